From an optimization exercise on the open Yosys and OpenROAD flow, aimed at small area, a short achievable clock period and few clock cycles per item; shortcuts taken in it are not production practice.
Where RTL was checked, it was by simulation tests only, not by an equivalence proof against the original.
The runs stand in the order in which they began. Some may have run side by side, so a run need not build on the results above it, and the first need not be the original design.
Some runs may be left out. An edit can pass the tests and still lose a function that they never use.
For runs 2 to 4, 9 to 12, 15, 28 and 36 to 38, only the layout was checked, not whether the RTL still works.
Power and IR drop assume default switching activity.

--- flow/design.v ---
module ct_meas (
    input  wire        clk,
    input  wire        rst,         
    input  wire        start,       
    input  wire        mode,        
    input  wire [1:0]  chan,        
    input  wire [15:0] raw,         
    output wire        ready,
    output reg         done,
    output reg         accept,
    output reg  [1:0]  chan_next,
    output reg  [34:0] ohms,
    output reg  [15:0] vmv,
    output reg  [27:0] digits,      
    output reg         alert
);
    localparam [2:0] S_IDLE  = 3'd0,
                     S_CHECK = 3'd1,
                     S_LOAD  = 3'd2,
                     S_DIV   = 3'd3,
                     S_BCD   = 3'd4,
                     S_DONE  = 3'd5;
    localparam integer RAW_LO = 8000;
    localparam integer RAW_HI = 24000;
    reg [2:0]  state;
    reg        r_mode;
    reg [1:0]  r_chan;
    reg [15:0] r_raw;
    reg [45:0] dvd;         
    reg [26:0] rem;
    reg [25:0] dvs;
    reg [5:0]  cnt;
    reg [34:0] bin;
    reg [27:0] bcd;
    assign ready = (state == S_IDLE);
    wire signed [16:0] s     = {r_raw[15], r_raw};
    wire               s_low  = (s <= RAW_LO);
    wire               s_high = (s >= RAW_HI);
    wire               r_acc  = (!s_low && !s_high) ||
                                (r_chan == 2'd3 && s_low) ||
                                (r_chan == 2'd0 && s_high);
    wire [1:0]         r_next = r_acc ? r_chan :
                                s_low ? r_chan + 2'd1 : r_chan - 2'd1;
    reg [29:0] kconst;
    always @(*) begin
        case (r_chan)
            2'd0:    kconst = 30'd986000;
            2'd1:    kconst = 30'd9750000;
            2'd2:    kconst = 30'd100000000;
            default: kconst = 30'd668000000;
        endcase
    end
    wire [16:0] t_r   = 17'd32768 - s[16:0];            
    wire [46:0] n_r   = t_r * kconst;                    
    wire [25:0] d_r   = r_raw[15:0] * 10'd1000;         
    wire [45:0] x_r   = {n_r[44:0], 1'b0} + {20'd0, d_r};   
    wire [25:0] y_r   = {d_r[24:0], 1'b0};              
    wire [16:0] a_v   = r_raw[15] ? (17'd0 - s[16:0]) : {1'b0, r_raw};
    wire [45:0] x_v   = a_v * 13'd5489 + 46'd4000;
    wire [25:0] y_v   = 26'd8000;
    wire [26:0] rem_sh  = {rem[25:0], dvd[45]};
    wire [27:0] rem_sub = {1'b0, rem_sh} - {2'b0, dvs};
    wire        q_bit   = !rem_sub[27];
    reg [27:0] bcd_adj;
    integer i;
    always @(*) begin
        for (i = 0; i < 7; i = i + 1) begin
            if (bcd[4*i +: 4] >= 4'd5)
                bcd_adj[4*i +: 4] = bcd[4*i +: 4] + 4'd3;
            else
                bcd_adj[4*i +: 4] = bcd[4*i +: 4];
        end
    end
    wire [34:0] quot   = dvd[34:0];
    wire [14:0] mag_v  = dvd[14:0];
    always @(posedge clk) begin
        if (rst) begin
            state <= S_IDLE;
            done  <= 1'b0;
        end else begin
            done <= 1'b0;
            case (state)
                S_IDLE: begin
                    if (start) begin
                        r_mode <= mode;
                        r_chan <= chan;
                        r_raw  <= raw;
                        state  <= S_CHECK;
                    end
                end
                S_CHECK: begin
                    if (r_mode) begin
                        accept    <= 1'b1;
                        chan_next <= r_chan;
                        state     <= S_LOAD;
                    end else begin
                        accept    <= r_acc;
                        chan_next <= r_next;
                        state     <= r_acc ? S_LOAD : S_DONE;
                    end
                end
                S_LOAD: begin
                    dvd   <= r_mode ? x_v : x_r;
                    dvs   <= r_mode ? y_v : y_r;
                    rem   <= 27'd0;
                    cnt   <= 6'd46;
                    state <= S_DIV;
                end
                S_DIV: begin
                    rem <= q_bit ? rem_sub[26:0] : rem_sh;
                    dvd <= {dvd[44:0], q_bit};
                    cnt <= cnt - 6'd1;
                    if (cnt == 6'd1)
                        state <= S_BCD;
                end
                S_BCD: begin
                    if (cnt == 6'd0) begin
                        if (r_mode) begin
                            vmv <= r_raw[15] ? (16'd0 - {1'b0, mag_v}) : {1'b0, mag_v};
                            bin <= {20'd0, mag_v};
                            alert <= 1'b0;
                        end else begin
                            ohms  <= quot;
                            bin   <= quot;
                            alert <= (quot <= 35'd80);
                        end
                        bcd <= 28'd0;
                        cnt <= 6'd35;
                    end else begin
                        {bcd, bin} <= {bcd_adj[26:0], bin, 1'b0};
                        cnt <= cnt - 6'd1;
                        if (cnt == 6'd1)
                            state <= S_DONE;
                    end
                end
                S_DONE: begin
                    digits <= bcd;
                    done   <= 1'b1;
                    state  <= S_IDLE;
                end
                default: state <= S_IDLE;
            endcase
        end
    end
endmodule
--- flow/run.sh ---
#!/bin/bash
# synth_recipe.tcl (not shown) runs the flow's synth.tcl, then flattens the netlist and writes it again
# the make line also repeats each setting of config.mk as NAME=value (left out here)
make -C /OpenROAD-flow-scripts/flow DESIGN_CONFIG=/design/flow/config.mk WORK_HOME=/design/flow/orfs CLKGATE_MAP_FILE= SYNTH_SCRIPT=/design/flow/synth_recipe.tcl finish
--- flow/config.mk ---
export PLATFORM = sky130hd
export DESIGN_NAME = ct_meas
export DESIGN_NICKNAME = ct_meas
export VERILOG_FILES = /design/flow/design.v
export SDC_FILE = /design/flow/constraint.sdc
export NUM_CORES = 4
export LEC_CHECK = 0
export CAP_MARGIN = 20
export CORE_MARGIN = 2
export CORE_UTILIZATION = 40
export SLEW_MARGIN = 20
--- flow/constraint.sdc ---
create_clock -name core_clock -period 10.0 [get_ports {clk}]
set_input_delay 2.0000 -clock core_clock [delete_from_list [all_inputs] [get_ports {clk}]]
set_output_delay 2.0000 -clock core_clock [all_outputs]
set_load 0.01 [all_outputs]
==> results.sh, run 1 <==
export IMPL_numClockSinks=269
export IMPL_stdcell_area_sq_um=37000
export IMPL_rsz0062_at_grt="false"
export IMPL_synth_compound_gate_area_share_pct=8.55
export IMPL_seqCellArea_sq_um=8040
export IMPL_die_height_microns=292
export IMPL_clock_root_buffer="clkbuf_16"
export IMPL_synth_area_sq_um=33200
export IMPL_synth_simple_gate_area_share_pct=11.2
export IMPL_tns_ns=0
export IMPL_syn_area_per_cell_sq_um=9.97
export IMPL_period_needed_ns=9.34
export IMPL_dp_hpwl_microns=69800
export IMPL_multiInputGateArea_sq_um=22300
export IMPL_placed_area_sq_um=35900
export IMPL_worst_hold_slack_ns=0.484
export IMPL_syn_to_final_growth_pct=11.2
export IMPL_ff2ff_setup_slack_ns=0.66
export IMPL_n_fill_cell=7847
export IMPL_die_width_microns=292
export IMPL_timing_fmax_ghz=0.107
export IMPL_clockBufferDepth=3
export IMPL_worstSetupEndpointType="flop"
export IMPL_coreArea_sq_um=82200
export IMPL_final_nets=4332
export IMPL_die_area_sq_um=85400
export IMPL_cts_tree="built"
export IMPL_finalClockSkew_ns=0.0472
export IMPL_layout_commonest_cell="inv_1"
export IMPL_cp_start_kind="flop"
export IMPL_antenna_found_initial=0
export IMPL_crit_fanout=7
export IMPL_synthCells=3333
export IMPL_numCtsBuffers=34
export IMPL_setup_viol=0
export IMPL_gp_congestion=0.937
export IMPL_wl_microns=83400
export IMPL_ys_seq_area_share_pct=24.2
export IMPL_drc_errors=0
export IMPL_worst_slew_pin_slew_ns=1.07
export IMPL_grt_remaining_overflow=0
export IMPL_port_buffers=106
export IMPL_grt_pass1_wl_microns=134000
export IMPL_ant_nets=0
export IMPL_syn_num_nets=4190
export IMPL_synth_main_ff_cell="edfxtp_1"
export IMPL_n_antenna_cell=0
export IMPL_relSlewSlack_pct=26.8
export IMPL_required_ns=10.29
export IMPL_synth_edf_count=265
export IMPL_final_cell_mix="inv_1 (699), fa_1 (454), ha_1 (381)"
export IMPL_worstSetupPathType="reg2reg"
export IMPL_cpMostUsedCell="inv_1"
export IMPL_status="no timing/DRC/antenna violations"
export IMPL_cp_slowest_cell="or4b_2"
export IMPL_async_flop_share_pct=0
export IMPL_io_pins=107
export IMPL_slowest_delay_ns=0.60
export IMPL_vias=22872
export IMPL_maxSlewViolCount=0
export IMPL_synth_comb_area_leader="adder cells"
export IMPL_via_per_inst=5.01
export IMPL_insertion_delay_ns=0.57
export IMPL_cap_violations=0
export IMPL_synth_fa_ha_area_share_pct=41.7
export IMPL_rows=105
export IMPL_synthXorXnorAreaFrac_pct=4.63
export IMPL_wire_per_inst_microns=18.3
export IMPL_grt_usage_pct=20.1
export IMPL_cts_clk_slew_worst_paths_ns=0.06
export IMPL_grt_start_max_net_pins=73
export IMPL_min_period_over_period_pct=93.4
export IMPL_ys_warn_count=1
export IMPL_synthDistinctLibCells=85
export IMPL_cts_hold_buf=0
export IMPL_worstPathArrival_ns=9.64
export IMPL_ys_ff_latch=269
export IMPL_hold_viol_final=0
export IMPL_holdCritPathClass="reg2reg"
export IMPL_synthMuxAreaShare_pct=0.817
export IMPL_first_global_vias=23787
export IMPL_initial_core_util_pct=40.4
export IMPL_drtPass1Iterations=5
export IMPL_htree_levels=2
export IMPL_drive_above_1_share_pct=5.20
export IMPL_drt_first_iter_violations=1559
[per-stage QoR]
stage	cells	worst slack, ns	utilization [%]
2_1_floorplan	3333	0.760	-
3_3_place_gp	4507	0.544	43.7
3_5_place_dp	4507	0.397	43.7
4_1_cts	4566	0.397	44.9
5_1_grt	4568	0.0182	45.0
6_report	4568	0.655	45.0
[Yosys cell counts (4+ instances only)]
master     number  area [sq um]
or3_1          13          81.3
xor2_1         43           377
a21o_1         36           270
nand3_1        53           265
and3_1         20           125
nand2b_1       47           294
or2_2          16           100
o21ai_0       107           536
o211ai_1       11          82.6
nand2_1       280          1050
o21a_1         17           128
edfxtp_1      265          7960
nor3_1         47           235
and2_1         48           300
o31a_1          4          35.0
a22o_1         14           123
o2111ai_1       4          35.0
o2bb2ai_1       5          43.8
nor4_1         10          62.6
a31oi_1        15          93.8
nor2b_1        17           106
a21boi_0        5          37.5
nor2_1        221           830
dfxtp_1         4          80.1
a21oi_1       139           696
o31ai_1        14           105
inv_1         700          2630
a211oi_1       16           120
clkbuf_1       65           244
ha_1          381          4770
xnor2_1       131          1150
buf_2           7          35.0
nand4_1        14          87.6
o21bai_1       15           113
mux2i_1        26           260
fa_1          454          9090
[cells by family after synthesis]
group,after synthesis
AOI/OAI and AO/OA,442
xor gates and xnor gates,175
adders and majority gates,835
buffers and inverters,782
DFF,269
muxes,27
and+or+nand+nor,803
[timing repair]
item                                    CTS  global route
setup buffers                             0             2
resized for setup                         0             6
hold endpoints to repair                  0             0
endpoints found under the setup margin    0            16
[critical path: cells and delay by family (launching register included)]
kind | cells | cell delay [ns]
muxes | 1 | 0.18
DFF | 1 | 0.38
and+or+nand+nor | 13 | 3.06
adders and majority gates | 9 | 4.20
AOI/OAI and AO/OA | 1 | 0.22
xor gates and xnor gates | 1 | 0.27
buffers and inverters | 9 | 0.77
[layout make-up]
class / count / share of cell area, %
Inverter: 702 / 7.13
Clock buffer: 39 / 2.35
Sequential cell: 269 / 21.7
Tap cell: 1070 / 3.62
Multi-Input combinational cell: 2282 / 60.2
Timing Repair Buffer: 186 / 4.49
Clock inverter: 20 / 0.433
[registers in the layout, summed over array words and instances (netlist names)]
signal and flops:
chan_next 2, vmv 16, done 1, state 3, digits 28, bcd 28
bin 35, accept 1, alert 1, r_raw 16, cnt 6, r_chan 2
rem 26, dvd 46, r_mode 1, dvs 22, ohms 35
[per-layer routing]
layer	wire (microns)	track usage (%)	up-vias
met5	0	0	-
met4	1770	4.63	0
met3	4080	2.78	93
met2	38100	32.6	531
met1	39400	28.5	11236
li1	-	-	11012
[final timing paths]
path / from / end / depth (start not counted)
min reg2reg: bcd[27] / digits[27] / 0
max: r_raw[1] / dvd[45] / 34
min: bcd[27] / digits[27] / 0
max reg2reg: r_raw[1] / dvd[45] / 34
Testbench counts, summed over its fixed seeds: cycles 147,584, items 2,048.
Power of run 1 is not shown: default switching activity piles up to over one toggle a cycle in this logic, so the estimate is an artifact.
==> run 2: changes to the inputs <==
==> flow/design.v (replaced) <==
module ct_meas (
    input  wire        clk,
    input  wire        rst,         
    input  wire        start,       
    input  wire        mode,        
    input  wire [1:0]  chan,        
    input  wire [15:0] raw,         
    output wire        ready,
    output reg         done,
    output reg         accept,
    output reg  [1:0]  chan_next,
    output wire [34:0] ohms,
    output wire [15:0] vmv,
    output wire [27:0] digits,      
    output reg         alert
);
    localparam [1:0] S_IDLE = 2'd0,
                     S_INIT = 2'd1,
                     S_DIV  = 2'd2,
                     S_CORR = 2'd3;
    localparam [26:0] VDIV = 27'd48904255;     
    reg [1:0]  state;
    reg [15:0] s;
    reg [1:0]  ch;
    reg        md;
    reg        slo, shi;       
    reg        al;             
    reg        nodiv;          
    reg [26:0] rem;            
    reg [5:0]  cnt;            
    reg        first;
    reg        xb;             
    reg        qd;             
    reg [34:0] q;
    reg [27:0] bcd;
    reg        vneg;
    wire neg  = s[15];
    wire last = (cnt == 6'd1);
    assign ohms   = q;
    assign vmv    = q[15:0] ^ {16{vneg}};
    assign digits = bcd;
    assign ready = (state == S_IDLE) || (state == S_CORR) ||
                   (state == S_INIT && nodiv) ||
                   (state == S_DIV && last && md && !neg);
    wire take = start && ready;
    wire signed [15:0] sraw = raw;
    wire in_lo  = (sraw <= 16'sd8000);
    wire in_hi  = (sraw >= 16'sd24000);
    wire in_pos = !raw[15] && (raw != 16'd0);
    wire in_acc = (!in_lo && !in_hi) || (chan == 2'd3 && in_lo) ||
                  (chan == 2'd0 && in_hi);
    reg [15:0] thr;
    always @(*) begin
        case (chan)
            2'd0:    thr = 16'd30294;
            2'd1:    thr = 16'd32499;
            2'd2:    thr = 16'd32741;
            default: thr = 16'd32764;
        endcase
    end
    wire in_al    = !mode && (sraw > $signed(thr));
    wire in_nodiv = !mode && (!in_acc || !in_pos);
    wire       acc_i = md || (!slo && !shi) || (ch == 2'd3 && slo) ||
                       (ch == 2'd0 && shi);
    wire [1:0] cn_i  = (md || acc_i) ? ch : slo ? ch + 2'd1 : ch - 2'd1;
    reg [3:0] blen;
    integer j;
    always @(*) begin
        blen = 4'd0;
        for (j = 0; j < 15; j = j + 1)
            if (s[j]) blen = j[3:0] + 4'd1;
    end
    reg [15:0] r_init;
    reg [5:0]  k_init;
    always @(*) begin
        case ({ch, blen})
            {2'd0, 4'd13}: begin r_init = 16'd3944; k_init = 6'd14; end
            {2'd0, 4'd14}: begin r_init = 16'd7888; k_init = 6'd13; end
            {2'd0, 4'd15}: begin r_init = 16'd15776; k_init = 6'd12; end
            {2'd1, 4'd13}: begin r_init = 16'd2437; k_init = 6'd18; end
            {2'd1, 4'd14}: begin r_init = 16'd4875; k_init = 6'd17; end
            {2'd1, 4'd15}: begin r_init = 16'd9750; k_init = 6'd16; end
            {2'd2, 4'd13}: begin r_init = 16'd3125; k_init = 6'd21; end
            {2'd2, 4'd14}: begin r_init = 16'd6250; k_init = 6'd20; end
            {2'd2, 4'd15}: begin r_init = 16'd12500; k_init = 6'd19; end
            {2'd3, 4'd1}: begin r_init = 16'd0; k_init = 6'd36; end
            {2'd3, 4'd2}: begin r_init = 16'd1; k_init = 6'd35; end
            {2'd3, 4'd3}: begin r_init = 16'd2; k_init = 6'd34; end
            {2'd3, 4'd4}: begin r_init = 16'd5; k_init = 6'd33; end
            {2'd3, 4'd5}: begin r_init = 16'd10; k_init = 6'd32; end
            {2'd3, 4'd6}: begin r_init = 16'd20; k_init = 6'd31; end
            {2'd3, 4'd7}: begin r_init = 16'd40; k_init = 6'd30; end
            {2'd3, 4'd8}: begin r_init = 16'd81; k_init = 6'd29; end
            {2'd3, 4'd9}: begin r_init = 16'd163; k_init = 6'd28; end
            {2'd3, 4'd10}: begin r_init = 16'd326; k_init = 6'd27; end
            {2'd3, 4'd11}: begin r_init = 16'd652; k_init = 6'd26; end
            {2'd3, 4'd12}: begin r_init = 16'd1304; k_init = 6'd25; end
            {2'd3, 4'd13}: begin r_init = 16'd2609; k_init = 6'd24; end
            {2'd3, 4'd14}: begin r_init = 16'd5218; k_init = 6'd23; end
            {2'd3, 4'd15}: begin r_init = 16'd10437; k_init = 6'd22; end
            default: begin r_init = 16'bx; k_init = 6'bx; end
        endcase
    end
    wire [26:0] rem_init = md ? {1'b0, {s, 10'd746} ^ {26{neg}}} : {11'd0, r_init};
    wire [5:0]  cnt_init = md ? 6'd15 : k_init;
    wire [5:0]  cnt_nx   = (state == S_INIT) ? cnt_init : cnt - 6'd1;
    reg [19:0] kc;
    always @(*) begin
        case (ch)
            2'd0:    kc = 20'd986;
            2'd1:    kc = 20'd9750;
            2'd2:    kc = 20'd100000;
            default: kc = 20'd668000;
        endcase
    end
    wire [14:0] vtail = neg ? 15'd25600 : 15'd8192;
    wire [5:0]  kidx  = cnt_nx - 6'd17;
    wire        xb_nx = md ? vtail[cnt_nx[3:0] - 4'd1]
                           : (cnt_nx >= 6'd17 && kc[kidx[4:0]]);
    wire        sgn   = rem[26];
    wire [26:0] t     = {rem[25:0], xb};
    wire [26:0] dvs   = md ? VDIV : {11'd0, s};
    wire [26:0] rem_n = t + (dvs ^ {27{!sgn}}) + {26'd0, !sgn};
    wire        qb    = !rem_n[26];
    reg [27:0] bcd_adj;
    integer i;
    always @(*) begin
        for (i = 0; i < 7; i = i + 1)
            bcd_adj[4*i +: 4] = (bcd[4*i +: 4] >= 4'd5) ? bcd[4*i +: 4] + 4'd3
                                                        : bcd[4*i +: 4];
    end
    wire [34:0] addk  = md ? 35'd0 : (35'd0 - {15'd0, kc});
    wire [34:0] q_cor = q + addk + {34'd0, !md && qd};
    reg [27:0] kb;
    always @(*) begin
        case ({md, ch})
            3'd0:    kb = 28'h9999014;
            3'd1:    kb = 28'h9990250;
            3'd2:    kb = 28'h9900000;
            3'd3:    kb = 28'h9332000;
            default: kb = 28'h0000000;
        endcase
    end
    reg [27:0] bcd_cor;
    reg        bc;
    reg [4:0]  dsum;
    always @(*) begin
        bc = md || qd;
        for (i = 0; i < 7; i = i + 1) begin
            dsum = {1'b0, bcd[4*i +: 4]} + {1'b0, kb[4*i +: 4]} + {4'd0, bc};
            if (dsum >= 5'd10) begin
                bcd_cor[4*i +: 4] = dsum[3:0] - 4'd10;
                bc = 1'b1;
            end else begin
                bcd_cor[4*i +: 4] = dsum[3:0];
                bc = 1'b0;
            end
        end
    end
    always @(posedge clk) begin
        if (take) begin
            s     <= raw;
            ch    <= chan;
            md    <= mode;
            slo   <= in_lo;
            shi   <= in_hi;
            al    <= in_al;
            nodiv <= in_nodiv;
        end
        rem   <= (state == S_INIT) ? rem_init : rem_n;
        cnt   <= cnt_nx;
        xb    <= xb_nx;
        first <= (state == S_INIT);
        qd    <= qb;
        if (state == S_INIT) begin
            accept    <= acc_i;
            chan_next <= cn_i;
            alert     <= al;
            vneg      <= md && neg;
        end
        if (state == S_DIV && !(last && !md)) begin
            q   <= first ? {34'd0, qb} : {q[33:0], qb};
            bcd <= first ? {27'd0, qb} : {bcd_adj[26:0], qb};
        end
        if (state == S_CORR) begin
            q   <= q_cor;
            bcd <= bcd_cor;
        end
        if (rst) begin
            state <= S_IDLE;
            done  <= 1'b0;
        end else begin
            done <= 1'b0;
            case (state)
                S_IDLE: if (take) state <= S_INIT;
                S_INIT: begin
                    if (nodiv) begin
                        done  <= 1'b1;
                        state <= take ? S_INIT : S_IDLE;
                    end else
                        state <= S_DIV;
                end
                S_DIV: begin
                    if (last) begin
                        if (md && !neg) begin
                            done  <= 1'b1;
                            state <= take ? S_INIT : S_IDLE;
                        end else
                            state <= S_CORR;
                    end
                end
                default: begin       
                    done  <= 1'b1;
                    state <= take ? S_INIT : S_IDLE;
                end
            endcase
        end
    end
endmodule
==> results.sh, run 2 <==
export IMPL_status="failed layout checks"
export IMPL_violations="setup timing"
export IMPL_largest_register_ffs=35
export IMPL_final_nets=1670
export IMPL_clock_root_buffer="clkbuf_16"
export IMPL_drt_first_iter_violations=777
export IMPL_largestRegisters="q (35), bcd (28), rem (27)"
export IMPL_initial_core_util_pct=40.4
export IMPL_synth_area_leader_cell="edfxtp_1"
export IMPL_vias=10631
export IMPL_period_needed_ns=10.64
export IMPL_power_density_nw_per_um2=303
export IMPL_relSlewSlack_pct=23.3
export IMPL_cts_clk_slew_worst_paths_ns=0.07
export IMPL_async_flop_share_pct=0
export IMPL_gp_congestion=0.881
export IMPL_worst_hold_slack_ns=0.439
export IMPL_wire_per_inst_microns=17.1
export IMPL_drive_above_1_share_pct=12.2
export IMPL_critPathLaunch="ch[0]"
export IMPL_p_seq_share_pct=20.8
export IMPL_die_area_sq_um=31100
export IMPL_slowest_delay_ns=0.57
export IMPL_p_clk_share_pct=15.3
export IMPL_port_buffers=106
export IMPL_ff2ff_setup_slack_ns=-0.64
export IMPL_rsz0062_at_grt="true"
export IMPL_synth_commonest_cells="ha_1 (136), a21oi_1 (122), nand2_1 (105)"
export IMPL_die_height_microns=176
export IMPL_reg2reg_from="ch[0]"
export IMPL_grt_start_max_net_pins=64
export IMPL_rows=63
export IMPL_top_register="q"
export IMPL_cts_tree="built"
export IMPL_dp_cells=1864
export IMPL_ir_drop_uv=128
export IMPL_grt_usage_pct=21.0
export IMPL_crit_fanout=3
export IMPL_setup_viol=3
export IMPL_grt_pass1_wl_microns=52400
export IMPL_worstSetupPathType="reg2reg"
export IMPL_n_antenna_cell=0
export IMPL_clockBufferDepth=2
export IMPL_cpMostUsedCell="fa_2"
export IMPL_dp_hpwl_microns=23900
export IMPL_ys_ff_latch=130
export IMPL_coreArea_sq_um=29400
export IMPL_ys_warn_count=1
export IMPL_tns_ns=-1.87
export IMPL_synth_main_ff_cell="edfxtp_1"
export IMPL_timing_fmax_ghz=0.0939
export IMPL_p_leak_uw=0.00585
export IMPL_fin_cells=1904
export IMPL_synth_area_sq_um=11900
export IMPL_holdCritPathClass="reg2reg"
export IMPL_worst_slew_pin_slew_ns=1.12
export IMPL_numCtsBuffers=17
export IMPL_worst_slack_ns=-0.644
export IMPL_final_cell_mix="ha_1 (122), a21oi_1 (121), clkdlybuf4s50_1 (106)"
export IMPL_synth_top_area_share_pct=23.0
export IMPL_ys_seq_area_share_pct=29.6
export IMPL_netlist_top_cells_area="edfxtp_1 (23%), ha_1 (14%), dfxtp_1 (6.6%)"
export IMPL_reg2reg_depth=61
export IMPL_htree_levels=4
export IMPL_layout_commonest_cell="ha_1"
export IMPL_io_pins=107
export IMPL_syn_num_nets=1528
export IMPL_grt_remaining_overflow=0
export IMPL_finalClockSkew_ns=0.0134
export IMPL_wl_microns=32600
export IMPL_drtPass1Iterations=6
export IMPL_cp_endpoint="bcd[27]"
export IMPL_synthDistinctLibCells=85
export IMPL_synth_edf_count=91
export IMPL_cap_violations=0
export IMPL_via_per_inst=5.58
export IMPL_synthCells=1359
export IMPL_swShare_pct=43.9
export IMPL_syn_area_per_cell_sq_um=8.73
export IMPL_first_global_vias=10107
export IMPL_drc_errors=0
export IMPL_insertion_delay_ns=0.43
export IMPL_switchingPower_uw=1950
export IMPL_syn_to_final_growth_pct=23.8
export IMPL_yosysMostFrequentCell="ha_1"
export IMPL_required_ns=10.16
export IMPL_worstSetupEndpointType="flop"
export IMPL_cp_start_kind="flop"
export IMPL_internal_power_uw=2500
export IMPL_worstPathArrival_ns=10.81
export IMPL_antenna_found_initial=0
export IMPL_ant_nets=0
export IMPL_cp_slowest_cell="fa_2"
export IMPL_combinationalPowerShare_pct=63.8
export IMPL_min_period_over_period_pct=106
export IMPL_pre_cts_slack_ns=-1.14
export IMPL_hold_viol_final=0
export IMPL_r2r_end="bcd[27]"
export IMPL_die_width_microns=176
export IMPL_maxSlewViolCount=0
export IMPL_numClockSinks=130
-- run 2: changes by cell type in the layout (fill, tap and decap cells not counted), sizes merged, moves of 41 or more --
| cell | previous run | this run |
|---|---|---|
| nand2 | 280 | 106 |
| nor2 | 223 | 102 |
| and2 | 48 | 7 |
| o22ai | 1 | 42 |
| edfxtp | 265 | 91 |
| fa | 454 | 11 |
| ha | 381 | 136 |
| inv | 706 | 84 |
| xnor2 | 132 | 84 |
-- run 2: how the worst min path moves through the flow --
stage	from	end	slack, ns	cells after the start
2_1_floorplan	al	alert	0.40	0
3_3_place_gp	al	alert	0.43	0
3_5_place_dp	al	alert	0.41	0
4_1_cts	al	alert	0.44	0
5_1_grt	al	alert	0.45	0
6_report	al	alert	0.44	0
-- run 2: power groups by stage --
stage | registers [uW] | logic [uW] | clock network (uW)
3_3_place_gp | 934 | 2720 | 0
4_1_cts | 926 | 2810 | 695
6_report | 926 | 2840 | 682
5_1_grt | 945 | 3160 | 716
3_5_place_dp | 936 | 2740 | 0
2_1_floorplan | 890 | 2070 | 0
-- run 2: kinds of logic (layout without fill, tap and decap cells) --
kind of cell	count (synthesis)	count (layout)	share of synthesized area, %
adder cells (fa/ha/maj)	147	147	16.2
multiplexers	8	8	0.802
AO/OA/AOI/OAI	417	417	22.4
XOR/XNOR	143	143	10.6
flip-flops	130	130	29.6
AND/OR/NAND/NOR	381	381	15.9
other	1	1	0.0316
buffers and inverters	132	287	4.51
-- run 2: area by class of cell --
cell class | count | area, sq um
clock buffers | 17 | 425
clock inverters | 15 | 193
fillers | 2756 | 14700
inverters | 79 | 317
multi-input cells | 1097 | 8160
flip-flops and latches | 130 | 3510
well taps | 390 | 488
repair buffers | 176 | 1590
-- run 2: layer usage --
layer  share of wire [%]  wire, microns  up-vias  global-route usage, %
met1                  49          15900     5074                   29.5
met5                   0              0        -                      0
met3                 4.7           1540       30                   3.32
met2                  45          14700      260                   33.8
li1                    -              -     5267                      -
met4                 1.3            425        0                   5.27
-- run 2: timing repair --
| action | in CTS | in global routing |
|---|---|---|
| gates resized for setup | 15 | 8 |
| pin swaps | 28 | 3 |
| setup buffers | 7 | 1 |
| endpoints found under the hold margin | 0 | 0 |
| hold buffers | 0 | 0 |
| setup endpoints to repair | 4 | 6 |
-- run 2: metrics by stage --
stage	power [uW]	instance area, sq um	utilization [%]
finish	4450	14700	50.0
floorplan	2960	12100	-
detailed placement	3680	13900	47.2
CTS	4430	14600	49.8
global route	4820	14700	50.0
global placement	3650	13900	47.2
-- run 2: critical path: cells and delay by family (launching register included) --
| family | cells | cell delay (ns) |
|---|---|---|
| buf+inv | 10 | 0.72 |
| xor+xnor | 5 | 0.84 |
| simple gates | 14 | 1.42 |
| fa+ha+maj | 19 | 5.01 |
| flops | 1 | 0.49 |
| compound gates | 13 | 1.87 |
==> run 3: changes to the inputs <==
--- a/flow/design.v
+++ b/flow/design.v
@@ -20,6 +20,28 @@
                      S_CORR = 2'd3;
     localparam [26:0] VDIV = 27'd48904255;     
     reg [1:0]  state;
+    function automatic [26:0] add27(input [26:0] a, input [26:0] b, input ci);
+        integer n;
+        reg c;
+        begin
+            c = ci;
+            for (n = 0; n < 27; n = n + 1) begin
+                add27[n] = a[n] ^ b[n] ^ c;
+                c = (a[n] & b[n]) | (c & (a[n] ^ b[n]));
+            end
+        end
+    endfunction
+    function automatic [34:0] add35(input [34:0] a, input [34:0] b, input ci);
+        integer n;
+        reg c;
+        begin
+            c = ci;
+            for (n = 0; n < 35; n = n + 1) begin
+                add35[n] = a[n] ^ b[n] ^ c;
+                c = (a[n] & b[n]) | (c & (a[n] ^ b[n]));
+            end
+        end
+    endfunction
     reg [15:0] s;
     reg [1:0]  ch;
     reg        md;
@@ -120,7 +142,7 @@
     wire        sgn   = rem[26];
     wire [26:0] t     = {rem[25:0], xb};
     wire [26:0] dvs   = md ? VDIV : {11'd0, s};
-    wire [26:0] rem_n = t + (dvs ^ {27{!sgn}}) + {26'd0, !sgn};
+    wire [26:0] rem_n = add27(t, dvs ^ {27{!sgn}}, !sgn);
     wire        qb    = !rem_n[26];
     reg [27:0] bcd_adj;
     integer i;
@@ -130,7 +152,7 @@
                                                         : bcd[4*i +: 4];
     end
     wire [34:0] addk  = md ? 35'd0 : (35'd0 - {15'd0, kc});
-    wire [34:0] q_cor = q + addk + {34'd0, !md && qd};
+    wire [34:0] q_cor = add35(q, addk, !md && qd);
     reg [27:0] kb;
     always @(*) begin
         case ({md, ch})
==> results.sh, run 3 <==
export IMPL_status="failed layout checks"
export IMPL_violations="setup timing"
export IMPL_io_pins=107
export IMPL_synthMuxAreaShare_pct=1.07
export IMPL_cap_violations=0
export IMPL_wire_per_inst_microns=16.4
export IMPL_finalClockSkew_ns=0.0117
export IMPL_synth_fa_ha_area_share_pct=22.0
export IMPL_power_density_nw_per_um2=275
export IMPL_numClockSinks=130
export IMPL_rsz0062_at_grt="true"
export IMPL_drc_errors=0
export IMPL_clock_root_buffer="clkbuf_16"
export IMPL_worst_slack_ns=-3.24
export IMPL_drtPass1Iterations=5
export IMPL_final_cell_mix="buf_4 (131), inv_1 (119), clkdlybuf4s50_1 (106)"
export IMPL_port_buffers=106
export IMPL_wl_microns=27000
export IMPL_largestRegisters="q (35), bcd (28), rem (27)"
export IMPL_cp_num_buf_inv=3
export IMPL_p_leak_uw=0.00551
export IMPL_synth_simple_gate_area_share_pct=12.3
export IMPL_die_height_microns=167
export IMPL_worstPathArrival_ns=13.38
export IMPL_synth_compound_gate_area_share_pct=17.2
export IMPL_ant_nets=0
export IMPL_antenna_found_initial=0
export IMPL_syn_area_per_cell_sq_um=9.63
export IMPL_hold_viol_final=0
export IMPL_n_antenna_cell=0
export IMPL_holdCritPathClass="reg2reg"
export IMPL_ff2ff_setup_slack_ns=-3.24
export IMPL_grt_start_max_net_pins=64
export IMPL_tns_ns=-26.39
export IMPL_drive_above_1_share_pct=23.0
export IMPL_cpMostUsedCell="fa_2"
export IMPL_maxSlewViolCount=0
export IMPL_synthXorXnorAreaFrac_pct=7.68
export IMPL_coreArea_sq_um=26100
export IMPL_ys_seq_area_share_pct=33.1
export IMPL_async_flop_share_pct=0
export IMPL_min_period_over_period_pct=132
export IMPL_synth_area_sq_um=10600
export IMPL_grt_pass1_wl_microns=44400
export IMPL_clockBufferDepth=2
export IMPL_grt_usage_pct=19.7
export IMPL_crit_fanout=4
export IMPL_numCtsBuffers=17
export IMPL_via_per_inst=5.30
export IMPL_cts_tree="built"
export IMPL_syn_num_nets=1269
export IMPL_final_nets=1471
export IMPL_grt_remaining_overflow=0
export IMPL_setup_viol=22
export IMPL_gp_congestion=0.901
export IMPL_relSlewSlack_pct=31.5
export IMPL_synth_comb_area_leader="adder cells"
export IMPL_htree_levels=4
export IMPL_initial_core_util_pct=40.7
export IMPL_worstSetupPathType="reg2reg"
export IMPL_synth_area_leader_cell="edfxtp_1"
export IMPL_top_register="q"
export IMPL_dp_hpwl_microns=19500
export IMPL_synth_top_area_share_pct=25.8
export IMPL_die_area_sq_um=27800
export IMPL_slowest_delay_ns=0.51
export IMPL_cp_start_kind="flop"
export IMPL_largest_register_ffs=35
export IMPL_required_ns=10.14
export IMPL_synth_main_ff_cell="edfxtp_1"
export IMPL_timing_fmax_ghz=0.0755
export IMPL_worstSetupEndpointType="flop"
export IMPL_syn_to_final_growth_pct=30.9
export IMPL_vias=8747
export IMPL_synthDistinctLibCells=76
export IMPL_synthCells=1101
export IMPL_total_power_uw=3810
export IMPL_ys_warn_count=1
export IMPL_ys_ff_latch=130
export IMPL_first_global_vias=8514
export IMPL_cts_hold_buf=0
export IMPL_ir_drop_uv=127
export IMPL_drt_first_iter_violations=566
export IMPL_synth_edf_count=91
export IMPL_rows=59
export IMPL_layout_commonest_cell="buf_4"
export IMPL_netlist_top_cells_area="edfxtp_1 (26%), fa_1 (13%), ha_1 (9.3%)"
export IMPL_insertion_delay_ns=0.43
export IMPL_synth_commonest_cells="inv_1 (125), edfxtp_1 (91), ha_1 (79)"
export IMPL_worst_slew_pin_slew_ns=1.03
export IMPL_die_width_microns=167
export IMPL_yosysMostFrequentCell="inv_1"
export IMPL_cp_slowest_cell="edfxtp_1"
export IMPL_path_delay_family="adder cells"
export IMPL_cts_clk_slew_worst_paths_ns=0.06
export IMPL_period_needed_ns=13.24
## run 3: cell count changes in the layout (fill, tap and decap cells not counted), sizes merged, moves of 31 or more
cell	before	now
fa	11	67
nor2	102	71
buf	70	133
nand2	106	71
ha	136	79
a21oi	122	60
inv	84	127
## run 3: area by class of cell
cell class | count | area, sq um
clock inverters | 15 | 136
flip-flops and latches | 130 | 3510
well taps | 335 | 419
fillers | 2372 | 12200
clock buffers | 17 | 425
inverters | 127 | 485
repair buffers | 240 | 2110
multi-input cells | 787 | 6800
## run 3: final timing paths
check | start | end | cells past startpoint
max | ch[0] | q[34] | 42
min | al | alert | 0
max reg2reg | ch[0] | q[34] | 42
min reg2reg | al | alert | 0
## run 3: cell families after synthesis
family,Yosys count
flops,130
fa+ha+maj,146
xor+xnor,93
simple gates,260
compound gates,277
mux,11
buf+inv,184
## run 3: report_power, final
part           total [uW]  leakage (uW)  switching, uW  internal, uW
sequential            892       0.00117            113           780
combinational        2310       0.00406           1170          1150
clock                 608      0.000271            264           344
## run 3: routing by layer
| layer | part of all wire, % | track usage [%] | vias to the layer above |
|---|---|---|---|
| met3 | 4.6 | 3.33 | 35 |
| met1 | 46 | 26.4 | 4201 |
| met2 | 48 | 33.1 | 248 |
| met5 | 0 | 0 | - |
| li1 | - | - | 4263 |
| met4 | 1.8 | 5.55 | 0 |
## run 3: repair_timing
| action | 4_1_cts | 5_1_grt |
|---|---|---|
| setup buffers | 25 | 4 |
| pin swaps | 32 | 7 |
| endpoints found under the setup margin | 25 | 25 |
| resized for setup | 37 | 16 |
| cloned | 1 | 0 |
## run 3: stage by stage
step           hold WS [ns]  cells  worst slack [ns]  cell area, sq um  utilization [%]
2_1_floorplan         0.400   1101             -3.55             10900                -
3_3_place_gp          0.408   1589             -3.25             12900             49.4
3_5_place_dp          0.409   1589             -3.33             12900             49.4
4_1_cts               0.425   1647             -3.30             13800             53.0
5_1_grt               0.431   1651             -3.54             13900             53.3
6_report              0.422   1651             -3.24             13900             53.3
## run 3: worst register-to-register path: cells and delay by family (launching register included)
family,cells,cell delay [ns]
fa+ha+maj,34,11.49
flops,1,0.51
simple gates,2,0.36
xor+xnor,2,0.28
buf+inv,3,0.21
compound gates,1,0.09
==> run 4: changes to the inputs <==
--- a/flow/design.v
+++ b/flow/design.v
@@ -12,7 +12,7 @@
     output wire [34:0] ohms,
     output wire [15:0] vmv,
     output wire [27:0] digits,      
-    output reg         alert
+    output wire        alert
 );
     localparam [1:0] S_IDLE = 2'd0,
                      S_INIT = 2'd1,
@@ -20,50 +20,29 @@
                      S_CORR = 2'd3;
     localparam [26:0] VDIV = 27'd48904255;     
     reg [1:0]  state;
-    function automatic [26:0] add27(input [26:0] a, input [26:0] b, input ci);
-        integer n;
-        reg c;
-        begin
-            c = ci;
-            for (n = 0; n < 27; n = n + 1) begin
-                add27[n] = a[n] ^ b[n] ^ c;
-                c = (a[n] & b[n]) | (c & (a[n] ^ b[n]));
-            end
-        end
-    endfunction
-    function automatic [34:0] add35(input [34:0] a, input [34:0] b, input ci);
-        integer n;
-        reg c;
-        begin
-            c = ci;
-            for (n = 0; n < 35; n = n + 1) begin
-                add35[n] = a[n] ^ b[n] ^ c;
-                c = (a[n] & b[n]) | (c & (a[n] ^ b[n]));
-            end
-        end
-    endfunction
     reg [15:0] s;
     reg [1:0]  ch;
     reg        md;
     reg        slo, shi;       
-    reg        al;             
     reg        nodiv;          
     reg [26:0] rem;            
     reg [5:0]  cnt;            
-    reg        first;
     reg        xb;             
     reg        qd;             
     reg [34:0] q;
     reg [27:0] bcd;
-    reg        vneg;
+    reg        vneg;           
+    reg        rmode;          
     wire neg  = s[15];
     wire last = (cnt == 6'd1);
+    wire vpos = md && !neg;    
     assign ohms   = q;
     assign vmv    = q[15:0] ^ {16{vneg}};
     assign digits = bcd;
+    assign alert  = rmode && (q[34:7] == 28'd0) && (q[6:0] <= 7'd80);
     assign ready = (state == S_IDLE) || (state == S_CORR) ||
                    (state == S_INIT && nodiv) ||
-                   (state == S_DIV && last && md && !neg);
+                   (state == S_DIV && last && vpos);
     wire take = start && ready;
     wire signed [15:0] sraw = raw;
     wire in_lo  = (sraw <= 16'sd8000);
@@ -71,16 +50,6 @@
     wire in_pos = !raw[15] && (raw != 16'd0);
     wire in_acc = (!in_lo && !in_hi) || (chan == 2'd3 && in_lo) ||
                   (chan == 2'd0 && in_hi);
-    reg [15:0] thr;
-    always @(*) begin
-        case (chan)
-            2'd0:    thr = 16'd30294;
-            2'd1:    thr = 16'd32499;
-            2'd2:    thr = 16'd32741;
-            default: thr = 16'd32764;
-        endcase
-    end
-    wire in_al    = !mode && (sraw > $signed(thr));
     wire in_nodiv = !mode && (!in_acc || !in_pos);
     wire       acc_i = md || (!slo && !shi) || (ch == 2'd3 && slo) ||
                        (ch == 2'd0 && shi);
@@ -124,7 +93,7 @@
         endcase
     end
     wire [26:0] rem_init = md ? {1'b0, {s, 10'd746} ^ {26{neg}}} : {11'd0, r_init};
-    wire [5:0]  cnt_init = md ? 6'd15 : k_init;
+    wire [5:0]  cnt_init = md ? (neg ? 6'd16 : 6'd15) : k_init;
     wire [5:0]  cnt_nx   = (state == S_INIT) ? cnt_init : cnt - 6'd1;
     reg [19:0] kc;
     always @(*) begin
@@ -135,49 +104,61 @@
             default: kc = 20'd668000;
         endcase
     end
+    wire [3:0]  vidx  = cnt_nx[3:0] - (neg ? 4'd2 : 4'd1);
     wire [14:0] vtail = neg ? 15'd25600 : 15'd8192;
     wire [5:0]  kidx  = cnt_nx - 6'd17;
-    wire        xb_nx = md ? vtail[cnt_nx[3:0] - 4'd1]
+    wire        xb_nx = md ? (vidx != 4'd15 && vtail[vidx])
                            : (cnt_nx >= 6'd17 && kc[kidx[4:0]]);
+    reg [27:0] kb6;
+    always @(*) begin
+        case ({md, ch})
+            3'd0:    kb6 = 28'hFFFF67A;    
+            3'd1:    kb6 = 28'hFFF68B6;    
+            3'd2:    kb6 = 28'hFF66666;    
+            3'd3:    kb6 = 28'hF998666;    
+            default: kb6 = 28'h6666666;
+        endcase
+    end
+    wire        corr  = (state == S_CORR);
     wire        sgn   = rem[26];
     wire [26:0] t     = {rem[25:0], xb};
     wire [26:0] dvs   = md ? VDIV : {11'd0, s};
-    wire [26:0] rem_n = add27(t, dvs ^ {27{!sgn}}, !sgn);
-    wire        qb    = !rem_n[26];
+    wire [26:0] ad_a  = corr ? bcd[26:0] : t;
+    wire [26:0] ad_b  = corr ? kb6[26:0] : (dvs ^ {27{!sgn}});
+    wire        ad_c  = corr ? (md || qd) : !sgn;
+    wire [27:0] ad_s  = {1'b0, ad_a} + {1'b0, ad_b} + {27'd0, ad_c};
+    wire [26:0] rem_n = ad_s[26:0];
+    wire        qb    = !ad_s[26];
     reg [27:0] bcd_adj;
+    reg [3:0]  dd;
     integer i;
     always @(*) begin
+        for (i = 0; i < 7; i = i + 1) begin
+            dd = bcd[4*i +: 4];
+            bcd_adj[4*i+3] = dd[3] | (dd[2] & dd[1]) | (dd[2] & dd[0]);
+            bcd_adj[4*i+2] = (dd[3] & dd[0]) | (dd[2] & !dd[1] & !dd[0]);
+            bcd_adj[4*i+1] = (dd[3] & !dd[0]) | (!dd[2] & dd[1]) | (dd[1] & dd[0]);
+            bcd_adj[4*i+0] = (dd[3] & !dd[0]) | (!dd[3] & !dd[2] & dd[0]) |
+                             (dd[2] & dd[1] & !dd[0]);
+        end
+    end
+    wire [19:0] kneg  = md ? 20'd0 : (20'd0 - kc);
+    wire [20:0] lo_s  = {1'b0, q[19:0]} + {1'b0, kneg} + {20'd0, !md && qd};
+    wire [14:0] hi_s  = q[34:20] - {14'd0, !md && !lo_s[20]};
+    wire [34:0] q_cor = {hi_s, lo_s[19:0]};
+    wire [27:0] xs    = {bcd[27] ^ kb6[27] ^ ad_s[27], ad_s[26:0]};
+    wire [6:0]  dcy;
+    genvar g;
+    generate
+        for (g = 0; g < 6; g = g + 1) begin : dcarry
+            assign dcy[g] = xs[4*g+4] ^ bcd[4*g+4] ^ kb6[4*g+4];
+        end
+    endgenerate
+    assign dcy[6] = (bcd[27] & kb6[27]) | (ad_s[27] & (bcd[27] ^ kb6[27]));
+    reg [27:0] bcd_cor;
+    always @(*) begin
         for (i = 0; i < 7; i = i + 1)
-            bcd_adj[4*i +: 4] = (bcd[4*i +: 4] >= 4'd5) ? bcd[4*i +: 4] + 4'd3
-                                                        : bcd[4*i +: 4];
-    end
-    wire [34:0] addk  = md ? 35'd0 : (35'd0 - {15'd0, kc});
-    wire [34:0] q_cor = add35(q, addk, !md && qd);
-    reg [27:0] kb;
-    always @(*) begin
-        case ({md, ch})
-            3'd0:    kb = 28'h9999014;
-            3'd1:    kb = 28'h9990250;
-            3'd2:    kb = 28'h9900000;
-            3'd3:    kb = 28'h9332000;
-            default: kb = 28'h0000000;
-        endcase
-    end
-    reg [27:0] bcd_cor;
-    reg        bc;
-    reg [4:0]  dsum;
-    always @(*) begin
-        bc = md || qd;
-        for (i = 0; i < 7; i = i + 1) begin
-            dsum = {1'b0, bcd[4*i +: 4]} + {1'b0, kb[4*i +: 4]} + {4'd0, bc};
-            if (dsum >= 5'd10) begin
-                bcd_cor[4*i +: 4] = dsum[3:0] - 4'd10;
-                bc = 1'b1;
-            end else begin
-                bcd_cor[4*i +: 4] = dsum[3:0];
-                bc = 1'b0;
-            end
-        end
+            bcd_cor[4*i +: 4] = dcy[i] ? xs[4*i +: 4] : xs[4*i +: 4] - 4'd6;
     end
     always @(posedge clk) begin
         if (take) begin
@@ -186,27 +167,27 @@
             md    <= mode;
             slo   <= in_lo;
             shi   <= in_hi;
-            al    <= in_al;
             nodiv <= in_nodiv;
         end
-        rem   <= (state == S_INIT) ? rem_init : rem_n;
-        cnt   <= cnt_nx;
-        xb    <= xb_nx;
-        first <= (state == S_INIT);
-        qd    <= qb;
+        rem <= (state == S_INIT) ? rem_init : rem_n;
+        cnt <= cnt_nx;
+        xb  <= xb_nx;
+        qd  <= (state != S_INIT) && qb;
         if (state == S_INIT) begin
             accept    <= acc_i;
             chan_next <= cn_i;
-            alert     <= al;
             vneg      <= md && neg;
-        end
-        if (state == S_DIV && !(last && !md)) begin
-            q   <= first ? {34'd0, qb} : {q[33:0], qb};
-            bcd <= first ? {27'd0, qb} : {bcd_adj[26:0], qb};
-        end
-        if (state == S_CORR) begin
+            rmode     <= !md;
+        end
+        if (state == S_INIT) begin
+            q   <= 35'd0;
+            bcd <= 28'd0;
+        end else if (state == S_CORR) begin
             q   <= q_cor;
             bcd <= bcd_cor;
+        end else begin
+            q   <= {q[33:0], vpos ? qb : qd};
+            bcd <= {bcd_adj[26:0], vpos ? qb : qd};
         end
         if (rst) begin
             state <= S_IDLE;
@@ -224,7 +205,7 @@
                 end
                 S_DIV: begin
                     if (last) begin
-                        if (md && !neg) begin
+                        if (vpos) begin
                             done  <= 1'b1;
                             state <= take ? S_INIT : S_IDLE;
                         end else
==> results.sh, run 4 <==
export IMPL_slowest_delay_ns=0.91
export IMPL_holdCritPathClass="reg2reg"
export IMPL_cts_tree="built"
export IMPL_synthDistinctLibCells=82
export IMPL_min_period_over_period_pct=61.4
export IMPL_ys_ff_latch=128
export IMPL_ys_seq_area_share_pct=27.5
export IMPL_grt_start_max_net_pins=73
export IMPL_cap_violations=0
export IMPL_worstPathArrival_ns=6.44
export IMPL_syn_to_final_growth_pct=18.1
export IMPL_clockBufferDepth=2
export IMPL_coreArea_sq_um=25200
export IMPL_post_cts_buffers=0
export IMPL_final_cell_mix="nor2_1 (124), clkdlybuf4s50_1 (106), a21oi_1 (105)"
export IMPL_antenna_found_initial=0
export IMPL_yosysMostFrequentCell="nor2_1"
export IMPL_worstSetupEndpointType="flop"
export IMPL_worstSetupPathType="reg2reg"
export IMPL_largest_register_ffs=35
export IMPL_syn_num_nets=1364
export IMPL_die_height_microns=164
export IMPL_fin_cells=1661
export IMPL_cts_clk_slew_worst_paths_ns=0.07
export IMPL_first_global_vias=8914
export IMPL_port_buffers=106
export IMPL_async_flop_share_pct=0
export IMPL_initial_core_util_pct=40.9
export IMPL_crit_fanout=29
export IMPL_required_ns=10.30
export IMPL_cts_hold_buf=0
export IMPL_synth_main_ff_cell="dfxtp_1"
export IMPL_drt_first_iter_violations=844
export IMPL_drtPass1Iterations=5
export IMPL_wire_per_inst_microns=18.5
export IMPL_setup_viol=0
export IMPL_dp_hpwl_microns=22500
export IMPL_synth_top_area_share_pct=19.7
export IMPL_synth_commonest_cells="nor2_1 (124), a21oi_1 (105), dfxtp_1 (101)"
export IMPL_ant_nets=0
export IMPL_timing_fmax_ghz=0.163
export IMPL_insertion_delay_ns=0.43
export IMPL_gp_congestion=0.940
export IMPL_grt_remaining_overflow=0
export IMPL_drive_above_1_share_pct=6.76
export IMPL_relSlewSlack_pct=37.3
export IMPL_ys_warn_count=1
export IMPL_die_area_sq_um=27000
export IMPL_wl_microns=30800
export IMPL_clock_root_buffer="clkbuf_16"
export IMPL_die_width_microns=164
export IMPL_status="no timing/DRC/antenna violations"
export IMPL_maxSlewViolCount=0
export IMPL_n_fill_cell=2464
export IMPL_worst_hold_slack_ns=0.502
export IMPL_synth_edf_count=27
export IMPL_rows=58
export IMPL_cpMostUsedCell="ha_1"
export IMPL_drc_errors=0
export IMPL_netlist_top_cells_area="dfxtp_1 (20%), ha_1 (10%), edfxtp_1 (7.9%)"
export IMPL_crit_path_cell_trace="inv_1, ha_1, nor2_1, xnor2_1, nor2_1, ha_1, a21o_1, or3_1, o211ai_1, nand2_1, nor4_1, o41ai_1, a21o_1, a211oi_1, ha_1, nor4b_1, nand2b_1, nor4_1, mux2_2, nand2_1, a21oi_1"
export IMPL_cp_slowest_cell="edfxtp_1"
export IMPL_via_per_inst=5.79
export IMPL_synth_area_sq_um=10300
export IMPL_cp_start_kind="flop"
export IMPL_dp_cells=1629
export IMPL_tns_ns=0
export IMPL_htree_levels=4
export IMPL_period_needed_ns=6.14
export IMPL_synthCells=1254
export IMPL_io_pins=107
export IMPL_hold_viol_final=0
export IMPL_synth_area_leader_cell="dfxtp_1"
export IMPL_numClockSinks=128
export IMPL_numCtsBuffers=17
export IMPL_grt_usage_pct=22.7
export IMPL_syn_area_per_cell_sq_um=8.20
export IMPL_finalClockSkew_ns=0.0108
export IMPL_final_nets=1428
export IMPL_grt_pass1_wl_microns=48000
export IMPL_vias=9622
export IMPL_layout_commonest_cell="nor2_1"
export IMPL_cts_resized=0
export IMPL_largestRegisters="q (35), rem (27), bcd (21)"
export IMPL_n_antenna_cell=0
export IMPL_worst_slew_pin_slew_ns=0.939
export IMPL_top_register="q"
export IMPL_rsz0062_at_grt="false"
-- run 4: cell types whose count changed in the layout (fill, tap and decap cells not counted), moves of 27 or more --
cell and delta:
a211oi_1 +31, a21oi_1 +47, buf_4 -123, dfxtp_1 +62, edfxtp_1 -64, fa_2 -65, inv_1 -54, mux2_2 +27
nor2_1 +56, o21ai_0 +47, o22ai_1 -41
-- run 4: final timing paths --
| path | from | endpoint | slack (ns) | cells past startpoint |
|---|---|---|---|---|
| hold / removal | q[20] | q[21] | 0.50 | 2 |
| setup reg to reg | ch[1] | q[29] | 3.86 | 21 |
| setup / recovery | ch[1] | q[29] | 3.86 | 21 |
| hold reg to reg | q[20] | q[21] | 0.50 | 2 |
-- run 4: area by class of cell --
type | count | area [sq um] | area share (%)
sequential | 128 | 2830 | 23.3
clock inverter | 12 | 119 | 0.978
tap | 330 | 413 | 3.40
timing repair buffer | 114 | 1120 | 9.22
clock buffer | 20 | 468 | 3.85
multi-input combinational | 989 | 6940 | 57.1
inverter | 68 | 258 | 2.12
-- run 4: kinds of logic (layout without fill, tap and decap cells) --
family	Yosys count	in the layout	synth area share, %
adder cells (fa/ha/maj)	88	88	11.1
AO/OA/AOI/OAI	403	403	25.4
other	1	1	0.0365
multiplexers	47	47	5.06
flip-flops	128	128	27.5
XOR/XNOR	112	112	9.67
AND/OR/NAND/NOR	338	338	16.0
buffers and inverters	137	214	5.22
-- run 4: metrics by stage --
step / instance area, sq um / setup WS, ns / utilization (%)
floorplan: 10300 / 5.12 / -
CTS: 12200 / 3.96 / 48.3
global route: 12200 / 3.21 / 48.3
global placement: 11600 / 4.21 / 45.9
detailed placement: 11600 / 3.99 / 45.9
finish: 12200 / 3.86 / 48.3
-- run 4: worst max-delay path: cells and delay by family (launching register included) --
kind,cells,cell delay [ns]
fa+ha+maj,3,0.89
flops,1,0.91
simple gates,9,2.08
xor+xnor,1,0.16
mux,1,0.36
buf+inv,1,0.34
compound gates,6,1.25
-- run 4: per-layer routing --
metal  routed length (microns)  track usage, %  up-vias  share of wire [%]
li1                          -               -     4690                  -
met1                     14600            32.0     4572                 47
met2                     13500            34.7      312                 44
met3                      1990            4.45       48                6.5
met4                       716            7.63        0                2.3
met5                         0               0        -                  0
Power of run 4 is not shown: the default activity estimate is doubtful for this run.
==> run 5: changes to the inputs <==
--- a/flow/design.v
+++ b/flow/design.v
@@ -54,47 +54,29 @@
     wire       acc_i = md || (!slo && !shi) || (ch == 2'd3 && slo) ||
                        (ch == 2'd0 && shi);
     wire [1:0] cn_i  = (md || acc_i) ? ch : slo ? ch + 2'd1 : ch - 2'd1;
-    reg [3:0] blen;
-    integer j;
-    always @(*) begin
-        blen = 4'd0;
-        for (j = 0; j < 15; j = j + 1)
-            if (s[j]) blen = j[3:0] + 4'd1;
-    end
+    wire [1:0] lsel = s[14] ? 2'd3 : (s[13] || ch != 2'd3) ? 2'd2 : s[12] ? 2'd1 : 2'd0;
     reg [15:0] r_init;
     reg [5:0]  k_init;
-    always @(*) begin
-        case ({ch, blen})
-            {2'd0, 4'd13}: begin r_init = 16'd3944; k_init = 6'd14; end
-            {2'd0, 4'd14}: begin r_init = 16'd7888; k_init = 6'd13; end
-            {2'd0, 4'd15}: begin r_init = 16'd15776; k_init = 6'd12; end
-            {2'd1, 4'd13}: begin r_init = 16'd2437; k_init = 6'd18; end
-            {2'd1, 4'd14}: begin r_init = 16'd4875; k_init = 6'd17; end
-            {2'd1, 4'd15}: begin r_init = 16'd9750; k_init = 6'd16; end
-            {2'd2, 4'd13}: begin r_init = 16'd3125; k_init = 6'd21; end
-            {2'd2, 4'd14}: begin r_init = 16'd6250; k_init = 6'd20; end
-            {2'd2, 4'd15}: begin r_init = 16'd12500; k_init = 6'd19; end
-            {2'd3, 4'd1}: begin r_init = 16'd0; k_init = 6'd36; end
-            {2'd3, 4'd2}: begin r_init = 16'd1; k_init = 6'd35; end
-            {2'd3, 4'd3}: begin r_init = 16'd2; k_init = 6'd34; end
-            {2'd3, 4'd4}: begin r_init = 16'd5; k_init = 6'd33; end
-            {2'd3, 4'd5}: begin r_init = 16'd10; k_init = 6'd32; end
-            {2'd3, 4'd6}: begin r_init = 16'd20; k_init = 6'd31; end
-            {2'd3, 4'd7}: begin r_init = 16'd40; k_init = 6'd30; end
-            {2'd3, 4'd8}: begin r_init = 16'd81; k_init = 6'd29; end
-            {2'd3, 4'd9}: begin r_init = 16'd163; k_init = 6'd28; end
-            {2'd3, 4'd10}: begin r_init = 16'd326; k_init = 6'd27; end
-            {2'd3, 4'd11}: begin r_init = 16'd652; k_init = 6'd26; end
-            {2'd3, 4'd12}: begin r_init = 16'd1304; k_init = 6'd25; end
-            {2'd3, 4'd13}: begin r_init = 16'd2609; k_init = 6'd24; end
-            {2'd3, 4'd14}: begin r_init = 16'd5218; k_init = 6'd23; end
-            {2'd3, 4'd15}: begin r_init = 16'd10437; k_init = 6'd22; end
-            default: begin r_init = 16'bx; k_init = 6'bx; end
+    reg        x_init;
+    always @(*) begin
+        case ({ch, lsel})
+            {2'd0, 2'd3}: begin r_init = 16'd15776; k_init = 6'd12; x_init = 1'b0; end
+            {2'd0, 2'd2}: begin r_init = 16'd7888; k_init = 6'd13; x_init = 1'b0; end
+            {2'd1, 2'd3}: begin r_init = 16'd9750; k_init = 6'd16; x_init = 1'b0; end
+            {2'd1, 2'd2}: begin r_init = 16'd4875; k_init = 6'd17; x_init = 1'b0; end
+            {2'd2, 2'd3}: begin r_init = 16'd12500; k_init = 6'd19; x_init = 1'b0; end
+            {2'd2, 2'd2}: begin r_init = 16'd6250; k_init = 6'd20; x_init = 1'b0; end
+            {2'd3, 2'd3}: begin r_init = 16'd10437; k_init = 6'd22; x_init = 1'b1; end
+            {2'd3, 2'd2}: begin r_init = 16'd5218; k_init = 6'd23; x_init = 1'b1; end
+            {2'd3, 2'd1}: begin r_init = 16'd2609; k_init = 6'd24; x_init = 1'b0; end
+            {2'd3, 2'd0}: begin r_init = 16'd0; k_init = 6'd36; x_init = 1'b1; end
+            default: begin r_init = 16'bx; k_init = 6'bx; x_init = 1'bx; end
         endcase
     end
     wire [26:0] rem_init = md ? {1'b0, {s, 10'd746} ^ {26{neg}}} : {11'd0, r_init};
     wire [5:0]  cnt_init = md ? (neg ? 6'd16 : 6'd15) : k_init;
     wire [5:0]  cnt_nx   = (state == S_INIT) ? cnt_init : cnt - 6'd1;
+    wire        xb_init  = md ? neg : x_init;
     reg [19:0] kc;
     always @(*) begin
         case (ch)
@@ -104,11 +86,12 @@
             default: kc = 20'd668000;
         endcase
     end
-    wire [3:0]  vidx  = cnt_nx[3:0] - (neg ? 4'd2 : 4'd1);
+    wire [3:0]  vidx  = cnt[3:0] - (neg ? 4'd3 : 4'd2);
     wire [14:0] vtail = neg ? 15'd25600 : 15'd8192;
-    wire [5:0]  kidx  = cnt_nx - 6'd17;
-    wire        xb_nx = md ? (vidx != 4'd15 && vtail[vidx])
-                           : (cnt_nx >= 6'd17 && kc[kidx[4:0]]);
+    wire [5:0]  kidx  = cnt - 6'd18;
+    wire        xb_nx = (state == S_INIT) ? xb_init :
+                        md ? (cnt >= (neg ? 6'd3 : 6'd2) && vtail[vidx])
+                           : (cnt >= 6'd18 && kc[kidx[4:0]]);
     reg [27:0] kb6;
     always @(*) begin
         case ({md, ch})
==> results.sh, run 5 <==
export IMPL_ys_seq_area_share_pct=28.4
export IMPL_final_cell_mix="nor2_1 (119), clkdlybuf4s50_1 (106), dfxtp_1 (101)"
export IMPL_syn_area_per_cell_sq_um=8.24
export IMPL_reg2reg_from="ch[1]"
export IMPL_r2r_end="q[34]"
export IMPL_largestRegisters="q (35), rem (27), bcd (21)"
export IMPL_io_pins=107
export IMPL_final_nets=1386
export IMPL_rows=57
export IMPL_largest_register_ffs=35
export IMPL_post_cts_buffers=0
export IMPL_synth_main_ff_cell="dfxtp_1"
export IMPL_drc_errors=0
export IMPL_whs_endpoint="q[22]"
export IMPL_synth_area_leader_cell="dfxtp_1"
export IMPL_synthCells=1209
export IMPL_via_per_inst=5.67
export IMPL_drive_above_1_share_pct=6.92
export IMPL_coreArea_sq_um=24400
export IMPL_worst_slack_ns=3.63
export IMPL_grt_pass1_wl_microns=45200
export IMPL_cp_start_kind="flop"
export IMPL_initial_core_util_pct=40.9
export IMPL_grt_remaining_overflow=0
export IMPL_finalClockSkew_ns=0.0108
export IMPL_yosysMostFrequentCell="nor2_1"
export IMPL_tns_ns=0
export IMPL_reg2reg_depth=21
export IMPL_n_antenna_cell=0
export IMPL_hold_viol_final=0
export IMPL_setup_viol=0
export IMPL_worstSetupPathType="reg2reg"
export IMPL_synth_commonest_cells="nor2_1 (119), dfxtp_1 (101), a21oi_1 (98)"
export IMPL_rsz0062_at_grt="false"
export IMPL_die_area_sq_um=26200
export IMPL_grt_use_met1_pct=30.1
export IMPL_netlist_top_cells_area="dfxtp_1 (20%), ha_1 (11%), edfxtp_1 (8.1%)"
export IMPL_required_ns=10.29
export IMPL_async_flop_share_pct=0
export IMPL_top_register="q"
export IMPL_timing_fmax_ghz=0.157
export IMPL_relSlewSlack_pct=32.0
export IMPL_cts_clk_slew_worst_paths_ns=0.06
export IMPL_ys_ff_latch=128
export IMPL_syn_num_nets=1321
export IMPL_cts_hold_buf=0
export IMPL_cts_resized=0
export IMPL_status="no timing/DRC/antenna violations"
export IMPL_synthDistinctLibCells=73
export IMPL_antenna_found_initial=0
export IMPL_ys_warn_count=1
export IMPL_cts_tree="built"
export IMPL_synth_edf_count=27
export IMPL_wire_per_inst_microns=17.6
export IMPL_cap_violations=0
export IMPL_syn_to_final_growth_pct=18.9
export IMPL_gr_usage_met2_pct=34.1
export IMPL_crit_fanout=23
export IMPL_synth_top_area_share_pct=20.3
export IMPL_ff2ff_setup_slack_ns=3.63
export IMPL_drtPass1Iterations=5
export IMPL_numCtsBuffers=17
export IMPL_grt_start_max_net_pins=68
export IMPL_htree_levels=4
export IMPL_busiest_layer="met2"
export IMPL_worstSetupEndpointType="flop"
export IMPL_holdCritPathClass="reg2reg"
export IMPL_synth_area_sq_um=9970
export IMPL_die_height_microns=162
export IMPL_drt_first_iter_violations=700
export IMPL_grtUsageMet3_pct=3.47
export IMPL_period_needed_ns=6.37
export IMPL_die_width_microns=162
export IMPL_clock_root_buffer="clkbuf_16"
export IMPL_worst_slew_pin_slew_ns=1.02
export IMPL_dp_hpwl_microns=20800
export IMPL_gp_congestion=0.905
export IMPL_hold_depth=2
export IMPL_maxSlewViolCount=0
export IMPL_worstPathArrival_ns=6.66
export IMPL_ant_nets=0
export IMPL_min_period_over_period_pct=63.7
export IMPL_port_buffers=106
export IMPL_insertion_delay_ns=0.43
export IMPL_wl_microns=28400
export IMPL_pre_cts_slack_ns=3.72
export IMPL_grt_usage_pct=21.5
export IMPL_numClockSinks=128
export IMPL_first_global_vias=8480
export IMPL_layout_commonest_cell="nor2_1"
export IMPL_hold_start="q[21]"
export IMPL_clockBufferDepth=2
export IMPL_vias=9138
## run 5: cell count changes in the layout (fill, tap and decap cells not counted), moves of 6 or more
cell | previous run | this run
a211oi_1 | 36 | 30
a21oi_1 | 105 | 98
inv_1 | 65 | 57
nand2_1 | 70 | 90
nand3_1 | 18 | 27
nand4_1 | 3 | 11
o21ai_0 | 96 | 84
o21bai_1 | 11 | 4
xnor2_1 | 78 | 71
## run 5: layout make-up
class                      instances  area [sq um]
timing repair buffer             112          1110
inverter                          57           214
clock buffer                      18           439
tap                              324           405
multi-input combinational        958          6700
fill                            2446         12500
sequential                       128          2830
clock inverter                    14           155
## run 5: worst max-delay path by stage
stage / start / to / slack (ns) / cells after the start
5_1_grt: ch[1] / q[34] / 3.04 / 21
6_report: ch[1] / q[34] / 3.63 / 21
3_5_place_dp: ch[1] / q[34] / 3.72 / 21
2_1_floorplan: ch[1] / q[34] / 4.84 / 23
4_1_cts: ch[1] / q[34] / 3.65 / 21
3_3_place_gp: ch[1] / q[34] / 3.94 / 20
## run 5: metrics by stage
step,util (%),hold slack (ns),std cells,instance area (sq um)
final,48.6,0.522,1611,11900
after global routing,48.6,0.564,1611,11900
after CTS,48.6,0.524,1611,11900
after detailed placement,46.1,0.524,1579,11300
after global placement,46.1,0.512,1579,11300
after floorplan,-,0.518,1209,9970
## run 5: kinds of logic after synthesis
group / Yosys count / synth area share (%)
XOR/XNOR: 107 / 9.48
multiplexers: 49 / 5.34
AND/OR/NAND/NOR: 344 / 16.0
flip-flops: 128 / 28.4
adder cells (fa/ha/maj): 90 / 11.6
buffers and inverters: 123 / 4.63
AO/OA/AOI/OAI: 368 / 24.5
## run 5: per-layer routing
metal / vias up / wire, microns / share of wire [%]
li1: 4528 / - / -
met1: 4307 / 13600 / 48
met2: 260 / 12700 / 45
met3: 43 / 1530 / 5.4
met4: 0 / 572 / 2.0
met5: - / 0 / 0
## run 5: worst max-delay path, stage by stage, from the launching register on
cell and delay, ns:
edfxtp_1 0.79, inv_1 0.43, ha_1 0.44, nor2_1 0.42, nor2_1 0.19, nand2_1 0.15, fa_1 0.22, nor2b_1 0.06
o21ai_0 0.21, a21oi_1 0.14, o211ai_1 0.26, a21oi_1 0.14, o41ai_2 0.42, o211ai_1 0.23, o211a_1 0.24, a2111oi_0 0.60
ha_1 0.30, nand3_1 0.14, nor4b_1 0.36, mux2_2 0.37, nand2_1 0.06, a21oi_1 0.07
Testbench counts for the RTL of run 5, summed over its fixed seeds: cycles 32,440, items 2,048.
Power of run 5 is not shown: the default activity estimate is doubtful for this run.
==> run 6: changes to the inputs <==
--- a/flow/config.mk
+++ b/flow/config.mk
@@ -8,4 +8,5 @@
 export CAP_MARGIN = 20
 export CORE_MARGIN = 2
 export CORE_UTILIZATION = 40
+export SETUP_SLACK_MARGIN = 5
 export SLEW_MARGIN = 20
==> results.sh, run 6 <==
export IMPL_period_needed_ns=4.78
export IMPL_die_width_microns=162
export IMPL_synth_commonest_cells="nor2_1 (119), dfxtp_1 (101), a21oi_1 (98)"
export IMPL_gp_congestion=0.918
export IMPL_largest_register_ffs=35
export IMPL_drt_first_iter_violations=812
export IMPL_n_fill_cell=2389
export IMPL_ys_warn_count=1
export IMPL_cp_start_kind="flop"
export IMPL_drtPass1Iterations=8
export IMPL_via_per_inst=5.74
export IMPL_hold_depth=2
export IMPL_first_global_vias=8728
export IMPL_status="no timing/DRC/antenna violations"
export IMPL_hold_start="q[21]"
export IMPL_insertion_delay_ns=0.44
export IMPL_antenna_found_initial=0
export IMPL_numCtsBuffers=17
export IMPL_finalClockSkew_ns=0.0127
export IMPL_required_ns=10.37
export IMPL_layout_commonest_cell="nor2_1"
export IMPL_holdCritPathClass="reg2reg"
export IMPL_ys_ff_latch=128
export IMPL_htree_levels=4
export IMPL_yosysMostFrequentCell="nor2_1"
export IMPL_worstPathArrival_ns=5.16
export IMPL_n_antenna_cell=0
export IMPL_grt_pass1_wl_microns=47300
export IMPL_worstSetupEndpointType="flop"
export IMPL_final_cell_mix="nor2_1 (115), clkdlybuf4s50_1 (106), dfxtp_1 (101)"
export IMPL_synth_edf_count=27
export IMPL_min_period_over_period_pct=47.8
export IMPL_hold_viol_final=0
export IMPL_ys_seq_area_share_pct=28.4
export IMPL_setup_viol=0
export IMPL_async_flop_share_pct=0
export IMPL_seqCellArea_sq_um=2830
export IMPL_grt_remaining_overflow=0
export IMPL_ant_nets=0
export IMPL_wl_microns=29700
export IMPL_rsz0062_at_grt="true"
export IMPL_clock_root_buffer="clkbuf_16"
export IMPL_synth_main_ff_cell="dfxtp_1"
export IMPL_maxSlewViolCount=0
export IMPL_synth_area_sq_um=9970
export IMPL_r2r_end="bcd[26]"
export IMPL_timing_fmax_ghz=0.209
export IMPL_worst_slew_pin_slew_ns=0.988
export IMPL_numClockSinks=128
export IMPL_grt_usage_pct=22.4
export IMPL_die_area_sq_um=26200
export IMPL_io_pins=107
export IMPL_worstSetupPathType="reg2reg"
export IMPL_tns_ns=0
export IMPL_synth_area_leader_cell="dfxtp_1"
export IMPL_whs_endpoint="q[22]"
export IMPL_largestRegisters="q (35), rem (27), bcd (21)"
export IMPL_ff2ff_setup_slack_ns=5.22
export IMPL_cts_hold_buf=0
export IMPL_coreArea_sq_um=24400
export IMPL_synthDistinctLibCells=73
export IMPL_syn_to_final_growth_pct=22.8
export IMPL_syn_area_per_cell_sq_um=8.24
export IMPL_reg2reg_from="state[0]"
export IMPL_port_buffers=106
export IMPL_reg2reg_depth=18
export IMPL_top_register="q"
export IMPL_wire_per_inst_microns=18.2
export IMPL_syn_num_nets=1321
export IMPL_vias=9392
export IMPL_drive_above_1_share_pct=10.9
export IMPL_netlist_top_cells_area="dfxtp_1 (20%), ha_1 (11%), edfxtp_1 (8.1%)"
export IMPL_die_height_microns=162
export IMPL_crit_fanout=40
export IMPL_final_nets=1412
export IMPL_cts_clk_slew_worst_paths_ns=0.07
export IMPL_relSlewSlack_pct=34.0
export IMPL_initial_core_util_pct=40.9
export IMPL_clockBufferDepth=2
export IMPL_cts_tree="built"
export IMPL_synth_top_area_share_pct=20.3
export IMPL_synthCells=1209
export IMPL_drc_errors=0
export IMPL_multiInputGateArea_sq_um=6870
export IMPL_grt_start_max_net_pins=66
export IMPL_cap_violations=0
export IMPL_dp_hpwl_microns=20700
export IMPL_rows=57
## run 6: what timing repair did
action	4_1_cts	5_1_grt
gates resized for setup	15	27
setup buffers	14	13
endpoints found under the setup margin	28	23
pin swaps	3	11
## run 6: layout make-up
type | instances | share of cell area, %
clock buffer | 18 | 3.68
tap | 324 | 3.31
multi-input combinational | 958 | 56.1
clock inverter | 14 | 0.961
inverter | 57 | 1.84
sequential | 128 | 23.1
timing repair buffer | 138 | 10.9
## run 6: worst max path at each step
stage / start / end / slack (ns) / cells past startpoint
finish: state[0] / bcd[26] / 5.22 / 18
global route: ch[1] / q[34] / 4.97 / 21
CTS: ch[1] / q[34] / 4.92 / 21
detailed placement: ch[1] / q[34] / 3.96 / 20
global placement: ch[1] / q[34] / 4.13 / 20
floorplan: ch[0] / q[34] / 5.01 / 21
## run 6: critical path, cell delays in order, from the launching register on
cell,delay (ns)
dfxtp_1,0.46
ha_4,0.32
inv_1,0.06
buf_4,0.29
o31a_1,0.37
fa_1,0.41
fa_1,0.42
a21o_1,0.23
a221oi_4,0.41
o41a_4,0.25
a22o_4,0.17
o21a_1,0.14
nor3_2,0.06
o22ai_1,0.22
xnor2_2,0.14
ha_1,0.29
inv_1,0.03
a311oi_1,0.24
o31a_1,0.17
## run 6: metal layers
metal  GRT usage [%]  part of all wire (%)  up-vias
met2            34.8                    44      327
met1            32.0                    47     4430
met4            6.44                   2.3        0
met3            3.96                   6.5       49
li1                -                     -     4586
met5               0                     0        -
## run 6: kinds of logic (layout without fill, tap and decap cells)
kind of cell	Yosys count	in the layout	synth area share, %
flops	128	128	28.4
mux	49	49	5.34
fa+ha+maj	90	90	11.6
simple gates	344	344	16.0
buf+inv	123	227	4.63
xor+xnor	107	107	9.48
compound gates	368	368	24.5
## run 6: stage by stage
| step | utilization [%] | hold WS, ns | instances | setup slack, ns | cell area, sq um |
|---|---|---|---|---|---|
| global route | 50.2 | 0.556 | 1637 | 4.97 | 12200 |
| global placement | 46.1 | 0.516 | 1578 | 4.13 | 11300 |
| CTS | 49.3 | 0.524 | 1624 | 4.92 | 12000 |
| floorplan | - | 0.518 | 1209 | 5.01 | 9970 |
| finish | 50.2 | 0.528 | 1637 | 5.22 | 12200 |
| detailed placement | 46.1 | 0.515 | 1578 | 3.96 | 11300 |
Power of run 6 is not shown: the default activity estimate is doubtful for this run.
==> run 7: changes to the inputs <==
--- a/flow/design.v
+++ b/flow/design.v
@@ -14,10 +14,9 @@
     output wire [27:0] digits,      
     output wire        alert
 );
-    localparam [1:0] S_IDLE = 2'd0,
-                     S_INIT = 2'd1,
-                     S_DIV  = 2'd2,
-                     S_CORR = 2'd3;
+    localparam [1:0] F_IDLE = 2'd0,
+                     F_INIT = 2'd1,
+                     F_DIV  = 2'd2;
     localparam [26:0] VDIV = 27'd48904255;     
     reg [1:0]  state;
     reg [15:0] s;
@@ -27,22 +26,24 @@
     reg        nodiv;          
     reg [26:0] rem;            
     reg [5:0]  cnt;            
+    reg        first;          
     reg        xb;             
     reg        qd;             
     reg [34:0] q;
     reg [27:0] bcd;
+    reg        fin;            
+    reg        b_md, b_neg, b_acc;
+    reg [1:0]  b_ch, b_cn;
     reg        vneg;           
     reg        rmode;          
     wire neg  = s[15];
     wire last = (cnt == 6'd1);
-    wire vpos = md && !neg;    
     assign ohms   = q;
     assign vmv    = q[15:0] ^ {16{vneg}};
     assign digits = bcd;
     assign alert  = rmode && (q[34:7] == 28'd0) && (q[6:0] <= 7'd80);
-    assign ready = (state == S_IDLE) || (state == S_CORR) ||
-                   (state == S_INIT && nodiv) ||
-                   (state == S_DIV && last && vpos);
+    assign ready = (state == F_IDLE) || (state == F_INIT && nodiv) ||
+                   (state == F_DIV && last);
     wire take = start && ready;
     wire signed [15:0] sraw = raw;
     wire in_lo  = (sraw <= 16'sd8000);
@@ -74,8 +75,7 @@
         endcase
     end
     wire [26:0] rem_init = md ? {1'b0, {s, 10'd746} ^ {26{neg}}} : {11'd0, r_init};
-    wire [5:0]  cnt_init = md ? (neg ? 6'd16 : 6'd15) : k_init;
-    wire [5:0]  cnt_nx   = (state == S_INIT) ? cnt_init : cnt - 6'd1;
+    wire [5:0]  cnt_init = md ? 6'd15 : k_init;
     wire        xb_init  = md ? neg : x_init;
     reg [19:0] kc;
     always @(*) begin
@@ -86,15 +86,15 @@
             default: kc = 20'd668000;
         endcase
     end
-    wire [3:0]  vidx  = cnt[3:0] - (neg ? 4'd3 : 4'd2);
+    wire [3:0]  vidx  = cnt[3:0] - 4'd2;
     wire [14:0] vtail = neg ? 15'd25600 : 15'd8192;
     wire [5:0]  kidx  = cnt - 6'd18;
-    wire        xb_nx = (state == S_INIT) ? xb_init :
-                        md ? (cnt >= (neg ? 6'd3 : 6'd2) && vtail[vidx])
+    wire        xb_nx = (state == F_INIT) ? xb_init :
+                        md ? (cnt >= 6'd2 && vtail[vidx])
                            : (cnt >= 6'd18 && kc[kidx[4:0]]);
     reg [27:0] kb6;
     always @(*) begin
-        case ({md, ch})
+        case ({b_md, b_ch})
             3'd0:    kb6 = 28'hFFFF67A;    
             3'd1:    kb6 = 28'hFFF68B6;    
             3'd2:    kb6 = 28'hFF66666;    
@@ -102,13 +102,12 @@
             default: kb6 = 28'h6666666;
         endcase
     end
-    wire        corr  = (state == S_CORR);
     wire        sgn   = rem[26];
     wire [26:0] t     = {rem[25:0], xb};
     wire [26:0] dvs   = md ? VDIV : {11'd0, s};
-    wire [26:0] ad_a  = corr ? bcd[26:0] : t;
-    wire [26:0] ad_b  = corr ? kb6[26:0] : (dvs ^ {27{!sgn}});
-    wire        ad_c  = corr ? (md || qd) : !sgn;
+    wire [26:0] ad_a  = fin ? bcd[26:0] : t;
+    wire [26:0] ad_b  = fin ? kb6[26:0] : (dvs ^ {27{!sgn}});
+    wire        ad_c  = fin ? (b_md ? b_neg : qd) : !sgn;
     wire [27:0] ad_s  = {1'b0, ad_a} + {1'b0, ad_b} + {27'd0, ad_c};
     wire [26:0] rem_n = ad_s[26:0];
     wire        qb    = !ad_s[26];
@@ -125,10 +124,20 @@
                              (dd[2] & dd[1] & !dd[0]);
         end
     end
-    wire [19:0] kneg  = md ? 20'd0 : (20'd0 - kc);
-    wire [20:0] lo_s  = {1'b0, q[19:0]} + {1'b0, kneg} + {20'd0, !md && qd};
-    wire [14:0] hi_s  = q[34:20] - {14'd0, !md && !lo_s[20]};
-    wire [34:0] q_cor = {hi_s, lo_s[19:0]};
+    wire qin = md ? qb : (qd && !first);
+    reg [19:0] kneg;
+    always @(*) begin
+        case ({b_md, b_ch})
+            3'd0:    kneg = 20'd1047590;  
+            3'd1:    kneg = 20'd1038826;  
+            3'd2:    kneg = 20'd948576;   
+            3'd3:    kneg = 20'd380576;   
+            default: kneg = 20'd0;
+        endcase
+    end
+    wire [20:0] lo_s  = {1'b0, q[19:0]} + {1'b0, kneg} + {20'd0, !b_md && qd};
+    wire [14:0] hi_m1 = q[34:20] - 15'd1;
+    wire [34:0] q_cor = {(!b_md && !lo_s[20]) ? hi_m1 : q[34:20], lo_s[19:0]};
     wire [27:0] xs    = {bcd[27] ^ kb6[27] ^ ad_s[27], ad_s[26:0]};
     wire [6:0]  dcy;
     genvar g;
@@ -152,53 +161,43 @@
             shi   <= in_hi;
             nodiv <= in_nodiv;
         end
-        rem <= (state == S_INIT) ? rem_init : rem_n;
-        cnt <= cnt_nx;
-        xb  <= xb_nx;
-        qd  <= (state != S_INIT) && qb;
-        if (state == S_INIT) begin
-            accept    <= acc_i;
-            chan_next <= cn_i;
-            vneg      <= md && neg;
-            rmode     <= !md;
-        end
-        if (state == S_INIT) begin
-            q   <= 35'd0;
-            bcd <= 28'd0;
-        end else if (state == S_CORR) begin
-            q   <= q_cor;
-            bcd <= bcd_cor;
+        rem   <= (state == F_INIT) ? rem_init : rem_n;
+        cnt   <= (state == F_INIT) ? cnt_init : cnt - 6'd1;
+        xb    <= xb_nx;
+        qd    <= qb;
+        first <= (state == F_INIT);
+        if (state == F_INIT) begin
+            b_md  <= md;
+            b_neg <= neg;
+            b_ch  <= ch;
+            b_acc <= acc_i;
+            b_cn  <= cn_i;
+        end
+        if (fin) begin
+            q         <= q_cor;
+            bcd       <= bcd_cor;
+            accept    <= b_acc;
+            chan_next <= b_cn;
+            vneg      <= b_md && b_neg;
+            rmode     <= !b_md;
+        end else if (first) begin
+            q   <= {34'd0, qin};
+            bcd <= {27'd0, qin};
         end else begin
-            q   <= {q[33:0], vpos ? qb : qd};
-            bcd <= {bcd_adj[26:0], vpos ? qb : qd};
+            q   <= {q[33:0], qin};
+            bcd <= {bcd_adj[26:0], qin};
         end
         if (rst) begin
-            state <= S_IDLE;
+            state <= F_IDLE;
+            fin   <= 1'b0;
             done  <= 1'b0;
         end else begin
-            done <= 1'b0;
+            done <= fin;
+            fin  <= (state == F_INIT && nodiv) || (state == F_DIV && last);
             case (state)
-                S_IDLE: if (take) state <= S_INIT;
-                S_INIT: begin
-                    if (nodiv) begin
-                        done  <= 1'b1;
-                        state <= take ? S_INIT : S_IDLE;
-                    end else
-                        state <= S_DIV;
-                end
-                S_DIV: begin
-                    if (last) begin
-                        if (vpos) begin
-                            done  <= 1'b1;
-                            state <= take ? S_INIT : S_IDLE;
-                        end else
-                            state <= S_CORR;
-                    end
-                end
-                default: begin       
-                    done  <= 1'b1;
-                    state <= take ? S_INIT : S_IDLE;
-                end
+                F_IDLE: if (take) state <= F_INIT;
+                F_INIT: state <= nodiv ? (take ? F_INIT : F_IDLE) : F_DIV;
+                default: if (last) state <= take ? F_INIT : F_IDLE;
             endcase
         end
     end
==> results.sh, run 7 <==
export IMPL_holdCritPathClass="reg2reg"
export IMPL_worstSetupPathType="reg2out"
export IMPL_htree_levels=4
export IMPL_port_buffers=106
export IMPL_grt_usage_pct=21.8
export IMPL_period_needed_ns=4.83
export IMPL_synth_commonest_cells="o21ai_0 (112), nand2_1 (107), a21oi_1 (100)"
export IMPL_wl_microns=29000
export IMPL_drtPass1Iterations=6
export IMPL_cap_violations=0
export IMPL_yosysMostFrequentCell="o21ai_0"
export IMPL_rows=58
export IMPL_synthCells=1197
export IMPL_timing_fmax_ghz=0.207
export IMPL_io_pins=107
export IMPL_grt_pass1_wl_microns=46000
export IMPL_tns_ns=0
export IMPL_cp_start_kind="flop"
export IMPL_largestRegisters="q (35), bcd (28), rem (27)"
export IMPL_vias=9064
export IMPL_cts_hold_buf=0
export IMPL_setup_viol=0
export IMPL_grt_remaining_overflow=0
export IMPL_ys_warn_count=1
export IMPL_min_period_over_period_pct=48.3
export IMPL_synth_main_ff_cell="dfxtp_1"
export IMPL_hold_viol_final=0
export IMPL_grt_start_max_net_pins=63
export IMPL_crit_fanout=5
export IMPL_drc_errors=0
export IMPL_first_global_vias=8612
export IMPL_clockBufferDepth=2
export IMPL_hold_start="b_cn[0]"
export IMPL_worst_slew_pin_slew_ns=0.975
export IMPL_antenna_found_initial=0
export IMPL_coreArea_sq_um=25100
export IMPL_finalClockSkew_ns=0.00952
export IMPL_layout_commonest_cell="o21ai_0"
export IMPL_worstPathArrival_ns=2.83
export IMPL_drive_above_1_share_pct=7.28
export IMPL_ant_nets=0
export IMPL_critPathLaunch="q[22]"
export IMPL_wire_per_inst_microns=18.0
export IMPL_seqCellArea_sq_um=3240
export IMPL_synth_top_area_share_pct=17.3
export IMPL_synthDistinctLibCells=85
export IMPL_final_cell_mix="o21ai_0 (112), nand2_1 (107), clkdlybuf4s50_1 (106)"
export IMPL_cts_clk_slew_worst_paths_ns=0.07
export IMPL_n_fill_cell=2458
export IMPL_async_flop_share_pct=0
export IMPL_insertion_delay_ns=0.44
export IMPL_synth_area_sq_um=10200
export IMPL_ys_seq_area_share_pct=31.7
export IMPL_netlist_top_cells_area="dfxtp_1 (17%), edfxtp_1 (14%), ha_1 (9.1%)"
export IMPL_numCtsBuffers=17
export IMPL_rsz0062_at_grt="true"
export IMPL_numClockSinks=137
export IMPL_syn_area_per_cell_sq_um=8.53
export IMPL_initial_core_util_pct=40.7
export IMPL_die_width_microns=164
export IMPL_reg2reg_from="rem[26]"
export IMPL_multiInputGateArea_sq_um=6480
export IMPL_via_per_inst=5.64
export IMPL_maxSlewViolCount=0
export IMPL_status="no timing/DRC/antenna violations"
export IMPL_cts_tree="built"
export IMPL_die_area_sq_um=26800
export IMPL_clock_root_buffer="clkbuf_16"
export IMPL_n_antenna_cell=0
export IMPL_largest_register_ffs=35
export IMPL_gp_congestion=0.873
export IMPL_top_register="q"
export IMPL_worst_hold_slack_ns=0.420
export IMPL_syn_to_final_growth_pct=18.2
export IMPL_syn_num_nets=1297
export IMPL_synth_edf_count=49
export IMPL_drt_first_iter_violations=607
export IMPL_final_nets=1365
export IMPL_dp_hpwl_microns=21300
export IMPL_synth_area_leader_cell="dfxtp_1"
export IMPL_die_height_microns=164
export IMPL_worstSetupEndpointType="output port"
export IMPL_relSlewSlack_pct=34.9
export IMPL_required_ns=8.00
export IMPL_ys_ff_latch=137
## run 7: per-layer routing
metal	GRT usage (%)	share of wire (%)
met3	3.84	5.9
met4	6.66	2.0
met1	29.7	47
met5	0	0
met2	35.4	45
## run 7: cell type report
cell class	count	share of cell area (%)
clock inverters	14	1.10
multi-input cells	939	53.7
clock buffers	18	3.73
inverters	56	1.74
repair buffers	114	9.48
well taps	330	3.42
flip-flops and latches	137	26.8
## run 7: worst max-delay path: stages, from the launching register on
cell	delay, ns
edfxtp_1	0.45
nor3_2	0.30
nand3_1	0.18
or3b_2	0.57
a2111oi_1	0.29
clkdlybuf4s50_1	0.61
## run 7: cell families (layout without fill, tap and decap cells)
| kind of cell | after synthesis | after routing | share of synthesized area (%) |
|---|---|---|---|
| muxes | 41 | 41 | 4.37 |
| and+or+nand+nor | 320 | 320 | 15.0 |
| DFF | 137 | 137 | 31.7 |
| AOI/OAI and AO/OA | 380 | 380 | 23.3 |
| xor gates and xnor gates | 120 | 120 | 10.9 |
| buffers and inverters | 121 | 202 | 4.99 |
| adders and majority gates | 78 | 78 | 9.85 |
## run 7: what timing repair did
item                                    in CTS  in global routing
endpoints found under the setup margin       0                  3
setup buffers                                0                  0
gates resized for setup                      0                  3
## run 7: final timing paths
| kind | endpoint | slack [ns] | depth (start not counted) |
|---|---|---|---|
| worst max-delay path | alert | 5.17 | 5 |
| worst min-delay path | chan_next[0] | 0.42 | 0 |
| worst max register to register | bcd[23] | 5.41 | 14 |
| worst min register to register | chan_next[0] | 0.42 | 0 |
## run 7: stage by stage
stage / area [sq um] / cells / util [%] / setup slack [ns]
after floorplan: 10200 / 1197 / - / 5.69
after global placement: 11400 / 1575 / 45.6 / 5.28
after detailed placement: 11500 / 1576 / 45.7 / 5.24
after CTS: 12100 / 1608 / 48.0 / 5.05
after global routing: 12100 / 1608 / 48.1 / 4.97
final: 12100 / 1608 / 48.1 / 5.17
Testbench counts for the RTL of run 7, summed over its fixed seeds: cycles 30,778, items 2,048.
Power of run 7 is not shown: the default activity estimate is doubtful for this run.
==> run 8: changes to the inputs <==
==> flow/flow/run.sh (new file) <==
#!/bin/bash
set -euo pipefail
MARGIN=$(cat flow/margin.txt)
bash standard.sh SETUP_SLACK_MARGIN="$MARGIN" finish > flow_standard.log 2>&1
==> flow/flow/margin.txt (new file) <==
6.5
==> flow/standard.sh (new file) <==
#!/bin/bash
# synth_recipe.tcl (not shown) runs the flow's synth.tcl, then flattens the netlist and writes it again
# the make line also repeats each setting of config.mk as NAME=value (left out here)
make -C /OpenROAD-flow-scripts/flow DESIGN_CONFIG=/design/flow/config.mk WORK_HOME=/design/flow/orfs CLKGATE_MAP_FILE= SYNTH_SCRIPT=/design/flow/synth_recipe.tcl "${@:-finish}"
removed: flow/run.sh
==> results.sh, run 8 <==
export IMPL_antenna_found_initial=0
export IMPL_gp_congestion=0.928
export IMPL_die_height_microns=164
export IMPL_synth_area_sq_um=10200
export IMPL_wl_microns=31300
export IMPL_drt_first_iter_violations=594
export IMPL_numClockSinks=137
export IMPL_vias=9593
export IMPL_io_pins=107
export IMPL_relSlewSlack_pct=37.2
export IMPL_maxSlewViolCount=0
export IMPL_synth_main_ff_cell="dfxtp_1"
export IMPL_drtPass1Iterations=5
export IMPL_syn_num_nets=1297
export IMPL_cp_num_buf_inv=1
export IMPL_synth_top_area_share_pct=17.3
export IMPL_initial_core_util_pct=40.7
export IMPL_clockBufferDepth=2
export IMPL_grt_start_max_net_pins=47
export IMPL_drc_errors=0
export IMPL_netlist_top_cells_area="dfxtp_1 (17%), edfxtp_1 (14%), ha_1 (9.1%)"
export IMPL_largestRegisters="q (35), bcd (28), rem (27)"
export IMPL_clock_root_buffer="clkbuf_16"
export IMPL_insertion_delay_ns=0.43
export IMPL_synthCells=1197
export IMPL_crit_path_cell_trace="nor3_4, nand3_2, or3b_4, a2111oi_4, buf_2"
export IMPL_ys_warn_count=1
export IMPL_grt_pass1_wl_microns=48200
export IMPL_die_width_microns=164
export IMPL_synthDistinctLibCells=85
export IMPL_pre_cts_slack_ns=5.59
export IMPL_crit_fanout=4
export IMPL_timing_fmax_ghz=0.248
export IMPL_required_ns=8.00
export IMPL_period_needed_ns=4.03
export IMPL_syn_to_final_growth_pct=34.2
export IMPL_n_fill_cell=2319
export IMPL_cts_hold_buf=0
export IMPL_rsz0062_at_grt="true"
export IMPL_status="no timing/DRC/antenna violations"
export IMPL_final_cell_mix="nand2_1 (107), o21ai_0 (93), a21oi_1 (82)"
export IMPL_largest_register_ffs=35
export IMPL_min_period_over_period_pct=40.3
export IMPL_synth_commonest_cells="o21ai_0 (112), nand2_1 (107), a21oi_1 (100)"
export IMPL_worstSetupEndpointType="output port"
export IMPL_worstPathArrival_ns=2.03
export IMPL_async_flop_share_pct=0
export IMPL_worst_slew_pin_slew_ns=0.942
export IMPL_yosysMostFrequentCell="o21ai_0"
export IMPL_setup_viol=0
export IMPL_holdCritPathClass="reg2reg"
export IMPL_cts_tree="built"
export IMPL_synth_edf_count=49
export IMPL_htree_levels=4
export IMPL_ys_ff_latch=137
export IMPL_cap_violations=0
export IMPL_grt_remaining_overflow=0
export IMPL_hold_viol_final=0
export IMPL_grt_usage_pct=22.9
export IMPL_multiInputGateArea_sq_um=7080
export IMPL_syn_area_per_cell_sq_um=8.53
export IMPL_die_area_sq_um=26800
export IMPL_final_nets=1465
export IMPL_first_global_vias=9023
export IMPL_worstSetupPathType="reg2out"
export IMPL_seqCellArea_sq_um=3300
export IMPL_drive_above_1_share_pct=23.5
export IMPL_port_buffers=106
export IMPL_finalClockSkew_ns=0.00967
export IMPL_n_antenna_cell=0
export IMPL_dp_hpwl_microns=20900
export IMPL_wire_per_inst_microns=18.3
export IMPL_worst_slack_ns=5.97
export IMPL_tns_ns=0
export IMPL_cp_start_kind="flop"
export IMPL_slowest_delay_ns=0.45
export IMPL_ys_seq_area_share_pct=31.7
export IMPL_cts_clk_slew_worst_paths_ns=0.07
export IMPL_rows=58
export IMPL_numCtsBuffers=17
export IMPL_ant_nets=0
export IMPL_path_delay_family="simple AND/OR/NAND/NOR gates"
export IMPL_via_per_inst=5.62
export IMPL_layout_commonest_cell="nand2_1"
export IMPL_top_register="q"
export IMPL_synth_area_leader_cell="dfxtp_1"
export IMPL_cp_slowest_cell="or3b_4"
export IMPL_coreArea_sq_um=25100
export IMPL_worst_hold_slack_ns=0.423
==> run 8: changes by cell type in the layout (fill, tap and decap cells not counted), sizes merged, moves of 3 or more <==
cell           delta
clkinvlp          +4
dlygate4sd2      +18
clkdlybuf4s15     +4
inv               -6
clkdlybuf4s50    -35
dlymetal6s2s     +11
buf             +100
clkbuf            +3
==> run 8: kinds of logic (layout without fill, tap and decap cells) <==
logic type | after synthesis | after routing | synth area share, %
AO/OA/AOI/OAI | 380 | 380 | 23.3
multiplexers | 41 | 41 | 4.37
adder cells (fa/ha/maj) | 78 | 78 | 9.85
flip-flops | 137 | 137 | 31.7
buffers and inverters | 121 | 302 | 4.99
XOR/XNOR | 120 | 120 | 10.9
AND/OR/NAND/NOR | 320 | 320 | 15.0
==> run 8: path summary, 6_finish.rpt <==
path / to / cells past startpoint / slack, ns / from
min: accept / 0 / 0.42 / b_acc
max reg2reg: bcd[23] / 16 / 6.16 / b_md
max: alert / 5 / 5.97 / q[22]
min reg2reg: accept / 0 / 0.42 / b_acc
==> run 8: repair_timing <==
action | 4_1_cts | 5_1_grt
gates resized for setup | 164 | 86
cloned | 1 | 1
pin swaps | 50 | 47
endpoints found under the setup margin | 93 | 80
setup buffers | 70 | 29
==> run 8: layout make-up <==
type                       count  area share [%]
tap                          330            3.01
inverter                      56            1.64
multi-input combinational    939            51.7
clock inverter                12           0.977
sequential                   137            24.1
timing repair buffer         214            15.0
clock buffer                  20            3.57
==> run 8: metal layers <==
metal | vias up | GRT usage, % | share of wire [%]
li1 | 4661 | - | -
met1 | 4574 | 29.8 | 44
met2 | 308 | 38.6 | 48
met3 | 50 | 4.07 | 5.7
met4 | 0 | 7.30 | 2.3
met5 | - | 0 | 0
==> run 8: metrics by stage <==
| stage | cells | util (%) | instance area (sq um) |
|---|---|---|---|
| floorplan | 1197 | - | 10300 |
| detailed placement | 1575 | 45.9 | 11500 |
| finish | 1708 | 54.6 | 13700 |
| CTS | 1678 | 52.5 | 13200 |
| global placement | 1575 | 45.9 | 11500 |
| global route | 1708 | 54.6 | 13700 |
Power of run 8 is not shown: the default activity estimate is doubtful for this run.
==> run 9: changes to the inputs <==
--- a/flow/design.v
+++ b/flow/design.v
@@ -25,9 +25,9 @@
     reg        slo, shi;       
     reg        nodiv;          
     reg [26:0] rem;            
-    reg [5:0]  cnt;            
+    reg [4:0]  cnt;            
     reg        first;          
-    reg        xb;             
+    reg [1:0]  xb;             
     reg        qd;             
     reg [34:0] q;
     reg [27:0] bcd;
@@ -37,7 +37,7 @@
     reg        vneg;           
     reg        rmode;          
     wire neg  = s[15];
-    wire last = (cnt == 6'd1);
+    wire last = (cnt == 5'd1);
     assign ohms   = q;
     assign vmv    = q[15:0] ^ {16{vneg}};
     assign digits = bcd;
@@ -57,26 +57,26 @@
     wire [1:0] cn_i  = (md || acc_i) ? ch : slo ? ch + 2'd1 : ch - 2'd1;
     wire [1:0] lsel = s[14] ? 2'd3 : (s[13] || ch != 2'd3) ? 2'd2 : s[12] ? 2'd1 : 2'd0;
     reg [15:0] r_init;
-    reg [5:0]  k_init;
-    reg        x_init;
+    reg [4:0]  k_init;
+    reg [1:0]  x_init;
     always @(*) begin
         case ({ch, lsel})
-            {2'd0, 2'd3}: begin r_init = 16'd15776; k_init = 6'd12; x_init = 1'b0; end
-            {2'd0, 2'd2}: begin r_init = 16'd7888; k_init = 6'd13; x_init = 1'b0; end
-            {2'd1, 2'd3}: begin r_init = 16'd9750; k_init = 6'd16; x_init = 1'b0; end
-            {2'd1, 2'd2}: begin r_init = 16'd4875; k_init = 6'd17; x_init = 1'b0; end
-            {2'd2, 2'd3}: begin r_init = 16'd12500; k_init = 6'd19; x_init = 1'b0; end
-            {2'd2, 2'd2}: begin r_init = 16'd6250; k_init = 6'd20; x_init = 1'b0; end
-            {2'd3, 2'd3}: begin r_init = 16'd10437; k_init = 6'd22; x_init = 1'b1; end
-            {2'd3, 2'd2}: begin r_init = 16'd5218; k_init = 6'd23; x_init = 1'b1; end
-            {2'd3, 2'd1}: begin r_init = 16'd2609; k_init = 6'd24; x_init = 1'b0; end
-            {2'd3, 2'd0}: begin r_init = 16'd0; k_init = 6'd36; x_init = 1'b1; end
-            default: begin r_init = 16'bx; k_init = 6'bx; x_init = 1'bx; end
-        endcase
-    end
-    wire [26:0] rem_init = md ? {1'b0, {s, 10'd746} ^ {26{neg}}} : {11'd0, r_init};
-    wire [5:0]  cnt_init = md ? 6'd15 : k_init;
-    wire        xb_init  = md ? neg : x_init;
+            {2'd0, 2'd3}: begin r_init = 16'd15776; k_init = 5'd6; x_init = 2'b00; end
+            {2'd0, 2'd2}: begin r_init = 16'd3944; k_init = 5'd7; x_init = 2'b00; end
+            {2'd1, 2'd3}: begin r_init = 16'd9750; k_init = 5'd8; x_init = 2'b00; end
+            {2'd1, 2'd2}: begin r_init = 16'd2437; k_init = 5'd9; x_init = 2'b10; end
+            {2'd2, 2'd3}: begin r_init = 16'd6250; k_init = 5'd10; x_init = 2'b00; end
+            {2'd2, 2'd2}: begin r_init = 16'd6250; k_init = 5'd10; x_init = 2'b00; end
+            {2'd3, 2'd3}: begin r_init = 16'd10437; k_init = 5'd11; x_init = 2'b10; end
+            {2'd3, 2'd2}: begin r_init = 16'd2609; k_init = 5'd12; x_init = 2'b01; end
+            {2'd3, 2'd1}: begin r_init = 16'd2609; k_init = 5'd12; x_init = 2'b01; end
+            {2'd3, 2'd0}: begin r_init = 16'd0; k_init = 5'd18; x_init = 2'b10; end
+            default: begin r_init = 16'bx; k_init = 5'bx; x_init = 2'bx; end
+        endcase
+    end
+    wire [26:0] rem_init = md ? {2'b0, {s, 9'd373} ^ {25{neg}}} : {11'd0, r_init};
+    wire [4:0]  cnt_init = md ? 5'd8 : k_init;
+    wire [1:0]  xb_init  = md ? {neg, neg} : x_init;
     reg [19:0] kc;
     always @(*) begin
         case (ch)
@@ -86,12 +86,15 @@
             default: kc = 20'd668000;
         endcase
     end
-    wire [3:0]  vidx  = cnt[3:0] - 4'd2;
-    wire [14:0] vtail = neg ? 15'd25600 : 15'd8192;
-    wire [5:0]  kidx  = cnt - 6'd18;
-    wire        xb_nx = (state == F_INIT) ? xb_init :
-                        md ? (cnt >= 6'd2 && vtail[vidx])
-                           : (cnt >= 6'd18 && kc[kidx[4:0]]);
+    wire [5:0]  c_nx  = {cnt - 5'd1, 1'b0};
+    wire [15:0] vtail = neg ? 16'd58368 : 16'd8192;
+    wire [3:0]  vi1   = c_nx[3:0] - 4'd1;
+    wire [3:0]  vi2   = c_nx[3:0] - 4'd2;
+    wire [5:0]  ki1   = c_nx - 6'd17;
+    wire [5:0]  ki2   = c_nx - 6'd18;
+    wire [1:0]  xb_nx = (state == F_INIT) ? xb_init :
+                        md ? {c_nx >= 6'd2 && vtail[vi1], c_nx >= 6'd2 && vtail[vi2]}
+                           : {c_nx >= 6'd18 && kc[ki1[4:0]], c_nx >= 6'd18 && kc[ki2[4:0]]};
     reg [27:0] kb6;
     always @(*) begin
         case ({b_md, b_ch})
@@ -103,28 +106,39 @@
         endcase
     end
     wire        sgn   = rem[26];
-    wire [26:0] t     = {rem[25:0], xb};
+    wire [26:0] t     = {rem[25:0], xb[1]};
     wire [26:0] dvs   = md ? VDIV : {11'd0, s};
     wire [26:0] ad_a  = fin ? bcd[26:0] : t;
     wire [26:0] ad_b  = fin ? kb6[26:0] : (dvs ^ {27{!sgn}});
     wire        ad_c  = fin ? (b_md ? b_neg : qd) : !sgn;
     wire [27:0] ad_s  = {1'b0, ad_a} + {1'b0, ad_b} + {27'd0, ad_c};
-    wire [26:0] rem_n = ad_s[26:0];
-    wire        qb    = !ad_s[26];
-    reg [27:0] bcd_adj;
-    reg [3:0]  dd;
+    wire        qb1   = !ad_s[26];
+    wire        sgn2  = ad_s[26];
+    wire [26:0] t2    = {ad_s[25:0], xb[0]};
+    wire [26:0] ad2_s = t2 + (dvs ^ {27{!sgn2}}) + {26'd0, !sgn2};
+    wire [26:0] rem_n = ad2_s;
+    wire        qb2   = !ad2_s[26];
+    function automatic [27:0] add3(input [27:0] b);
+        integer n;
+        reg [3:0] d;
+        begin
+            for (n = 0; n < 7; n = n + 1) begin
+                d = b[4*n +: 4];
+                add3[4*n+3] = d[3] | (d[2] & d[1]) | (d[2] & d[0]);
+                add3[4*n+2] = (d[3] & d[0]) | (d[2] & !d[1] & !d[0]);
+                add3[4*n+1] = (d[3] & !d[0]) | (!d[2] & d[1]) | (d[1] & d[0]);
+                add3[4*n+0] = (d[3] & !d[0]) | (!d[3] & !d[2] & d[0]) |
+                              (d[2] & d[1] & !d[0]);
+            end
+        end
+    endfunction
     integer i;
-    always @(*) begin
-        for (i = 0; i < 7; i = i + 1) begin
-            dd = bcd[4*i +: 4];
-            bcd_adj[4*i+3] = dd[3] | (dd[2] & dd[1]) | (dd[2] & dd[0]);
-            bcd_adj[4*i+2] = (dd[3] & dd[0]) | (dd[2] & !dd[1] & !dd[0]);
-            bcd_adj[4*i+1] = (dd[3] & !dd[0]) | (!dd[2] & dd[1]) | (dd[1] & dd[0]);
-            bcd_adj[4*i+0] = (dd[3] & !dd[0]) | (!dd[3] & !dd[2] & dd[0]) |
-                             (dd[2] & dd[1] & !dd[0]);
-        end
-    end
-    wire qin = md ? qb : (qd && !first);
+    wire qin1 = md ? qb1 : (qd && !first);
+    wire qin2 = md ? qb2 : qb1;
+    wire [27:0] adj1   = add3(bcd);
+    wire [27:0] bcd_h  = {adj1[26:0], qin1};
+    wire [27:0] adj2   = add3(bcd_h);
+    wire [27:0] bcd_sh = {adj2[26:0], qin2};
     reg [19:0] kneg;
     always @(*) begin
         case ({b_md, b_ch})
@@ -162,9 +176,9 @@
             nodiv <= in_nodiv;
         end
         rem   <= (state == F_INIT) ? rem_init : rem_n;
-        cnt   <= (state == F_INIT) ? cnt_init : cnt - 6'd1;
+        cnt   <= (state == F_INIT) ? cnt_init : cnt - 5'd1;
         xb    <= xb_nx;
-        qd    <= qb;
+        qd    <= qb2;
         first <= (state == F_INIT);
         if (state == F_INIT) begin
             b_md  <= md;
@@ -181,11 +195,11 @@
             vneg      <= b_md && b_neg;
             rmode     <= !b_md;
         end else if (first) begin
-            q   <= {34'd0, qin};
-            bcd <= {27'd0, qin};
+            q   <= {33'd0, qin1, qin2};
+            bcd <= {26'd0, qin1, qin2};
         end else begin
-            q   <= {q[33:0], qin};
-            bcd <= {bcd_adj[26:0], qin};
+            q   <= {q[32:0], qin1, qin2};
+            bcd <= bcd_sh;
         end
         if (rst) begin
             state <= F_IDLE;
==> flow/run.sh (new file) <==
#!/bin/bash
# synth_recipe.tcl (not shown) runs the flow's synth.tcl, then flattens the netlist and writes it again
# the make line also repeats each setting of config.mk as NAME=value (left out here)
make -C /OpenROAD-flow-scripts/flow DESIGN_CONFIG=/design/flow/config.mk WORK_HOME=/design/flow/orfs CLKGATE_MAP_FILE= SYNTH_SCRIPT=/design/flow/synth_recipe.tcl finish
removed: flow/flow/run.sh
removed: flow/flow/margin.txt
removed: flow/standard.sh
==> results.sh, run 9 <==
export IMPL_status="no timing/DRC/antenna violations"
export IMPL_async_flop_share_pct=0
export IMPL_maxSlewViolCount=0
export IMPL_numCtsBuffers=17
export IMPL_largest_register_ffs=35
export IMPL_tns_ns=0
export IMPL_top_register="q"
export IMPL_holdCritPathClass="reg2reg"
export IMPL_setup_viol=0
export IMPL_finalClockSkew_ns=0.0147
export IMPL_wire_per_inst_microns=18.8
export IMPL_min_period_over_period_pct=62.7
export IMPL_vias=11627
export IMPL_drt_first_iter_violations=915
export IMPL_multiInputGateArea_sq_um=8930
export IMPL_first_global_vias=10929
export IMPL_dp_hpwl_microns=26700
export IMPL_via_per_inst=5.79
export IMPL_grt_usage_pct=23.8
export IMPL_gp_congestion=0.923
export IMPL_drc_errors=0
export IMPL_cts_tree="built"
export IMPL_worstSetupPathType="reg2reg"
export IMPL_synth_edf_count=49
export IMPL_syn_to_final_growth_pct=26.3
export IMPL_ys_warn_count=1
export IMPL_ys_ff_latch=137
export IMPL_clockBufferDepth=2
export IMPL_ff2ff_setup_slack_ns=3.73
export IMPL_n_antenna_cell=0
export IMPL_drtPass1Iterations=5
export IMPL_largestRegisters="q (35), bcd (28), rem (27)"
export IMPL_synthDistinctLibCells=89
export IMPL_ys_seq_area_share_pct=26.7
export IMPL_hold_viol_final=0
export IMPL_period_needed_ns=6.27
export IMPL_syn_num_nets=1598
export IMPL_initial_core_util_pct=40.8
export IMPL_fin_util_pct=51.5
export IMPL_die_height_microns=178
export IMPL_cp_start_kind="flop"
export IMPL_grt_start_max_net_pins=43
export IMPL_final_nets=1719
export IMPL_required_ns=10.32
export IMPL_relSlewSlack_pct=34.2
export IMPL_synth_main_ff_cell="dfxtp_1"
export IMPL_coreArea_sq_um=29700
export IMPL_timing_fmax_ghz=0.160
export IMPL_die_width_microns=178
export IMPL_rsz0062_at_grt="true"
export IMPL_io_pins=107
export IMPL_insertion_delay_ns=0.44
export IMPL_synthCells=1484
export IMPL_grt_pass1_wl_microns=59000
export IMPL_wl_microns=37700
export IMPL_synth_commonest_cells="nand2_1 (137), a21oi_1 (120), o21ai_0 (117)"
export IMPL_crit_fanout=8
export IMPL_numClockSinks=137
export IMPL_antenna_found_initial=0
export IMPL_worstPathArrival_ns=6.59
export IMPL_cp_slowest_cell="edfxtp_1"
export IMPL_yosysMostFrequentCell="nand2_1"
export IMPL_final_cell_mix="nand2_1 (134), a21oi_1 (108), clkdlybuf4s50_1 (106)"
export IMPL_seqCellArea_sq_um=3240
export IMPL_worstSetupEndpointType="flop"
export IMPL_drive_above_1_share_pct=16.7
export IMPL_htree_levels=4
export IMPL_cap_violations=0
export IMPL_n_fill_cell=2751
export IMPL_slowest_delay_ns=0.50
export IMPL_layout_commonest_cell="nand2_1"
export IMPL_netlist_top_cells_area="dfxtp_1 (15%), edfxtp_1 (12%), ha_1 (9.0%)"
export IMPL_port_buffers=106
export IMPL_synth_area_leader_cell="dfxtp_1"
export IMPL_cts_clk_slew_worst_paths_ns=0.07
export IMPL_synth_area_sq_um=12100
export IMPL_clock_root_buffer="clkbuf_16"
export IMPL_synth_top_area_share_pct=14.5
export IMPL_rows=63
export IMPL_grt_remaining_overflow=0
export IMPL_ant_nets=0
export IMPL_die_area_sq_um=31700
export IMPL_syn_area_per_cell_sq_um=8.17
export IMPL_worst_slew_pin_slew_ns=0.979
export IMPL_cts_hold_buf=0
## run 9: cell types whose count changed in the layout (fill, tap and decap cells not counted), moves of 22 or more
cell / delta
nor2_1: +24
xor2_1: +22
clkdlybuf4s50_1: +35
dfxtp_1: +31
nand2_1: +27
dfxtp_2: -23
a21oi_1: +26
xnor2_1: +30
## run 9: kinds of logic (layout without fill, tap and decap cells)
group / Yosys count / count (layout) / synth area share, %
compound gates: 454 / 454 / 24.3
simple gates: 453 / 453 / 18.0
xor+xnor: 170 / 170 / 12.7
flops: 137 / 137 / 26.7
buf+inv: 129 / 263 / 4.07
fa+ha+maj: 97 / 97 / 10.2
mux: 44 / 44 / 4.09
## run 9: path summary, 6_finish.rpt
kind	end	cells past startpoint	start
setup / recovery	qd	27	md
hold / removal	accept	0	b_acc
setup reg to reg	qd	27	md
hold reg to reg	accept	0	b_acc
## run 9: worst max-delay path, delay by kind of cell (launching register included)
kind                     cells  cell delay (ns)
AO/OA/AOI/OAI               12             2.49
adder cells (fa/ha/maj)      3             1.13
AND/OR/NAND/NOR              6             0.85
flip-flops                   1             0.50
XOR/XNOR                     3             0.46
buffers and inverters        2             0.36
multiplexers                 1             0.34
## run 9: area by class of cell
type	instances	area share, %
clock buffers	17	2.78
repair buffers	186	11.9
multi-input cells	1218	58.4
well taps	390	3.19
flip-flops and latches	137	21.2
inverters	45	1.14
clock inverters	15	1.45
## run 9: timing repair
action / CTS / global route
resized for setup: 67 / 50
gates cloned: 4 / 0
setup endpoints to repair: 35 / 32
pin swaps: 33 / 38
setup buffers: 46 / 20
## run 9: metal layers
| metal | vias to the layer above | part of all wire, % | global-route usage (%) |
|---|---|---|---|
| met3 | 56 | 5.6 | 3.45 |
| met5 | - | 0 | 0 |
| met1 | 5546 | 46 | 32.0 |
| li1 | 5634 | - | - |
| met4 | 0 | 2.1 | 6.42 |
| met2 | 391 | 47 | 39.7 |
## run 9: stage by stage
| stage | cells | hold WS [ns] | worst slack (ns) | cell area (sq um) |
|---|---|---|---|---|
| final | 2008 | 0.416 | 3.73 | 15300 |
| after global routing | 2008 | 0.432 | 3.55 | 15300 |
| after floorplan | 1484 | 0.400 | 4.02 | 12400 |
| after global placement | 1906 | 0.401 | 2.84 | 13600 |
| after detailed placement | 1906 | 0.420 | 2.70 | 13600 |
| after CTS | 1988 | 0.417 | 3.77 | 15000 |
Power of run 9 is left out: the tool's default activity adds up to more than one toggle a clock period on the data nets, which glitch-free logic cannot reach.
==> run 10: changes to the inputs <==
--- a/flow/design.v
+++ b/flow/design.v
@@ -12,7 +12,7 @@
     output wire [34:0] ohms,
     output wire [15:0] vmv,
     output wire [27:0] digits,      
-    output wire        alert
+    output reg         alert
 );
     localparam [1:0] F_IDLE = 2'd0,
                      F_INIT = 2'd1,
@@ -32,16 +32,14 @@
     reg [34:0] q;
     reg [27:0] bcd;
     reg        fin;            
-    reg        b_md, b_neg, b_acc;
+    reg        b_md, b_neg, b_acc, b_al;
     reg [1:0]  b_ch, b_cn;
     reg        vneg;           
-    reg        rmode;          
     wire neg  = s[15];
     wire last = (cnt == 5'd1);
     assign ohms   = q;
     assign vmv    = q[15:0] ^ {16{vneg}};
     assign digits = bcd;
-    assign alert  = rmode && (q[34:7] == 28'd0) && (q[6:0] <= 7'd80);
     assign ready = (state == F_IDLE) || (state == F_INIT && nodiv) ||
                    (state == F_DIV && last);
     wire take = start && ready;
@@ -111,11 +109,13 @@
     wire [26:0] ad_a  = fin ? bcd[26:0] : t;
     wire [26:0] ad_b  = fin ? kb6[26:0] : (dvs ^ {27{!sgn}});
     wire        ad_c  = fin ? (b_md ? b_neg : qd) : !sgn;
-    wire [27:0] ad_s  = {1'b0, ad_a} + {1'b0, ad_b} + {27'd0, ad_c};
+    wire [28:0] ad_w  = {1'b0, ad_a, 1'b1} + {1'b0, ad_b, ad_c};    
+    wire [27:0] ad_s  = ad_w[28:1];
     wire        qb1   = !ad_s[26];
     wire        sgn2  = ad_s[26];
     wire [26:0] t2    = {ad_s[25:0], xb[0]};
-    wire [26:0] ad2_s = t2 + (dvs ^ {27{!sgn2}}) + {26'd0, !sgn2};
+    wire [27:0] ad2_w = {t2, 1'b1} + {dvs ^ {27{!sgn2}}, !sgn2};
+    wire [26:0] ad2_s = ad2_w[27:1];
     wire [26:0] rem_n = ad2_s;
     wire        qb2   = !ad2_s[26];
     function automatic [27:0] add3(input [27:0] b);
@@ -149,7 +149,8 @@
             default: kneg = 20'd0;
         endcase
     end
-    wire [20:0] lo_s  = {1'b0, q[19:0]} + {1'b0, kneg} + {20'd0, !b_md && qd};
+    wire [21:0] lo_w  = {1'b0, q[19:0], 1'b1} + {1'b0, kneg, !b_md && qd};
+    wire [20:0] lo_s  = lo_w[21:1];
     wire [14:0] hi_m1 = q[34:20] - 15'd1;
     wire [34:0] q_cor = {(!b_md && !lo_s[20]) ? hi_m1 : q[34:20], lo_s[19:0]};
     wire [27:0] xs    = {bcd[27] ^ kb6[27] ^ ad_s[27], ad_s[26:0]};
@@ -186,6 +187,7 @@
             b_ch  <= ch;
             b_acc <= acc_i;
             b_cn  <= cn_i;
+            b_al  <= !md && ch == 2'd0 && !neg && s >= 16'd30295;
         end
         if (fin) begin
             q         <= q_cor;
@@ -193,7 +195,7 @@
             accept    <= b_acc;
             chan_next <= b_cn;
             vneg      <= b_md && b_neg;
-            rmode     <= !b_md;
+            alert     <= b_al;
         end else if (first) begin
             q   <= {33'd0, qin1, qin2};
             bcd <= {26'd0, qin1, qin2};
==> results.sh, run 10 <==
export IMPL_netlist_top_cells_area="dfxtp_1 (14%), edfxtp_1 (12%), ha_1 (8.9%)"
export IMPL_multiInputGateArea_sq_um=10100
export IMPL_largestRegisters="q (35), bcd (28), rem (27)"
export IMPL_via_per_inst=6.02
export IMPL_dp_hpwl_microns=28200
export IMPL_grt_usage_pct=25.1
export IMPL_fin_util_pct=56.1
export IMPL_n_fill_cell=2670
export IMPL_ys_seq_area_share_pct=26.1
export IMPL_io_pins=107
export IMPL_top_register="q"
export IMPL_die_height_microns=181
export IMPL_status="no timing/DRC/antenna violations"
export IMPL_synth_area_leader_cell="dfxtp_1"
export IMPL_holdCritPathClass="reg2reg"
export IMPL_die_width_microns=181
export IMPL_syn_to_final_growth_pct=37.4
export IMPL_cts_hold_buf=0
export IMPL_required_ns=10.31
export IMPL_async_flop_share_pct=0
export IMPL_hold_viol_final=0
export IMPL_worstSetupPathType="reg2reg"
export IMPL_timing_fmax_ghz=0.170
export IMPL_synthDistinctLibCells=87
export IMPL_drtPass1Iterations=6
export IMPL_clock_root_buffer="clkbuf_16"
export IMPL_min_period_over_period_pct=58.7
export IMPL_largest_register_ffs=35
export IMPL_wl_microns=44700
export IMPL_vias=13129
export IMPL_synth_area_sq_um=12500
export IMPL_cts_tree="built"
export IMPL_cts_clk_slew_worst_paths_ns=0.07
export IMPL_ys_ff_latch=138
export IMPL_grt_remaining_overflow=0
export IMPL_worst_hold_slack_ns=0.426
export IMPL_synth_top_area_share_pct=14.1
export IMPL_syn_num_nets=1689
export IMPL_drt_first_iter_violations=1257
export IMPL_worstSetupEndpointType="flop"
export IMPL_maxSlewViolCount=0
export IMPL_layout_commonest_cell="nand2_1"
export IMPL_tns_ns=0
export IMPL_syn_area_per_cell_sq_um=7.94
export IMPL_numClockSinks=138
export IMPL_coreArea_sq_um=30700
export IMPL_seqCellArea_sq_um=3270
export IMPL_period_needed_ns=5.87
export IMPL_finalClockSkew_ns=0.0150
export IMPL_setup_viol=0
export IMPL_synthCells=1576
export IMPL_rows=64
export IMPL_worstPathArrival_ns=6.18
export IMPL_relSlewSlack_pct=26.0
export IMPL_numCtsBuffers=17
export IMPL_wire_per_inst_microns=20.5
export IMPL_gp_congestion=0.949
export IMPL_cp_start_kind="flop"
export IMPL_clockBufferDepth=2
export IMPL_crit_fanout=7
export IMPL_first_global_vias=12204
export IMPL_ys_warn_count=1
export IMPL_initial_core_util_pct=40.8
export IMPL_insertion_delay_ns=0.43
export IMPL_port_buffers=106
export IMPL_rsz0062_at_grt="true"
export IMPL_grt_pass1_wl_microns=66400
export IMPL_cap_violations=0
export IMPL_die_area_sq_um=32700
export IMPL_final_cell_mix="nand2_1 (142), nor2_1 (113), clkdlybuf4s50_1 (106)"
export IMPL_final_nets=1883
export IMPL_synth_main_ff_cell="dfxtp_1"
export IMPL_htree_levels=4
export IMPL_worst_slew_pin_slew_ns=1.09
export IMPL_drc_errors=0
export IMPL_yosysMostFrequentCell="nand2_1"
export IMPL_drive_above_1_share_pct=23.6
export IMPL_synth_edf_count=50
export IMPL_ant_nets=0
export IMPL_synth_commonest_cells="nand2_1 (149), nor2_1 (133), o21ai_0 (124)"
export IMPL_antenna_found_initial=1
export IMPL_grt_start_max_net_pins=62
## run 10: cell count changes in the layout (fill, tap and decap cells not counted), sizes merged, moves of 10 or more
cell and delta:
buf +77, nor2 +25, nand3 +13, xor2 -13
nand2 +12, xnor2 +10
## run 10: cell type report
cell class / instances / share of cell area [%]
multi-input combinational: 1301 / 58.8
clock inverter: 10 / 0.575
timing repair buffer: 261 / 14.7
clock buffer: 22 / 2.95
antenna: 1 / 0.0145
tap: 396 / 2.88
inverter: 51 / 1.12
sequential: 138 / 19.0
## run 10: per-layer routing
layer  vias to the layer above  global-route usage (%)  share of wire [%]
met5                         -                       0                  0
met4                         0                    8.10                3.6
met3                       144                    3.95                7.4
met2                       633                    41.0                 46
met1                      6213                    33.8                 43
li1                       6139                       -                  -
## run 10: cell families after synthesis
logic type                 count (synthesis)  share of synthesized area (%)
AOI/OAI and AO/OA                        471                           24.3
xor gates and xnor gates                 166                           11.6
adders and majority gates                 96                           9.61
buffers and inverters                    138                           4.32
DFF                                      138                           26.1
muxes                                     42                           3.64
and+or+nand+nor                          525                           20.5
## run 10: through the flow
| step | setup slack (ns) | cells | area (sq um) |
|---|---|---|---|
| detailed placement | 2.93 | 2002 | 13900 |
| CTS | 4.29 | 2137 | 16200 |
| floorplan | 4.41 | 1576 | 12800 |
| global route | 3.98 | 2179 | 17200 |
| global placement | 3.11 | 2002 | 13900 |
| finish | 4.13 | 2180 | 17200 |
## run 10: final timing paths
path	from	end	slack, ns	depth (start not counted)
setup / recovery	b_md	bcd[0]	4.13	26
hold reg to reg	b_cn[0]	chan_next[0]	0.43	0
hold / removal	b_cn[0]	chan_next[0]	0.43	0
setup reg to reg	b_md	bcd[0]	4.13	26
## run 10: critical path, cell delays in order (launching register included)
cell	delay (ns)
edfxtp_1	0.50
buf_6	0.18
buf_8	0.11
nor2_4	0.11
and3_4	0.25
nor2_4	0.08
ha_4	0.25
nand4_1	0.19
buf_4	0.16
nor2_1	0.03
a22o_1	0.24
or3_4	0.40
buf_4	0.15
o211a_4	0.29
xnor2_2	0.15
ha_1	0.35
a21o_1	0.25
nor2_1	0.21
a21oi_2	0.11
o41ai_4	0.08
o22ai_2	0.15
a31oi_4	0.22
o22ai_2	0.14
a311o_1	0.35
a311oi_4	0.42
and4_4	0.29
o31ai_2	0.07
## run 10: repair_timing
item / in CTS / in global routing
setup buffers: 98 / 42
pin swaps: 76 / 99
gates cloned: 5 / 0
endpoints found under the setup margin: 42 / 30
resized for setup: 172 / 137
Power of run 10 is left out for the same reason.
==> run 11: changes to the inputs <==
--- a/flow/design.v
+++ b/flow/design.v
@@ -25,9 +25,9 @@
     reg        slo, shi;       
     reg        nodiv;          
     reg [26:0] rem;            
-    reg [4:0]  cnt;            
+    reg [5:0]  cnt;            
     reg        first;          
-    reg [1:0]  xb;             
+    reg        xb;             
     reg        qd;             
     reg [34:0] q;
     reg [27:0] bcd;
@@ -36,7 +36,7 @@
     reg [1:0]  b_ch, b_cn;
     reg        vneg;           
     wire neg  = s[15];
-    wire last = (cnt == 5'd1);
+    wire last = (cnt == 6'd1);
     assign ohms   = q;
     assign vmv    = q[15:0] ^ {16{vneg}};
     assign digits = bcd;
@@ -55,26 +55,26 @@
     wire [1:0] cn_i  = (md || acc_i) ? ch : slo ? ch + 2'd1 : ch - 2'd1;
     wire [1:0] lsel = s[14] ? 2'd3 : (s[13] || ch != 2'd3) ? 2'd2 : s[12] ? 2'd1 : 2'd0;
     reg [15:0] r_init;
-    reg [4:0]  k_init;
-    reg [1:0]  x_init;
+    reg [5:0]  k_init;
+    reg        x_init;
     always @(*) begin
         case ({ch, lsel})
-            {2'd0, 2'd3}: begin r_init = 16'd15776; k_init = 5'd6; x_init = 2'b00; end
-            {2'd0, 2'd2}: begin r_init = 16'd3944; k_init = 5'd7; x_init = 2'b00; end
-            {2'd1, 2'd3}: begin r_init = 16'd9750; k_init = 5'd8; x_init = 2'b00; end
-            {2'd1, 2'd2}: begin r_init = 16'd2437; k_init = 5'd9; x_init = 2'b10; end
-            {2'd2, 2'd3}: begin r_init = 16'd6250; k_init = 5'd10; x_init = 2'b00; end
-            {2'd2, 2'd2}: begin r_init = 16'd6250; k_init = 5'd10; x_init = 2'b00; end
-            {2'd3, 2'd3}: begin r_init = 16'd10437; k_init = 5'd11; x_init = 2'b10; end
-            {2'd3, 2'd2}: begin r_init = 16'd2609; k_init = 5'd12; x_init = 2'b01; end
-            {2'd3, 2'd1}: begin r_init = 16'd2609; k_init = 5'd12; x_init = 2'b01; end
-            {2'd3, 2'd0}: begin r_init = 16'd0; k_init = 5'd18; x_init = 2'b10; end
-            default: begin r_init = 16'bx; k_init = 5'bx; x_init = 2'bx; end
-        endcase
-    end
-    wire [26:0] rem_init = md ? {2'b0, {s, 9'd373} ^ {25{neg}}} : {11'd0, r_init};
-    wire [4:0]  cnt_init = md ? 5'd8 : k_init;
-    wire [1:0]  xb_init  = md ? {neg, neg} : x_init;
+            {2'd0, 2'd3}: begin r_init = 16'd15776; k_init = 6'd12; x_init = 1'b0; end
+            {2'd0, 2'd2}: begin r_init = 16'd7888; k_init = 6'd13; x_init = 1'b0; end
+            {2'd1, 2'd3}: begin r_init = 16'd9750; k_init = 6'd16; x_init = 1'b0; end
+            {2'd1, 2'd2}: begin r_init = 16'd4875; k_init = 6'd17; x_init = 1'b0; end
+            {2'd2, 2'd3}: begin r_init = 16'd12500; k_init = 6'd19; x_init = 1'b0; end
+            {2'd2, 2'd2}: begin r_init = 16'd6250; k_init = 6'd20; x_init = 1'b0; end
+            {2'd3, 2'd3}: begin r_init = 16'd10437; k_init = 6'd22; x_init = 1'b1; end
+            {2'd3, 2'd2}: begin r_init = 16'd5218; k_init = 6'd23; x_init = 1'b1; end
+            {2'd3, 2'd1}: begin r_init = 16'd2609; k_init = 6'd24; x_init = 1'b0; end
+            {2'd3, 2'd0}: begin r_init = 16'd0; k_init = 6'd36; x_init = 1'b1; end
+            default: begin r_init = 16'bx; k_init = 6'bx; x_init = 1'bx; end
+        endcase
+    end
+    wire [26:0] rem_init = md ? {1'b0, {s, 10'd746} ^ {26{neg}}} : {11'd0, r_init};
+    wire [5:0]  cnt_init = md ? 6'd15 : k_init;
+    wire        xb_init  = md ? neg : x_init;
     reg [19:0] kc;
     always @(*) begin
         case (ch)
@@ -84,15 +84,12 @@
             default: kc = 20'd668000;
         endcase
     end
-    wire [5:0]  c_nx  = {cnt - 5'd1, 1'b0};
-    wire [15:0] vtail = neg ? 16'd58368 : 16'd8192;
-    wire [3:0]  vi1   = c_nx[3:0] - 4'd1;
-    wire [3:0]  vi2   = c_nx[3:0] - 4'd2;
-    wire [5:0]  ki1   = c_nx - 6'd17;
-    wire [5:0]  ki2   = c_nx - 6'd18;
-    wire [1:0]  xb_nx = (state == F_INIT) ? xb_init :
-                        md ? {c_nx >= 6'd2 && vtail[vi1], c_nx >= 6'd2 && vtail[vi2]}
-                           : {c_nx >= 6'd18 && kc[ki1[4:0]], c_nx >= 6'd18 && kc[ki2[4:0]]};
+    wire [3:0]  vidx  = cnt[3:0] - 4'd2;
+    wire [14:0] vtail = neg ? 15'd25600 : 15'd8192;
+    wire [5:0]  kidx  = cnt - 6'd18;
+    wire        xb_nx = (state == F_INIT) ? xb_init :
+                        md ? (cnt >= 6'd2 && vtail[vidx])
+                           : (cnt >= 6'd18 && kc[kidx[4:0]]);
     reg [27:0] kb6;
     always @(*) begin
         case ({b_md, b_ch})
@@ -104,41 +101,29 @@
         endcase
     end
     wire        sgn   = rem[26];
-    wire [26:0] t     = {rem[25:0], xb[1]};
+    wire [26:0] t     = {rem[25:0], xb};
     wire [26:0] dvs   = md ? VDIV : {11'd0, s};
     wire [26:0] ad_a  = fin ? bcd[26:0] : t;
     wire [26:0] ad_b  = fin ? kb6[26:0] : (dvs ^ {27{!sgn}});
     wire        ad_c  = fin ? (b_md ? b_neg : qd) : !sgn;
     wire [28:0] ad_w  = {1'b0, ad_a, 1'b1} + {1'b0, ad_b, ad_c};    
     wire [27:0] ad_s  = ad_w[28:1];
-    wire        qb1   = !ad_s[26];
-    wire        sgn2  = ad_s[26];
-    wire [26:0] t2    = {ad_s[25:0], xb[0]};
-    wire [27:0] ad2_w = {t2, 1'b1} + {dvs ^ {27{!sgn2}}, !sgn2};
-    wire [26:0] ad2_s = ad2_w[27:1];
-    wire [26:0] rem_n = ad2_s;
-    wire        qb2   = !ad2_s[26];
-    function automatic [27:0] add3(input [27:0] b);
-        integer n;
-        reg [3:0] d;
-        begin
-            for (n = 0; n < 7; n = n + 1) begin
-                d = b[4*n +: 4];
-                add3[4*n+3] = d[3] | (d[2] & d[1]) | (d[2] & d[0]);
-                add3[4*n+2] = (d[3] & d[0]) | (d[2] & !d[1] & !d[0]);
-                add3[4*n+1] = (d[3] & !d[0]) | (!d[2] & d[1]) | (d[1] & d[0]);
-                add3[4*n+0] = (d[3] & !d[0]) | (!d[3] & !d[2] & d[0]) |
-                              (d[2] & d[1] & !d[0]);
-            end
-        end
-    endfunction
+    wire [26:0] rem_n = ad_s[26:0];
+    wire        qb    = !ad_s[26];
+    reg [27:0] bcd_adj;
+    reg [3:0]  dd;
     integer i;
-    wire qin1 = md ? qb1 : (qd && !first);
-    wire qin2 = md ? qb2 : qb1;
-    wire [27:0] adj1   = add3(bcd);
-    wire [27:0] bcd_h  = {adj1[26:0], qin1};
-    wire [27:0] adj2   = add3(bcd_h);
-    wire [27:0] bcd_sh = {adj2[26:0], qin2};
+    always @(*) begin
+        for (i = 0; i < 7; i = i + 1) begin
+            dd = bcd[4*i +: 4];
+            bcd_adj[4*i+3] = dd[3] | (dd[2] & dd[1]) | (dd[2] & dd[0]);
+            bcd_adj[4*i+2] = (dd[3] & dd[0]) | (dd[2] & !dd[1] & !dd[0]);
+            bcd_adj[4*i+1] = (dd[3] & !dd[0]) | (!dd[2] & dd[1]) | (dd[1] & dd[0]);
+            bcd_adj[4*i+0] = (dd[3] & !dd[0]) | (!dd[3] & !dd[2] & dd[0]) |
+                             (dd[2] & dd[1] & !dd[0]);
+        end
+    end
+    wire qin = md ? qb : (qd && !first);
     reg [19:0] kneg;
     always @(*) begin
         case ({b_md, b_ch})
@@ -177,9 +162,9 @@
             nodiv <= in_nodiv;
         end
         rem   <= (state == F_INIT) ? rem_init : rem_n;
-        cnt   <= (state == F_INIT) ? cnt_init : cnt - 5'd1;
+        cnt   <= (state == F_INIT) ? cnt_init : cnt - 6'd1;
         xb    <= xb_nx;
-        qd    <= qb2;
+        qd    <= qb;
         first <= (state == F_INIT);
         if (state == F_INIT) begin
             b_md  <= md;
@@ -197,11 +182,11 @@
             vneg      <= b_md && b_neg;
             alert     <= b_al;
         end else if (first) begin
-            q   <= {33'd0, qin1, qin2};
-            bcd <= {26'd0, qin1, qin2};
+            q   <= {34'd0, qin};
+            bcd <= {27'd0, qin};
         end else begin
-            q   <= {q[32:0], qin1, qin2};
-            bcd <= bcd_sh;
+            q   <= {q[33:0], qin};
+            bcd <= {bcd_adj[26:0], qin};
         end
         if (rst) begin
             state <= F_IDLE;
==> flow/flow/run.sh (new file) <==
#!/bin/bash
set -euo pipefail
MARGIN=$(cat flow/margin.txt)
bash standard.sh SETUP_SLACK_MARGIN="$MARGIN" finish > flow_standard.log 2>&1
==> flow/flow/margin.txt (new file) <==
6.5
==> flow/standard.sh (new file) <==
#!/bin/bash
# synth_recipe.tcl (not shown) runs the flow's synth.tcl, then flattens the netlist and writes it again
# the make line also repeats each setting of config.mk as NAME=value (left out here)
make -C /OpenROAD-flow-scripts/flow DESIGN_CONFIG=/design/flow/config.mk WORK_HOME=/design/flow/orfs CLKGATE_MAP_FILE= SYNTH_SCRIPT=/design/flow/synth_recipe.tcl "${@:-finish}"
removed: flow/run.sh
==> results.sh, run 11 <==
export IMPL_cts_tree="built"
export IMPL_port_buffers=106
export IMPL_ff2ff_setup_slack_ns=6.09
export IMPL_reg2reg_from="md"
export IMPL_synth_comb_area_leader="compound AO/OA/AOI/OAI gates"
export IMPL_syn_num_nets=1283
export IMPL_initial_core_util_pct=40.6
export IMPL_synthCells=1184
export IMPL_insertion_delay_ns=0.44
export IMPL_hold_viol_final=0
export IMPL_n_fill_cell=2214
export IMPL_n_antenna_cell=0
export IMPL_tns_ns=0
export IMPL_layout_commonest_cell="nand2_1"
export IMPL_numCtsBuffers=17
export IMPL_cts_hold_buf=0
export IMPL_drc_errors=0
export IMPL_first_global_vias=8977
export IMPL_dp_hpwl_microns=20100
export IMPL_worstPathArrival_ns=4.21
export IMPL_synthXorXnorAreaFrac_pct=11.9
export IMPL_grt_start_max_net_pins=43
export IMPL_reg2reg_depth=17
export IMPL_final_nets=1448
export IMPL_netlist_top_cells_area="dfxtp_1 (17%), edfxtp_1 (15%), ha_1 (9.2%)"
export IMPL_synth_main_ff_cell="dfxtp_1"
export IMPL_critPathLaunch="md"
export IMPL_ys_warn_count=1
export IMPL_synth_compound_gate_area_share_pct=21.4
export IMPL_via_per_inst=5.52
export IMPL_wl_microns=30800
export IMPL_status="no timing/DRC/antenna violations"
export IMPL_synthMuxAreaShare_pct=4.32
export IMPL_worst_slew_pin_slew_ns=0.915
export IMPL_synth_top_area_share_pct=17.3
export IMPL_holdCritPathClass="reg2reg"
export IMPL_die_height_microns=163
export IMPL_largestRegisters="q (35), bcd (28), rem (27)"
export IMPL_synth_fa_ha_area_share_pct=9.74
export IMPL_timing_fmax_ghz=0.256
export IMPL_crit_fanout=7
export IMPL_synthDistinctLibCells=88
export IMPL_worstSetupEndpointType="flop"
export IMPL_yosysMostFrequentCell="nand2_1"
export IMPL_async_flop_share_pct=0
export IMPL_numClockSinks=138
export IMPL_clockBufferDepth=2
export IMPL_top_register="q"
export IMPL_rsz0062_at_grt="true"
export IMPL_relSlewSlack_pct=39.0
export IMPL_synth_area_sq_um=10200
export IMPL_drive_above_1_share_pct=25.1
export IMPL_drtPass1Iterations=5
export IMPL_synth_simple_gate_area_share_pct=16.1
export IMPL_coreArea_sq_um=25000
export IMPL_worstSetupPathType="reg2reg"
export IMPL_vias=9345
export IMPL_largest_register_ffs=35
export IMPL_syn_to_final_growth_pct=36.1
export IMPL_final_cell_mix="nand2_1 (114), o21ai_0 (100), clkdlybuf4s50_1 (84)"
export IMPL_drt_first_iter_violations=589
export IMPL_ant_nets=0
export IMPL_hold_depth=0
export IMPL_antenna_found_initial=0
export IMPL_ys_seq_area_share_pct=32.1
export IMPL_cp_endpoint="bcd[27]"
export IMPL_grt_pass1_wl_microns=47500
export IMPL_syn_area_per_cell_sq_um=8.58
export IMPL_finalClockSkew_ns=0.0170
export IMPL_r2r_end="bcd[27]"
export IMPL_grt_remaining_overflow=0
export IMPL_setup_viol=0
export IMPL_maxSlewViolCount=0
export IMPL_die_width_microns=163
export IMPL_io_pins=107
export IMPL_min_period_over_period_pct=39.1
export IMPL_period_needed_ns=3.91
export IMPL_grt_usage_pct=22.8
export IMPL_wire_per_inst_microns=18.2
export IMPL_clock_root_buffer="clkbuf_16"
export IMPL_cts_clk_slew_worst_paths_ns=0.07
export IMPL_rows=58
export IMPL_cap_violations=0
export IMPL_die_area_sq_um=26700
export IMPL_synth_edf_count=50
export IMPL_synth_commonest_cells="nand2_1 (120), o21ai_0 (112), dfxtp_1 (88)"
export IMPL_htree_levels=4
export IMPL_synth_area_leader_cell="dfxtp_1"
export IMPL_ys_ff_latch=138
export IMPL_required_ns=10.30
export IMPL_cp_start_kind="flop"
export IMPL_gp_congestion=0.930
## run 11: how the worst min path moves through the flow
| stage | start | endpoint |
|---|---|---|
| after floorplan | b_acc | accept |
| after global placement | b_al | alert |
| after detailed placement | b_al | alert |
| after CTS | b_al | alert |
| after global routing | b_al | alert |
| final | b_al | alert |
## run 11: cell families (layout without fill, tap and decap cells)
kind of cell / count (synthesis) / in the layout
fa+ha+maj: 78 / 78
flops: 138 / 138
compound gates: 343 / 343
xor+xnor: 129 / 129
mux: 39 / 39
buf+inv: 112 / 290
simple gates: 345 / 345
## run 11: layer usage
metal | vias to the layer above | share of wire [%] | track usage [%] | wire length, microns
met5 | - | 0 | 0 | 0
met3 | 53 | 5.5 | 3.94 | 1700
met2 | 292 | 48 | 38.2 | 14900
met4 | 0 | 2.4 | 7.72 | 730
li1 | 4564 | - | - | -
met1 | 4436 | 44 | 29.6 | 13500
## run 11: area by class of cell
| cell class | instances | area [sq um] | share of cell area, % |
|---|---|---|---|
| repair buffers | 200 | 1960 | 14.2 |
| flip-flops and latches | 138 | 3310 | 24.0 |
| well taps | 330 | 413 | 2.99 |
| clock buffers | 17 | 425 | 3.08 |
| multi-input cells | 934 | 7290 | 52.7 |
| clock inverters | 15 | 214 | 1.55 |
| inverters | 58 | 220 | 1.59 |
## run 11: worst max-delay path, stage by stage, from the launching register on
cell and delay, ns:
edfxtp_1 0.43, buf_6 0.17, buf_16 0.13, nand2b_1 0.15, xnor2_1 0.13, nor2_1 0.23, ha_4 0.29, and4_4 0.20
a21oi_2 0.16, o21ai_2 0.08, a31o_4 0.24, a211oi_4 0.24, o311ai_2 0.16, a31o_2 0.28, a21oi_2 0.16, fa_2 0.47
xnor2_1 0.16, o22ai_1 0.08
## run 11: stage by stage
| step | util, % | instance area, sq um | cells | hold slack [ns] | worst slack (ns) |
|---|---|---|---|---|---|
| after global routing | 55.2 | 13800 | 1692 | 0.433 | 5.97 |
| after detailed placement | 46.3 | 11600 | 1572 | 0.408 | 5.55 |
| after floorplan | - | 10400 | 1184 | 0.400 | 6.38 |
| final | 55.2 | 13800 | 1692 | 0.421 | 6.09 |
| after global placement | 46.3 | 11600 | 1572 | 0.405 | 5.65 |
| after CTS | 52.8 | 13200 | 1668 | 0.425 | 6.22 |
## run 11: what timing repair did
item / 4_1_cts / 5_1_grt
cloned: 5 / 1
pin swaps: 54 / 44
gates resized for setup: 128 / 104
setup endpoints to repair: 85 / 65
setup buffers: 59 / 22
Power of run 11 is not shown: the default activity estimate is doubtful for this run.
## Run 12: large edit since run 11, in outline
flow/design.v: 205 -> 218 lines; modules unchanged: 0
  ct_meas: edited, 205 -> 218 lines, shown in part
==> module ct_meas, changes in run 12, first 37 of 195 lines <==
@@ -25,9 +25,9 @@
     reg        slo, shi;       
     reg        nodiv;          
     reg [26:0] rem;            
-    reg [5:0]  cnt;            
+    reg [4:0]  cnt;            
     reg        first;          
-    reg        xb;             
+    reg [1:0]  xb;             
     reg        qd;             
     reg [34:0] q;
     reg [27:0] bcd;
@@ -36,7 +36,7 @@
     reg [1:0]  b_ch, b_cn;
     reg        vneg;           
     wire neg  = s[15];
-    wire last = (cnt == 6'd1);
+    wire last = (cnt == 5'd1);
     assign ohms   = q;
     assign vmv    = q[15:0] ^ {16{vneg}};
     assign digits = bcd;
@@ -55,26 +55,26 @@
     wire [1:0] cn_i  = (md || acc_i) ? ch : slo ? ch + 2'd1 : ch - 2'd1;
     wire [1:0] lsel = s[14] ? 2'd3 : (s[13] || ch != 2'd3) ? 2'd2 : s[12] ? 2'd1 : 2'd0;
     reg [15:0] r_init;
-    reg [5:0]  k_init;
-    reg        x_init;
+    reg [4:0]  k_init;
+    reg [1:0]  x_init;
     always @(*) begin
         case ({ch, lsel})
-            {2'd0, 2'd3}: begin r_init = 16'd15776; k_init = 6'd12; x_init = 1'b0; end
-            {2'd0, 2'd2}: begin r_init = 16'd7888; k_init = 6'd13; x_init = 1'b0; end
-            {2'd1, 2'd3}: begin r_init = 16'd9750; k_init = 6'd16; x_init = 1'b0; end
-            {2'd1, 2'd2}: begin r_init = 16'd4875; k_init = 6'd17; x_init = 1'b0; end
-            {2'd2, 2'd3}: begin r_init = 16'd12500; k_init = 6'd19; x_init = 1'b0; end
-            {2'd2, 2'd2}: begin r_init = 16'd6250; k_init = 6'd20; x_init = 1'b0; end
removed: flow/flow/run.sh
removed: flow/flow/margin.txt
removed: flow/standard.sh
==> flow/run.sh (new file) <==
#!/bin/bash
# synth_recipe.tcl (not shown) runs the flow's synth.tcl, then flattens the netlist and writes it again
# the make line also repeats each setting of config.mk as NAME=value (left out here)
make -C /OpenROAD-flow-scripts/flow DESIGN_CONFIG=/design/flow/config.mk WORK_HOME=/design/flow/orfs CLKGATE_MAP_FILE= SYNTH_SCRIPT=/design/flow/synth_recipe.tcl finish
--- a/flow/config.mk
+++ b/flow/config.mk
@@ -8,5 +8,5 @@
 export CAP_MARGIN = 20
 export CORE_MARGIN = 2
 export CORE_UTILIZATION = 40
-export SETUP_SLACK_MARGIN = 5
+export SETUP_SLACK_MARGIN = 3
 export SLEW_MARGIN = 20
==> results.sh, run 12 <==
export IMPL_yosysMostFrequentCell="nand2_1"
export IMPL_drive_above_1_share_pct=4.98
export IMPL_hold_depth=0
export IMPL_dp_hpwl_microns=26300
export IMPL_die_width_microns=182
export IMPL_final_nets=1791
export IMPL_critPathLaunch="rem[26]"
export IMPL_coreArea_sq_um=31400
export IMPL_syn_area_per_cell_sq_um=8.01
export IMPL_clockBufferDepth=2
export IMPL_rows=65
export IMPL_insertion_delay_ns=0.44
export IMPL_die_height_microns=182
export IMPL_layout_commonest_cell="nand2_1"
export IMPL_worstSetupEndpointType="flop"
export IMPL_die_area_sq_um=33200
export IMPL_synth_top_area_share_pct=13.9
export IMPL_top_register="q"
export IMPL_grt_remaining_overflow=0
export IMPL_ys_warn_count=1
export IMPL_largest_register_ffs=35
export IMPL_setup_viol=0
export IMPL_worstSetupPathType="reg2reg"
export IMPL_syn_num_nets=1720
export IMPL_final_cell_mix="nand2_1 (153), o21ai_0 (138), xnor2_1 (131)"
export IMPL_gr_usage_met2_pct=33.9
export IMPL_worstPathArrival_ns=6.88
export IMPL_period_needed_ns=6.53
export IMPL_whs_endpoint="alert"
export IMPL_grtUsageMet3_pct=4.11
export IMPL_synth_main_ff_cell="dfxtp_1"
export IMPL_via_per_inst=5.75
export IMPL_clock_root_buffer="clkbuf_16"
export IMPL_syn_to_final_growth_pct=16.2
export IMPL_rsz0062_at_grt="false"
export IMPL_ff2ff_setup_slack_ns=3.47
export IMPL_largestRegisters="q (35), bcd (28), rem (27)"
export IMPL_antenna_found_initial=1
export IMPL_status="no timing/DRC/antenna violations"
export IMPL_drtPass1Iterations=5
export IMPL_initial_core_util_pct=40.4
export IMPL_crit_fanout=29
export IMPL_timing_fmax_ghz=0.153
export IMPL_grt_pass1_wl_microns=57800
export IMPL_wl_microns=35700
export IMPL_ys_ff_latch=138
export IMPL_relSlewSlack_pct=27.1
export IMPL_gp_congestion=0.915
export IMPL_reg2reg_depth=25
export IMPL_busiest_layer="met2"
export IMPL_drc_errors=0
export IMPL_ant_nets=0
export IMPL_holdCritPathClass="reg2reg"
export IMPL_cap_violations=0
export IMPL_io_pins=107
export IMPL_maxSlewViolCount=0
export IMPL_hold_start="b_al"
export IMPL_netlist_top_cells_area="dfxtp_1 (14%), edfxtp_1 (12%), ha_1 (11%)"
export IMPL_async_flop_share_pct=0
export IMPL_numCtsBuffers=17
export IMPL_reg2reg_from="rem[26]"
export IMPL_required_ns=10.35
export IMPL_cts_tree="built"
export IMPL_synthDistinctLibCells=80
export IMPL_min_period_over_period_pct=65.3
export IMPL_cts_clk_slew_worst_paths_ns=0.06
export IMPL_synth_area_sq_um=12700
export IMPL_worst_slew_pin_slew_ns=1.09
export IMPL_grt_usage_pct=21.3
export IMPL_cp_start_kind="flop"
export IMPL_grt_start_max_net_pins=44
export IMPL_hold_viol_final=0
export IMPL_synth_edf_count=50
export IMPL_finalClockSkew_ns=0.0165
export IMPL_ys_seq_area_share_pct=25.7
export IMPL_drt_first_iter_violations=858
export IMPL_first_global_vias=11129
export IMPL_htree_levels=4
export IMPL_grt_use_met1_pct=29.3
export IMPL_wire_per_inst_microns=17.2
export IMPL_synthCells=1584
export IMPL_numClockSinks=138
export IMPL_vias=11903
export IMPL_synth_commonest_cells="nand2_1 (153), o21ai_0 (139), xnor2_1 (132)"
export IMPL_port_buffers=106
export IMPL_synth_area_leader_cell="dfxtp_1"
export IMPL_tns_ns=0
export IMPL_r2r_end="q[0]"
[run 12: changes by cell type after synthesis, sizes merged, moves of 10 or more]
cell / delta
xnor2: +67
ha: +39
a21oi: +38
nor2: +34
nand2: +33
clkbuf: +25
mux2: -24
o21ai: +16
a31oi: +14
nor2b: +13
o21a: +12
a211oi: +10
[run 12: worst max-delay path by stage]
stage	end	slack [ns]	cells past startpoint
2_1_floorplan	bcd[0]	3.13	28
3_3_place_gp	bcd[0]	2.93	24
3_5_place_dp	q[0]	2.78	24
4_1_cts	q[0]	3.06	24
5_1_grt	q[0]	3.11	26
6_report	q[0]	3.47	25
[run 12: area by class of cell]
type,instances,area (sq um)
antenna,1,2.50
clock buffer,20,458
clock inverter,12,138
fill,3122,16600
inverter,63,240
multi-input combinational,1313,8960
sequential,138,3260
tap,402,503
timing repair buffer,122,1180
[run 12: cell families after synthesis]
| family | after synthesis | share of synthesized area, % |
|---|---|---|
| and+or+nand+nor | 467 | 17.4 |
| xor gates and xnor gates | 195 | 13.6 |
| DFF | 138 | 25.7 |
| AOI/OAI and AO/OA | 518 | 26.5 |
| buffers and inverters | 133 | 4.01 |
| muxes | 17 | 1.39 |
| adders and majority gates | 116 | 11.4 |
[run 12: routing by layer]
layer  wire length (microns)  share of wire [%]  vias to the layer above
li1                        -                  -                     5932
met1                   17200                 48                     5577
met2                   15800                 44                      342
met3                    1960                5.5                       52
met4                     834                2.3                        0
met5                       0                  0                        -
[run 12: timing repair]
action / 4_1_cts / 5_1_grt
endpoints found under the setup margin: 5 / 7
hold buffers: 0 / 0
pin swaps: 0 / 1
resized for setup: 1 / 8
gates cloned: 0 / 0
setup buffers: 3 / 2
[run 12: metrics by stage]
step	std cells	utilization (%)	hold slack (ns)	worst slack, ns	cell area (sq um)
2_1_floorplan	1584	-	0.400	3.13	12700
3_3_place_gp	2033	44.8	0.406	2.93	14100
3_5_place_dp	2033	44.8	0.410	2.78	14100
4_1_cts	2068	46.8	0.423	3.06	14700
5_1_grt	2070	47.0	0.436	3.11	14800
6_report	2071	47.0	0.419	3.47	14800
[run 12: worst max-delay path: stages (launching register included)]
cell and delay (ns):
dfxtp_1 0.30, buf_4 0.29, clkinvlp_4 0.32, xnor2_1 0.25, ha_1 0.28, nor2b_1 0.15, o31a_1 0.30, o21ai_1 0.34
o211ai_1 0.13, buf_4 0.17, o211ai_1 0.20, buf_6 0.31, xnor2_1 0.16, ha_1 0.31, a21o_1 0.21, a21o_1 0.18
a21o_1 0.17, a211oi_1 0.28, o31ai_1 0.16, a2111oi_2 0.43, a21oi_1 0.23, a211oi_4 0.37, o22a_1 0.27, o41ai_4 0.12
mux2_2 0.30, nor3_1 0.18
Power of run 12 is left out: the tool's default activity adds up to more than one toggle a clock period on the data nets, which glitch-free logic cannot reach.
--- run 13: outline of the changes from run 12 ---
flow/design.v: 218 -> 203 lines; modules unchanged: 0
  ct_meas: edited, 218 -> 203 lines, shown in part
==> module ct_meas, changes in run 13, first 32 of 171 lines <==
@@ -25,9 +25,9 @@
     reg        slo, shi;       
     reg        nodiv;          
     reg [26:0] rem;            
-    reg [4:0]  cnt;            
+    reg [5:0]  cnt;            
     reg        first;          
-    reg [1:0]  xb;             
+    reg        xb;             
     reg        qd;             
     reg [34:0] q;
     reg [27:0] bcd;
@@ -36,7 +36,7 @@
     reg [1:0]  b_ch, b_cn;
     reg        vneg;           
     wire neg  = s[15];
-    wire last = (cnt == 5'd1);
+    wire last = (cnt == 6'd1);
     assign ohms   = q;
     assign vmv    = q[15:0] ^ {16{vneg}};
     assign digits = bcd;
@@ -55,26 +55,26 @@
     wire [1:0] cn_i  = (md || acc_i) ? ch : slo ? ch + 2'd1 : ch - 2'd1;
     wire [1:0] lsel = s[14] ? 2'd3 : (s[13] || ch != 2'd3) ? 2'd2 : s[12] ? 2'd1 : 2'd0;
     reg [15:0] r_init;
-    reg [4:0]  k_init;
-    reg [1:0]  x_init;
+    reg [5:0]  k_init;
+    reg        x_init;
     always @(*) begin
         case ({ch, lsel})
-            {2'd0, 2'd3}: begin r_init = 16'd15776; k_init = 5'd6; x_init = 2'b00; end
removed: flow/run.sh
==> flow/flow/run.sh (new file) <==
#!/bin/bash
# Own flow: the standard layout (standard synthesis unchanged), with
# - port buffers of a plain buffer cell (every port still gets one).
set -euo pipefail
MARGIN=$(cat flow/margin.txt)
PORTBUF=$(cat flow/portbuf.txt)
bash standard.sh SETUP_SLACK_MARGIN="$MARGIN" "BUFFER_PORTS_ARGS=-buffer_cell $PORTBUF" finish > flow_standard.log 2>&1
==> flow/flow/margin.txt (new file) <==
7
==> flow/flow/portbuf.txt (new file) <==
sky130_fd_sc_hd__buf_2
==> flow/standard.sh (new file) <==
#!/bin/bash
# synth_recipe.tcl (not shown) runs the flow's synth.tcl, then flattens the netlist and writes it again
# the make line also repeats each setting of config.mk as NAME=value (left out here)
make -C /OpenROAD-flow-scripts/flow DESIGN_CONFIG=/design/flow/config.mk WORK_HOME=/design/flow/orfs CLKGATE_MAP_FILE= SYNTH_SCRIPT=/design/flow/synth_recipe.tcl "${@:-finish}"
--- a/flow/config.mk
+++ b/flow/config.mk
@@ -8,5 +8,5 @@
 export CAP_MARGIN = 20
 export CORE_MARGIN = 2
 export CORE_UTILIZATION = 40
-export SETUP_SLACK_MARGIN = 3
+export SETUP_SLACK_MARGIN = 5
 export SLEW_MARGIN = 20
==> results.sh, run 13 <==
export IMPL_port_buffers=106
export IMPL_synth_top_area_share_pct=16.8
export IMPL_insertion_delay_ns=0.43
export IMPL_hold_viol_final=0
export IMPL_ant_nets=0
export IMPL_worstSetupPathType="reg2reg"
export IMPL_period_needed_ns=3.68
export IMPL_clock_root_buffer="clkbuf_16"
export IMPL_timing_fmax_ghz=0.272
export IMPL_p_leak_uw=0.00619
export IMPL_synthDistinctLibCells=76
export IMPL_largest_register_ffs=35
export IMPL_synth_main_ff_cell="dfxtp_1"
export IMPL_tns_ns=0
export IMPL_ff2ff_setup_slack_ns=6.32
export IMPL_routed_wl_met2_microns=14900
export IMPL_ys_seq_area_share_pct=31.1
export IMPL_numClockSinks=138
export IMPL_wire_per_inst_microns=16.6
export IMPL_synthCells=1255
export IMPL_met1_length_microns=13700
export IMPL_initial_core_util_pct=40.5
export IMPL_r2r_end="bcd[27]"
export IMPL_vias=10179
export IMPL_rsz0062_at_grt="true"
export IMPL_top_register="q"
export IMPL_power_density_nw_per_um2=356
export IMPL_worst_slew_pin_slew_ns=1.03
export IMPL_coreArea_sq_um=25900
export IMPL_final_cell_mix="buf_4 (135), buf_2 (105), nand2_1 (97)"
export IMPL_syn_num_nets=1371
export IMPL_drc_errors=0
export IMPL_synth_edf_count=50
export IMPL_worst_slack_ns=6.32
export IMPL_holdCritPathClass="reg2reg"
export IMPL_status="no timing/DRC/antenna violations"
export IMPL_first_global_vias=9713
export IMPL_drt_first_iter_violations=680
export IMPL_crit_fanout=5
export IMPL_whs_endpoint="accept"
export IMPL_dp_hpwl_microns=19500
export IMPL_clockBufferDepth=2
export IMPL_pre_cts_slack_ns=5.85
export IMPL_grt_usage_pct=21.3
export IMPL_maxSlewViolCount=0
export IMPL_grt_start_max_net_pins=44
export IMPL_ys_warn_count=1
export IMPL_netlist_top_cells_area="dfxtp_1 (17%), edfxtp_1 (14%), ha_1 (11%)"
export IMPL_grt_remaining_overflow=0
export IMPL_syn_to_final_growth_pct=37.5
export IMPL_die_width_microns=166
export IMPL_ys_ff_latch=138
export IMPL_finalClockSkew_ns=0.0170
export IMPL_cts_clk_slew_worst_paths_ns=0.07
export IMPL_rows=59
export IMPL_wl_microns=30700
export IMPL_via_per_inst=5.52
export IMPL_yosysMostFrequentCell="o21ai_0"
export IMPL_reg2reg_from="b_md"
export IMPL_synth_area_sq_um=10500
export IMPL_relSlewSlack_pct=31.4
export IMPL_hold_depth=0
export IMPL_hold_start="b_acc"
export IMPL_antenna_found_initial=0
export IMPL_drtPass1Iterations=5
export IMPL_highest_layer="met4"
export IMPL_ir_drop_uv=215
export IMPL_reg2reg_depth=18
export IMPL_cts_tree="built"
export IMPL_drive_above_1_share_pct=35.7
export IMPL_htree_levels=4
export IMPL_layout_commonest_cell="buf_4"
export IMPL_synth_area_leader_cell="dfxtp_1"
export IMPL_syn_area_per_cell_sq_um=8.35
export IMPL_setup_viol=0
export IMPL_n_antenna_cell=0
export IMPL_cap_violations=0
export IMPL_gp_congestion=0.875
export IMPL_synth_commonest_cells="o21ai_0 (118), nor2_1 (108), nand2_1 (105)"
export IMPL_cts_hold_buf=0
export IMPL_die_height_microns=166
export IMPL_wl_met3_microns=1250
export IMPL_grt_pass1_wl_microns=48800
export IMPL_numCtsBuffers=17
export IMPL_io_pins=107
export IMPL_min_period_over_period_pct=36.8
export IMPL_final_nets=1611
export IMPL_async_flop_share_pct=0
export IMPL_worstPathArrival_ns=3.96
export IMPL_worstSetupEndpointType="flop"
export IMPL_largestRegisters="q (35), bcd (28), rem (27)"
export IMPL_cp_start_kind="flop"
export IMPL_required_ns=10.28
export IMPL_die_area_sq_um=27500
run 13: logic make-up (layout without fill, tap and decap cells):
family,count (synthesis),count (layout),share of synthesized area (%)
fa+ha+maj,97,97,11.5
xor+xnor,152,152,12.9
mux,15,15,1.61
flops,138,138,31.1
simple gates,344,345,15.1
buf+inv,115,367,4.24
compound gates,394,394,23.5
run 13: worst max-delay path, cell delays in order, from the launching register on:
cell,delay [ns]
edfxtp_1,0.53
nor2b_4,0.18
nor2b_4,0.24
inv_4,0.08
ha_4,0.27
nand2_2,0.05
a211oi_2,0.26
o311ai_2,0.16
a211o_1,0.35
a21oi_2,0.18
o21ai_2,0.09
o21ai_2,0.19
xnor2_2,0.10
ha_2,0.20
o31ai_2,0.17
o31ai_1,0.10
nor2_1,0.13
xor2_1,0.16
o22ai_1,0.09
run 13: cell type report:
cell class | instances | area, sq um
Clock inverter | 15 | 134
Sequential cell | 138 | 3390
Multi-Input combinational cell | 1003 | 7800
Fill cell | 2304 | 11500
Clock buffer | 17 | 425
Inverter | 60 | 236
Tap cell | 335 | 419
Timing Repair Buffer | 275 | 2010
run 13: report_power, final:
part	total (uW)	switching, uW	internal (uW)
combinational	3500	1740	1760
sequential	1010	199	813
clock	618	289	329
run 13: through the flow:
stage | total power, uW | hold slack (ns) | cell area, sq um | utilization, % | cells
floorplan | 2950 | 0.400 | 10800 | - | 1255
global placement | 3440 | 0.403 | 11500 | 44.5 | 1650
detailed placement | 3470 | 0.406 | 11500 | 44.5 | 1650
CTS | 4650 | 0.420 | 13600 | 52.6 | 1808
global route | 5500 | 0.424 | 14400 | 55.6 | 1843
finish | 5130 | 0.419 | 14400 | 55.6 | 1843
run 13: worst max-delay path by stage:
stage	endpoint	start	slack (ns)
floorplan	bcd[27]	b_ch[0]	6.48
finish	bcd[27]	b_md	6.32
CTS	bcd[27]	b_md	6.39
global route	bcd[27]	b_md	6.14
detailed placement	bcd[27]	b_md	5.85
global placement	bcd[27]	b_md	5.98
run 13: repair_timing:
action | in CTS | in global routing
cloned | 3 | 0
endpoints found under the setup margin | 138 | 115
pin swaps | 73 | 110
setup buffers | 123 | 35
gates resized for setup | 155 | 128
endpoints found under the hold margin | 0 | 0
run 13: metal layers:
metal,global-route usage [%],up-vias
li1,-,4993
met5,0,-
met4,7.26,0
met3,3.22,54
met2,36.6,287
met1,27.4,4845
Testbench counts for the RTL of run 13, summed over its fixed seeds: cycles 30,778, items 2,048.
==> run 14: changes to the inputs <==
==> flow/flow/run.sh (replaced) <==
#!/bin/bash
set -euo pipefail
MARGIN=$(cat flow/margin.txt)
bash standard.sh SETUP_SLACK_MARGIN="$MARGIN" finish > flow_standard.log 2>&1
==> flow/flow/margin.txt (replaced) <==
6.5
removed: flow/flow/portbuf.txt
==> results.sh, run 14 <==
export IMPL_status="no timing/DRC/antenna violations"
export IMPL_period_needed_ns=3.69
export IMPL_synth_area_leader_cell="dfxtp_1"
export IMPL_timing_fmax_ghz=0.271
export IMPL_cap_violations=0
export IMPL_required_ns=10.29
export IMPL_r2r_end="bcd[27]"
export IMPL_fin_cells=1749
export IMPL_synth_top_area_share_pct=16.8
export IMPL_drt_first_iter_violations=647
export IMPL_grt_pass1_wl_microns=43500
export IMPL_worst_slew_pin_slew_ns=0.922
export IMPL_syn_to_final_growth_pct=28.0
export IMPL_layout_commonest_cell="o21ai_0"
export IMPL_tns_ns=0
export IMPL_hold_depth=0
export IMPL_critPathLaunch="b_md"
export IMPL_hold_start="b_acc"
export IMPL_met1_length_microns=13800
export IMPL_reg2reg_depth=19
export IMPL_final_nets=1517
export IMPL_die_area_sq_um=27500
export IMPL_htree_levels=4
export IMPL_drive_above_1_share_pct=15.7
export IMPL_largestRegisters="q (35), bcd (28), rem (27)"
export IMPL_slowest_delay_ns=0.45
export IMPL_synth_main_ff_cell="dfxtp_1"
export IMPL_gp_congestion=0.853
export IMPL_finalClockSkew_ns=0.0124
export IMPL_port_buffers=106
export IMPL_worstSetupPathType="reg2reg"
export IMPL_n_fill_cell=2431
export IMPL_largest_register_ffs=35
export IMPL_cts_clk_slew_worst_paths_ns=0.07
export IMPL_grt_start_max_net_pins=57
export IMPL_antenna_found_initial=1
export IMPL_syn_num_nets=1371
export IMPL_yosysMostFrequentCell="o21ai_0"
export IMPL_setup_viol=0
export IMPL_vias=9569
export IMPL_numClockSinks=138
export IMPL_relSlewSlack_pct=38.6
export IMPL_wire_per_inst_microns=16.1
export IMPL_synth_area_sq_um=10500
export IMPL_drtPass1Iterations=7
export IMPL_dp_hpwl_microns=19400
export IMPL_async_flop_share_pct=0
export IMPL_rows=59
export IMPL_ys_seq_area_share_pct=31.1
export IMPL_cp_slowest_cell="edfxtp_1"
export IMPL_whs_endpoint="accept"
export IMPL_n_antenna_cell=0
export IMPL_synthCells=1255
export IMPL_cts_hold_buf=0
export IMPL_via_per_inst=5.47
export IMPL_ys_warn_count=1
export IMPL_grt_remaining_overflow=0
export IMPL_crit_path_cell_trace="buf_6, nor2b_4, nor2b_4, inv_4, ha_4, a21o_1, maj3_1, a21oi_2, o21a_1, a21oi_2, o21ai_2, o21ai_2, xnor2_2, ha_4, o31ai_1, o31ai_1, nor2_1, xor2_1, o22ai_1"
export IMPL_insertion_delay_ns=0.43
export IMPL_hold_viol_final=0
export IMPL_synth_commonest_cells="o21ai_0 (118), nor2_1 (108), nand2_1 (105)"
export IMPL_worstSetupEndpointType="flop"
export IMPL_top_register="q"
export IMPL_synthDistinctLibCells=76
export IMPL_crit_fanout=6
export IMPL_cp_start_kind="flop"
export IMPL_ir_drop_uv=129
export IMPL_syn_area_per_cell_sq_um=8.35
export IMPL_highest_layer="met5"
export IMPL_coreArea_sq_um=25900
export IMPL_rsz0062_at_grt="true"
export IMPL_p_leak_uw=0.00550
export IMPL_wl_met3_microns=1390
export IMPL_stdcell_area_sq_um=13400
export IMPL_dp_cells=1648
export IMPL_grt_usage_pct=19.2
export IMPL_drc_errors=0
export IMPL_clock_root_buffer="clkbuf_16"
export IMPL_worstPathArrival_ns=3.98
export IMPL_initial_core_util_pct=40.5
export IMPL_die_width_microns=166
export IMPL_path_delay_family="compound AO/OA/AOI/OAI gates"
export IMPL_wl_microns=28200
export IMPL_cts_tree="built"
export IMPL_maxSlewViolCount=0
export IMPL_power_density_nw_per_um2=332
export IMPL_first_global_vias=8525
export IMPL_final_cell_mix="o21ai_0 (110), nor2_1 (107), nand2_1 (101)"
export IMPL_routed_wl_met2_microns=12500
export IMPL_clockBufferDepth=2
export IMPL_placed_area_sq_um=11900
export IMPL_synth_edf_count=50
export IMPL_cp_num_buf_inv=2
export IMPL_netlist_top_cells_area="dfxtp_1 (17%), edfxtp_1 (14%), ha_1 (11%)"
export IMPL_ys_ff_latch=138
export IMPL_reg2reg_from="b_md"
export IMPL_min_period_over_period_pct=36.9
export IMPL_ant_nets=0
export IMPL_numCtsBuffers=17
export IMPL_ff2ff_setup_slack_ns=6.31
export IMPL_io_pins=107
export IMPL_die_height_microns=166
export IMPL_holdCritPathClass="reg2reg"
-- run 14: cell counts after synthesis --
Identical to the previous run, type by type.
-- run 14: layer usage --
metal | vias to the layer above | GRT usage, %
li1 | 4800 | -
met1 | 4472 | 26.7
met3 | 36 | 3.19
met5 | - | 0
met2 | 259 | 30.5
met4 | 2 | 6.05
-- run 14: where the power goes --
part	total, uW	internal [uW]	switching (uW)	leakage, uW
logic	2770	1370	1410	0.00396
registers	1030	799	228	0.00125
clock network	647	358	289	0.000292
total	4450	2520	1930	0.00550
-- run 14: worst max-delay path by stage --
stage | endpoint | slack, ns | depth (start not counted)
2_1_floorplan | bcd[27] | 6.47 | 18
3_3_place_gp | q[29] | 5.84 | 12
3_5_place_dp | q[29] | 5.74 | 10
4_1_cts | ready | 6.29 | 4
5_1_grt | bcd[27] | 6.15 | 18
6_report | bcd[27] | 6.31 | 19
-- run 14: final cells by class --
cell class	count	area, sq um	share of cell area [%]
timing repair buffer	181	1690	12.6
clock buffer	17	425	3.17
tap	335	419	3.12
clock inverter	15	171	1.28
sequential	138	3330	24.8
inverter	60	233	1.73
multi-input combinational	1003	7160	53.3
-- run 14: timing repair --
action / in CTS / in global routing
setup buffers: 27 / 38
gates cloned: 0 / 4
gates resized for setup: 80 / 55
setup endpoints to repair: 81 / 56
pin swaps: 28 / 38
-- run 14: worst register-to-register path: stages (launching register included) --
cell	delay, ns
edfxtp_1	0.45
buf_6	0.16
nor2b_4	0.11
nor2b_4	0.28
inv_4	0.09
ha_4	0.18
a21o_1	0.16
maj3_1	0.37
a21oi_2	0.16
o21a_1	0.18
a21oi_2	0.08
o21ai_2	0.19
o21ai_2	0.09
xnor2_2	0.17
ha_4	0.18
o31ai_1	0.19
o31ai_1	0.10
nor2_1	0.14
xor2_1	0.16
o22ai_1	0.09
-- run 14: metrics by stage --
| stage | hold WS [ns] | total power (uW) | utilization (%) | setup slack (ns) |
|---|---|---|---|---|
| detailed placement | 0.406 | 3510 | 45.9 | 5.74 |
| finish | 0.422 | 4450 | 51.8 | 6.31 |
| global placement | 0.405 | 3490 | 45.9 | 5.84 |
| CTS | 0.424 | 4270 | 49.6 | 6.29 |
| global route | 0.432 | 4820 | 51.8 | 6.15 |
| floorplan | 0.400 | 2880 | - | 6.47 |
-- run 14: kinds of logic after synthesis --
family	share of synthesized area [%]
AO/OA/AOI/OAI	23.5
adder cells (fa/ha/maj)	11.5
buffers and inverters	4.24
AND/OR/NAND/NOR	15.1
multiplexers	1.61
flip-flops	31.1
XOR/XNOR	12.9
==> run 15: changes to the inputs <==
--- a/flow/design.v
+++ b/flow/design.v
@@ -14,19 +14,18 @@
     output wire [27:0] digits,      
     output reg         alert
 );
-    localparam [1:0] F_IDLE = 2'd0,
-                     F_INIT = 2'd1,
-                     F_DIV  = 2'd2;
+    localparam [1:0] F_IDLE  = 2'd0,
+                     F_NODIV = 2'd1,
+                     F_DIV   = 2'd2;
     localparam [26:0] VDIV = 27'd48904255;     
     reg [1:0]  state;
     reg [15:0] s;
     reg [1:0]  ch;
     reg        md;
     reg        slo, shi;       
-    reg        nodiv;          
     reg [26:0] rem;            
     reg [5:0]  cnt;            
-    reg        first;          
+    reg        step1, step2;   
     reg        xb;             
     reg        qd;             
     reg [34:0] q;
@@ -40,7 +39,7 @@
     assign ohms   = q;
     assign vmv    = q[15:0] ^ {16{vneg}};
     assign digits = bcd;
-    assign ready = (state == F_IDLE) || (state == F_INIT && nodiv) ||
+    assign ready = (state == F_IDLE) || (state == F_NODIV) ||
                    (state == F_DIV && last);
     wire take = start && ready;
     wire signed [15:0] sraw = raw;
@@ -50,15 +49,13 @@
     wire in_acc = (!in_lo && !in_hi) || (chan == 2'd3 && in_lo) ||
                   (chan == 2'd0 && in_hi);
     wire in_nodiv = !mode && (!in_acc || !in_pos);
-    wire       acc_i = md || (!slo && !shi) || (ch == 2'd3 && slo) ||
-                       (ch == 2'd0 && shi);
-    wire [1:0] cn_i  = (md || acc_i) ? ch : slo ? ch + 2'd1 : ch - 2'd1;
-    wire [1:0] lsel = s[14] ? 2'd3 : (s[13] || ch != 2'd3) ? 2'd2 : s[12] ? 2'd1 : 2'd0;
+    wire [1:0] lsel = raw[14] ? 2'd3 : (raw[13] || chan != 2'd3) ? 2'd2 :
+                      raw[12] ? 2'd1 : 2'd0;
     reg [15:0] r_init;
     reg [5:0]  k_init;
     reg        x_init;
     always @(*) begin
-        case ({ch, lsel})
+        case ({chan, lsel})
             {2'd0, 2'd3}: begin r_init = 16'd15776; k_init = 6'd12; x_init = 1'b0; end
             {2'd0, 2'd2}: begin r_init = 16'd7888; k_init = 6'd13; x_init = 1'b0; end
             {2'd1, 2'd3}: begin r_init = 16'd9750; k_init = 6'd16; x_init = 1'b0; end
@@ -72,9 +69,12 @@
             default: begin r_init = 16'bx; k_init = 6'bx; x_init = 1'bx; end
         endcase
     end
-    wire [26:0] rem_init = md ? {1'b0, {s, 10'd746} ^ {26{neg}}} : {11'd0, r_init};
-    wire [5:0]  cnt_init = md ? 6'd15 : k_init;
-    wire        xb_init  = md ? neg : x_init;
+    wire [26:0] rem_init = mode ? {1'b0, {raw, 10'd746} ^ {26{raw[15]}}} : {11'd0, r_init};
+    wire [5:0]  cnt_init = mode ? 6'd16 : k_init;
+    wire        xb_init  = mode ? raw[15] : x_init;
+    wire       acc_i = md || (!slo && !shi) || (ch == 2'd3 && slo) ||
+                       (ch == 2'd0 && shi);
+    wire [1:0] cn_i  = (md || acc_i) ? ch : slo ? ch + 2'd1 : ch - 2'd1;
     reg [19:0] kc;
     always @(*) begin
         case (ch)
@@ -84,29 +84,18 @@
             default: kc = 20'd668000;
         endcase
     end
-    wire [3:0]  vidx  = cnt[3:0] - 4'd2;
+    wire [3:0]  vidx  = cnt[3:0] - 4'd3;
     wire [14:0] vtail = neg ? 15'd25600 : 15'd8192;
     wire [5:0]  kidx  = cnt - 6'd18;
-    wire        xb_nx = (state == F_INIT) ? xb_init :
-                        md ? (cnt >= 6'd2 && vtail[vidx])
+    wire        xb_nx = take ? xb_init :
+                        md ? (cnt >= 6'd3 && cnt <= 6'd17 && vtail[vidx])
                            : (cnt >= 6'd18 && kc[kidx[4:0]]);
-    reg [27:0] kb6;
-    always @(*) begin
-        case ({b_md, b_ch})
-            3'd0:    kb6 = 28'hFFFF67A;    
-            3'd1:    kb6 = 28'hFFF68B6;    
-            3'd2:    kb6 = 28'hFF66666;    
-            3'd3:    kb6 = 28'hF998666;    
-            default: kb6 = 28'h6666666;
-        endcase
-    end
     wire        sgn   = rem[26];
     wire [26:0] t     = {rem[25:0], xb};
     wire [26:0] dvs   = md ? VDIV : {11'd0, s};
     wire [27:0] ad_w  = {t, 1'b1} + {dvs ^ {27{!sgn}}, !sgn};    
-    wire [26:0] ad_s  = ad_w[27:1];
-    wire [26:0] rem_n = ad_s;
-    wire        qb    = !ad_s[26];
+    wire [26:0] rem_n = ad_w[27:1];
+    wire        qb    = !rem_n[26];
     reg [27:0] bcd_adj;
     reg [3:0]  dd;
     integer i;
@@ -120,7 +109,6 @@
                              (dd[2] & dd[1] & !dd[0]);
         end
     end
-    wire qin = md ? qb : (qd && !first);
     reg [19:0] kneg;
     always @(*) begin
         case ({b_md, b_ch})
@@ -135,6 +123,16 @@
     wire [20:0] lo_s  = lo_w[21:1];
     wire [14:0] hi_m1 = q[34:20] - 15'd1;
     wire [34:0] q_cor = {(!b_md && !lo_s[20]) ? hi_m1 : q[34:20], lo_s[19:0]};
+    reg [27:0] kb6;
+    always @(*) begin
+        case ({b_md, b_ch})
+            3'd0:    kb6 = 28'hFFFF67A;    
+            3'd1:    kb6 = 28'hFFF68B6;    
+            3'd2:    kb6 = 28'hFF66666;    
+            3'd3:    kb6 = 28'hF998666;    
+            default: kb6 = 28'h6666666;
+        endcase
+    end
     wire [29:0] bc_w  = {1'b0, bcd, 1'b1} + {1'b0, kb6, b_md ? b_neg : qd};
     wire [27:0] xs    = bc_w[28:1];
     wire [6:0]  dcy;
@@ -152,19 +150,19 @@
     end
     always @(posedge clk) begin
         if (take) begin
-            s     <= raw;
-            ch    <= chan;
-            md    <= mode;
-            slo   <= in_lo;
-            shi   <= in_hi;
-            nodiv <= in_nodiv;
-        end
-        rem   <= (state == F_INIT) ? rem_init : rem_n;
-        cnt   <= (state == F_INIT) ? cnt_init : cnt - 6'd1;
+            s   <= raw;
+            ch  <= chan;
+            md  <= mode;
+            slo <= in_lo;
+            shi <= in_hi;
+        end
+        rem   <= take ? rem_init : rem_n;
+        cnt   <= take ? cnt_init : cnt - 6'd1;
         xb    <= xb_nx;
         qd    <= qb;
-        first <= (state == F_INIT);
-        if (state == F_INIT) begin
+        step1 <= take && !in_nodiv;
+        step2 <= step1;
+        if (state != F_IDLE && (step1 || state == F_NODIV)) begin
             b_md  <= md;
             b_neg <= neg;
             b_ch  <= ch;
@@ -179,12 +177,12 @@
             chan_next <= b_cn;
             vneg      <= b_md && b_neg;
             alert     <= b_al;
-        end else if (first) begin
-            q   <= {34'd0, qin};
-            bcd <= {27'd0, qin};
+        end else if (step2) begin
+            q   <= {34'd0, qd};
+            bcd <= {27'd0, qd};
         end else begin
-            q   <= {q[33:0], qin};
-            bcd <= {bcd_adj[26:0], qin};
+            q   <= {q[33:0], qd};
+            bcd <= {bcd_adj[26:0], qd};
         end
         if (rst) begin
             state <= F_IDLE;
@@ -192,12 +190,11 @@
             done  <= 1'b0;
         end else begin
             done <= fin;
-            fin  <= (state == F_INIT && nodiv) || (state == F_DIV && last);
-            case (state)
-                F_IDLE: if (take) state <= F_INIT;
-                F_INIT: state <= nodiv ? (take ? F_INIT : F_IDLE) : F_DIV;
-                default: if (last) state <= take ? F_INIT : F_IDLE;
-            endcase
+            fin  <= (state == F_NODIV) || (state == F_DIV && last);
+            if (take)
+                state <= in_nodiv ? F_NODIV : F_DIV;
+            else if (state != F_DIV || last)
+                state <= F_IDLE;
         end
     end
 endmodule
==> flow/flow/run.sh (replaced) <==
#!/bin/bash
# Own flow: the standard layout (standard synthesis unchanged), with
# - port buffers of a plain buffer cell (every port still gets one).
set -euo pipefail
MARGIN=$(cat flow/margin.txt)
PORTBUF=$(cat flow/portbuf.txt)
bash standard.sh SETUP_SLACK_MARGIN="$MARGIN" "BUFFER_PORTS_ARGS=-buffer_cell $PORTBUF" finish > flow_standard.log 2>&1
==> flow/flow/portbuf.txt (new file) <==
sky130_fd_sc_hd__buf_2
==> results.sh, run 15 <==
export IMPL_reg2reg_depth=15
export IMPL_synth_area_sq_um=11000
export IMPL_maxSlewViolCount=0
export IMPL_cts_clk_slew_worst_paths_ns=0.07
export IMPL_dp_hpwl_microns=21000
export IMPL_largest_register_ffs=35
export IMPL_ys_warn_count=1
export IMPL_relSlewSlack_pct=39.7
export IMPL_holdCritPathClass="reg2reg"
export IMPL_rsz0062_at_grt="true"
export IMPL_whs_endpoint="step2"
export IMPL_final_cell_mix="o21ai_0 (118), nand2_1 (105), buf_2 (102)"
export IMPL_largestRegisters="q (35), bcd (28), rem (27)"
export IMPL_drt_first_iter_violations=595
export IMPL_worstPathArrival_ns=4.22
export IMPL_layout_commonest_cell="o21ai_0"
export IMPL_worst_slew_pin_slew_ns=0.892
export IMPL_coreArea_sq_um=27000
export IMPL_top_register="q"
export IMPL_async_flop_share_pct=0
export IMPL_min_period_over_period_pct=39.0
export IMPL_io_pins=107
export IMPL_clock_root_buffer="clkbuf_16"
export IMPL_antenna_found_initial=0
export IMPL_grt_start_max_net_pins=69
export IMPL_netlist_top_cells_area="dfxtp_1 (16%), edfxtp_1 (13%), ha_1 (11%)"
export IMPL_status="no timing/DRC/antenna violations"
export IMPL_syn_to_final_growth_pct=22.5
export IMPL_tns_ns=0
export IMPL_wl_microns=30200
export IMPL_r2r_end="bcd[26]"
export IMPL_hold_start="step1"
export IMPL_ys_ff_latch=138
export IMPL_numCtsBuffers=17
export IMPL_fin_cells=1802
export IMPL_finalClockSkew_ns=0.0127
export IMPL_hold_viol_final=0
export IMPL_slowest_delay_ns=0.44
export IMPL_gp_congestion=0.897
export IMPL_hold_depth=0
export IMPL_worstSetupEndpointType="flop"
export IMPL_drc_errors=0
export IMPL_path_delay_family="compound AO/OA/AOI/OAI gates"
export IMPL_synth_edf_count=49
export IMPL_power_density_nw_per_um2=301
export IMPL_grt_remaining_overflow=0
export IMPL_final_nets=1567
export IMPL_crit_path_cell_trace="buf_12, nor3_4, inv_2, ha_4, a21o_1, a21oi_2, maj3_2, o21ba_4, a211o_4, a21oi_4, mux2i_2, nand3_1, ha_2, or3_1, a32o_1"
export IMPL_die_height_microns=170
export IMPL_p_leak_uw=0.00583
export IMPL_crit_fanout=6
export IMPL_ir_drop_uv=114
export IMPL_period_needed_ns=3.90
export IMPL_initial_core_util_pct=40.7
export IMPL_wire_per_inst_microns=16.8
export IMPL_ff2ff_setup_slack_ns=6.10
export IMPL_synth_main_ff_cell="dfxtp_1"
export IMPL_yosysMostFrequentCell="o21ai_0"
export IMPL_worstSetupPathType="reg2reg"
export IMPL_cp_start_kind="flop"
export IMPL_die_area_sq_um=28800
export IMPL_synth_top_area_share_pct=16.2
export IMPL_grt_pass1_wl_microns=48500
export IMPL_numClockSinks=138
export IMPL_required_ns=10.32
export IMPL_syn_num_nets=1426
export IMPL_drive_above_1_share_pct=21.9
export IMPL_via_per_inst=5.62
export IMPL_total_power_uw=4050
export IMPL_port_buffers=106
export IMPL_first_global_vias=9483
export IMPL_cp_slowest_cell="edfxtp_1"
export IMPL_synth_area_leader_cell="dfxtp_1"
export IMPL_timing_fmax_ghz=0.256
export IMPL_insertion_delay_ns=0.44
export IMPL_ys_seq_area_share_pct=29.6
export IMPL_die_width_microns=170
export IMPL_grt_usage_pct=21.0
export IMPL_htree_levels=4
export IMPL_cap_violations=0
export IMPL_reg2reg_from="b_md"
export IMPL_vias=10131
export IMPL_cts_tree="built"
export IMPL_n_antenna_cell=0
export IMPL_clockBufferDepth=2
export IMPL_drtPass1Iterations=5
export IMPL_rows=60
export IMPL_synthDistinctLibCells=91
export IMPL_setup_viol=0
export IMPL_ant_nets=0
export IMPL_syn_area_per_cell_sq_um=8.40
export IMPL_dp_cells=1704
export IMPL_cp_num_buf_inv=2
export IMPL_synth_commonest_cells="o21ai_0 (122), nand2_1 (109), a21oi_1 (103)"
export IMPL_synthCells=1307
==> run 15: cell types whose count changed in the layout (fill, tap and decap cells not counted), sizes merged, moves of 8 or more <==
cell / previous run / this run
clkdlybuf4s50: 85 / 0
and3: 5 / 14
xnor2: 96 / 72
nor2: 109 / 84
nand3: 27 / 41
xor2: 55 / 63
dlygate4sd2: 18 / 0
a21oi: 95 / 104
o22ai: 28 / 17
buf: 73 / 176
==> run 15: layout make-up <==
type                    instances  area [sq um]
multi-input cells            1049          7710
clock inverters                15           145
flip-flops and latches        138          3270
fillers                      2525         13500
well taps                     341           427
inverters                      64           253
repair buffers                178          1210
clock buffers                  17           425
==> run 15: timing repair <==
action	in CTS	in global routing
endpoints found under the setup margin	64	50
hold buffers	0	0
gates cloned	2	1
gates resized for setup	63	47
pin swaps	25	45
setup buffers	40	23
==> run 15: power by group <==
part	total (uW)	internal (uW)	switching, uW
Clock	630	332	297
Sequential	955	755	200
Combinational	2470	1150	1320
==> run 15: stage by stage <==
step / cell area (sq um) / hold slack, ns / setup WS, ns / util (%)
6_report: 13400 / 0.384 / 6.10 / 49.9
5_1_grt: 13400 / 0.388 / 5.99 / 49.9
4_1_cts: 13100 / 0.376 / 6.09 / 48.4
3_5_place_dp: 11800 / 0.353 / 5.56 / 44.0
3_3_place_gp: 11800 / 0.366 / 5.64 / 44.0
2_1_floorplan: 11100 / 0.331 / 6.15 / -
==> run 15: worst reg2reg max path, cell delays in order (launching register included) <==
cell and delay, ns:
edfxtp_1 0.44, buf_12 0.17, nor3_4 0.27, inv_2 0.12, ha_4 0.28, a21o_1 0.12
a21oi_2 0.07, maj3_2 0.35, o21ba_4 0.22, a211o_4 0.36, a21oi_4 0.16, mux2i_2 0.26
nand3_1 0.12, ha_2 0.26, or3_1 0.34, a32o_1 0.25
==> run 15: logic make-up (layout without fill, tap and decap cells) <==
group                      after synthesis  count (layout)  synth area share (%)
buffers and inverters                  121             274                  4.58
adders and majority gates               99              99                  11.3
and+or+nand+nor                        377             377                  17.0
muxes                                   13              13                  1.33
AOI/OAI and AO/OA                      420             421                  24.6
xor gates and xnor gates               139             139                  11.6
DFF                                    138             138                  29.6
==> run 15: per-layer routing <==
metal  part of all wire [%]  global-route usage, %  up-vias
li1                       -                      -     5067
met1                     45                   26.8     4811
met2                     49                   36.5      216
met3                    3.7                   3.43       37
met4                    2.2                   6.47        0
met5                      0                      0        -
==> run 15: how the worst max path moves through the flow <==
stage | start | to | cells past startpoint
after detailed placement | raw[15] | state[1] | 11
after CTS | b_md | bcd[26] | 16
final | b_md | bcd[26] | 15
after global placement | raw[15] | state[1] | 11
after global routing | b_md | bcd[26] | 16
after floorplan | b_md | bcd[26] | 17
==> run 16: changes to the inputs <==
--- a/flow/design.v
+++ b/flow/design.v
@@ -5,7 +5,7 @@
     input  wire        mode,        
     input  wire [1:0]  chan,        
     input  wire [15:0] raw,         
-    output wire        ready,
+    output reg         ready,
     output reg         done,
     output reg         accept,
     output reg  [1:0]  chan_next,
@@ -34,13 +34,17 @@
     reg        b_md, b_neg, b_acc, b_al;
     reg [1:0]  b_ch, b_cn;
     reg        vneg;           
+    reg [6:0]  dfix;           
     wire neg  = s[15];
     wire last = (cnt == 6'd1);
     assign ohms   = q;
     assign vmv    = q[15:0] ^ {16{vneg}};
-    assign digits = bcd;
-    assign ready = (state == F_IDLE) || (state == F_NODIV) ||
-                   (state == F_DIV && last);
+    genvar g;
+    generate
+        for (g = 0; g < 7; g = g + 1) begin : dout
+            assign digits[4*g +: 4] = dfix[g] ? bcd[4*g +: 4] - 4'd6 : bcd[4*g +: 4];
+        end
+    endgenerate
     wire take = start && ready;
     wire signed [15:0] sraw = raw;
     wire in_lo  = (sraw <= 16'sd8000);
@@ -136,18 +140,12 @@
     wire [29:0] bc_w  = {1'b0, bcd, 1'b1} + {1'b0, kb6, b_md ? b_neg : qd};
     wire [27:0] xs    = bc_w[28:1];
     wire [6:0]  dcy;
-    genvar g;
     generate
         for (g = 0; g < 6; g = g + 1) begin : dcarry
             assign dcy[g] = xs[4*g+4] ^ bcd[4*g+4] ^ kb6[4*g+4];
         end
     endgenerate
     assign dcy[6] = bc_w[29];
-    reg [27:0] bcd_cor;
-    always @(*) begin
-        for (i = 0; i < 7; i = i + 1)
-            bcd_cor[4*i +: 4] = dcy[i] ? xs[4*i +: 4] : xs[4*i +: 4] - 4'd6;
-    end
     always @(posedge clk) begin
         if (take) begin
             s   <= raw;
@@ -172,7 +170,8 @@
         end
         if (fin) begin
             q         <= q_cor;
-            bcd       <= bcd_cor;
+            bcd       <= xs;
+            dfix      <= ~dcy;
             accept    <= b_acc;
             chan_next <= b_cn;
             vneg      <= b_md && b_neg;
@@ -188,7 +187,9 @@
             state <= F_IDLE;
             fin   <= 1'b0;
             done  <= 1'b0;
+            ready <= 1'b1;
         end else begin
+            ready <= take ? in_nodiv : (state != F_DIV || cnt <= 6'd2);
             done <= fin;
             fin  <= (state == F_NODIV) || (state == F_DIV && last);
             if (take)
==> flow/flow/portbuf.txt (replaced) <==
sky130_fd_sc_hd__buf_1
==> results.sh, run 16 <==
export IMPL_synth_commonest_cells="nand2_1 (126), ha_1 (123), a21oi_1 (101)"
export IMPL_cts_clk_slew_worst_paths_ns=0.06
export IMPL_coreArea_sq_um=28600
export IMPL_setup_viol=0
export IMPL_ys_seq_area_share_pct=30.1
export IMPL_synth_area_sq_um=11600
export IMPL_drc_errors=0
export IMPL_synth_top_area_share_pct=15.6
export IMPL_drt_first_iter_violations=648
export IMPL_insertion_delay_ns=0.43
export IMPL_largestRegisters="q (35), bcd (28), rem (27)"
export IMPL_die_width_microns=174
export IMPL_rows=62
export IMPL_period_needed_ns=3.48
export IMPL_dp_hpwl_microns=22300
export IMPL_final_nets=1642
export IMPL_synthCells=1372
export IMPL_drive_above_1_share_pct=16.1
export IMPL_cp_start_kind="flop"
export IMPL_gp_congestion=0.896
export IMPL_finalClockSkew_ns=0.00961
export IMPL_busiest_layer="met2"
export IMPL_grt_pass1_wl_microns=51000
export IMPL_syn_to_final_growth_pct=20.8
export IMPL_numCtsBuffers=17
export IMPL_top_register="q"
export IMPL_p_seq_share_pct=25.1
export IMPL_p_clk_share_pct=15.2
export IMPL_gr_usage_met2_pct=35.1
export IMPL_synth_edf_count=56
export IMPL_cap_violations=0
export IMPL_io_pins=107
export IMPL_ys_ff_latch=146
export IMPL_n_antenna_cell=0
export IMPL_clockBufferDepth=2
export IMPL_final_cell_mix="nand2_1 (122), ha_1 (102), nor2_1 (97)"
export IMPL_grt_usage_pct=20.6
export IMPL_antenna_found_initial=0
export IMPL_via_per_inst=5.53
export IMPL_worst_slew_pin_slew_ns=0.685
export IMPL_synth_main_ff_cell="dfxtp_1"
export IMPL_syn_num_nets=1517
export IMPL_die_area_sq_um=30300
export IMPL_syn_area_per_cell_sq_um=8.44
export IMPL_grt_start_max_net_pins=63
export IMPL_maxSlewViolCount=0
export IMPL_relSlewSlack_pct=54.2
export IMPL_synth_area_leader_cell="dfxtp_1"
export IMPL_vias=10468
export IMPL_n_fill_cell=2674
export IMPL_first_global_vias=9910
export IMPL_switchingPower_uw=1810
export IMPL_htree_levels=4
export IMPL_p_leak_uw=0.00571
export IMPL_ant_nets=0
export IMPL_required_ns=8.00
export IMPL_tns_ns=0
export IMPL_initial_core_util_pct=40.5
export IMPL_port_buffers=106
export IMPL_layout_commonest_cell="nand2_1"
export IMPL_worstPathArrival_ns=1.48
export IMPL_internal_power_uw=2270
export IMPL_yosysMostFrequentCell="nand2_1"
export IMPL_grt_use_met1_pct=26.7
export IMPL_netlist_top_cells_area="dfxtp_1 (16%), edfxtp_1 (15%), ha_1 (13%)"
export IMPL_wire_per_inst_microns=16.7
export IMPL_die_height_microns=174
export IMPL_rsz0062_at_grt="true"
export IMPL_hold_viol_final=0
export IMPL_numClockSinks=146
export IMPL_grt_remaining_overflow=0
export IMPL_min_period_over_period_pct=34.8
export IMPL_largest_register_ffs=35
export IMPL_crit_fanout=4
export IMPL_swShare_pct=44.3
export IMPL_cts_tree="built"
export IMPL_combinationalPowerShare_pct=59.7
export IMPL_power_density_nw_per_um2=292
export IMPL_drtPass1Iterations=5
export IMPL_holdCritPathClass="reg2reg"
export IMPL_worstSetupEndpointType="output port"
export IMPL_status="no timing/DRC/antenna violations"
export IMPL_wl_microns=31700
export IMPL_worstSetupPathType="reg2out"
export IMPL_synthDistinctLibCells=84
export IMPL_async_flop_share_pct=0
export IMPL_timing_fmax_ghz=0.287
export IMPL_total_power_uw=4080
export IMPL_grtUsageMet3_pct=2.87
export IMPL_clock_root_buffer="clkbuf_16"
export IMPL_ir_drop_uv=194
export IMPL_ys_warn_count=1
run 16: cell types whose count changed after synthesis, sizes merged, moves of 10 or more:
| cell | before | now |
|---|---|---|
| ha | 97 | 123 |
| nand2 | 109 | 126 |
| nand3 | 41 | 23 |
| inv | 64 | 74 |
| nor2 | 84 | 100 |
| o22ai | 17 | 32 |
| o21ai | 126 | 97 |
run 16: what timing repair did:
action	in CTS	in global routing
endpoints found under the setup margin	110	61
pin swaps	25	29
setup buffers	38	19
gates resized for setup	109	73
hold buffers	0	0
cloned	1	0
run 16: layout make-up:
type | count | area [sq um] | area share, %
clock buffers | 20 | 458 | 3.27
clock inverters | 12 | 106 | 0.760
inverters | 75 | 324 | 2.32
multi-input cells | 1083 | 8020 | 57.3
repair buffers | 174 | 1050 | 7.48
well taps | 384 | 480 | 3.43
flip-flops and latches | 146 | 3550 | 25.4
run 16: layer usage:
metal	vias to the layer above	part of all wire, %
li1	5208	-
met5	-	0
met4	0	2.5
met2	278	49
met1	4936	44
met3	46	4.4
run 16: power groups by stage:
stage	clock (uW)	sequential, uW	combinational [uW]
after floorplan	0	935	1750
after global placement	0	1030	2130
after detailed placement	0	1030	2140
after CTS	634	1020	2310
after global routing	660	1050	2720
final	621	1020	2440
run 16: stage by stage:
| step | instances | hold WS [ns] | cell area [sq um] | utilization [%] | setup WS (ns) |
|---|---|---|---|---|---|
| after global placement | 1802 | 0.351 | 12300 | 42.8 | 5.53 |
| after detailed placement | 1803 | 0.360 | 12300 | 42.9 | 5.49 |
| after global routing | 1894 | 0.377 | 14000 | 48.9 | 6.42 |
| after CTS | 1874 | 0.372 | 13500 | 47.3 | 6.46 |
| final | 1894 | 0.373 | 14000 | 48.9 | 6.52 |
| after floorplan | 1372 | 0.331 | 11600 | - | 6.50 |
run 16: path summary, 6_finish.rpt:
path	start	end	slack, ns	depth (start not counted)
max	bcd[5]	digits[7]	6.52	5
min reg2reg	step1	step2	0.37	0
max reg2reg	b_md	q[33]	6.62	16
min	step1	step2	0.37	0
run 16: cells by family (layout without fill, tap and decap cells):
family,Yosys count,after routing,synth area share (%)
AOI/OAI and AO/OA,423,423,24.0
and+or+nand+nor,383,383,15.7
DFF,146,146,30.1
buffers and inverters,143,281,4.97
xor gates and xnor gates,135,135,10.3
adders and majority gates,126,126,13.6
muxes,16,16,1.45
run 16: critical path, cell delays in order (launching register included):
cell and delay, ns:
dfxtp_4 0.36, ha_4 0.17, inv_4 0.05, ha_4 0.18
mux2i_1 0.14, buf_2 0.17
Testbench counts for the RTL of run 16, summed over its fixed seeds: cycles 29,712, items 2,048.
==> run 17: changes to the inputs <==
==> flow/flow/portbuf.txt (replaced) <==
sky130_fd_sc_hd__buf_2
==> results.sh, run 17 <==
export IMPL_syn_to_final_growth_pct=20.8
export IMPL_tns_ns=0
export IMPL_grt_remaining_overflow=0
export IMPL_holdCritPathClass="reg2reg"
export IMPL_vias=10479
export IMPL_ir_drop_uv=175
export IMPL_total_power_uw=4140
export IMPL_worstSetupEndpointType="output port"
export IMPL_io_pins=107
export IMPL_ys_seq_area_share_pct=30.1
export IMPL_cp_slowest_cell="dfxtp_4"
export IMPL_grt_pass1_wl_microns=51500
export IMPL_required_ns=8.00
export IMPL_drt_first_iter_violations=557
export IMPL_synth_main_ff_cell="dfxtp_1"
export IMPL_wire_per_inst_microns=16.9
export IMPL_cpMostUsedCell="ha_4"
export IMPL_relSlewSlack_pct=53.0
export IMPL_drtPass1Iterations=5
export IMPL_clockBufferDepth=2
export IMPL_synth_area_sq_um=11600
export IMPL_numCtsBuffers=17
export IMPL_crit_path_cell_trace="ha_4, inv_4, ha_4, mux2i_4, buf_2"
export IMPL_cap_violations=0
export IMPL_cts_clk_slew_worst_paths_ns=0.06
export IMPL_insertion_delay_ns=0.43
export IMPL_cts_hold_buf=0
export IMPL_maxSlewViolCount=0
export IMPL_numClockSinks=146
export IMPL_clock_root_buffer="clkbuf_16"
export IMPL_grt_start_max_net_pins=63
export IMPL_synth_commonest_cells="nand2_1 (126), ha_1 (123), a21oi_1 (101)"
export IMPL_yosysMostFrequentCell="nand2_1"
export IMPL_n_antenna_cell=0
export IMPL_synth_top_area_share_pct=15.6
export IMPL_ys_ff_latch=146
export IMPL_rows=62
export IMPL_min_period_over_period_pct=34.9
export IMPL_cp_start_kind="flop"
export IMPL_largest_register_ffs=35
export IMPL_final_nets=1635
export IMPL_top_register="q"
export IMPL_syn_num_nets=1517
export IMPL_crit_fanout=4
export IMPL_stdcell_area_sq_um=14000
export IMPL_async_flop_share_pct=0
export IMPL_via_per_inst=5.55
export IMPL_die_height_microns=174
export IMPL_status="no timing/DRC/antenna violations"
export IMPL_port_buffers=106
export IMPL_drive_above_1_share_pct=20.9
export IMPL_period_needed_ns=3.49
export IMPL_finalClockSkew_ns=0.0146
export IMPL_worstPathArrival_ns=1.49
export IMPL_drc_errors=0
export IMPL_dp_hpwl_microns=22700
export IMPL_slowest_delay_ns=0.36
export IMPL_coreArea_sq_um=28600
export IMPL_synthDistinctLibCells=84
export IMPL_layout_commonest_cell="nand2_1"
export IMPL_wl_microns=31900
export IMPL_synthCells=1372
export IMPL_setup_viol=0
export IMPL_synth_edf_count=56
export IMPL_die_width_microns=174
export IMPL_grt_usage_pct=20.8
export IMPL_hold_viol_final=0
export IMPL_p_leak_uw=0.00596
export IMPL_gp_congestion=0.887
export IMPL_largestRegisters="q (35), bcd (28), rem (27)"
export IMPL_initial_core_util_pct=40.5
export IMPL_syn_area_per_cell_sq_um=8.44
export IMPL_antenna_found_initial=0
export IMPL_htree_levels=4
export IMPL_netlist_top_cells_area="dfxtp_1 (16%), edfxtp_1 (15%), ha_1 (13%)"
export IMPL_final_cell_mix="nand2_1 (123), ha_1 (103), buf_2 (101)"
export IMPL_synth_area_leader_cell="dfxtp_1"
export IMPL_cts_tree="built"
export IMPL_die_area_sq_um=30300
export IMPL_ant_nets=0
export IMPL_worstSetupPathType="reg2out"
export IMPL_worst_slew_pin_slew_ns=0.705
export IMPL_ys_warn_count=1
export IMPL_timing_fmax_ghz=0.287
export IMPL_fin_util_pct=48.9
export IMPL_first_global_vias=10025
export IMPL_power_density_nw_per_um2=296
export IMPL_placed_area_sq_um=12400
export IMPL_rsz0062_at_grt="true"
==> run 17: cell counts after synthesis <==
No cell type changed its count.
==> run 17: what timing repair did <==
item,CTS,global route
setup endpoints to repair,101,61
gates cloned,0,0
endpoints found under the hold margin,0,0
pin swaps,20,32
setup buffers,37,19
gates resized for setup,94,50
==> run 17: cells by family after synthesis <==
| family | after synthesis | synth area share (%) |
|---|---|---|
| AO/OA/AOI/OAI | 423 | 24.0 |
| AND/OR/NAND/NOR | 383 | 15.7 |
| XOR/XNOR | 135 | 10.3 |
| flip-flops | 146 | 30.1 |
| adder cells (fa/ha/maj) | 126 | 13.6 |
| buffers and inverters | 143 | 4.97 |
| multiplexers | 16 | 1.45 |
==> run 17: path summary, 6_finish.rpt <==
kind,startpoint,end,slack [ns],cells past startpoint
hold / removal,step1,step2,0.36,0
hold reg to reg,step1,step2,0.36,0
setup reg to reg,b_md,q[21],6.62,12
setup / recovery,bcd[1],digits[3],6.51,5
==> run 17: stage by stage <==
stage	instances	worst slack, ns	hold WS, ns
floorplan	1372	6.50	0.331
global placement	1799	5.61	0.353
detailed placement	1799	5.42	0.358
CTS	1868	6.46	0.366
global route	1887	6.42	0.374
finish	1887	6.51	0.361
==> run 17: critical path, delay by kind of cell (launching register included) <==
kind | cells | cell delay [ns]
adders and majority gates | 2 | 0.36
buffers and inverters | 2 | 0.21
DFF | 1 | 0.36
muxes | 1 | 0.14
==> run 17: area by class of cell <==
type / count / area [sq um]
fill: 2766 / 14600
multi-input combinational: 1083 / 8000
sequential: 146 / 3550
timing repair buffer: 167 / 1060
clock buffer: 24 / 526
tap: 384 / 480
inverter: 75 / 310
clock inverter: 8 / 60.1
==> run 17: report_power, final <==
group	total [uW]	internal [uW]	leakage [uW]	switching (uW)
sequential	1030	819	0.00133	206
clock	638	372	0.000284	267
combinational	2470	1130	0.00435	1340
==> run 17: layer usage <==
| layer | global-route usage [%] | routed length (microns) |
|---|---|---|
| met1 | 26.9 | 14300 |
| met2 | 35.7 | 15700 |
| met3 | 2.97 | 1340 |
| met4 | 6.51 | 607 |
| met5 | 0 | 0 |
==> run 18: changes to the inputs <==
--- a/flow/design.v
+++ b/flow/design.v
@@ -36,6 +36,7 @@
     reg        vneg;           
     reg [6:0]  dfix;           
     wire neg  = s[15];
+    wire b_vpos = b_md && !b_neg;    
     wire last = (cnt == 6'd1);
     assign ohms   = q;
     assign vmv    = q[15:0] ^ {16{vneg}};
@@ -74,7 +75,7 @@
         endcase
     end
     wire [26:0] rem_init = mode ? {1'b0, {raw, 10'd746} ^ {26{raw[15]}}} : {11'd0, r_init};
-    wire [5:0]  cnt_init = mode ? 6'd16 : k_init;
+    wire [5:0]  cnt_init = mode ? (raw[15] ? 6'd16 : 6'd15) : k_init;
     wire        xb_init  = mode ? raw[15] : x_init;
     wire       acc_i = md || (!slo && !shi) || (ch == 2'd3 && slo) ||
                        (ch == 2'd0 && shi);
@@ -88,11 +89,11 @@
             default: kc = 20'd668000;
         endcase
     end
-    wire [3:0]  vidx  = cnt[3:0] - 4'd3;
+    wire [3:0]  vidx  = cnt[3:0] - (neg ? 4'd3 : 4'd2);
     wire [14:0] vtail = neg ? 15'd25600 : 15'd8192;
     wire [5:0]  kidx  = cnt - 6'd18;
     wire        xb_nx = take ? xb_init :
-                        md ? (cnt >= 6'd3 && cnt <= 6'd17 && vtail[vidx])
+                        md ? (cnt >= (neg ? 6'd3 : 6'd2) && vtail[vidx])
                            : (cnt >= 6'd18 && kc[kidx[4:0]]);
     wire        sgn   = rem[26];
     wire [26:0] t     = {rem[25:0], xb};
@@ -168,14 +169,14 @@
             b_cn  <= cn_i;
             b_al  <= !md && ch == 2'd0 && !neg && s >= 16'd30295;
         end
-        if (fin) begin
-            q         <= q_cor;
-            bcd       <= xs;
-            dfix      <= ~dcy;
-            accept    <= b_acc;
-            chan_next <= b_cn;
-            vneg      <= b_md && b_neg;
-            alert     <= b_al;
+        dfix      <= b_vpos ? 7'd0 : ~dcy;
+        accept    <= b_acc;
+        chan_next <= b_cn;
+        vneg      <= b_md && b_neg;
+        alert     <= b_al;
+        if (fin && !b_vpos) begin
+            q   <= q_cor;
+            bcd <= xs;
         end else if (step2) begin
             q   <= {34'd0, qd};
             bcd <= {27'd0, qd};
==> results.sh, run 18 <==
export IMPL_status="no timing/DRC/antenna violations"
export IMPL_ys_warn_count=1
export IMPL_finalClockSkew_ns=0.0202
export IMPL_required_ns=10.33
export IMPL_period_needed_ns=3.79
export IMPL_drtPass1Iterations=6
export IMPL_worst_slack_ns=6.21
export IMPL_timing_fmax_ghz=0.264
export IMPL_p_leak_uw=0.00625
export IMPL_n_antenna_cell=0
export IMPL_largest_register_ffs=35
export IMPL_cts_clk_slew_worst_paths_ns=0.07
export IMPL_ff2ff_setup_slack_ns=6.21
export IMPL_drt_first_iter_violations=797
export IMPL_worstPathArrival_ns=4.12
export IMPL_syn_area_per_cell_sq_um=8.60
export IMPL_hold_start="b_cn[1]"
export IMPL_top_register="q"
export IMPL_setup_viol=0
export IMPL_slowest_delay_ns=0.38
export IMPL_rows=60
export IMPL_ys_ff_latch=146
export IMPL_wire_per_inst_microns=17.2
export IMPL_layout_commonest_cell="buf_4"
export IMPL_synth_comb_area_leader="compound AO/OA/AOI/OAI gates"
export IMPL_grt_remaining_overflow=0
export IMPL_seqCellArea_sq_um=3430
export IMPL_ir_drop_uv=133
export IMPL_async_flop_share_pct=0
export IMPL_cap_violations=0
export IMPL_gp_congestion=0.875
export IMPL_via_per_inst=5.54
export IMPL_grt_pass1_wl_microns=49400
export IMPL_yosysMostFrequentCell="ha_1"
export IMPL_crit_fanout=4
export IMPL_cts_tree="built"
export IMPL_stdcell_area_sq_um=14200
export IMPL_synth_area_leader_cell="dfxtp_1"
export IMPL_worst_slew_pin_slew_ns=1.08
export IMPL_synth_commonest_cells="ha_1 (123), a21oi_1 (103), dfxtp_1 (102)"
export IMPL_path_delay_family="buffers and inverters"
export IMPL_ant_nets=0
export IMPL_final_cell_mix="buf_4 (111), ha_1 (102), buf_2 (101)"
export IMPL_drc_errors=0
export IMPL_insertion_delay_ns=0.44
export IMPL_synthCells=1283
export IMPL_grt_start_max_net_pins=81
export IMPL_holdCritPathClass="reg2reg"
export IMPL_die_width_microns=170
export IMPL_coreArea_sq_um=27000
export IMPL_drive_above_1_share_pct=27.3
export IMPL_ys_seq_area_share_pct=30.5
export IMPL_vias=10202
export IMPL_cp_start_kind="flop"
export IMPL_synthMuxAreaShare_pct=2.28
export IMPL_synth_fa_ha_area_share_pct=14.4
export IMPL_cpMostUsedCell="buf_4"
export IMPL_final_nets=1634
export IMPL_tns_ns=0
export IMPL_pre_cts_slack_ns=5.35
export IMPL_synth_compound_gate_area_share_pct=21.5
export IMPL_total_power_uw=4050
export IMPL_port_buffers=106
export IMPL_synth_edf_count=44
export IMPL_first_global_vias=9553
export IMPL_synth_top_area_share_pct=18.5
export IMPL_io_pins=107
export IMPL_synthXorXnorAreaFrac_pct=11.8
export IMPL_maxSlewViolCount=0
export IMPL_cp_slowest_cell="dfxtp_4"
export IMPL_synth_simple_gate_area_share_pct=14.8
export IMPL_worst_hold_slack_ns=0.347
export IMPL_multiInputGateArea_sq_um=7670
export IMPL_placed_area_sq_um=11800
export IMPL_grt_usage_pct=21.3
export IMPL_reg2reg_from="bcd[1]"
export IMPL_critPathLaunch="bcd[1]"
export IMPL_syn_num_nets=1428
export IMPL_die_area_sq_um=28900
export IMPL_worstSetupEndpointType="flop"
export IMPL_relSlewSlack_pct=27.6
export IMPL_initial_core_util_pct=40.8
export IMPL_cp_num_buf_inv=24
export IMPL_min_period_over_period_pct=37.9
export IMPL_worstSetupPathType="reg2reg"
export IMPL_synth_main_ff_cell="dfxtp_1"
export IMPL_numCtsBuffers=17
export IMPL_antenna_found_initial=0
export IMPL_synthDistinctLibCells=76
export IMPL_syn_to_final_growth_pct=28.7
export IMPL_die_height_microns=170
export IMPL_largestRegisters="q (35), bcd (28), rem (27)"
export IMPL_synth_area_sq_um=11000
export IMPL_n_fill_cell=2449
export IMPL_power_density_nw_per_um2=285
export IMPL_netlist_top_cells_area="dfxtp_1 (19%), ha_1 (14%), edfxtp_1 (12%)"
export IMPL_htree_levels=4
export IMPL_wl_microns=31600
export IMPL_clock_root_buffer="clkbuf_16"
export IMPL_rsz0062_at_grt="true"
export IMPL_clockBufferDepth=2
export IMPL_hold_viol_final=0
export IMPL_dp_hpwl_microns=20500
export IMPL_numClockSinks=146
[run 18: final cells by class]
type | instances | area share [%]
multi-input combinational | 1006 | 54.0
sequential | 146 | 24.1
timing repair buffer | 247 | 12.4
clock buffer | 22 | 3.58
tap | 341 | 3.00
inverter | 71 | 2.08
clock inverter | 10 | 0.749
[run 18: final timing paths]
path | to | cells past startpoint
min reg2reg | chan_next[1] | 0
max reg2reg | bcd[1] | 28
max | bcd[1] | 28
min | chan_next[1] | 0
[run 18: repair_timing]
| item | 4_1_cts | 5_1_grt |
|---|---|---|
| setup buffers | 108 | 24 |
| cloned | 2 | 0 |
| hold buffers | 0 | 0 |
| pin swaps | 21 | 36 |
| endpoints found under the setup margin | 86 | 68 |
| resized for setup | 97 | 93 |
[run 18: where the power goes]
part | internal [uW] | switching, uW | total [uW]
sequential | 793 | 200 | 993
combinational | 1140 | 1240 | 2380
clock | 394 | 280 | 674
total | 2330 | 1720 | 4050
[run 18: logic make-up (layout without fill, tap and decap cells)]
logic type,after synthesis,in the layout
adder cells (fa/ha/maj),128,128
AO/OA/AOI/OAI,375,375
AND/OR/NAND/NOR,334,334
multiplexers,22,22
flip-flops,146,146
XOR/XNOR,147,147
buffers and inverters,131,350
[run 18: per-layer routing]
metal	GRT usage, %	vias up	part of all wire, %
met2	35.1	331	46
met3	3.26	43	5.2
met1	29.0	4827	47
li1	-	5001	-
met5	0	-	0
met4	6.32	0	2.0
[run 18: metrics by stage]
step | utilization, % | instances
final | 52.6 | 1843
after global routing | 52.6 | 1843
after CTS | 50.6 | 1819
after detailed placement | 43.8 | 1677
after global placement | 43.8 | 1677
after floorplan | - | 1283
[run 18: worst register-to-register path: cells and delay by family, from the launching register on]
family                     cells  cell delay (ns)
AOI/OAI and AO/OA              3             0.37
adders and majority gates      1             0.16
DFF                            1             0.38
buffers and inverters         24             2.79
Testbench counts for the RTL of run 18, summed over its fixed seeds: cycles 29,389, items 2,048.
==> run 19: changes to the inputs <==
==> flow/flow/margin.txt (replaced) <==
6.0
==> results.sh, run 19 <==
export IMPL_power_density_nw_per_um2=291
export IMPL_htree_levels=4
export IMPL_final_cell_mix="ha_1 (122), buf_2 (105), a21oi_1 (103)"
export IMPL_largestRegisters="q (35), bcd (28), rem (27)"
export IMPL_status="no timing/DRC/antenna violations"
export IMPL_synth_simple_gate_area_share_pct=14.8
export IMPL_tns_ns=0
export IMPL_crit_fanout=9
export IMPL_hold_viol_final=0
export IMPL_timing_fmax_ghz=0.258
export IMPL_rows=60
export IMPL_synth_area_sq_um=11000
export IMPL_dp_hpwl_microns=20800
export IMPL_ys_warn_count=1
export IMPL_worst_hold_slack_ns=0.350
export IMPL_p_leak_uw=0.00554
export IMPL_ys_ff_latch=146
export IMPL_period_needed_ns=3.88
export IMPL_fin_util_pct=46.3
export IMPL_ant_nets=0
export IMPL_largest_register_ffs=35
export IMPL_numClockSinks=146
export IMPL_antenna_found_initial=0
export IMPL_finalClockSkew_ns=0.00958
export IMPL_syn_num_nets=1428
export IMPL_stdcell_area_sq_um=12500
export IMPL_die_height_microns=170
export IMPL_clockBufferDepth=2
export IMPL_die_width_microns=170
export IMPL_drive_above_1_share_pct=13.9
export IMPL_drc_errors=0
export IMPL_layout_commonest_cell="ha_1"
export IMPL_io_pins=107
export IMPL_synth_commonest_cells="ha_1 (123), a21oi_1 (103), dfxtp_1 (102)"
export IMPL_wl_microns=28600
export IMPL_worstSetupEndpointType="output port"
export IMPL_insertion_delay_ns=0.43
export IMPL_async_flop_share_pct=0
export IMPL_drtPass1Iterations=5
export IMPL_clock_root_buffer="clkbuf_16"
export IMPL_port_buffers=106
export IMPL_drt_first_iter_violations=692
export IMPL_via_per_inst=5.48
export IMPL_synth_fa_ha_area_share_pct=14.4
export IMPL_synth_comb_area_leader="compound AO/OA/AOI/OAI gates"
export IMPL_seqCellArea_sq_um=3360
export IMPL_setup_viol=0
export IMPL_worstPathArrival_ns=1.88
export IMPL_initial_core_util_pct=40.8
export IMPL_cp_start_kind="flop"
export IMPL_syn_to_final_growth_pct=13.3
export IMPL_worst_slack_ns=6.12
export IMPL_synth_top_area_share_pct=18.5
export IMPL_die_area_sq_um=28900
export IMPL_worstSetupPathType="reg2out"
export IMPL_numCtsBuffers=17
export IMPL_synthDistinctLibCells=76
export IMPL_pre_cts_slack_ns=5.37
export IMPL_coreArea_sq_um=27000
export IMPL_wire_per_inst_microns=16.6
export IMPL_grt_pass1_wl_microns=45600
export IMPL_grt_usage_pct=19.7
export IMPL_syn_area_per_cell_sq_um=8.60
export IMPL_grt_remaining_overflow=0
export IMPL_netlist_top_cells_area="dfxtp_1 (19%), ha_1 (14%), edfxtp_1 (12%)"
export IMPL_vias=9407
export IMPL_cts_tree="built"
export IMPL_rsz0062_at_grt="false"
export IMPL_holdCritPathClass="reg2reg"
export IMPL_n_fill_cell=2615
export IMPL_worst_slew_pin_slew_ns=1.03
export IMPL_synthMuxAreaShare_pct=2.28
export IMPL_maxSlewViolCount=0
export IMPL_synth_main_ff_cell="dfxtp_1"
export IMPL_first_global_vias=8840
export IMPL_synth_compound_gate_area_share_pct=21.5
export IMPL_gp_congestion=0.890
export IMPL_relSlewSlack_pct=31.4
export IMPL_yosysMostFrequentCell="ha_1"
export IMPL_synthCells=1283
export IMPL_top_register="q"
export IMPL_ys_seq_area_share_pct=30.5
export IMPL_synth_edf_count=44
export IMPL_min_period_over_period_pct=38.8
export IMPL_synthXorXnorAreaFrac_pct=11.8
export IMPL_multiInputGateArea_sq_um=7210
export IMPL_required_ns=8.00
export IMPL_placed_area_sq_um=11800
export IMPL_cap_violations=0
export IMPL_n_antenna_cell=0
export IMPL_final_nets=1509
export IMPL_synth_area_leader_cell="dfxtp_1"
export IMPL_cts_clk_slew_worst_paths_ns=0.07
export IMPL_grt_start_max_net_pins=81
export IMPL_ir_drop_uv=130
==> run 19: critical path, stage by stage, from the launching register on <==
cell and delay, ns:
dfxtp_1 0.53, ha_1 0.20, inv_1 0.05, ha_1 0.26, mux2i_1 0.23, buf_2 0.18
==> run 19: repair_timing <==
item / 4_1_cts / 5_1_grt
hold buffers: 0 / 0
cloned: 0 / 0
setup endpoints to repair: 28 / 39
setup buffers: 4 / 6
pin swaps: 0 / 3
resized for setup: 4 / 10
==> run 19: area by class of cell <==
class                   instances  area share, %
flip-flops and latches        146           26.9
clock buffers                  20           3.74
inverters                      71           2.19
repair buffers                122           5.29
clock inverters                12          0.771
multi-input cells            1006           57.7
well taps                     341           3.41
==> run 19: where the power goes <==
group	internal (uW)	leakage, uW	switching, uW
Sequential	779	0.00131	202
Combinational	924	0.00396	1100
Clock	343	0.000267	280
==> run 19: worst paths after layout <==
kind	cells past startpoint	from	end	slack (ns)
max reg2reg	13	b_ch[0]	dfix[6]	6.29
min reg2reg	0	b_cn[1]	chan_next[1]	0.35
min	0	b_cn[1]	chan_next[1]	0.35
max	5	bcd[1]	digits[3]	6.12
==> run 19: metrics by stage <==
step                      total power (uW)  std cells
final                                 3630       1718
after CTS                             3630       1712
after detailed placement              2970       1676
after global placement                2960       1676
after global routing                  3930       1718
after floorplan                       2510       1283
==> run 19: kinds of logic after synthesis <==
kind of cell,Yosys count
AO/OA/AOI/OAI,375
AND/OR/NAND/NOR,334
XOR/XNOR,147
flip-flops,146
buffers and inverters,131
adder cells (fa/ha/maj),128
multiplexers,22
==> run 19: metal layers <==
metal	up-vias	track usage [%]	routed length [microns]
li1	4756	-	-
met1	4427	27.5	14300
met2	195	31.4	12700
met3	29	3.19	1170
met4	0	5.46	480
met5	-	0	0
==> run 20: changes to the inputs <==
==> flow/flow/margin.txt (replaced) <==
6.25
==> results.sh, run 20 <==
export IMPL_final_cell_mix="ha_1 (121), a21oi_1 (103), buf_2 (101)"
export IMPL_setup_viol=0
export IMPL_syn_area_per_cell_sq_um=8.60
export IMPL_first_global_vias=8768
export IMPL_die_area_sq_um=28900
export IMPL_async_flop_share_pct=0
export IMPL_clock_root_buffer="clkbuf_16"
export IMPL_maxSlewViolCount=0
export IMPL_syn_num_nets=1428
export IMPL_ir_drop_uv=122
export IMPL_insertion_delay_ns=0.43
export IMPL_synth_area_leader_cell="dfxtp_1"
export IMPL_combinationalPowerShare_pct=55.9
export IMPL_r2r_end="rem[23]"
export IMPL_pre_cts_slack_ns=5.39
export IMPL_dp_hpwl_microns=20500
export IMPL_ant_nets=0
export IMPL_coreArea_sq_um=27000
export IMPL_rows=60
export IMPL_worst_slew_pin_slew_ns=0.995
export IMPL_finalClockSkew_ns=0.0142
export IMPL_internal_power_uw=2070
export IMPL_cp_slowest_cell="dfxtp_1"
export IMPL_layout_commonest_cell="ha_1"
export IMPL_drt_first_iter_violations=649
export IMPL_final_nets=1526
export IMPL_worstSetupEndpointType="output port"
export IMPL_largest_register_ffs=35
export IMPL_synthCells=1283
export IMPL_reg2reg_depth=12
export IMPL_worst_path_stages=5
export IMPL_syn_to_final_growth_pct=15.8
export IMPL_n_antenna_cell=0
export IMPL_p_leak_uw=0.00567
export IMPL_cts_tree="built"
export IMPL_synth_top_area_share_pct=18.5
export IMPL_synthDistinctLibCells=76
export IMPL_grt_remaining_overflow=0
export IMPL_cp_endpoint="digits[7]"
export IMPL_switchingPower_uw=1580
export IMPL_fin_util_pct=47.3
export IMPL_cts_clk_slew_worst_paths_ns=0.06
export IMPL_grt_start_max_net_pins=81
export IMPL_io_pins=107
export IMPL_relSlewSlack_pct=33.7
export IMPL_cp_start_kind="flop"
export IMPL_swShare_pct=43.3
export IMPL_timing_fmax_ghz=0.271
export IMPL_cpMostUsedCell="ha_1"
export IMPL_die_width_microns=170
export IMPL_ys_warn_count=1
export IMPL_rsz0062_at_grt="true"
export IMPL_drtPass1Iterations=5
export IMPL_status="no timing/DRC/antenna violations"
export IMPL_netlist_top_cells_area="dfxtp_1 (19%), ha_1 (14%), edfxtp_1 (12%)"
export IMPL_worst_slack_ns=6.31
export IMPL_drive_above_1_share_pct=16.4
export IMPL_n_fill_cell=2577
export IMPL_vias=9508
export IMPL_hold_viol_final=0
export IMPL_power_density_nw_per_um2=286
export IMPL_gp_congestion=0.869
export IMPL_drc_errors=0
export IMPL_path_delay_family="flip-flops"
export IMPL_grt_usage_pct=19.4
export IMPL_synth_main_ff_cell="dfxtp_1"
export IMPL_synth_commonest_cells="ha_1 (123), a21oi_1 (103), dfxtp_1 (102)"
export IMPL_antenna_found_initial=0
export IMPL_port_buffers=106
export IMPL_p_seq_share_pct=26.8
export IMPL_crit_fanout=6
export IMPL_via_per_inst=5.48
export IMPL_synth_edf_count=44
export IMPL_numClockSinks=146
export IMPL_holdCritPathClass="reg2reg"
export IMPL_worstSetupPathType="reg2out"
export IMPL_wire_per_inst_microns=16.4
export IMPL_yosysMostFrequentCell="ha_1"
export IMPL_largestRegisters="q (35), bcd (28), rem (27)"
export IMPL_crit_path_cell_trace="ha_1, inv_1, ha_1, mux2i_1, buf_2"
export IMPL_required_ns=8.00
export IMPL_ys_ff_latch=146
export IMPL_ff2ff_setup_slack_ns=6.43
export IMPL_period_needed_ns=3.69
export IMPL_die_height_microns=170
export IMPL_grt_pass1_wl_microns=45000
export IMPL_reg2reg_from="md"
export IMPL_numCtsBuffers=17
export IMPL_ys_seq_area_share_pct=30.5
export IMPL_initial_core_util_pct=40.8
export IMPL_wl_microns=28400
export IMPL_tns_ns=0
export IMPL_min_period_over_period_pct=36.9
export IMPL_cp_num_buf_inv=2
export IMPL_clockBufferDepth=2
export IMPL_cap_violations=0
export IMPL_p_clk_share_pct=17.3
export IMPL_htree_levels=4
export IMPL_slowest_delay_ns=0.45
export IMPL_top_register="q"
export IMPL_synth_area_sq_um=11000
export IMPL_critPathLaunch="bcd[6]"
export IMPL_worstPathArrival_ns=1.69
[run 20: cell count changes in the layout (fill, tap and decap cells not counted), moves of 2 or more]
| cell | previous run | this run |
|---|---|---|
| buf_4 | 16 | 32 |
| nor3_1 | 16 | 14 |
| o21ai_1 | 2 | 5 |
| o21ai_0 | 82 | 79 |
| nor3_2 | 0 | 3 |
| clkbuf_4 | 0 | 2 |
| inv_8 | 0 | 3 |
| buf_2 | 105 | 101 |
| dfxtp_2 | 1 | 8 |
| nand2_2 | 2 | 0 |
| dfxtp_1 | 101 | 92 |
| dfxtp_4 | 0 | 2 |
[run 20: worst reg2reg max path, delay by kind of cell (launching register included)]
| family | cells | cell delay, ns |
|---|---|---|
| fa+ha+maj | 1 | 0.40 |
| simple gates | 3 | 0.35 |
| flops | 1 | 0.58 |
| xor+xnor | 2 | 0.77 |
| compound gates | 5 | 1.05 |
| buf+inv | 1 | 0.28 |
[run 20: routing by layer]
metal / part of all wire [%] / global-route usage [%] / vias up
met5: 0 / 0 / -
met3: 4.3 / 2.88 / 30
met1: 49 / 27.0 / 4448
met4: 1.9 / 5.98 / 0
met2: 45 / 31.0 / 248
li1: - / - / 4782
[run 20: layout make-up]
type                       instances  area [sq um]  area share [%]
multi-input combinational       1006          7280            57.0
sequential                       146          3380            26.5
timing repair buffer             139           840            6.57
clock buffer                      18           429            3.36
tap                              341           427            3.34
inverter                          71           274            2.14
clock inverter                    14           145            1.14
[run 20: logic make-up after synthesis]
| group | Yosys count | share of synthesized area (%) |
|---|---|---|
| flip-flops | 146 | 30.5 |
| XOR/XNOR | 147 | 11.8 |
| multiplexers | 22 | 2.28 |
| adder cells (fa/ha/maj) | 128 | 14.4 |
| AO/OA/AOI/OAI | 375 | 21.5 |
| AND/OR/NAND/NOR | 334 | 14.8 |
| buffers and inverters | 131 | 4.82 |
[run 20: repair_timing]
item                                    in CTS  in global routing
setup buffers                                8                 17
cloned                                       0                  1
endpoints found under the setup margin      55                 41
resized for setup                           15                 34
pin swaps                                    4                  2
hold buffers                                 0                  0
[run 20: power groups by stage]
stage          combinational [uW]  sequential [uW]  clock, uW
3_5_place_dp                 1970              989          0
4_1_cts                      2000              978        646
2_1_floorplan                1610              900          0
5_1_grt                      2280             1000        670
6_report                     2040              980        631
3_3_place_gp                 1960              986          0
[run 20: worst min-delay path by stage]
stage             from      endpoint  slack [ns]  cells past startpoint
4_1_cts        b_cn[1]  chan_next[1]        0.35                      0
5_1_grt        b_cn[1]  chan_next[1]        0.36                      0
2_1_floorplan    b_acc        accept        0.32                      0
6_report       b_cn[1]  chan_next[1]        0.34                      0
3_5_place_dp   b_cn[0]  chan_next[0]        0.34                      0
3_3_place_gp   b_cn[1]  chan_next[1]        0.33                      0
[run 20: stage by stage]
stage	hold WS, ns	cells	total power, uW	area (sq um)
after floorplan	0.323	1283	2510	11100
after global placement	0.332	1677	2950	11800
after detailed placement	0.339	1677	2960	11800
after CTS	0.350	1717	3630	12500
after global routing	0.365	1735	3950	12800
final	0.343	1735	3650	12800
==> run 21: changes to the inputs <==
--- a/flow/config.mk
+++ b/flow/config.mk
@@ -8,5 +8,6 @@
 export CAP_MARGIN = 20
 export CORE_MARGIN = 2
 export CORE_UTILIZATION = 40
+export CTS_BUF_LIST = sky130_fd_sc_hd__clkbuf_4 sky130_fd_sc_hd__clkbuf_8
 export SETUP_SLACK_MARGIN = 5
 export SLEW_MARGIN = 20
==> results.sh, run 21 <==
export IMPL_combinationalPowerShare_pct=58.5
export IMPL_crit_path_cell_trace="buf_8, clkinvlp_4, ha_4, or4b_4, nor3_2, a31oi_1, o221ai_2, mux2i_1, a21oi_1, o21bai_1, nand2_1, a21o_1"
export IMPL_top_register="q"
export IMPL_rsz0062_at_grt="true"
export IMPL_cp_slowest_cell="or4b_4"
export IMPL_timing_fmax_ghz=0.270
export IMPL_syn_to_final_growth_pct=14.1
export IMPL_grt_usage_pct=19.3
export IMPL_first_global_vias=8766
export IMPL_final_cell_mix="ha_1 (121), a21oi_1 (103), buf_2 (102)"
export IMPL_swShare_pct=44.7
export IMPL_worstPathArrival_ns=4.06
export IMPL_largest_register_ffs=35
export IMPL_wl_microns=28300
export IMPL_wire_per_inst_microns=16.3
export IMPL_ant_nets=0
export IMPL_synth_edf_count=44
export IMPL_port_buffers=106
export IMPL_insertion_delay_ns=0.46
export IMPL_syn_num_nets=1428
export IMPL_numCtsBuffers=17
export IMPL_hold_viol_final=0
export IMPL_power_density_nw_per_um2=277
export IMPL_synthDistinctLibCells=76
export IMPL_drtPass1Iterations=5
export IMPL_ys_warn_count=1
export IMPL_clockBufferDepth=2
export IMPL_cts_tree="built"
export IMPL_syn_area_per_cell_sq_um=8.60
export IMPL_final_nets=1527
export IMPL_cp_start_kind="primary input"
export IMPL_synthCells=1283
export IMPL_switchingPower_uw=1560
export IMPL_layout_commonest_cell="ha_1"
export IMPL_p_seq_share_pct=28.1
export IMPL_grt_start_max_net_pins=81
export IMPL_gp_congestion=0.869
export IMPL_async_flop_share_pct=0
export IMPL_numClockSinks=146
export IMPL_synth_area_leader_cell="dfxtp_1"
export IMPL_holdCritPathClass="reg2reg"
export IMPL_period_needed_ns=3.70
export IMPL_path_delay_family="compound AO/OA/AOI/OAI gates"
export IMPL_dp_hpwl_microns=20500
export IMPL_tns_ns=0
export IMPL_slowest_delay_ns=0.47
export IMPL_setup_viol=0
export IMPL_htree_levels=4
export IMPL_cts_clk_slew_worst_paths_ns=0.10
export IMPL_clock_root_buffer="clkbuf_8"
export IMPL_p_leak_uw=0.00558
export IMPL_finalClockSkew_ns=0.0214
export IMPL_maxSlewViolCount=0
export IMPL_initial_core_util_pct=40.8
export IMPL_worstSetupPathType="in2reg"
export IMPL_ys_seq_area_share_pct=30.5
export IMPL_synth_top_area_share_pct=18.5
export IMPL_status="no timing/DRC/antenna violations"
export IMPL_relSlewSlack_pct=35.7
export IMPL_netlist_top_cells_area="dfxtp_1 (19%), ha_1 (14%), edfxtp_1 (12%)"
export IMPL_n_antenna_cell=0
export IMPL_worstSetupEndpointType="flop"
export IMPL_vias=9460
export IMPL_rows=60
export IMPL_min_period_over_period_pct=37.0
export IMPL_p_clk_share_pct=13.4
export IMPL_coreArea_sq_um=27000
export IMPL_drc_errors=0
export IMPL_ir_drop_uv=114
export IMPL_ys_ff_latch=146
export IMPL_synth_main_ff_cell="dfxtp_1"
export IMPL_cts_hold_buf=0
export IMPL_worst_slew_pin_slew_ns=0.965
export IMPL_via_per_inst=5.45
export IMPL_grt_remaining_overflow=0
export IMPL_cap_violations=0
export IMPL_yosysMostFrequentCell="ha_1"
export IMPL_cp_num_buf_inv=2
export IMPL_die_width_microns=170
export IMPL_die_area_sq_um=28900
export IMPL_drive_above_1_share_pct=16.9
export IMPL_required_ns=10.37
export IMPL_synth_commonest_cells="ha_1 (123), a21oi_1 (103), dfxtp_1 (102)"
export IMPL_die_height_microns=170
export IMPL_synth_area_sq_um=11000
export IMPL_worst_hold_slack_ns=0.349
export IMPL_io_pins=107
export IMPL_drt_first_iter_violations=619
export IMPL_grt_pass1_wl_microns=44900
export IMPL_internal_power_uw=1930
export IMPL_antenna_found_initial=0
export IMPL_largestRegisters="q (35), bcd (28), rem (27)"
export IMPL_crit_fanout=4
## run 21: cell counts after synthesis
No cell type changed its count.
## run 21: what timing repair did
| action | 4_1_cts | 5_1_grt |
|---|---|---|
| resized for setup | 19 | 36 |
| endpoints found under the hold margin | 0 | 0 |
| cloned | 0 | 1 |
| endpoints found under the setup margin | 58 | 37 |
| pin swaps | 2 | 6 |
| setup buffers | 10 | 16 |
## run 21: stage by stage
stage                     worst slack [ns]  instances  utilization [%]  cell area, sq um  power, uW
after global routing                  6.19       1736             46.6             12600       3790
after detailed placement              5.39       1677             43.8             11800       2960
after floorplan                       6.07       1283                -             11100       2510
final                                 6.30       1736             46.6             12600       3490
after CTS                             6.25       1719             45.6             12300       3470
after global placement                5.41       1677             43.8             11800       2950
## run 21: area by class of cell
cell class	instances	area (sq um)
Tap cell	341	427
Multi-Input combinational cell	1006	7260
Inverter	71	278
Sequential cell	146	3400
Clock inverter	14	145
Fill cell	2593	14400
Clock buffer	18	241
Timing Repair Buffer	140	845
## run 21: metal layers
metal,global-route usage (%),part of all wire [%]
met1,27.2,49
met2,30.5,44
met3,2.88,4.1
met4,5.95,2.1
met5,0,0
## run 21: final timing paths
path	start	end	slack [ns]	cells past startpoint
max	raw[14]	ready	6.30	12
min	b_cn[1]	chan_next[1]	0.35	0
max reg2reg	md	rem[23]	6.46	12
min reg2reg	b_cn[1]	chan_next[1]	0.35	0
## run 21: cells by family after synthesis
group | count (synthesis) | share of synthesized area, %
AOI/OAI and AO/OA | 375 | 21.5
xor gates and xnor gates | 147 | 11.8
adders and majority gates | 128 | 14.4
buffers and inverters | 131 | 4.82
DFF | 146 | 30.5
muxes | 22 | 2.28
and+or+nand+nor | 334 | 14.8
## run 21: power groups by stage
stage	logic [uW]	registers [uW]	clock network, uW
floorplan	1610	900	0
global placement	1960	986	0
CTS	2010	974	482
global route	2280	1010	505
detailed placement	1970	989	0
finish	2050	982	468
## run 21: worst reg2reg max path: cells and delay by family, from the launching register on
kind / cells / cell delay, ns
AOI/OAI and AO/OA: 5 / 1.04
xor gates and xnor gates: 2 / 0.77
DFF: 1 / 0.58
adders and majority gates: 1 / 0.40
and+or+nand+nor: 3 / 0.35
buffers and inverters: 1 / 0.28
==> run 22: changes to the inputs <==
--- a/flow/design.v
+++ b/flow/design.v
@@ -92,7 +92,7 @@
     wire [3:0]  vidx  = cnt[3:0] - (neg ? 4'd3 : 4'd2);
     wire [14:0] vtail = neg ? 15'd25600 : 15'd8192;
     wire [5:0]  kidx  = cnt - 6'd18;
-    wire        xb_nx = take ? xb_init :
+    wire        xb_nx = ready ? xb_init :
                         md ? (cnt >= (neg ? 6'd3 : 6'd2) && vtail[vidx])
                            : (cnt >= 6'd18 && kc[kidx[4:0]]);
     wire        sgn   = rem[26];
@@ -148,15 +148,15 @@
     endgenerate
     assign dcy[6] = bc_w[29];
     always @(posedge clk) begin
-        if (take) begin
+        if (ready) begin
             s   <= raw;
             ch  <= chan;
             md  <= mode;
             slo <= in_lo;
             shi <= in_hi;
         end
-        rem   <= take ? rem_init : rem_n;
-        cnt   <= take ? cnt_init : cnt - 6'd1;
+        rem   <= ready ? rem_init : rem_n;
+        cnt   <= ready ? cnt_init : cnt - 6'd1;
         xb    <= xb_nx;
         qd    <= qb;
         step1 <= take && !in_nodiv;
--- a/flow/config.mk
+++ b/flow/config.mk
@@ -8,6 +8,5 @@
 export CAP_MARGIN = 20
 export CORE_MARGIN = 2
 export CORE_UTILIZATION = 40
-export CTS_BUF_LIST = sky130_fd_sc_hd__clkbuf_4 sky130_fd_sc_hd__clkbuf_8
 export SETUP_SLACK_MARGIN = 5
 export SLEW_MARGIN = 20
==> results.sh, run 22 <==
export IMPL_status="no timing/DRC/antenna violations"
export IMPL_path_delay_family="adder cells"
export IMPL_power_density_nw_per_um2=238
export IMPL_synth_edf_count=44
export IMPL_syn_area_per_cell_sq_um=8.59
export IMPL_cpMostUsedCell="ha_1"
export IMPL_synth_area_leader_cell="dfxtp_1"
export IMPL_setup_viol=0
export IMPL_whs_endpoint="chan_next[1]"
export IMPL_fin_util_pct=46.6
export IMPL_wire_per_inst_microns=16.9
export IMPL_cap_violations=0
export IMPL_ir_drop_uv=101
export IMPL_swShare_pct=42.2
export IMPL_r2r_end="q[23]"
export IMPL_first_global_vias=9066
export IMPL_syn_num_nets=1458
export IMPL_worstSetupEndpointType="output port"
export IMPL_htree_levels=4
export IMPL_p_seq_share_pct=30.0
export IMPL_worst_slew_pin_slew_ns=0.957
export IMPL_synthCells=1313
export IMPL_final_nets=1548
export IMPL_cp_slowest_cell="dfxtp_4"
export IMPL_reg2reg_from="b_md"
export IMPL_numCtsBuffers=17
export IMPL_ant_nets=0
export IMPL_coreArea_sq_um=27800
export IMPL_drc_errors=0
export IMPL_crit_path_cell_trace="ha_1, inv_1, ha_1, mux2i_1, buf_2"
export IMPL_synth_area_sq_um=11300
export IMPL_p_leak_uw=0.00567
export IMPL_ys_seq_area_share_pct=29.8
export IMPL_p_clk_share_pct=20.6
export IMPL_grt_pass1_wl_microns=48100
export IMPL_worstSetupPathType="reg2out"
export IMPL_clockBufferDepth=2
export IMPL_drtPass1Iterations=5
export IMPL_holdCritPathClass="reg2reg"
export IMPL_combinationalPowerShare_pct=49.4
export IMPL_cp_num_buf_inv=2
export IMPL_cp_start_kind="flop"
export IMPL_cts_hold_buf=0
export IMPL_grt_remaining_overflow=0
export IMPL_top_register="q"
export IMPL_rsz0062_at_grt="true"
export IMPL_yosysMostFrequentCell="ha_1"
export IMPL_die_height_microns=172
export IMPL_insertion_delay_ns=0.42
export IMPL_synthDistinctLibCells=80
export IMPL_vias=9819
export IMPL_internal_power_uw=1780
export IMPL_hold_depth=0
export IMPL_gp_congestion=0.918
export IMPL_relSlewSlack_pct=36.0
export IMPL_cts_clk_slew_worst_paths_ns=0.07
export IMPL_numClockSinks=146
export IMPL_synth_commonest_cells="ha_1 (123), dfxtp_1 (102), nor2_1 (101)"
export IMPL_cts_tree="built"
export IMPL_required_ns=8.00
export IMPL_port_buffers=106
export IMPL_grt_start_max_net_pins=64
export IMPL_die_width_microns=172
export IMPL_period_needed_ns=3.66
export IMPL_largest_register_ffs=35
export IMPL_worst_hold_slack_ns=0.347
export IMPL_dp_hpwl_microns=22000
export IMPL_die_area_sq_um=29500
export IMPL_worstPathArrival_ns=1.66
export IMPL_switchingPower_uw=1300
export IMPL_largestRegisters="q (35), bcd (28), rem (27)"
export IMPL_total_power_uw=3080
export IMPL_ys_warn_count=1
export IMPL_layout_commonest_cell="ha_1"
export IMPL_maxSlewViolCount=0
export IMPL_ff2ff_setup_slack_ns=6.38
export IMPL_min_period_over_period_pct=36.6
export IMPL_ys_ff_latch=146
export IMPL_hold_viol_final=0
export IMPL_drive_above_1_share_pct=15.6
export IMPL_antenna_found_initial=0
export IMPL_synth_main_ff_cell="dfxtp_1"
export IMPL_synth_top_area_share_pct=18.1
export IMPL_reg2reg_depth=14
export IMPL_via_per_inst=5.47
export IMPL_async_flop_share_pct=0
export IMPL_hold_start="b_cn[1]"
export IMPL_n_fill_cell=2756
export IMPL_tns_ns=0
export IMPL_syn_to_final_growth_pct=14.8
export IMPL_drt_first_iter_violations=725
export IMPL_netlist_top_cells_area="dfxtp_1 (18%), ha_1 (14%), edfxtp_1 (12%)"
export IMPL_clock_root_buffer="clkbuf_16"
export IMPL_n_antenna_cell=0
export IMPL_rows=61
export IMPL_grt_usage_pct=20.5
export IMPL_slowest_delay_ns=0.40
export IMPL_final_cell_mix="ha_1 (121), buf_2 (104), nor2_1 (98)"
export IMPL_timing_fmax_ghz=0.274
export IMPL_wl_microns=30400
export IMPL_crit_fanout=7
export IMPL_finalClockSkew_ns=0.0174
export IMPL_initial_core_util_pct=40.6
export IMPL_io_pins=107
## run 22: how the worst max path moves through the flow
stage / startpoint / endpoint / slack, ns / cells after the start
3_5_place_dp: b_md / q[28] / 5.20 / 15
3_3_place_gp: b_md / q[27] / 5.31 / 15
5_1_grt: md / rem[20] / 6.18 / 12
6_report: bcd[14] / digits[15] / 6.34 / 5
2_1_floorplan: raw[15] / ready / 6.27 / 12
4_1_cts: bcd[1] / digits[3] / 6.26 / 5
## run 22: logic make-up after synthesis
logic type | count (synthesis) | synth area share (%)
xor gates and xnor gates | 139 | 10.9
muxes | 22 | 2.20
adders and majority gates | 129 | 14.2
buffers and inverters | 148 | 5.29
AOI/OAI and AO/OA | 388 | 22.4
and+or+nand+nor | 341 | 15.1
DFF | 146 | 29.8
## run 22: routing by layer
| metal | global-route usage [%] | vias to the layer above | wire length [microns] |
|---|---|---|---|
| li1 | - | 4924 | - |
| met1 | 28.2 | 4630 | 14400 |
| met2 | 34.2 | 229 | 14300 |
| met3 | 2.36 | 36 | 1220 |
| met4 | 5.01 | 0 | 496 |
| met5 | 0 | - | 0 |
## run 22: power groups by stage
stage	registers, uW	clock network [uW]	logic [uW]
after floorplan	855	0	1190
after global placement	935	0	1470
after detailed placement	936	0	1480
after CTS	922	645	1500
after global routing	946	673	1710
final	926	635	1520
## run 22: layout make-up
| cell class | instances | area, sq um | share of cell area, % |
|---|---|---|---|
| Clock buffer | 17 | 425 | 3.29 |
| Sequential cell | 146 | 3380 | 26.2 |
| Clock inverter | 15 | 146 | 1.13 |
| Inverter | 84 | 325 | 2.51 |
| Timing Repair Buffer | 135 | 776 | 5.99 |
| Multi-Input combinational cell | 1019 | 7410 | 57.3 |
| Tap cell | 378 | 473 | 3.66 |
## run 22: timing repair
item,4_1_cts,5_1_grt
cloned,1,0
setup buffers,9,12
gates resized for setup,12,34
setup endpoints to repair,54,44
pin swaps,3,13
## run 22: stage by stage
step                      area, sq um  setup WS, ns  cells
after global placement          12100          5.31   1740
after CTS                       12700          6.26   1782
final                           12900          6.34   1794
after floorplan                 11300          6.27   1313
after detailed placement        12100          5.20   1740
after global routing            12900          6.18   1794
Testbench counts for the RTL of run 22, summed over its fixed seeds: cycles 29,389, items 2,048.
==> run 23: changes to the inputs <==
--- a/flow/config.mk
+++ b/flow/config.mk
@@ -8,5 +8,6 @@
 export CAP_MARGIN = 20
 export CORE_MARGIN = 2
 export CORE_UTILIZATION = 40
+export CTS_BUF_LIST = sky130_fd_sc_hd__clkbuf_4 sky130_fd_sc_hd__clkbuf_8
 export SETUP_SLACK_MARGIN = 5
 export SLEW_MARGIN = 20
==> results.sh, run 23 <==
export IMPL_status="no timing/DRC/antenna violations"
export IMPL_first_global_vias=9081
export IMPL_timing_fmax_ghz=0.273
export IMPL_synth_area_leader_cell="dfxtp_1"
export IMPL_cpMostUsedCell="ha_1"
export IMPL_syn_to_final_growth_pct=14.0
export IMPL_hold_viol_final=0
export IMPL_ys_seq_area_share_pct=29.8
export IMPL_rows=61
export IMPL_via_per_inst=5.50
export IMPL_cts_clk_slew_worst_paths_ns=0.11
export IMPL_period_needed_ns=3.66
export IMPL_drive_above_1_share_pct=16.5
export IMPL_drtPass1Iterations=5
export IMPL_die_area_sq_um=29500
export IMPL_hold_depth=0
export IMPL_synth_main_ff_cell="dfxtp_1"
export IMPL_cts_hold_buf=0
export IMPL_async_flop_share_pct=0
export IMPL_syn_area_per_cell_sq_um=8.59
export IMPL_rsz0062_at_grt="true"
export IMPL_required_ns=8.00
export IMPL_largest_register_ffs=35
export IMPL_drt_first_iter_violations=714
export IMPL_die_height_microns=172
export IMPL_setup_viol=0
export IMPL_worst_slack_ns=6.34
export IMPL_finalClockSkew_ns=0.0295
export IMPL_synth_area_sq_um=11300
export IMPL_n_antenna_cell=0
export IMPL_vias=9899
export IMPL_dp_hpwl_microns=22000
export IMPL_gp_congestion=0.918
export IMPL_htree_levels=4
export IMPL_ant_nets=0
export IMPL_final_cell_mix="ha_1 (120), buf_2 (103), nor2_1 (98)"
export IMPL_holdCritPathClass="reg2reg"
export IMPL_cts_tree="built"
export IMPL_layout_commonest_cell="ha_1"
export IMPL_grt_usage_pct=20.5
export IMPL_syn_num_nets=1458
export IMPL_insertion_delay_ns=0.46
export IMPL_wire_per_inst_microns=17.0
export IMPL_wl_microns=30500
export IMPL_clockBufferDepth=2
export IMPL_grt_start_max_net_pins=64
export IMPL_slowest_delay_ns=0.42
export IMPL_clock_root_buffer="clkbuf_8"
export IMPL_worstPathArrival_ns=1.66
export IMPL_cp_start_kind="flop"
export IMPL_crit_path_cell_trace="ha_1, inv_1, ha_1, mux2i_1, buf_2"
export IMPL_worstSetupEndpointType="output port"
export IMPL_numCtsBuffers=17
export IMPL_synth_edf_count=44
export IMPL_die_width_microns=172
export IMPL_crit_fanout=6
export IMPL_worstSetupPathType="reg2out"
export IMPL_power_density_nw_per_um2=229
export IMPL_netlist_top_cells_area="dfxtp_1 (18%), ha_1 (14%), edfxtp_1 (12%)"
export IMPL_io_pins=107
export IMPL_reg2reg_depth=14
export IMPL_synth_commonest_cells="ha_1 (123), dfxtp_1 (102), nor2_1 (101)"
export IMPL_synth_top_area_share_pct=18.1
export IMPL_coreArea_sq_um=27800
export IMPL_grt_remaining_overflow=0
export IMPL_initial_core_util_pct=40.6
export IMPL_worst_slew_pin_slew_ns=0.957
export IMPL_ys_warn_count=1
export IMPL_cap_violations=0
export IMPL_synthCells=1313
export IMPL_ir_drop_uv=74.0
export IMPL_ys_ff_latch=146
export IMPL_cp_slowest_cell="dfxtp_2"
export IMPL_pre_cts_slack_ns=5.20
export IMPL_grt_pass1_wl_microns=48100
export IMPL_antenna_found_initial=0
export IMPL_p_leak_uw=0.00562
export IMPL_min_period_over_period_pct=36.6
export IMPL_final_nets=1555
export IMPL_maxSlewViolCount=0
export IMPL_tns_ns=0
export IMPL_drc_errors=0
export IMPL_largestRegisters="q (35), bcd (28), rem (27)"
export IMPL_port_buffers=106
export IMPL_synthDistinctLibCells=80
export IMPL_numClockSinks=146
export IMPL_yosysMostFrequentCell="ha_1"
export IMPL_top_register="q"
export IMPL_relSlewSlack_pct=35.9
## run 23: kinds of logic (layout without fill, tap and decap cells)
group	after synthesis	after routing	share of synthesized area [%]
mux	22	22	2.20
simple gates	341	341	15.1
flops	146	146	29.8
fa+ha+maj	129	129	14.2
xor+xnor	139	139	10.9
buf+inv	148	258	5.29
compound gates	388	388	22.4
## run 23: per-stage QoR
step | hold WS [ns] | utilization, % | std cells | instance area (sq um) | power, uW
2_1_floorplan | 0.323 | - | 1313 | 11300 | 2050
3_3_place_gp | 0.331 | 43.5 | 1740 | 12100 | 2410
6_report | 0.351 | 46.3 | 1801 | 12900 | 2940
5_1_grt | 0.362 | 46.3 | 1801 | 12900 | 3190
4_1_cts | 0.357 | 45.2 | 1779 | 12500 | 2910
3_5_place_dp | 0.339 | 43.5 | 1740 | 12100 | 2420
## run 23: final timing paths
check | start | endpoint | slack (ns)
setup reg to reg | b_md | q[20] | 6.38
hold / removal | b_cn[1] | chan_next[1] | 0.35
setup / recovery | bcd[9] | digits[11] | 6.34
hold reg to reg | b_cn[1] | chan_next[1] | 0.35
## run 23: area by class of cell
class	count	area, sq um
clock buffer	17	234
clock inverter	15	146
fill	2767	14900
inverter	84	325
multi-input combinational	1019	7420
sequential	146	3410
tap	378	473
timing repair buffer	142	848
## run 23: what timing repair did
action / 4_1_cts / 5_1_grt
pin swaps: 3 / 11
setup buffers: 6 / 21
gates resized for setup: 19 / 41
setup endpoints to repair: 58 / 44
cloned: 1 / 1
## run 23: layer usage
metal | up-vias | wire (microns) | GRT usage [%]
met5 | - | 0 | 0
met4 | 0 | 646 | 5.52
met3 | 46 | 1370 | 2.54
met2 | 268 | 14400 | 34.3
met1 | 4653 | 14200 | 28.0
li1 | 4932 | - | -
## run 23: report_power, final
group          switching (uW)  internal (uW)
clock                     266            203
sequential                180            746
combinational             839            707
## run 23: critical path: cells and delay by family (launching register included)
family / cells / cell delay [ns]
fa+ha+maj: 2 / 0.47
buf+inv: 2 / 0.19
flops: 1 / 0.42
mux: 1 / 0.13
==> run 24: changes to the inputs <==
--- a/flow/config.mk
+++ b/flow/config.mk
@@ -7,7 +7,8 @@
 export LEC_CHECK = 0
 export CAP_MARGIN = 20
 export CORE_MARGIN = 2
-export CORE_UTILIZATION = 40
+export CORE_UTILIZATION = 60
 export CTS_BUF_LIST = sky130_fd_sc_hd__clkbuf_4 sky130_fd_sc_hd__clkbuf_8
+export PLACE_DENSITY = 0.75
 export SETUP_SLACK_MARGIN = 5
 export SLEW_MARGIN = 20
==> results.sh, run 24 <==
export IMPL_clock_root_buffer="clkbuf_8"
export IMPL_first_global_vias=9331
export IMPL_power_density_nw_per_um2=237
export IMPL_grt_start_max_net_pins=79
export IMPL_hold_viol_final=0
export IMPL_tns_ns=0
export IMPL_ys_seq_area_share_pct=29.8
export IMPL_n_antenna_cell=0
export IMPL_ys_warn_count=1
export IMPL_min_period_over_period_pct=36.6
export IMPL_rows=50
export IMPL_layout_commonest_cell="ha_1"
export IMPL_yosysMostFrequentCell="ha_1"
export IMPL_ir_drop_uv=121
export IMPL_cp_num_buf_inv=2
export IMPL_numClockSinks=146
export IMPL_syn_area_per_cell_sq_um=8.59
export IMPL_synthDistinctLibCells=80
export IMPL_netlist_top_cells_area="dfxtp_1 (18%), ha_1 (14%), edfxtp_1 (12%)"
export IMPL_gp_congestion=0.943
export IMPL_synth_area_sq_um=11300
export IMPL_wl_microns=28400
export IMPL_insertion_delay_ns=0.47
export IMPL_async_flop_share_pct=0
export IMPL_holdCritPathClass="reg2reg"
export IMPL_largestRegisters="q (35), bcd (28), rem (27)"
export IMPL_cts_hold_buf=0
export IMPL_cpMostUsedCell="ha_1"
export IMPL_worstSetupPathType="reg2out"
export IMPL_synthCells=1313
export IMPL_period_needed_ns=3.66
export IMPL_cts_clk_slew_worst_paths_ns=0.08
export IMPL_relSlewSlack_pct=40.5
export IMPL_drive_above_1_share_pct=15.2
export IMPL_crit_path_cell_trace="ha_1, inv_1, ha_1, a21oi_1, buf_2"
export IMPL_largest_register_ffs=35
export IMPL_maxSlewViolCount=0
export IMPL_die_width_microns=141
export IMPL_synth_top_area_share_pct=18.1
export IMPL_p_leak_uw=0.00556
export IMPL_cp_slowest_cell="dfxtp_2"
export IMPL_drc_errors=0
export IMPL_initial_core_util_pct=60.7
export IMPL_coreArea_sq_um=18600
export IMPL_via_per_inst=6.07
export IMPL_required_ns=8.00
export IMPL_synth_area_leader_cell="dfxtp_1"
export IMPL_rsz0062_at_grt="true"
export IMPL_top_register="q"
export IMPL_vias=9960
export IMPL_synth_commonest_cells="ha_1 (123), dfxtp_1 (102), nor2_1 (101)"
export IMPL_die_height_microns=141
export IMPL_die_area_sq_um=19900
export IMPL_ys_ff_latch=146
export IMPL_crit_fanout=6
export IMPL_synth_main_ff_cell="dfxtp_1"
export IMPL_timing_fmax_ghz=0.273
export IMPL_drt_first_iter_violations=585
export IMPL_slowest_delay_ns=0.40
export IMPL_final_cell_mix="ha_1 (122), buf_2 (104), nor2_1 (100)"
export IMPL_cap_violations=0
export IMPL_synth_edf_count=44
export IMPL_status="no timing/DRC/antenna violations"
export IMPL_grt_usage_pct=28.4
export IMPL_numCtsBuffers=17
export IMPL_final_nets=1540
export IMPL_cts_tree="built"
export IMPL_dp_hpwl_microns=20500
export IMPL_worst_slew_pin_slew_ns=0.892
export IMPL_syn_to_final_growth_pct=11.1
export IMPL_path_delay_family="adder cells"
export IMPL_worstSetupEndpointType="output port"
export IMPL_wire_per_inst_microns=17.3
export IMPL_grt_remaining_overflow=0
export IMPL_finalClockSkew_ns=0.00928
export IMPL_setup_viol=0
export IMPL_antenna_found_initial=0
export IMPL_syn_num_nets=1458
export IMPL_cp_start_kind="flop"
export IMPL_io_pins=107
export IMPL_n_fill_cell=1573
export IMPL_worstPathArrival_ns=1.66
export IMPL_grt_pass1_wl_microns=46000
export IMPL_port_buffers=106
export IMPL_worst_hold_slack_ns=0.351
export IMPL_drtPass1Iterations=5
export IMPL_clockBufferDepth=2
export IMPL_htree_levels=4
export IMPL_ant_nets=0
[run 24: final timing paths]
path / to / from / slack [ns] / depth (start not counted)
setup / recovery: digits[19] / bcd[17] / 6.34 / 5
hold / removal: alert / b_al / 0.35 / 0
setup reg to reg: q[30] / b_md / 6.39 / 13
hold reg to reg: alert / b_al / 0.35 / 0
[run 24: report_power, final]
group          total [uW]  internal (uW)  switching, uW
registers             927            743            184
logic                1540            697            840
clock network         501            260            242
total                2960           1700           1270
[run 24: cell families (layout without fill, tap and decap cells)]
group,Yosys count,count (layout),share of synthesized area [%]
AOI/OAI and AO/OA,388,388,22.4
xor gates and xnor gates,139,139,10.9
adders and majority gates,129,129,14.2
buffers and inverters,148,243,5.29
DFF,146,146,29.8
muxes,22,22,2.20
and+or+nand+nor,341,341,15.1
[run 24: through the flow]
step | std cells | setup WS, ns | instance area, sq um | power, uW | utilization, %
after floorplan | 1313 | 6.27 | 11300 | 2050 | -
after global placement | 1596 | 5.80 | 11900 | 2390 | 64.0
after detailed placement | 1596 | 5.69 | 11900 | 2420 | 64.0
after CTS | 1635 | 6.26 | 12400 | 2930 | 66.9
after global routing | 1642 | 6.20 | 12500 | 3190 | 67.4
final | 1642 | 6.34 | 12500 | 2960 | 67.4
[run 24: timing repair]
item / 4_1_cts / 5_1_grt
pin swaps: 2 / 2
cloned: 1 / 0
resized for setup: 26 / 18
endpoints found under the hold margin: 0 / 0
endpoints found under the setup margin: 61 / 27
setup buffers: 6 / 7
[run 24: final cells by class]
cell class | instances | area [sq um] | share of cell area (%)
Tap cell | 234 | 293 | 2.34
Clock buffer | 20 | 263 | 2.10
Timing Repair Buffer | 127 | 709 | 5.66
Sequential cell | 146 | 3390 | 27.1
Clock inverter | 12 | 156 | 1.25
Inverter | 84 | 330 | 2.64
Multi-Input combinational cell | 1019 | 7380 | 58.9
[run 24: routing by layer]
layer / vias to the layer above / GRT usage [%] / share of wire [%] / routed length (microns)
met2: 299 / 48.5 / 49 / 13800
li1: 4903 / - / - / -
met4: 0 / 10.8 / 2.7 / 759
met3: 54 / 4.14 / 4.7 / 1350
met1: 4704 / 36.4 / 44 / 12500
met5: - / 0 / 0 / 0
==> run 25: changes to the inputs <==
--- a/flow/config.mk
+++ b/flow/config.mk
@@ -7,8 +7,8 @@
 export LEC_CHECK = 0
 export CAP_MARGIN = 20
 export CORE_MARGIN = 2
-export CORE_UTILIZATION = 60
+export CORE_UTILIZATION = 70
 export CTS_BUF_LIST = sky130_fd_sc_hd__clkbuf_4 sky130_fd_sc_hd__clkbuf_8
-export PLACE_DENSITY = 0.75
+export PLACE_DENSITY = 0.85
 export SETUP_SLACK_MARGIN = 5
 export SLEW_MARGIN = 20
==> results.sh, run 25 <==
export IMPL_synth_area_sq_um=11300
export IMPL_antenna_found_initial=0
export IMPL_synthDistinctLibCells=80
export IMPL_hold_viol_final=0
export IMPL_relSlewSlack_pct=41.9
export IMPL_period_needed_ns=3.67
export IMPL_grt_use_met1_pct=41.1
export IMPL_via_per_inst=6.33
export IMPL_cp_start_kind="flop"
export IMPL_hold_depth=0
export IMPL_finalClockSkew_ns=0.0136
export IMPL_tns_ns=0
export IMPL_worstPathArrival_ns=1.67
export IMPL_maxSlewViolCount=0
export IMPL_clock_root_buffer="clkbuf_8"
export IMPL_drtPass1Iterations=7
export IMPL_largest_register_ffs=35
export IMPL_async_flop_share_pct=0
export IMPL_dp_hpwl_microns=20400
export IMPL_reg2reg_depth=12
export IMPL_cap_violations=0
export IMPL_first_global_vias=9466
export IMPL_worstSetupEndpointType="output port"
export IMPL_die_height_microns=131
export IMPL_coreArea_sq_um=15800
export IMPL_rows=46
export IMPL_rsz0062_at_grt="false"
export IMPL_dp_cells=1578
export IMPL_final_cell_mix="ha_1 (120), buf_2 (103), nor2_1 (98)"
export IMPL_syn_area_per_cell_sq_um=8.59
export IMPL_ys_warn_count=1
export IMPL_worst_slew_pin_slew_ns=0.871
export IMPL_netlist_top_cells_area="dfxtp_1 (18%), ha_1 (14%), edfxtp_1 (12%)"
export IMPL_ant_nets=0
export IMPL_largestRegisters="q (35), bcd (28), rem (27)"
export IMPL_pre_cts_slack_ns=5.67
export IMPL_vias=10323
export IMPL_numClockSinks=146
export IMPL_status="no timing/DRC/antenna violations"
export IMPL_wl_microns=29400
export IMPL_syn_to_final_growth_pct=12.0
export IMPL_critPathLaunch="bcd[18]"
export IMPL_cts_tree="built"
export IMPL_synth_area_leader_cell="dfxtp_1"
export IMPL_grt_usage_pct=33.4
export IMPL_n_fill_cell=1090
export IMPL_setup_viol=0
export IMPL_busiest_layer="met2"
export IMPL_synth_edf_count=44
export IMPL_ir_drop_uv=135
export IMPL_stdcell_area_sq_um=12600
export IMPL_holdCritPathClass="reg2reg"
export IMPL_worst_slack_ns=6.33
export IMPL_worst_path_stages=5
export IMPL_min_period_over_period_pct=36.7
export IMPL_synth_commonest_cells="ha_1 (123), dfxtp_1 (102), nor2_1 (101)"
export IMPL_cts_clk_slew_worst_paths_ns=0.09
export IMPL_cp_endpoint="digits[19]"
export IMPL_cp_slowest_cell="dfxtp_4"
export IMPL_r2r_end="rem[19]"
export IMPL_grt_start_max_net_pins=79
export IMPL_gp_congestion=0.958
export IMPL_io_pins=107
export IMPL_crit_path_cell_trace="ha_1, inv_1, ha_1, a21oi_1, buf_2"
export IMPL_wire_per_inst_microns=18.0
export IMPL_initial_core_util_pct=71.2
export IMPL_grt_pass1_wl_microns=45500
export IMPL_numCtsBuffers=17
export IMPL_power_density_nw_per_um2=235
export IMPL_required_ns=8.00
export IMPL_top_register="q"
export IMPL_drc_errors=0
export IMPL_gr_usage_met2_pct=59.0
export IMPL_port_buffers=106
export IMPL_timing_fmax_ghz=0.272
export IMPL_p_leak_uw=0.00562
export IMPL_syn_num_nets=1458
export IMPL_htree_levels=4
export IMPL_grt_remaining_overflow=0
export IMPL_hold_start="b_cn[0]"
export IMPL_synthCells=1313
export IMPL_die_width_microns=131
export IMPL_yosysMostFrequentCell="ha_1"
export IMPL_reg2reg_from="md"
export IMPL_drt_first_iter_violations=789
export IMPL_clockBufferDepth=2
export IMPL_crit_fanout=7
export IMPL_grtUsageMet3_pct=5.05
export IMPL_drive_above_1_share_pct=16.4
export IMPL_die_area_sq_um=17100
export IMPL_cp_num_buf_inv=2
export IMPL_final_nets=1547
export IMPL_path_delay_family="adder cells"
export IMPL_ff2ff_setup_slack_ns=6.35
export IMPL_slowest_delay_ns=0.40
export IMPL_fin_cells=1631
export IMPL_insertion_delay_ns=0.47
export IMPL_n_antenna_cell=0
export IMPL_synth_main_ff_cell="dfxtp_1"
export IMPL_worstSetupPathType="reg2out"
export IMPL_ys_seq_area_share_pct=29.8
export IMPL_ys_ff_latch=146
export IMPL_layout_commonest_cell="ha_1"
export IMPL_placed_area_sq_um=11900
export IMPL_synth_top_area_share_pct=18.1
export IMPL_cpMostUsedCell="ha_1"
[run 25: cell counts after synthesis]
No cell type changed its count.
[run 25: metal layers]
layer  share of wire (%)  up-vias  wire [microns]
met5                   0        -               0
met4                 2.3        0             665
met3                 6.4       53            1880
met2                  50      449           14700
met1                  41     4907           12100
li1                    -     4914               -
[run 25: how the worst min path moves through the flow]
stage              endpoint  slack, ns
2_1_floorplan        accept       0.32
3_3_place_gp         accept       0.33
3_5_place_dp   chan_next[0]       0.33
4_1_cts        chan_next[0]       0.35
5_1_grt        chan_next[0]       0.36
6_report       chan_next[0]       0.35
[run 25: per-stage QoR]
step	utilization, %	hold slack, ns	power, uW
final	79.8	0.349	2970
after global routing	79.8	0.358	3180
after CTS	78.3	0.349	2910
after detailed placement	75.0	0.330	2420
after global placement	75.0	0.329	2370
after floorplan	-	0.323	2050
[run 25: cells by family after synthesis]
kind of cell,share of synthesized area (%)
AND/OR/NAND/NOR,15.1
AO/OA/AOI/OAI,22.4
buffers and inverters,5.29
multiplexers,2.20
adder cells (fa/ha/maj),14.2
flip-flops,29.8
XOR/XNOR,10.9
[run 25: timing repair]
| item | CTS | global route |
|---|---|---|
| cloned | 1 | 0 |
| hold buffers | 0 | 0 |
| gates resized for setup | 25 | 35 |
| pin swaps | 2 | 10 |
| setup buffers | 6 | 14 |
| hold endpoints to repair | 0 | 0 |
| setup endpoints to repair | 64 | 40 |
[run 25: area by class of cell]
class	count	area [sq um]	share of cell area (%)
clock buffers	20	269	2.13
clock inverters	12	134	1.06
inverters	84	334	2.65
multi-input cells	1019	7460	59.1
flip-flops and latches	146	3400	26.9
well taps	216	270	2.14
repair buffers	134	764	6.05
[run 25: power breakdown]
part	leakage, uW	internal, uW	switching, uW
clock network	0.000202	238	244
logic	0.00409	698	864
registers	0.00133	744	183
==> run 26: changes to the inputs <==
--- a/flow/design.v
+++ b/flow/design.v
@@ -36,7 +36,6 @@
     reg        vneg;           
     reg [6:0]  dfix;           
     wire neg  = s[15];
-    wire b_vpos = b_md && !b_neg;    
     wire last = (cnt == 6'd1);
     assign ohms   = q;
     assign vmv    = q[15:0] ^ {16{vneg}};
@@ -61,21 +60,21 @@
     reg        x_init;
     always @(*) begin
         case ({chan, lsel})
-            {2'd0, 2'd3}: begin r_init = 16'd15776; k_init = 6'd12; x_init = 1'b0; end
-            {2'd0, 2'd2}: begin r_init = 16'd7888; k_init = 6'd13; x_init = 1'b0; end
-            {2'd1, 2'd3}: begin r_init = 16'd9750; k_init = 6'd16; x_init = 1'b0; end
-            {2'd1, 2'd2}: begin r_init = 16'd4875; k_init = 6'd17; x_init = 1'b0; end
-            {2'd2, 2'd3}: begin r_init = 16'd12500; k_init = 6'd19; x_init = 1'b0; end
-            {2'd2, 2'd2}: begin r_init = 16'd6250; k_init = 6'd20; x_init = 1'b0; end
-            {2'd3, 2'd3}: begin r_init = 16'd10437; k_init = 6'd22; x_init = 1'b1; end
-            {2'd3, 2'd2}: begin r_init = 16'd5218; k_init = 6'd23; x_init = 1'b1; end
-            {2'd3, 2'd1}: begin r_init = 16'd2609; k_init = 6'd24; x_init = 1'b0; end
-            {2'd3, 2'd0}: begin r_init = 16'd0; k_init = 6'd36; x_init = 1'b1; end
+            {2'd0, 2'd3}: begin r_init = 16'd31552 | {11'd0, raw[15:11]}; k_init = 6'd11; x_init = raw[10]; end
+            {2'd0, 2'd2}: begin r_init = 16'd15776 | {12'd0, raw[15:12]}; k_init = 6'd12; x_init = raw[11]; end
+            {2'd1, 2'd3}: begin r_init = 16'd19500 | {15'd0, raw[15:15]}; k_init = 6'd15; x_init = raw[14]; end
+            {2'd1, 2'd2}: begin r_init = 16'd9750; k_init = 6'd16; x_init = raw[15]; end
+            {2'd2, 2'd3}: begin r_init = 16'd25000; k_init = 6'd18; x_init = 1'b0; end
+            {2'd2, 2'd2}: begin r_init = 16'd12500; k_init = 6'd19; x_init = 1'b0; end
+            {2'd3, 2'd3}: begin r_init = 16'd20875; k_init = 6'd21; x_init = 1'b0; end
+            {2'd3, 2'd2}: begin r_init = 16'd10437; k_init = 6'd22; x_init = 1'b1; end
+            {2'd3, 2'd1}: begin r_init = 16'd5218; k_init = 6'd23; x_init = 1'b1; end
+            {2'd3, 2'd0}: begin r_init = 16'd1; k_init = 6'd35; x_init = 1'b0; end
             default: begin r_init = 16'bx; k_init = 6'bx; x_init = 1'bx; end
         endcase
     end
     wire [26:0] rem_init = mode ? {1'b0, {raw, 10'd746} ^ {26{raw[15]}}} : {11'd0, r_init};
-    wire [5:0]  cnt_init = mode ? (raw[15] ? 6'd16 : 6'd15) : k_init;
+    wire [5:0]  cnt_init = mode ? 6'd15 : k_init;
     wire        xb_init  = mode ? raw[15] : x_init;
     wire       acc_i = md || (!slo && !shi) || (ch == 2'd3 && slo) ||
                        (ch == 2'd0 && shi);
@@ -89,24 +88,26 @@
             default: kc = 20'd668000;
         endcase
     end
-    wire [3:0]  vidx  = cnt[3:0] - (neg ? 4'd3 : 4'd2);
+    wire [3:0]  vidx  = cnt[3:0] - 4'd2;
     wire [14:0] vtail = neg ? 15'd25600 : 15'd8192;
     wire [5:0]  kidx  = cnt - 6'd18;
     wire        xb_nx = ready ? xb_init :
-                        md ? (cnt >= (neg ? 6'd3 : 6'd2) && vtail[vidx])
-                           : (cnt >= 6'd18 && kc[kidx[4:0]]);
+                        cnt < 6'd2 ? 1'b0 :
+                        md ? vtail[vidx] :
+                        cnt >= 6'd18 ? kc[kidx[4:0]] : s[vidx];
     wire        sgn   = rem[26];
     wire [26:0] t     = {rem[25:0], xb};
-    wire [26:0] dvs   = md ? VDIV : {11'd0, s};
+    wire [26:0] dvs   = md ? VDIV : {10'd0, s, 1'b0};
     wire [27:0] ad_w  = {t, 1'b1} + {dvs ^ {27{!sgn}}, !sgn};    
     wire [26:0] rem_n = ad_w[27:1];
     wire        qb    = !rem_n[26];
+    wire [27:0] bcd_sh = {bcd[26:0], qd};
     reg [27:0] bcd_adj;
     reg [3:0]  dd;
     integer i;
     always @(*) begin
         for (i = 0; i < 7; i = i + 1) begin
-            dd = bcd[4*i +: 4];
+            dd = bcd_sh[4*i +: 4];
             bcd_adj[4*i+3] = dd[3] | (dd[2] & dd[1]) | (dd[2] & dd[0]);
             bcd_adj[4*i+2] = (dd[3] & dd[0]) | (dd[2] & !dd[1] & !dd[0]);
             bcd_adj[4*i+1] = (dd[3] & !dd[0]) | (!dd[2] & dd[1]) | (dd[1] & dd[0]);
@@ -124,10 +125,10 @@
             default: kneg = 20'd0;
         endcase
     end
-    wire [21:0] lo_w  = {1'b0, q[19:0], 1'b1} + {1'b0, kneg, !b_md && qd};
-    wire [20:0] lo_s  = lo_w[21:1];
-    wire [14:0] hi_m1 = q[34:20] - 15'd1;
-    wire [34:0] q_cor = {(!b_md && !lo_s[20]) ? hi_m1 : q[34:20], lo_s[19:0]};
+    wire [34:0] q_sh  = {q[33:0], qd};
+    wire [20:0] lo_s  = {1'b0, q_sh[19:0]} + {1'b0, kneg};
+    wire [14:0] hi_m1 = q_sh[34:20] - 15'd1;
+    wire [34:0] q_cor = {(!b_md && !lo_s[20]) ? hi_m1 : q_sh[34:20], lo_s[19:0]};
     reg [27:0] kb6;
     always @(*) begin
         case ({b_md, b_ch})
@@ -138,12 +139,12 @@
             default: kb6 = 28'h6666666;
         endcase
     end
-    wire [29:0] bc_w  = {1'b0, bcd, 1'b1} + {1'b0, kb6, b_md ? b_neg : qd};
+    wire [29:0] bc_w  = {1'b0, bcd_sh, 1'b1} + {1'b0, kb6, b_md && b_neg};
     wire [27:0] xs    = bc_w[28:1];
     wire [6:0]  dcy;
     generate
         for (g = 0; g < 6; g = g + 1) begin : dcarry
-            assign dcy[g] = xs[4*g+4] ^ bcd[4*g+4] ^ kb6[4*g+4];
+            assign dcy[g] = xs[4*g+4] ^ bcd_sh[4*g+4] ^ kb6[4*g+4];
         end
     endgenerate
     assign dcy[6] = bc_w[29];
@@ -169,12 +170,12 @@
             b_cn  <= cn_i;
             b_al  <= !md && ch == 2'd0 && !neg && s >= 16'd30295;
         end
-        dfix      <= b_vpos ? 7'd0 : ~dcy;
+        dfix      <= ~dcy;
         accept    <= b_acc;
         chan_next <= b_cn;
         vneg      <= b_md && b_neg;
         alert     <= b_al;
-        if (fin && !b_vpos) begin
+        if (fin) begin
             q   <= q_cor;
             bcd <= xs;
         end else if (step2) begin
@@ -182,7 +183,7 @@
             bcd <= {27'd0, qd};
         end else begin
             q   <= {q[33:0], qd};
-            bcd <= {bcd_adj[26:0], qd};
+            bcd <= bcd_adj;
         end
         if (rst) begin
             state <= F_IDLE;
--- a/flow/config.mk
+++ b/flow/config.mk
@@ -7,8 +7,8 @@
 export LEC_CHECK = 0
 export CAP_MARGIN = 20
 export CORE_MARGIN = 2
-export CORE_UTILIZATION = 70
+export CORE_UTILIZATION = 60
 export CTS_BUF_LIST = sky130_fd_sc_hd__clkbuf_4 sky130_fd_sc_hd__clkbuf_8
-export PLACE_DENSITY = 0.85
+export PLACE_DENSITY = 0.75
 export SETUP_SLACK_MARGIN = 5
 export SLEW_MARGIN = 20
==> results.sh, run 26 <==
export IMPL_synth_area_sq_um=10800
export IMPL_final_cell_mix="o21ai_0 (139), nand2_1 (129), dfxtp_1 (112)"
export IMPL_fin_cells=1651
export IMPL_synth_area_leader_cell="dfxtp_1"
export IMPL_via_per_inst=6.00
export IMPL_numClockSinks=146
export IMPL_grt_use_met1_pct=36.6
export IMPL_top_register="q"
export IMPL_synth_edf_count=29
export IMPL_worstPathArrival_ns=4.03
export IMPL_initial_core_util_pct=61.8
export IMPL_synth_top_area_share_pct=21.8
export IMPL_critPathLaunch="raw[3]"
export IMPL_syn_to_final_growth_pct=12.7
export IMPL_ir_drop_uv=173
export IMPL_cap_violations=0
export IMPL_drtPass1Iterations=6
export IMPL_required_ns=10.36
export IMPL_n_fill_cell=1515
export IMPL_ys_warn_count=1
export IMPL_largest_register_ffs=35
export IMPL_reg2reg_from="b_md"
export IMPL_gp_congestion=0.879
export IMPL_hold_start="b_acc"
export IMPL_worstSetupEndpointType="flop"
export IMPL_layout_commonest_cell="o21ai_0"
export IMPL_yosysMostFrequentCell="o21ai_0"
export IMPL_min_period_over_period_pct=36.6
export IMPL_grtUsageMet3_pct=4.24
export IMPL_timing_fmax_ghz=0.273
export IMPL_die_height_microns=138
export IMPL_largestRegisters="q (35), bcd (28), rem (27)"
export IMPL_dp_cells=1584
export IMPL_p_leak_uw=0.00520
export IMPL_n_antenna_cell=0
export IMPL_coreArea_sq_um=17400
export IMPL_rsz0062_at_grt="true"
export IMPL_cp_start_kind="primary input"
export IMPL_maxSlewViolCount=0
export IMPL_worstSetupPathType="in2reg"
export IMPL_netlist_top_cells_area="dfxtp_1 (22%), ha_1 (11%), edfxtp_1 (8.1%)"
export IMPL_drc_errors=0
export IMPL_port_buffers=106
export IMPL_final_nets=1527
export IMPL_synth_main_ff_cell="dfxtp_1"
export IMPL_io_pins=107
export IMPL_grt_start_max_net_pins=79
export IMPL_cts_clk_slew_worst_paths_ns=0.09
export IMPL_hold_viol_final=0
export IMPL_drt_first_iter_violations=657
export IMPL_period_needed_ns=3.66
export IMPL_die_area_sq_um=19000
export IMPL_wire_per_inst_microns=16.5
export IMPL_dp_hpwl_microns=19500
export IMPL_worst_slew_pin_slew_ns=1.07
export IMPL_status="no timing/DRC/antenna violations"
export IMPL_die_width_microns=138
export IMPL_syn_num_nets=1433
export IMPL_clockBufferDepth=2
export IMPL_holdCritPathClass="reg2reg"
export IMPL_tns_ns=0
export IMPL_crit_fanout=3
export IMPL_insertion_delay_ns=0.47
export IMPL_synthDistinctLibCells=84
export IMPL_grt_usage_pct=28.5
export IMPL_antenna_found_initial=0
export IMPL_busiest_layer="met2"
export IMPL_finalClockSkew_ns=0.0123
export IMPL_synthCells=1319
export IMPL_synth_commonest_cells="o21ai_0 (141), nand2_1 (132), dfxtp_1 (117)"
export IMPL_gr_usage_met2_pct=48.6
export IMPL_ant_nets=0
export IMPL_vias=9909
export IMPL_grt_remaining_overflow=0
export IMPL_worst_hold_slack_ns=0.348
export IMPL_grt_pass1_wl_microns=43100
export IMPL_htree_levels=4
export IMPL_first_global_vias=8897
export IMPL_cts_tree="built"
export IMPL_numCtsBuffers=17
export IMPL_wl_microns=27300
export IMPL_drive_above_1_share_pct=16.7
export IMPL_async_flop_share_pct=0
export IMPL_syn_area_per_cell_sq_um=8.16
export IMPL_power_density_nw_per_um2=253
export IMPL_ys_ff_latch=146
export IMPL_ys_seq_area_share_pct=29.9
export IMPL_rows=48
export IMPL_cts_hold_buf=0
export IMPL_setup_viol=0
export IMPL_clock_root_buffer="clkbuf_8"
export IMPL_relSlewSlack_pct=28.8
-- run 26: final timing paths --
kind	to	slack [ns]	cells past startpoint
setup / recovery	state[1]	6.34	9
hold / removal	accept	0.35	0
setup reg to reg	q[33]	6.37	13
hold reg to reg	accept	0.35	0
-- run 26: cells by family (layout without fill, tap and decap cells) --
group           count (synthesis)  after routing  share of synthesized area, %
mux                            15             15                          2.11
simple gates                  397            397                          17.6
flops                         146            146                          29.9
fa+ha+maj                      94             94                          10.9
xor+xnor                      141            141                          11.5
compound gates                403            403                          23.1
buf+inv                       123            230                          4.89
-- run 26: metrics by stage --
| stage | setup slack [ns] | utilization, % | power (uW) | area (sq um) |
|---|---|---|---|---|
| 3_5_place_dp | 5.31 | 64.8 | 2540 | 11300 |
| 3_3_place_gp | 5.45 | 64.8 | 2510 | 11300 |
| 6_report | 6.34 | 69.6 | 3070 | 12100 |
| 5_1_grt | 6.18 | 69.6 | 3330 | 12100 |
| 2_1_floorplan | 6.17 | - | 2150 | 10800 |
| 4_1_cts | 6.25 | 68.1 | 3040 | 11900 |
-- run 26: critical path, cell delays in order --
cell      delay, ns
buf_2          0.12
or4_4          0.55
nor3_4         0.22
nor3b_2        0.22
o221a_2        0.26
o211ai_1       0.11
a31oi_2        0.20
nor3_1         0.09
or2_2          0.27
-- run 26: per-layer routing --
metal	share of wire, %	vias up
met4	2.4	0
li1	-	4927
met5	0	-
met3	4.8	45
met1	44	4630
met2	49	307
-- run 26: area by class of cell --
| class | instances | area [sq um] | area share [%] |
|---|---|---|---|
| Inverter | 53 | 215 | 1.77 |
| Multi-Input combinational cell | 1050 | 7160 | 59.0 |
| Tap cell | 225 | 282 | 2.32 |
| Sequential cell | 146 | 3220 | 26.6 |
| Clock inverter | 14 | 154 | 1.27 |
| Clock buffer | 18 | 248 | 2.04 |
| Timing Repair Buffer | 145 | 847 | 6.98 |
-- run 26: power breakdown --
part           total [uW]  internal [uW]  switching, uW
Clock                 480            231            249
Sequential            928            739            189
Combinational        1660            741            921
-- run 26: timing repair --
item	CTS	global route
pin swaps	6	13
endpoints found under the setup margin	35	16
gates resized for setup	17	27
setup buffers	15	20
Testbench counts for the RTL of run 26, summed over its fixed seeds: cycles 28,021, items 2,048.
==> run 27: changes to the inputs <==
==> flow/flow/margin.txt (replaced) <==
6.5
==> results.sh, run 27 <==
export IMPL_status="no timing/DRC/antenna violations"
export IMPL_htree_levels=4
export IMPL_setup_viol=0
export IMPL_syn_num_nets=1433
export IMPL_worstPathArrival_ns=3.98
export IMPL_cts_hold_buf=0
export IMPL_relSlewSlack_pct=46.9
export IMPL_synth_edf_count=29
export IMPL_timing_fmax_ghz=0.275
export IMPL_yosysMostFrequentCell="o21ai_0"
export IMPL_placed_area_sq_um=11300
export IMPL_rows=48
export IMPL_fin_util_pct=72.7
export IMPL_drive_above_1_share_pct=21.8
export IMPL_clock_root_buffer="clkbuf_8"
export IMPL_hold_viol_final=0
export IMPL_slowest_delay_ns=0.54
export IMPL_cts_clk_slew_worst_paths_ns=0.08
export IMPL_finalClockSkew_ns=0.0107
export IMPL_holdCritPathClass="reg2reg"
export IMPL_n_antenna_cell=0
export IMPL_reg2reg_from="md"
export IMPL_ir_drop_uv=184
export IMPL_cp_num_buf_inv=3
export IMPL_stdcell_area_sq_um=12700
export IMPL_layout_commonest_cell="o21ai_0"
export IMPL_ant_nets=0
export IMPL_path_delay_family="simple AND/OR/NAND/NOR gates"
export IMPL_reg2reg_depth=13
export IMPL_drc_errors=0
export IMPL_via_per_inst=6.06
export IMPL_drtPass1Iterations=5
export IMPL_cp_start_kind="primary input"
export IMPL_rsz0062_at_grt="true"
export IMPL_ys_seq_area_share_pct=29.9
export IMPL_worstSetupEndpointType="flop"
export IMPL_coreArea_sq_um=17400
export IMPL_p_leak_uw=0.00541
export IMPL_numClockSinks=146
export IMPL_ys_warn_count=1
export IMPL_period_needed_ns=3.63
export IMPL_n_fill_cell=1352
export IMPL_worst_path_stages=11
export IMPL_initial_core_util_pct=61.8
export IMPL_r2r_end="rem[16]"
export IMPL_tns_ns=0
export IMPL_io_pins=107
export IMPL_cap_violations=0
export IMPL_gp_congestion=0.906
export IMPL_insertion_delay_ns=0.46
export IMPL_cp_endpoint="state[0]"
export IMPL_antenna_found_initial=0
export IMPL_clockBufferDepth=2
export IMPL_netlist_top_cells_area="dfxtp_1 (22%), ha_1 (11%), edfxtp_1 (8.1%)"
export IMPL_port_buffers=106
export IMPL_worst_slew_pin_slew_ns=0.796
export IMPL_synth_main_ff_cell="dfxtp_1"
export IMPL_wl_microns=28300
export IMPL_pre_cts_slack_ns=5.37
export IMPL_syn_to_final_growth_pct=17.7
export IMPL_die_area_sq_um=19000
export IMPL_grt_pass1_wl_microns=44300
export IMPL_synth_top_area_share_pct=21.8
export IMPL_grt_usage_pct=29.2
export IMPL_vias=10152
export IMPL_crit_path_cell_trace="buf_8, or4_4, nor3_4, nor3b_4, o221a_2, buf_6, nand2_2, o211ai_1, a31oi_2, buf_4, nor3b_2"
export IMPL_numCtsBuffers=17
export IMPL_cts_tree="built"
export IMPL_synth_commonest_cells="o21ai_0 (141), nand2_1 (132), dfxtp_1 (117)"
export IMPL_final_cell_mix="o21ai_0 (130), nand2_1 (127), buf_2 (102)"
export IMPL_first_global_vias=9123
export IMPL_drt_first_iter_violations=886
export IMPL_async_flop_share_pct=0
export IMPL_wire_per_inst_microns=16.9
export IMPL_ff2ff_setup_slack_ns=6.57
export IMPL_synthCells=1319
export IMPL_synthDistinctLibCells=84
export IMPL_ys_ff_latch=146
export IMPL_dp_hpwl_microns=19600
export IMPL_die_width_microns=138
export IMPL_top_register="q"
export IMPL_synth_area_sq_um=10800
export IMPL_worst_slack_ns=6.37
export IMPL_final_nets=1552
export IMPL_grt_remaining_overflow=0
export IMPL_worstSetupPathType="in2reg"
export IMPL_min_period_over_period_pct=36.3
export IMPL_critPathLaunch="raw[2]"
export IMPL_die_height_microns=138
export IMPL_largestRegisters="q (35), bcd (28), rem (27)"
export IMPL_maxSlewViolCount=0
export IMPL_power_density_nw_per_um2=258
export IMPL_required_ns=10.35
export IMPL_synth_area_leader_cell="dfxtp_1"
export IMPL_crit_fanout=2
export IMPL_largest_register_ffs=35
export IMPL_grt_start_max_net_pins=79
export IMPL_cp_slowest_cell="or4_4"
export IMPL_syn_area_per_cell_sq_um=8.16
## run 27: cell counts after synthesis
Identical to the previous run, type by type.
## run 27: cells by family after synthesis
group,count (synthesis),share of synthesized area (%)
AO/OA/AOI/OAI,403,23.1
AND/OR/NAND/NOR,397,17.6
flip-flops,146,29.9
XOR/XNOR,141,11.5
buffers and inverters,123,4.89
adder cells (fa/ha/maj),94,10.9
multiplexers,15,2.11
## run 27: worst min-delay path by stage
| stage | startpoint | endpoint | slack, ns | cells after the start |
|---|---|---|---|---|
| after global placement | b_acc | accept | 0.32 | 0 |
| after detailed placement | b_cn[0] | chan_next[0] | 0.34 | 0 |
| after floorplan | b_acc | accept | 0.32 | 0 |
| final | b_al | alert | 0.36 | 0 |
| after CTS | b_cn[0] | chan_next[0] | 0.36 | 0 |
| after global routing | b_cn[0] | chan_next[0] | 0.37 | 0 |
## run 27: power breakdown
group | switching [uW] | total, uW | internal (uW)
clock network | 237 | 482 | 244
registers | 193 | 947 | 754
logic | 999 | 1830 | 832
## run 27: area by class of cell
| cell class | count | area (sq um) | share of cell area [%] |
|---|---|---|---|
| clock inverter | 15 | 163 | 1.29 |
| clock buffer | 17 | 234 | 1.85 |
| inverter | 53 | 228 | 1.80 |
| tap | 225 | 282 | 2.22 |
| multi-input combinational | 1050 | 7430 | 58.7 |
| sequential | 146 | 3270 | 25.9 |
| timing repair buffer | 170 | 1050 | 8.27 |
## run 27: repair_timing
item | 4_1_cts | 5_1_grt
setup endpoints to repair | 80 | 41
gates resized for setup | 51 | 82
setup buffers | 37 | 22
pin swaps | 15 | 14
## run 27: routing by layer
layer | share of wire (%) | track usage [%] | vias to the layer above
met2 | 49 | 50.3 | 415
li1 | - | - | 4981
met5 | 0 | 0 | -
met1 | 43 | 37.1 | 4692
met4 | 2.4 | 9.64 | 0
met3 | 5.7 | 5.08 | 64
## run 27: through the flow
| stage | std cells | power [uW] | hold WS [ns] |
|---|---|---|---|
| after floorplan | 1319 | 2150 | 0.323 |
| after detailed placement | 1585 | 2540 | 0.342 |
| after global placement | 1585 | 2520 | 0.324 |
| after global routing | 1676 | 3530 | 0.372 |
| final | 1676 | 3260 | 0.356 |
| after CTS | 1654 | 3080 | 0.360 |
==> run 28: changes to the inputs <==
--- a/flow/design.v
+++ b/flow/design.v
@@ -53,23 +53,36 @@
     wire in_acc = (!in_lo && !in_hi) || (chan == 2'd3 && in_lo) ||
                   (chan == 2'd0 && in_hi);
     wire in_nodiv = !mode && (!in_acc || !in_pos);
-    wire [1:0] lsel = raw[14] ? 2'd3 : (raw[13] || chan != 2'd3) ? 2'd2 :
-                      raw[12] ? 2'd1 : 2'd0;
+    reg [2:0] lsel;
+    always @(*) begin
+        case (chan)
+            2'd0: lsel = {2'd0, raw[14]};
+            2'd1: lsel = (raw[14] && (raw[13] || raw[12])) ? 3'd2 :
+                         (raw[14] || (raw[13] && (raw[12] || raw[11]))) ? 3'd1 : 3'd0;
+            2'd2: lsel = {2'd0, raw[14] || (raw[13] && raw[12] && raw[11])};
+            default:
+                  lsel = raw[14] ? 3'd5 : raw[13] ? 3'd4 : raw[12] ? 3'd3 :
+                         raw[11] ? 3'd2 : raw[10] ? 3'd1 : 3'd0;
+        endcase
+    end
     reg [15:0] r_init;
     reg [5:0]  k_init;
     reg        x_init;
     always @(*) begin
         case ({chan, lsel})
-            {2'd0, 2'd3}: begin r_init = 16'd31552 | {11'd0, raw[15:11]}; k_init = 6'd11; x_init = raw[10]; end
-            {2'd0, 2'd2}: begin r_init = 16'd15776 | {12'd0, raw[15:12]}; k_init = 6'd12; x_init = raw[11]; end
-            {2'd1, 2'd3}: begin r_init = 16'd19500 | {15'd0, raw[15:15]}; k_init = 6'd15; x_init = raw[14]; end
-            {2'd1, 2'd2}: begin r_init = 16'd9750; k_init = 6'd16; x_init = raw[15]; end
-            {2'd2, 2'd3}: begin r_init = 16'd25000; k_init = 6'd18; x_init = 1'b0; end
-            {2'd2, 2'd2}: begin r_init = 16'd12500; k_init = 6'd19; x_init = 1'b0; end
-            {2'd3, 2'd3}: begin r_init = 16'd20875; k_init = 6'd21; x_init = 1'b0; end
-            {2'd3, 2'd2}: begin r_init = 16'd10437; k_init = 6'd22; x_init = 1'b1; end
-            {2'd3, 2'd1}: begin r_init = 16'd5218; k_init = 6'd23; x_init = 1'b1; end
-            {2'd3, 2'd0}: begin r_init = 16'd1; k_init = 6'd35; x_init = 1'b0; end
+            {2'd0, 3'd1}: begin r_init = 16'd31552 | {11'd0, raw[15:11]}; k_init = 6'd11; x_init = raw[10]; end
+            {2'd0, 3'd0}: begin r_init = 16'd15776 | {12'd0, raw[15:12]}; k_init = 6'd12; x_init = raw[11]; end
+            {2'd1, 3'd2}: begin r_init = 16'd39000 | {14'd0, raw[15:14]}; k_init = 6'd14; x_init = raw[13]; end
+            {2'd1, 3'd1}: begin r_init = 16'd19500 | {15'd0, raw[15:15]}; k_init = 6'd15; x_init = raw[14]; end
+            {2'd1, 3'd0}: begin r_init = 16'd9750; k_init = 6'd16; x_init = raw[15]; end
+            {2'd2, 3'd1}: begin r_init = 16'd25000; k_init = 6'd18; x_init = 1'b0; end
+            {2'd2, 3'd0}: begin r_init = 16'd12500; k_init = 6'd19; x_init = 1'b0; end
+            {2'd3, 3'd5}: begin r_init = 16'd20875; k_init = 6'd21; x_init = 1'b0; end
+            {2'd3, 3'd4}: begin r_init = 16'd10437; k_init = 6'd22; x_init = 1'b1; end
+            {2'd3, 3'd3}: begin r_init = 16'd5218; k_init = 6'd23; x_init = 1'b1; end
+            {2'd3, 3'd2}: begin r_init = 16'd2609; k_init = 6'd24; x_init = 1'b0; end
+            {2'd3, 3'd1}: begin r_init = 16'd1304; k_init = 6'd25; x_init = 1'b1; end
+            {2'd3, 3'd0}: begin r_init = 16'd1; k_init = 6'd35; x_init = 1'b0; end
             default: begin r_init = 16'bx; k_init = 6'bx; x_init = 1'bx; end
         endcase
     end
==> flow/flow/margin.txt (replaced) <==
6.25
==> results.sh, run 28 <==
export IMPL_grt_pass1_wl_microns=46700
export IMPL_antenna_found_initial=0
export IMPL_first_global_vias=9197
export IMPL_cts_clk_slew_worst_paths_ns=0.09
export IMPL_grt_start_max_net_pins=70
export IMPL_syn_to_final_growth_pct=10.4
export IMPL_rows=49
export IMPL_ff2ff_setup_slack_ns=6.46
export IMPL_grt_usage_pct=29.2
export IMPL_drtPass1Iterations=7
export IMPL_ys_seq_area_share_pct=28.7
export IMPL_cap_violations=0
export IMPL_cp_endpoint="digits[26]"
export IMPL_pre_cts_slack_ns=5.24
export IMPL_top_register="q"
export IMPL_worst_slack_ns=6.32
export IMPL_synth_edf_count=29
export IMPL_r2r_end="rem[25]"
export IMPL_holdCritPathClass="reg2reg"
export IMPL_wl_microns=28800
export IMPL_reg2reg_from="rem[26]"
export IMPL_hold_viol_final=0
export IMPL_setup_viol=0
export IMPL_async_flop_share_pct=0
export IMPL_numClockSinks=146
export IMPL_required_ns=8.00
export IMPL_drc_errors=0
export IMPL_synth_main_ff_cell="dfxtp_1"
export IMPL_fin_util_pct=68.0
export IMPL_syn_area_per_cell_sq_um=8.45
export IMPL_wire_per_inst_microns=17.6
export IMPL_io_pins=107
export IMPL_dp_hpwl_microns=21100
export IMPL_grt_remaining_overflow=0
export IMPL_synth_commonest_cells="nand2_1 (131), dfxtp_1 (117), o21ai_0 (105)"
export IMPL_n_fill_cell=1564
export IMPL_insertion_delay_ns=0.46
export IMPL_reg2reg_depth=11
export IMPL_worst_slew_pin_slew_ns=0.736
export IMPL_final_cell_mix="nand2_1 (130), dfxtp_1 (114), o21ai_0 (105)"
export IMPL_status="no timing/DRC/antenna violations"
export IMPL_worstPathArrival_ns=1.68
export IMPL_final_nets=1519
export IMPL_finalClockSkew_ns=0.0144
export IMPL_maxSlewViolCount=0
export IMPL_relSlewSlack_pct=50.9
export IMPL_drt_first_iter_violations=835
export IMPL_power_density_nw_per_um2=271
export IMPL_via_per_inst=6.14
export IMPL_worstSetupEndpointType="output port"
export IMPL_yosysMostFrequentCell="nand2_1"
export IMPL_tns_ns=0
export IMPL_multiInputGateArea_sq_um=7490
export IMPL_clockBufferDepth=2
export IMPL_synth_top_area_share_pct=20.9
export IMPL_seqCellArea_sq_um=3220
export IMPL_numCtsBuffers=17
export IMPL_synth_area_leader_cell="dfxtp_1"
export IMPL_min_period_over_period_pct=36.8
export IMPL_rsz0062_at_grt="true"
export IMPL_crit_fanout=8
export IMPL_htree_levels=4
export IMPL_syn_num_nets=1444
export IMPL_ir_drop_uv=203
export IMPL_cp_start_kind="flop"
export IMPL_ant_nets=0
export IMPL_coreArea_sq_um=18100
export IMPL_p_leak_uw=0.00544
export IMPL_die_width_microns=141
export IMPL_largest_register_ffs=35
export IMPL_n_antenna_cell=0
export IMPL_synthDistinctLibCells=97
export IMPL_cts_hold_buf=0
export IMPL_synth_area_sq_um=11200
export IMPL_port_buffers=106
export IMPL_die_height_microns=141
export IMPL_largestRegisters="q (35), bcd (28), rem (27)"
export IMPL_timing_fmax_ghz=0.272
export IMPL_worstSetupPathType="reg2out"
export IMPL_synthCells=1323
export IMPL_layout_commonest_cell="nand2_1"
export IMPL_cts_tree="built"
export IMPL_initial_core_util_pct=61.6
export IMPL_ys_warn_count=1
export IMPL_vias=10064
export IMPL_critPathLaunch="bcd[25]"
export IMPL_period_needed_ns=3.68
export IMPL_ys_ff_latch=146
export IMPL_drive_above_1_share_pct=15.2
export IMPL_clock_root_buffer="clkbuf_8"
export IMPL_die_area_sq_um=19700
export IMPL_netlist_top_cells_area="dfxtp_1 (21%), ha_1 (11%), edfxtp_1 (7.8%)"
export IMPL_gp_congestion=0.933
==> run 28: metrics by stage <==
stage	total power (uW)	instances	hold slack, ns	area (sq um)
floorplan	2350	1323	0.323	11200
global placement	2760	1598	0.324	11800
detailed placement	2790	1598	0.333	11800
CTS	3330	1635	0.353	12300
global route	3620	1640	0.360	12300
finish	3350	1640	0.351	12300
==> run 28: cell type report <==
type	count	area share, %
clock inverters	14	1.63
flip-flops and latches	146	26.1
clock buffers	18	1.96
well taps	229	2.32
repair buffers	123	5.54
multi-input cells	1054	60.7
inverters	56	1.79
==> run 28: worst max-delay path: stages (launching register included) <==
cell,delay (ns)
dfxtp_1,0.49
inv_1,0.14
ha_1,0.31
nand2_1,0.05
o21ai_0,0.07
buf_2,0.15
==> run 28: worst min path at each step <==
stage / to / slack, ns / cells after the start / from
after CTS: chan_next[0] / 0.35 / 0 / b_cn[0]
after global placement: chan_next[0] / 0.32 / 0 / b_cn[0]
after detailed placement: chan_next[0] / 0.33 / 0 / b_cn[0]
after floorplan: accept / 0.32 / 0 / b_acc
after global routing: alert / 0.36 / 0 / b_al
final: alert / 0.35 / 0 / b_al
==> run 28: power breakdown <==
group	internal (uW)	switching, uW	leakage (uW)
Clock	279	252	0.000218
Combinational	824	1060	0.00397
Sequential	750	189	0.00126
Total	1850	1500	0.00544
==> run 28: what timing repair did <==
item / CTS / global route
endpoints found under the setup margin: 41 / 41
resized for setup: 7 / 14
setup buffers: 5 / 5
pin swaps: 0 / 1
==> run 28: routing by layer <==
metal	routed length (microns)	GRT usage, %	vias up
li1	-	-	4993
met1	13000	39.8	4613
met2	13100	47.4	393
met3	1780	3.69	65
met4	962	11.4	0
met5	0	0	-
==> run 28: logic make-up after synthesis <==
kind of cell | count (synthesis) | synth area share [%]
AND/OR/NAND/NOR | 389 | 17.3
adder cells (fa/ha/maj) | 99 | 11.1
flip-flops | 146 | 28.7
multiplexers | 28 | 3.33
AO/OA/AOI/OAI | 404 | 24.3
XOR/XNOR | 134 | 10.6
buffers and inverters | 123 | 4.61
==> run 29: changes to the inputs <==
==> flow/design.v: back to that of run 26 <==
==> flow/flow/portbuf.txt (replaced) <==
sky130_fd_sc_hd__buf_1
==> results.sh, run 29 <==
export IMPL_status="no timing/DRC/antenna violations"
export IMPL_period_needed_ns=3.69
export IMPL_total_power_uw=3090
export IMPL_first_global_vias=8869
export IMPL_port_buffers=106
export IMPL_ys_seq_area_share_pct=29.9
export IMPL_gp_congestion=0.891
export IMPL_p_leak_uw=0.00483
export IMPL_grt_use_met1_pct=37.0
export IMPL_layout_commonest_cell="o21ai_0"
export IMPL_n_antenna_cell=0
export IMPL_rows=48
export IMPL_final_nets=1514
export IMPL_worstSetupPathType="in2reg"
export IMPL_crit_path_cell_trace="buf_1, or4_1, nor3_2, nor3b_2, o221a_2, o211ai_1, a31oi_2, nor3_1, or2_2"
export IMPL_via_per_inst=6.07
export IMPL_grt_pass1_wl_microns=43400
export IMPL_synth_edf_count=29
export IMPL_wl_microns=27300
export IMPL_gr_usage_met2_pct=48.9
export IMPL_synthCells=1319
export IMPL_fin_util_pct=68.5
export IMPL_synth_area_leader_cell="dfxtp_1"
export IMPL_drtPass1Iterations=5
export IMPL_syn_area_per_cell_sq_um=8.16
export IMPL_timing_fmax_ghz=0.271
export IMPL_worst_slack_ns=6.31
export IMPL_holdCritPathClass="reg2reg"
export IMPL_cts_hold_buf=0
export IMPL_worstPathArrival_ns=4.05
export IMPL_relSlewSlack_pct=26.8
export IMPL_tns_ns=0
export IMPL_syn_to_final_growth_pct=11.0
export IMPL_die_width_microns=138
export IMPL_top_register="q"
export IMPL_finalClockSkew_ns=0.0130
export IMPL_worst_slew_pin_slew_ns=1.10
export IMPL_yosysMostFrequentCell="o21ai_0"
export IMPL_grt_start_max_net_pins=79
export IMPL_netlist_top_cells_area="dfxtp_1 (22%), ha_1 (11%), edfxtp_1 (8.1%)"
export IMPL_ys_ff_latch=146
export IMPL_initial_core_util_pct=61.8
export IMPL_wire_per_inst_microns=16.7
export IMPL_cp_start_kind="primary input"
export IMPL_numClockSinks=146
export IMPL_coreArea_sq_um=17400
export IMPL_ant_nets=0
export IMPL_htree_levels=4
export IMPL_ir_drop_uv=167
export IMPL_required_ns=10.36
export IMPL_synth_commonest_cells="o21ai_0 (141), nand2_1 (132), dfxtp_1 (117)"
export IMPL_cp_slowest_cell="or4_1"
export IMPL_clockBufferDepth=2
export IMPL_min_period_over_period_pct=36.9
export IMPL_placed_area_sq_um=11200
export IMPL_drt_first_iter_violations=824
export IMPL_drc_errors=0
export IMPL_crit_fanout=3
export IMPL_vias=9939
export IMPL_rsz0062_at_grt="true"
export IMPL_numCtsBuffers=17
export IMPL_power_density_nw_per_um2=259
export IMPL_worstSetupEndpointType="flop"
export IMPL_pre_cts_slack_ns=4.92
export IMPL_grt_remaining_overflow=0
export IMPL_setup_viol=0
export IMPL_cts_clk_slew_worst_paths_ns=0.08
export IMPL_n_fill_cell=1472
export IMPL_busiest_layer="met2"
export IMPL_largest_register_ffs=35
export IMPL_insertion_delay_ns=0.46
export IMPL_cts_tree="built"
export IMPL_ys_warn_count=1
export IMPL_dp_hpwl_microns=19300
export IMPL_die_height_microns=138
export IMPL_largestRegisters="q (35), bcd (28), rem (27)"
export IMPL_synthDistinctLibCells=84
export IMPL_grt_usage_pct=28.7
export IMPL_slowest_delay_ns=0.52
export IMPL_synth_area_sq_um=10800
export IMPL_async_flop_share_pct=0
export IMPL_cap_violations=0
export IMPL_clock_root_buffer="clkbuf_8"
export IMPL_syn_num_nets=1433
export IMPL_path_delay_family="simple AND/OR/NAND/NOR gates"
export IMPL_hold_viol_final=0
export IMPL_stdcell_area_sq_um=11900
export IMPL_final_cell_mix="o21ai_0 (141), nand2_1 (129), dfxtp_1 (109)"
export IMPL_cp_num_buf_inv=1
export IMPL_drive_above_1_share_pct=8.56
export IMPL_antenna_found_initial=0
export IMPL_io_pins=107
export IMPL_die_area_sq_um=19000
export IMPL_maxSlewViolCount=0
export IMPL_synth_top_area_share_pct=21.8
export IMPL_synth_main_ff_cell="dfxtp_1"
export IMPL_grtUsageMet3_pct=4.39
==> run 29: routing by layer <==
| layer | vias up | wire length (microns) |
|---|---|---|
| met2 | 346 | 13400 |
| li1 | 4904 | - |
| met4 | 0 | 655 |
| met1 | 4638 | 11800 |
| met5 | - | 0 |
| met3 | 51 | 1480 |
==> run 29: worst paths after layout <==
kind	startpoint	to	slack, ns	cells past startpoint
worst max-delay path	raw[2]	state[1]	6.31	9
worst max register to register	b_md	q[33]	6.39	13
worst min register to register	b_al	alert	0.34	0
worst min-delay path	b_al	alert	0.34	0
==> run 29: report_power, final <==
part	leakage (uW)	switching [uW]	total, uW	internal, uW
Combinational	0.00334	924	1630	705
Sequential	0.00126	189	930	740
Clock	0.000236	229	529	300
==> run 29: repair_timing <==
item                                    CTS  global route
gates cloned                              0             1
endpoints found under the setup margin   40            21
gates resized for setup                  22            25
setup buffers                            13             5
hold endpoints to repair                  0             0
pin swaps                                 6             9
==> run 29: final cells by class <==
class	instances	area [sq um]	share of cell area [%]
Clock inverter	10	154	1.29
Clock buffer	22	297	2.48
Tap cell	225	282	2.36
Timing Repair Buffer	132	636	5.32
Multi-Input combinational cell	1050	7130	59.7
Sequential cell	146	3230	27.0
Inverter	53	215	1.80
==> run 29: cells by family (layout without fill, tap and decap cells) <==
logic type,Yosys count,in the layout,share of synthesized area (%)
buffers and inverters,123,217,4.89
adder cells (fa/ha/maj),94,94,10.9
AO/OA/AOI/OAI,403,403,23.1
multiplexers,15,15,2.11
flip-flops,146,146,29.9
AND/OR/NAND/NOR,397,397,17.6
XOR/XNOR,141,141,11.5
==> run 29: per-stage QoR <==
step	cells	hold WS [ns]
2_1_floorplan	1319	0.323
3_3_place_gp	1587	0.327
3_5_place_dp	1587	0.329
4_1_cts	1632	0.345
5_1_grt	1638	0.352
6_report	1638	0.344
Testbench counts for the RTL of run 29, summed over its fixed seeds: cycles 28,021, items 2,048.
==> run 30: changes to the inputs <==
==> flow/flow/portbuf.txt (replaced) <==
sky130_fd_sc_hd__buf_2
--- a/flow/config.mk
+++ b/flow/config.mk
@@ -9,6 +9,7 @@
 export CORE_MARGIN = 2
 export CORE_UTILIZATION = 60
 export CTS_BUF_LIST = sky130_fd_sc_hd__clkbuf_4 sky130_fd_sc_hd__clkbuf_8
+export CTS_CLUSTER_SIZE = 40
 export PLACE_DENSITY = 0.75
 export SETUP_SLACK_MARGIN = 5
 export SLEW_MARGIN = 20
==> results.sh, run 30 <==
export IMPL_status="no timing/DRC/antenna violations"
export IMPL_cp_start_kind="primary input"
export IMPL_maxSlewViolCount=0
export IMPL_port_buffers=106
export IMPL_final_cell_mix="o21ai_0 (139), nand2_1 (129), dfxtp_1 (112)"
export IMPL_ys_warn_count=1
export IMPL_swShare_pct=44.3
export IMPL_clock_root_buffer="clkbuf_8"
export IMPL_n_fill_cell=1515
export IMPL_drive_above_1_share_pct=16.7
export IMPL_min_period_over_period_pct=36.6
export IMPL_synth_edf_count=29
export IMPL_worstPathArrival_ns=4.03
export IMPL_combinationalPowerShare_pct=54.2
export IMPL_die_area_sq_um=19000
export IMPL_p_seq_share_pct=30.2
export IMPL_insertion_delay_ns=0.47
export IMPL_async_flop_share_pct=0
export IMPL_tns_ns=0
export IMPL_grt_remaining_overflow=0
export IMPL_gp_congestion=0.879
export IMPL_ir_drop_uv=173
export IMPL_htree_levels=4
export IMPL_largest_register_ffs=35
export IMPL_synth_top_area_share_pct=21.8
export IMPL_rows=48
export IMPL_antenna_found_initial=0
export IMPL_vias=9909
export IMPL_finalClockSkew_ns=0.0123
export IMPL_reg2reg_depth=13
export IMPL_coreArea_sq_um=17400
export IMPL_ant_nets=0
export IMPL_power_density_nw_per_um2=253
export IMPL_r2r_end="q[33]"
export IMPL_via_per_inst=6.00
export IMPL_synth_area_sq_um=10800
export IMPL_crit_fanout=3
export IMPL_hold_depth=0
export IMPL_cap_violations=0
export IMPL_relSlewSlack_pct=28.8
export IMPL_total_power_uw=3070
export IMPL_wl_microns=27300
export IMPL_seqCellArea_sq_um=3220
export IMPL_first_global_vias=8897
export IMPL_ys_seq_area_share_pct=29.9
export IMPL_synthDistinctLibCells=84
export IMPL_io_pins=107
export IMPL_reg2reg_from="b_md"
export IMPL_p_leak_uw=0.00520
export IMPL_worstSetupEndpointType="flop"
export IMPL_worst_slew_pin_slew_ns=1.07
export IMPL_pre_cts_slack_ns=5.31
export IMPL_p_clk_share_pct=15.6
export IMPL_syn_num_nets=1433
export IMPL_syn_to_final_growth_pct=12.7
export IMPL_drtPass1Iterations=6
export IMPL_layout_commonest_cell="o21ai_0"
export IMPL_cts_clk_slew_worst_paths_ns=0.09
export IMPL_period_needed_ns=3.66
export IMPL_ys_ff_latch=146
export IMPL_synthCells=1319
export IMPL_cts_hold_buf=0
export IMPL_holdCritPathClass="reg2reg"
export IMPL_hold_viol_final=0
export IMPL_largestRegisters="q (35), bcd (28), rem (27)"
export IMPL_multiInputGateArea_sq_um=7160
export IMPL_wire_per_inst_microns=16.5
export IMPL_switchingPower_uw=1360
export IMPL_netlist_top_cells_area="dfxtp_1 (22%), ha_1 (11%), edfxtp_1 (8.1%)"
export IMPL_final_nets=1527
export IMPL_worst_slack_ns=6.34
export IMPL_whs_endpoint="accept"
export IMPL_internal_power_uw=1710
export IMPL_dp_hpwl_microns=19500
export IMPL_numCtsBuffers=17
export IMPL_hold_start="b_acc"
export IMPL_setup_viol=0
export IMPL_drt_first_iter_violations=657
export IMPL_die_height_microns=138
export IMPL_grt_pass1_wl_microns=43100
export IMPL_synth_commonest_cells="o21ai_0 (141), nand2_1 (132), dfxtp_1 (117)"
export IMPL_grt_usage_pct=28.5
export IMPL_clockBufferDepth=2
export IMPL_top_register="q"
export IMPL_synth_main_ff_cell="dfxtp_1"
export IMPL_die_width_microns=138
export IMPL_worstSetupPathType="in2reg"
export IMPL_rsz0062_at_grt="true"
export IMPL_required_ns=10.36
export IMPL_drc_errors=0
export IMPL_timing_fmax_ghz=0.273
export IMPL_initial_core_util_pct=61.8
export IMPL_n_antenna_cell=0
export IMPL_ff2ff_setup_slack_ns=6.37
export IMPL_synth_area_leader_cell="dfxtp_1"
export IMPL_yosysMostFrequentCell="o21ai_0"
export IMPL_cts_tree="built"
export IMPL_syn_area_per_cell_sq_um=8.16
export IMPL_numClockSinks=146
export IMPL_grt_start_max_net_pins=79
run 30: kinds of logic after synthesis:
group	after synthesis	synth area share, %
AOI/OAI and AO/OA	403	23.1
xor gates and xnor gates	141	11.5
adders and majority gates	94	10.9
buffers and inverters	123	4.89
DFF	146	29.9
muxes	15	2.11
and+or+nand+nor	397	17.6
run 30: power groups by stage:
stage / registers (uW) / clock network (uW) / logic [uW]
2_1_floorplan: 853 / 0 / 1290
4_1_cts: 922 / 486 / 1630
3_3_place_gp: 932 / 0 / 1580
3_5_place_dp: 937 / 0 / 1600
5_1_grt: 951 / 511 / 1870
6_report: 928 / 480 / 1660
run 30: timing repair:
item                       CTS  global route
pin swaps                    6            13
setup buffers               15            20
resized for setup           17            27
setup endpoints to repair   35            16
run 30: area by class of cell:
type | instances | share of cell area, %
clock buffer | 18 | 2.04
multi-input combinational | 1050 | 59.0
clock inverter | 14 | 1.27
tap | 225 | 2.32
sequential | 146 | 26.6
inverter | 53 | 1.77
timing repair buffer | 145 | 6.98
run 30: worst max-delay path by stage:
stage | from | cells past startpoint | endpoint
finish | raw[3] | 9 | state[1]
global route | md | 12 | rem[23]
CTS | rem[26] | 12 | rem[23]
detailed placement | raw[15] | 12 | state[1]
global placement | raw[15] | 12 | state[1]
floorplan | raw[3] | 8 | state[1]
run 30: metal layers:
layer	global-route usage, %	share of wire (%)
met5	0	0
met4	10.1	2.4
met3	4.24	4.8
met2	48.6	49
met1	36.6	44
run 30: per-stage QoR:
stage,util (%),area [sq um],hold WS (ns),instances
after floorplan,-,10800,0.323,1319
after global placement,64.8,11300,0.325,1584
final,69.6,12100,0.348,1651
after global routing,69.6,12100,0.364,1651
after detailed placement,64.8,11300,0.328,1584
after CTS,68.1,11900,0.350,1631
run 30: critical path, cell delays in order:
cell	delay (ns)
buf_2	0.12
or4_4	0.55
nor3_4	0.22
nor3b_2	0.22
o221a_2	0.26
o211ai_1	0.11
a31oi_2	0.20
nor3_1	0.09
or2_2	0.27
==> run 31: changes to the inputs <==
--- a/flow/config.mk
+++ b/flow/config.mk
@@ -9,7 +9,6 @@
 export CORE_MARGIN = 2
 export CORE_UTILIZATION = 60
 export CTS_BUF_LIST = sky130_fd_sc_hd__clkbuf_4 sky130_fd_sc_hd__clkbuf_8
-export CTS_CLUSTER_SIZE = 40
-export PLACE_DENSITY = 0.75
+export PLACE_DENSITY = 0.65
 export SETUP_SLACK_MARGIN = 5
 export SLEW_MARGIN = 20
==> results.sh, run 31 <==
export IMPL_status="no timing/DRC/antenna violations"
export IMPL_n_antenna_cell=0
export IMPL_via_per_inst=6.01
export IMPL_maxSlewViolCount=0
export IMPL_worstSetupPathType="reg2reg"
export IMPL_synth_commonest_cells="o21ai_0 (141), nand2_1 (132), dfxtp_1 (117)"
export IMPL_ys_ff_latch=146
export IMPL_placed_area_sq_um=11300
export IMPL_drc_errors=0
export IMPL_cts_clk_slew_worst_paths_ns=0.09
export IMPL_final_nets=1517
export IMPL_htree_levels=4
export IMPL_ys_seq_area_share_pct=29.9
export IMPL_drive_above_1_share_pct=16.2
export IMPL_timing_fmax_ghz=0.274
export IMPL_synth_main_ff_cell="dfxtp_1"
export IMPL_crit_fanout=8
export IMPL_relSlewSlack_pct=44.6
export IMPL_ff2ff_setup_slack_ns=6.36
export IMPL_grt_pass1_wl_microns=43700
export IMPL_drt_first_iter_violations=688
export IMPL_grt_remaining_overflow=0
export IMPL_yosysMostFrequentCell="o21ai_0"
export IMPL_switchingPower_uw=1380
export IMPL_clockBufferDepth=2
export IMPL_die_width_microns=138
export IMPL_hold_viol_final=0
export IMPL_worstSetupEndpointType="flop"
export IMPL_setup_viol=0
export IMPL_io_pins=107
export IMPL_rsz0062_at_grt="true"
export IMPL_cp_start_kind="flop"
export IMPL_wl_microns=27500
export IMPL_port_buffers=106
export IMPL_swShare_pct=45.0
export IMPL_synthCells=1319
export IMPL_initial_core_util_pct=61.8
export IMPL_syn_area_per_cell_sq_um=8.16
export IMPL_synth_area_leader_cell="dfxtp_1"
export IMPL_fin_util_pct=69.1
export IMPL_numClockSinks=146
export IMPL_coreArea_sq_um=17400
export IMPL_rows=48
export IMPL_cts_tree="built"
export IMPL_syn_num_nets=1433
export IMPL_final_cell_mix="o21ai_0 (140), nand2_1 (128), dfxtp_1 (110)"
export IMPL_insertion_delay_ns=0.48
export IMPL_grt_start_max_net_pins=79
export IMPL_min_period_over_period_pct=36.4
export IMPL_whs_endpoint="alert"
export IMPL_power_density_nw_per_um2=255
export IMPL_worst_slew_pin_slew_ns=0.831
export IMPL_hold_depth=0
export IMPL_largest_register_ffs=35
export IMPL_tns_ns=0
export IMPL_p_seq_share_pct=30.2
export IMPL_layout_commonest_cell="o21ai_0"
export IMPL_internal_power_uw=1690
export IMPL_drtPass1Iterations=5
export IMPL_async_flop_share_pct=0
export IMPL_period_needed_ns=3.64
export IMPL_vias=9858
export IMPL_reg2reg_depth=13
export IMPL_cap_violations=0
export IMPL_cts_hold_buf=0
export IMPL_die_area_sq_um=19000
export IMPL_dp_hpwl_microns=19800
export IMPL_reg2reg_from="b_md"
export IMPL_first_global_vias=8877
export IMPL_grt_usage_pct=29.0
export IMPL_numCtsBuffers=17
export IMPL_hold_start="b_al"
export IMPL_worstPathArrival_ns=4.05
export IMPL_wire_per_inst_microns=16.8
export IMPL_synthDistinctLibCells=84
export IMPL_holdCritPathClass="reg2reg"
export IMPL_antenna_found_initial=0
export IMPL_gp_congestion=0.889
export IMPL_die_height_microns=138
export IMPL_ys_warn_count=1
export IMPL_syn_to_final_growth_pct=11.9
export IMPL_ant_nets=0
export IMPL_ir_drop_uv=174
export IMPL_combinationalPowerShare_pct=54.2
export IMPL_clock_root_buffer="clkbuf_8"
export IMPL_synth_area_sq_um=10800
export IMPL_finalClockSkew_ns=0.0180
export IMPL_netlist_top_cells_area="dfxtp_1 (22%), ha_1 (11%), edfxtp_1 (8.1%)"
export IMPL_synth_edf_count=29
export IMPL_p_clk_share_pct=15.6
export IMPL_required_ns=10.40
export IMPL_r2r_end="q[34]"
export IMPL_stdcell_area_sq_um=12000
export IMPL_synth_top_area_share_pct=21.8
export IMPL_p_leak_uw=0.00516
export IMPL_top_register="q"
export IMPL_largestRegisters="q (35), bcd (28), rem (27)"
run 31: changes by cell type in the layout (fill, tap and decap cells not counted), moves of 3 or more:
cell / before / now
buf_4: 38 / 28
ha_1: 88 / 91
inv_6: 3 / 7
inv_8: 0 / 4
run 31: per-stage QoR:
stage / hold slack, ns / setup slack (ns) / cells / total power [uW]
after floorplan: 0.323 / 6.17 / 1319 / 2150
after global placement: 0.324 / 5.46 / 1584 / 2520
after detailed placement: 0.330 / 5.31 / 1584 / 2540
after CTS: 0.352 / 6.23 / 1627 / 3050
after global routing: 0.361 / 6.22 / 1641 / 3330
final: 0.349 / 6.36 / 1641 / 3070
run 31: worst max-delay path by stage:
stage	to	slack (ns)	start
after floorplan	state[1]	6.17	raw[3]
after detailed placement	state[1]	5.31	raw[15]
after global placement	state[1]	5.46	raw[15]
after CTS	q[30]	6.23	b_md
final	q[34]	6.36	b_md
after global routing	q[34]	6.22	b_md
run 31: critical path, stage by stage, from the launching register on:
cell and delay, ns:
edfxtp_1 0.48, inv_4 0.16, nand2_2 0.14, nor2_4 0.14
ha_1 0.28, a31oi_1 0.22, o21ai_2 0.13, a211o_1 0.31
a211oi_2 0.22, o2111ai_2 0.17, or4_4 0.46, or3_4 0.42
nor4_4 0.23, mux2i_1 0.20
run 31: power groups by stage:
stage / Sequential [uW] / Clock, uW / Combinational, uW
after floorplan: 853 / 0 / 1290
after global placement: 933 / 0 / 1590
after detailed placement: 937 / 0 / 1610
after CTS: 922 / 485 / 1640
after global routing: 951 / 506 / 1880
final: 927 / 480 / 1660
run 31: final cells by class:
class,instances,area [sq um]
well taps,225,282
flip-flops and latches,146,3220
clock inverters,15,161
inverters,53,215
repair buffers,135,781
multi-input cells,1050,7140
clock buffers,17,234
fillers,1529,5380
run 31: kinds of logic (layout without fill, tap and decap cells):
group           count (synthesis)  in the layout  synth area share (%)
compound gates                403            403                  23.1
xor+xnor                      141            141                  11.5
fa+ha+maj                      94             94                  10.9
buf+inv                       123            220                  4.89
flops                         146            146                  29.9
mux                            15             15                  2.11
simple gates                  397            397                  17.6
run 31: repair_timing:
action / in CTS / in global routing
resized for setup: 15 / 28
pin swaps: 2 / 8
setup endpoints to repair: 35 / 22
setup buffers: 11 / 14
run 31: per-layer routing:
| metal | vias to the layer above | GRT usage [%] | wire length (microns) |
|---|---|---|---|
| met3 | 45 | 4.61 | 1340 |
| met2 | 296 | 50.2 | 13400 |
| met5 | - | 0 | 0 |
| met1 | 4608 | 37.4 | 12200 |
| met4 | 0 | 8.22 | 548 |
| li1 | 4909 | - | - |
==> run 32: changes to the inputs <==
--- a/flow/config.mk
+++ b/flow/config.mk
@@ -12,3 +12,4 @@
 export PLACE_DENSITY = 0.65
 export SETUP_SLACK_MARGIN = 5
 export SLEW_MARGIN = 20
+export TNS_END_PERCENT = 30
==> results.sh, run 32 <==
export IMPL_insertion_delay_ns=0.48
export IMPL_numClockSinks=146
export IMPL_syn_to_final_growth_pct=11.9
export IMPL_drive_above_1_share_pct=15.9
export IMPL_dp_hpwl_microns=19500
export IMPL_crit_fanout=12
export IMPL_switchingPower_uw=1380
export IMPL_combinationalPowerShare_pct=54.7
export IMPL_worst_slack_ns=6.31
export IMPL_layout_commonest_cell="o21ai_0"
export IMPL_swShare_pct=45.2
export IMPL_die_width_microns=138
export IMPL_ff2ff_setup_slack_ns=6.31
export IMPL_ys_ff_latch=146
export IMPL_cts_hold_buf=0
export IMPL_n_antenna_cell=0
export IMPL_internal_power_uw=1670
export IMPL_synth_top_area_share_pct=21.8
export IMPL_synth_main_ff_cell="dfxtp_1"
export IMPL_grt_usage_pct=28.5
export IMPL_coreArea_sq_um=17400
export IMPL_cts_tree="built"
export IMPL_clockBufferDepth=2
export IMPL_htree_levels=4
export IMPL_drt_first_iter_violations=716
export IMPL_synthCells=1319
export IMPL_netlist_top_cells_area="dfxtp_1 (22%), ha_1 (11%), edfxtp_1 (8.1%)"
export IMPL_worstSetupEndpointType="flop"
export IMPL_yosysMostFrequentCell="o21ai_0"
export IMPL_setup_viol=0
export IMPL_required_ns=10.41
export IMPL_syn_area_per_cell_sq_um=8.16
export IMPL_worst_slew_pin_slew_ns=1.11
export IMPL_worstSetupPathType="reg2reg"
export IMPL_p_leak_uw=0.00518
export IMPL_whs_endpoint="alert"
export IMPL_worstPathArrival_ns=4.09
export IMPL_total_power_uw=3040
export IMPL_fin_util_pct=69.1
export IMPL_p_seq_share_pct=30.4
export IMPL_r2r_end="q[33]"
export IMPL_io_pins=107
export IMPL_reg2reg_depth=13
export IMPL_async_flop_share_pct=0
export IMPL_numCtsBuffers=17
export IMPL_largestRegisters="q (35), bcd (28), rem (27)"
export IMPL_ir_drop_uv=181
export IMPL_via_per_inst=5.96
export IMPL_rows=48
export IMPL_port_buffers=106
export IMPL_drtPass1Iterations=6
export IMPL_hold_viol_final=0
export IMPL_ys_seq_area_share_pct=29.9
export IMPL_final_cell_mix="o21ai_0 (141), nand2_1 (129), dfxtp_1 (114)"
export IMPL_p_clk_share_pct=14.9
export IMPL_hold_start="b_al"
export IMPL_timing_fmax_ghz=0.271
export IMPL_synth_area_leader_cell="dfxtp_1"
export IMPL_cts_clk_slew_worst_paths_ns=0.09
export IMPL_grt_remaining_overflow=0
export IMPL_period_needed_ns=3.69
export IMPL_top_register="q"
export IMPL_finalClockSkew_ns=0.0180
export IMPL_hold_depth=0
export IMPL_ant_nets=0
export IMPL_synth_edf_count=29
export IMPL_tns_ns=0
export IMPL_holdCritPathClass="reg2reg"
export IMPL_wl_microns=27100
export IMPL_reg2reg_from="b_md"
export IMPL_drc_errors=0
export IMPL_maxSlewViolCount=0
export IMPL_synth_area_sq_um=10800
export IMPL_first_global_vias=8728
export IMPL_vias=9798
export IMPL_pre_cts_slack_ns=5.36
export IMPL_min_period_over_period_pct=36.9
export IMPL_final_nets=1521
export IMPL_fin_cells=1645
export IMPL_grt_pass1_wl_microns=42800
export IMPL_initial_core_util_pct=61.8
export IMPL_clock_root_buffer="clkbuf_8"
export IMPL_grt_start_max_net_pins=79
export IMPL_antenna_found_initial=0
export IMPL_relSlewSlack_pct=26.2
export IMPL_largest_register_ffs=35
export IMPL_power_density_nw_per_um2=253
export IMPL_wire_per_inst_microns=16.5
export IMPL_rsz0062_at_grt="true"
export IMPL_die_area_sq_um=19000
export IMPL_synthDistinctLibCells=84
export IMPL_status="no timing/DRC/antenna violations"
export IMPL_gp_congestion=0.898
export IMPL_cp_start_kind="flop"
export IMPL_dp_cells=1584
export IMPL_ys_warn_count=1
export IMPL_cap_violations=0
export IMPL_synth_commonest_cells="o21ai_0 (141), nand2_1 (132), dfxtp_1 (117)"
export IMPL_die_height_microns=138
export IMPL_syn_num_nets=1433
[run 32: repair_timing]
| action | CTS | global route |
|---|---|---|
| setup endpoints to repair | 49 | 20 |
| setup buffers | 13 | 16 |
| pin swaps | 2 | 6 |
| gates resized for setup | 13 | 23 |
[run 32: cell families (layout without fill, tap and decap cells)]
family | count (synthesis) | count (layout) | synth area share [%]
multiplexers | 15 | 15 | 2.11
AO/OA/AOI/OAI | 403 | 403 | 23.1
AND/OR/NAND/NOR | 397 | 397 | 17.6
buffers and inverters | 123 | 224 | 4.89
adder cells (fa/ha/maj) | 94 | 94 | 10.9
flip-flops | 146 | 146 | 29.9
XOR/XNOR | 141 | 141 | 11.5
[run 32: worst max path at each step]
stage,start,to,slack (ns),cells past startpoint
floorplan,raw[3],state[1],6.17,8
global route,b_ch[0],q[34],6.14,13
detailed placement,raw[15],state[1],5.36,12
CTS,b_ch[0],q[33],6.23,12
finish,b_md,q[33],6.31,13
global placement,raw[15],state[1],5.47,12
[run 32: power groups by stage]
stage / sequential (uW) / combinational (uW) / clock [uW]
after floorplan: 853 / 1290 / 0
after global placement: 933 / 1590 / 0
after detailed placement: 936 / 1600 / 0
after CTS: 922 / 1640 / 463
after global routing: 945 / 1870 / 484
final: 924 / 1670 / 454
[run 32: layout make-up]
cell class | count | area (sq um)
Inverter | 53 | 215
Fill cell | 1488 | 5380
Clock buffer | 17 | 234
Timing Repair Buffer | 139 | 820
Clock inverter | 15 | 139
Multi-Input combinational cell | 1050 | 7130
Sequential cell | 146 | 3220
Tap cell | 225 | 282
[run 32: stage by stage]
| stage | hold slack (ns) | instance area, sq um |
|---|---|---|
| floorplan | 0.323 | 10800 |
| global placement | 0.325 | 11300 |
| detailed placement | 0.330 | 11300 |
| CTS | 0.355 | 11800 |
| global route | 0.368 | 12000 |
| finish | 0.350 | 12000 |
[run 32: worst max-delay path: stages, from the launching register on]
cell and delay (ns):
edfxtp_1 0.46, buf_4 0.20, buf_4 0.19, nor2_2 0.16
ha_1 0.30, nand4b_1 0.12, a21boi_0 0.13, a211o_1 0.32
a211oi_2 0.24, o2111ai_2 0.17, or4_4 0.46, or3_4 0.42
nor3_1 0.25, mux2i_1 0.20
[run 32: per-layer routing]
metal,up-vias,share of wire (%),wire [microns],track usage (%)
met2,316,48,13100,48.1
met5,-,0,0,0
met1,4526,44,12000,37.5
li1,4918,-,-,-
met3,38,5.1,1390,4.28
met4,0,2.0,543,9.24
==> run 33: changes to the inputs <==
--- a/flow/design.v
+++ b/flow/design.v
@@ -24,10 +24,10 @@
     reg        md;
     reg        slo, shi;       
     reg [26:0] rem;            
-    reg [5:0]  cnt;            
+    reg [4:0]  cnt;            
     reg        step1, step2;   
-    reg        xb;             
-    reg        qd;             
+    reg [1:0]  xb;             
+    reg [1:0]  qd;             
     reg [34:0] q;
     reg [27:0] bcd;
     reg        fin;            
@@ -36,7 +36,7 @@
     reg        vneg;           
     reg [6:0]  dfix;           
     wire neg  = s[15];
-    wire last = (cnt == 6'd1);
+    wire last = (cnt == 5'd1);
     assign ohms   = q;
     assign vmv    = q[15:0] ^ {16{vneg}};
     genvar g;
@@ -56,26 +56,26 @@
     wire [1:0] lsel = raw[14] ? 2'd3 : (raw[13] || chan != 2'd3) ? 2'd2 :
                       raw[12] ? 2'd1 : 2'd0;
     reg [15:0] r_init;
-    reg [5:0]  k_init;
-    reg        x_init;
+    reg [4:0]  k_init;
+    reg [1:0]  x_init;
     always @(*) begin
         case ({chan, lsel})
-            {2'd0, 2'd3}: begin r_init = 16'd31552 | {11'd0, raw[15:11]}; k_init = 6'd11; x_init = raw[10]; end
-            {2'd0, 2'd2}: begin r_init = 16'd15776 | {12'd0, raw[15:12]}; k_init = 6'd12; x_init = raw[11]; end
-            {2'd1, 2'd3}: begin r_init = 16'd19500 | {15'd0, raw[15:15]}; k_init = 6'd15; x_init = raw[14]; end
-            {2'd1, 2'd2}: begin r_init = 16'd9750; k_init = 6'd16; x_init = raw[15]; end
-            {2'd2, 2'd3}: begin r_init = 16'd25000; k_init = 6'd18; x_init = 1'b0; end
-            {2'd2, 2'd2}: begin r_init = 16'd12500; k_init = 6'd19; x_init = 1'b0; end
-            {2'd3, 2'd3}: begin r_init = 16'd20875; k_init = 6'd21; x_init = 1'b0; end
-            {2'd3, 2'd2}: begin r_init = 16'd10437; k_init = 6'd22; x_init = 1'b1; end
-            {2'd3, 2'd1}: begin r_init = 16'd5218; k_init = 6'd23; x_init = 1'b1; end
-            {2'd3, 2'd0}: begin r_init = 16'd1; k_init = 6'd35; x_init = 1'b0; end
-            default: begin r_init = 16'bx; k_init = 6'bx; x_init = 1'bx; end
-        endcase
-    end
-    wire [26:0] rem_init = mode ? {1'b0, {raw, 10'd746} ^ {26{raw[15]}}} : {11'd0, r_init};
-    wire [5:0]  cnt_init = mode ? 6'd15 : k_init;
-    wire        xb_init  = mode ? raw[15] : x_init;
+            {2'd0, 2'd3}: begin r_init = 16'd15776 | {12'd0, raw[15:12]}; k_init = 5'd6; x_init = {raw[11], raw[10]}; end
+            {2'd0, 2'd2}: begin r_init = 16'd15776 | {12'd0, raw[15:12]}; k_init = 5'd6; x_init = {raw[11], raw[10]}; end
+            {2'd1, 2'd3}: begin r_init = 16'd9750; k_init = 5'd8; x_init = {raw[15], raw[14]}; end
+            {2'd1, 2'd2}: begin r_init = 16'd9750; k_init = 5'd8; x_init = {raw[15], raw[14]}; end
+            {2'd2, 2'd3}: begin r_init = 16'd25000; k_init = 5'd9; x_init = {1'b0, 1'b0}; end
+            {2'd2, 2'd2}: begin r_init = 16'd6250; k_init = 5'd10; x_init = {1'b0, 1'b0}; end
+            {2'd3, 2'd3}: begin r_init = 16'd10437; k_init = 5'd11; x_init = {1'b1, 1'b0}; end
+            {2'd3, 2'd2}: begin r_init = 16'd10437; k_init = 5'd11; x_init = {1'b1, 1'b0}; end
+            {2'd3, 2'd1}: begin r_init = 16'd2609; k_init = 5'd12; x_init = {1'b0, 1'b1}; end
+            {2'd3, 2'd0}: begin r_init = 16'd0; k_init = 5'd18; x_init = {1'b1, 1'b0}; end
+            default: begin r_init = 16'bx; k_init = 5'bx; x_init = 2'bx; end
+        endcase
+    end
+    wire [26:0] rem_init = mode ? {2'b0, {raw, 9'd373} ^ {25{raw[15]}}} : {11'd0, r_init};
+    wire [4:0]  cnt_init = mode ? 5'd8 : k_init;
+    wire [1:0]  xb_init  = mode ? {raw[15], raw[15]} : x_init;
     wire       acc_i = md || (!slo && !shi) || (ch == 2'd3 && slo) ||
                        (ch == 2'd0 && shi);
     wire [1:0] cn_i  = (md || acc_i) ? ch : slo ? ch + 2'd1 : ch - 2'd1;
@@ -88,33 +88,41 @@
             default: kc = 20'd668000;
         endcase
     end
-    wire [3:0]  vidx  = cnt[3:0] - 4'd2;
-    wire [14:0] vtail = neg ? 15'd25600 : 15'd8192;
-    wire [5:0]  kidx  = cnt - 6'd18;
-    wire        xb_nx = ready ? xb_init :
-                        cnt < 6'd2 ? 1'b0 :
-                        md ? vtail[vidx] :
-                        cnt >= 6'd18 ? kc[kidx[4:0]] : s[vidx];
+    wire [5:0]  c_nx  = {cnt - 5'd1, 1'b0};
+    wire [15:0] vtail = neg ? 16'd58368 : 16'd8192;
+    wire [35:0] xres  = {kc, s};                  
+    wire [1:0]  xb_nx = ready ? xb_init :
+                        c_nx < 6'd2 ? 2'b00 :
+                        md ? {vtail[c_nx[3:0] - 4'd1], vtail[c_nx[3:0] - 4'd2]} :
+                        {xres[c_nx - 6'd1], xres[c_nx - 6'd2]};
     wire        sgn   = rem[26];
-    wire [26:0] t     = {rem[25:0], xb};
+    wire [26:0] t     = {rem[25:0], xb[1]};
     wire [26:0] dvs   = md ? VDIV : {10'd0, s, 1'b0};
     wire [27:0] ad_w  = {t, 1'b1} + {dvs ^ {27{!sgn}}, !sgn};    
-    wire [26:0] rem_n = ad_w[27:1];
-    wire        qb    = !rem_n[26];
-    wire [27:0] bcd_sh = {bcd[26:0], qd};
-    reg [27:0] bcd_adj;
-    reg [3:0]  dd;
+    wire [26:0] rem_1 = ad_w[27:1];
+    wire        sgn2  = rem_1[26];
+    wire [26:0] t2    = {rem_1[25:0], xb[0]};
+    wire [27:0] ad2_w = {t2, 1'b1} + {dvs ^ {27{!sgn2}}, !sgn2};
+    wire [26:0] rem_n = ad2_w[27:1];
+    wire [1:0]  qb    = {!sgn2, !rem_n[26]};
+    function automatic [27:0] add3(input [27:0] b);
+        integer n;
+        reg [3:0] d;
+        begin
+            for (n = 0; n < 7; n = n + 1) begin
+                d = b[4*n +: 4];
+                add3[4*n+3] = d[3] | (d[2] & d[1]) | (d[2] & d[0]);
+                add3[4*n+2] = (d[3] & d[0]) | (d[2] & !d[1] & !d[0]);
+                add3[4*n+1] = (d[3] & !d[0]) | (!d[2] & d[1]) | (d[1] & d[0]);
+                add3[4*n+0] = (d[3] & !d[0]) | (!d[3] & !d[2] & d[0]) |
+                              (d[2] & d[1] & !d[0]);
+            end
+        end
+    endfunction
     integer i;
-    always @(*) begin
-        for (i = 0; i < 7; i = i + 1) begin
-            dd = bcd_sh[4*i +: 4];
-            bcd_adj[4*i+3] = dd[3] | (dd[2] & dd[1]) | (dd[2] & dd[0]);
-            bcd_adj[4*i+2] = (dd[3] & dd[0]) | (dd[2] & !dd[1] & !dd[0]);
-            bcd_adj[4*i+1] = (dd[3] & !dd[0]) | (!dd[2] & dd[1]) | (dd[1] & dd[0]);
-            bcd_adj[4*i+0] = (dd[3] & !dd[0]) | (!dd[3] & !dd[2] & dd[0]) |
-                             (dd[2] & dd[1] & !dd[0]);
-        end
-    end
+    wire [27:0] bcd_h   = add3({bcd[26:0], qd[1]});    
+    wire [27:0] bcd_sh  = {bcd_h[26:0], qd[0]};        
+    wire [27:0] bcd_adj = add3(bcd_sh);
     reg [19:0] kneg;
     always @(*) begin
         case ({b_md, b_ch})
@@ -125,7 +133,7 @@
             default: kneg = 20'd0;
         endcase
     end
-    wire [34:0] q_sh  = {q[33:0], qd};
+    wire [34:0] q_sh  = {q[32:0], qd};
     wire [20:0] lo_s  = {1'b0, q_sh[19:0]} + {1'b0, kneg};
     wire [14:0] hi_m1 = q_sh[34:20] - 15'd1;
     wire [34:0] q_cor = {(!b_md && !lo_s[20]) ? hi_m1 : q_sh[34:20], lo_s[19:0]};
@@ -157,7 +165,7 @@
             shi <= in_hi;
         end
         rem   <= ready ? rem_init : rem_n;
-        cnt   <= ready ? cnt_init : cnt - 6'd1;
+        cnt   <= ready ? cnt_init : cnt - 5'd1;
         xb    <= xb_nx;
         qd    <= qb;
         step1 <= take && !in_nodiv;
@@ -179,10 +187,10 @@
             q   <= q_cor;
             bcd <= xs;
         end else if (step2) begin
-            q   <= {34'd0, qd};
-            bcd <= {27'd0, qd};
+            q   <= {33'd0, qd};
+            bcd <= {26'd0, qd};
         end else begin
-            q   <= {q[33:0], qd};
+            q   <= q_sh;
             bcd <= bcd_adj;
         end
         if (rst) begin
@@ -191,7 +199,7 @@
             done  <= 1'b0;
             ready <= 1'b1;
         end else begin
-            ready <= take ? in_nodiv : (state != F_DIV || cnt <= 6'd2);
+            ready <= take ? in_nodiv : (state != F_DIV || cnt <= 5'd2);
             done <= fin;
             fin  <= (state == F_NODIV) || (state == F_DIV && last);
             if (take)
==> flow/flow/margin.txt (replaced) <==
4.5
--- a/flow/config.mk
+++ b/flow/config.mk
@@ -12,4 +12,3 @@
 export PLACE_DENSITY = 0.65
 export SETUP_SLACK_MARGIN = 5
 export SLEW_MARGIN = 20
-export TNS_END_PERCENT = 30
==> results.sh, run 33 <==
export IMPL_min_period_over_period_pct=56.3
export IMPL_initial_core_util_pct=61.1
export IMPL_rows=53
export IMPL_via_per_inst=6.12
export IMPL_coreArea_sq_um=21000
export IMPL_slowest_delay_ns=0.52
export IMPL_ant_nets=0
export IMPL_synthCells=1589
export IMPL_seqCellArea_sq_um=3240
export IMPL_netlist_top_cells_area="dfxtp_1 (18%), ha_1 (12%), xnor2_1 (8.1%)"
export IMPL_vias=11971
export IMPL_htree_levels=4
export IMPL_critPathLaunch="md"
export IMPL_synth_area_sq_um=12800
export IMPL_ys_seq_area_share_pct=25.2
export IMPL_grt_pass1_wl_microns=53000
export IMPL_multiInputGateArea_sq_um=9150
export IMPL_synth_edf_count=29
export IMPL_grt_usage_pct=29.6
export IMPL_layout_commonest_cell="nand2_1"
export IMPL_largestRegisters="q (35), bcd (28), rem (27)"
export IMPL_numClockSinks=147
export IMPL_crit_path_cell_trace="buf_12, nor2b_2, xnor2_1, ha_1, nand4_1, nor2_1, a211o_1, o211a_1, or4_4, and2_4, buf_12, xnor2_4, ha_4, a21o_1, a21o_1, a21oi_2, o21ai_2, or3_4, o31ai_4, o21ai_2, maj3_2, xnor2_1, o22ai_1"
export IMPL_drtPass1Iterations=6
export IMPL_gp_congestion=0.974
export IMPL_cts_clk_slew_worst_paths_ns=0.10
export IMPL_yosysMostFrequentCell="nand2_1"
export IMPL_synthDistinctLibCells=87
export IMPL_grt_start_max_net_pins=71
export IMPL_worstPathArrival_ns=5.95
export IMPL_antenna_found_initial=0
export IMPL_die_area_sq_um=22600
export IMPL_worstSetupEndpointType="flop"
export IMPL_hold_start="b_cn[1]"
export IMPL_dp_hpwl_microns=25700
export IMPL_drt_first_iter_violations=819
export IMPL_tns_ns=0
export IMPL_required_ns=10.32
export IMPL_synth_main_ff_cell="dfxtp_1"
export IMPL_top_register="q"
export IMPL_relSlewSlack_pct=35.9
export IMPL_io_pins=107
export IMPL_timing_fmax_ghz=0.178
export IMPL_synth_commonest_cells="nand2_1 (145), o21ai_0 (133), a21oi_1 (121)"
export IMPL_final_nets=1810
export IMPL_syn_num_nets=1730
export IMPL_die_width_microns=150
export IMPL_grt_remaining_overflow=0
export IMPL_synth_top_area_share_pct=18.4
export IMPL_cts_tree="built"
export IMPL_drc_errors=0
export IMPL_port_buffers=106
export IMPL_async_flop_share_pct=0
export IMPL_worstSetupPathType="reg2reg"
export IMPL_hold_viol_final=0
export IMPL_cap_violations=0
export IMPL_n_antenna_cell=0
export IMPL_placed_area_sq_um=13300
export IMPL_worst_slack_ns=4.37
export IMPL_ys_ff_latch=147
export IMPL_ys_warn_count=1
export IMPL_holdCritPathClass="reg2reg"
export IMPL_cp_start_kind="flop"
export IMPL_setup_viol=0
export IMPL_wire_per_inst_microns=18.1
export IMPL_syn_to_final_growth_pct=12.8
export IMPL_maxSlewViolCount=0
export IMPL_worst_slew_pin_slew_ns=0.955
export IMPL_worst_hold_slack_ns=0.351
export IMPL_crit_fanout=8
export IMPL_reg2reg_from="md"
export IMPL_drive_above_1_share_pct=17.2
export IMPL_die_height_microns=150
export IMPL_final_cell_mix="nand2_1 (144), o21ai_0 (128), dfxtp_1 (116)"
export IMPL_cp_slowest_cell="edfxtp_1"
export IMPL_clock_root_buffer="clkbuf_8"
export IMPL_first_global_vias=10427
export IMPL_pre_cts_slack_ns=3.53
export IMPL_status="no timing/DRC/antenna violations"
export IMPL_period_needed_ns=5.63
export IMPL_synth_area_leader_cell="dfxtp_1"
export IMPL_wl_microns=35300
export IMPL_clockBufferDepth=2
export IMPL_n_fill_cell=1702
export IMPL_stdcell_area_sq_um=14500
export IMPL_numCtsBuffers=17
export IMPL_insertion_delay_ns=0.47
export IMPL_finalClockSkew_ns=0.0193
export IMPL_rsz0062_at_grt="true"
export IMPL_largest_register_ffs=35
export IMPL_syn_area_per_cell_sq_um=8.08
[run 33: final cells by class]
type                    instances  share of cell area [%]
well taps                     275                    2.38
inverters                      76                    2.06
flip-flops and latches        147                    22.4
clock buffers                  22                    1.96
multi-input cells            1268                    63.2
clock inverters                10                    1.01
repair inverters                1                  0.0605
repair buffers                158                    7.00
[run 33: final timing paths]
kind / cells past startpoint / slack, ns / endpoint
min reg2reg: 0 / 0.35 / chan_next[1]
max: 23 / 4.37 / rem[19]
min: 0 / 0.35 / chan_next[1]
max reg2reg: 23 / 4.37 / rem[19]
[run 33: cell families after synthesis]
group	count (synthesis)	synth area share, %
compound gates	502	25.4
xor+xnor	181	12.3
fa+ha+maj	122	11.9
buf+inv	174	6.52
flops	147	25.2
mux	25	2.47
simple gates	438	16.2
[run 33: what timing repair did]
item                                    CTS  global route
gates resized for setup                  19            62
hold buffers                              0             0
setup buffers                             5            40
pin swaps                                 3            39
endpoints found under the setup margin   24            19
cloned                                    0             3
[run 33: worst max-delay path: cells and delay by family, from the launching register on]
kind                       cells  cell delay, ns
AOI/OAI and AO/OA              9            1.65
xor gates and xnor gates       3            0.50
adders and majority gates      3            0.95
buffers and inverters          2            0.36
DFF                            1            0.52
and+or+nand+nor                6            1.50
[run 33: per-stage QoR]
stage / util [%] / std cells
5_1_grt: 68.9 / 1957
4_1_cts: 65.6 / 1914
2_1_floorplan: - / 1589
3_3_place_gp: 63.1 / 1877
3_5_place_dp: 63.1 / 1877
6_report: 68.9 / 1957
[run 33: per-layer routing]
| layer | wire, microns | part of all wire [%] | track usage (%) |
|---|---|---|---|
| met1 | 14900 | 42 | 37.8 |
| met2 | 17400 | 49 | 51.9 |
| met3 | 1840 | 5.2 | 3.52 |
| met4 | 1190 | 3.4 | 9.58 |
| met5 | 0 | 0 | 0 |
Testbench counts for the RTL of run 33, summed over its fixed seeds: cycles 14,789, items 2,048.
Power of run 33 is not shown: the default activity estimate is doubtful for this run.
==> run 34: changes to the inputs <==
==> flow/flow/margin.txt (replaced) <==
5.0
==> results.sh, run 34 <==
export IMPL_initial_core_util_pct=61.1
export IMPL_hold_viol_final=0
export IMPL_synth_top_area_share_pct=18.4
export IMPL_clock_root_buffer="clkbuf_8"
export IMPL_cts_hold_buf=0
export IMPL_relSlewSlack_pct=37.4
export IMPL_worstPathArrival_ns=5.69
export IMPL_pre_cts_slack_ns=4.00
export IMPL_holdCritPathClass="reg2reg"
export IMPL_cp_slowest_cell="or4_4"
export IMPL_path_delay_family="compound AO/OA/AOI/OAI gates"
export IMPL_die_height_microns=150
export IMPL_layout_commonest_cell="nand2_1"
export IMPL_maxSlewViolCount=0
export IMPL_required_ns=10.33
export IMPL_top_register="q"
export IMPL_numClockSinks=147
export IMPL_drc_errors=0
export IMPL_synth_area_leader_cell="dfxtp_1"
export IMPL_grtUsageMet3_pct=4.30
export IMPL_cts_clk_slew_worst_paths_ns=0.09
export IMPL_final_cell_mix="nand2_1 (144), o21ai_0 (128), dfxtp_1 (116)"
export IMPL_rows=53
export IMPL_syn_area_per_cell_sq_um=8.08
export IMPL_wire_per_inst_microns=18.2
export IMPL_worst_slew_pin_slew_ns=0.932
export IMPL_async_flop_share_pct=0
export IMPL_cts_tree="built"
export IMPL_largestRegisters="q (35), bcd (28), rem (27)"
export IMPL_cp_num_buf_inv=2
export IMPL_grt_use_met1_pct=37.9
export IMPL_dp_hpwl_microns=25900
export IMPL_drtPass1Iterations=5
export IMPL_n_antenna_cell=0
export IMPL_gr_usage_met2_pct=52.3
export IMPL_crit_path_cell_trace="buf_6, buf_16, nor2_4, xnor2_1, ha_2, nand2_1, o21ai_0, a221oi_2, a21oi_2, or4_4, and2_4, xnor2_2, ha_1, a21o_1, a21o_1, a21oi_2, o21ai_2, or3_4, o31ai_4, o21ai_1, maj3_2, xnor2_2, o22ai_1"
export IMPL_synth_main_ff_cell="dfxtp_1"
export IMPL_final_nets=1819
export IMPL_min_period_over_period_pct=53.6
export IMPL_antenna_found_initial=0
export IMPL_setup_viol=0
export IMPL_period_needed_ns=5.36
export IMPL_gp_congestion=0.968
export IMPL_worstSetupEndpointType="flop"
export IMPL_ys_ff_latch=147
export IMPL_grt_start_max_net_pins=71
export IMPL_ant_nets=0
export IMPL_insertion_delay_ns=0.48
export IMPL_die_width_microns=150
export IMPL_drive_above_1_share_pct=18.5
export IMPL_busiest_layer="met2"
export IMPL_worst_slack_ns=4.64
export IMPL_grt_pass1_wl_microns=54500
export IMPL_largest_register_ffs=35
export IMPL_synth_area_sq_um=12800
export IMPL_first_global_vias=10871
export IMPL_ys_warn_count=1
export IMPL_yosysMostFrequentCell="nand2_1"
export IMPL_multiInputGateArea_sq_um=9210
export IMPL_syn_to_final_growth_pct=13.5
export IMPL_coreArea_sq_um=21000
export IMPL_synthDistinctLibCells=87
export IMPL_worstSetupPathType="reg2reg"
export IMPL_n_fill_cell=1735
export IMPL_seqCellArea_sq_um=3240
export IMPL_clockBufferDepth=2
export IMPL_tns_ns=0
export IMPL_rsz0062_at_grt="true"
export IMPL_crit_fanout=8
export IMPL_synthCells=1589
export IMPL_htree_levels=4
export IMPL_ff2ff_setup_slack_ns=4.64
export IMPL_synth_commonest_cells="nand2_1 (145), o21ai_0 (133), a21oi_1 (121)"
export IMPL_via_per_inst=6.09
export IMPL_slowest_delay_ns=0.51
export IMPL_syn_num_nets=1730
export IMPL_grt_usage_pct=30.5
export IMPL_timing_fmax_ghz=0.187
export IMPL_io_pins=107
export IMPL_wl_microns=35700
export IMPL_ys_seq_area_share_pct=25.2
export IMPL_vias=11965
export IMPL_synth_edf_count=29
export IMPL_netlist_top_cells_area="dfxtp_1 (18%), ha_1 (12%), xnor2_1 (8.1%)"
export IMPL_port_buffers=106
export IMPL_grt_remaining_overflow=0
export IMPL_die_area_sq_um=22600
export IMPL_cap_violations=0
export IMPL_drt_first_iter_violations=661
export IMPL_cp_start_kind="flop"
export IMPL_finalClockSkew_ns=0.0135
export IMPL_numCtsBuffers=17
export IMPL_status="no timing/DRC/antenna violations"
## run 34: cell counts after synthesis
Identical to the previous run, type by type.
## run 34: per-layer routing
metal	part of all wire (%)	up-vias
met5	0	-
met4	4.0	0
met3	5.3	95
met2	49	418
met1	42	5595
li1	-	5857
## run 34: kinds of logic after synthesis
family,Yosys count,share of synthesized area [%]
AO/OA/AOI/OAI,502,25.4
AND/OR/NAND/NOR,438,16.2
XOR/XNOR,181,12.3
buffers and inverters,174,6.52
flip-flops,147,25.2
adder cells (fa/ha/maj),122,11.9
multiplexers,25,2.47
## run 34: timing repair
action	in CTS	in global routing
gates cloned	3	0
setup buffers	24	30
pin swaps	18	36
resized for setup	47	43
setup endpoints to repair	23	21
## run 34: per-stage QoR
step | util, % | hold WS, ns | cells | instance area [sq um]
after CTS | 67.3 | 0.347 | 1935 | 14100
after global routing | 69.3 | 0.352 | 1965 | 14600
after global placement | 63.2 | 0.325 | 1877 | 13300
final | 69.3 | 0.344 | 1965 | 14600
after floorplan | - | 0.323 | 1589 | 13000
after detailed placement | 63.2 | 0.329 | 1877 | 13300
## run 34: final cells by class
cell class	count	area share (%)
tap	275	2.36
multi-input combinational	1268	63.2
clock buffer	19	1.75
sequential	147	22.2
inverter	76	2.04
timing repair buffer	167	7.42
timing repair inverter	1	0.0601
clock inverter	12	0.885
## run 34: final timing paths
| check | depth (start not counted) | to | start |
|---|---|---|---|
| setup reg to reg | 23 | rem[19] | md |
| setup / recovery | 23 | rem[19] | md |
| hold / removal | 0 | chan_next[0] | b_cn[0] |
| hold reg to reg | 0 | chan_next[0] | b_cn[0] |
Power of run 34 is left out: the tool's default activity adds up to more than one toggle a clock period on the data nets, which glitch-free logic cannot reach.
==> run 35: changes to the inputs <==
==> flow/flow/margin.txt (replaced) <==
6.0
==> results.sh, run 35 <==
export IMPL_finalClockSkew_ns=0.0195
export IMPL_ys_seq_area_share_pct=25.2
export IMPL_worstSetupPathType="reg2reg"
export IMPL_min_period_over_period_pct=53.6
export IMPL_synth_simple_gate_area_share_pct=16.2
export IMPL_ys_warn_count=1
export IMPL_grt_remaining_overflow=0
export IMPL_holdCritPathClass="reg2reg"
export IMPL_syn_to_final_growth_pct=17.7
export IMPL_tns_ns=0
export IMPL_drt_first_iter_violations=939
export IMPL_gp_congestion=0.968
export IMPL_layout_commonest_cell="nand2_1"
export IMPL_grt_pass1_wl_microns=56000
export IMPL_syn_area_per_cell_sq_um=8.08
export IMPL_fin_util_pct=71.9
export IMPL_grt_start_max_net_pins=70
export IMPL_synthDistinctLibCells=87
export IMPL_hold_viol_final=0
export IMPL_numCtsBuffers=17
export IMPL_synth_area_sq_um=12800
export IMPL_worstSetupEndpointType="flop"
export IMPL_initial_core_util_pct=61.1
export IMPL_n_fill_cell=1662
export IMPL_top_register="q"
export IMPL_rows=53
export IMPL_netlist_top_cells_area="dfxtp_1 (18%), ha_1 (12%), xnor2_1 (8.1%)"
export IMPL_ys_ff_latch=147
export IMPL_cts_clk_slew_worst_paths_ns=0.09
export IMPL_drc_errors=0
export IMPL_crit_fanout=8
export IMPL_synth_commonest_cells="nand2_1 (145), o21ai_0 (133), a21oi_1 (121)"
export IMPL_ff2ff_setup_slack_ns=4.64
export IMPL_synth_fa_ha_area_share_pct=11.9
export IMPL_drive_above_1_share_pct=21.9
export IMPL_reg2reg_from="md"
export IMPL_clockBufferDepth=2
export IMPL_yosysMostFrequentCell="nand2_1"
export IMPL_final_nets=1852
export IMPL_insertion_delay_ns=0.48
export IMPL_status="no timing/DRC/antenna violations"
export IMPL_rsz0062_at_grt="true"
export IMPL_first_global_vias=11085
export IMPL_required_ns=10.33
export IMPL_clock_root_buffer="clkbuf_8"
export IMPL_largest_register_ffs=35
export IMPL_final_cell_mix="nand2_1 (144), o21ai_0 (121), dfxtp_1 (116)"
export IMPL_gr_usage_met2_pct=54.9
export IMPL_wl_microns=37300
export IMPL_n_antenna_cell=0
export IMPL_grtUsageMet3_pct=4.85
export IMPL_cap_violations=0
export IMPL_synth_compound_gate_area_share_pct=25.4
export IMPL_wire_per_inst_microns=18.7
export IMPL_synth_top_area_share_pct=18.4
export IMPL_dp_hpwl_microns=25900
export IMPL_antenna_found_initial=0
export IMPL_cp_start_kind="flop"
export IMPL_synth_main_ff_cell="dfxtp_1"
export IMPL_coreArea_sq_um=21000
export IMPL_worst_slew_pin_slew_ns=0.950
export IMPL_cts_tree="built"
export IMPL_die_area_sq_um=22600
export IMPL_critPathLaunch="md"
export IMPL_setup_viol=0
export IMPL_maxSlewViolCount=0
export IMPL_htree_levels=4
export IMPL_grt_use_met1_pct=38.3
export IMPL_period_needed_ns=5.36
export IMPL_die_height_microns=150
export IMPL_busiest_layer="met2"
export IMPL_largestRegisters="q (35), bcd (28), rem (27)"
export IMPL_synth_edf_count=29
export IMPL_numClockSinks=147
export IMPL_synthXorXnorAreaFrac_pct=12.3
export IMPL_worstPathArrival_ns=5.69
export IMPL_drtPass1Iterations=6
export IMPL_port_buffers=106
export IMPL_die_width_microns=150
export IMPL_async_flop_share_pct=0
export IMPL_syn_num_nets=1730
export IMPL_grt_usage_pct=31.5
export IMPL_hold_start="b_cn[0]"
export IMPL_io_pins=107
export IMPL_synth_comb_area_leader="compound AO/OA/AOI/OAI gates"
export IMPL_timing_fmax_ghz=0.187
export IMPL_relSlewSlack_pct=36.2
export IMPL_cts_hold_buf=0
export IMPL_via_per_inst=6.21
export IMPL_vias=12410
export IMPL_synth_area_leader_cell="dfxtp_1"
export IMPL_ant_nets=0
export IMPL_synthCells=1589
export IMPL_synthMuxAreaShare_pct=2.47
[run 35: final timing paths]
check / endpoint / cells after the start
max: rem[19] / 23
min: chan_next[0] / 0
max reg2reg: rem[19] / 23
min reg2reg: chan_next[0] / 0
[run 35: worst max-delay path: stages, from the launching register on]
cell and delay [ns]:
edfxtp_1 0.51, buf_12 0.21, xnor2_4 0.29, buf_6 0.16, ha_4 0.20, nand4_1 0.26, nor2_1 0.12, a221oi_2 0.28
a21oi_2 0.11, or4_4 0.51, and2_4 0.23, buf_12 0.16, xnor2_4 0.12, ha_4 0.17, a21o_1 0.17, a21o_1 0.18
a21oi_2 0.18, o21ai_2 0.07, or3_4 0.34, o31ai_4 0.26, o21ai_2 0.10, maj3_2 0.36, xnor2_2 0.13, o22ai_1 0.09
[run 35: layout make-up]
class	instances	area [sq um]	share of cell area (%)
Clock buffer	21	289	1.91
Clock inverter	10	144	0.953
Inverter	76	302	2.00
Multi-Input combinational cell	1269	9440	62.5
Sequential cell	147	3240	21.4
Tap cell	275	344	2.28
Timing Repair Buffer	199	1340	8.86
Timing Repair inverter	1	8.76	0.0580
[run 35: stage by stage]
stage / hold slack (ns) / cells / worst slack [ns] / area, sq um
finish: 0.346 / 1998 / 4.64 / 15100
global placement: 0.327 / 1877 / 4.17 / 13300
floorplan: 0.323 / 1589 / 4.58 / 13000
CTS: 0.346 / 1960 / 4.80 / 14500
detailed placement: 0.327 / 1877 / 4.09 / 13300
global route: 0.350 / 1998 / 4.52 / 15100
[run 35: metal layers]
metal	wire, microns	part of all wire, %	vias up
met5	0	0	-
met4	1780	4.8	0
met3	2390	6.4	116
met2	18100	49	513
met1	15000	40	5842
li1	-	-	5939
[run 35: cell families after synthesis]
kind of cell | Yosys count
AOI/OAI and AO/OA | 502
xor gates and xnor gates | 181
adders and majority gates | 122
buffers and inverters | 174
DFF | 147
muxes | 25
and+or+nand+nor | 438
[run 35: timing repair]
action	in CTS	in global routing
endpoints found under the setup margin	52	43
setup buffers	48	38
gates cloned	4	0
pin swaps	33	50
gates resized for setup	70	66
Power of run 35 is left out for the same reason.
==> run 36: changes to the inputs <==
--- a/flow/design.v
+++ b/flow/design.v
@@ -34,17 +34,11 @@
     reg        b_md, b_neg, b_acc, b_al;
     reg [1:0]  b_ch, b_cn;
     reg        vneg;           
-    reg [6:0]  dfix;           
     wire neg  = s[15];
     wire last = (cnt == 5'd1);
     assign ohms   = q;
     assign vmv    = q[15:0] ^ {16{vneg}};
-    genvar g;
-    generate
-        for (g = 0; g < 7; g = g + 1) begin : dout
-            assign digits[4*g +: 4] = dfix[g] ? bcd[4*g +: 4] - 4'd6 : bcd[4*g +: 4];
-        end
-    endgenerate
+    assign digits = bcd;
     wire take = start && ready;
     wire signed [15:0] sraw = raw;
     wire in_lo  = (sraw <= 16'sd8000);
@@ -150,12 +144,18 @@
     wire [29:0] bc_w  = {1'b0, bcd_sh, 1'b1} + {1'b0, kb6, b_md && b_neg};
     wire [27:0] xs    = bc_w[28:1];
     wire [6:0]  dcy;
+    genvar g;
     generate
         for (g = 0; g < 6; g = g + 1) begin : dcarry
             assign dcy[g] = xs[4*g+4] ^ bcd_sh[4*g+4] ^ kb6[4*g+4];
         end
     endgenerate
     assign dcy[6] = bc_w[29];
+    reg [27:0] bcd_cor;
+    always @(*) begin
+        for (i = 0; i < 7; i = i + 1)
+            bcd_cor[4*i +: 4] = dcy[i] ? xs[4*i +: 4] : xs[4*i +: 4] - 4'd6;
+    end
     always @(posedge clk) begin
         if (ready) begin
             s   <= raw;
@@ -178,14 +178,13 @@
             b_cn  <= cn_i;
             b_al  <= !md && ch == 2'd0 && !neg && s >= 16'd30295;
         end
-        dfix      <= ~dcy;
         accept    <= b_acc;
         chan_next <= b_cn;
         vneg      <= b_md && b_neg;
         alert     <= b_al;
         if (fin) begin
             q   <= q_cor;
-            bcd <= xs;
+            bcd <= bcd_cor;
         end else if (step2) begin
             q   <= {33'd0, qd};
             bcd <= {26'd0, qd};
==> flow/flow/margin.txt (replaced) <==
5.0
==> results.sh, run 36 <==
export IMPL_status="no timing/DRC/antenna violations"
export IMPL_antenna_found_initial=0
export IMPL_ant_nets=0
export IMPL_synthDistinctLibCells=93
export IMPL_wl_microns=35600
export IMPL_synth_commonest_cells="a21oi_1 (141), nand2_1 (141), xnor2_1 (124)"
export IMPL_syn_num_nets=1651
export IMPL_ys_warn_count=1
export IMPL_htree_levels=4
export IMPL_die_area_sq_um=21500
export IMPL_final_nets=1759
export IMPL_synthCells=1518
export IMPL_min_period_over_period_pct=56.8
export IMPL_wire_per_inst_microns=18.6
export IMPL_required_ns=10.32
export IMPL_worstSetupPathType="reg2reg"
export IMPL_timing_fmax_ghz=0.176
export IMPL_final_cell_mix="nand2_1 (136), a21oi_1 (126), xnor2_1 (113)"
export IMPL_dp_cells=1813
export IMPL_holdCritPathClass="reg2reg"
export IMPL_drive_above_1_share_pct=20.8
export IMPL_fin_util_pct=71.1
export IMPL_maxSlewViolCount=0
export IMPL_drc_errors=0
export IMPL_grt_remaining_overflow=0
export IMPL_n_fill_cell=1625
export IMPL_multiInputGateArea_sq_um=8970
export IMPL_coreArea_sq_um=20100
export IMPL_numCtsBuffers=17
export IMPL_grt_pass1_wl_microns=54000
export IMPL_grt_usage_pct=31.0
export IMPL_stdcell_area_sq_um=14300
export IMPL_io_pins=107
export IMPL_synth_top_area_share_pct=18.2
export IMPL_cts_hold_buf=0
export IMPL_crit_fanout=8
export IMPL_drtPass1Iterations=8
export IMPL_rsz0062_at_grt="true"
export IMPL_syn_to_final_growth_pct=16.9
export IMPL_n_antenna_cell=0
export IMPL_gp_congestion=0.947
export IMPL_seqCellArea_sq_um=3100
export IMPL_netlist_top_cells_area="dfxtp_1 (18%), ha_1 (11%), xnor2_1 (8.9%)"
export IMPL_cts_tree="built"
export IMPL_ys_seq_area_share_pct=25.3
export IMPL_synth_area_leader_cell="dfxtp_1"
export IMPL_relSlewSlack_pct=39.3
export IMPL_placed_area_sq_um=12800
export IMPL_dp_hpwl_microns=24000
export IMPL_clock_root_buffer="clkbuf_8"
export IMPL_hold_viol_final=0
export IMPL_largestRegisters="q (35), bcd (28), rem (27)"
export IMPL_cap_violations=0
export IMPL_syn_area_per_cell_sq_um=8.05
export IMPL_finalClockSkew_ns=0.0168
export IMPL_ys_ff_latch=140
export IMPL_setup_viol=0
export IMPL_critPathLaunch="md"
export IMPL_layout_commonest_cell="nand2_1"
export IMPL_worstPathArrival_ns=6.00
export IMPL_hold_start="b_cn[0]"
export IMPL_clockBufferDepth=2
export IMPL_largest_register_ffs=35
export IMPL_insertion_delay_ns=0.48
export IMPL_die_width_microns=147
export IMPL_die_height_microns=147
export IMPL_port_buffers=106
export IMPL_grt_start_max_net_pins=63
export IMPL_tns_ns=0
export IMPL_drt_first_iter_violations=820
export IMPL_fin_cells=1909
export IMPL_vias=11759
export IMPL_synth_edf_count=29
export IMPL_numClockSinks=140
export IMPL_period_needed_ns=5.68
export IMPL_rows=52
export IMPL_via_per_inst=6.16
export IMPL_async_flop_share_pct=0
export IMPL_first_global_vias=10521
export IMPL_initial_core_util_pct=60.8
export IMPL_top_register="q"
export IMPL_cts_clk_slew_worst_paths_ns=0.09
export IMPL_worstSetupEndpointType="flop"
export IMPL_worst_slew_pin_slew_ns=0.904
export IMPL_cp_start_kind="flop"
export IMPL_reg2reg_from="md"
export IMPL_synth_main_ff_cell="dfxtp_1"
export IMPL_synth_area_sq_um=12200
==> run 36: kinds of logic (layout without fill, tap and decap cells) <==
family | after synthesis | in the layout | synth area share, %
flip-flops | 140 | 140 | 25.3
AO/OA/AOI/OAI | 493 | 493 | 26.0
adder cells (fa/ha/maj) | 112 | 112 | 11.5
AND/OR/NAND/NOR | 407 | 407 | 15.5
buffers and inverters | 158 | 278 | 5.89
XOR/XNOR | 192 | 193 | 14.0
multiplexers | 16 | 16 | 1.73
==> run 36: worst max-delay path, cell delays in order (launching register included) <==
cell and delay, ns:
edfxtp_1 0.48, buf_12 0.20, xnor2_4 0.19, buf_12 0.15, ha_4 0.21, a21o_1 0.18, a21o_1 0.18, a221oi_2 0.33
o31ai_2 0.11, buf_4 0.16, a31oi_4 0.22, xnor2_4 0.15, buf_12 0.19, bufbuf_16 0.26, buf_4 0.15, xnor2_1 0.20
ha_2 0.38, a21oi_1 0.18, o21ai_0 0.14, a211oi_2 0.20, o41a_1 0.30, o21ai_2 0.09, a221oi_2 0.33, buf_4 0.17
buf_6 0.09, xor2_1 0.15, o22ai_1 0.10
==> run 36: repair_timing <==
action / CTS / global route
setup endpoints to repair: 28 / 23
cloned: 5 / 0
pin swaps: 46 / 43
setup buffers: 40 / 19
gates resized for setup: 65 / 68
==> run 36: stage by stage <==
stage                     setup WS (ns)  hold slack, ns
final                              4.32           0.347
after global routing               4.13           0.359
after CTS                          4.63           0.349
after detailed placement           3.36           0.328
after global placement             3.55           0.326
after floorplan                    4.75           0.323
==> run 36: final timing paths <==
check | to | slack [ns] | depth (start not counted)
max | rem[21] | 4.32 | 26
min | chan_next[0] | 0.35 | 0
max reg2reg | rem[21] | 4.32 | 26
min reg2reg | chan_next[0] | 0.35 | 0
==> run 36: cell type report <==
cell class              instances  share of cell area (%)
inverters                      72                    1.95
clock inverters                14                   0.841
multi-input cells            1221                    62.8
repair inverters                1                  0.0788
repair buffers                173                    8.52
flip-flops and latches        140                    21.7
clock buffers                  18                    1.73
well taps                     270                    2.36
==> run 36: routing by layer <==
metal  routed length [microns]  GRT usage (%)
met1                     14700           40.2
met5                         0              0
met4                      1670           13.1
met3                      2240           3.88
met2                     17000           52.4
Power of run 36 is left out for the same reason.
==> run 37: changes to the inputs <==
==> flow/flow/margin.txt (replaced) <==
5.5
==> results.sh, run 37 <==
export IMPL_insertion_delay_ns=0.47
export IMPL_drtPass1Iterations=8
export IMPL_grtUsageMet3_pct=4.88
export IMPL_period_needed_ns=6.02
export IMPL_clock_root_buffer="clkbuf_8"
export IMPL_drt_first_iter_violations=1058
export IMPL_syn_num_nets=1651
export IMPL_synth_simple_gate_area_share_pct=15.5
export IMPL_synth_top_area_share_pct=18.2
export IMPL_synth_area_sq_um=12200
export IMPL_hold_viol_final=0
export IMPL_reg2reg_depth=26
export IMPL_synth_main_ff_cell="dfxtp_1"
export IMPL_busiest_layer="met2"
export IMPL_maxSlewViolCount=0
export IMPL_first_global_vias=11061
export IMPL_final_nets=1785
export IMPL_required_ns=10.33
export IMPL_worstSetupPathType="reg2reg"
export IMPL_htree_levels=4
export IMPL_syn_to_final_growth_pct=20.1
export IMPL_timing_fmax_ghz=0.166
export IMPL_largestRegisters="q (35), bcd (28), rem (27)"
export IMPL_relSlewSlack_pct=29.6
export IMPL_cts_clk_slew_worst_paths_ns=0.09
export IMPL_antenna_found_initial=0
export IMPL_ys_warn_count=1
export IMPL_n_antenna_cell=0
export IMPL_grt_usage_pct=32.2
export IMPL_cts_tree="built"
export IMPL_dp_hpwl_microns=24300
export IMPL_slowest_delay_ns=0.49
export IMPL_drc_errors=0
export IMPL_gp_congestion=0.955
export IMPL_coreArea_sq_um=20100
export IMPL_tns_ns=0
export IMPL_top_register="q"
export IMPL_ys_seq_area_share_pct=25.3
export IMPL_synthCells=1518
export IMPL_gr_usage_met2_pct=55.6
export IMPL_port_buffers=106
export IMPL_seqCellArea_sq_um=3110
export IMPL_vias=12255
export IMPL_layout_commonest_cell="nand2_1"
export IMPL_cap_violations=0
export IMPL_wire_per_inst_microns=19.8
export IMPL_cp_slowest_cell="xnor2_1"
export IMPL_grt_remaining_overflow=0
export IMPL_syn_area_per_cell_sq_um=8.05
export IMPL_initial_core_util_pct=60.8
export IMPL_numClockSinks=140
export IMPL_io_pins=107
export IMPL_synth_edf_count=29
export IMPL_r2r_end="rem[25]"
export IMPL_grt_pass1_wl_microns=56400
export IMPL_hold_start="b_acc"
export IMPL_synth_comb_area_leader="compound AO/OA/AOI/OAI gates"
export IMPL_synthDistinctLibCells=93
export IMPL_min_period_over_period_pct=60.2
export IMPL_worstPathArrival_ns=6.35
export IMPL_ff2ff_setup_slack_ns=3.98
export IMPL_synthXorXnorAreaFrac_pct=14.0
export IMPL_cts_hold_buf=0
export IMPL_wl_microns=38300
export IMPL_via_per_inst=6.33
export IMPL_rsz0062_at_grt="true"
export IMPL_hold_depth=0
export IMPL_reg2reg_from="md"
export IMPL_cpMostUsedCell="xnor2_1"
export IMPL_whs_endpoint="accept"
export IMPL_final_cell_mix="nand2_1 (134), a21oi_1 (120), xnor2_1 (113)"
export IMPL_cp_start_kind="flop"
export IMPL_clockBufferDepth=2
export IMPL_multiInputGateArea_sq_um=9210
export IMPL_synth_compound_gate_area_share_pct=26.0
export IMPL_grt_use_met1_pct=40.0
export IMPL_die_width_microns=147
export IMPL_worst_slew_pin_slew_ns=1.05
export IMPL_synth_fa_ha_area_share_pct=11.5
export IMPL_finalClockSkew_ns=0.0219
export IMPL_worstSetupEndpointType="flop"
export IMPL_rows=52
export IMPL_synth_area_leader_cell="dfxtp_1"
export IMPL_numCtsBuffers=17
export IMPL_grt_start_max_net_pins=63
export IMPL_status="no timing/DRC/antenna violations"
export IMPL_die_area_sq_um=21500
export IMPL_ant_nets=0
export IMPL_largest_register_ffs=35
export IMPL_netlist_top_cells_area="dfxtp_1 (18%), ha_1 (11%), xnor2_1 (8.9%)"
export IMPL_synth_commonest_cells="a21oi_1 (141), nand2_1 (141), xnor2_1 (124)"
export IMPL_crit_fanout=16
export IMPL_async_flop_share_pct=0
export IMPL_die_height_microns=147
export IMPL_setup_viol=0
export IMPL_drive_above_1_share_pct=24.3
export IMPL_synthMuxAreaShare_pct=1.73
export IMPL_ys_ff_latch=140
export IMPL_critPathLaunch="md"
export IMPL_n_fill_cell=1561
export IMPL_holdCritPathClass="reg2reg"
[run 37: cell counts after synthesis]
No cell type changed its count.
[run 37: metrics by stage]
step / std cells / instance area, sq um / util [%] / setup WS, ns / hold WS [ns]
final: 1935 / 14700 / 73.0 / 3.98 / 0.347
after global routing: 1935 / 14700 / 73.0 / 3.96 / 0.352
after CTS: 1906 / 14100 / 70.1 / 4.62 / 0.350
after detailed placement: 1814 / 12800 / 63.5 / 3.37 / 0.329
after global placement: 1814 / 12800 / 63.5 / 3.56 / 0.329
after floorplan: 1518 / 12400 / - / 4.75 / 0.323
[run 37: cell type report]
cell class | instances | area share [%]
Clock buffer | 17 | 1.59
Sequential cell | 140 | 21.2
Clock inverter | 15 | 1.01
Timing Repair Buffer | 199 | 9.19
Multi-Input combinational cell | 1221 | 62.8
Tap cell | 270 | 2.30
Inverter | 72 | 1.94
Timing Repair inverter | 1 | 0.0426
[run 37: worst max-delay path, delay by kind of cell, from the launching register on]
kind	cells	cell delay, ns
AO/OA/AOI/OAI	12	2.46
XOR/XNOR	4	1.00
buffers and inverters	4	0.81
adder cells (fa/ha/maj)	2	0.72
flip-flops	1	0.48
AND/OR/NAND/NOR	4	0.41
[run 37: timing repair]
item                                    4_1_cts  5_1_grt
pin swaps                                    66       55
setup buffers                                56       29
endpoints found under the setup margin       30       32
gates cloned                                  4        0
resized for setup                           103       76
[run 37: logic make-up (layout without fill, tap and decap cells)]
logic type                 count (synthesis)  after routing
AOI/OAI and AO/OA                        493            493
muxes                                     16             16
buffers and inverters                    158            304
and+or+nand+nor                          407            407
DFF                                      140            140
adders and majority gates                112            112
xor gates and xnor gates                 192            193
[run 37: per-layer routing]
metal | vias up | routed length, microns
li1 | 5743 | -
met2 | 625 | 17800
met5 | - | 0
met1 | 5690 | 15100
met3 | 197 | 2960
met4 | 0 | 2430
[run 37: worst max-delay path by stage]
stage          slack [ns]      end  cells past startpoint
6_report             3.98  rem[25]                     26
5_1_grt              3.96  rem[25]                     26
4_1_cts              4.62  rem[25]                     26
3_5_place_dp         3.37  rem[26]                     23
3_3_place_gp         3.56  rem[25]                     23
2_1_floorplan        4.75  rem[25]                     26
Power of run 37 is left out for the same reason.
==> run 38: changes to the inputs <==
--- a/flow/design.v
+++ b/flow/design.v
@@ -17,9 +17,11 @@
     localparam [1:0] F_IDLE  = 2'd0,
                      F_NODIV = 2'd1,
                      F_DIV   = 2'd2;
-    localparam [26:0] VDIV = 27'd48904255;     
+    localparam [26:0] VDIV  = 27'd48904255;    
+    localparam [26:0] VDIV3 = 27'd12495037;    
     reg [1:0]  state;
     reg [15:0] s;
+    reg [17:0] s6;             
     reg [1:0]  ch;
     reg        md;
     reg        slo, shi;       
@@ -90,14 +92,15 @@
                         md ? {vtail[c_nx[3:0] - 4'd1], vtail[c_nx[3:0] - 4'd2]} :
                         {xres[c_nx - 6'd1], xres[c_nx - 6'd2]};
     wire        sgn   = rem[26];
-    wire [26:0] t     = {rem[25:0], xb[1]};
-    wire [26:0] dvs   = md ? VDIV : {10'd0, s, 1'b0};
+    wire [26:0] t     = {rem[25:0], xb[1]};            
+    wire [26:0] t4    = {rem[24:0], xb};               
+    wire [26:0] dvs   = md ? VDIV : {10'd0, s, 1'b0};   
+    wire [26:0] dvs3  = md ? VDIV3 : {9'd0, s6};        
     wire [27:0] ad_w  = {t, 1'b1} + {dvs ^ {27{!sgn}}, !sgn};    
-    wire [26:0] rem_1 = ad_w[27:1];
-    wire        sgn2  = rem_1[26];
-    wire [26:0] t2    = {rem_1[25:0], xb[0]};
-    wire [27:0] ad2_w = {t2, 1'b1} + {dvs ^ {27{!sgn2}}, !sgn2};
-    wire [26:0] rem_n = ad2_w[27:1];
+    wire        sgn2  = ad_w[27];
+    wire [27:0] adp_w = {t4, 1'b1} + {sgn ? dvs : ~dvs3, !sgn};
+    wire [27:0] adn_w = {t4, 1'b1} + {sgn ? dvs3 : ~dvs, !sgn};
+    wire [26:0] rem_n = sgn2 ? adn_w[27:1] : adp_w[27:1];
     wire [1:0]  qb    = {!sgn2, !rem_n[26]};
     function automatic [27:0] add3(input [27:0] b);
         integer n;
@@ -159,6 +162,7 @@
     always @(posedge clk) begin
         if (ready) begin
             s   <= raw;
+            s6  <= {raw, 2'b00} + {1'b0, raw, 1'b0};
             ch  <= chan;
             md  <= mode;
             slo <= in_lo;
==> results.sh, run 38 <==
export IMPL_die_height_microns=152
export IMPL_syn_num_nets=1746
export IMPL_largestRegisters="q (35), bcd (28), rem (27)"
export IMPL_rows=54
export IMPL_vias=11941
export IMPL_port_buffers=106
export IMPL_holdCritPathClass="reg2reg"
export IMPL_synth_commonest_cells="nand2_1 (145), ha_1 (141), o21ai_0 (138)"
export IMPL_ys_ff_latch=156
export IMPL_min_period_over_period_pct=53.9
export IMPL_worstPathArrival_ns=5.73
export IMPL_finalClockSkew_ns=0.0189
export IMPL_clock_root_buffer="clkbuf_8"
export IMPL_synth_area_leader_cell="dfxtp_1"
export IMPL_cts_tree="built"
export IMPL_syn_area_per_cell_sq_um=8.28
export IMPL_drc_errors=0
export IMPL_required_ns=10.34
export IMPL_synth_area_sq_um=13100
export IMPL_antenna_found_initial=0
export IMPL_die_area_sq_um=23000
export IMPL_grt_usage_pct=31.0
export IMPL_rsz0062_at_grt="true"
export IMPL_final_cell_mix="nand2_1 (142), ha_1 (135), o21ai_0 (121)"
export IMPL_die_width_microns=152
export IMPL_coreArea_sq_um=21600
export IMPL_relSlewSlack_pct=35.6
export IMPL_via_per_inst=6.04
export IMPL_n_fill_cell=1817
export IMPL_grt_pass1_wl_microns=56100
export IMPL_htree_levels=4
export IMPL_final_nets=1850
export IMPL_netlist_top_cells_area="dfxtp_1 (17%), ha_1 (13%), edfxtp_1 (10%)"
export IMPL_ant_nets=0
export IMPL_status="no timing/DRC/antenna violations"
export IMPL_synthDistinctLibCells=78
export IMPL_syn_to_final_growth_pct=15.4
export IMPL_cts_clk_slew_worst_paths_ns=0.11
export IMPL_setup_viol=0
export IMPL_drt_first_iter_violations=761
export IMPL_worstSetupEndpointType="flop"
export IMPL_grt_start_max_net_pins=55
export IMPL_maxSlewViolCount=0
export IMPL_io_pins=107
export IMPL_period_needed_ns=5.39
export IMPL_cp_start_kind="flop"
export IMPL_synth_top_area_share_pct=17.0
export IMPL_insertion_delay_ns=0.47
export IMPL_drive_above_1_share_pct=19.0
export IMPL_synth_main_ff_cell="dfxtp_1"
export IMPL_wl_microns=35900
export IMPL_timing_fmax_ghz=0.186
export IMPL_worst_slew_pin_slew_ns=0.965
export IMPL_synthCells=1581
export IMPL_cp_num_buf_inv=9
export IMPL_clockBufferDepth=2
export IMPL_first_global_vias=11156
export IMPL_grt_remaining_overflow=0
export IMPL_worst_slack_ns=4.61
export IMPL_cap_violations=0
export IMPL_tns_ns=0
export IMPL_cp_slowest_cell="edfxtp_1"
export IMPL_cts_hold_buf=0
export IMPL_wire_per_inst_microns=18.1
export IMPL_async_flop_share_pct=0
export IMPL_ys_seq_area_share_pct=27.3
export IMPL_top_register="q"
export IMPL_gp_congestion=0.929
export IMPL_busiest_layer="met2"
export IMPL_ys_warn_count=1
export IMPL_layout_commonest_cell="nand2_1"
export IMPL_worst_hold_slack_ns=0.353
export IMPL_synth_edf_count=45
export IMPL_path_delay_family="compound AO/OA/AOI/OAI gates"
export IMPL_yosysMostFrequentCell="nand2_1"
export IMPL_dp_hpwl_microns=25000
export IMPL_worstSetupPathType="reg2reg"
export IMPL_numClockSinks=156
export IMPL_pre_cts_slack_ns=3.52
export IMPL_n_antenna_cell=0
export IMPL_drtPass1Iterations=6
export IMPL_gr_usage_met2_pct=53.9
export IMPL_crit_fanout=8
export IMPL_grt_use_met1_pct=38.4
export IMPL_numCtsBuffers=17
export IMPL_hold_viol_final=0
export IMPL_largest_register_ffs=35
export IMPL_initial_core_util_pct=60.6
export IMPL_cpMostUsedCell="buf_6"
export IMPL_slowest_delay_ns=0.50
export IMPL_grtUsageMet3_pct=4.43
==> run 38: cell count changes after synthesis, moves of 9 or more <==
| cell | delta |
|---|---|
| mux2i_1 | +14 |
| edfxtp_1 | +16 |
| ha_1 | +31 |
| inv_1 | +11 |
| a21oi_1 | -30 |
| xnor2_1 | -12 |
| o21ai_0 | +20 |
| a211oi_1 | +9 |
==> run 38: layer usage <==
layer / wire [microns] / share of wire, % / vias up
met4: 1520 / 4.2 / 0
met2: 17300 / 48 / 384
li1: - / - / 5891
met3: 2010 / 5.6 / 97
met5: 0 / 0 / -
met1: 15100 / 42 / 5569
==> run 38: per-stage QoR <==
stage               cells  util (%)  instance area, sq um
floorplan            1581         -                 13300
global placement     1883      63.2                 13700
detailed placement   1883      63.2                 13700
CTS                  1970      69.3                 15000
global route         1978      69.9                 15100
finish               1978      69.9                 15100
==> run 38: area by class of cell <==
class / instances / area (sq um) / share of cell area (%)
tap: 280 / 350 / 2.32
clock inverter: 15 / 176 / 1.17
timing repair inverter: 1 / 5.00 / 0.0331
inverter: 82 / 312 / 2.06
sequential: 156 / 3580 / 23.7
timing repair buffer: 175 / 1260 / 8.33
clock buffer: 17 / 234 / 1.55
multi-input combinational: 1252 / 9200 / 60.9
==> run 38: worst paths after layout <==
kind               from      end  slack [ns]  depth (start not counted)
setup / recovery     md  rem[21]        4.61                         29
hold / removal    b_acc   accept        0.35                          0
setup reg to reg     md  rem[21]        4.61                         29
hold reg to reg   b_acc   accept        0.35                          0
==> run 38: worst register-to-register path, delay by kind of cell (launching register included) <==
| family | cells | cell delay, ns |
|---|---|---|
| compound gates | 10 | 1.89 |
| xor+xnor | 4 | 0.48 |
| fa+ha+maj | 2 | 0.69 |
| buf+inv | 9 | 1.18 |
| flops | 1 | 0.50 |
| simple gates | 4 | 0.52 |
==> run 38: what timing repair did <==
| action | in CTS | in global routing |
|---|---|---|
| gates resized for setup | 99 | 20 |
| setup buffers | 48 | 8 |
| gates cloned | 7 | 0 |
| pin swaps | 56 | 23 |
| setup endpoints to repair | 29 | 26 |
==> run 38: logic make-up after synthesis <==
logic type / Yosys count / share of synthesized area (%)
buffers and inverters: 173 / 5.95
AO/OA/AOI/OAI: 468 / 22.3
multiplexers: 34 / 3.20
adder cells (fa/ha/maj): 144 / 13.9
XOR/XNOR: 172 / 11.6
flip-flops: 156 / 27.3
AND/OR/NAND/NOR: 434 / 15.8
Power of run 38 is not shown: the default activity estimate is doubtful for this run.
==> run 39: changes to the inputs <==
==> flow/design.v: back to that of run 33 <==
==> results.sh, run 39 <==
export IMPL_worst_slew_pin_slew_ns=0.901
export IMPL_layout_commonest_cell="nand2_1"
export IMPL_rsz0062_at_grt="true"
export IMPL_htree_levels=4
export IMPL_worstPathArrival_ns=5.57
export IMPL_tns_ns=0
export IMPL_die_area_sq_um=22600
export IMPL_drt_first_iter_violations=974
export IMPL_grt_start_max_net_pins=70
export IMPL_synth_top_area_share_pct=18.4
export IMPL_grt_usage_pct=31.4
export IMPL_ys_ff_latch=147
export IMPL_pre_cts_slack_ns=3.98
export IMPL_antenna_found_initial=0
export IMPL_async_flop_share_pct=0
export IMPL_synth_area_sq_um=12800
export IMPL_cts_clk_slew_worst_paths_ns=0.10
export IMPL_path_delay_family="simple AND/OR/NAND/NOR gates"
export IMPL_holdCritPathClass="reg2reg"
export IMPL_grt_pass1_wl_microns=56200
export IMPL_crit_fanout=8
export IMPL_wl_microns=37100
export IMPL_top_register="q"
export IMPL_largestRegisters="q (35), bcd (28), rem (27)"
export IMPL_period_needed_ns=5.24
export IMPL_numCtsBuffers=17
export IMPL_cts_hold_buf=0
export IMPL_clock_root_buffer="clkbuf_8"
export IMPL_worst_slack_ns=4.76
export IMPL_synth_area_leader_cell="dfxtp_1"
export IMPL_cp_num_buf_inv=2
export IMPL_cp_slowest_cell="or4_4"
export IMPL_slowest_delay_ns=0.50
export IMPL_drive_above_1_share_pct=20.0
export IMPL_worstSetupEndpointType="flop"
export IMPL_multiInputGateArea_sq_um=9400
export IMPL_via_per_inst=6.17
export IMPL_die_height_microns=150
export IMPL_cap_violations=0
export IMPL_crit_path_cell_trace="buf_6, buf_16, nor2_4, xnor2_2, ha_1, a21oi_4, nor2b_4, a211oi_4, o211a_1, or4_4, and2_4, xnor2_2, ha_4, a21o_1, a21o_1, a21oi_2, o21ai_2, or3_4, o31ai_4, o21ai_2, maj3_2, xnor2_1, o22ai_1"
export IMPL_final_cell_mix="nand2_1 (142), o21ai_0 (123), dfxtp_1 (116)"
export IMPL_syn_area_per_cell_sq_um=8.08
export IMPL_final_nets=1827
export IMPL_port_buffers=106
export IMPL_ys_seq_area_share_pct=25.2
export IMPL_ys_warn_count=1
export IMPL_io_pins=107
export IMPL_cp_start_kind="flop"
export IMPL_initial_core_util_pct=61.1
export IMPL_drc_errors=0
export IMPL_grt_remaining_overflow=0
export IMPL_required_ns=10.33
export IMPL_timing_fmax_ghz=0.191
export IMPL_insertion_delay_ns=0.48
export IMPL_numClockSinks=147
export IMPL_min_period_over_period_pct=52.4
export IMPL_synthDistinctLibCells=87
export IMPL_dp_hpwl_microns=26300
export IMPL_setup_viol=0
export IMPL_clockBufferDepth=2
export IMPL_seqCellArea_sq_um=3240
export IMPL_relSlewSlack_pct=39.9
export IMPL_maxSlewViolCount=0
export IMPL_synth_commonest_cells="nand2_1 (145), o21ai_0 (133), a21oi_1 (121)"
export IMPL_drtPass1Iterations=5
export IMPL_yosysMostFrequentCell="nand2_1"
export IMPL_ant_nets=0
export IMPL_synth_main_ff_cell="dfxtp_1"
export IMPL_rows=53
export IMPL_n_fill_cell=1729
export IMPL_wire_per_inst_microns=18.8
export IMPL_coreArea_sq_um=21000
export IMPL_cts_tree="built"
export IMPL_gp_congestion=0.961
export IMPL_die_width_microns=150
export IMPL_largest_register_ffs=35
export IMPL_hold_viol_final=0
export IMPL_first_global_vias=11005
export IMPL_n_antenna_cell=0
export IMPL_syn_to_final_growth_pct=15.2
export IMPL_finalClockSkew_ns=0.0234
export IMPL_worstSetupPathType="reg2reg"
export IMPL_synthCells=1589
export IMPL_status="no timing/DRC/antenna violations"
export IMPL_syn_num_nets=1730
export IMPL_netlist_top_cells_area="dfxtp_1 (18%), ha_1 (12%), xnor2_1 (8.1%)"
export IMPL_vias=12181
export IMPL_synth_edf_count=29
[run 39: changes by cell type in the layout (fill, tap and decap cells not counted), moves of 9 or more]
| cell | before | now |
|---|---|---|
| a211oi_2 | 12 | 1 |
| a21o_1 | 29 | 55 |
| buf_4 | 51 | 64 |
| edfxtp_1 | 45 | 29 |
| ha_1 | 135 | 107 |
| nor2b_1 | 22 | 13 |
| o21ai_1 | 18 | 7 |
[run 39: final cells by class]
type                    count  area share, %
multi-input cells        1268           63.6
clock buffers              22           1.92
repair buffers            175           7.53
clock inverters            10          0.660
flip-flops and latches    147           21.9
inverters                  76           2.04
well taps                 275           2.33
repair inverters            1         0.0592
[run 39: path summary, 6_finish.rpt]
kind	end	slack (ns)	cells past startpoint	from
worst max-delay path	rem[19]	4.76	23	md
worst min-delay path	chan_next[0]	0.35	0	b_cn[0]
worst max register to register	rem[19]	4.76	23	md
worst min register to register	chan_next[0]	0.35	0	b_cn[0]
[run 39: cells by family (layout without fill, tap and decap cells)]
kind of cell             Yosys count  in the layout  synth area share (%)
adder cells (fa/ha/maj)          122            122                  11.9
AO/OA/AOI/OAI                    502            502                  25.4
buffers and inverters            174            284                  6.52
multiplexers                      25             25                  2.47
flip-flops                       147            147                  25.2
AND/OR/NAND/NOR                  438            438                  16.2
XOR/XNOR                         181            181                  12.3
[run 39: repair_timing]
action / CTS / global route
cloned: 3 / 0
pin swaps: 35 / 40
setup buffers: 37 / 25
gates resized for setup: 66 / 48
setup endpoints to repair: 28 / 34
[run 39: through the flow]
stage	util [%]	instances	area [sq um]	hold slack, ns
after floorplan	-	1589	13000	0.323
after global routing	70.4	1974	14800	0.353
final	70.4	1974	14800	0.345
after detailed placement	63.3	1877	13300	0.328
after CTS	68.1	1949	14300	0.348
after global placement	63.3	1877	13300	0.326
[run 39: per-layer routing]
| metal | part of all wire, % | vias up | track usage [%] |
|---|---|---|---|
| met1 | 41 | 5686 | 39.0 |
| met3 | 5.7 | 110 | 4.24 |
| met4 | 4.4 | 0 | 14.2 |
| li1 | - | 5878 | - |
| met2 | 49 | 507 | 54.2 |
| met5 | 0 | - | 0 |
Testbench counts for the RTL of run 39, summed over its fixed seeds: cycles 14,789, items 2,048.
Power of run 39 is not shown: default switching activity piles up to over one toggle a cycle in this logic, so the estimate is an artifact.
==> run 40: changes to the inputs <==
--- a/flow/design.v
+++ b/flow/design.v
@@ -17,9 +17,11 @@
     localparam [1:0] F_IDLE  = 2'd0,
                      F_NODIV = 2'd1,
                      F_DIV   = 2'd2;
-    localparam [26:0] VDIV = 27'd48904255;     
+    localparam [26:0] VDIV  = 27'd48904255;    
+    localparam [26:0] VDIV3 = 27'd12495037;    
     reg [1:0]  state;
     reg [15:0] s;
+    reg [17:0] s6;             
     reg [1:0]  ch;
     reg        md;
     reg        slo, shi;       
@@ -34,17 +36,11 @@
     reg        b_md, b_neg, b_acc, b_al;
     reg [1:0]  b_ch, b_cn;
     reg        vneg;           
-    reg [6:0]  dfix;           
     wire neg  = s[15];
     wire last = (cnt == 5'd1);
     assign ohms   = q;
     assign vmv    = q[15:0] ^ {16{vneg}};
-    genvar g;
-    generate
-        for (g = 0; g < 7; g = g + 1) begin : dout
-            assign digits[4*g +: 4] = dfix[g] ? bcd[4*g +: 4] - 4'd6 : bcd[4*g +: 4];
-        end
-    endgenerate
+    assign digits = bcd;
     wire take = start && ready;
     wire signed [15:0] sraw = raw;
     wire in_lo  = (sraw <= 16'sd8000);
@@ -96,14 +92,15 @@
                         md ? {vtail[c_nx[3:0] - 4'd1], vtail[c_nx[3:0] - 4'd2]} :
                         {xres[c_nx - 6'd1], xres[c_nx - 6'd2]};
     wire        sgn   = rem[26];
-    wire [26:0] t     = {rem[25:0], xb[1]};
-    wire [26:0] dvs   = md ? VDIV : {10'd0, s, 1'b0};
+    wire [26:0] t     = {rem[25:0], xb[1]};            
+    wire [26:0] t4    = {rem[24:0], xb};               
+    wire [26:0] dvs   = md ? VDIV : {10'd0, s, 1'b0};   
+    wire [26:0] dvs3  = md ? VDIV3 : {9'd0, s6};        
     wire [27:0] ad_w  = {t, 1'b1} + {dvs ^ {27{!sgn}}, !sgn};    
-    wire [26:0] rem_1 = ad_w[27:1];
-    wire        sgn2  = rem_1[26];
-    wire [26:0] t2    = {rem_1[25:0], xb[0]};
-    wire [27:0] ad2_w = {t2, 1'b1} + {dvs ^ {27{!sgn2}}, !sgn2};
-    wire [26:0] rem_n = ad2_w[27:1];
+    wire        sgn2  = ad_w[27];
+    wire [27:0] adp_w = {t4, 1'b1} + {sgn ? dvs : ~dvs3, !sgn};
+    wire [27:0] adn_w = {t4, 1'b1} + {sgn ? dvs3 : ~dvs, !sgn};
+    wire [26:0] rem_n = (adn_w[27:1] & {27{sgn2}}) | (adp_w[27:1] & {27{!sgn2}});
     wire [1:0]  qb    = {!sgn2, !rem_n[26]};
     function automatic [27:0] add3(input [27:0] b);
         integer n;
@@ -150,15 +147,22 @@
     wire [29:0] bc_w  = {1'b0, bcd_sh, 1'b1} + {1'b0, kb6, b_md && b_neg};
     wire [27:0] xs    = bc_w[28:1];
     wire [6:0]  dcy;
+    genvar g;
     generate
         for (g = 0; g < 6; g = g + 1) begin : dcarry
             assign dcy[g] = xs[4*g+4] ^ bcd_sh[4*g+4] ^ kb6[4*g+4];
         end
     endgenerate
     assign dcy[6] = bc_w[29];
+    reg [27:0] bcd_cor;
+    always @(*) begin
+        for (i = 0; i < 7; i = i + 1)
+            bcd_cor[4*i +: 4] = dcy[i] ? xs[4*i +: 4] : xs[4*i +: 4] - 4'd6;
+    end
     always @(posedge clk) begin
         if (ready) begin
             s   <= raw;
+            s6  <= {raw, 2'b00} + {1'b0, raw, 1'b0};
             ch  <= chan;
             md  <= mode;
             slo <= in_lo;
@@ -178,14 +182,13 @@
             b_cn  <= cn_i;
             b_al  <= !md && ch == 2'd0 && !neg && s >= 16'd30295;
         end
-        dfix      <= ~dcy;
         accept    <= b_acc;
         chan_next <= b_cn;
         vneg      <= b_md && b_neg;
         alert     <= b_al;
         if (fin) begin
             q   <= q_cor;
-            bcd <= xs;
+            bcd <= bcd_cor;
         end else if (step2) begin
             q   <= {33'd0, qd};
             bcd <= {26'd0, qd};
==> flow/flow/margin.txt (replaced) <==
6.0
==> results.sh, run 40 <==
export IMPL_slowest_delay_ns=0.44
export IMPL_die_height_microns=162
export IMPL_synth_area_leader_cell="dfxtp_1"
export IMPL_grt_usage_pct=31.8
export IMPL_cp_num_buf_inv=2
export IMPL_period_needed_ns=4.13
export IMPL_synthCells=1884
export IMPL_synth_commonest_cells="nand2_1 (183), a21oi_1 (166), ha_1 (157)"
export IMPL_grt_pass1_wl_microns=66600
export IMPL_insertion_delay_ns=0.49
export IMPL_ys_seq_area_share_pct=24.0
export IMPL_initial_core_util_pct=61.1
export IMPL_io_pins=107
export IMPL_netlist_top_cells_area="dfxtp_1 (15%), ha_1 (13%), edfxtp_1 (9.1%)"
export IMPL_crit_path_cell_trace="buf_4, or3_4, buf_12, ha_4, and3_4, o311ai_4, a21oi_2, a21o_2, a21oi_4, maj3_2, a2bb2oi_1, nand3b_1, ha_2, nor2_4, nand4_1, o21a_1, or3_1, a41o_1"
export IMPL_die_width_microns=162
export IMPL_timing_fmax_ghz=0.242
export IMPL_cap_violations=0
export IMPL_path_delay_family="simple AND/OR/NAND/NOR gates"
export IMPL_cts_clk_slew_worst_paths_ns=0.11
export IMPL_syn_num_nets=2065
export IMPL_largest_register_ffs=35
export IMPL_maxSlewViolCount=0
export IMPL_grt_start_max_net_pins=71
export IMPL_yosysMostFrequentCell="nand2_1"
export IMPL_pre_cts_slack_ns=4.85
export IMPL_cp_slowest_cell="or3_4"
export IMPL_syn_area_per_cell_sq_um=7.91
export IMPL_holdCritPathClass="reg2reg"
export IMPL_synth_compound_gate_area_share_pct=25.8
export IMPL_synthMuxAreaShare_pct=2.79
export IMPL_drive_above_1_share_pct=16.1
export IMPL_final_cell_mix="nand2_1 (180), a21oi_1 (158), ha_1 (143)"
export IMPL_cts_hold_buf=0
export IMPL_setup_viol=0
export IMPL_cts_tree="built"
export IMPL_synth_main_ff_cell="dfxtp_1"
export IMPL_synth_fa_ha_area_share_pct=13.8
export IMPL_status="no timing/DRC/antenna violations"
export IMPL_gp_congestion=0.945
export IMPL_worstSetupPathType="reg2reg"
export IMPL_worstPathArrival_ns=4.52
export IMPL_synth_edf_count=45
export IMPL_worstSetupEndpointType="flop"
export IMPL_drtPass1Iterations=6
export IMPL_syn_to_final_growth_pct=12.3
export IMPL_synthXorXnorAreaFrac_pct=9.36
export IMPL_rsz0062_at_grt="true"
export IMPL_drt_first_iter_violations=1253
export IMPL_coreArea_sq_um=24400
export IMPL_synth_simple_gate_area_share_pct=18.4
export IMPL_top_register="q"
export IMPL_clock_root_buffer="clkbuf_8"
export IMPL_synth_area_sq_um=14900
export IMPL_dp_hpwl_microns=31600
export IMPL_min_period_over_period_pct=41.3
export IMPL_ant_nets=0
export IMPL_ys_ff_latch=156
export IMPL_n_antenna_cell=0
export IMPL_grt_remaining_overflow=0
export IMPL_finalClockSkew_ns=0.0216
export IMPL_via_per_inst=6.24
export IMPL_htree_levels=4
export IMPL_required_ns=10.39
export IMPL_tns_ns=0
export IMPL_hold_viol_final=0
export IMPL_relSlewSlack_pct=34.7
export IMPL_dp_cells=2216
export IMPL_fin_cells=2295
export IMPL_synthDistinctLibCells=94
export IMPL_worst_slew_pin_slew_ns=0.973
export IMPL_ys_warn_count=1
export IMPL_wl_microns=43600
export IMPL_synth_comb_area_leader="compound AO/OA/AOI/OAI gates"
export IMPL_cp_start_kind="flop"
export IMPL_worst_slack_ns=5.87
export IMPL_final_nets=2139
export IMPL_numCtsBuffers=17
export IMPL_clockBufferDepth=2
export IMPL_vias=14312
export IMPL_numClockSinks=156
export IMPL_wire_per_inst_microns=19.0
export IMPL_synth_top_area_share_pct=14.9
export IMPL_rows=57
export IMPL_port_buffers=106
export IMPL_crit_fanout=5
export IMPL_die_area_sq_um=26100
export IMPL_async_flop_share_pct=0
export IMPL_largestRegisters="q (35), bcd (28), rem (27)"
export IMPL_layout_commonest_cell="nand2_1"
export IMPL_drc_errors=0
export IMPL_first_global_vias=13024
export IMPL_antenna_found_initial=0
## run 40: cell count changes in the layout (fill, tap and decap cells not counted), sizes merged, moves of 12 or more
cell,delta
a21oi,+43
and3,+12
buf,-17
edfxtp,+16
ha,+39
inv,+16
nand2,+38
nor2,+36
nor3,+13
o21ai,+19
or3,+20
xnor2,-28
## run 40: worst paths after layout
path / start / endpoint / slack [ns] / cells past startpoint
worst max-delay path: b_md / bcd[27] / 5.87 / 18
worst min-delay path: b_acc / accept / 0.33 / 0
worst max register to register: b_md / bcd[27] / 5.87 / 18
worst min register to register: b_acc / accept / 0.33 / 0
## run 40: kinds of logic (layout without fill, tap and decap cells)
group / Yosys count / count (layout)
adders and majority gates: 164 / 164
AOI/OAI and AO/OA: 601 / 602
and+or+nand+nor: 572 / 572
buffers and inverters: 199 / 285
DFF: 156 / 156
muxes: 36 / 36
xor gates and xnor gates: 156 / 156
## run 40: area by class of cell
type	instances	area, sq um
clock buffer	18	241
clock inverter	14	183
fill	2121	7640
inverter	93	372
multi-input combinational	1530	10900
sequential	156	3590
tap	324	405
timing repair buffer	160	1020
## run 40: metrics by stage
stage / util [%] / hold slack, ns / area, sq um
6_report: 68.7 / 0.330 / 16800
5_1_grt: 68.7 / 0.349 / 16800
4_1_cts: 65.8 / 0.330 / 16100
3_5_place_dp: 63.3 / 0.328 / 15400
3_3_place_gp: 63.3 / 0.328 / 15400
2_1_floorplan: - / 0.323 / 15000
## run 40: layer usage
layer  routed length, microns  global-route usage (%)  vias up
met5                        0                       0        -
met4                     2280                    16.5        0
met3                     1800                    4.01      124
met2                    21500                    56.9      442
met1                    18100                    37.2     6766
li1                         -                       -     6980
## run 40: worst reg2reg max path, stage by stage, from the launching register on
cell and delay (ns):
edfxtp_1 0.39, buf_4 0.16, or3_4 0.44, buf_12 0.15, ha_4 0.28, and3_4 0.20
o311ai_4 0.12, a21oi_2 0.23, a21o_2 0.22, a21oi_4 0.08, maj3_2 0.36, a2bb2oi_1 0.14
nand3b_1 0.18, ha_2 0.22, nor2_4 0.09, nand4_1 0.10, o21a_1 0.14, or3_1 0.31
a41o_1 0.24
## run 40: repair_timing
action | in CTS | in global routing
cloned | 0 | 3
pin swaps | 8 | 38
setup buffers | 13 | 31
resized for setup | 27 | 87
setup endpoints to repair | 63 | 42
hold endpoints to repair | 0 | 0
Testbench counts for the RTL of run 40, summed over its fixed seeds: cycles 14,789, items 2,048.
Power of run 40 is not shown: the default activity estimate is doubtful for this run.
==> run 41: changes to the inputs <==
==> flow/flow/margin.txt (replaced) <==
5.5
==> results.sh, run 41 <==
export IMPL_drc_errors=0
export IMPL_wl_microns=41700
export IMPL_required_ns=10.39
export IMPL_grt_start_max_net_pins=71
export IMPL_largestRegisters="q (35), bcd (28), rem (27)"
export IMPL_relSlewSlack_pct=40.1
export IMPL_finalClockSkew_ns=0.0232
export IMPL_hold_viol_final=0
export IMPL_slowest_delay_ns=0.50
export IMPL_synth_top_area_share_pct=14.9
export IMPL_ant_nets=0
export IMPL_yosysMostFrequentCell="nand2_1"
export IMPL_clockBufferDepth=2
export IMPL_clock_root_buffer="clkbuf_8"
export IMPL_port_buffers=106
export IMPL_worst_slew_pin_slew_ns=0.897
export IMPL_cts_tree="built"
export IMPL_grt_remaining_overflow=0
export IMPL_worstPathArrival_ns=4.68
export IMPL_n_antenna_cell=0
export IMPL_synth_area_sq_um=14900
export IMPL_min_period_over_period_pct=42.9
export IMPL_synth_edf_count=45
export IMPL_setup_viol=0
export IMPL_multiInputGateArea_sq_um=10600
export IMPL_drt_first_iter_violations=1285
export IMPL_via_per_inst=6.19
export IMPL_holdCritPathClass="reg2reg"
export IMPL_numClockSinks=156
export IMPL_maxSlewViolCount=0
export IMPL_io_pins=107
export IMPL_final_cell_mix="nand2_1 (180), a21oi_1 (163), ha_1 (151)"
export IMPL_cap_violations=0
export IMPL_syn_area_per_cell_sq_um=7.91
export IMPL_ys_warn_count=1
export IMPL_vias=14024
export IMPL_first_global_vias=13073
export IMPL_ff2ff_setup_slack_ns=5.71
export IMPL_status="no timing/DRC/antenna violations"
export IMPL_die_width_microns=162
export IMPL_n_fill_cell=2195
export IMPL_htree_levels=4
export IMPL_die_area_sq_um=26100
export IMPL_synth_main_ff_cell="dfxtp_1"
export IMPL_initial_core_util_pct=61.1
export IMPL_period_needed_ns=4.29
export IMPL_layout_commonest_cell="nand2_1"
export IMPL_dp_hpwl_microns=31400
export IMPL_die_height_microns=162
export IMPL_async_flop_share_pct=0
export IMPL_grt_pass1_wl_microns=67000
export IMPL_antenna_found_initial=0
export IMPL_seqCellArea_sq_um=3580
export IMPL_rsz0062_at_grt="true"
export IMPL_crit_path_cell_trace="or3_4, nand2_2, ha_2, and2_1, nand2_1, a211oi_2, and3_1, a21o_2, a21oi_4, maj3_2, a2bb2oi_1, nand3b_1, ha_1, nor2_2, nand4_1, o21a_1, or3_1, a41o_1"
export IMPL_tns_ns=0
export IMPL_rows=57
export IMPL_grt_usage_pct=31.9
export IMPL_final_nets=2109
export IMPL_coreArea_sq_um=24400
export IMPL_ys_seq_area_share_pct=24.0
export IMPL_top_register="q"
export IMPL_syn_to_final_growth_pct=7.79
export IMPL_cts_hold_buf=0
export IMPL_wire_per_inst_microns=18.4
export IMPL_cp_num_buf_inv=0
export IMPL_timing_fmax_ghz=0.233
export IMPL_cp_start_kind="flop"
export IMPL_drtPass1Iterations=7
export IMPL_insertion_delay_ns=0.49
export IMPL_crit_fanout=10
export IMPL_synthDistinctLibCells=94
export IMPL_ys_ff_latch=156
export IMPL_numCtsBuffers=17
export IMPL_netlist_top_cells_area="dfxtp_1 (15%), ha_1 (13%), edfxtp_1 (9.1%)"
export IMPL_syn_num_nets=2065
export IMPL_worstSetupEndpointType="flop"
export IMPL_path_delay_family="simple AND/OR/NAND/NOR gates"
export IMPL_drive_above_1_share_pct=12.3
export IMPL_synth_area_leader_cell="dfxtp_1"
export IMPL_gp_congestion=0.933
export IMPL_synth_commonest_cells="nand2_1 (183), a21oi_1 (166), ha_1 (157)"
export IMPL_worstSetupPathType="reg2reg"
export IMPL_cts_clk_slew_worst_paths_ns=0.10
export IMPL_largest_register_ffs=35
export IMPL_synthCells=1884
export IMPL_cp_slowest_cell="edfxtp_1"
-- run 41: cell counts after synthesis --
No cell type changed its count.
-- run 41: kinds of logic after synthesis --
| family | count (synthesis) | share of synthesized area (%) |
|---|---|---|
| XOR/XNOR | 156 | 9.36 |
| multiplexers | 36 | 2.79 |
| AO/OA/AOI/OAI | 601 | 25.8 |
| adder cells (fa/ha/maj) | 164 | 13.8 |
| AND/OR/NAND/NOR | 572 | 18.4 |
| flip-flops | 156 | 24.0 |
| buffers and inverters | 199 | 5.94 |
-- run 41: metrics by stage --
stage	cell area [sq um]	instances	util, %	hold WS, ns	worst slack, ns
6_report	16100	2265	65.9	0.348	5.71
5_1_grt	16100	2265	65.9	0.357	5.43
4_1_cts	15800	2252	64.8	0.349	5.33
3_5_place_dp	15400	2218	63.1	0.327	4.53
3_3_place_gp	15400	2218	63.1	0.327	4.71
2_1_floorplan	14900	1884	-	0.323	5.77
-- run 41: path summary, 6_finish.rpt --
check             startpoint      endpoint  depth (start not counted)
hold reg to reg      b_cn[1]  chan_next[1]                          0
setup reg to reg     b_ch[0]       bcd[27]                         18
hold / removal       b_cn[1]  chan_next[1]                          0
setup / recovery     b_ch[0]       bcd[27]                         18
-- run 41: cell type report --
cell class,count,share of cell area (%)
clock buffer,17,1.46
clock inverter,15,0.934
inverter,93,2.23
multi-input combinational,1529,66.0
sequential,156,22.3
tap,324,2.52
timing repair buffer,131,4.52
-- run 41: timing repair --
item                                    CTS  global route
gates resized for setup                   5            46
pin swaps                                 0             9
endpoints found under the setup margin   43            30
setup buffers                             2            13
-- run 41: routing by layer --
metal / track usage, % / share of wire [%]
met3: 3.88 / 5.3
met1: 40.0 / 42
met5: 0 / 0
met4: 14.8 / 4.4
met2: 54.7 / 48
Power of run 41 is not shown: the default activity estimate is doubtful for this run.
==> run 42: changes to the inputs <==
--- a/flow/design.v
+++ b/flow/design.v
@@ -36,11 +36,17 @@
     reg        b_md, b_neg, b_acc, b_al;
     reg [1:0]  b_ch, b_cn;
     reg        vneg;           
+    reg [6:0]  dfix;           
     wire neg  = s[15];
     wire last = (cnt == 5'd1);
     assign ohms   = q;
     assign vmv    = q[15:0] ^ {16{vneg}};
-    assign digits = bcd;
+    genvar g;
+    generate
+        for (g = 0; g < 7; g = g + 1) begin : dout
+            assign digits[4*g +: 4] = dfix[g] ? bcd[4*g +: 4] - 4'd6 : bcd[4*g +: 4];
+        end
+    endgenerate
     wire take = start && ready;
     wire signed [15:0] sraw = raw;
     wire in_lo  = (sraw <= 16'sd8000);
@@ -147,18 +153,12 @@
     wire [29:0] bc_w  = {1'b0, bcd_sh, 1'b1} + {1'b0, kb6, b_md && b_neg};
     wire [27:0] xs    = bc_w[28:1];
     wire [6:0]  dcy;
-    genvar g;
     generate
         for (g = 0; g < 6; g = g + 1) begin : dcarry
             assign dcy[g] = xs[4*g+4] ^ bcd_sh[4*g+4] ^ kb6[4*g+4];
         end
     endgenerate
     assign dcy[6] = bc_w[29];
-    reg [27:0] bcd_cor;
-    always @(*) begin
-        for (i = 0; i < 7; i = i + 1)
-            bcd_cor[4*i +: 4] = dcy[i] ? xs[4*i +: 4] : xs[4*i +: 4] - 4'd6;
-    end
     always @(posedge clk) begin
         if (ready) begin
             s   <= raw;
@@ -182,13 +182,14 @@
             b_cn  <= cn_i;
             b_al  <= !md && ch == 2'd0 && !neg && s >= 16'd30295;
         end
+        dfix      <= ~dcy;
         accept    <= b_acc;
         chan_next <= b_cn;
         vneg      <= b_md && b_neg;
         alert     <= b_al;
         if (fin) begin
             q   <= q_cor;
-            bcd <= bcd_cor;
+            bcd <= xs;
         end else if (step2) begin
             q   <= {33'd0, qd};
             bcd <= {26'd0, qd};
==> flow/flow/margin.txt (replaced) <==
6.0
==> results.sh, run 42 <==
export IMPL_io_pins=107
export IMPL_syn_to_final_growth_pct=9.01
export IMPL_maxSlewViolCount=0
export IMPL_worstPathArrival_ns=4.21
export IMPL_syn_area_per_cell_sq_um=7.97
export IMPL_period_needed_ns=3.95
export IMPL_grt_start_max_net_pins=67
export IMPL_first_global_vias=12816
export IMPL_drc_errors=0
export IMPL_clockBufferDepth=2
export IMPL_synth_main_ff_cell="dfxtp_1"
export IMPL_insertion_delay_ns=0.49
export IMPL_worst_slew_pin_slew_ns=0.859
export IMPL_largest_register_ffs=35
export IMPL_numCtsBuffers=17
export IMPL_synthDistinctLibCells=87
export IMPL_port_buffers=106
export IMPL_syn_num_nets=2028
export IMPL_cap_violations=0
export IMPL_dp_hpwl_microns=30800
export IMPL_initial_core_util_pct=60.8
export IMPL_gp_congestion=0.978
export IMPL_wire_per_inst_microns=18.6
export IMPL_cp_slowest_cell="fa_2"
export IMPL_drtPass1Iterations=7
export IMPL_largestRegisters="q (35), bcd (28), rem (27)"
export IMPL_die_height_microns=161
export IMPL_required_ns=10.26
export IMPL_ys_warn_count=1
export IMPL_layout_commonest_cell="nand2_1"
export IMPL_p_leak_uw=0.00694
export IMPL_die_area_sq_um=25800
export IMPL_numClockSinks=163
export IMPL_antenna_found_initial=0
export IMPL_status="no timing/DRC/antenna violations"
export IMPL_cp_num_buf_inv=2
export IMPL_ant_nets=0
export IMPL_grt_use_met1_pct=38.6
export IMPL_ys_ff_latch=163
export IMPL_path_delay_family="compound AO/OA/AOI/OAI gates"
export IMPL_tns_ns=0
export IMPL_cpMostUsedCell="a21oi_2"
export IMPL_n_antenna_cell=0
export IMPL_vias=13809
export IMPL_finalClockSkew_ns=0.0305
export IMPL_final_nets=2077
export IMPL_slowest_delay_ns=0.37
export IMPL_synth_area_leader_cell="dfxtp_1"
export IMPL_via_per_inst=6.18
export IMPL_cts_clk_slew_worst_paths_ns=0.12
export IMPL_grt_pass1_wl_microns=65800
export IMPL_setup_viol=0
export IMPL_die_width_microns=161
export IMPL_grtUsageMet3_pct=4.29
export IMPL_synth_edf_count=45
export IMPL_cp_start_kind="primary input"
export IMPL_yosysMostFrequentCell="o21ai_0"
export IMPL_crit_fanout=4
export IMPL_relSlewSlack_pct=42.8
export IMPL_ir_drop_uv=210
export IMPL_drt_first_iter_violations=1144
export IMPL_synth_top_area_share_pct=16.0
export IMPL_crit_path_cell_trace="clkbuf_4, ha_4, inv_2, fa_2, nor2b_1, o21ai_1, a21oi_2, o21ai_2, a21boi_2, o2111ai_2, a31oi_2, a21o_1, a21oi_2, xnor2_1"
export IMPL_pre_cts_slack_ns=4.96
export IMPL_clock_root_buffer="clkbuf_8"
export IMPL_timing_fmax_ghz=0.253
export IMPL_total_power_uw=5380
export IMPL_drive_above_1_share_pct=14.2
export IMPL_top_register="q"
export IMPL_rows=57
export IMPL_stdcell_area_sq_um=16100
export IMPL_min_period_over_period_pct=39.5
export IMPL_worst_slack_ns=6.05
export IMPL_final_cell_mix="nand2_1 (174), o21ai_0 (171), ha_1 (154)"
export IMPL_netlist_top_cells_area="dfxtp_1 (16%), ha_1 (13%), edfxtp_1 (9.2%)"
export IMPL_synthCells=1849
export IMPL_ys_seq_area_share_pct=25.2
export IMPL_grt_usage_pct=31.6
export IMPL_synth_area_sq_um=14700
export IMPL_busiest_layer="met2"
export IMPL_hold_viol_final=0
export IMPL_gr_usage_met2_pct=55.0
export IMPL_grt_remaining_overflow=0
export IMPL_holdCritPathClass="reg2reg"
export IMPL_htree_levels=4
export IMPL_coreArea_sq_um=24200
export IMPL_worstSetupPathType="in2reg"
export IMPL_synth_commonest_cells="o21ai_0 (178), nand2_1 (174), a21oi_1 (158)"
export IMPL_async_flop_share_pct=0
export IMPL_power_density_nw_per_um2=335
export IMPL_rsz0062_at_grt="false"
export IMPL_wl_microns=41700
export IMPL_cts_tree="built"
export IMPL_placed_area_sq_um=15100
export IMPL_worstSetupEndpointType="flop"
## run 42: logic make-up after synthesis
family,after synthesis,synth area share (%)
buffers and inverters,206,6.46
AOI/OAI and AO/OA,619,26.5
DFF,163,25.2
adders and majority gates,162,13.7
xor gates and xnor gates,166,9.92
muxes,16,1.45
and+or+nand+nor,517,16.7
## run 42: path summary, 6_finish.rpt
check | from | end | slack, ns | depth (start not counted)
max | raw[0] | s6[16] | 6.05 | 14
min | b_al | alert | 0.34 | 0
max reg2reg | md | rem[23] | 6.12 | 14
min reg2reg | b_al | alert | 0.34 | 0
## run 42: cell type report
class	instances	area (sq um)
timing repair buffer	150	902
clock buffer	17	234
multi-input combinational	1480	10300
clock inverter	15	183
inverter	86	334
sequential	163	3720
tap	324	405
fill	2182	8180
## run 42: power by group
group	total, uW	internal [uW]	switching, uW
Combinational	3750	1600	2160
Sequential	1100	861	244
Clock	520	213	307
## run 42: layer usage
| metal | up-vias | wire [microns] |
|---|---|---|
| li1 | 6784 | - |
| met1 | 6384 | 17400 |
| met2 | 519 | 19800 |
| met3 | 122 | 2340 |
| met4 | 0 | 2100 |
| met5 | - | 0 |
## run 42: metrics by stage
step                      cells  utilization, %  hold WS, ns
after floorplan            1849               -        0.323
after global placement     2166            62.4        0.326
after detailed placement   2166            62.4        0.332
after CTS                  2222            65.2        0.347
after global routing       2235            66.2        0.360
final                      2235            66.2        0.342
## run 42: repair_timing
item,4_1_cts,5_1_grt
setup endpoints to repair,57,45
cloned,0,1
gates resized for setup,18,38
pin swaps,4,14
hold buffers,0,0
setup buffers,24,12
Testbench counts for the RTL of run 42, summed over its fixed seeds: cycles 14,789, items 2,048.
==> run 43: changes to the inputs <==
==> flow/flow/margin.txt (replaced) <==
6.5
==> results.sh, run 43 <==
export IMPL_top_register="q"
export IMPL_port_buffers=106
export IMPL_ff2ff_setup_slack_ns=6.28
export IMPL_synth_commonest_cells="o21ai_0 (178), nand2_1 (174), a21oi_1 (158)"
export IMPL_layout_commonest_cell="nand2_1"
export IMPL_setup_viol=0
export IMPL_drt_first_iter_violations=1488
export IMPL_die_height_microns=161
export IMPL_synthMuxAreaShare_pct=1.45
export IMPL_cp_start_kind="primary input"
export IMPL_ys_seq_area_share_pct=25.2
export IMPL_gp_congestion=0.957
export IMPL_drtPass1Iterations=6
export IMPL_grt_remaining_overflow=0
export IMPL_finalClockSkew_ns=0.0226
export IMPL_via_per_inst=6.27
export IMPL_crit_fanout=4
export IMPL_wl_microns=46400
export IMPL_tns_ns=0
export IMPL_timing_fmax_ghz=0.269
export IMPL_synth_main_ff_cell="dfxtp_1"
export IMPL_coreArea_sq_um=24200
export IMPL_maxSlewViolCount=0
export IMPL_yosysMostFrequentCell="o21ai_0"
export IMPL_gr_usage_met2_pct=55.3
export IMPL_grt_start_max_net_pins=63
export IMPL_cts_hold_buf=0
export IMPL_ant_nets=0
export IMPL_io_pins=107
export IMPL_worstSetupEndpointType="flop"
export IMPL_synth_simple_gate_area_share_pct=16.7
export IMPL_final_nets=2187
export IMPL_cp_slowest_cell="fa_2"
export IMPL_cap_violations=0
export IMPL_synthCells=1849
export IMPL_min_period_over_period_pct=37.2
export IMPL_grt_use_met1_pct=39.8
export IMPL_stdcell_area_sq_um=18500
export IMPL_antenna_found_initial=0
export IMPL_die_width_microns=161
export IMPL_drive_above_1_share_pct=28.1
export IMPL_cts_tree="built"
export IMPL_clockBufferDepth=2
export IMPL_grtUsageMet3_pct=5.04
export IMPL_cts_clk_slew_worst_paths_ns=0.11
export IMPL_dp_hpwl_microns=30900
export IMPL_vias=14701
export IMPL_first_global_vias=13173
export IMPL_busiest_layer="met2"
export IMPL_syn_num_nets=2028
export IMPL_synthDistinctLibCells=87
export IMPL_drc_errors=0
export IMPL_worstPathArrival_ns=3.97
export IMPL_htree_levels=4
export IMPL_initial_core_util_pct=60.8
export IMPL_wire_per_inst_microns=19.8
export IMPL_rsz0062_at_grt="true"
export IMPL_ys_ff_latch=163
export IMPL_synthXorXnorAreaFrac_pct=9.92
export IMPL_insertion_delay_ns=0.49
export IMPL_largestRegisters="q (35), bcd (28), rem (27)"
export IMPL_synth_area_sq_um=14700
export IMPL_synth_top_area_share_pct=16.0
export IMPL_synth_compound_gate_area_share_pct=26.5
export IMPL_worstSetupPathType="in2reg"
export IMPL_final_cell_mix="nand2_1 (168), a21oi_1 (131), o21ai_0 (129)"
export IMPL_syn_area_per_cell_sq_um=7.97
export IMPL_worst_slew_pin_slew_ns=0.829
export IMPL_hold_viol_final=0
export IMPL_period_needed_ns=3.72
export IMPL_rows=57
export IMPL_holdCritPathClass="reg2reg"
export IMPL_placed_area_sq_um=15200
export IMPL_clock_root_buffer="clkbuf_8"
export IMPL_grt_pass1_wl_microns=68000
export IMPL_synth_comb_area_leader="compound AO/OA/AOI/OAI gates"
export IMPL_status="no timing/DRC/antenna violations"
export IMPL_die_area_sq_um=25800
export IMPL_ys_warn_count=1
export IMPL_largest_register_ffs=35
export IMPL_grt_usage_pct=32.8
export IMPL_n_antenna_cell=0
export IMPL_synth_fa_ha_area_share_pct=13.7
export IMPL_synth_area_leader_cell="dfxtp_1"
export IMPL_relSlewSlack_pct=44.8
export IMPL_synth_edf_count=45
export IMPL_n_fill_cell=1757
export IMPL_netlist_top_cells_area="dfxtp_1 (16%), ha_1 (13%), edfxtp_1 (9.2%)"
export IMPL_async_flop_share_pct=0
export IMPL_required_ns=10.25
export IMPL_numCtsBuffers=17
export IMPL_slowest_delay_ns=0.35
export IMPL_syn_to_final_growth_pct=25.6
export IMPL_crit_path_cell_trace="buf_8, ha_4, inv_2, fa_2, nor2b_2, o21ai_2, a21oi_2, o21ai_2, a21boi_2, o2111ai_2, a31oi_2, a21o_1, a21oi_2, xnor2_1"
export IMPL_numClockSinks=163
==> run 43: cell counts after synthesis <==
Identical to the previous run, type by type.
==> run 43: worst max-delay path: cells and delay by family <==
kind / cells / cell delay, ns
adders and majority gates: 2 / 0.48
buffers and inverters: 2 / 0.13
xor gates and xnor gates: 1 / 0.12
and+or+nand+nor: 1 / 0.14
AOI/OAI and AO/OA: 8 / 1.10
==> run 43: repair_timing <==
item | 4_1_cts | 5_1_grt
setup buffers | 74 | 58
setup endpoints to repair | 98 | 81
gates cloned | 6 | 8
resized for setup | 164 | 254
pin swaps | 59 | 123
==> run 43: worst paths after layout <==
check,from,endpoint,depth (start not counted)
max,raw[1],s6[16],14
min,b_al,alert,0
max reg2reg,md,rem[23],18
min reg2reg,b_al,alert,0
==> run 43: kinds of logic (layout without fill, tap and decap cells) <==
family                   Yosys count  after routing
buffers and inverters            206            375
flip-flops                       163            163
adder cells (fa/ha/maj)          162            162
AO/OA/AOI/OAI                    619            619
AND/OR/NAND/NOR                  517            520
XOR/XNOR                         166            166
multiplexers                      16             16
==> run 43: per-layer routing <==
| metal | routed length (microns) | vias up |
|---|---|---|
| met1 | 18300 | 6833 |
| met2 | 22100 | 684 |
| met5 | 0 | - |
| met4 | 2620 | 0 |
| li1 | - | 7027 |
| met3 | 3340 | 157 |
==> run 43: through the flow <==
stage	std cells	utilization (%)	hold slack [ns]	worst slack, ns
2_1_floorplan	1849	-	0.323	5.91
3_3_place_gp	2167	62.9	0.324	5.37
3_5_place_dp	2167	62.9	0.327	5.27
4_1_cts	2279	69.8	0.348	6.28
5_1_grt	2345	76.4	0.368	6.15
6_report	2345	76.4	0.348	6.28
==> run 43: area by class of cell <==
class	instances	area (sq um)	share of cell area (%)
Tap cell	324	405	2.19
Clock inverter	15	158	0.851
Sequential cell	163	3770	20.4
Inverter	86	388	2.09
Timing Repair Buffer	256	2090	11.3
Timing Repair inverter	1	5.00	0.0270
Clock buffer	17	234	1.26
Multi-Input combinational cell	1483	11500	61.9
Power of run 43 is not shown: the default activity estimate is doubtful for this run.
==> run 44: changes to the inputs <==
==> flow/flow/margin.txt (replaced) <==
5.75
==> results.sh, run 44 <==
export IMPL_vias=13781
export IMPL_synth_area_leader_cell="dfxtp_1"
export IMPL_initial_core_util_pct=60.8
export IMPL_grt_remaining_overflow=0
export IMPL_final_cell_mix="o21ai_0 (177), nand2_1 (174), a21oi_1 (158)"
export IMPL_numClockSinks=163
export IMPL_via_per_inst=6.19
export IMPL_worst_slack_ns=5.92
export IMPL_synth_edf_count=45
export IMPL_ys_warn_count=1
export IMPL_io_pins=107
export IMPL_synth_commonest_cells="o21ai_0 (178), nand2_1 (174), a21oi_1 (158)"
export IMPL_largest_register_ffs=35
export IMPL_die_height_microns=161
export IMPL_drtPass1Iterations=8
export IMPL_n_antenna_cell=0
export IMPL_coreArea_sq_um=24200
export IMPL_tns_ns=0
export IMPL_clockBufferDepth=2
export IMPL_grt_start_max_net_pins=64
export IMPL_cap_violations=0
export IMPL_crit_fanout=12
export IMPL_ir_drop_uv=227
export IMPL_required_ns=10.44
export IMPL_drt_first_iter_violations=1491
export IMPL_synth_area_sq_um=14700
export IMPL_top_register="q"
export IMPL_ys_seq_area_share_pct=25.2
export IMPL_die_width_microns=161
export IMPL_status="no timing/DRC/antenna violations"
export IMPL_largestRegisters="q (35), bcd (28), rem (27)"
export IMPL_numCtsBuffers=17
export IMPL_setup_viol=0
export IMPL_grt_usage_pct=31.3
export IMPL_layout_commonest_cell="o21ai_0"
export IMPL_worstSetupPathType="reg2reg"
export IMPL_maxSlewViolCount=0
export IMPL_wire_per_inst_microns=18.3
export IMPL_hold_viol_final=0
export IMPL_rows=57
export IMPL_rsz0062_at_grt="false"
export IMPL_synth_top_area_share_pct=16.0
export IMPL_synthCells=1849
export IMPL_ff2ff_setup_slack_ns=5.92
export IMPL_antenna_found_initial=0
export IMPL_die_area_sq_um=25800
export IMPL_min_period_over_period_pct=40.8
export IMPL_netlist_top_cells_area="dfxtp_1 (16%), ha_1 (13%), edfxtp_1 (9.2%)"
export IMPL_synthDistinctLibCells=87
export IMPL_syn_to_final_growth_pct=7.58
export IMPL_ant_nets=0
export IMPL_gp_congestion=1.03
export IMPL_cts_tree="built"
export IMPL_yosysMostFrequentCell="o21ai_0"
export IMPL_drc_errors=0
export IMPL_worst_slew_pin_slew_ns=0.883
export IMPL_grt_pass1_wl_microns=64900
export IMPL_syn_num_nets=2028
export IMPL_final_nets=2069
export IMPL_worstPathArrival_ns=4.52
export IMPL_htree_levels=4
export IMPL_dp_hpwl_microns=30700
export IMPL_power_density_nw_per_um2=335
export IMPL_ys_ff_latch=163
export IMPL_period_needed_ns=4.08
export IMPL_worstSetupEndpointType="flop"
export IMPL_total_power_uw=5310
export IMPL_p_leak_uw=0.00687
export IMPL_finalClockSkew_ns=0.0192
export IMPL_relSlewSlack_pct=41.1
export IMPL_syn_area_per_cell_sq_um=7.97
export IMPL_insertion_delay_ns=0.50
export IMPL_drive_above_1_share_pct=12.3
export IMPL_cp_start_kind="flop"
export IMPL_wl_microns=40800
export IMPL_cts_clk_slew_worst_paths_ns=0.11
export IMPL_synth_main_ff_cell="dfxtp_1"
export IMPL_pre_cts_slack_ns=4.57
export IMPL_first_global_vias=12546
export IMPL_port_buffers=106
export IMPL_holdCritPathClass="reg2reg"
export IMPL_async_flop_share_pct=0
export IMPL_timing_fmax_ghz=0.245
export IMPL_clock_root_buffer="clkbuf_8"
run 44: cell counts after synthesis:
No cell type changed its count.
run 44: path summary, 6_finish.rpt:
check,start,cells past startpoint,end
max,b_md,13,q[33]
min,b_al,0,alert
max reg2reg,b_md,13,q[33]
min reg2reg,b_al,0,alert
run 44: cell families after synthesis:
kind of cell,count (synthesis),synth area share (%)
flip-flops,163,25.2
AND/OR/NAND/NOR,517,16.7
XOR/XNOR,166,9.92
AO/OA/AOI/OAI,619,26.5
multiplexers,16,1.45
buffers and inverters,206,6.46
adder cells (fa/ha/maj),162,13.7
run 44: repair_timing:
item,in CTS,in global routing
pin swaps,0,3
setup buffers,5,21
setup endpoints to repair,42,36
hold endpoints to repair,0,0
hold buffers,0,0
resized for setup,10,17
run 44: through the flow:
step	hold WS (ns)	util [%]	std cells	instance area, sq um
2_1_floorplan	0.323	-	1849	14700
3_3_place_gp	0.328	62.3	2167	15100
3_5_place_dp	0.335	62.5	2169	15100
4_1_cts	0.358	64.5	2206	15600
5_1_grt	0.363	65.4	2227	15900
6_report	0.356	65.4	2227	15900
run 44: routing by layer:
layer	GRT usage, %	vias to the layer above	part of all wire [%]
li1	-	6763	-
met4	15.5	0	5.0
met5	0	-	0
met3	3.87	113	5.8
met2	53.4	525	47
met1	39.1	6380	42
run 44: worst max-delay path, stage by stage, from the launching register on:
cell      delay [ns]
edfxtp_1        0.48
buf_4           0.22
a21oi_1         0.28
ha_1            0.34
and3_1          0.22
nand3_1         0.16
o22ai_1         0.17
a211oi_4        0.32
o221ai_2        0.18
o21a_4          0.27
or4_4           0.44
or3_4           0.44
nor4_2          0.30
mux2i_1         0.21
run 44: final cells by class:
type | instances | area [sq um]
inverter | 86 | 339
tap | 324 | 405
clock inverter | 14 | 158
sequential | 163 | 3720
fill | 2111 | 8390
multi-input combinational | 1480 | 10200
timing repair buffer | 142 | 831
clock buffer | 18 | 248
run 44: report_power, final:
group	switching, uW	leakage (uW)	internal [uW]	total (uW)
Clock	306	0.000206	196	502
Combinational	2130	0.00523	1570	3700
Sequential	241	0.00143	859	1100
Total	2680	0.00687	2620	5310
==> run 45: changes to the inputs <==
==> flow/flow/margin.txt (replaced) <==
6.25
==> results.sh, run 45 <==
export IMPL_status="no timing/DRC/antenna violations"
export IMPL_timing_fmax_ghz=0.261
export IMPL_cap_violations=0
export IMPL_htree_levels=4
export IMPL_worst_hold_slack_ns=0.343
export IMPL_busiest_layer="met2"
export IMPL_netlist_top_cells_area="dfxtp_1 (16%), ha_1 (13%), edfxtp_1 (9.2%)"
export IMPL_io_pins=107
export IMPL_drc_errors=0
export IMPL_worst_slack_ns=6.17
export IMPL_drt_first_iter_violations=1539
export IMPL_numCtsBuffers=17
export IMPL_syn_num_nets=2028
export IMPL_worstPathArrival_ns=4.15
export IMPL_synth_main_ff_cell="dfxtp_1"
export IMPL_top_register="q"
export IMPL_synth_area_sq_um=14700
export IMPL_critPathLaunch="raw[2]"
export IMPL_wire_per_inst_microns=19.4
export IMPL_required_ns=10.32
export IMPL_cts_clk_slew_worst_paths_ns=0.12
export IMPL_synthDistinctLibCells=87
export IMPL_async_flop_share_pct=0
export IMPL_reg2reg_depth=14
export IMPL_synth_commonest_cells="o21ai_0 (178), nand2_1 (174), a21oi_1 (158)"
export IMPL_maxSlewViolCount=0
export IMPL_ys_warn_count=1
export IMPL_gr_usage_met2_pct=55.9
export IMPL_ir_drop_uv=234
export IMPL_worst_slew_pin_slew_ns=0.822
export IMPL_gp_congestion=1.01
export IMPL_tns_ns=0
export IMPL_holdCritPathClass="reg2reg"
export IMPL_final_nets=2131
export IMPL_antenna_found_initial=0
export IMPL_ant_nets=0
export IMPL_die_area_sq_um=25800
export IMPL_die_width_microns=161
export IMPL_syn_area_per_cell_sq_um=7.97
export IMPL_insertion_delay_ns=0.49
export IMPL_rows=57
export IMPL_ys_ff_latch=163
export IMPL_grt_pass1_wl_microns=67800
export IMPL_largestRegisters="q (35), bcd (28), rem (27)"
export IMPL_largest_register_ffs=35
export IMPL_clock_root_buffer="clkbuf_8"
export IMPL_min_period_over_period_pct=38.3
export IMPL_hold_start="b_al"
export IMPL_numClockSinks=163
export IMPL_synth_area_leader_cell="dfxtp_1"
export IMPL_hold_viol_final=0
export IMPL_grt_usage_pct=32.5
export IMPL_fin_util_pct=70.1
export IMPL_clockBufferDepth=2
export IMPL_layout_commonest_cell="nand2_1"
export IMPL_ys_seq_area_share_pct=25.2
export IMPL_synthCells=1849
export IMPL_grt_start_max_net_pins=67
export IMPL_vias=14433
export IMPL_p_leak_uw=0.00729
export IMPL_crit_fanout=4
export IMPL_die_height_microns=161
export IMPL_worstSetupPathType="in2reg"
export IMPL_synth_top_area_share_pct=16.0
export IMPL_synth_edf_count=45
export IMPL_setup_viol=0
export IMPL_final_cell_mix="nand2_1 (174), o21ai_0 (160), a21oi_1 (144)"
export IMPL_hold_depth=0
export IMPL_yosysMostFrequentCell="o21ai_0"
export IMPL_pre_cts_slack_ns=4.62
export IMPL_grtUsageMet3_pct=3.93
export IMPL_cts_tree="built"
export IMPL_reg2reg_from="rem[26]"
export IMPL_drive_above_1_share_pct=19.2
export IMPL_worstSetupEndpointType="flop"
export IMPL_via_per_inst=6.31
export IMPL_coreArea_sq_um=24200
export IMPL_relSlewSlack_pct=45.2
export IMPL_cp_start_kind="primary input"
export IMPL_period_needed_ns=3.83
export IMPL_grt_use_met1_pct=40.8
export IMPL_initial_core_util_pct=60.8
export IMPL_wl_microns=44300
export IMPL_cts_hold_buf=0
export IMPL_drtPass1Iterations=7
export IMPL_power_density_nw_per_um2=343
export IMPL_dp_hpwl_microns=30700
export IMPL_first_global_vias=12993
export IMPL_finalClockSkew_ns=0.0251
export IMPL_grt_remaining_overflow=0
export IMPL_syn_to_final_growth_pct=15.4
export IMPL_rsz0062_at_grt="true"
export IMPL_n_antenna_cell=0
export IMPL_port_buffers=106
-- run 45: worst max-delay path: stages --
cell	delay (ns)
buf_8	0.11
ha_4	0.23
a21o_1	0.20
a21oi_2	0.20
nor2b_2	0.08
nor2_2	0.14
o21ai_2	0.09
a41oi_2	0.30
a211oi_2	0.13
o21a_1	0.25
o21a_1	0.22
o311ai_2	0.20
-- run 45: worst paths after layout --
path,endpoint,slack (ns)
hold / removal,alert,0.34
hold reg to reg,alert,0.34
setup reg to reg,rem[23],6.35
setup / recovery,s6[17],6.17
-- run 45: cell families (layout without fill, tap and decap cells) --
group	Yosys count	after routing	share of synthesized area, %
AOI/OAI and AO/OA	619	619	26.5
xor gates and xnor gates	166	166	9.92
adders and majority gates	162	162	13.7
buffers and inverters	206	322	6.46
DFF	163	163	25.2
muxes	16	16	1.45
and+or+nand+nor	517	517	16.7
-- run 45: timing repair --
| action | CTS | global route |
|---|---|---|
| setup endpoints to repair | 66 | 63 |
| gates cloned | 2 | 3 |
| setup buffers | 51 | 35 |
| pin swaps | 20 | 50 |
| gates resized for setup | 54 | 116 |
-- run 45: through the flow --
step	cells	power (uW)	area (sq um)
after global placement	2166	4600	15200
after CTS	2251	5360	16200
after detailed placement	2166	4640	15200
final	2289	5830	17000
after global routing	2289	6280	17000
after floorplan	1849	3860	14800
-- run 45: area by class of cell --
type	count	area, sq um
multi-input combinational	1480	10600
fill	2027	7250
sequential	163	3730
timing repair buffer	202	1470
tap	324	405
inverter	86	353
clock buffer	17	234
clock inverter	15	160
timing repair inverter	2	15.0
-- run 45: where the power goes --
| part | leakage (uW) | total [uW] | internal, uW | switching [uW] |
|---|---|---|---|---|
| registers | 0.00143 | 1100 | 862 | 240 |
| logic | 0.00565 | 4230 | 1880 | 2350 |
| clock network | 0.000203 | 498 | 188 | 310 |
-- run 45: layer usage --
layer	vias to the layer above	part of all wire, %	routed length, microns
li1	6896	-	-
met1	6797	41	18100
met2	601	48	21200
met3	139	6.1	2710
met4	0	5.1	2270
met5	-	0	0
==> run 46: changes to the inputs <==
==> flow/flow/margin.txt (replaced) <==
6.0
--- a/flow/config.mk
+++ b/flow/config.mk
@@ -9,6 +9,6 @@
 export CORE_MARGIN = 2
 export CORE_UTILIZATION = 60
 export CTS_BUF_LIST = sky130_fd_sc_hd__clkbuf_4 sky130_fd_sc_hd__clkbuf_8
-export PLACE_DENSITY = 0.65
+export PLACE_DENSITY = 0.75
 export SETUP_SLACK_MARGIN = 5
 export SLEW_MARGIN = 20
==> results.sh, run 46 <==
export IMPL_placed_area_sq_um=15100
export IMPL_p_leak_uw=0.00687
export IMPL_die_height_microns=161
export IMPL_reg2reg_from="b_ch[0]"
export IMPL_cap_violations=0
export IMPL_slowest_delay_ns=0.29
export IMPL_synthDistinctLibCells=87
export IMPL_wl_microns=41500
export IMPL_switchingPower_uw=2730
export IMPL_die_width_microns=161
export IMPL_cts_tree="built"
export IMPL_cp_slowest_cell="ha_1"
export IMPL_layout_commonest_cell="nand2_1"
export IMPL_via_per_inst=6.30
export IMPL_gp_congestion=0.996
export IMPL_combinationalPowerShare_pct=70.1
export IMPL_status="no timing/DRC/antenna violations"
export IMPL_io_pins=107
export IMPL_ant_nets=0
export IMPL_p_seq_share_pct=20.5
export IMPL_cp_start_kind="primary input"
export IMPL_maxSlewViolCount=0
export IMPL_netlist_top_cells_area="dfxtp_1 (16%), ha_1 (13%), edfxtp_1 (9.2%)"
export IMPL_async_flop_share_pct=0
export IMPL_vias=13988
export IMPL_synth_commonest_cells="o21ai_0 (178), nand2_1 (174), a21oi_1 (158)"
export IMPL_synth_area_sq_um=14700
export IMPL_clock_root_buffer="clkbuf_8"
export IMPL_antenna_found_initial=0
export IMPL_critPathLaunch="raw[1]"
export IMPL_first_global_vias=13080
export IMPL_n_fill_cell=2136
export IMPL_min_period_over_period_pct=39.5
export IMPL_final_nets=2064
export IMPL_cpMostUsedCell="o21a_1"
export IMPL_drt_first_iter_violations=1441
export IMPL_timing_fmax_ghz=0.253
export IMPL_grt_remaining_overflow=0
export IMPL_cts_clk_slew_worst_paths_ns=0.11
export IMPL_syn_num_nets=2028
export IMPL_grt_start_max_net_pins=62
export IMPL_cp_endpoint="s6[17]"
export IMPL_synth_compound_gate_area_share_pct=26.5
export IMPL_coreArea_sq_um=24200
export IMPL_numCtsBuffers=17
export IMPL_worstSetupEndpointType="flop"
export IMPL_largest_register_ffs=35
export IMPL_worst_path_stages=12
export IMPL_crit_fanout=5
export IMPL_ir_drop_uv=240
export IMPL_ys_ff_latch=163
export IMPL_holdCritPathClass="reg2reg"
export IMPL_stdcell_area_sq_um=16000
export IMPL_crit_path_cell_trace="clkbuf_4, ha_1, a21o_1, a21oi_2, nor2b_1, nor2_1, o21ai_0, a41oi_2, a211oi_1, o21a_1, o21a_1, o311ai_1"
export IMPL_ff2ff_setup_slack_ns=6.17
export IMPL_synth_edf_count=45
export IMPL_r2r_end="q[33]"
export IMPL_relSlewSlack_pct=32.9
export IMPL_p_clk_share_pct=9.4
export IMPL_setup_viol=0
export IMPL_ys_seq_area_share_pct=25.2
export IMPL_synthCells=1849
export IMPL_rsz0062_at_grt="true"
export IMPL_n_antenna_cell=0
export IMPL_finalClockSkew_ns=0.0260
export IMPL_die_area_sq_um=25800
export IMPL_drtPass1Iterations=8
export IMPL_power_density_nw_per_um2=337
export IMPL_synth_simple_gate_area_share_pct=16.7
export IMPL_clockBufferDepth=2
export IMPL_synth_area_leader_cell="dfxtp_1"
export IMPL_syn_area_per_cell_sq_um=7.97
export IMPL_tns_ns=0
export IMPL_numClockSinks=163
export IMPL_synth_fa_ha_area_share_pct=13.7
export IMPL_ys_warn_count=1
export IMPL_top_register="q"
export IMPL_synthMuxAreaShare_pct=1.45
export IMPL_insertion_delay_ns=0.48
export IMPL_synth_top_area_share_pct=16.0
export IMPL_grt_usage_pct=31.3
export IMPL_reg2reg_depth=14
export IMPL_yosysMostFrequentCell="o21ai_0"
export IMPL_drive_above_1_share_pct=13.4
export IMPL_rows=57
export IMPL_synthXorXnorAreaFrac_pct=9.92
export IMPL_worstPathArrival_ns=4.25
export IMPL_dp_cells=2167
export IMPL_drc_errors=0
export IMPL_period_needed_ns=3.95
export IMPL_port_buffers=106
export IMPL_final_cell_mix="nand2_1 (174), o21ai_0 (171), a21oi_1 (153), ha_1 (153), nor2_1 (123)"
export IMPL_largestRegisters="q (35), bcd (28), rem (27)"
export IMPL_worstSetupPathType="in2reg"
export IMPL_syn_to_final_growth_pct=8.63
export IMPL_initial_core_util_pct=60.8
export IMPL_seqCellArea_sq_um=3720
export IMPL_dp_hpwl_microns=30600
export IMPL_cp_num_buf_inv=1
export IMPL_htree_levels=4
export IMPL_wire_per_inst_microns=18.7
export IMPL_required_ns=10.30
export IMPL_grt_pass1_wl_microns=65600
export IMPL_hold_viol_final=0
export IMPL_internal_power_uw=2660
export IMPL_path_delay_family="compound AO/OA/AOI/OAI gates"
export IMPL_synth_comb_area_leader="compound AO/OA/AOI/OAI gates"
export IMPL_synth_main_ff_cell="dfxtp_1"
export IMPL_swShare_pct=50.7
export IMPL_worst_slew_pin_slew_ns=1.00
export IMPL_fin_cells=2222
export IMPL_multiInputGateArea_sq_um=10300
-- run 46: cell type report --
class | count | share of cell area, %
Timing Repair inverter | 1 | 0.0313
Timing Repair Buffer | 136 | 5.26
Sequential cell | 163 | 23.2
Clock buffer | 18 | 1.55
Multi-Input combinational cell | 1480 | 64.3
Tap cell | 324 | 2.53
Inverter | 86 | 2.11
Clock inverter | 14 | 0.977
-- run 46: per-stage QoR --
stage          total power (uW)  utilization (%)  setup WS (ns)  hold WS, ns
6_report                   5390             66.0           6.05        0.340
5_1_grt                    5850             66.0           5.89        0.354
4_1_cts                    5200             64.8           5.95        0.345
3_5_place_dp               4630             62.4           5.26        0.327
3_3_place_gp               4570             62.4           5.43        0.329
2_1_floorplan              3860                -           5.91        0.323
-- run 46: worst min path at each step --
stage | start | endpoint | slack, ns | cells past startpoint
floorplan | b_acc | accept | 0.32 | 0
global placement | b_acc | accept | 0.33 | 0
detailed placement | b_cn[0] | chan_next[0] | 0.33 | 0
CTS | b_acc | accept | 0.34 | 0
global route | b_acc | accept | 0.35 | 0
finish | b_acc | accept | 0.34 | 0
-- run 46: per-layer routing --
layer	vias up	GRT usage (%)	share of wire, %
li1	6754	-	-
met1	6483	38.6	41
met2	630	54.0	48
met3	121	4.65	6.9
met4	0	14.5	4.3
met5	-	0	0
-- run 46: what timing repair did --
| item | 4_1_cts | 5_1_grt |
|---|---|---|
| endpoints found under the hold margin | 0 | 0 |
| resized for setup | 19 | 40 |
| pin swaps | 1 | 8 |
| endpoints found under the setup margin | 53 | 38 |
| setup buffers | 9 | 12 |
| gates cloned | 0 | 2 |
| hold buffers | 0 | 0 |
-- run 46: cell families (layout without fill, tap and decap cells) --
group           count (synthesis)  count (layout)
compound gates                619             619
fa+ha+maj                     162             162
buf+inv                       206             255
mux                            16              16
xor+xnor                      166             166
flops                         163             163
simple gates                  517             517
-- run 46: power groups by stage --
stage | Clock (uW) | Sequential (uW) | Combinational [uW]
6_report | 505 | 1100 | 3780
5_1_grt | 534 | 1130 | 4190
4_1_cts | 507 | 1090 | 3600
3_5_place_dp | 0 | 1110 | 3520
3_3_place_gp | 0 | 1110 | 3460
2_1_floorplan | 0 | 997 | 2860

==> what the ideal ports hide <==
No port has a modelled driver above. Below, the same layouts with a new extraction and two added sets of constraints.
Step 1 (the two cells are an assumption about what drives the block):
set clk [get_ports {clk}]
set_driving_cell -lib_cell sky130_fd_sc_hd__clkbuf_16 $clk
set_driving_cell -lib_cell sky130_fd_sc_hd__buf_2 [delete_from_list [all_inputs] $clk]
Step 2, shift: input delay + t, output delay - t, t = (earliest + latest rising clock arrival at the registers) / 2. This alone moves slack from input paths to output paths.
a / b / c = ideal ports / drivers / drivers and shift; a / b = the first two.
| run | shift t [ns] | slack for setup (ns) | hold slack, ns | latest minus earliest clock arrival (ns) |
|---|---|---|---|---|
| run 1 | 0.612 | 0.655 / 0.655 / 0.655 | 0.484 / 0.484 / 0.484 | 0.048 / 0.048 |
| run 2 | 0.474 | -0.644 / -0.644 / -0.644 | 0.439 / 0.439 / 0.439 | 0.014 / 0.014 |
| run 3 | 0.475 | -3.240 / -3.240 / -3.240 | 0.422 / 0.422 / 0.422 | 0.012 / 0.012 |
| run 4 | 0.477 | 3.861 / 3.861 / 3.861 | 0.502 / 0.502 / 0.502 | 0.013 / 0.014 |
| run 5 | 0.472 | 3.632 / 3.632 / 3.632 | 0.522 / 0.522 / 0.522 | 0.012 / 0.012 |
| run 6 | 0.480 | 5.218 / 5.209 / 5.218 | 0.528 / 0.528 / 0.528 | 0.013 / 0.013 |
| run 7 | 0.478 | 5.169 / 5.123 / 5.413 | 0.420 / 0.420 / 0.420 | 0.011 / 0.010 |
| run 8 | 0.475 | 5.969 / 5.922 / 6.159 | 0.423 / 0.423 / 0.423 | 0.009 / 0.010 |
| run 9 | 0.485 | 3.730 / 3.730 / 3.730 | 0.416 / 0.416 / 0.416 | 0.015 / 0.015 |
| run 10 | 0.478 | 4.135 / 4.135 / 4.135 | 0.426 / 0.426 / 0.426 | 0.018 / 0.018 |
| run 11 | 0.479 | 6.093 / 6.093 / 6.093 | 0.421 / 0.421 / 0.421 | 0.017 / 0.017 |
| run 12 | 0.478 | 3.472 / 3.472 / 3.472 | 0.419 / 0.419 / 0.419 | 0.017 / 0.016 |
| run 13 | 0.472 | 6.320 / 6.320 / 6.272 | 0.419 / 0.419 / 0.419 | 0.017 / 0.017 |
| run 14 | 0.473 | 6.310 / 6.310 / 6.198 | 0.422 / 0.422 / 0.422 | 0.015 / 0.015 |
| run 15 | 0.481 | 6.101 / 6.101 / 6.064 | 0.384 / 0.384 / 0.384 | 0.013 / 0.013 |
| run 16 | 0.473 | 6.516 / 6.466 / 6.135 | 0.373 / 0.373 / 0.373 | 0.009 / 0.010 |
| run 17 | 0.475 | 6.510 / 6.461 / 6.140 | 0.361 / 0.361 / 0.361 | 0.015 / 0.015 |
| run 18 | 0.476 | 6.214 / 6.214 / 5.808 | 0.347 / 0.347 / 0.347 | 0.021 / 0.021 |
| run 19 | 0.471 | 6.123 / 6.074 / 5.707 | 0.350 / 0.350 / 0.350 | 0.012 / 0.011 |
| run 20 | 0.476 | 6.310 / 6.258 / 5.782 | 0.343 / 0.343 / 0.343 | 0.014 / 0.014 |
| run 21 | 0.494 | 6.303 / 6.267 / 5.773 | 0.349 / 0.349 / 0.349 | 0.024 / 0.023 |
| run 22 | 0.464 | 6.345 / 6.296 / 5.907 | 0.347 / 0.347 / 0.347 | 0.018 / 0.018 |
| run 23 | 0.488 | 6.343 / 6.299 / 5.894 | 0.351 / 0.351 / 0.351 | 0.030 / 0.030 |
| run 24 | 0.512 | 6.335 / 6.291 / 5.879 | 0.351 / 0.351 / 0.351 | 0.011 / 0.011 |
| run 25 | 0.505 | 6.328 / 6.286 / 5.873 | 0.349 / 0.349 / 0.349 | 0.014 / 0.014 |
| run 26 | 0.503 | 6.339 / 6.299 / 5.859 | 0.348 / 0.348 / 0.348 | 0.013 / 0.012 |
| run 27 | 0.496 | 6.368 / 6.370 / 5.874 | 0.356 / 0.356 / 0.356 | 0.010 / 0.011 |
| run 28 | 0.492 | 6.323 / 6.286 / 5.869 | 0.351 / 0.351 / 0.351 | 0.016 / 0.015 |
| run 29 | 0.496 | 6.306 / 6.325 / 5.829 | 0.344 / 0.344 / 0.344 | 0.013 / 0.013 |
| run 30 | 0.503 | 6.339 / 6.299 / 5.859 | 0.348 / 0.348 / 0.348 | 0.013 / 0.012 |
| run 31 | 0.512 | 6.357 / 6.323 / 5.845 | 0.349 / 0.349 / 0.349 | 0.019 / 0.019 |
| run 32 | 0.510 | 6.311 / 6.293 / 5.906 | 0.350 / 0.350 / 0.350 | 0.018 / 0.019 |
| run 33 | 0.505 | 4.367 / 4.367 / 4.367 | 0.351 / 0.351 / 0.351 | 0.020 / 0.020 |
| run 34 | 0.517 | 4.640 / 4.640 / 4.640 | 0.344 / 0.344 / 0.344 | 0.016 / 0.016 |
| run 35 | 0.516 | 4.640 / 4.640 / 4.640 | 0.346 / 0.346 / 0.346 | 0.020 / 0.020 |
| run 36 | 0.520 | 4.324 / 4.324 / 4.324 | 0.347 / 0.347 / 0.347 | 0.021 / 0.022 |
| run 37 | 0.504 | 3.979 / 3.979 / 3.979 | 0.347 / 0.347 / 0.347 | 0.022 / 0.022 |
| run 38 | 0.507 | 4.610 / 4.610 / 4.610 | 0.353 / 0.353 / 0.353 | 0.019 / 0.020 |
| run 39 | 0.510 | 4.762 / 4.762 / 4.762 | 0.345 / 0.345 / 0.345 | 0.024 / 0.025 |
| run 40 | 0.534 | 5.873 / 5.873 / 5.613 | 0.330 / 0.330 / 0.330 | 0.022 / 0.022 |
| run 41 | 0.526 | 5.706 / 5.706 / 5.255 | 0.348 / 0.348 / 0.348 | 0.024 / 0.025 |
| run 42 | 0.524 | 6.050 / 6.078 / 5.554 | 0.342 / 0.342 / 0.342 | 0.031 / 0.031 |
| run 43 | 0.528 | 6.277 / 6.270 / 5.742 | 0.348 / 0.348 / 0.348 | 0.023 / 0.023 |
| run 44 | 0.538 | 5.922 / 5.922 / 5.415 | 0.356 / 0.356 / 0.356 | 0.022 / 0.022 |
| run 45 | 0.519 | 6.170 / 6.165 / 5.646 | 0.343 / 0.343 / 0.343 | 0.026 / 0.026 |
| run 46 | 0.513 | 6.046 / 6.067 / 5.554 | 0.340 / 0.340 / 0.340 | 0.026 / 0.026 |
For run 43, which loses most, drivers alone change the setup slack by -0.007 ns; drivers and shift together by -0.535 ns.
